From an optimization exercise on the open Yosys and OpenROAD flow, aimed at small area, a short achievable clock period and few clock cycles; shortcuts taken in it are not production practice.
RTL that was checked went through simulation tests only; none was proved equivalent to the original.
The runs stand in the order in which they began. Some may have run side by side, so a run need not build on the results above it, and the first need not be the original design.
The series may have gaps, and a smaller design here may also do less where the tests do not look.
No functional check of the RTL was part of runs 4 to 9, 13 to 16, 18, 20 and 21.

[flow/run.sh]
#!/bin/bash
# synth_recipe.tcl (not shown) runs the flow's synth.tcl, then flattens the netlist and writes it again
# the make line also repeats each setting of config.mk as NAME=value (left out here)
make -C /OpenROAD-flow-scripts/flow DESIGN_CONFIG=/design/flow/config.mk WORK_HOME=/design/flow/orfs CLKGATE_MAP_FILE= SYNTH_SCRIPT=/design/flow/synth_recipe.tcl finish
[flow/config.mk]
export PLATFORM = sky130hd
export DESIGN_NAME = lz11_dec
export DESIGN_NICKNAME = lz11_dec
export VERILOG_FILES = /design/flow/design.v
export SDC_FILE = /design/flow/constraint.sdc
export NUM_CORES = 4
export LEC_CHECK = 0
export CAP_MARGIN = 20
export CORE_MARGIN = 2
export CORE_UTILIZATION = 40
export PLACE_DENSITY = 0.6
export SLEW_MARGIN = 20
[flow/constraint.sdc]
create_clock -name core_clock -period 5.0 [get_ports {clk}]
set_input_delay 1.0000 -clock core_clock [delete_from_list [all_inputs] [get_ports {clk}]]
set_output_delay 1.0000 -clock core_clock [all_outputs]
set_load 0.01 [all_outputs]
[flow/design.v]
module lz11_dec (
    input  wire        clk,
    input  wire        rst,         
    input  wire        start,       
    input  wire [23:0] ilen,        
    output wire        idle,
    output reg         done,        
    output reg  [3:0]  err,         
    input  wire        in_valid,
    input  wire [7:0]  in_data,
    output reg         in_ready,
    output reg         out_valid,
    output reg  [7:0]  out_data,
    input  wire        out_ready,
    output reg         hist_re,
    output reg  [11:0] hist_raddr,
    input  wire [7:0]  hist_rdata,
    output reg         hist_we,
    output reg  [11:0] hist_waddr,
    output reg  [7:0]  hist_wdata
);
    localparam [3:0] E_OK        = 4'd0;
    localparam [3:0] E_INVALID   = 4'd2;
    localparam [3:0] E_TOO_SHORT = 4'd3;
    localparam [3:0] S_IDLE  = 4'd0,
                     S_HDR   = 4'd1,    
                     S_HDRX  = 4'd2,    
                     S_TOP   = 4'd3,    
                     S_FLAG  = 4'd4,    
                     S_TOK   = 4'd5,    
                     S_TOKN  = 4'd6,    
                     S_CHK   = 4'd7,    
                     S_RD    = 4'd8,    
                     S_RDW   = 4'd9,    
                     S_EMIT  = 4'd10,   
                     S_DONE  = 4'd11;
    reg [3:0]  state;
    reg [23:0] remain;       
    reg [31:0] hdr;          
    reg [1:0]  bcnt;         
    reg [31:0] size;
    reg [31:0] olen;
    reg [11:0] wp;
    reg [7:0]  flags;
    reg [7:0]  mask;
    reg [7:0]  b1, b2, b3;   
    reg [1:0]  need;         
    reg [16:0] len;          
    reg [12:0] disp;
    reg        copying;
    reg [7:0]  byte_r;
    assign idle = (state == S_IDLE);
    wire take = in_valid && in_ready;
    always @(*) begin
        case (state)
            S_HDR, S_HDRX, S_FLAG, S_TOK, S_TOKN: in_ready = (remain != 24'd0);
            default: in_ready = 1'b0;
        endcase
    end
    always @(*) begin
        out_valid  = (state == S_EMIT);
        out_data   = byte_r;
        hist_re    = (state == S_RD);
        hist_raddr = wp - disp[11:0];
        hist_we    = (state == S_EMIT) && out_ready;
        hist_waddr = wp;
        hist_wdata = byte_r;
    end
    always @(posedge clk) begin
        if (rst) begin
            state <= S_IDLE;
            done  <= 1'b0;
            err   <= E_OK;
        end else begin
            done <= 1'b0;
            case (state)
                S_IDLE: begin
                    if (start) begin
                        remain  <= ilen;
                        bcnt    <= 2'd0;
                        olen    <= 32'd0;
                        wp      <= 12'd0;
                        mask    <= 8'd0;
                        flags   <= 8'd0;
                        copying <= 1'b0;
                        state   <= S_HDR;
                    end
                end
                S_HDR: begin
                    if (remain == 24'd0) begin
                        err <= E_TOO_SHORT; state <= S_DONE;
                    end else if (take) begin
                        remain <= remain - 24'd1;
                        hdr    <= {in_data, hdr[31:8]};
                        bcnt   <= bcnt + 2'd1;
                        if (bcnt == 2'd3) begin
                            if (hdr[15:8] != 8'h11) begin
                                err <= E_INVALID; state <= S_DONE;
                            end else if ({in_data, hdr[31:16]} == 24'd0) begin
                                state <= S_HDRX;
                            end else begin
                                size  <= {8'd0, in_data, hdr[31:16]};
                                state <= S_TOP;
                            end
                        end
                    end
                end
                S_HDRX: begin
                    if (remain == 24'd0) begin
                        err <= E_TOO_SHORT; state <= S_DONE;
                    end else if (take) begin
                        remain <= remain - 24'd1;
                        hdr    <= {in_data, hdr[31:8]};
                        bcnt   <= bcnt + 2'd1;
                        if (bcnt == 2'd3) begin
                            size  <= {in_data, hdr[31:8]};
                            state <= S_TOP;
                        end
                    end
                end
                S_TOP: begin
                    if (olen >= size) begin
                        err <= E_OK; state <= S_DONE;
                    end else if (mask == 8'd0) begin
                        state <= S_FLAG;
                    end else begin
                        state <= S_TOK;
                    end
                end
                S_FLAG: begin
                    if (remain == 24'd0) begin
                        err <= E_TOO_SHORT; state <= S_DONE;
                    end else if (take) begin
                        remain <= remain - 24'd1;
                        flags  <= in_data;
                        mask   <= 8'h80;
                        state  <= S_TOK;
                    end
                end
                S_TOK: begin
                    if (remain == 24'd0) begin
                        err <= E_TOO_SHORT; state <= S_DONE;
                    end else if (take) begin
                        remain <= remain - 24'd1;
                        mask   <= mask >> 1;
                        if ((flags & mask) == 8'd0) begin
                            byte_r  <= in_data;
                            copying <= 1'b0;
                            state   <= S_EMIT;
                        end else begin
                            b1 <= in_data;
                            if (in_data[7:4] == 4'h0)      need <= 2'd2;
                            else if (in_data[7:4] == 4'h1) need <= 2'd3;
                            else                           need <= 2'd1;
                            bcnt  <= 2'd0;
                            state <= S_TOKN;
                        end
                    end
                end
                S_TOKN: begin
                    if (remain == 24'd0) begin
                        err <= E_TOO_SHORT; state <= S_DONE;
                    end else if (take) begin
                        remain <= remain - 24'd1;
                        case (bcnt)
                            2'd0: b2 <= in_data;
                            2'd1: b3 <= in_data;
                            default: ;
                        endcase
                        bcnt <= bcnt + 2'd1;
                        if (bcnt + 2'd1 == need) begin
                            if (b1[7:4] == 4'h0) begin
                                len  <= {9'd0, b1[3:0], b2[7:4]} + 17'h11;
                                disp <= {1'b0, b2[3:0], in_data} + 13'd1;
                            end else if (b1[7:4] == 4'h1) begin
                                len  <= {1'b0, b1[3:0], b2, b3[7:4]} + 17'h111;
                                disp <= {1'b0, b3[3:0], in_data} + 13'd1;
                            end else begin
                                len  <= {13'd0, b1[7:4]} + 17'd1;
                                disp <= {1'b0, b1[3:0], in_data} + 13'd1;
                            end
                            state <= S_CHK;
                        end
                    end
                end
                S_CHK: begin
                    if ({19'd0, disp} > olen) begin
                        err <= E_INVALID; state <= S_DONE;
                    end else begin
                        copying <= 1'b1;
                        state   <= S_RD;
                    end
                end
                S_RD: begin
                    state <= S_RDW;
                end
                S_RDW: begin
                    byte_r <= hist_rdata;
                    state  <= S_EMIT;
                end
                S_EMIT: begin
                    if (out_ready) begin
                        olen <= olen + 32'd1;
                        wp   <= wp + 12'd1;
                        if (copying && (len != 17'd1) && (olen + 32'd1 < size)) begin
                            len   <= len - 17'd1;
                            state <= S_RD;
                        end else begin
                            state <= S_TOP;
                        end
                    end
                end
                S_DONE: begin
                    done  <= 1'b1;
                    state <= S_IDLE;
                end
                default: state <= S_IDLE;
            endcase
        end
    end
endmodule
==> results of run 1 <==
[placed cells by master (no fill, tap or decap), drive strengths merged, types with 5 or more instances in the layout]
cell,count
buf,29
dfxtp,7
nand2b,10
ha,104
o22ai,7
inv,85
nor3,46
nor2,84
or4,6
nor4b,5
mux2,26
a211oi,15
bufinv,7
a21o,7
edfxtp,207
xor2,37
o211ai,8
clkdlybuf4s50,92
or3,12
xnor2,77
nor2b,11
and3,5
nand4,27
a31oi,9
nand2,105
and2,59
nand3,38
and4,5
clkbuf,28
clkinv,8
nand3b,5
nor4,32
a21oi,64
o21ai,64
[cell families after synthesis]
family | Yosys count | share of synthesized area (%)
simple gates | 462 | 18.04
flops | 214 | 48.00
compound gates | 211 | 9.761
buf+inv | 140 | 4.290
xor+xnor | 114 | 7.540
fa+ha+maj | 105 | 9.978
mux | 28 | 2.362
other cells | 1 | 0.02832
[layout make-up]
cell class,instances,area (um2),area share [%]
Clock buffer,28,636.9,4.072
Clock inverter,16,256.5,1.640
Inverter,86,322.8,2.064
Multi-Input combinational cell,922,6375,40.76
Sequential cell,214,6356,40.64
Tap cell,442,553.0,3.536
Timing Repair Buffer,121,1139,7.281
[metal layers]
metal / up-vias / wire [um]
met5: - / 0
met4: 0 / 533
met3: 38 / 1713
met2: 270 / 14340
met1: 4716 / 15550
li1: 4837 / -
[critical path, delay by kind of cell, from the launching register on]
| family | cells | cell delay, ns |
|---|---|---|
| compound gates | 2 | 0.85 |
| xor+xnor | 1 | 0.18 |
| fa+ha+maj | 2 | 0.52 |
| flops | 1 | 0.46 |
| simple gates | 8 | 1.82 |
| buf+inv | 2 | 0.43 |
[registers in the layout, indices dropped and copies added (netlist names)]
| name | cells |
|---|---|
| size | 32 |
| b1 | 8 |
| state | 4 |
| byte_r | 8 |
| mask | 8 |
| done | 1 |
| need | 2 |
| b2 | 8 |
| len | 17 |
| remain | 24 |
| bcnt | 2 |
| flags | 8 |
| hdr | 24 |
| wp | 12 |
| disp | 13 |
| b3 | 8 |
| olen | 32 |
| copying | 1 |
| err | 2 |
[per-stage QoR]
step                instance area (um2)  setup slack (ns)  hold WS [ns]  std cells  util [%]
floorplan                         13250            0.4215        0.4638       1276         -
global route                      15640            0.2690        0.5055       1829     48.07
CTS                               15640            0.4939        0.4936       1829     48.07
detailed placement                14750            0.5779        0.4768       1785     45.32
global placement                  14750            0.6533        0.4772       1785     45.32
finish                            15640            0.4545        0.4951       1829     48.07
[synthesized netlist by cell type (all sizes together), types with 4 or more instances]
| master | number |
|---|---|
| a211oi | 15 |
| a21o | 7 |
| a21oi | 64 |
| a221oi | 4 |
| a22oi | 4 |
| a31oi | 9 |
| and2 | 59 |
| and3 | 5 |
| and4 | 5 |
| buf | 16 |
| clkbuf | 38 |
| dfxtp | 7 |
| edfxtp | 207 |
| ha | 104 |
| inv | 85 |
| mux2 | 26 |
| nand2 | 105 |
| nand2b | 10 |
| nand3 | 38 |
| nand3b | 5 |
| nand4 | 27 |
| nor2 | 84 |
| nor2b | 11 |
| nor3 | 46 |
| nor3b | 4 |
| nor4 | 32 |
| nor4b | 5 |
| o211ai | 8 |
| o21ai | 64 |
| o22ai | 7 |
| or2 | 4 |
| or3 | 12 |
| or4 | 6 |
| xnor2 | 77 |
| xor2 | 37 |
[path summary, 6_finish.rpt]
kind	slack, ns	from	to	cells after the start
max	0.45	olen[0]	len[4]	15
min	0.50	err[0]	err[0]	2
max reg2reg	0.45	olen[0]	len[4]	15
min reg2reg	0.50	err[0]	err[0]	2
==> report_table.html, run 1 <==
<table>
<tr><th>Metric</th><th>Value</th></tr>
<tr><th colspan="2">STA</th></tr>
<tr><td>Clock skew</td><td>between 0.01 and 0.015 ns</td></tr>
<tr><td>Final Hold Violating Endpoints</td><td>0</td></tr>
<tr><td>Transition time at the pin with the least slew margin</td><td>about 0.96 ns</td></tr>
<tr><td>Post-route minimum period</td><td>between 4 and 5 ns</td></tr>
<tr><td>Worst max-slew margin expressed relative to the limit</td><td>a little over a third</td></tr>
<tr><td>Share of the clock period used by the worst path</td><td>90.91%</td></tr>
<tr><td>Maximum clock frequency</td><td>about 0.22 GHz</td></tr>
<tr><td>Total Neg Setup Slack</td><td>0 ns</td></tr>
<tr><td>Setup repair after global routing missed its margin</td><td>false</td></tr>
<tr><td>Final slew viol count</td><td>0</td></tr>
<tr><td>Final setup violation count</td><td>0</td></tr>
<tr><th colspan="2">Clock tree</th></tr>
<tr><td>Clock edge transition at the registers on the reported setup and hold paths</td><td>0.06 ns</td></tr>
<tr><td>Post-CTS Hold Fix Bufs</td><td>0</td></tr>
<tr><td>Setup bufs post-CTS</td><td>0</td></tr>
<tr><td>TritonCTS buffer count</td><td>24</td></tr>
<tr><td>CTS H-tree depth</td><td>1</td></tr>
<tr><td>Count of instances resized after the clock tree is built</td><td>0</td></tr>
<tr><td>Worst-Skew Late Latency</td><td>between 0.5 and 0.6 ns</td></tr>
<tr><td>CTS tree</td><td>done</td></tr>
<tr><td>Max Root-Sink Buffers</td><td>3</td></tr>
<tr><td>Clk sinks</td><td>between 200 and 250</td></tr>
<tr><td>Root buffer cell</td><td>sky130_fd_sc_hd__clkbuf_16</td></tr>
<tr><th colspan="2">Global route</th></tr>
<tr><td>Met2 usage</td><td>roughly 30%</td></tr>
<tr><td>Routing layer with the top usage in global route</td><td>met2</td></tr>
<tr><td>Initial antenna violation count</td><td>0</td></tr>
<tr><td>Grt met3 use</td><td>about 2.2%</td></tr>
<tr><td>Grt met1 use</td><td>27.26%</td></tr>
<tr><td>Vias in the first global route</td><td>around 9400</td></tr>
<tr><td>Grt total ovfl</td><td>0</td></tr>
<tr><td>Overall track demand over capacity in global routing</td><td>approximately a fifth</td></tr>
<tr><td>Maximum number of pins on one net before global-route repair</td><td>46</td></tr>
<tr><td>First-pass GRT wire length</td><td>50780 um</td></tr>
<tr><th colspan="2">Routing</th></tr>
<tr><td>Detail-routed net length per standard cell</td><td>between 15 and 20 um</td></tr>
<tr><td>Count of antenna-violating nets left after detailed routing</td><td>0</td></tr>
<tr><td>DRT Pass-1 Iters</td><td>5</td></tr>
<tr><td>Iteration-0 DRC count of the detailed router</td><td>735</td></tr>
<tr><td>Drt total wl</td><td>between 30000 and 40000 um</td></tr>
<tr><td>Vias post-DR</td><td>approximately 9900</td></tr>
<tr><td>Remaining DRCs</td><td>0</td></tr>
<tr><td>DR vias/cell</td><td>approximately 5.4</td></tr>
<tr><th colspan="2">Synthesis</th></tr>
<tr><td>Cell area after synthesis</td><td>~13000 um2</td></tr>
<tr><td>Synth unique cells</td><td>67</td></tr>
<tr><td>Warnings from Yosys</td><td>1</td></tr>
<tr><td>Most area-consuming cells after synthesis</td><td>sky130_fd_sc_hd__edfxtp_1 (47%), sky130_fd_sc_hd__ha_1 (9.8%), sky130_fd_sc_hd__xnor2_1 (5.1%)</td></tr>
<tr><td>Sequential fraction of the synthesis area</td><td>approximately half</td></tr>
<tr><td>Fraction of registers with async set/reset</td><td>0%</td></tr>
<tr><td>Number of flops mapped to enable cells by yosys</td><td>just over 200</td></tr>
<tr><td>Library cell occupying the most area in the post-synthesis netlist</td><td>sky130_fd_sc_hd__edfxtp_1</td></tr>
<tr><td>Share of Yosys cell area claimed by the top area cell type</td><td>a little under half</td></tr>
<tr><td>Instance count of the mapped netlist</td><td>~1300</td></tr>
<tr><td>Average footprint of a synthesized cell</td><td>10.39 um2</td></tr>
<tr><td>Flip-flop cell with the highest count after synthesis</td><td>sky130_fd_sc_hd__edfxtp_1</td></tr>
<tr><td>Number of storage elements in the synthesis netlist</td><td>between 200 and 250</td></tr>
<tr><th colspan="2">Place</th></tr>
<tr><td>Final HPWL DP</td><td>between 20000 and 25000 um</td></tr>
<tr><td>Count of port buffers added during placement</td><td>92</td></tr>
<tr><td>Global placement routability congestion</td><td>0.8899</td></tr>
<tr><th colspan="2">Critical path</th></tr>
<tr><td>Category of the worst setup path launch point</td><td>flop</td></tr>
<tr><td>Arrival time at the worst endpoint</td><td>roughly 4.8 ns</td></tr>
<tr><td>Capturing element type of the critical path</td><td>flop</td></tr>
<tr><td>Required time at the endpoint of the critical path</td><td>about 5.3 ns</td></tr>
<tr><td>Largest fanout on the critical path</td><td>17</td></tr>
<tr><td>Worst-path cell chain</td><td>ha_1 &gt; nand2_1 &gt; or2_2 &gt; nor4_1 &gt; buf_4 &gt; and2_1 &gt; nand4_1 &gt; xnor2_1 &gt; ha_1 &gt; nand4_1 &gt; nor4_1 &gt; o311ai_0 &gt; a31oi_1 &gt; nor3_2 &gt; buf_4</td></tr>
<tr><td>Critical path's largest stage delay</td><td>between 0.5 and 0.6 ns</td></tr>
<tr><td>Slowest library cell on the worst path</td><td>sky130_fd_sc_hd__a31oi_1</td></tr>
<tr><td>Critical path class</td><td>flop to flop</td></tr>
<tr><th colspan="2">Die</th></tr>
<tr><td>Chip Width</td><td>around 190 um</td></tr>
<tr><td>Number of standard-cell rows in the floorplan</td><td>66</td></tr>
<tr><td>Y dimension of the die</td><td>approximately 190 um</td></tr>
<tr><td>Overall die area</td><td>about 35000 um2</td></tr>
<tr><td>Standard cell core area</td><td>between 30000 and 40000 um2</td></tr>
<tr><td>Io pins</td><td>95</td></tr>
<tr><td>Initial standard-cell utilization of the core</td><td>about two fifths</td></tr>
<tr><th colspan="2">Cells and area</th></tr>
<tr><td>Area Growth Syn to Fin</td><td>18.10%</td></tr>
<tr><td>Fill cell total of the finished layout</td><td>3084</td></tr>
<tr><td>Share of post-route cells with drive strength above 1</td><td>a little under 8%</td></tr>
<tr><td>Inserted Diodes</td><td>0</td></tr>
<tr><td>Nets@finish</td><td>between 1500 and 2000</td></tr>
<tr><th colspan="2">Min path</th></tr>
<tr><td>Type of the tightest min-delay check</td><td>flop to flop</td></tr>
<tr><th colspan="2">Run status</th></tr>
<tr><td>Result of the run</td><td>finished clean</td></tr>
<tr><th colspan="2">Job</th></tr>
<tr><td>Count of max-cap constraint violations</td><td>0</td></tr>
</table>
Testbench counts, summed over its fixed seeds: cycles 791,905.
Power of run 1 is not shown: the default activity estimate is doubtful for this run.
==> run 2, diff against run 1 <==
==> flow/design.v (replaced) <==
module lz11_dec (
    input  wire        clk,
    input  wire        rst,         
    input  wire        start,       
    input  wire [23:0] ilen,        
    output wire        idle,
    output wire        done,        
    output wire [3:0]  err,         
    input  wire        in_valid,
    input  wire [7:0]  in_data,
    output reg         in_ready,
    output reg         out_valid,
    output reg  [7:0]  out_data,
    input  wire        out_ready,
    output reg         hist_re,
    output reg  [11:0] hist_raddr,
    input  wire [7:0]  hist_rdata,
    output reg         hist_we,
    output reg  [11:0] hist_waddr,
    output reg  [7:0]  hist_wdata
);
    localparam [4:0] S_IDLE = 5'd0,
                     S_H0   = 5'd1,    
                     S_H1   = 5'd2,
                     S_H2   = 5'd3,
                     S_H3   = 5'd4,
                     S_X0   = 5'd5,    
                     S_X1   = 5'd6,
                     S_X2   = 5'd7,
                     S_X3   = 5'd8,
                     S_MAIN = 5'd9,    
                     S_B23  = 5'd10,   
                     S_B24  = 5'd11,   
                     S_B34  = 5'd12,   
                     S_LAST = 5'd13,   
                     S_CHK  = 5'd14,   
                     S_COPY = 5'd15,   
                     S_DONE = 5'd16;
    reg [4:0]  state;
    reg [23:0] remain;       
    reg [31:0] left;         
    reg [11:0] wp;           
    reg        wrapped;      
    reg [8:0]  flags;        
    reg [16:0] cnt;          
    reg [11:0] dm1;          
    reg        f3, f4;       
    reg [1:0]  ecode;        
    assign idle = (state == S_IDLE) || (state == S_DONE);
    assign done = (state == S_DONE);
    assign err  = {2'b00, ecode};
    wire rem_nz   = (remain != 24'd0);
    wire fl_empty = (flags[7:0] == 8'd0);
    wire is_ref   = flags[8];
    wire left_hi0 = (left[31:1] == 31'd0);
    wire left_one = left_hi0 & left[0];
    wire cnt_zero = (cnt == 17'd0);
    wire d1       = (dm1 == 12'd0);
    wire lit      = (state == S_MAIN) && !fl_empty && !is_ref;
    wire copy     = (state == S_COPY);
    wire take     = in_valid && in_ready;
    wire emit     = out_valid && out_ready;
    wire last_out = left_one || (copy && cnt_zero);
    always @(*) begin
        case (state)
            S_H0:                       in_ready = (remain[23:2] != 22'd0);
            S_H1, S_H2, S_H3:           in_ready = 1'b1;
            S_X0, S_X1, S_X2, S_X3,
            S_B23, S_B24, S_B34, S_LAST: in_ready = rem_nz;
            S_MAIN:                     in_ready = rem_nz && (fl_empty || is_ref || out_ready);
            default:                    in_ready = 1'b0;
        endcase
        out_valid  = copy || (lit && rem_nz && in_valid);
        out_data   = copy ? hist_rdata : in_data;
        hist_we    = emit;
        hist_waddr = wp;
        hist_wdata = out_data;
        hist_re    = (state == S_CHK) || (copy && out_ready && !last_out && !d1);
        hist_raddr = wp + ~dm1 + {11'd0, copy};
    end
    always @(posedge clk) begin
        if (rst) begin
            state <= S_IDLE;
        end else begin
            if (take)
                remain <= remain - 24'd1;
            if (emit) begin
                left    <= left - 32'd1;
                wp      <= wp + 12'd1;
                wrapped <= wrapped | (wp == 12'hfff);
            end
            case (state)
                S_IDLE: begin
                    if (start) begin
                        remain  <= ilen;
                        left    <= 32'd0;
                        wp      <= 12'd0;
                        wrapped <= 1'b0;
                        flags   <= 9'h100;
                        state   <= S_H0;
                    end
                end
                S_H0: begin
                    if (remain[23:2] == 22'd0) begin
                        ecode <= 2'b11; state <= S_DONE;
                    end else if (in_valid) begin
                        if (in_data != 8'h11) begin
                            ecode <= 2'b10; state <= S_DONE;
                        end else
                            state <= S_H1;
                    end
                end
                S_H1: if (in_valid) begin left[7:0]   <= in_data; state <= S_H2; end
                S_H2: if (in_valid) begin left[15:8]  <= in_data; state <= S_H3; end
                S_H3: if (in_valid) begin
                    left[23:16] <= in_data;
                    state <= ({in_data, left[15:0]} == 24'd0) ? S_X0 : S_MAIN;
                end
                S_X0, S_X1, S_X2, S_X3: begin
                    if (!rem_nz) begin
                        ecode <= 2'b11; state <= S_DONE;
                    end else if (in_valid) begin
                        case (state)
                            S_X0: begin left[7:0]   <= in_data; state <= S_X1; end
                            S_X1: begin left[15:8]  <= in_data; state <= S_X2; end
                            S_X2: begin left[23:16] <= in_data; state <= S_X3; end
                            default: begin
                                left[31:24] <= in_data;
                                if ({in_data, left[23:0]} == 32'd0) begin
                                    ecode <= 2'b00; state <= S_DONE;
                                end else
                                    state <= S_MAIN;
                            end
                        endcase
                    end
                end
                S_MAIN: begin
                    if (!rem_nz) begin
                        ecode <= 2'b11; state <= S_DONE;
                    end else if (fl_empty) begin
                        if (in_valid) flags <= {in_data, 1'b1};
                    end else if (!is_ref) begin
                        if (in_valid && out_ready) begin
                            flags <= {flags[7:0], 1'b0};
                            if (left_one) begin
                                ecode <= 2'b00; state <= S_DONE;
                            end
                        end
                    end else if (in_valid) begin
                        flags <= {flags[7:0], 1'b0};
                        f3 <= (in_data[7:4] == 4'h0);
                        f4 <= (in_data[7:4] == 4'h1);
                        if (in_data[7:5] == 3'd0) begin
                            cnt   <= {9'd0, in_data[3:0], 4'd0};
                            state <= in_data[4] ? S_B24 : S_B23;
                        end else begin
                            cnt       <= {13'd0, in_data[7:4]};
                            dm1[11:8] <= in_data[3:0];
                            state     <= S_LAST;
                        end
                    end
                end
                S_B23: if (rem_nz && in_valid) begin
                    cnt[3:0]  <= in_data[7:4];
                    dm1[11:8] <= in_data[3:0];
                    state     <= S_LAST;
                end else if (!rem_nz) begin
                    ecode <= 2'b11; state <= S_DONE;
                end
                S_B24: if (rem_nz && in_valid) begin
                    cnt[11:0] <= {cnt[7:4], in_data};
                    state     <= S_B34;
                end else if (!rem_nz) begin
                    ecode <= 2'b11; state <= S_DONE;
                end
                S_B34: if (rem_nz && in_valid) begin
                    cnt[15:0] <= {cnt[11:0], in_data[7:4]};
                    dm1[11:8] <= in_data[3:0];
                    state     <= S_LAST;
                end else if (!rem_nz) begin
                    ecode <= 2'b11; state <= S_DONE;
                end
                S_LAST: if (rem_nz && in_valid) begin
                    dm1[7:0] <= in_data;
                    cnt[16:4] <= cnt[16:4] + (f4 ? 13'h11 : f3 ? 13'h1 : 13'h0);
                    state    <= S_CHK;
                end else if (!rem_nz) begin
                    ecode <= 2'b11; state <= S_DONE;
                end
                S_CHK: begin
                    if (!wrapped && (dm1 >= wp)) begin
                        ecode <= 2'b10; state <= S_DONE;
                    end else
                        state <= S_COPY;
                end
                S_COPY: begin
                    if (out_ready) begin
                        cnt <= cnt - 17'd1;
                        if (left_one) begin
                            ecode <= 2'b00; state <= S_DONE;
                        end else if (cnt_zero)
                            state <= S_MAIN;
                    end
                end
                S_DONE: state <= S_IDLE;
                default: state <= S_IDLE;
            endcase
        end
    end
endmodule
==> run 2 against run 1 <==
Core utilization is essentially flat. Via count shrank 15%. Sequential share of layout area shrank 8.8 points. Area after synthesis shrank 32%. Fmax shrank 2.4%. Critical path depth shrank 2. Largest cell class unchanged. Non-clock buffer count shrank 5. Final area shrank 31%. Cell count shrank 22%. Die area shrank 31%. Still clean on timing, DRC and antenna. Flip-flop and latch count shrank 98.
==> report_table.html, run 2 <==
<table>
<tr><th>Metric</th><th>Value</th></tr>
<tr><th colspan="2">Global route</th></tr>
<tr><td>Routing layer with the top usage in global route</td><td>met2</td></tr>
<tr><td>Vias in the first global route</td><td>a little under 8000</td></tr>
<tr><td>Maximum number of pins on one net before global-route repair</td><td>48</td></tr>
<tr><td>Initial antenna violation count</td><td>0</td></tr>
<tr><td>Grt total ovfl</td><td>0</td></tr>
<tr><td>Overall track demand over capacity in global routing</td><td>between 20 and 25%</td></tr>
<tr><td>Grt met1 use</td><td>a little under a third</td></tr>
<tr><td>First-pass GRT wire length</td><td>43210 um</td></tr>
<tr><td>Met2 usage</td><td>36.12%</td></tr>
<tr><td>Grt met3 use</td><td>4.595%</td></tr>
<tr><th colspan="2">Critical path</th></tr>
<tr><td>Arrival time at the worst endpoint</td><td>between 3 and 4 ns</td></tr>
<tr><td>Critical path's largest stage delay</td><td>around 0.54 ns</td></tr>
<tr><td>Required time at the endpoint of the critical path</td><td>about 4 ns</td></tr>
<tr><td>Capturing element type of the critical path</td><td>primary output</td></tr>
<tr><td>Worst-path cell chain</td><td>nand2_1 &gt; nor2_1 &gt; inv_1 &gt; fa_1 &gt; fa_1 &gt; nor2b_1 &gt; o21ai_0 &gt; a21boi_0 &gt; o21ai_0 &gt; a21oi_1 &gt; nand4_1 &gt; nand4_1 &gt; clkdlybuf4s50_1</td></tr>
<tr><td>Critical path class</td><td>flop to primary output</td></tr>
<tr><td>Buffers plus inverters on the worst setup path</td><td>2</td></tr>
<tr><td>Crit-path leading delay family</td><td>adder cells</td></tr>
<tr><td>Category of the worst setup path launch point</td><td>flop</td></tr>
<tr><td>Largest fanout on the critical path</td><td>5</td></tr>
<tr><td>Slowest library cell on the worst path</td><td>sky130_fd_sc_hd__clkdlybuf4s50_1</td></tr>
<tr><th colspan="2">Clock tree</th></tr>
<tr><td>TritonCTS buffer count</td><td>17</td></tr>
<tr><td>Root buffer cell</td><td>sky130_fd_sc_hd__clkbuf_16</td></tr>
<tr><td>CTS tree</td><td>done</td></tr>
<tr><td>Clock edge transition at the registers on the reported setup and hold paths</td><td>around 0.060 ns</td></tr>
<tr><td>Worst-Skew Late Latency</td><td>roughly 0.42 ns</td></tr>
<tr><td>Count of instances resized after the clock tree is built</td><td>0</td></tr>
<tr><td>Post-CTS Hold Fix Bufs</td><td>0</td></tr>
<tr><td>Clk sinks</td><td>116</td></tr>
<tr><td>Setup bufs post-CTS</td><td>0</td></tr>
<tr><td>CTS H-tree depth</td><td>4</td></tr>
<tr><td>Max Root-Sink Buffers</td><td>2</td></tr>
<tr><th colspan="2">Die</th></tr>
<tr><td>Number of standard-cell rows in the floorplan</td><td>55</td></tr>
<tr><td>Overall die area</td><td>23880 um2</td></tr>
<tr><td>Y dimension of the die</td><td>approximately 150 um</td></tr>
<tr><td>Chip Width</td><td>154.5 um</td></tr>
<tr><td>Initial standard-cell utilization of the core</td><td>40.40%</td></tr>
<tr><td>Standard cell core area</td><td>22430 um2</td></tr>
<tr><td>Io pins</td><td>95</td></tr>
<tr><th colspan="2">Routing</th></tr>
<tr><td>Drt total wl</td><td>around 27000 um</td></tr>
<tr><td>Detail-routed net length per standard cell</td><td>roughly 19 um</td></tr>
<tr><td>DRT Pass-1 Iters</td><td>8</td></tr>
<tr><td>Iteration-0 DRC count of the detailed router</td><td>672</td></tr>
<tr><td>Vias post-DR</td><td>about 8300</td></tr>
<tr><td>Count of antenna-violating nets left after detailed routing</td><td>0</td></tr>
<tr><td>Remaining DRCs</td><td>0</td></tr>
<tr><td>DR vias/cell</td><td>5.857</td></tr>
<tr><th colspan="2">STA</th></tr>
<tr><td>Final Hold Violating Endpoints</td><td>0</td></tr>
<tr><td>Total Neg Setup Slack</td><td>0 ns</td></tr>
<tr><td>Final slew viol count</td><td>0</td></tr>
<tr><td>Transition time at the pin with the least slew margin</td><td>~1.0 ns</td></tr>
<tr><td>Worst max-slew margin expressed relative to the limit</td><td>a little under a third</td></tr>
<tr><td>Clock skew</td><td>0.01241 ns</td></tr>
<tr><td>Setup repair after global routing missed its margin</td><td>false</td></tr>
<tr><td>Share of the clock period used by the worst path</td><td>a little over 90%</td></tr>
<tr><td>Post-route minimum period</td><td>approximately 4.7 ns</td></tr>
<tr><td>Maximum clock frequency</td><td>roughly 0.21 GHz</td></tr>
<tr><td>Final setup violation count</td><td>0</td></tr>
<tr><th colspan="2">Job</th></tr>
<tr><td>Count of max-cap constraint violations</td><td>0</td></tr>
<tr><th colspan="2">Synthesis</th></tr>
<tr><td>Synth unique cells</td><td>81</td></tr>
<tr><td>Sequential fraction of the synthesis area</td><td>between 30% and 40%</td></tr>
<tr><td>Number of storage elements in the synthesis netlist</td><td>around 120</td></tr>
<tr><td>Share of Yosys cell area claimed by the top area cell type</td><td>a little under two fifths</td></tr>
<tr><td>Most frequent cell after synthesis</td><td>sky130_fd_sc_hd__nand2_1</td></tr>
<tr><td>Number of flops mapped to enable cells by yosys</td><td>111</td></tr>
<tr><td>Instance count of the mapped netlist</td><td>around 1100</td></tr>
<tr><td>Cell area after synthesis</td><td>between 9000 and 10000 um2</td></tr>
<tr><td>Library cell occupying the most area in the post-synthesis netlist</td><td>sky130_fd_sc_hd__edfxtp_1</td></tr>
<tr><td>Cell types with the highest counts after synthesis</td><td>sky130_fd_sc_hd__nand2_1 (126), sky130_fd_sc_hd__edfxtp_1 (111), sky130_fd_sc_hd__nor2_1 (102), sky130_fd_sc_hd__o21ai_0 (83), sky130_fd_sc_hd__a21oi_1 (64)</td></tr>
<tr><td>Average footprint of a synthesized cell</td><td>between 8 and 9 um2</td></tr>
<tr><td>Fraction of registers with async set/reset</td><td>0%</td></tr>
<tr><td>Warnings from Yosys</td><td>1</td></tr>
<tr><td>Most area-consuming cells after synthesis</td><td>sky130_fd_sc_hd__edfxtp_1 (37%), sky130_fd_sc_hd__nand2_1 (5.2%), sky130_fd_sc_hd__xnor2_1 (5.1%)</td></tr>
<tr><td>Flip-flop cell with the highest count after synthesis</td><td>sky130_fd_sc_hd__edfxtp_1</td></tr>
<tr><th colspan="2">Min path</th></tr>
<tr><td>Type of the tightest min-delay check</td><td>flop to flop</td></tr>
<tr><th colspan="2">Cells and area</th></tr>
<tr><td>Leading cell types in the layout, fill and taps excluded</td><td>sky130_fd_sc_hd__nand2_1 (126), sky130_fd_sc_hd__edfxtp_1 (111), sky130_fd_sc_hd__nor2_1 (102), sky130_fd_sc_hd__clkdlybuf4s50_1 (92), sky130_fd_sc_hd__o21ai_0 (83)</td></tr>
<tr><td>Area Growth Syn to Fin</td><td>19.04%</td></tr>
<tr><td>Leading registers by flop count</td><td>left x32, remain x24, cnt x17</td></tr>
<tr><td>Reg with most FFs</td><td>left</td></tr>
<tr><td>Inserted Diodes</td><td>0</td></tr>
<tr><td>Most frequent standard cell in the layout excluding fill and tap cells</td><td>sky130_fd_sc_hd__nand2_1</td></tr>
<tr><td>Share of post-route cells with drive strength above 1</td><td>between 7 and 8%</td></tr>
<tr><td>Nets@finish</td><td>around 1200</td></tr>
<tr><td>Max reg flops</td><td>32</td></tr>
<tr><th colspan="2">Place</th></tr>
<tr><td>Global placement routability congestion</td><td>around 0.98</td></tr>
<tr><td>Final HPWL DP</td><td>~20000 um</td></tr>
<tr><td>Count of port buffers added during placement</td><td>slightly above 90</td></tr>
<tr><th colspan="2">Run status</th></tr>
<tr><td>Result of the run</td><td>finished clean</td></tr>
</table>
-- run 2: cells by family (layout without fill, tap and decap cells) --
family          after synthesis  in the layout  synth area share [%]
mux                           4              4                0.4418
other cells                   1              2               0.04137
fa+ha+maj                    32             32                 4.583
simple gates                458            458                 25.91
buf+inv                     108            191                 5.467
flops                       116            116                 37.88
compound gates              256            256                 17.85
xor+xnor                     81             81                 7.827
-- run 2: final timing paths --
kind | slack (ns) | end | start | cells past startpoint
hold reg to reg | 0.58 | wrapped | wrapped | 2
setup reg to reg | 1.58 | cnt[5] | remain[16] | 8
hold / removal | 0.58 | wrapped | wrapped | 2
setup / recovery | 0.34 | hist_raddr[10] | state[1] | 13
-- run 2: final cells by class --
type	instances	area (um2)
Fill cell	2150	11640
Clock buffer	17	425.4
Inverter	43	161.4
Sequential cell	116	3433
Clock inverter	15	158.9
Tap cell	285	356.6
Multi-Input combinational cell	833	5140
Timing Repair Buffer	116	1114
-- run 2: tightest hold or removal path, delay by kind of cell, from the launching register on --
kind               cells  cell delay [ns]
DFF                    1             0.34
and+or+nand+nor        1             0.08
AOI/OAI and AO/OA      1             0.04
-- run 2: metal layers --
metal | part of all wire (%) | routed length [um]
met1 | 45 | 12210
met2 | 45 | 12280
met3 | 8.7 | 2377
met4 | 2.1 | 563
met5 | 0 | 0
-- run 2: per-stage QoR --
stage / setup slack, ns / std cells / hold WS [ns] / utilization, % / instance area [um2]
final: 0.3427 / 1425 / 0.5778 / 48.09 / 10790
after floorplan: 0.6146 / 1057 / 0.5360 / - / 9067
after CTS: 0.3354 / 1425 / 0.5884 / 48.09 / 10790
after global placement: 0.8184 / 1393 / 0.5570 / 45.49 / 10200
after global routing: 0.04133 / 1425 / 0.6309 / 48.09 / 10790
after detailed placement: 0.7844 / 1393 / 0.5744 / 45.49 / 10200
Testbench counts for the RTL of run 2, summed over its fixed seeds: cycles 275,318.
Power of run 2 is not shown: the default activity estimate is doubtful for this run.
==> run 3, diff against run 2 <==
--- a/flow/config.mk
+++ b/flow/config.mk
@@ -5,8 +5,10 @@
 export SDC_FILE = /design/flow/constraint.sdc
 export NUM_CORES = 4
 export LEC_CHECK = 0
+export ABC_CLOCK_PERIOD_IN_PS = 2300
 export CAP_MARGIN = 20
 export CORE_MARGIN = 2
-export CORE_UTILIZATION = 40
-export PLACE_DENSITY = 0.6
+export CORE_UTILIZATION = 50
+export PLACE_DENSITY = 0.65
+export SETUP_SLACK_MARGIN = 2.7
 export SLEW_MARGIN = 20
==> run 3 against run 2 <==
Final area grew 25%. Core utilization grew 27 points. Setup slack better by 0.67 ns.
==> report_table.html, run 3 <==
<table>
<tr><th>Metric</th><th>Value</th></tr>
<tr><th colspan="2">Place</th></tr>
<tr><td>Global placement routability congestion</td><td>0.9690</td></tr>
<tr><td>Final HPWL DP</td><td>between 15000 and 20000 um</td></tr>
<tr><td>Number of placed cells counting well taps</td><td>approximately 1300</td></tr>
<tr><td>Setup WS pre-CTS</td><td>approximately 0.72 ns</td></tr>
<tr><td>Count of port buffers added during placement</td><td>slightly above 90</td></tr>
<tr><th colspan="2">STA</th></tr>
<tr><td>Post-route minimum period</td><td>3.983 ns</td></tr>
<tr><td>Final Hold Violating Endpoints</td><td>0</td></tr>
<tr><td>Total Neg Setup Slack</td><td>0 ns</td></tr>
<tr><td>Worst max-slew margin expressed relative to the limit</td><td>38.21%</td></tr>
<tr><td>Maximum clock frequency</td><td>between 0.2 and 0.3 GHz</td></tr>
<tr><td>Transition time at the pin with the least slew margin</td><td>slightly above 0.9 ns</td></tr>
<tr><td>Final slew viol count</td><td>0</td></tr>
<tr><td>Setup repair after global routing missed its margin</td><td>true</td></tr>
<tr><td>Clock skew</td><td>slightly above 0.009 ns</td></tr>
<tr><td>Final setup violation count</td><td>0</td></tr>
<tr><td>Share of the clock period used by the worst path</td><td>about four fifths</td></tr>
<tr><td>Setup slack of the critical path after layout</td><td>between 1 and 1.5 ns</td></tr>
<tr><th colspan="2">Cells and area</th></tr>
<tr><td>Area taken by multi-input logic gates</td><td>around 6500 um2</td></tr>
<tr><td>Share of post-route cells with drive strength above 1</td><td>36.86%</td></tr>
<tr><td>Nets@finish</td><td>approximately 1400</td></tr>
<tr><td>Inserted Diodes</td><td>0</td></tr>
<tr><td>Most frequent standard cell in the layout excluding fill and tap cells</td><td>sky130_fd_sc_hd__buf_4</td></tr>
<tr><td>Area Growth Syn to Fin</td><td>49.27%</td></tr>
<tr><td>Leading registers by flop count</td><td>left x32, remain x24, cnt x17</td></tr>
<tr><td>Finished Layout Cells</td><td>1523</td></tr>
<tr><td>Leading cell types in the layout, fill and taps excluded</td><td>sky130_fd_sc_hd__buf_4 (117), sky130_fd_sc_hd__edfxtp_1 (111), sky130_fd_sc_hd__nand2_1 (95), sky130_fd_sc_hd__nor2_1 (86), sky130_fd_sc_hd__buf_6 (64)</td></tr>
<tr><td>Register Area</td><td>approximately 3400 um2</td></tr>
<tr><td>Max reg flops</td><td>32</td></tr>
<tr><td>Reg with most FFs</td><td>left</td></tr>
<tr><td>Fill cell total of the finished layout</td><td>1224</td></tr>
<tr><th colspan="2">Synthesis</th></tr>
<tr><td>Combinational family with the most area after synthesis</td><td>simple AND/OR/NAND/NOR gates</td></tr>
<tr><td>Xor/xnor cell area share of the yosys netlist</td><td>between 7 and 8%</td></tr>
<tr><td>Share of cell area taken by muxes after synthesis</td><td>less than 1%</td></tr>
<tr><td>Average footprint of a synthesized cell</td><td>8.583 um2</td></tr>
<tr><td>Share of Yosys cell area claimed by the top area cell type</td><td>a little under two fifths</td></tr>
<tr><td>Cell types with the highest counts after synthesis</td><td>sky130_fd_sc_hd__nand2_1 (126), sky130_fd_sc_hd__edfxtp_1 (111), sky130_fd_sc_hd__nor2_1 (102), sky130_fd_sc_hd__o21ai_0 (83), sky130_fd_sc_hd__a21oi_1 (64)</td></tr>
<tr><td>Number of storage elements in the synthesis netlist</td><td>about 120</td></tr>
<tr><td>Flip-flop cell with the highest count after synthesis</td><td>sky130_fd_sc_hd__edfxtp_1</td></tr>
<tr><td>Simple-gate portion of the synthesized area</td><td>between 20% and 30%</td></tr>
<tr><td>Most area-consuming cells after synthesis</td><td>sky130_fd_sc_hd__edfxtp_1 (37%), sky130_fd_sc_hd__nand2_1 (5.2%), sky130_fd_sc_hd__xnor2_1 (5.1%)</td></tr>
<tr><td>Synthesized-area fraction occupied by ao, oa, aoi and oai cells</td><td>roughly 18%</td></tr>
<tr><td>Most frequent cell after synthesis</td><td>sky130_fd_sc_hd__nand2_1</td></tr>
<tr><td>Library cell occupying the most area in the post-synthesis netlist</td><td>sky130_fd_sc_hd__edfxtp_1</td></tr>
<tr><td>Synth unique cells</td><td>81</td></tr>
<tr><td>Instance count of the mapped netlist</td><td>between 1000 and 1500</td></tr>
<tr><td>Warnings from Yosys</td><td>1</td></tr>
<tr><td>Cell area after synthesis</td><td>9064 um2</td></tr>
<tr><td>Fraction of registers with async set/reset</td><td>0%</td></tr>
<tr><td>Sequential fraction of the synthesis area</td><td>37.88%</td></tr>
<tr><td>Number of flops mapped to enable cells by yosys</td><td>approximately 110</td></tr>
<tr><td>Adder and majority gate portion of the synthesized area</td><td>about 4.6%</td></tr>
<tr><th colspan="2">Routing</th></tr>
<tr><td>Drt total wl</td><td>about 33000 um</td></tr>
<tr><td>DR vias/cell</td><td>approximately 6.4</td></tr>
<tr><td>Remaining DRCs</td><td>0</td></tr>
<tr><td>Detail-routed net length per standard cell</td><td>between 20 and 25 um</td></tr>
<tr><td>DRT Pass-1 Iters</td><td>7</td></tr>
<tr><td>Vias post-DR</td><td>around 9700</td></tr>
<tr><td>Iteration-0 DRC count of the detailed router</td><td>~1200</td></tr>
<tr><td>Count of antenna-violating nets left after detailed routing</td><td>0</td></tr>
<tr><th colspan="2">Critical path</th></tr>
<tr><td>Last element of the critical path</td><td>hist_raddr[10]</td></tr>
<tr><td>Required time at the endpoint of the critical path</td><td>about 4 ns</td></tr>
<tr><td>Largest fanout on the critical path</td><td>2</td></tr>
<tr><td>Critical path class</td><td>flop to primary output</td></tr>
<tr><td>Cell count of the worst reg-to-reg path</td><td>14</td></tr>
<tr><td>Reg2Reg Capture Point</td><td>left[12]</td></tr>
<tr><td>Capturing element type of the critical path</td><td>primary output</td></tr>
<tr><td>Source of the worst register-to-register timing path</td><td>remain[17]</td></tr>
<tr><td>Startpoint of the worst setup timing path</td><td>state[4]</td></tr>
<tr><td>Arrival time at the worst endpoint</td><td>between 2 and 3 ns</td></tr>
<tr><td>Category of the worst setup path launch point</td><td>flop</td></tr>
<tr><td>Setup slack, reg-to-reg</td><td>roughly 1.7 ns</td></tr>
<tr><th colspan="2">Clock tree</th></tr>
<tr><td>CTS H-tree depth</td><td>4</td></tr>
<tr><td>CTS tree</td><td>done</td></tr>
<tr><td>Post-CTS Hold Fix Bufs</td><td>0</td></tr>
<tr><td>Clock edge transition at the registers on the reported setup and hold paths</td><td>0.05 ns</td></tr>
<tr><td>Clk sinks</td><td>between 100 and 150</td></tr>
<tr><td>Worst-Skew Late Latency</td><td>roughly 0.42 ns</td></tr>
<tr><td>Root buffer cell</td><td>sky130_fd_sc_hd__clkbuf_16</td></tr>
<tr><td>Max Root-Sink Buffers</td><td>2</td></tr>
<tr><td>TritonCTS buffer count</td><td>17</td></tr>
<tr><th colspan="2">Die</th></tr>
<tr><td>Number of standard-cell rows in the floorplan</td><td>a little under 50</td></tr>
<tr><td>Overall die area</td><td>19220 um2</td></tr>
<tr><td>Initial standard-cell utilization of the core</td><td>50.63%</td></tr>
<tr><td>Y dimension of the die</td><td>roughly 140 um</td></tr>
<tr><td>Standard cell core area</td><td>17900 um2</td></tr>
<tr><td>Chip Width</td><td>roughly 140 um</td></tr>
<tr><td>Io pins</td><td>between 90 and 100</td></tr>
<tr><th colspan="2">Global route</th></tr>
<tr><td>Vias in the first global route</td><td>slightly above 9000</td></tr>
<tr><td>Maximum number of pins on one net before global-route repair</td><td>40</td></tr>
<tr><td>Routing layer with the top usage in global route</td><td>met2</td></tr>
<tr><td>Grt met1 use</td><td>42.11%</td></tr>
<tr><td>Grt total ovfl</td><td>0</td></tr>
<tr><td>Met2 usage</td><td>roughly 52%</td></tr>
<tr><td>Initial antenna violation count</td><td>0</td></tr>
<tr><td>Overall track demand over capacity in global routing</td><td>between 30% and 40%</td></tr>
<tr><td>First-pass GRT wire length</td><td>roughly 49000 um</td></tr>
<tr><td>Grt met3 use</td><td>under 10%</td></tr>
<tr><th colspan="2">Run status</th></tr>
<tr><td>Result of the run</td><td>finished clean</td></tr>
<tr><th colspan="2">Job</th></tr>
<tr><td>Count of max-cap constraint violations</td><td>0</td></tr>
<tr><th colspan="2">Min path</th></tr>
<tr><td>Type of the tightest min-delay check</td><td>flop to flop</td></tr>
</table>
run 3: cell counts after synthesis:
No cell type changed its count.
run 3: final cells by class:
cell class	instances	area share, %
well taps	229	2.118
repair inverters	1	0.05549
clock inverters	8	0.8323
clock buffers	20	3.228
repair buffers	270	18.84
multi-input cells	836	48.13
flip-flops and latches	116	25.45
inverters	43	1.350
run 3: worst min-delay path by stage:
stage,start,end,slack (ns),cells after the start
floorplan,wrapped,wrapped,0.54,2
global placement,wrapped,wrapped,0.56,2
detailed placement,wrapped,wrapped,0.59,2
CTS,wrapped,wrapped,0.60,2
global route,ecode[1],ecode[1],0.62,1
finish,ecode[1],ecode[1],0.59,1
run 3: routing by layer:
layer  wire length [um]  up-vias
li1                   -     4316
met1              13100     4666
met2              15280      562
met3               3267      139
met4               1345        0
met5                  0        -
run 3: what timing repair did:
item / in CTS / in global routing
pin swaps: 92 / 64
setup endpoints to repair: 244 / 218
gates resized for setup: 349 / 114
setup buffers: 107 / 50
gates cloned: 5 / 0
run 3: kinds of logic (layout without fill, tap and decap cells):
family                     after synthesis  after routing
AOI/OAI and AO/OA                      256            256
xor gates and xnor gates                81             81
adders and majority gates               32             32
buffers and inverters                  108            342
DFF                                    116            116
muxes                                    4              4
other                                    1              2
and+or+nand+nor                        458            461
run 3: stage by stage:
stage | area, um2 | hold slack, ns | utilization, %
floorplan | 9731 | 0.5360 | -
global placement | 10570 | 0.5586 | 59.05
detailed placement | 10570 | 0.5898 | 59.05
CTS | 12680 | 0.5996 | 70.83
global route | 13530 | 0.6231 | 75.57
finish | 13530 | 0.5930 | 75.57
run 3: critical path, cell delays in order, from the launching register on:
cell and delay [ns]:
sky130_fd_sc_hd__dfxtp_1 0.30, sky130_fd_sc_hd__nand3b_1 0.21, sky130_fd_sc_hd__nor2_4 0.15, sky130_fd_sc_hd__inv_2 0.06
sky130_fd_sc_hd__fa_2 0.37, sky130_fd_sc_hd__fa_2 0.36, sky130_fd_sc_hd__nor2b_2 0.13, sky130_fd_sc_hd__o21ai_2 0.07
sky130_fd_sc_hd__a21boi_2 0.17, sky130_fd_sc_hd__o21ai_2 0.09, sky130_fd_sc_hd__a21oi_2 0.19, sky130_fd_sc_hd__buf_4 0.14
sky130_fd_sc_hd__or4_1 0.09, sky130_fd_sc_hd__nand4_1 0.08, sky130_fd_sc_hd__buf_2 0.15
Power of run 3 is not shown: the default activity estimate is doubtful for this run.
==> run 4, diff against run 3 <==
--- a/flow/design.v
+++ b/flow/design.v
@@ -38,61 +38,73 @@
                      S_DONE = 5'd16;
     reg [4:0]  state;
     reg [23:0] remain;       
+    reg        rz;           
     reg [31:0] left;         
     reg [11:0] wp;           
     reg        wrapped;      
     reg [8:0]  flags;        
     reg [16:0] cnt;          
-    reg [11:0] dm1;          
+    reg [3:0]  dhi;          
     reg        f3, f4;       
+    reg [11:0] rp;           
+    reg        d1;           
+    reg        bad;          
+    reg        lastc;        
     reg [1:0]  ecode;        
     assign idle = (state == S_IDLE) || (state == S_DONE);
     assign done = (state == S_DONE);
     assign err  = {2'b00, ecode};
-    wire rem_nz   = (remain != 24'd0);
     wire fl_empty = (flags[7:0] == 8'd0);
     wire is_ref   = flags[8];
-    wire left_hi0 = (left[31:1] == 31'd0);
-    wire left_one = left_hi0 & left[0];
-    wire cnt_zero = (cnt == 17'd0);
-    wire d1       = (dm1 == 12'd0);
+    wire left_hi0 = (left[31:2] == 30'd0);
+    wire left_one = left_hi0 & ~left[1] & left[0];
+    wire left_two = left_hi0 & left[1] & ~left[0];
+    wire cnt_hi0  = (cnt[16:1] == 16'd0);
+    wire cnt_zero = cnt_hi0 & ~cnt[0];
+    wire cnt_one  = cnt_hi0 & cnt[0];
     wire lit      = (state == S_MAIN) && !fl_empty && !is_ref;
     wire copy     = (state == S_COPY);
     wire take     = in_valid && in_ready;
     wire emit     = out_valid && out_ready;
-    wire last_out = left_one || (copy && cnt_zero);
+    wire [11:0] field = {dhi, in_data};
+    wire [12:0] diff  = {1'b0, wp} + {1'b1, ~field};    
     always @(*) begin
         case (state)
             S_H0:                       in_ready = (remain[23:2] != 22'd0);
             S_H1, S_H2, S_H3:           in_ready = 1'b1;
             S_X0, S_X1, S_X2, S_X3,
-            S_B23, S_B24, S_B34, S_LAST: in_ready = rem_nz;
-            S_MAIN:                     in_ready = rem_nz && (fl_empty || is_ref || out_ready);
+            S_B23, S_B24, S_B34, S_LAST: in_ready = !rz;
+            S_MAIN:                     in_ready = !rz && (fl_empty || is_ref || out_ready);
             default:                    in_ready = 1'b0;
         endcase
-        out_valid  = copy || (lit && rem_nz && in_valid);
+        out_valid  = copy || (lit && !rz && in_valid);
         out_data   = copy ? hist_rdata : in_data;
         hist_we    = emit;
         hist_waddr = wp;
         hist_wdata = out_data;
-        hist_re    = (state == S_CHK) || (copy && out_ready && !last_out && !d1);
-        hist_raddr = wp + ~dm1 + {11'd0, copy};
+        hist_re    = (state == S_CHK) || (copy && out_ready && !lastc && !d1);
+        hist_raddr = rp;
     end
     always @(posedge clk) begin
         if (rst) begin
             state <= S_IDLE;
         end else begin
-            if (take)
+            if (take) begin
                 remain <= remain - 24'd1;
+                rz     <= (remain == 24'd1);
+            end
             if (emit) begin
                 left    <= left - 32'd1;
                 wp      <= wp + 12'd1;
                 wrapped <= wrapped | (wp == 12'hfff);
             end
+            if (hist_re)
+                rp <= rp + 12'd1;
             case (state)
                 S_IDLE: begin
                     if (start) begin
                         remain  <= ilen;
+                        rz      <= (ilen == 24'd0);
                         left    <= 32'd0;
                         wp      <= 12'd0;
                         wrapped <= 1'b0;
@@ -117,7 +129,7 @@
                     state <= ({in_data, left[15:0]} == 24'd0) ? S_X0 : S_MAIN;
                 end
                 S_X0, S_X1, S_X2, S_X3: begin
-                    if (!rem_nz) begin
+                    if (rz) begin
                         ecode <= 2'b11; state <= S_DONE;
                     end else if (in_valid) begin
                         case (state)
@@ -135,7 +147,7 @@
                     end
                 end
                 S_MAIN: begin
-                    if (!rem_nz) begin
+                    if (rz) begin
                         ecode <= 2'b11; state <= S_DONE;
                     end else if (fl_empty) begin
                         if (in_valid) flags <= {in_data, 1'b1};
@@ -154,52 +166,56 @@
                             cnt   <= {9'd0, in_data[3:0], 4'd0};
                             state <= in_data[4] ? S_B24 : S_B23;
                         end else begin
-                            cnt       <= {13'd0, in_data[7:4]};
-                            dm1[11:8] <= in_data[3:0];
-                            state     <= S_LAST;
+                            cnt   <= {13'd0, in_data[7:4]};
+                            dhi   <= in_data[3:0];
+                            state <= S_LAST;
                         end
                     end
                 end
-                S_B23: if (rem_nz && in_valid) begin
-                    cnt[3:0]  <= in_data[7:4];
-                    dm1[11:8] <= in_data[3:0];
-                    state     <= S_LAST;
-                end else if (!rem_nz) begin
-                    ecode <= 2'b11; state <= S_DONE;
-                end
-                S_B24: if (rem_nz && in_valid) begin
+                S_B23: if (rz) begin
+                    ecode <= 2'b11; state <= S_DONE;
+                end else if (in_valid) begin
+                    cnt[3:0] <= in_data[7:4];
+                    dhi      <= in_data[3:0];
+                    state    <= S_LAST;
+                end
+                S_B24: if (rz) begin
+                    ecode <= 2'b11; state <= S_DONE;
+                end else if (in_valid) begin
                     cnt[11:0] <= {cnt[7:4], in_data};
                     state     <= S_B34;
-                end else if (!rem_nz) begin
-                    ecode <= 2'b11; state <= S_DONE;
-                end
-                S_B34: if (rem_nz && in_valid) begin
+                end
+                S_B34: if (rz) begin
+                    ecode <= 2'b11; state <= S_DONE;
+                end else if (in_valid) begin
                     cnt[15:0] <= {cnt[11:0], in_data[7:4]};
-                    dm1[11:8] <= in_data[3:0];
+                    dhi       <= in_data[3:0];
                     state     <= S_LAST;
-                end else if (!rem_nz) begin
-                    ecode <= 2'b11; state <= S_DONE;
-                end
-                S_LAST: if (rem_nz && in_valid) begin
-                    dm1[7:0] <= in_data;
+                end
+                S_LAST: if (rz) begin
+                    ecode <= 2'b11; state <= S_DONE;
+                end else if (in_valid) begin
                     cnt[16:4] <= cnt[16:4] + (f4 ? 13'h11 : f3 ? 13'h1 : 13'h0);
-                    state    <= S_CHK;
-                end else if (!rem_nz) begin
-                    ecode <= 2'b11; state <= S_DONE;
+                    rp    <= diff[11:0];
+                    bad   <= !wrapped && diff[12];
+                    d1    <= (field == 12'd0);
+                    state <= S_CHK;
                 end
                 S_CHK: begin
-                    if (!wrapped && (dm1 >= wp)) begin
+                    lastc <= cnt_zero || left_one;
+                    if (bad) begin
                         ecode <= 2'b10; state <= S_DONE;
                     end else
                         state <= S_COPY;
                 end
                 S_COPY: begin
                     if (out_ready) begin
-                        cnt <= cnt - 17'd1;
-                        if (left_one) begin
-                            ecode <= 2'b00; state <= S_DONE;
-                        end else if (cnt_zero)
-                            state <= S_MAIN;
+                        cnt   <= cnt - 17'd1;
+                        lastc <= cnt_one || left_two;
+                        if (lastc)
+                            state <= left_one ? S_DONE : S_MAIN;
+                        if (left_one)
+                            ecode <= 2'b00;
                     end
                 end
                 S_DONE: state <= S_IDLE;
==> flow/config.mk (replaced) <==
export PLATFORM = sky130hd
export DESIGN_NAME = lz11_dec
export DESIGN_NICKNAME = lz11_dec
export VERILOG_FILES = /design/flow/design.v
export SDC_FILE = /design/flow/constraint.sdc
export NUM_CORES = 4
export LEC_CHECK = 0
export CAP_MARGIN = 20
export CORE_MARGIN = 2
export CORE_UTILIZATION = 40
export PLACE_DENSITY = 0.6
export SLEW_MARGIN = 20
==> run 4 against run 3 <==
Still clean on timing, DRC and antenna. Final area decreased by 17%. Critical path depth decreased by 8. Flip-flop and latch count grew 8. Via count decreased by 10%. Synthesized cell count grew 2.5%. Global-route usage decreased by 7.4 points. Critical endpoint is now in_ready.
==> report_table.html, run 4 <==
<table>
<tr><th>Metric</th><th>Value</th></tr>
<tr><th colspan="2">Die</th></tr>
<tr><td>Number of standard-cell rows in the floorplan</td><td>between 50 and 60</td></tr>
<tr><td>Standard cell core area</td><td>23260 um2</td></tr>
<tr><td>Initial standard-cell utilization of the core</td><td>between 40% and 50%</td></tr>
<tr><td>Y dimension of the die</td><td>157.4 um</td></tr>
<tr><td>Chip Width</td><td>between 150 and 200 um</td></tr>
<tr><td>Io pins</td><td>95</td></tr>
<tr><td>Overall die area</td><td>~25000 um2</td></tr>
<tr><th colspan="2">Routing</th></tr>
<tr><td>Vias post-DR</td><td>8718</td></tr>
<tr><td>Remaining DRCs</td><td>0</td></tr>
<tr><td>Iteration-0 DRC count of the detailed router</td><td>~1100</td></tr>
<tr><td>Drt total wl</td><td>between 30000 and 40000 um</td></tr>
<tr><td>Count of antenna-violating nets left after detailed routing</td><td>0</td></tr>
<tr><td>Detail-routed net length per standard cell</td><td>20.35 um</td></tr>
<tr><td>DR vias/cell</td><td>roughly 6</td></tr>
<tr><td>DRT Pass-1 Iters</td><td>8</td></tr>
<tr><th colspan="2">Min path</th></tr>
<tr><td>Start point of the worst min-delay path</td><td>flags[3]</td></tr>
<tr><td>Type of the tightest min-delay check</td><td>flop to flop</td></tr>
<tr><td>Hold Path End</td><td>flags[4]</td></tr>
<tr><td>Hold depth</td><td>1</td></tr>
<tr><th colspan="2">STA</th></tr>
<tr><td>Final slew viol count</td><td>0</td></tr>
<tr><td>Total Neg Setup Slack</td><td>0 ns</td></tr>
<tr><td>Share of the clock period used by the worst path</td><td>about 87%</td></tr>
<tr><td>Worst max-slew margin expressed relative to the limit</td><td>about a quarter</td></tr>
<tr><td>Clock skew</td><td>0.01472 ns</td></tr>
<tr><td>Final Hold Violating Endpoints</td><td>0</td></tr>
<tr><td>Setup repair after global routing missed its margin</td><td>false</td></tr>
<tr><td>Final setup violation count</td><td>0</td></tr>
<tr><td>Setup slack of the critical path after layout</td><td>around 0.67 ns</td></tr>
<tr><td>Transition time at the pin with the least slew margin</td><td>roughly 1.1 ns</td></tr>
<tr><td>Maximum clock frequency</td><td>around 0.23 GHz</td></tr>
<tr><td>Post-route minimum period</td><td>4.334 ns</td></tr>
<tr><th colspan="2">Clock tree</th></tr>
<tr><td>TritonCTS buffer count</td><td>17</td></tr>
<tr><td>Clock edge transition at the registers on the reported setup and hold paths</td><td>~0.06 ns</td></tr>
<tr><td>CTS tree</td><td>done</td></tr>
<tr><td>Post-CTS Hold Fix Bufs</td><td>0</td></tr>
<tr><td>Clk sinks</td><td>124</td></tr>
<tr><td>Worst-Skew Late Latency</td><td>~0.44 ns</td></tr>
<tr><td>Count of instances resized after the clock tree is built</td><td>0</td></tr>
<tr><td>Setup bufs post-CTS</td><td>0</td></tr>
<tr><td>Root buffer cell</td><td>sky130_fd_sc_hd__clkbuf_16</td></tr>
<tr><td>CTS H-tree depth</td><td>4</td></tr>
<tr><td>Max Root-Sink Buffers</td><td>2</td></tr>
<tr><th colspan="2">Critical path</th></tr>
<tr><td>Source of the worst register-to-register timing path</td><td>state[0]</td></tr>
<tr><td>Slowest library cell on the worst path</td><td>sky130_fd_sc_hd__dfxtp_1</td></tr>
<tr><td>Critical path's largest stage delay</td><td>between 0.8 and 0.9 ns</td></tr>
<tr><td>Setup slack, reg-to-reg</td><td>1.33 ns</td></tr>
<tr><td>Category of the worst setup path launch point</td><td>flop</td></tr>
<tr><td>Largest fanout on the critical path</td><td>20</td></tr>
<tr><td>Critical path class</td><td>flop to primary output</td></tr>
<tr><td>Required time at the endpoint of the critical path</td><td>around 4 ns</td></tr>
<tr><td>Startpoint of the worst setup timing path</td><td>state[0]</td></tr>
<tr><td>Worst-path cell chain</td><td>nor3b_1 &gt; nand3_1 &gt; o22ai_1 &gt; nor2_2 &gt; inv_1 &gt; clkdlybuf4s50_1</td></tr>
<tr><td>Capturing element type of the critical path</td><td>primary output</td></tr>
<tr><td>Reg2Reg Capture Point</td><td>wp[11]</td></tr>
<tr><td>Arrival time at the worst endpoint</td><td>3.33 ns</td></tr>
<tr><td>Cell count of the worst reg-to-reg path</td><td>8</td></tr>
<tr><th colspan="2">Synthesis</th></tr>
<tr><td>Most frequent cell after synthesis</td><td>sky130_fd_sc_hd__nand2_1</td></tr>
<tr><td>Most area-consuming cells after synthesis</td><td>sky130_fd_sc_hd__edfxtp_1 (38%), sky130_fd_sc_hd__xnor2_1 (5.6%), sky130_fd_sc_hd__nand2_1 (5.2%)</td></tr>
<tr><td>Number of storage elements in the synthesis netlist</td><td>124</td></tr>
<tr><td>Warnings from Yosys</td><td>1</td></tr>
<tr><td>Instance count of the mapped netlist</td><td>around 1100</td></tr>
<tr><td>Library cell occupying the most area in the post-synthesis netlist</td><td>sky130_fd_sc_hd__edfxtp_1</td></tr>
<tr><td>Flip-flop cell with the highest count after synthesis</td><td>sky130_fd_sc_hd__edfxtp_1</td></tr>
<tr><td>Share of Yosys cell area claimed by the top area cell type</td><td>37.99%</td></tr>
<tr><td>Fraction of registers with async set/reset</td><td>0%</td></tr>
<tr><td>Cell area after synthesis</td><td>~9400 um2</td></tr>
<tr><td>Average footprint of a synthesized cell</td><td>8.694 um2</td></tr>
<tr><td>Synth unique cells</td><td>80</td></tr>
<tr><td>Sequential fraction of the synthesis area</td><td>about two fifths</td></tr>
<tr><td>Number of flops mapped to enable cells by yosys</td><td>approximately 120</td></tr>
<tr><td>Cell types with the highest counts after synthesis</td><td>sky130_fd_sc_hd__nand2_1 (130), sky130_fd_sc_hd__edfxtp_1 (119), sky130_fd_sc_hd__o21ai_0 (94), sky130_fd_sc_hd__nor2_1 (91), sky130_fd_sc_hd__xnor2_1 (60)</td></tr>
<tr><th colspan="2">Cells and area</th></tr>
<tr><td>Nets@finish</td><td>~1200</td></tr>
<tr><td>Reg with most FFs</td><td>left</td></tr>
<tr><td>Leading cell types in the layout, fill and taps excluded</td><td>sky130_fd_sc_hd__nand2_1 (130), sky130_fd_sc_hd__edfxtp_1 (119), sky130_fd_sc_hd__o21ai_0 (94), sky130_fd_sc_hd__clkdlybuf4s50_1 (92), sky130_fd_sc_hd__nor2_1 (91)</td></tr>
<tr><td>Share of post-route cells with drive strength above 1</td><td>around 8.3%</td></tr>
<tr><td>Register Area</td><td>around 3700 um2</td></tr>
<tr><td>Area taken by multi-input logic gates</td><td>roughly 5300 um2</td></tr>
<tr><td>Max reg flops</td><td>32</td></tr>
<tr><td>Most frequent standard cell in the layout excluding fill and tap cells</td><td>sky130_fd_sc_hd__nand2_1</td></tr>
<tr><td>Leading registers by flop count</td><td>left x32, remain x24, cnt x17</td></tr>
<tr><td>Area Growth Syn to Fin</td><td>18.98%</td></tr>
<tr><td>Inserted Diodes</td><td>0</td></tr>
<tr><td>Fill cell total of the finished layout</td><td>about 2300</td></tr>
<tr><th colspan="2">Global route</th></tr>
<tr><td>Grt total ovfl</td><td>0</td></tr>
<tr><td>Maximum number of pins on one net before global-route repair</td><td>67</td></tr>
<tr><td>Overall track demand over capacity in global routing</td><td>about a quarter</td></tr>
<tr><td>First-pass GRT wire length</td><td>around 47000 um</td></tr>
<tr><td>Vias in the first global route</td><td>~8100</td></tr>
<tr><td>Initial antenna violation count</td><td>0</td></tr>
<tr><th colspan="2">Place</th></tr>
<tr><td>Count of port buffers added during placement</td><td>92</td></tr>
<tr><td>Global placement routability congestion</td><td>around 0.94</td></tr>
<tr><td>Setup WS pre-CTS</td><td>about 0.83 ns</td></tr>
<tr><td>Final HPWL DP</td><td>21550 um</td></tr>
<tr><th colspan="2">Run status</th></tr>
<tr><td>Result of the run</td><td>finished clean</td></tr>
<tr><th colspan="2">Job</th></tr>
<tr><td>Count of max-cap constraint violations</td><td>0</td></tr>
</table>
[run 4: changes by cell type after synthesis, moves of 9 or more]
cell | before | now
sky130_fd_sc_hd__nor4_1 | 21 | 30
sky130_fd_sc_hd__nor2_1 | 102 | 91
sky130_fd_sc_hd__o31ai_1 | 2 | 12
sky130_fd_sc_hd__inv_1 | 42 | 33
sky130_fd_sc_hd__a21oi_1 | 64 | 41
sky130_fd_sc_hd__ha_1 | 30 | 21
sky130_fd_sc_hd__nor3_1 | 42 | 52
sky130_fd_sc_hd__o21ai_0 | 83 | 94
sky130_fd_sc_hd__xor2_1 | 28 | 44
sky130_fd_sc_hd__clkbuf_1 | 41 | 54
[run 4: layer usage]
metal  track usage, %  routed length, um  vias up
li1                 -                  -     4147
met1            34.81              13710     4145
met2            37.18              13520      381
met3            5.727               2315       45
met4            7.056                592        0
met5                0                  0        -
[run 4: final cells by class]
type	instances	area share (%)
clock buffer	17	3.801
tap	319	3.566
inverter	33	1.118
clock inverter	15	1.252
sequential	124	32.82
multi-input combinational	854	47.40
timing repair buffer	119	10.04
[run 4: cells by family (layout without fill, tap and decap cells)]
group	Yosys count	count (layout)	synth area share, %
flip-flops	124	124	39.05
buffers and inverters	105	184	4.695
AND/OR/NAND/NOR	457	457	24.69
multiplexers	5	5	0.5321
other	1	2	0.03987
XOR/XNOR	104	104	9.683
AO/OA/AOI/OAI	264	264	18.30
adder cells (fa/ha/maj)	22	22	3.006
[run 4: worst max path at each step]
| stage | cells past startpoint | endpoint |
|---|---|---|
| floorplan | 5 | cnt[10] |
| CTS | 6 | in_ready |
| global placement | 6 | out_valid |
| detailed placement | 10 | rp[11] |
| finish | 6 | in_ready |
| global route | 6 | in_ready |
[run 4: stage by stage]
| stage | util [%] | hold slack, ns | instances | cell area (um2) |
|---|---|---|---|---|
| after floorplan | - | 0.5313 | 1083 | 9410 |
| after global placement | 45.64 | 0.5521 | 1449 | 10620 |
| after detailed placement | 45.66 | 0.5617 | 1449 | 10620 |
| after CTS | 48.10 | 0.5784 | 1481 | 11190 |
| after global routing | 48.11 | 0.6147 | 1481 | 11190 |
| final | 48.11 | 0.5788 | 1481 | 11190 |
[run 4: critical path: cells and delay by family, from the launching register on]
family,cells,cell delay [ns]
AND/OR/NAND/NOR,3,0.92
flip-flops,1,0.83
buffers and inverters,2,0.63
AO/OA/AOI/OAI,1,0.51
Power of run 4 is not shown: the default activity estimate is doubtful for this run.
==> run 5, diff against run 4 <==
--- a/flow/design.v
+++ b/flow/design.v
@@ -86,9 +86,7 @@
         hist_raddr = rp;
     end
     always @(posedge clk) begin
-        if (rst) begin
-            state <= S_IDLE;
-        end else begin
+        begin
             if (take) begin
                 remain <= remain - 24'd1;
                 rz     <= (remain == 24'd1);
@@ -222,5 +220,7 @@
                 default: state <= S_IDLE;
             endcase
         end
+        if (rst)
+            state <= S_IDLE;
     end
 endmodule
==> run 5 against run 4 <==
Critical path depth down 1. Flip-flop and latch count unchanged. Clock skew down 0.0025 ns.
==> report_table.html, run 5 <==
<table>
<tr><th>Metric</th><th>Value</th></tr>
<tr><th colspan="2">Run status</th></tr>
<tr><td>Result of the run</td><td>finished clean</td></tr>
<tr><th colspan="2">Global route</th></tr>
<tr><td>First-pass GRT wire length</td><td>roughly 44000 um</td></tr>
<tr><td>Initial antenna violation count</td><td>0</td></tr>
<tr><td>Vias in the first global route</td><td>8026</td></tr>
<tr><td>Maximum number of pins on one net before global-route repair</td><td>37</td></tr>
<tr><td>Overall track demand over capacity in global routing</td><td>24.86%</td></tr>
<tr><td>Grt total ovfl</td><td>0</td></tr>
<tr><th colspan="2">Synthesis</th></tr>
<tr><td>Synth unique cells</td><td>80</td></tr>
<tr><td>Average footprint of a synthesized cell</td><td>~8.0 um2</td></tr>
<tr><td>Instance count of the mapped netlist</td><td>around 1100</td></tr>
<tr><td>Flip-flop cell with the highest count after synthesis</td><td>sky130_fd_sc_hd__dfxtp_1</td></tr>
<tr><td>Sequential fraction of the synthesis area</td><td>between 30% and 40%</td></tr>
<tr><td>Fraction of registers with async set/reset</td><td>0%</td></tr>
<tr><td>Most area-consuming cells after synthesis</td><td>sky130_fd_sc_hd__dfxtp_1 (20%), sky130_fd_sc_hd__edfxtp_1 (13%), sky130_fd_sc_hd__nand2_1 (5.4%)</td></tr>
<tr><td>Library cell occupying the most area in the post-synthesis netlist</td><td>sky130_fd_sc_hd__dfxtp_1</td></tr>
<tr><td>Warnings from Yosys</td><td>1</td></tr>
<tr><td>Cell area after synthesis</td><td>~8600 um2</td></tr>
<tr><td>Number of storage elements in the synthesis netlist</td><td>approximately 120</td></tr>
<tr><td>Most frequent cell after synthesis</td><td>sky130_fd_sc_hd__nand2_1</td></tr>
<tr><td>Cell types with the highest counts after synthesis</td><td>sky130_fd_sc_hd__nand2_1 (124), sky130_fd_sc_hd__nor2_1 (91), sky130_fd_sc_hd__dfxtp_1 (87), sky130_fd_sc_hd__o21ai_0 (66), sky130_fd_sc_hd__clkbuf_1 (51)</td></tr>
<tr><td>Number of flops mapped to enable cells by yosys</td><td>37</td></tr>
<tr><td>Share of Yosys cell area claimed by the top area cell type</td><td>between 20% and 30%</td></tr>
<tr><th colspan="2">STA</th></tr>
<tr><td>Transition time at the pin with the least slew margin</td><td>about 0.80 ns</td></tr>
<tr><td>Worst max-slew margin expressed relative to the limit</td><td>about 45%</td></tr>
<tr><td>Setup repair after global routing missed its margin</td><td>false</td></tr>
<tr><td>Final Hold Violating Endpoints</td><td>0</td></tr>
<tr><td>Total Neg Setup Slack</td><td>0 ns</td></tr>
<tr><td>Share of the clock period used by the worst path</td><td>between 80% and 90%</td></tr>
<tr><td>Maximum clock frequency</td><td>0.2304 GHz</td></tr>
<tr><td>Final setup violation count</td><td>0</td></tr>
<tr><td>Final slew viol count</td><td>0</td></tr>
<tr><td>Post-route minimum period</td><td>4.340 ns</td></tr>
<tr><td>Clock skew</td><td>roughly 0.012 ns</td></tr>
<tr><th colspan="2">Place</th></tr>
<tr><td>Count of port buffers added during placement</td><td>just over 90</td></tr>
<tr><td>Global placement routability congestion</td><td>~0.94</td></tr>
<tr><td>Cell area after placement</td><td>between 9000 and 10000 um2</td></tr>
<tr><td>Final HPWL DP</td><td>20310 um</td></tr>
<tr><th colspan="2">Clock tree</th></tr>
<tr><td>Worst-Skew Late Latency</td><td>roughly 0.43 ns</td></tr>
<tr><td>CTS tree</td><td>done</td></tr>
<tr><td>Clk sinks</td><td>124</td></tr>
<tr><td>Root buffer cell</td><td>sky130_fd_sc_hd__clkbuf_16</td></tr>
<tr><td>Post-CTS Hold Fix Bufs</td><td>0</td></tr>
<tr><td>TritonCTS buffer count</td><td>17</td></tr>
<tr><td>CTS H-tree depth</td><td>4</td></tr>
<tr><td>Count of instances resized after the clock tree is built</td><td>0</td></tr>
<tr><td>Clock edge transition at the registers on the reported setup and hold paths</td><td>0.06 ns</td></tr>
<tr><td>Setup bufs post-CTS</td><td>0</td></tr>
<tr><td>Max Root-Sink Buffers</td><td>2</td></tr>
<tr><th colspan="2">Cells and area</th></tr>
<tr><td>Most frequent standard cell in the layout excluding fill and tap cells</td><td>sky130_fd_sc_hd__nand2_1</td></tr>
<tr><td>Leading cell types in the layout, fill and taps excluded</td><td>sky130_fd_sc_hd__nand2_1 (124), sky130_fd_sc_hd__clkdlybuf4s50_1 (92), sky130_fd_sc_hd__nor2_1 (90), sky130_fd_sc_hd__dfxtp_1 (87), sky130_fd_sc_hd__o21ai_0 (66)</td></tr>
<tr><td>Reg with most FFs</td><td>left</td></tr>
<tr><td>Share of post-route cells with drive strength above 1</td><td>roughly 7.7%</td></tr>
<tr><td>Post-Layout Inst Area</td><td>a little over 10000 um2</td></tr>
<tr><td>Inserted Diodes</td><td>0</td></tr>
<tr><td>Area Growth Syn to Fin</td><td>20.72%</td></tr>
<tr><td>Leading registers by flop count</td><td>left x32, remain x24, cnt x17</td></tr>
<tr><td>Nets@finish</td><td>roughly 1200</td></tr>
<tr><td>Max reg flops</td><td>32</td></tr>
<tr><td>Final core occ</td><td>around half</td></tr>
<tr><th colspan="2">Min path</th></tr>
<tr><td>Hold depth</td><td>1</td></tr>
<tr><td>Type of the tightest min-delay check</td><td>flop to flop</td></tr>
<tr><th colspan="2">Critical path</th></tr>
<tr><td>Cell count of the worst reg-to-reg path</td><td>8</td></tr>
<tr><td>Setup slack, reg-to-reg</td><td>about 1.6 ns</td></tr>
<tr><td>Arrival time at the worst endpoint</td><td>~3.3 ns</td></tr>
<tr><td>Largest fanout on the critical path</td><td>9</td></tr>
<tr><td>Critical path class</td><td>primary input to primary output</td></tr>
<tr><td>Capturing element type of the critical path</td><td>primary output</td></tr>
<tr><td>Required time at the endpoint of the critical path</td><td>~4 ns</td></tr>
<tr><td>Category of the worst setup path launch point</td><td>primary input</td></tr>
<tr><th colspan="2">Die</th></tr>
<tr><td>Chip Width</td><td>about 150 um</td></tr>
<tr><td>Overall die area</td><td>22640 um2</td></tr>
<tr><td>Number of standard-cell rows in the floorplan</td><td>53</td></tr>
<tr><td>Io pins</td><td>95</td></tr>
<tr><td>Y dimension of the die</td><td>150.5 um</td></tr>
<tr><td>Initial standard-cell utilization of the core</td><td>between 40% and 50%</td></tr>
<tr><td>Standard cell core area</td><td>between 20000 and 25000 um2</td></tr>
<tr><th colspan="2">Routing</th></tr>
<tr><td>Count of antenna-violating nets left after detailed routing</td><td>0</td></tr>
<tr><td>Iteration-0 DRC count of the detailed router</td><td>roughly 790</td></tr>
<tr><td>Drt total wl</td><td>about 28000 um</td></tr>
<tr><td>Remaining DRCs</td><td>0</td></tr>
<tr><td>DR vias/cell</td><td>6.039</td></tr>
<tr><td>Vias post-DR</td><td>8642</td></tr>
<tr><td>DRT Pass-1 Iters</td><td>6</td></tr>
<tr><td>Detail-routed net length per standard cell</td><td>19.42 um</td></tr>
<tr><th colspan="2">Job</th></tr>
<tr><td>Count of max-cap constraint violations</td><td>0</td></tr>
</table>
[run 5: changes by cell type after synthesis, moves of 9 or more]
cell	previous run	this run
sky130_fd_sc_hd__dfxtp_1	5	87
sky130_fd_sc_hd__edfxtp_1	119	37
sky130_fd_sc_hd__nor3_1	52	42
sky130_fd_sc_hd__o2111ai_1	0	9
sky130_fd_sc_hd__o21ai_0	94	66
sky130_fd_sc_hd__o21ai_1	4	14
sky130_fd_sc_hd__or3_1	16	29
sky130_fd_sc_hd__xnor2_1	60	45
sky130_fd_sc_hd__xor2_1	44	23
[run 5: path summary, 6_finish.rpt]
path / start / to
worst max-delay path: in_valid / hist_we
worst min-delay path: wrapped / wrapped
worst max register to register: state[3] / wp[11]
worst min register to register: wrapped / wrapped
[run 5: area by class of cell]
type	count	area [um2]
Fill cell	2030	10660
Clock inverter	13	100.1
Clock buffer	19	475.5
Multi-Input combinational cell	844	5310
Sequential cell	124	2853
Timing Repair Buffer	123	1154
Inverter	33	123.9
Tap cell	275	344.1
[run 5: stage by stage]
| stage | cells | hold WS (ns) | worst slack [ns] |
|---|---|---|---|
| after floorplan | 1073 | 0.4413 | 1.545 |
| after global placement | 1399 | 0.4563 | 0.7210 |
| after detailed placement | 1399 | 0.4557 | 0.7087 |
| after CTS | 1431 | 0.4724 | 0.6985 |
| after global routing | 1431 | 0.4938 | 0.5935 |
| final | 1431 | 0.4696 | 0.6599 |
[run 5: routing by layer]
layer	wire length (um)	global-route usage [%]
met5	0	0
met4	467	6.887
met3	1824	5.212
met2	12950	40.11
met1	12550	33.67
[run 5: cell families after synthesis]
group | count (synthesis) | synth area share, %
other | 1 | 0.04370
AO/OA/AOI/OAI | 278 | 22.34
XOR/XNOR | 68 | 6.940
buffers and inverters | 105 | 5.132
flip-flops | 124 | 33.24
multiplexers | 7 | 0.8310
adder cells (fa/ha/maj) | 23 | 3.441
AND/OR/NAND/NOR | 466 | 28.04
[run 5: worst max-delay path, stage by stage]
cell	delay, ns
sky130_fd_sc_hd__clkdlybuf4s50_1	0.53
sky130_fd_sc_hd__or3b_1	0.41
sky130_fd_sc_hd__a2111oi_4	0.62
sky130_fd_sc_hd__o21a_1	0.24
sky130_fd_sc_hd__clkdlybuf4s50_1	0.55
Power of run 5 is not shown: the default activity estimate is doubtful for this run.
==> run 6, diff against run 5 <==
--- a/flow/design.v
+++ b/flow/design.v
@@ -75,6 +75,7 @@
             S_X0, S_X1, S_X2, S_X3,
             S_B23, S_B24, S_B34, S_LAST: in_ready = !rz;
             S_MAIN:                     in_ready = !rz && (fl_empty || is_ref || out_ready);
+            S_CHK, S_COPY:              in_ready = !rz && fl_empty;    
             default:                    in_ready = 1'b0;
         endcase
         out_valid  = copy || (lit && !rz && in_valid);
@@ -200,6 +201,7 @@
                     state <= S_CHK;
                 end
                 S_CHK: begin
+                    if (take) flags <= {in_data, 1'b1};
                     lastc <= cnt_zero || left_one;
                     if (bad) begin
                         ecode <= 2'b10; state <= S_DONE;
@@ -207,6 +209,7 @@
                         state <= S_COPY;
                 end
                 S_COPY: begin
+                    if (take) flags <= {in_data, 1'b1};
                     if (out_ready) begin
                         cnt   <= cnt - 17'd1;
                         lastc <= cnt_one || left_two;
--- a/flow/config.mk
+++ b/flow/config.mk
@@ -9,4 +9,5 @@
 export CORE_MARGIN = 2
 export CORE_UTILIZATION = 40
 export PLACE_DENSITY = 0.6
+export SETUP_SLACK_MARGIN = 1.5
 export SLEW_MARGIN = 20
==> run 6 against run 5 <==
Sequential share of layout area down 0.81 points. Register-to-register slack better by 0.16 ns. Hold slack better by 0.027 ns. Clock skew down 0.0011 ns. Still clean. Flip-flop and latch count unchanged. First-iteration DRC count up 12%. Count of clock-buffer cells in the layout unchanged. Wire length up 0.79%. Cell count up 1.3%. Largest cell class unchanged. Synthesized cell count down 0.37%. Via count down 1.8%. Critical path depth down 1.
==> report_table.html, run 6 <==
<table>
<tr><th>Metric</th><th>Value</th></tr>
<tr><th colspan="2">Clock tree</th></tr>
<tr><td>TritonCTS buffer count</td><td>17</td></tr>
<tr><td>Clock edge transition at the registers on the reported setup and hold paths</td><td>roughly 0.060 ns</td></tr>
<tr><td>CTS H-tree depth</td><td>4</td></tr>
<tr><td>CTS tree</td><td>done</td></tr>
<tr><td>Post-CTS Hold Fix Bufs</td><td>0</td></tr>
<tr><td>Max Root-Sink Buffers</td><td>2</td></tr>
<tr><td>Clk sinks</td><td>about 120</td></tr>
<tr><td>Worst-Skew Late Latency</td><td>0.43 ns</td></tr>
<tr><td>Root buffer cell</td><td>sky130_fd_sc_hd__clkbuf_16</td></tr>
<tr><th colspan="2">Synthesis</th></tr>
<tr><td>Warnings from Yosys</td><td>1</td></tr>
<tr><td>Fraction of registers with async set/reset</td><td>0%</td></tr>
<tr><td>Average footprint of a synthesized cell</td><td>roughly 8.1 um2</td></tr>
<tr><td>Number of flops mapped to enable cells by yosys</td><td>37</td></tr>
<tr><td>Sequential fraction of the synthesis area</td><td>around a third</td></tr>
<tr><td>Flip-flop cell with the highest count after synthesis</td><td>sky130_fd_sc_hd__dfxtp_1</td></tr>
<tr><td>Cell area after synthesis</td><td>~8700 um2</td></tr>
<tr><td>Cell types with the highest counts after synthesis</td><td>sky130_fd_sc_hd__nand2_1 (121), sky130_fd_sc_hd__nor2_1 (101), sky130_fd_sc_hd__dfxtp_1 (87), sky130_fd_sc_hd__o21ai_0 (85), sky130_fd_sc_hd__xor2_1 (57)</td></tr>
<tr><td>Instance count of the mapped netlist</td><td>~1100</td></tr>
<tr><td>Most frequent cell after synthesis</td><td>sky130_fd_sc_hd__nand2_1</td></tr>
<tr><td>Library cell occupying the most area in the post-synthesis netlist</td><td>sky130_fd_sc_hd__dfxtp_1</td></tr>
<tr><td>Share of Yosys cell area claimed by the top area cell type</td><td>20.11%</td></tr>
<tr><td>Most area-consuming cells after synthesis</td><td>sky130_fd_sc_hd__dfxtp_1 (20%), sky130_fd_sc_hd__edfxtp_1 (13%), sky130_fd_sc_hd__xor2_1 (5.8%)</td></tr>
<tr><td>Number of storage elements in the synthesis netlist</td><td>around 120</td></tr>
<tr><td>Synth unique cells</td><td>85</td></tr>
<tr><th colspan="2">Die</th></tr>
<tr><td>Chip Width</td><td>approximately 150 um</td></tr>
<tr><td>Number of standard-cell rows in the floorplan</td><td>53</td></tr>
<tr><td>Io pins</td><td>95</td></tr>
<tr><td>Initial standard-cell utilization of the core</td><td>between 40 and 50%</td></tr>
<tr><td>Y dimension of the die</td><td>between 150 and 200 um</td></tr>
<tr><td>Overall die area</td><td>roughly 23000 um2</td></tr>
<tr><td>Standard cell core area</td><td>about 21000 um2</td></tr>
<tr><th colspan="2">Critical path</th></tr>
<tr><td>Capturing element type of the critical path</td><td>primary output</td></tr>
<tr><td>Arrival time at the worst endpoint</td><td>approximately 2.5 ns</td></tr>
<tr><td>Source of the worst register-to-register timing path</td><td>left[14]</td></tr>
<tr><td>Cell count of the worst reg-to-reg path</td><td>6</td></tr>
<tr><td>Largest fanout on the critical path</td><td>6</td></tr>
<tr><td>Category of the worst setup path launch point</td><td>primary input</td></tr>
<tr><td>Last element of the critical path</td><td>hist_wdata[5]</td></tr>
<tr><td>Critical path class</td><td>primary input to primary output</td></tr>
<tr><td>Startpoint of the worst setup timing path</td><td>in_data[5]</td></tr>
<tr><td>Required time at the endpoint of the critical path</td><td>4.00 ns</td></tr>
<tr><td>Setup slack, reg-to-reg</td><td>between 1.5 and 2 ns</td></tr>
<tr><td>Reg2Reg Capture Point</td><td>ecode[1]</td></tr>
<tr><th colspan="2">Cells and area</th></tr>
<tr><td>Most frequent standard cell in the layout excluding fill and tap cells</td><td>sky130_fd_sc_hd__nand2_1</td></tr>
<tr><td>Inserted Diodes</td><td>0</td></tr>
<tr><td>Area taken by multi-input logic gates</td><td>5449 um2</td></tr>
<tr><td>Area Growth Syn to Fin</td><td>23.36%</td></tr>
<tr><td>Nets@finish</td><td>about 1200</td></tr>
<tr><td>Fill cell total of the finished layout</td><td>between 2000 and 2500</td></tr>
<tr><td>Leading registers by flop count</td><td>left x32, remain x24, cnt x17</td></tr>
<tr><td>Register Area</td><td>2855 um2</td></tr>
<tr><td>Leading cell types in the layout, fill and taps excluded</td><td>sky130_fd_sc_hd__nand2_1 (120), sky130_fd_sc_hd__nor2_1 (101), sky130_fd_sc_hd__dfxtp_1 (85), sky130_fd_sc_hd__o21ai_0 (78), sky130_fd_sc_hd__clkdlybuf4s50_1 (74)</td></tr>
<tr><td>Max reg flops</td><td>32</td></tr>
<tr><td>Post-Layout Inst Area</td><td>10680 um2</td></tr>
<tr><td>Share of post-route cells with drive strength above 1</td><td>between 10% and 20%</td></tr>
<tr><td>Reg with most FFs</td><td>left</td></tr>
<tr><th colspan="2">Global route</th></tr>
<tr><td>Initial antenna violation count</td><td>0</td></tr>
<tr><td>Vias in the first global route</td><td>~8000</td></tr>
<tr><td>Maximum number of pins on one net before global-route repair</td><td>42</td></tr>
<tr><td>Grt total ovfl</td><td>0</td></tr>
<tr><td>First-pass GRT wire length</td><td>44490 um</td></tr>
<tr><td>Overall track demand over capacity in global routing</td><td>25.14%</td></tr>
<tr><th colspan="2">STA</th></tr>
<tr><td>Final slew viol count</td><td>0</td></tr>
<tr><td>Final Hold Violating Endpoints</td><td>0</td></tr>
<tr><td>Final setup violation count</td><td>0</td></tr>
<tr><td>Setup repair after global routing missed its margin</td><td>true</td></tr>
<tr><td>Maximum clock frequency</td><td>between 0.2 and 0.3 GHz</td></tr>
<tr><td>Clock skew</td><td>0.01106 ns</td></tr>
<tr><td>Total Neg Setup Slack</td><td>0 ns</td></tr>
<tr><td>Share of the clock period used by the worst path</td><td>69.21%</td></tr>
<tr><td>Post-route minimum period</td><td>between 3 and 4 ns</td></tr>
<tr><td>Worst max-slew margin expressed relative to the limit</td><td>37.97%</td></tr>
<tr><td>Transition time at the pin with the least slew margin</td><td>roughly 0.9 ns</td></tr>
<tr><th colspan="2">Run status</th></tr>
<tr><td>Result of the run</td><td>finished clean</td></tr>
<tr><th colspan="2">Min path</th></tr>
<tr><td>Type of the tightest min-delay check</td><td>flop to flop</td></tr>
<tr><td>Hold depth</td><td>2</td></tr>
<tr><th colspan="2">Routing</th></tr>
<tr><td>Iteration-0 DRC count of the detailed router</td><td>887</td></tr>
<tr><td>Detail-routed net length per standard cell</td><td>between 15 and 20 um</td></tr>
<tr><td>Remaining DRCs</td><td>0</td></tr>
<tr><td>Vias post-DR</td><td>8483</td></tr>
<tr><td>DR vias/cell</td><td>around 5.9</td></tr>
<tr><td>Count of antenna-violating nets left after detailed routing</td><td>0</td></tr>
<tr><td>DRT Pass-1 Iters</td><td>6</td></tr>
<tr><td>Drt total wl</td><td>between 20000 and 30000 um</td></tr>
<tr><th colspan="2">Place</th></tr>
<tr><td>Count of port buffers added during placement</td><td>92</td></tr>
<tr><td>Final HPWL DP</td><td>slightly above 20000 um</td></tr>
<tr><td>Cell area after placement</td><td>just under 10000 um2</td></tr>
<tr><td>Global placement routability congestion</td><td>roughly 0.95</td></tr>
<tr><th colspan="2">Job</th></tr>
<tr><td>Count of max-cap constraint violations</td><td>0</td></tr>
</table>
[run 6: worst min path at each step]
stage,from,to,slack [ns]
after floorplan,wrapped,wrapped,0.44
after global placement,remain[17],remain[17],0.48
after detailed placement,remain[17],remain[17],0.49
after CTS,remain[17],remain[17],0.50
after global routing,remain[17],remain[17],0.53
final,remain[17],remain[17],0.50
[run 6: cell families after synthesis]
kind of cell | after synthesis | share of synthesized area [%]
adder cells (fa/ha/maj) | 23 | 3.381
flip-flops | 124 | 32.94
AND/OR/NAND/NOR | 457 | 28.28
AO/OA/AOI/OAI | 259 | 19.88
buffers and inverters | 105 | 5.389
XOR/XNOR | 94 | 9.507
multiplexers | 5 | 0.5780
other | 1 | 0.04330
[run 6: routing by layer]
layer / vias up / GRT usage (%) / share of wire [%]
li1: 4111 / - / -
met1: 3968 / 34.35 / 45
met2: 336 / 38.66 / 45
met3: 68 / 5.542 / 7.0
met4: 0 / 9.860 / 3.0
met5: - / 0 / 0
[run 6: through the flow]
stage | instances | hold slack, ns | utilization, % | setup slack, ns
floorplan | 1069 | 0.4381 | - | 1.613
global placement | 1392 | 0.4826 | 46.35 | 0.8041
detailed placement | 1392 | 0.4879 | 46.35 | 0.7994
CTS | 1436 | 0.4992 | 49.70 | 1.420
global route | 1450 | 0.5332 | 50.50 | 1.444
finish | 1450 | 0.4967 | 50.50 | 1.539
[run 6: area by class of cell]
cell class	count	share of cell area (%)
clock buffers	19	4.146
clock inverters	13	0.9487
inverters	34	1.288
multi-input cells	840	51.01
flip-flops and latches	124	26.73
well taps	275	3.221
repair buffers	145	12.66
[run 6: repair_timing]
item / in CTS / in global routing
resized for setup: 58 / 20
setup buffers: 12 / 14
pin swaps: 5 / 6
setup endpoints to repair: 51 / 46
[run 6: critical path, cell delays in order]
cell and delay, ns:
sky130_fd_sc_hd__dlygate4sd2_1 0.40, sky130_fd_sc_hd__inv_1 0.20, sky130_fd_sc_hd__o21ai_0 0.27, sky130_fd_sc_hd__clkdlybuf4s50_1 0.59
Power of run 6 is not shown: the default activity estimate is doubtful for this run.
==> run 7, diff against run 6 <==
--- a/flow/config.mk
+++ b/flow/config.mk
@@ -9,5 +9,5 @@
 export CORE_MARGIN = 2
 export CORE_UTILIZATION = 40
 export PLACE_DENSITY = 0.6
-export SETUP_SLACK_MARGIN = 1.5
+export SETUP_SLACK_MARGIN = 2.2
 export SLEW_MARGIN = 20
==> run 7 against run 6 <==
Fmax grew 8.3%. Critical path depth rose by 1. Via count is 5.1% higher. Die area is the same. Count of clock-buffer cells in the layout increased by 3. Setup slack better by 0.27 ns. Highest routed layer unchanged. Still clean. Core utilization up 4.2 points. Flip-flop and latch count is the same. Non-clock buffer count rose by 46.
==> report_table.html, run 7 <==
<table>
<tr><th>Metric</th><th>Value</th></tr>
<tr><th colspan="2">Synthesis</th></tr>
<tr><td>Flip-flop cell with the highest count after synthesis</td><td>sky130_fd_sc_hd__dfxtp_1</td></tr>
<tr><td>Cell types with the highest counts after synthesis</td><td>sky130_fd_sc_hd__nand2_1 (121), sky130_fd_sc_hd__nor2_1 (101), sky130_fd_sc_hd__dfxtp_1 (87), sky130_fd_sc_hd__o21ai_0 (85), sky130_fd_sc_hd__xor2_1 (57)</td></tr>
<tr><td>Average footprint of a synthesized cell</td><td>~8 um2</td></tr>
<tr><td>Most area-consuming cells after synthesis</td><td>sky130_fd_sc_hd__dfxtp_1 (20%), sky130_fd_sc_hd__edfxtp_1 (13%), sky130_fd_sc_hd__xor2_1 (5.8%)</td></tr>
<tr><td>Warnings from Yosys</td><td>1</td></tr>
<tr><td>Most frequent cell after synthesis</td><td>sky130_fd_sc_hd__nand2_1</td></tr>
<tr><td>Library cell occupying the most area in the post-synthesis netlist</td><td>sky130_fd_sc_hd__dfxtp_1</td></tr>
<tr><td>Synth unique cells</td><td>85</td></tr>
<tr><td>Share of Yosys cell area claimed by the top area cell type</td><td>roughly a fifth</td></tr>
<tr><td>Number of flops mapped to enable cells by yosys</td><td>37</td></tr>
<tr><td>Number of storage elements in the synthesis netlist</td><td>approximately 120</td></tr>
<tr><td>Instance count of the mapped netlist</td><td>1068</td></tr>
<tr><td>Fraction of registers with async set/reset</td><td>0%</td></tr>
<tr><td>Sequential fraction of the synthesis area</td><td>between 30% and 40%</td></tr>
<tr><td>Cell area after synthesis</td><td>8660 um2</td></tr>
<tr><th colspan="2">Cells and area</th></tr>
<tr><td>Leading registers by flop count</td><td>left x32, remain x24, cnt x17</td></tr>
<tr><td>Register Area</td><td>around 2900 um2</td></tr>
<tr><td>Inserted Diodes</td><td>0</td></tr>
<tr><td>Fill cell total of the finished layout</td><td>between 1500 and 2000</td></tr>
<tr><td>Share of post-route cells with drive strength above 1</td><td>between 20% and 30%</td></tr>
<tr><td>Nets@finish</td><td>around 1300</td></tr>
<tr><td>Area Growth Syn to Fin</td><td>33.52%</td></tr>
<tr><td>Reg with most FFs</td><td>left</td></tr>
<tr><td>Most frequent standard cell in the layout excluding fill and tap cells</td><td>sky130_fd_sc_hd__nand2_1</td></tr>
<tr><td>Area taken by multi-input logic gates</td><td>~5700 um2</td></tr>
<tr><td>Max reg flops</td><td>32</td></tr>
<tr><td>Leading cell types in the layout, fill and taps excluded</td><td>sky130_fd_sc_hd__nand2_1 (113), sky130_fd_sc_hd__nor2_1 (99), sky130_fd_sc_hd__dfxtp_1 (79), sky130_fd_sc_hd__o21ai_0 (73), sky130_fd_sc_hd__buf_4 (68)</td></tr>
<tr><th colspan="2">Die</th></tr>
<tr><td>Y dimension of the die</td><td>approximately 150 um</td></tr>
<tr><td>Io pins</td><td>95</td></tr>
<tr><td>Chip Width</td><td>151.1 um</td></tr>
<tr><td>Number of standard-cell rows in the floorplan</td><td>53</td></tr>
<tr><td>Initial standard-cell utilization of the core</td><td>40.94%</td></tr>
<tr><td>Overall die area</td><td>~23000 um2</td></tr>
<tr><td>Standard cell core area</td><td>about 21000 um2</td></tr>
<tr><th colspan="2">Clock tree</th></tr>
<tr><td>Clk sinks</td><td>124</td></tr>
<tr><td>Worst-Skew Late Latency</td><td>0.43 ns</td></tr>
<tr><td>TritonCTS buffer count</td><td>17</td></tr>
<tr><td>CTS tree</td><td>done</td></tr>
<tr><td>Max Root-Sink Buffers</td><td>2</td></tr>
<tr><td>CTS H-tree depth</td><td>4</td></tr>
<tr><td>Root buffer cell</td><td>sky130_fd_sc_hd__clkbuf_16</td></tr>
<tr><td>Clock edge transition at the registers on the reported setup and hold paths</td><td>0.06 ns</td></tr>
<tr><th colspan="2">STA</th></tr>
<tr><td>Final slew viol count</td><td>0</td></tr>
<tr><td>Maximum clock frequency</td><td>approximately 0.31 GHz</td></tr>
<tr><td>Transition time at the pin with the least slew margin</td><td>between 0.9 and 1 ns</td></tr>
<tr><td>Setup repair after global routing missed its margin</td><td>true</td></tr>
<tr><td>Final Hold Violating Endpoints</td><td>0</td></tr>
<tr><td>Clock skew</td><td>approximately 0.015 ns</td></tr>
<tr><td>Post-route minimum period</td><td>3.195 ns</td></tr>
<tr><td>Worst max-slew margin expressed relative to the limit</td><td>between 30 and 40%</td></tr>
<tr><td>Final setup violation count</td><td>0</td></tr>
<tr><td>Total Neg Setup Slack</td><td>0 ns</td></tr>
<tr><td>Share of the clock period used by the worst path</td><td>a little under two thirds</td></tr>
<tr><th colspan="2">Run status</th></tr>
<tr><td>Result of the run</td><td>finished clean</td></tr>
<tr><th colspan="2">Critical path</th></tr>
<tr><td>Largest fanout on the critical path</td><td>15</td></tr>
<tr><td>Category of the worst setup path launch point</td><td>flop</td></tr>
<tr><td>Critical path class</td><td>flop to primary output</td></tr>
<tr><td>Capturing element type of the critical path</td><td>primary output</td></tr>
<tr><td>Arrival time at the worst endpoint</td><td>around 2.2 ns</td></tr>
<tr><td>Setup slack, reg-to-reg</td><td>roughly 2.3 ns</td></tr>
<tr><td>Required time at the endpoint of the critical path</td><td>around 4.0 ns</td></tr>
<tr><th colspan="2">Global route</th></tr>
<tr><td>Maximum number of pins on one net before global-route repair</td><td>26</td></tr>
<tr><td>Grt total ovfl</td><td>0</td></tr>
<tr><td>Overall track demand over capacity in global routing</td><td>around a quarter</td></tr>
<tr><td>First-pass GRT wire length</td><td>46640 um</td></tr>
<tr><td>Vias in the first global route</td><td>8378</td></tr>
<tr><td>Initial antenna violation count</td><td>0</td></tr>
<tr><th colspan="2">Routing</th></tr>
<tr><td>Count of antenna-violating nets left after detailed routing</td><td>0</td></tr>
<tr><td>Remaining DRCs</td><td>0</td></tr>
<tr><td>DRT Pass-1 Iters</td><td>7</td></tr>
<tr><td>Drt total wl</td><td>30170 um</td></tr>
<tr><td>Iteration-0 DRC count of the detailed router</td><td>just under 1000</td></tr>
<tr><td>DR vias/cell</td><td>between 5 and 6</td></tr>
<tr><td>Detail-routed net length per standard cell</td><td>approximately 20 um</td></tr>
<tr><td>Vias post-DR</td><td>~8900</td></tr>
<tr><th colspan="2">Place</th></tr>
<tr><td>Final HPWL DP</td><td>20590 um</td></tr>
<tr><td>Count of port buffers added during placement</td><td>about 90</td></tr>
<tr><td>Global placement routability congestion</td><td>around 1</td></tr>
<tr><th colspan="2">Job</th></tr>
<tr><td>Count of max-cap constraint violations</td><td>0</td></tr>
<tr><th colspan="2">Min path</th></tr>
<tr><td>Type of the tightest min-delay check</td><td>flop to flop</td></tr>
</table>
[run 7: cell counts after synthesis]
Identical to the previous run, type by type.
[run 7: kinds of logic after synthesis]
family	synth area share [%]
other cells	0.04330
compound gates	19.88
flops	32.94
mux	0.5780
fa+ha+maj	3.381
xor+xnor	9.507
simple gates	28.28
buf+inv	5.389
[run 7: timing repair]
item                       in CTS  in global routing
setup buffers                  57                 14
cloned                          2                  0
hold buffers                    0                  0
pin swaps                      35                 28
setup endpoints to repair     128                 70
resized for setup             224                 35
[run 7: final cells by class]
cell class / instances / share of cell area, %
clock buffer: 22 / 4.567
clock inverter: 9 / 0.8008
inverter: 34 / 1.504
multi-input combinational: 840 / 49.51
sequential: 124 / 24.85
tap: 275 / 2.976
timing repair buffer: 191 / 15.80
[run 7: critical path, cell delays in order, from the launching register on]
cell and delay [ns]:
sky130_fd_sc_hd__dfxtp_4 0.37, sky130_fd_sc_hd__buf_6 0.16, sky130_fd_sc_hd__nor3b_1 0.14, sky130_fd_sc_hd__o211ai_1 0.63
sky130_fd_sc_hd__o221ai_4 0.28, sky130_fd_sc_hd__buf_6 0.19
[run 7: final timing paths]
kind / start / endpoint / depth (start not counted)
max: state[2] / in_ready / 5
min: remain[17] / remain[17] / 2
max reg2reg: left[25] / ecode[1] / 7
min reg2reg: remain[17] / remain[17] / 2
[run 7: per-layer routing]
layer / track usage [%] / share of wire [%]
met1: 36.33 / 43
met2: 40.98 / 45
met3: 5.904 / 8.2
met4: 10.47 / 3.5
met5: 0 / 0
[run 7: through the flow]
step | worst slack (ns) | hold slack (ns) | utilization (%) | area (um2) | cells
final | 1.805 | 0.5000 | 54.66 | 11560 | 1495
after global routing | 1.783 | 0.5361 | 54.66 | 11560 | 1495
after CTS | 1.773 | 0.4977 | 53.43 | 11300 | 1481
after detailed placement | 0.8393 | 0.4810 | 46.71 | 9881 | 1391
after global placement | 1.006 | 0.4674 | 46.71 | 9881 | 1391
after floorplan | 2.044 | 0.4381 | - | 8833 | 1069
Power of run 7 is not shown: the default activity estimate is doubtful for this run.
==> run 8, diff against run 7 <==
==> flow/design.v (replaced) <==
module lz11_dec (
    input  wire        clk,
    input  wire        rst,         
    input  wire        start,       
    input  wire [23:0] ilen,        
    output wire        idle,
    output wire        done,        
    output wire [3:0]  err,         
    input  wire        in_valid,
    input  wire [7:0]  in_data,
    output wire        in_ready,
    output wire        out_valid,
    output wire [7:0]  out_data,
    input  wire        out_ready,
    output wire        hist_re,
    output wire [11:0] hist_raddr,
    input  wire [7:0]  hist_rdata,
    output wire        hist_we,
    output wire [11:0] hist_waddr,
    output wire [7:0]  hist_wdata
);
    localparam [4:0] S_IDLE = 5'd0,
                     S_H0   = 5'd1,    
                     S_H1   = 5'd2,
                     S_H2   = 5'd3,
                     S_H3   = 5'd4,
                     S_X0   = 5'd5,    
                     S_X1   = 5'd6,
                     S_X2   = 5'd7,
                     S_X3   = 5'd8,
                     S_MAIN = 5'd9,    
                     S_B23  = 5'd10,   
                     S_B24  = 5'd11,   
                     S_B34  = 5'd12,   
                     S_LAST = 5'd13,   
                     S_CHK  = 5'd14,   
                     S_COPY = 5'd15,   
                     S_DONE = 5'd16;
    reg [4:0]  state;
    reg [23:0] remain;       
    reg        rz;           
    reg [31:0] left;         
    reg [11:0] wp;           
    reg        wrapped;      
    reg [8:0]  flags;        
    reg [16:0] cnt;          
    reg [3:0]  dhi;          
    reg        f3, f4;       
    reg [11:0] rp;           
    reg        d1;           
    reg        bad;          
    reg        lastc;        
    reg [1:0]  ecode;        
    reg        o_idle, o_done, o_copy, o_chk, o_lit, o_rdy, o_more;
    assign idle       = o_idle;
    assign done       = o_done;
    assign err        = {2'b00, ecode};
    assign in_ready   = o_rdy | (o_lit & out_ready);
    assign out_valid  = o_copy | (o_lit & in_valid);
    assign out_data   = o_copy ? hist_rdata : in_data;
    assign hist_we    = (o_copy | (o_lit & in_valid)) & out_ready;
    assign hist_waddr = wp;
    assign hist_wdata = out_data;
    assign hist_re    = o_chk | (o_more & out_ready);
    assign hist_raddr = rp;
    wire take = in_valid & in_ready;
    wire emit = hist_we;
    wire fl_empty = (flags[7:0] == 8'd0);
    wire is_ref   = flags[8];
    wire left_hi0 = (left[31:2] == 30'd0);
    wire left_one = left_hi0 & ~left[1] & left[0];
    wire left_two = left_hi0 & left[1] & ~left[0];
    wire cnt_hi0  = (cnt[16:1] == 16'd0);
    wire cnt_zero = cnt_hi0 & ~cnt[0];
    wire cnt_one  = cnt_hi0 & cnt[0];
    wire [11:0] field = {dhi, in_data};
    wire [12:0] diff  = {1'b0, wp} + {1'b1, ~field};    
    reg [4:0]  n_state;
    reg [23:0] n_remain;
    reg        n_rz;
    reg [31:0] n_left;
    reg [11:0] n_wp;
    reg        n_wrapped;
    reg [8:0]  n_flags;
    reg [16:0] n_cnt;
    reg [3:0]  n_dhi;
    reg        n_f3, n_f4;
    reg [11:0] n_rp;
    reg        n_d1, n_bad, n_lastc;
    reg [1:0]  n_ecode;
    always @(*) begin
        n_state   = state;
        n_remain  = remain;
        n_rz      = rz;
        n_left    = left;
        n_wp      = wp;
        n_wrapped = wrapped;
        n_flags   = flags;
        n_cnt     = cnt;
        n_dhi     = dhi;
        n_f3      = f3;
        n_f4      = f4;
        n_rp      = rp;
        n_d1      = d1;
        n_bad     = bad;
        n_lastc   = lastc;
        n_ecode   = ecode;
        if (take) begin
            n_remain = remain - 24'd1;
            n_rz     = (remain == 24'd1);
        end
        if (emit) begin
            n_left    = left - 32'd1;
            n_wp      = wp + 12'd1;
            n_wrapped = wrapped | (wp == 12'hfff);
        end
        if (hist_re)
            n_rp = rp + 12'd1;
        case (state)
            S_IDLE: begin
                if (start) begin
                    n_remain  = ilen;
                    n_rz      = (ilen == 24'd0);
                    n_left    = 32'd0;
                    n_wp      = 12'd0;
                    n_wrapped = 1'b0;
                    n_flags   = 9'h100;
                    n_state   = S_H0;
                end
            end
            S_H0: begin
                if (remain[23:2] == 22'd0) begin
                    n_ecode = 2'b11; n_state = S_DONE;
                end else if (in_valid) begin
                    if (in_data != 8'h11) begin
                        n_ecode = 2'b10; n_state = S_DONE;
                    end else
                        n_state = S_H1;
                end
            end
            S_H1: if (in_valid) begin n_left[7:0]  = in_data; n_state = S_H2; end
            S_H2: if (in_valid) begin n_left[15:8] = in_data; n_state = S_H3; end
            S_H3: if (in_valid) begin
                n_left[23:16] = in_data;
                n_state = ({in_data, left[15:0]} == 24'd0) ? S_X0 : S_MAIN;
            end
            S_X0, S_X1, S_X2, S_X3: begin
                if (rz) begin
                    n_ecode = 2'b11; n_state = S_DONE;
                end else if (in_valid) begin
                    case (state)
                        S_X0: begin n_left[7:0]   = in_data; n_state = S_X1; end
                        S_X1: begin n_left[15:8]  = in_data; n_state = S_X2; end
                        S_X2: begin n_left[23:16] = in_data; n_state = S_X3; end
                        default: begin
                            n_left[31:24] = in_data;
                            if ({in_data, left[23:0]} == 32'd0) begin
                                n_ecode = 2'b00; n_state = S_DONE;
                            end else
                                n_state = S_MAIN;
                        end
                    endcase
                end
            end
            S_MAIN: begin
                if (rz) begin
                    n_ecode = 2'b11; n_state = S_DONE;
                end else if (fl_empty) begin
                    if (in_valid) n_flags = {in_data, 1'b1};
                end else if (!is_ref) begin
                    if (in_valid && out_ready) begin
                        n_flags = {flags[7:0], 1'b0};
                        if (left_one) begin
                            n_ecode = 2'b00; n_state = S_DONE;
                        end
                    end
                end else if (in_valid) begin
                    n_flags = {flags[7:0], 1'b0};
                    n_f3 = (in_data[7:4] == 4'h0);
                    n_f4 = (in_data[7:4] == 4'h1);
                    if (in_data[7:5] == 3'd0) begin
                        n_cnt   = {9'd0, in_data[3:0], 4'd0};
                        n_state = in_data[4] ? S_B24 : S_B23;
                    end else begin
                        n_cnt   = {13'd0, in_data[7:4]};
                        n_dhi   = in_data[3:0];
                        n_state = S_LAST;
                    end
                end
            end
            S_B23: if (rz) begin
                n_ecode = 2'b11; n_state = S_DONE;
            end else if (in_valid) begin
                n_cnt[3:0] = in_data[7:4];
                n_dhi      = in_data[3:0];
                n_state    = S_LAST;
            end
            S_B24: if (rz) begin
                n_ecode = 2'b11; n_state = S_DONE;
            end else if (in_valid) begin
                n_cnt[11:0] = {cnt[7:4], in_data};
                n_state     = S_B34;
            end
            S_B34: if (rz) begin
                n_ecode = 2'b11; n_state = S_DONE;
            end else if (in_valid) begin
                n_cnt[15:0] = {cnt[11:0], in_data[7:4]};
                n_dhi       = in_data[3:0];
                n_state     = S_LAST;
            end
            S_LAST: if (rz) begin
                n_ecode = 2'b11; n_state = S_DONE;
            end else if (in_valid) begin
                n_cnt[16:4] = cnt[16:4] + (f4 ? 13'h11 : f3 ? 13'h1 : 13'h0);
                n_rp    = diff[11:0];
                n_bad   = !wrapped && diff[12];
                n_d1    = (field == 12'd0);
                n_state = S_CHK;
            end
            S_CHK: begin
                if (take) n_flags = {in_data, 1'b1};       
                n_lastc = cnt_zero || left_one;
                if (bad) begin
                    n_ecode = 2'b10; n_state = S_DONE;
                end else
                    n_state = S_COPY;
            end
            S_COPY: begin
                if (take) n_flags = {in_data, 1'b1};       
                if (out_ready) begin
                    n_cnt   = cnt - 17'd1;
                    n_lastc = cnt_one || left_two;
                    if (lastc)
                        n_state = left_one ? S_DONE : S_MAIN;
                    if (left_one)
                        n_ecode = 2'b00;
                end
            end
            S_DONE: n_state = S_IDLE;
            default: n_state = S_IDLE;
        endcase
        if (rst)
            n_state = S_IDLE;
    end
    wire n_fl_empty = (n_flags[7:0] == 8'd0);
    wire n_main     = (n_state == S_MAIN);
    wire n_hdr      = (n_state == S_H1) || (n_state == S_H2) || (n_state == S_H3);
    wire n_fetch    = (n_state == S_X0) || (n_state == S_X1) || (n_state == S_X2) ||
                      (n_state == S_X3) || (n_state == S_B23) || (n_state == S_B24) ||
                      (n_state == S_B34) || (n_state == S_LAST);
    wire n_h0ok     = (n_state == S_H0) && (n_remain[23:2] != 22'd0);
    wire n_pref     = ((n_state == S_CHK) || (n_state == S_COPY)) && n_fl_empty;
    always @(posedge clk) begin
        state   <= n_state;
        remain  <= n_remain;
        rz      <= n_rz;
        left    <= n_left;
        wp      <= n_wp;
        wrapped <= n_wrapped;
        flags   <= n_flags;
        cnt     <= n_cnt;
        dhi     <= n_dhi;
        f3      <= n_f3;
        f4      <= n_f4;
        rp      <= n_rp;
        d1      <= n_d1;
        bad     <= n_bad;
        lastc   <= n_lastc;
        ecode   <= n_ecode;
        o_idle  <= (n_state == S_IDLE) || (n_state == S_DONE);
        o_done  <= (n_state == S_DONE);
        o_copy  <= (n_state == S_COPY);
        o_chk   <= (n_state == S_CHK);
        o_lit   <= n_main && !n_rz && !n_fl_empty && !n_flags[8];
        o_rdy   <= n_hdr || n_h0ok ||
                   (!n_rz && (n_fetch || (n_main && (n_fl_empty || n_flags[8])) || n_pref));
        o_more  <= (n_state == S_COPY) && !n_lastc && !n_d1;
    end
endmodule
==> run 8 against run 7 <==
Still clean. Core utilization down 1.3 points. Area after synthesis up 4.0%. Fmax up 1.8%. Setup slack better by 0.055 ns. Largest cell class unchanged.
==> report_table.html, run 8 <==
<table>
<tr><th>Metric</th><th>Value</th></tr>
<tr><th colspan="2">Critical path</th></tr>
<tr><td>Capturing element type of the critical path</td><td>flop</td></tr>
<tr><td>Cell count of the worst reg-to-reg path</td><td>9</td></tr>
<tr><td>Category of the worst setup path launch point</td><td>flop</td></tr>
<tr><td>Critical path class</td><td>flop to flop</td></tr>
<tr><td>Arrival time at the worst endpoint</td><td>3.49 ns</td></tr>
<tr><td>Largest fanout on the critical path</td><td>4</td></tr>
<tr><td>Setup slack, reg-to-reg</td><td>between 1.5 and 2 ns</td></tr>
<tr><td>Required time at the endpoint of the critical path</td><td>between 5 and 6 ns</td></tr>
<tr><td>Reg2Reg Capture Point</td><td>o_rdy</td></tr>
<tr><td>Source of the worst register-to-register timing path</td><td>remain[3]</td></tr>
<tr><th colspan="2">Die</th></tr>
<tr><td>Chip Width</td><td>~150 um</td></tr>
<tr><td>Overall die area</td><td>approximately 24000 um2</td></tr>
<tr><td>Y dimension of the die</td><td>154.0 um</td></tr>
<tr><td>Initial standard-cell utilization of the core</td><td>between 40% and 50%</td></tr>
<tr><td>Standard cell core area</td><td>between 20000 and 25000 um2</td></tr>
<tr><td>Io pins</td><td>95</td></tr>
<tr><td>Number of standard-cell rows in the floorplan</td><td>54</td></tr>
<tr><th colspan="2">Clock tree</th></tr>
<tr><td>TritonCTS buffer count</td><td>17</td></tr>
<tr><td>Worst-Skew Late Latency</td><td>0.43 ns</td></tr>
<tr><td>CTS tree</td><td>done</td></tr>
<tr><td>CTS H-tree depth</td><td>4</td></tr>
<tr><td>Clock edge transition at the registers on the reported setup and hold paths</td><td>roughly 0.070 ns</td></tr>
<tr><td>Clk sinks</td><td>between 100 and 150</td></tr>
<tr><td>Root buffer cell</td><td>sky130_fd_sc_hd__clkbuf_16</td></tr>
<tr><td>Max Root-Sink Buffers</td><td>2</td></tr>
<tr><th colspan="2">Global route</th></tr>
<tr><td>Initial antenna violation count</td><td>0</td></tr>
<tr><td>Maximum number of pins on one net before global-route repair</td><td>between 50 and 60</td></tr>
<tr><td>Overall track demand over capacity in global routing</td><td>around 26%</td></tr>
<tr><td>Vias in the first global route</td><td>roughly 9100</td></tr>
<tr><td>First-pass GRT wire length</td><td>between 40000 and 50000 um</td></tr>
<tr><td>Grt total ovfl</td><td>0</td></tr>
<tr><th colspan="2">Synthesis</th></tr>
<tr><td>Share of cell area taken by muxes after synthesis</td><td>less than 1%</td></tr>
<tr><td>Instance count of the mapped netlist</td><td>approximately 1200</td></tr>
<tr><td>Library cell occupying the most area in the post-synthesis netlist</td><td>sky130_fd_sc_hd__dfxtp_1</td></tr>
<tr><td>Number of storage elements in the synthesis netlist</td><td>between 100 and 150</td></tr>
<tr><td>Flip-flop cell with the highest count after synthesis</td><td>sky130_fd_sc_hd__dfxtp_1</td></tr>
<tr><td>Average footprint of a synthesized cell</td><td>7.616 um2</td></tr>
<tr><td>Most area-consuming cells after synthesis</td><td>sky130_fd_sc_hd__dfxtp_1 (23%), sky130_fd_sc_hd__edfxtp_1 (8.7%), sky130_fd_sc_hd__o21ai_0 (6.4%)</td></tr>
<tr><td>Synthesized-area fraction occupied by ao, oa, aoi and oai cells</td><td>around a fifth</td></tr>
<tr><td>Most frequent cell after synthesis</td><td>sky130_fd_sc_hd__nand2_1</td></tr>
<tr><td>Fraction of registers with async set/reset</td><td>0%</td></tr>
<tr><td>Cell types with the highest counts after synthesis</td><td>sky130_fd_sc_hd__nand2_1 (143), sky130_fd_sc_hd__o21ai_0 (116), sky130_fd_sc_hd__nor2_1 (108), sky130_fd_sc_hd__dfxtp_1 (105), sky130_fd_sc_hd__xnor2_1 (63)</td></tr>
<tr><td>Cell area after synthesis</td><td>between 9000 and 10000 um2</td></tr>
<tr><td>Warnings from Yosys</td><td>1</td></tr>
<tr><td>Sequential fraction of the synthesis area</td><td>32.02%</td></tr>
<tr><td>Xor/xnor cell area share of the yosys netlist</td><td>9.243%</td></tr>
<tr><td>Synth unique cells</td><td>76</td></tr>
<tr><td>Share of Yosys cell area claimed by the top area cell type</td><td>a little under a quarter</td></tr>
<tr><td>Adder and majority gate portion of the synthesized area</td><td>around 3.3%</td></tr>
<tr><td>Combinational family with the most area after synthesis</td><td>simple AND/OR/NAND/NOR gates</td></tr>
<tr><td>Simple-gate portion of the synthesized area</td><td>28.63%</td></tr>
<tr><td>Number of flops mapped to enable cells by yosys</td><td>26</td></tr>
<tr><th colspan="2">Min path</th></tr>
<tr><td>Start point of the worst min-delay path</td><td>wp[7]</td></tr>
<tr><td>Hold Path End</td><td>wp[7]</td></tr>
<tr><td>Hold depth</td><td>2</td></tr>
<tr><td>Type of the tightest min-delay check</td><td>flop to flop</td></tr>
<tr><th colspan="2">STA</th></tr>
<tr><td>Share of the clock period used by the worst path</td><td>a little over three fifths</td></tr>
<tr><td>Setup slack of the critical path after layout</td><td>approximately 1.9 ns</td></tr>
<tr><td>Maximum clock frequency</td><td>between 0.3 and 0.4 GHz</td></tr>
<tr><td>Post-route minimum period</td><td>between 3 and 4 ns</td></tr>
<tr><td>Total Neg Setup Slack</td><td>0 ns</td></tr>
<tr><td>Final slew viol count</td><td>0</td></tr>
<tr><td>Worst max-slew margin expressed relative to the limit</td><td>43.46%</td></tr>
<tr><td>Setup repair after global routing missed its margin</td><td>true</td></tr>
<tr><td>Clock skew</td><td>0.01319 ns</td></tr>
<tr><td>Transition time at the pin with the least slew margin</td><td>around 0.84 ns</td></tr>
<tr><td>Final setup violation count</td><td>0</td></tr>
<tr><td>Final Hold Violating Endpoints</td><td>0</td></tr>
<tr><th colspan="2">Cells and area</th></tr>
<tr><td>Register Area</td><td>approximately 2900 um2</td></tr>
<tr><td>Area Growth Syn to Fin</td><td>30.16%</td></tr>
<tr><td>Leading cell types in the layout, fill and taps excluded</td><td>sky130_fd_sc_hd__nand2_1 (140), sky130_fd_sc_hd__nor2_1 (103), sky130_fd_sc_hd__o21ai_0 (102), sky130_fd_sc_hd__dfxtp_1 (97), sky130_fd_sc_hd__buf_4 (63)</td></tr>
<tr><td>Most frequent standard cell in the layout excluding fill and tap cells</td><td>sky130_fd_sc_hd__nand2_1</td></tr>
<tr><td>Leading registers by flop count</td><td>left x32, remain x24, cnt x17</td></tr>
<tr><td>Area taken by multi-input logic gates</td><td>roughly 6200 um2</td></tr>
<tr><td>Nets@finish</td><td>1362</td></tr>
<tr><td>Max reg flops</td><td>32</td></tr>
<tr><td>Reg with most FFs</td><td>left</td></tr>
<tr><td>Fill cell total of the finished layout</td><td>approximately 2100</td></tr>
<tr><td>Inserted Diodes</td><td>0</td></tr>
<tr><td>Share of post-route cells with drive strength above 1</td><td>~20%</td></tr>
<tr><td>Final core occ</td><td>between 50% and 60%</td></tr>
<tr><th colspan="2">Routing</th></tr>
<tr><td>DRT Pass-1 Iters</td><td>6</td></tr>
<tr><td>Vias post-DR</td><td>around 9500</td></tr>
<tr><td>Iteration-0 DRC count of the detailed router</td><td>approximately 880</td></tr>
<tr><td>Drt total wl</td><td>approximately 31000 um</td></tr>
<tr><td>Count of antenna-violating nets left after detailed routing</td><td>0</td></tr>
<tr><td>DR vias/cell</td><td>just under 6</td></tr>
<tr><td>Detail-routed net length per standard cell</td><td>around 20 um</td></tr>
<tr><td>Remaining DRCs</td><td>0</td></tr>
<tr><th colspan="2">Run status</th></tr>
<tr><td>Result of the run</td><td>finished clean</td></tr>
<tr><th colspan="2">Place</th></tr>
<tr><td>Count of port buffers added during placement</td><td>about 90</td></tr>
<tr><td>Setup WS pre-CTS</td><td>0.5759 ns</td></tr>
<tr><td>Global placement routability congestion</td><td>between 0.9 and 1</td></tr>
<tr><td>Final HPWL DP</td><td>21730 um</td></tr>
<tr><th colspan="2">Job</th></tr>
<tr><td>Count of max-cap constraint violations</td><td>0</td></tr>
</table>
## run 8: changes by cell type in the layout (fill, tap and decap cells not counted), sizes merged, moves of 8 or more
cell,before,now
nor4,31,46
o21ai,91,118
xor2,57,32
buf,125,98
nand2,122,143
a21oi,37,61
xnor2,37,63
dfxtp,87,105
or2,7,18
nor2,101,109
edfxtp,37,26
## run 8: repair_timing
item | in CTS | in global routing
pin swaps | 32 | 34
setup endpoints to repair | 116 | 61
setup buffers | 41 | 8
gates cloned | 1 | 0
hold buffers | 0 | 0
resized for setup | 190 | 59
## run 8: cell families (layout without fill, tap and decap cells)
family / Yosys count / after routing
and+or+nand+nor: 514 / 515
muxes: 6 / 6
xor gates and xnor gates: 95 / 95
DFF: 131 / 131
AOI/OAI and AO/OA: 303 / 303
adders and majority gates: 23 / 23
other: 1 / 2
buffers and inverters: 109 / 232
## run 8: metrics by stage
| stage | hold WS, ns | area, um2 | instances |
|---|---|---|---|
| global placement | 0.4836 | 10330 | 1505 |
| detailed placement | 0.4843 | 10330 | 1505 |
| CTS | 0.5106 | 11420 | 1579 |
| global route | 0.5726 | 11720 | 1587 |
| floorplan | 0.4351 | 9240 | 1183 |
| finish | 0.5334 | 11720 | 1587 |
## run 8: cell type report
class / count / area share, %
Inverter: 33 / 1.196
Sequential cell: 131 / 24.77
Tap cell: 280 / 2.990
Clock buffer: 19 / 3.780
Timing Repair Buffer: 167 / 13.10
Clock inverter: 13 / 1.046
Multi-Input combinational cell: 944 / 53.11
## run 8: metal layers
layer | up-vias | wire length, um | share of wire (%) | global-route usage, %
met3 | 83 | 1921 | 6.2 | 4.932
met2 | 363 | 14720 | 47 | 42.13
met4 | 0 | 1077 | 3.5 | 10.90
met1 | 4487 | 13350 | 43 | 33.46
li1 | 4532 | - | - | -
met5 | - | 0 | 0 | 0
## run 8: worst max-delay path, stage by stage (launching register included)
cell and delay (ns):
sky130_fd_sc_hd__dfxtp_2 0.33, sky130_fd_sc_hd__or4_4 0.56, sky130_fd_sc_hd__or4_4 0.50, sky130_fd_sc_hd__o41a_1 0.46, sky130_fd_sc_hd__or3_4 0.36, sky130_fd_sc_hd__nor4_4 0.22
sky130_fd_sc_hd__nor2_2 0.11, sky130_fd_sc_hd__o22a_1 0.21, sky130_fd_sc_hd__o22a_1 0.15, sky130_fd_sc_hd__o221ai_1 0.16
## run 8: worst max-delay path by stage
stage,endpoint,startpoint,cells after the start,slack [ns]
final,o_rdy,remain[3],9,1.86
after global routing,o_rdy,remain[3],10,1.77
after CTS,o_rdy,remain[5],9,1.79
after detailed placement,o_idle,in_data[5],10,0.58
after global placement,o_idle,in_data[5],10,0.58
after floorplan,bad,in_data[0],13,1.87
Power of run 8 is not shown: the default activity estimate is doubtful for this run.
==> run 9, diff against run 8 <==
--- a/flow/config.mk
+++ b/flow/config.mk
@@ -9,5 +9,5 @@
 export CORE_MARGIN = 2
 export CORE_UTILIZATION = 40
 export PLACE_DENSITY = 0.6
-export SETUP_SLACK_MARGIN = 2.2
+export SETUP_SLACK_MARGIN = 2.5
 export SLEW_MARGIN = 20
==> run 9 against run 8 <==
Die area unchanged. Cell count increased by 4.0%. Count of clock-buffer cells in the layout decreased by 1. Sequential share of layout area decreased by 2.1 points. Register-to-register slack got worse by 0.04 ns. Non-clock buffer count increased by 65. Flip-flop and latch count unchanged. Final area increased by 9.5%. Fmax decreased by 1.2%. Clock skew decreased by 0.0011 ns. Synthesized cell count unchanged. Global-route usage increased by 1.1 points.
==> report_table.html, run 9 <==
<table>
<tr><th>Metric</th><th>Value</th></tr>
<tr><th colspan="2">Run status</th></tr>
<tr><td>Result of the run</td><td>finished clean</td></tr>
<tr><th colspan="2">Critical path</th></tr>
<tr><td>Critical path class</td><td>flop to flop</td></tr>
<tr><td>Worst-path cell chain</td><td>buf_8 &gt; or2_4 &gt; a21oi_2 &gt; nand2b_1 &gt; a21oi_1 &gt; o32a_1 &gt; a2111o_1 &gt; or4_1 &gt; o22a_1 &gt; o221ai_1</td></tr>
<tr><td>Arrival time at the worst endpoint</td><td>approximately 3.5 ns</td></tr>
<tr><td>Slowest library cell on the worst path</td><td>sky130_fd_sc_hd__or4_1</td></tr>
<tr><td>Largest fanout on the critical path</td><td>32</td></tr>
<tr><td>Required time at the endpoint of the critical path</td><td>5.35 ns</td></tr>
<tr><td>Capturing element type of the critical path</td><td>flop</td></tr>
<tr><td>Category of the worst setup path launch point</td><td>flop</td></tr>
<tr><td>Critical path's largest stage delay</td><td>~0.53 ns</td></tr>
<tr><th colspan="2">Cells and area</th></tr>
<tr><td>Leading registers by flop count</td><td>left x32, remain x24, cnt x17</td></tr>
<tr><td>Area Growth Syn to Fin</td><td>42.59%</td></tr>
<tr><td>Most frequent standard cell in the layout excluding fill and tap cells</td><td>sky130_fd_sc_hd__nand2_1</td></tr>
<tr><td>Finished Layout Cells</td><td>1651</td></tr>
<tr><td>Nets@finish</td><td>roughly 1400</td></tr>
<tr><td>Max reg flops</td><td>32</td></tr>
<tr><td>Share of post-route cells with drive strength above 1</td><td>a little over a quarter</td></tr>
<tr><td>Reg with most FFs</td><td>left</td></tr>
<tr><td>Inserted Diodes</td><td>0</td></tr>
<tr><td>Leading cell types in the layout, fill and taps excluded</td><td>sky130_fd_sc_hd__nand2_1 (127), sky130_fd_sc_hd__buf_4 (98), sky130_fd_sc_hd__nor2_1 (95), sky130_fd_sc_hd__dfxtp_1 (91), sky130_fd_sc_hd__o21ai_0 (82)</td></tr>
<tr><th colspan="2">Synthesis</th></tr>
<tr><td>Most area-consuming cells after synthesis</td><td>sky130_fd_sc_hd__dfxtp_1 (23%), sky130_fd_sc_hd__edfxtp_1 (8.7%), sky130_fd_sc_hd__o21ai_0 (6.4%)</td></tr>
<tr><td>Synth unique cells</td><td>76</td></tr>
<tr><td>Warnings from Yosys</td><td>1</td></tr>
<tr><td>Average footprint of a synthesized cell</td><td>around 7.6 um2</td></tr>
<tr><td>Fraction of registers with async set/reset</td><td>0%</td></tr>
<tr><td>Number of flops mapped to enable cells by yosys</td><td>26</td></tr>
<tr><td>Flip-flop cell with the highest count after synthesis</td><td>sky130_fd_sc_hd__dfxtp_1</td></tr>
<tr><td>Cell area after synthesis</td><td>9002 um2</td></tr>
<tr><td>Number of storage elements in the synthesis netlist</td><td>131</td></tr>
<tr><td>Share of Yosys cell area claimed by the top area cell type</td><td>between 20% and 30%</td></tr>
<tr><td>Sequential fraction of the synthesis area</td><td>between 30% and 40%</td></tr>
<tr><td>Cell types with the highest counts after synthesis</td><td>sky130_fd_sc_hd__nand2_1 (143), sky130_fd_sc_hd__o21ai_0 (116), sky130_fd_sc_hd__nor2_1 (108), sky130_fd_sc_hd__dfxtp_1 (105), sky130_fd_sc_hd__xnor2_1 (63)</td></tr>
<tr><td>Most frequent cell after synthesis</td><td>sky130_fd_sc_hd__nand2_1</td></tr>
<tr><td>Instance count of the mapped netlist</td><td>1182</td></tr>
<tr><td>Library cell occupying the most area in the post-synthesis netlist</td><td>sky130_fd_sc_hd__dfxtp_1</td></tr>
<tr><th colspan="2">Clock tree</th></tr>
<tr><td>Post-CTS Hold Fix Bufs</td><td>0</td></tr>
<tr><td>CTS H-tree depth</td><td>4</td></tr>
<tr><td>Clk sinks</td><td>approximately 130</td></tr>
<tr><td>Clock edge transition at the registers on the reported setup and hold paths</td><td>around 0.060 ns</td></tr>
<tr><td>Worst-Skew Late Latency</td><td>0.43 ns</td></tr>
<tr><td>Root buffer cell</td><td>sky130_fd_sc_hd__clkbuf_16</td></tr>
<tr><td>Max Root-Sink Buffers</td><td>2</td></tr>
<tr><td>TritonCTS buffer count</td><td>17</td></tr>
<tr><td>CTS tree</td><td>done</td></tr>
<tr><th colspan="2">STA</th></tr>
<tr><td>Final Hold Violating Endpoints</td><td>0</td></tr>
<tr><td>Setup slack of the critical path after layout</td><td>roughly 1.8 ns</td></tr>
<tr><td>Clock skew</td><td>around 0.012 ns</td></tr>
<tr><td>Maximum clock frequency</td><td>between 0.3 and 0.4 GHz</td></tr>
<tr><td>Final setup violation count</td><td>0</td></tr>
<tr><td>Share of the clock period used by the worst path</td><td>around 64%</td></tr>
<tr><td>Final slew viol count</td><td>0</td></tr>
<tr><td>Transition time at the pin with the least slew margin</td><td>approximately 0.96 ns</td></tr>
<tr><td>Total Neg Setup Slack</td><td>0 ns</td></tr>
<tr><td>Setup repair after global routing missed its margin</td><td>true</td></tr>
<tr><td>Post-route minimum period</td><td>between 3 and 4 ns</td></tr>
<tr><td>Worst max-slew margin expressed relative to the limit</td><td>a little over a third</td></tr>
<tr><th colspan="2">Global route</th></tr>
<tr><td>Initial antenna violation count</td><td>0</td></tr>
<tr><td>Grt met1 use</td><td>a little over a third</td></tr>
<tr><td>Maximum number of pins on one net before global-route repair</td><td>33</td></tr>
<tr><td>Overall track demand over capacity in global routing</td><td>26.94%</td></tr>
<tr><td>Grt met3 use</td><td>4.820%</td></tr>
<tr><td>Grt total ovfl</td><td>0</td></tr>
<tr><td>Routing layer with the top usage in global route</td><td>met2</td></tr>
<tr><td>Met2 usage</td><td>between 40% and 50%</td></tr>
<tr><td>First-pass GRT wire length</td><td>slightly above 50000 um</td></tr>
<tr><td>Vias in the first global route</td><td>9381</td></tr>
<tr><th colspan="2">Die</th></tr>
<tr><td>Number of standard-cell rows in the floorplan</td><td>54</td></tr>
<tr><td>Y dimension of the die</td><td>around 150 um</td></tr>
<tr><td>Overall die area</td><td>about 24000 um2</td></tr>
<tr><td>Standard cell core area</td><td>about 22000 um2</td></tr>
<tr><td>Chip Width</td><td>between 150 and 200 um</td></tr>
<tr><td>Initial standard-cell utilization of the core</td><td>41.00%</td></tr>
<tr><td>Io pins</td><td>between 90 and 100</td></tr>
<tr><th colspan="2">Routing</th></tr>
<tr><td>Drt total wl</td><td>roughly 33000 um</td></tr>
<tr><td>Detail-routed net length per standard cell</td><td>between 15 and 20 um</td></tr>
<tr><td>Iteration-0 DRC count of the detailed router</td><td>1017</td></tr>
<tr><td>Count of antenna-violating nets left after detailed routing</td><td>0</td></tr>
<tr><td>Remaining DRCs</td><td>0</td></tr>
<tr><td>Vias post-DR</td><td>approximately 9900</td></tr>
<tr><td>DRT Pass-1 Iters</td><td>6</td></tr>
<tr><td>DR vias/cell</td><td>about 6</td></tr>
<tr><th colspan="2">Place</th></tr>
<tr><td>Number of placed cells counting well taps</td><td>1501</td></tr>
<tr><td>Count of port buffers added during placement</td><td>92</td></tr>
<tr><td>Global placement routability congestion</td><td>0.9929</td></tr>
<tr><td>Setup WS pre-CTS</td><td>0.6459 ns</td></tr>
<tr><td>Final HPWL DP</td><td>approximately 22000 um</td></tr>
<tr><th colspan="2">Job</th></tr>
<tr><td>Count of max-cap constraint violations</td><td>0</td></tr>
<tr><th colspan="2">Min path</th></tr>
<tr><td>Type of the tightest min-delay check</td><td>flop to flop</td></tr>
</table>
==> run 9: cell types whose count changed in the layout (fill, tap and decap cells not counted), moves of 11 or more <==
cell	previous run	this run
sky130_fd_sc_hd__o21ai_0	102	82
sky130_fd_sc_hd__buf_4	63	98
sky130_fd_sc_hd__buf_6	7	52
sky130_fd_sc_hd__buf_2	18	3
sky130_fd_sc_hd__o21ai_1	7	27
sky130_fd_sc_hd__nand2_2	2	13
sky130_fd_sc_hd__nand2_1	140	127
==> run 9: kinds of logic after synthesis <==
group	Yosys count	synth area share, %
xor+xnor	95	9.243
simple gates	514	28.63
flops	131	32.02
buf+inv	109	4.962
compound gates	303	21.15
other cells	1	0.04166
mux	6	0.6672
fa+ha+maj	23	3.280
==> run 9: timing repair <==
item                                    CTS  global route
endpoints found under the setup margin  153            89
resized for setup                       319            76
gates cloned                              3             0
setup buffers                            92            25
pin swaps                                62            42
==> run 9: metal layers <==
| metal | share of wire [%] | vias up |
|---|---|---|
| li1 | - | 4669 |
| met1 | 42 | 4735 |
| met2 | 48 | 413 |
| met3 | 7.2 | 78 |
| met4 | 2.7 | 0 |
| met5 | 0 | - |
==> run 9: area by class of cell <==
type,count,area [um2]
clock buffers,18,429.2
clock inverters,12,110.1
fillers,1894,9123
inverters,33,176.4
multi-input cells,945,6561
flip-flops and latches,131,2910
well taps,280,350.3
repair buffers,232,2298
==> run 9: worst max-delay path: cells and delay by family (launching register included) <==
family | cells | cell delay (ns)
AO/OA/AOI/OAI | 6 | 1.50
buffers and inverters | 1 | 0.19
AND/OR/NAND/NOR | 3 | 1.05
flip-flops | 1 | 0.33
==> run 9: metrics by stage <==
step / util, % / area [um2] / hold slack, ns
2_1_floorplan: - / 9543 / 0.4351
3_3_place_gp: 47.79 / 10490 / 0.4926
3_5_place_dp: 47.79 / 10490 / 0.4898
4_1_cts: 56.24 / 12350 / 0.5280
5_1_grt: 58.46 / 12840 / 0.5692
6_report: 58.46 / 12840 / 0.5198
==> run 9: final timing paths <==
kind,startpoint,endpoint,slack (ns),depth (start not counted)
setup / recovery,state[0],o_rdy,1.82,10
hold / removal,wrapped,wrapped,0.52,2
setup reg to reg,state[0],o_rdy,1.82,10
hold reg to reg,wrapped,wrapped,0.52,2
Power of run 9 is not shown: the default activity estimate is doubtful for this run.
==> run 10, diff against run 9 <==
==> flow/design.v (replaced) <==
module lz11_dec (
    input  wire        clk,
    input  wire        rst,         
    input  wire        start,       
    input  wire [23:0] ilen,        
    output wire        idle,
    output wire        done,        
    output wire [3:0]  err,         
    input  wire        in_valid,
    input  wire [7:0]  in_data,
    output wire        in_ready,
    output wire        out_valid,
    output wire [7:0]  out_data,
    input  wire        out_ready,
    output wire        hist_re,
    output wire [11:0] hist_raddr,
    input  wire [7:0]  hist_rdata,
    output wire        hist_we,
    output wire [11:0] hist_waddr,
    output wire [7:0]  hist_wdata
);
    reg s_idle;              
    reg s_h0;                
    reg s_h1, s_h2, s_h3;    
    reg s_x0, s_x1, s_x2, s_x3;    
    reg s_main;              
    reg s_b23;               
    reg s_b24;               
    reg s_b34;               
    reg s_last;              
    reg s_chk;               
    reg s_copy;              
    reg s_done;              
    reg [23:0] remain;       
    reg        rz;           
    reg        short;        
    reg [31:0] left;         
    reg        l1, l2;       
    reg [11:0] wp;           
    reg        wrapped;      
    reg [7:0]  flags;        
    reg        fle;          
    reg        fref;         
    reg [16:0] cnt;          
    reg [3:0]  dhi;          
    reg        f3, f4;       
    reg [11:0] rp;           
    reg        d1;           
    reg        bad;          
    reg        lastc;        
    reg [1:0]  ecode;        
    reg        o_lit;        
    reg        o_rdy;        
    reg        o_more;       
    assign idle       = s_idle | s_done;
    assign done       = s_done;
    assign err        = {2'b00, ecode};
    assign in_ready   = o_rdy | (o_lit & out_ready);
    assign out_valid  = s_copy | (o_lit & in_valid);
    assign out_data   = s_copy ? hist_rdata : in_data;
    assign hist_we    = out_valid & out_ready;
    assign hist_waddr = wp;
    assign hist_wdata = out_data;
    assign hist_re    = s_chk | (o_more & out_ready);
    assign hist_raddr = rp;
    wire iv   = in_valid;
    wire take = iv & in_ready;
    wire emit = hist_we;
    wire lit   = !fle & !fref;
    wire tref  = !fle & fref;
    wire fetch = s_x0 | s_x1 | s_x2 | s_x3 | s_main | s_b23 | s_b24 | s_b34 | s_last;
    wire magic = (in_data == 8'h11);
    wire sz0   = ({in_data, left[15:0]} == 24'd0);
    wire xz0   = ({in_data, left[23:0]} == 32'd0);
    wire lit_x = s_main & !rz & lit & iv & out_ready;      
    wire ref_1 = s_main & !rz & tref & iv;                 
    wire flg_x = s_main & !rz & fle & iv;                  
    wire cp_x  = s_copy & out_ready;                       
    wire [11:0] field = {dhi, in_data};
    wire [12:0] diff  = {1'b0, wp} + {1'b1, ~field};    
    wire to_short = (s_h0 & short) | (fetch & rz);
    wire to_inv   = (s_h0 & !short & iv & !magic) | (s_chk & bad);
    wire n_done   = to_short | to_inv | (s_x3 & !rz & iv & xz0) |
                    (lit_x & l1) | (cp_x & lastc & l1);
    wire n_idle   = (s_idle & !start) | s_done;
    wire n_h0     = (s_idle & start) | (s_h0 & !short & !iv);
    wire n_h1     = (s_h0 & !short & iv & magic) | (s_h1 & !iv);
    wire n_h2     = (s_h1 & iv) | (s_h2 & !iv);
    wire n_h3     = (s_h2 & iv) | (s_h3 & !iv);
    wire n_x0     = (s_h3 & iv & sz0) | (s_x0 & !rz & !iv);
    wire n_x1     = (s_x0 & !rz & iv) | (s_x1 & !rz & !iv);
    wire n_x2     = (s_x1 & !rz & iv) | (s_x2 & !rz & !iv);
    wire n_x3     = (s_x2 & !rz & iv) | (s_x3 & !rz & !iv);
    wire n_main   = (s_h3 & iv & !sz0) | (s_x3 & !rz & iv & !xz0) |
                    (s_main & !rz & !(lit_x & l1) & !ref_1) |
                    (cp_x & lastc & !l1);
    wire n_b23    = (ref_1 & (in_data[7:4] == 4'h0)) | (s_b23 & !rz & !iv);
    wire n_b24    = (ref_1 & (in_data[7:4] == 4'h1)) | (s_b24 & !rz & !iv);
    wire n_b34    = (s_b24 & !rz & iv) | (s_b34 & !rz & !iv);
    wire n_last   = (ref_1 & (in_data[7:5] != 3'd0)) | (s_b23 & !rz & iv) |
                    (s_b34 & !rz & iv) | (s_last & !rz & !iv);
    wire n_chk    = s_last & !rz & iv;
    wire n_copy   = (s_chk & !bad) | (s_copy & !(out_ready & lastc));
    wire fl_load  = flg_x | ((s_chk | s_copy) & take);
    wire fl_shift = lit_x | ref_1;
    wire n_fle    = fl_load ? 1'b0 : fl_shift ? (flags[6:0] == 7'd0) : fle;
    wire n_fref   = fl_load ? in_data[7] : fl_shift ? flags[7] : fref;
    wire n_rz     = (s_idle & start) ? (ilen == 24'd0) :
                    take ? (remain == 24'd1) : rz;
    wire n_short  = (s_idle & start) ? (ilen[23:2] == 22'd0) : short;
    wire n_d1     = n_chk ? (field == 12'd0) : d1;
    wire n_lastc  = s_chk ? ((cnt == 17'd0) | l1) :
                    cp_x ? ((cnt == 17'd1) | l2) : lastc;
    always @(posedge clk) begin
        s_idle <= n_idle | rst;
        s_h0   <= n_h0   & !rst;
        s_h1   <= n_h1   & !rst;
        s_h2   <= n_h2   & !rst;
        s_h3   <= n_h3   & !rst;
        s_x0   <= n_x0   & !rst;
        s_x1   <= n_x1   & !rst;
        s_x2   <= n_x2   & !rst;
        s_x3   <= n_x3   & !rst;
        s_main <= n_main & !rst;
        s_b23  <= n_b23  & !rst;
        s_b24  <= n_b24  & !rst;
        s_b34  <= n_b34  & !rst;
        s_last <= n_last & !rst;
        s_chk  <= n_chk  & !rst;
        s_copy <= n_copy & !rst;
        s_done <= n_done & !rst;
        o_lit  <= n_main & !rst & !n_rz & !n_fle & !n_fref;
        o_rdy  <= !rst & ((n_h0 & !n_short) | n_h1 | n_h2 | n_h3 |
                  (!n_rz & (n_x0 | n_x1 | n_x2 | n_x3 | n_b23 | n_b24 | n_b34 | n_last |
                            (n_main & (n_fle | n_fref)) | ((n_chk | n_copy) & n_fle))));
        o_more <= n_copy & !n_lastc & !n_d1;
        if (!s_done)
            ecode <= {to_short | to_inv, to_short};
        rz    <= n_rz;
        fle   <= n_fle;
        fref  <= n_fref;
        d1    <= n_d1;
        lastc <= n_lastc;
        if (s_idle & start) begin
            remain  <= ilen;
            short   <= (ilen[23:2] == 22'd0);
            left    <= 32'd0;
            wp      <= 12'd0;
            wrapped <= 1'b0;
            fle     <= 1'b1;
        end else begin
            if (take)
                remain <= remain - 24'd1;
            if (emit) begin
                left    <= left - 32'd1;
                l1      <= l2;
                l2      <= (left == 32'd3);
                wp      <= wp + 12'd1;
                wrapped <= wrapped | (wp == 12'hfff);
            end
            if (iv) begin
                if (s_h1 | s_x0) left[7:0]   <= in_data;
                if (s_h2 | s_x1) left[15:8]  <= in_data;
                if (s_h3 | s_x2) left[23:16] <= in_data;
                if (s_x3)        left[31:24] <= in_data;
                if (s_h3) begin
                    l1 <= ({in_data, left[15:0]} == 24'd1);
                    l2 <= ({in_data, left[15:0]} == 24'd2);
                end
                if (s_x3) begin
                    l1 <= ({in_data, left[23:0]} == 32'd1);
                    l2 <= ({in_data, left[23:0]} == 32'd2);
                end
            end
        end
        if (fl_load)
            flags <= {in_data[6:0], 1'b1};
        else if (fl_shift)
            flags <= {flags[6:0], 1'b0};
        if (ref_1) begin
            f3 <= (in_data[7:4] == 4'h0);
            f4 <= (in_data[7:4] == 4'h1);
            if (in_data[7:5] == 3'd0)
                cnt <= {9'd0, in_data[3:0], 4'd0};
            else begin
                cnt <= {13'd0, in_data[7:4]};
                dhi <= in_data[3:0];
            end
        end
        if (s_b23 & iv) begin
            cnt[3:0] <= in_data[7:4];
            dhi      <= in_data[3:0];
        end
        if (s_b24 & iv)
            cnt[11:0] <= {cnt[7:4], in_data};
        if (s_b34 & iv) begin
            cnt[15:0] <= {cnt[11:0], in_data[7:4]};
            dhi       <= in_data[3:0];
        end
        if (s_last & iv) begin
            cnt[16:4] <= cnt[16:4] + (f4 ? 13'h11 : f3 ? 13'h1 : 13'h0);
            rp        <= diff[11:0];
            bad       <= !wrapped && diff[12];
        end else if (hist_re)
            rp <= rp + 12'd1;
        if (cp_x)
            cnt <= cnt - 17'd1;
    end
endmodule
--- a/flow/config.mk
+++ b/flow/config.mk
@@ -9,5 +9,5 @@
 export CORE_MARGIN = 2
 export CORE_UTILIZATION = 40
 export PLACE_DENSITY = 0.6
-export SETUP_SLACK_MARGIN = 2.5
+export SETUP_SLACK_MARGIN = 2.0
 export SLEW_MARGIN = 20
==> run 10 against run 9 <==
Die area is 3.7% lower. Area after synthesis shrank 3.8%. Final area decreased by 17%. Register-to-register slack improved by 0.45 ns. Cell count is 16% lower. Clock skew is 0.00090 ns lower. Still clean on timing, DRC and antenna. Via count decreased by 23%. Critical endpoint is now out_data[6]. Flip-flop and latch count increased by 12.
==> report_table.html, run 10 <==
<table>
<tr><th>Metric</th><th>Value</th></tr>
<tr><th colspan="2">Run status</th></tr>
<tr><td>Result of the run</td><td>finished clean</td></tr>
<tr><th colspan="2">Global route</th></tr>
<tr><td>Vias in the first global route</td><td>between 7000 and 8000</td></tr>
<tr><td>Maximum number of pins on one net before global-route repair</td><td>just over 80</td></tr>
<tr><td>Overall track demand over capacity in global routing</td><td>~22%</td></tr>
<tr><td>First-pass GRT wire length</td><td>just under 40000 um</td></tr>
<tr><td>Grt total ovfl</td><td>0</td></tr>
<tr><td>Initial antenna violation count</td><td>0</td></tr>
<tr><th colspan="2">Synthesis</th></tr>
<tr><td>Flip-flop cell with the highest count after synthesis</td><td>sky130_fd_sc_hd__dfxtp_1</td></tr>
<tr><td>Instance count of the mapped netlist</td><td>1006</td></tr>
<tr><td>Fraction of registers with async set/reset</td><td>0%</td></tr>
<tr><td>Cell types with the highest counts after synthesis</td><td>sky130_fd_sc_hd__nand2_1 (122), sky130_fd_sc_hd__nor2_1 (101), sky130_fd_sc_hd__o21ai_0 (90), sky130_fd_sc_hd__dfxtp_1 (72), sky130_fd_sc_hd__edfxtp_1 (71)</td></tr>
<tr><td>Number of storage elements in the synthesis netlist</td><td>143</td></tr>
<tr><td>Warnings from Yosys</td><td>1</td></tr>
<tr><td>Synthesized-area fraction occupied by ao, oa, aoi and oai cells</td><td>approximately 18%</td></tr>
<tr><td>Adder and majority gate portion of the synthesized area</td><td>~4.0%</td></tr>
<tr><td>Library cell occupying the most area in the post-synthesis netlist</td><td>sky130_fd_sc_hd__edfxtp_1</td></tr>
<tr><td>Average footprint of a synthesized cell</td><td>about 8.6 um2</td></tr>
<tr><td>Share of Yosys cell area claimed by the top area cell type</td><td>24.63%</td></tr>
<tr><td>Synth unique cells</td><td>between 60 and 70</td></tr>
<tr><td>Most area-consuming cells after synthesis</td><td>sky130_fd_sc_hd__edfxtp_1 (25%), sky130_fd_sc_hd__dfxtp_1 (17%), sky130_fd_sc_hd__nand2_1 (5.3%)</td></tr>
<tr><td>Xor/xnor cell area share of the yosys netlist</td><td>between 8 and 9%</td></tr>
<tr><td>Share of cell area taken by muxes after synthesis</td><td>less than 1%</td></tr>
<tr><td>Cell area after synthesis</td><td>8657 um2</td></tr>
<tr><td>Most frequent cell after synthesis</td><td>sky130_fd_sc_hd__nand2_1</td></tr>
<tr><td>Sequential fraction of the synthesis area</td><td>roughly two fifths</td></tr>
<tr><td>Number of flops mapped to enable cells by yosys</td><td>71</td></tr>
<tr><td>Combinational family with the most area after synthesis</td><td>simple AND/OR/NAND/NOR gates</td></tr>
<tr><td>Simple-gate portion of the synthesized area</td><td>between 20% and 30%</td></tr>
<tr><th colspan="2">Routing</th></tr>
<tr><td>DRT Pass-1 Iters</td><td>5</td></tr>
<tr><td>Iteration-0 DRC count of the detailed router</td><td>between 500 and 600</td></tr>
<tr><td>Remaining DRCs</td><td>0</td></tr>
<tr><td>Count of antenna-violating nets left after detailed routing</td><td>0</td></tr>
<tr><td>DR vias/cell</td><td>around 5.5</td></tr>
<tr><td>Detail-routed net length per standard cell</td><td>17.69 um</td></tr>
<tr><td>Vias post-DR</td><td>7639</td></tr>
<tr><td>Drt total wl</td><td>roughly 24000 um</td></tr>
<tr><th colspan="2">Critical path</th></tr>
<tr><td>Source of the worst register-to-register timing path</td><td>cnt[5]</td></tr>
<tr><td>Cell count of the worst reg-to-reg path</td><td>6</td></tr>
<tr><td>Setup slack, reg-to-reg</td><td>~2.3 ns</td></tr>
<tr><td>Critical path class</td><td>primary input to primary output</td></tr>
<tr><td>Arrival time at the worst endpoint</td><td>between 1.5 and 2 ns</td></tr>
<tr><td>Required time at the endpoint of the critical path</td><td>approximately 4.0 ns</td></tr>
<tr><td>Largest fanout on the critical path</td><td>3</td></tr>
<tr><td>Category of the worst setup path launch point</td><td>primary input</td></tr>
<tr><td>Capturing element type of the critical path</td><td>primary output</td></tr>
<tr><td>Reg2Reg Capture Point</td><td>cnt[15]</td></tr>
<tr><th colspan="2">STA</th></tr>
<tr><td>Worst max-slew margin expressed relative to the limit</td><td>between 30% and 40%</td></tr>
<tr><td>Setup repair after global routing missed its margin</td><td>false</td></tr>
<tr><td>Clock skew</td><td>roughly 0.011 ns</td></tr>
<tr><td>Total Neg Setup Slack</td><td>0 ns</td></tr>
<tr><td>Maximum clock frequency</td><td>roughly 0.34 GHz</td></tr>
<tr><td>Share of the clock period used by the worst path</td><td>59.11%</td></tr>
<tr><td>Post-route minimum period</td><td>about 3.0 ns</td></tr>
<tr><td>Final Hold Violating Endpoints</td><td>0</td></tr>
<tr><td>Final slew viol count</td><td>0</td></tr>
<tr><td>Transition time at the pin with the least slew margin</td><td>between 0.9 and 1 ns</td></tr>
<tr><td>Final setup violation count</td><td>0</td></tr>
<tr><th colspan="2">Clock tree</th></tr>
<tr><td>TritonCTS buffer count</td><td>17</td></tr>
<tr><td>CTS H-tree depth</td><td>4</td></tr>
<tr><td>Worst-Skew Late Latency</td><td>between 0.4 and 0.5 ns</td></tr>
<tr><td>Root buffer cell</td><td>sky130_fd_sc_hd__clkbuf_16</td></tr>
<tr><td>Clock edge transition at the registers on the reported setup and hold paths</td><td>approximately 0.060 ns</td></tr>
<tr><td>Post-CTS Hold Fix Bufs</td><td>0</td></tr>
<tr><td>CTS tree</td><td>done</td></tr>
<tr><td>Clk sinks</td><td>between 100 and 150</td></tr>
<tr><td>Max Root-Sink Buffers</td><td>2</td></tr>
<tr><th colspan="2">Die</th></tr>
<tr><td>Io pins</td><td>95</td></tr>
<tr><td>Overall die area</td><td>between 20000 and 25000 um2</td></tr>
<tr><td>Initial standard-cell utilization of the core</td><td>40.92%</td></tr>
<tr><td>Number of standard-cell rows in the floorplan</td><td>53</td></tr>
<tr><td>Standard cell core area</td><td>around 21000 um2</td></tr>
<tr><td>Chip Width</td><td>between 150 and 200 um</td></tr>
<tr><td>Y dimension of the die</td><td>151.1 um</td></tr>
<tr><th colspan="2">Min path</th></tr>
<tr><td>Type of the tightest min-delay check</td><td>flop to flop</td></tr>
<tr><td>Hold Path End</td><td>s_idle</td></tr>
<tr><td>Start point of the worst min-delay path</td><td>s_idle</td></tr>
<tr><td>Hold depth</td><td>2</td></tr>
<tr><th colspan="2">Cells and area</th></tr>
<tr><td>Max reg flops</td><td>32</td></tr>
<tr><td>Most frequent standard cell in the layout excluding fill and tap cells</td><td>sky130_fd_sc_hd__nand2_1</td></tr>
<tr><td>Inserted Diodes</td><td>0</td></tr>
<tr><td>Share of post-route cells with drive strength above 1</td><td>a little under an eighth</td></tr>
<tr><td>Reg with most FFs</td><td>left</td></tr>
<tr><td>Area Growth Syn to Fin</td><td>22.63%</td></tr>
<tr><td>Final core occ</td><td>between 50 and 60%</td></tr>
<tr><td>Leading cell types in the layout, fill and taps excluded</td><td>sky130_fd_sc_hd__nand2_1 (120), sky130_fd_sc_hd__nor2_1 (101), sky130_fd_sc_hd__o21ai_0 (82), sky130_fd_sc_hd__edfxtp_1 (71), sky130_fd_sc_hd__dfxtp_1 (71)</td></tr>
<tr><td>Nets@finish</td><td>1163</td></tr>
<tr><td>Fill cell total of the finished layout</td><td>just over 2000</td></tr>
<tr><td>Leading registers by flop count</td><td>left x32, remain x24, cnt x17</td></tr>
<tr><th colspan="2">Place</th></tr>
<tr><td>Final HPWL DP</td><td>between 15000 and 20000 um</td></tr>
<tr><td>Global placement routability congestion</td><td>about 0.85</td></tr>
<tr><td>Count of port buffers added during placement</td><td>~90</td></tr>
<tr><th colspan="2">Job</th></tr>
<tr><td>Count of max-cap constraint violations</td><td>0</td></tr>
</table>
==> run 10: cell types whose count changed after synthesis, sizes merged, moves of 9 or more <==
| cell | previous run | this run |
|---|---|---|
| a211oi | 7 | 21 |
| a21oi | 61 | 48 |
| clkbuf | 62 | 53 |
| dfxtp | 105 | 72 |
| edfxtp | 26 | 71 |
| nand2 | 143 | 122 |
| nand3 | 42 | 21 |
| nor3 | 45 | 34 |
| nor4 | 46 | 22 |
| o21ai | 118 | 93 |
| xnor2 | 63 | 45 |
| xor2 | 32 | 43 |
==> run 10: repair_timing <==
item / 4_1_cts / 5_1_grt
cloned: 1 / 0
endpoints found under the setup margin: 63 / 23
resized for setup: 116 / 12
setup buffers: 18 / 2
pin swaps: 12 / 0
==> run 10: worst max path at each step <==
| stage | startpoint | to | slack, ns | depth (start not counted) |
|---|---|---|---|---|
| 3_3_place_gp | in_data[2] | hist_wdata[2] | 1.28 | 4 |
| 3_5_place_dp | in_data[2] | out_data[2] | 1.23 | 4 |
| 4_1_cts | in_data[1] | hist_wdata[1] | 1.87 | 5 |
| 2_1_floorplan | in_data[0] | rp[8] | 1.92 | 10 |
| 5_1_grt | in_data[1] | rp[8] | 1.98 | 10 |
| 6_report | in_data[6] | out_data[6] | 2.04 | 5 |
==> run 10: cell families after synthesis <==
logic type	after synthesis
buffers and inverters	99
adder cells (fa/ha/maj)	27
flip-flops	143
XOR/XNOR	88
AND/OR/NAND/NOR	399
other	1
AO/OA/AOI/OAI	242
multiplexers	7
==> run 10: area by class of cell <==
cell class	instances	area [um2]	share of cell area [%]
clock inverter	9	77.57	0.7307
sequential	143	3575	33.67
clock buffer	23	499.2	4.702
timing repair buffer	129	1209	11.38
tap	275	344.1	3.241
multi-input combinational	765	4777	45.00
inverter	35	135.1	1.273
==> run 10: stage by stage <==
step | cell area [um2] | std cells | hold slack, ns | setup WS [ns]
6_report | 10620 | 1379 | 0.4824 | 2.045
5_1_grt | 10620 | 1379 | 0.4998 | 1.976
4_1_cts | 10570 | 1377 | 0.4793 | 1.871
3_5_place_dp | 9778 | 1326 | 0.4651 | 1.228
3_3_place_gp | 9774 | 1326 | 0.4548 | 1.282
2_1_floorplan | 8670 | 1007 | 0.4374 | 1.920
==> run 10: critical path, cell delays in order <==
cell and delay, ns:
sky130_fd_sc_hd__clkdlybuf4s50_1 0.47, sky130_fd_sc_hd__buf_6 0.12, sky130_fd_sc_hd__inv_2 0.07, sky130_fd_sc_hd__o21ai_2 0.14
sky130_fd_sc_hd__buf_2 0.15
==> run 10: per-layer routing <==
metal / vias up / share of wire, % / global-route usage (%) / wire [um]
met5: - / 0 / 0 / 0
met4: 0 / 1.4 / 5.561 / 348
met3: 24 / 4.3 / 4.157 / 1049
met2: 159 / 47 / 35.18 / 11480
met1: 3647 / 47 / 30.19 / 11510
li1: 3809 / - / - / -
Testbench counts for the RTL of run 10, summed over its fixed seeds: cycles 274,677.
Power of run 10 is not shown: the default activity estimate is doubtful for this run.
==> run 11, diff against run 10 <==
--- a/flow/config.mk
+++ b/flow/config.mk
@@ -9,5 +9,5 @@
 export CORE_MARGIN = 2
 export CORE_UTILIZATION = 40
 export PLACE_DENSITY = 0.6
-export SETUP_SLACK_MARGIN = 2.0
+export SETUP_SLACK_MARGIN = 2.4
 export SLEW_MARGIN = 20
==> run 11 against run 10 <==
Still clean on timing, DRC and antenna. Non-clock buffer count is 2 lower. Sequential share of layout area decreased by 0.44 points. Critical path depth unchanged. Via count rose by 0.59%. First-iteration DRC count is 21% lower. Wire length is 1.1% higher. Fmax grew 12%. Area after synthesis unchanged. Highest routed layer is now met5.
==> report_table.html, run 11 <==
<table>
<tr><th>Metric</th><th>Value</th></tr>
<tr><th colspan="2">Run status</th></tr>
<tr><td>Result of the run</td><td>finished clean</td></tr>
<tr><th colspan="2">Synthesis</th></tr>
<tr><td>Library cell occupying the most area in the post-synthesis netlist</td><td>sky130_fd_sc_hd__edfxtp_1</td></tr>
<tr><td>Most frequent cell after synthesis</td><td>sky130_fd_sc_hd__nand2_1</td></tr>
<tr><td>Share of cell area taken by muxes after synthesis</td><td>less than 1%</td></tr>
<tr><td>Adder and majority gate portion of the synthesized area</td><td>3.989%</td></tr>
<tr><td>Cell area after synthesis</td><td>8657 um2</td></tr>
<tr><td>Average footprint of a synthesized cell</td><td>8.605 um2</td></tr>
<tr><td>Number of storage elements in the synthesis netlist</td><td>143</td></tr>
<tr><td>Share of Yosys cell area claimed by the top area cell type</td><td>between 20% and 30%</td></tr>
<tr><td>Instance count of the mapped netlist</td><td>1006</td></tr>
<tr><td>Simple-gate portion of the synthesized area</td><td>22.73%</td></tr>
<tr><td>Warnings from Yosys</td><td>1</td></tr>
<tr><td>Most area-consuming cells after synthesis</td><td>sky130_fd_sc_hd__edfxtp_1 (25%), sky130_fd_sc_hd__dfxtp_1 (17%), sky130_fd_sc_hd__nand2_1 (5.3%)</td></tr>
<tr><td>Synth unique cells</td><td>68</td></tr>
<tr><td>Combinational family with the most area after synthesis</td><td>simple AND/OR/NAND/NOR gates</td></tr>
<tr><td>Synthesized-area fraction occupied by ao, oa, aoi and oai cells</td><td>between 10% and 20%</td></tr>
<tr><td>Fraction of registers with async set/reset</td><td>0%</td></tr>
<tr><td>Cell types with the highest counts after synthesis</td><td>sky130_fd_sc_hd__nand2_1 (122), sky130_fd_sc_hd__nor2_1 (101), sky130_fd_sc_hd__o21ai_0 (90), sky130_fd_sc_hd__dfxtp_1 (72), sky130_fd_sc_hd__edfxtp_1 (71)</td></tr>
<tr><td>Sequential fraction of the synthesis area</td><td>between 40% and 50%</td></tr>
<tr><td>Number of flops mapped to enable cells by yosys</td><td>71</td></tr>
<tr><td>Flip-flop cell with the highest count after synthesis</td><td>sky130_fd_sc_hd__dfxtp_1</td></tr>
<tr><td>Xor/xnor cell area share of the yosys netlist</td><td>roughly 9%</td></tr>
<tr><th colspan="2">Die</th></tr>
<tr><td>Chip Width</td><td>151.1 um</td></tr>
<tr><td>Number of standard-cell rows in the floorplan</td><td>between 50 and 60</td></tr>
<tr><td>Overall die area</td><td>roughly 23000 um2</td></tr>
<tr><td>Y dimension of the die</td><td>between 150 and 200 um</td></tr>
<tr><td>Standard cell core area</td><td>between 20000 and 25000 um2</td></tr>
<tr><td>Initial standard-cell utilization of the core</td><td>around 41%</td></tr>
<tr><td>Io pins</td><td>95</td></tr>
<tr><th colspan="2">Cells and area</th></tr>
<tr><td>Leading cell types in the layout, fill and taps excluded</td><td>sky130_fd_sc_hd__nand2_1 (118), sky130_fd_sc_hd__nor2_1 (101), sky130_fd_sc_hd__o21ai_0 (78), sky130_fd_sc_hd__edfxtp_1 (71), sky130_fd_sc_hd__dfxtp_1 (69)</td></tr>
<tr><td>Share of post-route cells with drive strength above 1</td><td>roughly 15%</td></tr>
<tr><td>Max reg flops</td><td>32</td></tr>
<tr><td>Nets@finish</td><td>1162</td></tr>
<tr><td>Most frequent standard cell in the layout excluding fill and tap cells</td><td>sky130_fd_sc_hd__nand2_1</td></tr>
<tr><td>Fill cell total of the finished layout</td><td>around 2000</td></tr>
<tr><td>Inserted Diodes</td><td>0</td></tr>
<tr><td>Leading registers by flop count</td><td>left x32, remain x24, cnt x17</td></tr>
<tr><td>Reg with most FFs</td><td>left</td></tr>
<tr><td>Area Growth Syn to Fin</td><td>24.44%</td></tr>
<tr><td>Post-Layout Inst Area</td><td>roughly 11000 um2</td></tr>
<tr><th colspan="2">Clock tree</th></tr>
<tr><td>Worst-Skew Late Latency</td><td>~0.43 ns</td></tr>
<tr><td>CTS H-tree depth</td><td>4</td></tr>
<tr><td>CTS tree</td><td>done</td></tr>
<tr><td>Root buffer cell</td><td>sky130_fd_sc_hd__clkbuf_16</td></tr>
<tr><td>Max Root-Sink Buffers</td><td>2</td></tr>
<tr><td>TritonCTS buffer count</td><td>17</td></tr>
<tr><td>Clk sinks</td><td>143</td></tr>
<tr><td>Clock edge transition at the registers on the reported setup and hold paths</td><td>0.06 ns</td></tr>
<tr><th colspan="2">Critical path</th></tr>
<tr><td>Slowest library cell on the worst path</td><td>sky130_fd_sc_hd__a21o_4</td></tr>
<tr><td>Worst-path cell chain</td><td>buf_8 &gt; a21o_4 &gt; nand2_8 &gt; clkinv_8 &gt; buf_6</td></tr>
<tr><td>Required time at the endpoint of the critical path</td><td>~4 ns</td></tr>
<tr><td>Crit-path leading delay family</td><td>buffers and inverters</td></tr>
<tr><td>Arrival time at the worst endpoint</td><td>about 1.6 ns</td></tr>
<tr><td>Largest fanout on the critical path</td><td>6</td></tr>
<tr><td>Critical path's largest stage delay</td><td>0.24 ns</td></tr>
<tr><td>Category of the worst setup path launch point</td><td>primary input</td></tr>
<tr><td>Critical path class</td><td>primary input to primary output</td></tr>
<tr><td>Buffers plus inverters on the worst setup path</td><td>3</td></tr>
<tr><td>Capturing element type of the critical path</td><td>primary output</td></tr>
<tr><th colspan="2">STA</th></tr>
<tr><td>Clock skew</td><td>approximately 0.0092 ns</td></tr>
<tr><td>Worst max-slew margin expressed relative to the limit</td><td>42.26%</td></tr>
<tr><td>Post-route minimum period</td><td>2.628 ns</td></tr>
<tr><td>Maximum clock frequency</td><td>between 0.3 and 0.4 GHz</td></tr>
<tr><td>Transition time at the pin with the least slew margin</td><td>~0.86 ns</td></tr>
<tr><td>Total Neg Setup Slack</td><td>0 ns</td></tr>
<tr><td>Share of the clock period used by the worst path</td><td>52.55%</td></tr>
<tr><td>Final Hold Violating Endpoints</td><td>0</td></tr>
<tr><td>Final setup violation count</td><td>0</td></tr>
<tr><td>Setup repair after global routing missed its margin</td><td>true</td></tr>
<tr><td>Worst hold slack across all endpoints</td><td>between 0.4 and 0.5 ns</td></tr>
<tr><td>Final slew viol count</td><td>0</td></tr>
<tr><th colspan="2">Routing</th></tr>
<tr><td>Vias post-DR</td><td>approximately 7700</td></tr>
<tr><td>Remaining DRCs</td><td>0</td></tr>
<tr><td>DR vias/cell</td><td>5.576</td></tr>
<tr><td>Detail-routed net length per standard cell</td><td>around 18 um</td></tr>
<tr><td>Iteration-0 DRC count of the detailed router</td><td>roughly 400</td></tr>
<tr><td>Count of antenna-violating nets left after detailed routing</td><td>0</td></tr>
<tr><td>DRT Pass-1 Iters</td><td>5</td></tr>
<tr><td>Drt total wl</td><td>around 25000 um</td></tr>
<tr><th colspan="2">Global route</th></tr>
<tr><td>First-pass GRT wire length</td><td>around 40000 um</td></tr>
<tr><td>Vias in the first global route</td><td>7181</td></tr>
<tr><td>Maximum number of pins on one net before global-route repair</td><td>a little over 40</td></tr>
<tr><td>Initial antenna violation count</td><td>1</td></tr>
<tr><td>Grt total ovfl</td><td>0</td></tr>
<tr><td>Overall track demand over capacity in global routing</td><td>roughly 22%</td></tr>
<tr><th colspan="2">Min path</th></tr>
<tr><td>Type of the tightest min-delay check</td><td>flop to flop</td></tr>
<tr><th colspan="2">Job</th></tr>
<tr><td>Count of max-cap constraint violations</td><td>0</td></tr>
<tr><th colspan="2">Place</th></tr>
<tr><td>Final HPWL DP</td><td>16980 um</td></tr>
<tr><td>Global placement routability congestion</td><td>~0.83</td></tr>
<tr><td>Count of port buffers added during placement</td><td>92</td></tr>
<tr><td>Cell area after placement</td><td>around 10000 um2</td></tr>
</table>
==> run 11: cell counts after synthesis <==
Identical to the previous run, type by type.
==> run 11: area by class of cell <==
cell class / instances / area, um2 / area share [%]
clock buffers: 20 / 479.2 / 4.448
clock inverters: 12 / 105.1 / 0.9756
inverters: 35 / 161.4 / 1.498
multi-input cells: 765 / 4933 / 45.80
flip-flops and latches: 143 / 3580 / 33.23
well taps: 275 / 344.1 / 3.194
repair buffers: 127 / 1165 / 10.81
repair inverters: 1 / 5.005 / 0.04646
==> run 11: worst paths after layout <==
check	startpoint	to	slack, ns	cells past startpoint
max reg2reg	left[6]	left[20]	2.51	6
min	s_idle	s_idle	0.48	2
max	in_valid	hist_we	2.37	5
min reg2reg	s_idle	s_idle	0.48	2
==> run 11: kinds of logic after synthesis <==
kind of cell             count (synthesis)
flip-flops                             143
multiplexers                             7
other                                    1
AND/OR/NAND/NOR                        399
XOR/XNOR                                88
buffers and inverters                   99
AO/OA/AOI/OAI                          242
adder cells (fa/ha/maj)                 27
==> run 11: layer usage <==
layer	share of wire (%)	track usage [%]	up-vias
met5	0.053	0	-
met1	46	30.59	3679
li1	-	-	3803
met2	47	34.93	165
met3	4.7	4.217	35
met4	1.6	5.888	2
==> run 11: per-stage QoR <==
step | setup slack (ns) | cells | utilization (%)
after floorplan | 2.022 | 1007 | -
after global placement | 1.149 | 1320 | 46.26
after detailed placement | 1.024 | 1320 | 46.26
after CTS | 2.251 | 1362 | 49.51
after global routing | 2.344 | 1378 | 50.93
final | 2.372 | 1378 | 50.93
==> run 11: worst reg2reg max path, stage by stage (launching register included) <==
cell	delay, ns
sky130_fd_sc_hd__dfxtp_1	0.34
sky130_fd_sc_hd__or4_4	0.58
sky130_fd_sc_hd__or4_4	0.57
sky130_fd_sc_hd__or3_4	0.45
sky130_fd_sc_hd__nor4_4	0.17
sky130_fd_sc_hd__xnor2_1	0.16
sky130_fd_sc_hd__a211oi_2	0.09
==> run 11: repair_timing <==
item                       4_1_cts  5_1_grt
hold buffers                     0        0
pin swaps                        9       14
setup endpoints to repair      146       65
gates cloned                     2        0
setup buffers                    8       16
resized for setup              177       39
Power of run 11 is not shown: the default activity estimate is doubtful for this run.
==> run 12, diff against run 11 <==
--- a/flow/config.mk
+++ b/flow/config.mk
@@ -7,7 +7,7 @@
 export LEC_CHECK = 0
 export CAP_MARGIN = 20
 export CORE_MARGIN = 2
-export CORE_UTILIZATION = 40
-export PLACE_DENSITY = 0.6
-export SETUP_SLACK_MARGIN = 2.4
+export CORE_UTILIZATION = 60
+export PLACE_DENSITY = 0.7
+export SETUP_SLACK_MARGIN = 2.5
 export SLEW_MARGIN = 20
==> run 12 against run 11 <==
Fmax up 2.1%. Die area down 33%. Area after synthesis unchanged. First-iteration DRC count up 110%. Wire length down 2.2%. Sequential share of layout area up 0.23 points. Non-clock buffer count down 7. Global-route usage up 9.6 points. Critical endpoint unchanged. Final area down 0.59%. Highest routed layer is now met4.
==> report_table.html, run 12 <==
<table>
<tr><th>Metric</th><th>Value</th></tr>
<tr><th colspan="2">Run status</th></tr>
<tr><td>Result of the run</td><td>finished clean</td></tr>
<tr><th colspan="2">Cells and area</th></tr>
<tr><td>Inserted Diodes</td><td>0</td></tr>
<tr><td>Share of post-route cells with drive strength above 1</td><td>15.24%</td></tr>
<tr><td>Leading cell types in the layout, fill and taps excluded</td><td>sky130_fd_sc_hd__nand2_1 (115), sky130_fd_sc_hd__nor2_1 (101), sky130_fd_sc_hd__o21ai_0 (78), sky130_fd_sc_hd__edfxtp_1 (71), sky130_fd_sc_hd__dfxtp_1 (64)</td></tr>
<tr><td>Leading registers by flop count</td><td>left x32, remain x24, cnt x17</td></tr>
<tr><td>Area Growth Syn to Fin</td><td>23.70%</td></tr>
<tr><td>Reg with most FFs</td><td>left</td></tr>
<tr><td>Nets@finish</td><td>approximately 1200</td></tr>
<tr><td>Most frequent standard cell in the layout excluding fill and tap cells</td><td>sky130_fd_sc_hd__nand2_1</td></tr>
<tr><td>Max reg flops</td><td>32</td></tr>
<tr><th colspan="2">Synthesis</th></tr>
<tr><td>Most frequent cell after synthesis</td><td>sky130_fd_sc_hd__nand2_1</td></tr>
<tr><td>Number of storage elements in the synthesis netlist</td><td>143</td></tr>
<tr><td>Share of Yosys cell area claimed by the top area cell type</td><td>approximately 25%</td></tr>
<tr><td>Cell area after synthesis</td><td>around 8700 um2</td></tr>
<tr><td>Library cell occupying the most area in the post-synthesis netlist</td><td>sky130_fd_sc_hd__edfxtp_1</td></tr>
<tr><td>Sequential fraction of the synthesis area</td><td>41.28%</td></tr>
<tr><td>Cell types with the highest counts after synthesis</td><td>sky130_fd_sc_hd__nand2_1 (122), sky130_fd_sc_hd__nor2_1 (101), sky130_fd_sc_hd__o21ai_0 (90), sky130_fd_sc_hd__dfxtp_1 (72), sky130_fd_sc_hd__edfxtp_1 (71)</td></tr>
<tr><td>Number of flops mapped to enable cells by yosys</td><td>a little over 70</td></tr>
<tr><td>Most area-consuming cells after synthesis</td><td>sky130_fd_sc_hd__edfxtp_1 (25%), sky130_fd_sc_hd__dfxtp_1 (17%), sky130_fd_sc_hd__nand2_1 (5.3%)</td></tr>
<tr><td>Average footprint of a synthesized cell</td><td>8.605 um2</td></tr>
<tr><td>Flip-flop cell with the highest count after synthesis</td><td>sky130_fd_sc_hd__dfxtp_1</td></tr>
<tr><td>Instance count of the mapped netlist</td><td>just over 1000</td></tr>
<tr><td>Synth unique cells</td><td>between 60 and 70</td></tr>
<tr><td>Fraction of registers with async set/reset</td><td>0%</td></tr>
<tr><td>Warnings from Yosys</td><td>1</td></tr>
<tr><th colspan="2">Routing</th></tr>
<tr><td>DR vias/cell</td><td>approximately 6.3</td></tr>
<tr><td>Drt total wl</td><td>24100 um</td></tr>
<tr><td>Iteration-0 DRC count of the detailed router</td><td>about 840</td></tr>
<tr><td>Remaining DRCs</td><td>0</td></tr>
<tr><td>DRT Pass-1 Iters</td><td>5</td></tr>
<tr><td>Count of antenna-violating nets left after detailed routing</td><td>0</td></tr>
<tr><td>Vias post-DR</td><td>around 8000</td></tr>
<tr><td>Detail-routed net length per standard cell</td><td>~19 um</td></tr>
<tr><th colspan="2">Place</th></tr>
<tr><td>Count of port buffers added during placement</td><td>between 90 and 100</td></tr>
<tr><td>Final HPWL DP</td><td>16170 um</td></tr>
<tr><td>Global placement routability congestion</td><td>about 0.9</td></tr>
<tr><th colspan="2">Clock tree</th></tr>
<tr><td>CTS tree</td><td>done</td></tr>
<tr><td>Clk sinks</td><td>143</td></tr>
<tr><td>Max Root-Sink Buffers</td><td>2</td></tr>
<tr><td>Root buffer cell</td><td>sky130_fd_sc_hd__clkbuf_16</td></tr>
<tr><td>TritonCTS buffer count</td><td>17</td></tr>
<tr><td>Worst-Skew Late Latency</td><td>0.43 ns</td></tr>
<tr><td>Clock edge transition at the registers on the reported setup and hold paths</td><td>roughly 0.050 ns</td></tr>
<tr><td>CTS H-tree depth</td><td>4</td></tr>
<tr><th colspan="2">STA</th></tr>
<tr><td>Worst max-slew margin expressed relative to the limit</td><td>roughly half</td></tr>
<tr><td>Maximum clock frequency</td><td>around 0.39 GHz</td></tr>
<tr><td>Clock skew</td><td>0.008516 ns</td></tr>
<tr><td>Final setup violation count</td><td>0</td></tr>
<tr><td>Share of the clock period used by the worst path</td><td>between 50 and 60%</td></tr>
<tr><td>Setup repair after global routing missed its margin</td><td>true</td></tr>
<tr><td>Total Neg Setup Slack</td><td>0 ns</td></tr>
<tr><td>Post-route minimum period</td><td>2.574 ns</td></tr>
<tr><td>Transition time at the pin with the least slew margin</td><td>roughly 0.75 ns</td></tr>
<tr><td>Final slew viol count</td><td>0</td></tr>
<tr><td>Final Hold Violating Endpoints</td><td>0</td></tr>
<tr><th colspan="2">Min path</th></tr>
<tr><td>Start point of the worst min-delay path</td><td>d1</td></tr>
<tr><td>Hold depth</td><td>2</td></tr>
<tr><td>Hold Path End</td><td>d1</td></tr>
<tr><td>Type of the tightest min-delay check</td><td>flop to flop</td></tr>
<tr><th colspan="2">Critical path</th></tr>
<tr><td>Required time at the endpoint of the critical path</td><td>roughly 4 ns</td></tr>
<tr><td>Source of the worst register-to-register timing path</td><td>left[6]</td></tr>
<tr><td>Capturing element type of the critical path</td><td>primary output</td></tr>
<tr><td>Arrival time at the worst endpoint</td><td>approximately 1.6 ns</td></tr>
<tr><td>Category of the worst setup path launch point</td><td>primary input</td></tr>
<tr><td>Cell count of the worst reg-to-reg path</td><td>6</td></tr>
<tr><td>Setup slack, reg-to-reg</td><td>2.48 ns</td></tr>
<tr><td>Reg2Reg Capture Point</td><td>left[30]</td></tr>
<tr><td>Largest fanout on the critical path</td><td>4</td></tr>
<tr><td>Critical path class</td><td>primary input to primary output</td></tr>
<tr><th colspan="2">Die</th></tr>
<tr><td>Standard cell core area</td><td>between 10000 and 15000 um2</td></tr>
<tr><td>Y dimension of the die</td><td>about 120 um</td></tr>
<tr><td>Overall die area</td><td>15410 um2</td></tr>
<tr><td>Io pins</td><td>95</td></tr>
<tr><td>Initial standard-cell utilization of the core</td><td>between 60% and 70%</td></tr>
<tr><td>Number of standard-cell rows in the floorplan</td><td>43</td></tr>
<tr><td>Chip Width</td><td>between 100 and 150 um</td></tr>
<tr><th colspan="2">Global route</th></tr>
<tr><td>Grt total ovfl</td><td>0</td></tr>
<tr><td>First-pass GRT wire length</td><td>approximately 38000 um</td></tr>
<tr><td>Overall track demand over capacity in global routing</td><td>between 30% and 40%</td></tr>
<tr><td>Maximum number of pins on one net before global-route repair</td><td>between 60 and 70</td></tr>
<tr><td>Vias in the first global route</td><td>7362</td></tr>
<tr><td>Initial antenna violation count</td><td>0</td></tr>
<tr><th colspan="2">Job</th></tr>
<tr><td>Count of max-cap constraint violations</td><td>0</td></tr>
</table>
[run 12: timing repair]
item / 4_1_cts / 5_1_grt
pin swaps: 16 / 14
gates cloned: 1 / 0
endpoints found under the setup margin: 189 / 45
setup buffers: 12 / 7
gates resized for setup: 213 / 37
hold buffers: 0 / 0
[run 12: critical path: stages]
cell                      delay (ns)
sky130_fd_sc_hd__buf_8          0.10
sky130_fd_sc_hd__a21o_4         0.24
sky130_fd_sc_hd__nand2_8        0.09
sky130_fd_sc_hd__inv_8          0.03
sky130_fd_sc_hd__buf_6          0.11
[run 12: cell families after synthesis]
family,after synthesis,synth area share (%)
and+or+nand+nor,399,22.73
AOI/OAI and AO/OA,242,17.50
DFF,143,41.28
buffers and inverters,99,4.741
xor gates and xnor gates,88,8.903
adders and majority gates,27,3.989
muxes,7,0.8094
other,1,0.04332
[run 12: worst max path at each step]
stage / start / endpoint / slack, ns / depth (start not counted)
2_1_floorplan: in_data[0] / rp[8] / 2.02 / 10
3_3_place_gp: out_ready / hist_we / 1.21 / 4
3_5_place_dp: in_data[0] / rp[8] / 1.20 / 10
4_1_cts: in_valid / hist_we / 2.41 / 5
5_1_grt: ilen[21] / o_rdy / 2.34 / 9
6_report: in_valid / hist_we / 2.43 / 5
[run 12: metrics by stage]
| stage | util [%] | cells | setup slack (ns) | cell area (um2) | hold slack (ns) |
|---|---|---|---|---|---|
| after floorplan | - | 1007 | 2.022 | 8892 | 0.4374 |
| after global placement | 69.39 | 1224 | 1.210 | 9707 | 0.4534 |
| after detailed placement | 69.42 | 1224 | 1.195 | 9711 | 0.4736 |
| after CTS | 74.92 | 1269 | 2.408 | 10480 | 0.4846 |
| after global routing | 76.56 | 1276 | 2.335 | 10710 | 0.5214 |
| final | 76.56 | 1276 | 2.426 | 10710 | 0.4842 |
[run 12: final cells by class]
class	instances	area, um2
well taps	180	225.2
multi-input cells	765	4982
clock buffers	23	489.2
clock inverters	9	82.58
inverters	35	155.1
repair inverters	1	5.005
flip-flops and latches	143	3583
repair buffers	120	1186
fillers	989	3279
[run 12: routing by layer]
metal  track usage (%)  share of wire, %  vias to the layer above
met5                 0                 0                        -
met4             10.46               2.3                        0
met3             7.647               9.0                       52
met2             49.08                45                      403
met1             43.20                44                     3730
li1                  -                 -                     3794
Power of run 12 is not shown: the default activity estimate is doubtful for this run.
==> run 13, diff against run 12 <==
==> flow/design.v (replaced) <==
module lz11_dec (
    input  wire        clk,
    input  wire        rst,         
    input  wire        start,       
    input  wire [23:0] ilen,        
    output wire        idle,
    output wire        done,        
    output wire [3:0]  err,         
    input  wire        in_valid,
    input  wire [7:0]  in_data,
    output wire        in_ready,
    output wire        out_valid,
    output wire [7:0]  out_data,
    input  wire        out_ready,
    output wire        hist_re,
    output wire [11:0] hist_raddr,
    input  wire [7:0]  hist_rdata,
    output wire        hist_we,
    output wire [11:0] hist_waddr,
    output wire [7:0]  hist_wdata
);
    reg s_idle;              
    reg s_h0;                
    reg s_h1, s_h2, s_h3;    
    reg s_x0, s_x1, s_x2, s_x3;    
    reg s_main;              
    reg s_b23;               
    reg s_b24;               
    reg s_b34;               
    reg s_last;              
    reg s_chk;               
    reg s_copy;              
    reg s_fin;               
    reg s_done;              
    reg [23:0] remain;       
    reg        rz;           
    reg        short;        
    reg [7:0]  ib;           
    reg        ibv;
    reg        irdy;         
    reg [31:0] left;         
    reg        l1, l2;       
    reg [11:0] wa;           
    reg        wrapped;      
    reg [7:0]  od, od2;      
    reg        ov;           
    reg        hwe;          
    reg [7:0]  flags;        
    reg        fle;          
    reg        fref;         
    reg [16:0] cnt;          
    reg [3:0]  dhi;          
    reg        f3, f4;       
    reg [11:0] rp;           
    reg        hre;          
    reg        rdv;          
    reg        d1, d2;       
    reg        lastc;        
    reg [1:0]  ecode;        
    assign idle       = s_idle | s_done;
    assign done       = s_done;
    assign err        = {2'b00, ecode};
    assign in_ready   = irdy;
    assign out_valid  = ov;
    assign out_data   = od;
    assign hist_we    = hwe;
    assign hist_waddr = wa;
    assign hist_wdata = od;
    assign hist_re    = hre;
    assign hist_raddr = rp;
    wire xin  = in_valid & irdy;                   
    wire have = ibv | xin;                         
    wire [7:0] b = ibv ? ib : in_data;
    wire eos  = !ibv & rz;                         
    wire sp   = !ov | out_ready;                   
    wire lit   = !fle & !fref;
    wire tref  = !fle & fref;
    wire fetch = s_x0 | s_x1 | s_x2 | s_x3 | s_main | s_b23 | s_b24 | s_b34 | s_last;
    wire d12   = d1 | d2;
    wire magic = (b == 8'h11);
    wire sz0   = ({b, left[15:0]} == 24'd0);
    wire xz0   = ({b, left[23:0]} == 32'd0);
    wire lit_x = s_main & !eos & lit & have & sp;       
    wire ref_1 = s_main & !eos & tref & have;           
    wire flg_x = s_main & !eos & fle & have;            
    wire pre_x = (s_chk | s_copy) & fle & have;         
    wire cp_x  = s_copy & sp & (d12 | rdv);             
    wire fail  = s_copy & !d12 & rdv & !sp;             
    wire prod  = lit_x | cp_x;
    wire tok_x = (s_b23 | s_b24 | s_b34 | s_last) & !eos & have;
    wire hx_x  = (s_h1 | s_h2 | s_h3 | ((s_x0 | s_x1 | s_x2 | s_x3) & !eos)) & have;
    wire eat   = (s_h0 & !short & have) | hx_x | lit_x | ref_1 | flg_x | pre_x | tok_x;
    wire [11:0] field = {dhi, rp[7:0]};
    wire [12:0] diff  = {1'b0, wa} + {1'b1, ~field} + 13'd1;
    wire        bad   = !wrapped & (diff[12] | (diff[11:0] == 12'd0));
    wire to_short = (s_h0 & short) | (fetch & eos);
    wire to_inv   = (s_h0 & !short & have & !magic) | (s_chk & bad);
    wire n_fin    = (lit_x & l1) | (cp_x & lastc & l1) | (s_fin & ov & !out_ready);
    wire n_done   = to_short | to_inv | ((s_x3 & !eos & have) & xz0) |
                    (s_fin & !(ov & !out_ready));
    wire n_idle   = (s_idle & !start) | s_done;
    wire n_h0     = (s_idle & start) | (s_h0 & !short & !have);
    wire n_h1     = (s_h0 & !short & have & magic) | (s_h1 & !have);
    wire n_h2     = (s_h1 & have) | (s_h2 & !have);
    wire n_h3     = (s_h2 & have) | (s_h3 & !have);
    wire n_x0     = (s_h3 & have & sz0) | (s_x0 & !eos & !have);
    wire n_x1     = (s_x0 & !eos & have) | (s_x1 & !eos & !have);
    wire n_x2     = (s_x1 & !eos & have) | (s_x2 & !eos & !have);
    wire n_x3     = (s_x2 & !eos & have) | (s_x3 & !eos & !have);
    wire n_main   = (s_h3 & have & !sz0) | (s_x3 & !eos & have & !xz0) |
                    (s_main & !eos & !(lit_x & l1) & !ref_1) |
                    (cp_x & lastc & !l1);
    wire n_b23    = (ref_1 & (b[7:4] == 4'h0)) | (s_b23 & !eos & !have);
    wire n_b24    = (ref_1 & (b[7:4] == 4'h1)) | (s_b24 & !eos & !have);
    wire n_b34    = (s_b24 & !eos & have) | (s_b34 & !eos & !have);
    wire n_last   = (ref_1 & (b[7:5] != 3'd0)) | (s_b23 & !eos & have) |
                    (s_b34 & !eos & have) | (s_last & !eos & !have);
    wire n_chk    = s_last & !eos & have;
    wire n_copy   = (s_chk & !bad) | (s_copy & !(cp_x & lastc));
    wire fl_load  = flg_x | pre_x;
    wire fl_shift = lit_x | ref_1;
    wire n_fle    = fl_load ? 1'b0 : fl_shift ? (flags[6:0] == 7'd0) : fle;
    wire n_fref   = fl_load ? b[7] : fl_shift ? flags[7] : fref;
    wire n_short  = (s_idle & start) ? (ilen[23:2] == 22'd0) : short;
    wire n_rz     = (s_idle & start) ? (ilen == 24'd0) :
                    xin ? (remain == 24'd1) : rz;
    wire n_ibv    = ibv ? !eat : (xin & !eat);
    wire n_active = (n_h0 & !n_short) | n_h1 | n_h2 | n_h3 | n_x0 | n_x1 | n_x2 | n_x3 |
                    n_main | n_b23 | n_b24 | n_b34 | n_last | n_chk | n_copy;
    always @(posedge clk) begin
        s_idle <= n_idle | rst;
        s_h0   <= n_h0   & !rst;
        s_h1   <= n_h1   & !rst;
        s_h2   <= n_h2   & !rst;
        s_h3   <= n_h3   & !rst;
        s_x0   <= n_x0   & !rst;
        s_x1   <= n_x1   & !rst;
        s_x2   <= n_x2   & !rst;
        s_x3   <= n_x3   & !rst;
        s_main <= n_main & !rst;
        s_b23  <= n_b23  & !rst;
        s_b24  <= n_b24  & !rst;
        s_b34  <= n_b34  & !rst;
        s_last <= n_last & !rst;
        s_chk  <= n_chk  & !rst;
        s_copy <= n_copy & !rst;
        s_fin  <= n_fin  & !rst;
        s_done <= n_done & !rst;
        irdy  <= !rst & !n_ibv & !n_rz & n_active;
        ibv   <= !rst & !n_done & !n_idle & n_ibv;
        if (!ibv & xin & !eat)
            ib <= in_data;
        rz    <= n_rz;
        short <= n_short;
        if (s_idle & start)
            remain <= ilen;
        else if (xin)
            remain <= remain - 24'd1;
        if (!s_done & !s_fin)
            ecode <= {to_short | to_inv, to_short};
        if (prod) begin
            od  <= s_copy ? (d1 ? od : d2 ? od2 : hist_rdata) : b;
            od2 <= od;
        end
        ov  <= !rst & !n_done & (prod | (ov & !out_ready));
        hwe <= !rst & prod;
        fle  <= (s_idle & start) | n_fle;
        fref <= n_fref;
        if (fl_load)
            flags <= {b[6:0], 1'b1};
        else if (fl_shift)
            flags <= {flags[6:0], 1'b0};
        if (s_idle & start) begin
            left    <= 32'd0;
            wa      <= 12'd0;
            wrapped <= 1'b0;
        end else begin
            if (prod) begin
                left    <= left - 32'd1;
                l1      <= l2;
                l2      <= (left == 32'd3);
                wa      <= wa + 12'd1;
                wrapped <= wrapped | (wa == 12'hfff);
            end
            if (hx_x) begin
                if (s_h1 | s_x0) left[7:0]   <= b;
                if (s_h2 | s_x1) left[15:8]  <= b;
                if (s_h3 | s_x2) left[23:16] <= b;
                if (s_x3)        left[31:24] <= b;
                if (s_h3) begin
                    l1 <= ({b, left[15:0]} == 24'd1);
                    l2 <= ({b, left[15:0]} == 24'd2);
                end
                if (s_x3) begin
                    l1 <= ({b, left[23:0]} == 32'd1);
                    l2 <= ({b, left[23:0]} == 32'd2);
                end
            end
        end
        if (ref_1) begin
            f3 <= (b[7:4] == 4'h0);
            f4 <= (b[7:4] == 4'h1);
            if (b[7:5] == 3'd0)
                cnt <= {9'd0, b[3:0], 4'd0};
            else begin
                cnt <= {13'd0, b[7:4]};
                dhi <= b[3:0];
            end
        end
        if (s_b23 & tok_x) begin
            cnt[3:0] <= b[7:4];
            dhi      <= b[3:0];
        end
        if (s_b24 & tok_x)
            cnt[11:0] <= {cnt[7:4], b};
        if (s_b34 & tok_x) begin
            cnt[15:0] <= {cnt[11:0], b[7:4]};
            dhi       <= b[3:0];
        end
        if (s_last & tok_x) begin
            cnt[16:4] <= cnt[16:4] + (f4 ? 13'h11 : f3 ? 13'h1 : 13'h0);
            d1 <= ({dhi, b} == 12'd0);
            d2 <= ({dhi, b} == 12'd1);
        end
        if (cp_x)
            cnt <= cnt - 17'd1;
        if (s_last & tok_x)
            rp[7:0] <= b;
        else if (s_chk)
            rp <= diff[11:0];
        else if (fail)
            rp <= rp - 12'd1;
        else if (hre)
            rp <= rp + 12'd1;
        hre <= !rst & ((s_chk & !bad & !d12) | (s_copy & !d12 & n_copy));
        rdv <= hre & !fail & s_copy;
        if (s_chk)
            lastc <= (cnt == 17'd0) | l1;
        else if (cp_x)
            lastc <= (cnt == 17'd1) | l2;
    end
endmodule
--- a/flow/config.mk
+++ b/flow/config.mk
@@ -7,7 +7,7 @@
 export LEC_CHECK = 0
 export CAP_MARGIN = 20
 export CORE_MARGIN = 2
-export CORE_UTILIZATION = 60
-export PLACE_DENSITY = 0.7
-export SETUP_SLACK_MARGIN = 2.5
+export CORE_UTILIZATION = 50
+export PLACE_DENSITY = 0.65
+export SETUP_SLACK_MARGIN = 2.7
 export SLEW_MARGIN = 20
==> run 13 against run 12 <==
First-iteration DRC count down 25%. Final area up 32%. Wire length up 27%. Die area up 38%. Critical endpoint is now ibv. Largest cell class unchanged.
==> report_table.html, run 13 <==
<table>
<tr><th>Metric</th><th>Value</th></tr>
<tr><th colspan="2">Run status</th></tr>
<tr><td>Result of the run</td><td>finished clean</td></tr>
<tr><th colspan="2">Routing</th></tr>
<tr><td>Met2 wire length</td><td>between 15000 and 20000 um</td></tr>
<tr><td>Vias post-DR</td><td>just over 9000</td></tr>
<tr><td>DR vias/cell</td><td>approximately 5.9</td></tr>
<tr><td>Met1 wire length</td><td>approximately 13000 um</td></tr>
<tr><td>DRT Pass-1 Iters</td><td>6</td></tr>
<tr><td>Uppermost routed layer</td><td>met4</td></tr>
<tr><td>Remaining DRCs</td><td>0</td></tr>
<tr><td>Count of antenna-violating nets left after detailed routing</td><td>0</td></tr>
<tr><td>Drt total wl</td><td>around 31000 um</td></tr>
<tr><td>Routed wl met3</td><td>1527 um</td></tr>
<tr><td>Iteration-0 DRC count of the detailed router</td><td>~640</td></tr>
<tr><td>Detail-routed net length per standard cell</td><td>between 15 and 20 um</td></tr>
<tr><th colspan="2">Cells and area</th></tr>
<tr><td>Nets@finish</td><td>about 1400</td></tr>
<tr><td>Share of post-route cells with drive strength above 1</td><td>~31%</td></tr>
<tr><td>Max reg flops</td><td>32</td></tr>
<tr><td>Area Growth Syn to Fin</td><td>40.45%</td></tr>
<tr><td>Finished Layout Cells</td><td>1575</td></tr>
<tr><td>Inserted Diodes</td><td>0</td></tr>
<tr><td>Most frequent standard cell in the layout excluding fill and tap cells</td><td>sky130_fd_sc_hd__nor2_1</td></tr>
<tr><td>Leading cell types in the layout, fill and taps excluded</td><td>sky130_fd_sc_hd__nor2_1 (122), sky130_fd_sc_hd__edfxtp_1 (98), sky130_fd_sc_hd__buf_4 (95), sky130_fd_sc_hd__a21oi_1 (79), sky130_fd_sc_hd__nand2_1 (73)</td></tr>
<tr><td>Reg with most FFs</td><td>left</td></tr>
<tr><td>Leading registers by flop count</td><td>left x32, remain x24, cnt x17</td></tr>
<tr><td>Fill cell total of the finished layout</td><td>approximately 1500</td></tr>
<tr><th colspan="2">Die</th></tr>
<tr><td>Overall die area</td><td>approximately 21000 um2</td></tr>
<tr><td>Standard cell core area</td><td>roughly 20000 um2</td></tr>
<tr><td>Io pins</td><td>between 90 and 100</td></tr>
<tr><td>Chip Width</td><td>approximately 150 um</td></tr>
<tr><td>Y dimension of the die</td><td>between 100 and 150 um</td></tr>
<tr><td>Number of standard-cell rows in the floorplan</td><td>51</td></tr>
<tr><td>Initial standard-cell utilization of the core</td><td>about half</td></tr>
<tr><th colspan="2">Critical path</th></tr>
<tr><td>Largest fanout on the critical path</td><td>8</td></tr>
<tr><td>Critical path class</td><td>flop to flop</td></tr>
<tr><td>Critical path's largest stage delay</td><td>between 0.4 and 0.5 ns</td></tr>
<tr><td>Crit-path leading delay family</td><td>compound AO/OA/AOI/OAI gates</td></tr>
<tr><td>Setup slack, reg-to-reg</td><td>2.10 ns</td></tr>
<tr><td>Category of the worst setup path launch point</td><td>flop</td></tr>
<tr><td>Worst-path cell chain</td><td>inv_2 &gt; ha_2 &gt; and3_2 &gt; and3_1 &gt; a221oi_4 &gt; xnor2_2 &gt; a2111oi_4 &gt; a41oi_4 &gt; o31a_1 &gt; and2_1</td></tr>
<tr><td>Slowest library cell on the worst path</td><td>sky130_fd_sc_hd__edfxtp_1</td></tr>
<tr><td>Buffers plus inverters on the worst setup path</td><td>1</td></tr>
<tr><td>Source of the worst register-to-register timing path</td><td>rp[7]</td></tr>
<tr><td>Reg2Reg Capture Point</td><td>ibv</td></tr>
<tr><td>Cell count of the worst reg-to-reg path</td><td>10</td></tr>
<tr><td>Capturing element type of the critical path</td><td>flop</td></tr>
<tr><td>Arrival time at the worst endpoint</td><td>around 3.2 ns</td></tr>
<tr><td>Required time at the endpoint of the critical path</td><td>between 5 and 6 ns</td></tr>
<tr><th colspan="2">Clock tree</th></tr>
<tr><td>Worst-Skew Late Latency</td><td>0.44 ns</td></tr>
<tr><td>Clk sinks</td><td>171</td></tr>
<tr><td>Post-CTS Hold Fix Bufs</td><td>0</td></tr>
<tr><td>Max Root-Sink Buffers</td><td>2</td></tr>
<tr><td>CTS H-tree depth</td><td>4</td></tr>
<tr><td>Clock edge transition at the registers on the reported setup and hold paths</td><td>approximately 0.07 ns</td></tr>
<tr><td>TritonCTS buffer count</td><td>17</td></tr>
<tr><td>CTS tree</td><td>done</td></tr>
<tr><td>Root buffer cell</td><td>sky130_fd_sc_hd__clkbuf_16</td></tr>
<tr><th colspan="2">Synthesis</th></tr>
<tr><td>Instance count of the mapped netlist</td><td>around 1100</td></tr>
<tr><td>Synth unique cells</td><td>between 80 and 90</td></tr>
<tr><td>Most frequent cell after synthesis</td><td>sky130_fd_sc_hd__nor2_1</td></tr>
<tr><td>Number of storage elements in the synthesis netlist</td><td>~170</td></tr>
<tr><td>Most area-consuming cells after synthesis</td><td>sky130_fd_sc_hd__edfxtp_1 (29%), sky130_fd_sc_hd__dfxtp_1 (15%), sky130_fd_sc_hd__xnor2_1 (5.5%)</td></tr>
<tr><td>Number of flops mapped to enable cells by yosys</td><td>a little under 100</td></tr>
<tr><td>Cell types with the highest counts after synthesis</td><td>sky130_fd_sc_hd__nor2_1 (137), sky130_fd_sc_hd__edfxtp_1 (98), sky130_fd_sc_hd__nand2_1 (92), sky130_fd_sc_hd__a21oi_1 (89), sky130_fd_sc_hd__dfxtp_1 (73)</td></tr>
<tr><td>Cell area after synthesis</td><td>about 10000 um2</td></tr>
<tr><td>Flip-flop cell with the highest count after synthesis</td><td>sky130_fd_sc_hd__edfxtp_1</td></tr>
<tr><td>Share of Yosys cell area claimed by the top area cell type</td><td>29.31%</td></tr>
<tr><td>Warnings from Yosys</td><td>1</td></tr>
<tr><td>Library cell occupying the most area in the post-synthesis netlist</td><td>sky130_fd_sc_hd__edfxtp_1</td></tr>
<tr><td>Fraction of registers with async set/reset</td><td>0%</td></tr>
<tr><td>Average footprint of a synthesized cell</td><td>slightly above 9 um2</td></tr>
<tr><td>Sequential fraction of the synthesis area</td><td>43.86%</td></tr>
<tr><th colspan="2">Global route</th></tr>
<tr><td>Initial antenna violation count</td><td>0</td></tr>
<tr><td>Vias in the first global route</td><td>a little under 9000</td></tr>
<tr><td>Grt total ovfl</td><td>0</td></tr>
<tr><td>Overall track demand over capacity in global routing</td><td>between 20 and 30%</td></tr>
<tr><td>First-pass GRT wire length</td><td>~47000 um</td></tr>
<tr><td>Maximum number of pins on one net before global-route repair</td><td>47</td></tr>
<tr><th colspan="2">STA</th></tr>
<tr><td>Transition time at the pin with the least slew margin</td><td>between 0.8 and 0.9 ns</td></tr>
<tr><td>Final setup violation count</td><td>0</td></tr>
<tr><td>Clock skew</td><td>~0.012 ns</td></tr>
<tr><td>Setup repair after global routing missed its margin</td><td>true</td></tr>
<tr><td>Worst max-slew margin expressed relative to the limit</td><td>40.82%</td></tr>
<tr><td>Final slew viol count</td><td>0</td></tr>
<tr><td>Post-route minimum period</td><td>around 2.9 ns</td></tr>
<tr><td>Final Hold Violating Endpoints</td><td>0</td></tr>
<tr><td>Total Neg Setup Slack</td><td>0 ns</td></tr>
<tr><td>Maximum clock frequency</td><td>roughly 0.34 GHz</td></tr>
<tr><td>Share of the clock period used by the worst path</td><td>about three fifths</td></tr>
<tr><th colspan="2">Job</th></tr>
<tr><td>Count of max-cap constraint violations</td><td>0</td></tr>
<tr><th colspan="2">Place</th></tr>
<tr><td>Count of port buffers added during placement</td><td>92</td></tr>
<tr><td>Final HPWL DP</td><td>just under 20000 um</td></tr>
<tr><td>Global placement routability congestion</td><td>between 0.9 and 1</td></tr>
<tr><td>Number of placed cells counting well taps</td><td>1413</td></tr>
<tr><th colspan="2">Min path</th></tr>
<tr><td>Type of the tightest min-delay check</td><td>flop to flop</td></tr>
<tr><td>Hold depth</td><td>0</td></tr>
<tr><td>Start point of the worst min-delay path</td><td>od[1]</td></tr>
<tr><td>Hold Path End</td><td>od2[1]</td></tr>
</table>
==> run 13: cell count changes after synthesis, moves of 10 or more <==
cell                       before  now
sky130_fd_sc_hd__a21oi_1       48   89
sky130_fd_sc_hd__nor2_1       101  137
sky130_fd_sc_hd__o21ai_0       90   59
sky130_fd_sc_hd__nand2_1      122   92
sky130_fd_sc_hd__edfxtp_1      71   98
sky130_fd_sc_hd__clkbuf_1      53   29
sky130_fd_sc_hd__xnor2_1       45   63
sky130_fd_sc_hd__xor2_1        43   28
sky130_fd_sc_hd__mux2i_1        7   17
sky130_fd_sc_hd__nand4_1       15    5
sky130_fd_sc_hd__nor2b_1        5   15
==> run 13: kinds of logic (layout without fill, tap and decap cells) <==
family | Yosys count | after routing | synth area share (%)
AO/OA/AOI/OAI | 272 | 272 | 17.26
XOR/XNOR | 91 | 91 | 7.938
adder cells (fa/ha/maj) | 28 | 28 | 3.564
buffers and inverters | 93 | 304 | 4.199
flip-flops | 171 | 171 | 43.86
multiplexers | 24 | 24 | 2.505
other | 1 | 2 | 0.03735
AND/OR/NAND/NOR | 417 | 418 | 20.64
==> run 13: how the worst max path moves through the flow <==
stage / start / endpoint / slack, ns / cells past startpoint
global route: rp[1] / hre / 2.00 / 10
finish: rp[7] / ibv / 2.10 / 10
global placement: in_valid / cnt[7] / 1.14 / 10
detailed placement: in_valid / cnt[7] / 1.16 / 10
floorplan: rp[1] / ibv / 2.16 / 10
CTS: rp[0] / ibv / 2.11 / 10
==> run 13: cell type report <==
type                       count  area [um2]  share of cell area, %
clock inverter                13       167.7                  1.189
sequential                   171        4432                  31.43
timing repair buffer         232        2163                  15.34
tap                          265       331.6                  2.351
clock buffer                  19       442.9                  3.141
multi-input combinational    835        6396                  45.36
inverter                      40       168.9                  1.198
==> run 13: timing repair <==
| item | in CTS | in global routing |
|---|---|---|
| setup buffers | 91 | 36 |
| pin swaps | 65 | 63 |
| gates resized for setup | 237 | 125 |
| cloned | 2 | 1 |
| endpoints found under the hold margin | 0 | 0 |
| setup endpoints to repair | 265 | 156 |
==> run 13: layer usage <==
layer  vias up  track usage, %
met5         -               0
met4         0           10.78
met3        69           4.138
met2       310           46.82
met1      4528           36.40
li1       4413               -
==> run 13: per-stage QoR <==
stage	utilization (%)	setup WS, ns	hold slack, ns	cell area, um2
2_1_floorplan	-	2.160	0.4425	10400
3_3_place_gp	58.32	1.142	0.4590	11420
3_5_place_dp	58.32	1.156	0.4700	11420
4_1_cts	67.87	2.110	0.4750	13300
5_1_grt	71.99	2.002	0.4897	14100
6_report	71.99	2.097	0.4724	14100
Power of run 13 is not shown: the default activity estimate is doubtful for this run.
==> run 14, diff against run 13 <==
--- a/flow/config.mk
+++ b/flow/config.mk
@@ -9,5 +9,5 @@
 export CORE_MARGIN = 2
 export CORE_UTILIZATION = 50
 export PLACE_DENSITY = 0.65
-export SETUP_SLACK_MARGIN = 2.7
+export SETUP_SLACK_MARGIN = 3.0
 export SLEW_MARGIN = 20
==> run 14 against run 13 <==
Cell count is 4.3% higher. Count of clock-buffer cells in the layout down 1. Critical path depth is the same. Synthesized cell count stayed put. Wire length rose by 9.4%. Non-clock buffer count rose by 64. Largest cell class unchanged.
==> report_table.html, run 14 <==
<table>
<tr><th>Metric</th><th>Value</th></tr>
<tr><th colspan="2">Synthesis</th></tr>
<tr><td>Sequential fraction of the synthesis area</td><td>about 44%</td></tr>
<tr><td>Instance count of the mapped netlist</td><td>~1100</td></tr>
<tr><td>Average footprint of a synthesized cell</td><td>between 9 and 10 um2</td></tr>
<tr><td>Cell types with the highest counts after synthesis</td><td>sky130_fd_sc_hd__nor2_1 (137), sky130_fd_sc_hd__edfxtp_1 (98), sky130_fd_sc_hd__nand2_1 (92), sky130_fd_sc_hd__a21oi_1 (89), sky130_fd_sc_hd__dfxtp_1 (73)</td></tr>
<tr><td>Cell area after synthesis</td><td>10040 um2</td></tr>
<tr><td>Most area-consuming cells after synthesis</td><td>sky130_fd_sc_hd__edfxtp_1 (29%), sky130_fd_sc_hd__dfxtp_1 (15%), sky130_fd_sc_hd__xnor2_1 (5.5%)</td></tr>
<tr><td>Synth unique cells</td><td>82</td></tr>
<tr><td>Most frequent cell after synthesis</td><td>sky130_fd_sc_hd__nor2_1</td></tr>
<tr><td>Number of flops mapped to enable cells by yosys</td><td>98</td></tr>
<tr><td>Fraction of registers with async set/reset</td><td>0%</td></tr>
<tr><td>Share of Yosys cell area claimed by the top area cell type</td><td>between 20 and 30%</td></tr>
<tr><td>Number of storage elements in the synthesis netlist</td><td>171</td></tr>
<tr><td>Flip-flop cell with the highest count after synthesis</td><td>sky130_fd_sc_hd__edfxtp_1</td></tr>
<tr><td>Library cell occupying the most area in the post-synthesis netlist</td><td>sky130_fd_sc_hd__edfxtp_1</td></tr>
<tr><td>Warnings from Yosys</td><td>1</td></tr>
<tr><th colspan="2">Cells and area</th></tr>
<tr><td>Post-Layout Inst Area</td><td>~15000 um2</td></tr>
<tr><td>Share of post-route cells with drive strength above 1</td><td>between 40% and 50%</td></tr>
<tr><td>Reg with most FFs</td><td>left</td></tr>
<tr><td>Leading cell types in the layout, fill and taps excluded</td><td>sky130_fd_sc_hd__buf_4 (118), sky130_fd_sc_hd__nor2_1 (112), sky130_fd_sc_hd__buf_6 (99), sky130_fd_sc_hd__edfxtp_1 (98), sky130_fd_sc_hd__a21oi_1 (77)</td></tr>
<tr><td>Max reg flops</td><td>32</td></tr>
<tr><td>Nets@finish</td><td>between 1000 and 1500</td></tr>
<tr><td>Leading registers by flop count</td><td>left x32, remain x24, cnt x17</td></tr>
<tr><td>Final core occ</td><td>about 78%</td></tr>
<tr><td>Area Growth Syn to Fin</td><td>51.43%</td></tr>
<tr><td>Most frequent standard cell in the layout excluding fill and tap cells</td><td>sky130_fd_sc_hd__buf_4</td></tr>
<tr><th colspan="2">Global route</th></tr>
<tr><td>Initial antenna violation count</td><td>1</td></tr>
<tr><td>First-pass GRT wire length</td><td>approximately 51000 um</td></tr>
<tr><td>Vias in the first global route</td><td>a little over 9000</td></tr>
<tr><td>Grt total ovfl</td><td>0</td></tr>
<tr><td>Maximum number of pins on one net before global-route repair</td><td>37</td></tr>
<tr><td>Overall track demand over capacity in global routing</td><td>between 30% and 40%</td></tr>
<tr><th colspan="2">Clock tree</th></tr>
<tr><td>Clock edge transition at the registers on the reported setup and hold paths</td><td>0.07 ns</td></tr>
<tr><td>TritonCTS buffer count</td><td>17</td></tr>
<tr><td>Max Root-Sink Buffers</td><td>2</td></tr>
<tr><td>Root buffer cell</td><td>sky130_fd_sc_hd__clkbuf_16</td></tr>
<tr><td>Worst-Skew Late Latency</td><td>0.44 ns</td></tr>
<tr><td>Clk sinks</td><td>171</td></tr>
<tr><td>CTS H-tree depth</td><td>4</td></tr>
<tr><td>CTS tree</td><td>done</td></tr>
<tr><th colspan="2">Job</th></tr>
<tr><td>Count of max-cap constraint violations</td><td>0</td></tr>
<tr><th colspan="2">Die</th></tr>
<tr><td>Initial standard-cell utilization of the core</td><td>51.26%</td></tr>
<tr><td>Y dimension of the die</td><td>145.7 um</td></tr>
<tr><td>Io pins</td><td>95</td></tr>
<tr><td>Overall die area</td><td>21230 um2</td></tr>
<tr><td>Number of standard-cell rows in the floorplan</td><td>51</td></tr>
<tr><td>Chip Width</td><td>approximately 150 um</td></tr>
<tr><td>Standard cell core area</td><td>19590 um2</td></tr>
<tr><th colspan="2">STA</th></tr>
<tr><td>Worst max-slew margin expressed relative to the limit</td><td>between 30% and 40%</td></tr>
<tr><td>Post-route minimum period</td><td>just over 3 ns</td></tr>
<tr><td>Total Neg Setup Slack</td><td>0 ns</td></tr>
<tr><td>Final slew viol count</td><td>0</td></tr>
<tr><td>Final setup violation count</td><td>0</td></tr>
<tr><td>Transition time at the pin with the least slew margin</td><td>approximately 0.96 ns</td></tr>
<tr><td>Setup repair after global routing missed its margin</td><td>true</td></tr>
<tr><td>Final Hold Violating Endpoints</td><td>0</td></tr>
<tr><td>Share of the clock period used by the worst path</td><td>between 60% and 70%</td></tr>
<tr><td>Clock skew</td><td>~0.0074 ns</td></tr>
<tr><td>Maximum clock frequency</td><td>0.3299 GHz</td></tr>
<tr><th colspan="2">Routing</th></tr>
<tr><td>DRT Pass-1 Iters</td><td>6</td></tr>
<tr><td>Detail-routed net length per standard cell</td><td>around 20 um</td></tr>
<tr><td>Vias post-DR</td><td>approximately 9700</td></tr>
<tr><td>Drt total wl</td><td>between 30000 and 40000 um</td></tr>
<tr><td>Remaining DRCs</td><td>0</td></tr>
<tr><td>Count of antenna-violating nets left after detailed routing</td><td>0</td></tr>
<tr><td>Iteration-0 DRC count of the detailed router</td><td>between 700 and 800</td></tr>
<tr><td>DR vias/cell</td><td>between 5 and 6</td></tr>
<tr><th colspan="2">Run status</th></tr>
<tr><td>Result of the run</td><td>finished clean</td></tr>
<tr><th colspan="2">Min path</th></tr>
<tr><td>Type of the tightest min-delay check</td><td>flop to flop</td></tr>
<tr><th colspan="2">Place</th></tr>
<tr><td>Count of port buffers added during placement</td><td>92</td></tr>
<tr><td>Global placement routability congestion</td><td>0.9182</td></tr>
<tr><td>Cell area after placement</td><td>~12000 um2</td></tr>
<tr><td>Final HPWL DP</td><td>just under 20000 um</td></tr>
<tr><th colspan="2">Critical path</th></tr>
<tr><td>Category of the worst setup path launch point</td><td>flop</td></tr>
<tr><td>Critical path class</td><td>flop to flop</td></tr>
<tr><td>Capturing element type of the critical path</td><td>flop</td></tr>
<tr><td>Required time at the endpoint of the critical path</td><td>about 5.3 ns</td></tr>
<tr><td>Arrival time at the worst endpoint</td><td>around 3.4 ns</td></tr>
<tr><td>Largest fanout on the critical path</td><td>5</td></tr>
</table>
==> run 14: final cells by class <==
| class | instances | area, um2 |
|---|---|---|
| Multi-Input combinational cell | 838 | 6907 |
| Sequential cell | 171 | 4482 |
| Fill cell | 1315 | 4385 |
| Timing Repair Buffer | 296 | 2729 |
| Clock buffer | 18 | 429.2 |
| Tap cell | 265 | 331.6 |
| Inverter | 40 | 198.9 |
| Clock inverter | 14 | 125.1 |
| Antenna cell | 1 | 2.502 |
==> run 14: critical path, cell delays in order, from the launching register on <==
cell                        delay (ns)
sky130_fd_sc_hd__edfxtp_1         0.36
sky130_fd_sc_hd__inv_1            0.09
sky130_fd_sc_hd__ha_1             0.38
sky130_fd_sc_hd__o21a_1           0.16
sky130_fd_sc_hd__o31a_1           0.22
sky130_fd_sc_hd__a21oi_1          0.09
sky130_fd_sc_hd__or4_4            0.56
sky130_fd_sc_hd__a2111oi_4        0.33
sky130_fd_sc_hd__a41oi_2          0.26
sky130_fd_sc_hd__o31a_1           0.33
sky130_fd_sc_hd__and2_1           0.15
==> run 14: logic make-up (layout without fill, tap and decap cells) <==
logic type	count (synthesis)	after routing	share of synthesized area, %
buf+inv	93	368	4.199
mux	24	24	2.505
simple gates	417	419	20.64
fa+ha+maj	28	28	3.564
xor+xnor	91	91	7.938
compound gates	272	274	17.26
other cells	1	3	0.03735
flops	171	171	43.86
==> run 14: worst paths after layout <==
path / cells past startpoint / to / slack (ns) / start
max: 10 / ibv / 1.97 / rp[3]
min: 0 / od2[4] / 0.47 / od[4]
max reg2reg: 10 / ibv / 1.97 / rp[3]
min reg2reg: 0 / od2[4] / 0.47 / od[4]
==> run 14: what timing repair did <==
item	CTS	global route
endpoints found under the setup margin	288	217
gates resized for setup	512	150
hold buffers	0	0
pin swaps	93	102
setup buffers	138	59
cloned	6	0
==> run 14: metrics by stage <==
| stage | std cells | hold WS [ns] | setup WS [ns] |
|---|---|---|---|
| finish | 1643 | 0.4739 | 1.969 |
| floorplan | 1098 | 0.4493 | 2.160 |
| global route | 1642 | 0.4969 | 1.865 |
| global placement | 1407 | 0.4618 | 1.177 |
| detailed placement | 1407 | 0.4636 | 1.148 |
| CTS | 1583 | 0.4698 | 1.954 |
==> run 14: layer usage <==
metal | global-route usage (%) | up-vias | routed length, um
met5 | 0 | - | 0
met4 | 10.49 | 0 | 921
met3 | 4.859 | 72 | 2041
met2 | 49.81 | 401 | 16900
met1 | 40.30 | 4727 | 13630
li1 | - | 4544 | -
Power of run 14 is not shown: the default activity estimate is doubtful for this run.
==> run 15, diff against run 14 <==
--- a/flow/design.v
+++ b/flow/design.v
@@ -56,6 +56,7 @@
     reg        rdv;          
     reg        d1, d2;       
     reg        lastc;        
+    reg        bad_r;        
     reg [1:0]  ecode;        
     assign idle       = s_idle | s_done;
     assign done       = s_done;
@@ -84,7 +85,7 @@
     wire ref_1 = s_main & !eos & tref & have;           
     wire flg_x = s_main & !eos & fle & have;            
     wire pre_x = (s_chk | s_copy) & fle & have;         
-    wire cp_x  = s_copy & sp & (d12 | rdv);             
+    wire cp_x  = s_copy & !bad_r & sp & (d12 | rdv);    
     wire fail  = s_copy & !d12 & rdv & !sp;             
     wire prod  = lit_x | cp_x;
     wire tok_x = (s_b23 | s_b24 | s_b34 | s_last) & !eos & have;
@@ -94,7 +95,7 @@
     wire [12:0] diff  = {1'b0, wa} + {1'b1, ~field} + 13'd1;
     wire        bad   = !wrapped & (diff[12] | (diff[11:0] == 12'd0));
     wire to_short = (s_h0 & short) | (fetch & eos);
-    wire to_inv   = (s_h0 & !short & have & !magic) | (s_chk & bad);
+    wire to_inv   = (s_h0 & !short & have & !magic) | (s_copy & bad_r);
     wire n_fin    = (lit_x & l1) | (cp_x & lastc & l1) | (s_fin & ov & !out_ready);
     wire n_done   = to_short | to_inv | ((s_x3 & !eos & have) & xz0) |
                     (s_fin & !(ov & !out_ready));
@@ -116,7 +117,7 @@
     wire n_last   = (ref_1 & (b[7:5] != 3'd0)) | (s_b23 & !eos & have) |
                     (s_b34 & !eos & have) | (s_last & !eos & !have);
     wire n_chk    = s_last & !eos & have;
-    wire n_copy   = (s_chk & !bad) | (s_copy & !(cp_x & lastc));
+    wire n_copy   = s_chk | (s_copy & !bad_r & !(cp_x & lastc));
     wire fl_load  = flg_x | pre_x;
     wire fl_shift = lit_x | ref_1;
     wire n_fle    = fl_load ? 1'b0 : fl_shift ? (flags[6:0] == 7'd0) : fle;
@@ -218,12 +219,17 @@
             dhi       <= b[3:0];
         end
         if (s_last & tok_x) begin
-            cnt[16:4] <= cnt[16:4] + (f4 ? 13'h11 : f3 ? 13'h1 : 13'h0);
             d1 <= ({dhi, b} == 12'd0);
             d2 <= ({dhi, b} == 12'd1);
         end
-        if (cp_x)
-            cnt <= cnt - 17'd1;
+        if (cp_x) begin
+            if (cnt == 17'd0) begin
+                cnt <= {8'd0, f4, 8'h0f};
+                f3  <= 1'b0;
+                f4  <= 1'b0;
+            end else
+                cnt <= cnt - 17'd1;
+        end
         if (s_last & tok_x)
             rp[7:0] <= b;
         else if (s_chk)
@@ -232,11 +238,13 @@
             rp <= rp - 12'd1;
         else if (hre)
             rp <= rp + 12'd1;
-        hre <= !rst & ((s_chk & !bad & !d12) | (s_copy & !d12 & n_copy));
+        hre <= !rst & ((s_chk & !d12) | (s_copy & !d12 & n_copy));
+        if (s_chk)
+            bad_r <= bad;
         rdv <= hre & !fail & s_copy;
         if (s_chk)
-            lastc <= (cnt == 17'd0) | l1;
+            lastc <= ((cnt == 17'd0) & !f3 & !f4) | l1;
         else if (cp_x)
-            lastc <= (cnt == 17'd1) | l2;
+            lastc <= ((cnt == 17'd1) & !f3 & !f4) | l2;
     end
 endmodule
--- a/flow/config.mk
+++ b/flow/config.mk
@@ -9,5 +9,5 @@
 export CORE_MARGIN = 2
 export CORE_UTILIZATION = 50
 export PLACE_DENSITY = 0.65
-export SETUP_SLACK_MARGIN = 3.0
+export SETUP_SLACK_MARGIN = 2.8
 export SLEW_MARGIN = 20
==> run 15 against run 14 <==
Clock skew up 0.0010 ns. Core utilization down 7.1 points. Non-clock buffer count down 69. Largest cell class unchanged. Sequential share of layout area up 3.1 points. Still clean. Critical path depth down 1. Hold slack worse by 0.0074 ns. Wire length down 13%. Final area down 10%. Cell count down 7.2%. Setup slack better by 0.51 ns. Synthesized cell count down 4.2%. Flip-flop and latch count up 1.
==> report_table.html, run 15 <==
<table>
<tr><th>Metric</th><th>Value</th></tr>
<tr><th colspan="2">Run status</th></tr>
<tr><td>Result of the run</td><td>finished clean</td></tr>
<tr><th colspan="2">Synthesis</th></tr>
<tr><td>Number of storage elements in the synthesis netlist</td><td>172</td></tr>
<tr><td>Cell types with the highest counts after synthesis</td><td>sky130_fd_sc_hd__nor2_1 (108), sky130_fd_sc_hd__edfxtp_1 (97), sky130_fd_sc_hd__o21ai_0 (88), sky130_fd_sc_hd__a21oi_1 (87), sky130_fd_sc_hd__nand2_1 (87)</td></tr>
<tr><td>Cell area after synthesis</td><td>approximately 9800 um2</td></tr>
<tr><td>Flip-flop cell with the highest count after synthesis</td><td>sky130_fd_sc_hd__edfxtp_1</td></tr>
<tr><td>Sequential fraction of the synthesis area</td><td>roughly 45%</td></tr>
<tr><td>Library cell occupying the most area in the post-synthesis netlist</td><td>sky130_fd_sc_hd__edfxtp_1</td></tr>
<tr><td>Warnings from Yosys</td><td>1</td></tr>
<tr><td>Number of flops mapped to enable cells by yosys</td><td>slightly below 100</td></tr>
<tr><td>Fraction of registers with async set/reset</td><td>0%</td></tr>
<tr><td>Synth unique cells</td><td>84</td></tr>
<tr><td>Average footprint of a synthesized cell</td><td>9.351 um2</td></tr>
<tr><td>Most area-consuming cells after synthesis</td><td>sky130_fd_sc_hd__edfxtp_1 (30%), sky130_fd_sc_hd__dfxtp_1 (15%), sky130_fd_sc_hd__xnor2_1 (5.6%)</td></tr>
<tr><td>Most frequent cell after synthesis</td><td>sky130_fd_sc_hd__nor2_1</td></tr>
<tr><td>Share of Yosys cell area claimed by the top area cell type</td><td>29.64%</td></tr>
<tr><td>Instance count of the mapped netlist</td><td>roughly 1100</td></tr>
<tr><th colspan="2">Routing</th></tr>
<tr><td>Detail-routed net length per standard cell</td><td>~19 um</td></tr>
<tr><td>Iteration-0 DRC count of the detailed router</td><td>around 740</td></tr>
<tr><td>Drt total wl</td><td>about 29000 um</td></tr>
<tr><td>Vias post-DR</td><td>approximately 9000</td></tr>
<tr><td>Remaining DRCs</td><td>0</td></tr>
<tr><td>Count of antenna-violating nets left after detailed routing</td><td>0</td></tr>
<tr><td>DR vias/cell</td><td>slightly below 6</td></tr>
<tr><td>DRT Pass-1 Iters</td><td>6</td></tr>
<tr><th colspan="2">Clock tree</th></tr>
<tr><td>TritonCTS buffer count</td><td>17</td></tr>
<tr><td>CTS H-tree depth</td><td>4</td></tr>
<tr><td>Worst-Skew Late Latency</td><td>roughly 0.43 ns</td></tr>
<tr><td>Max Root-Sink Buffers</td><td>2</td></tr>
<tr><td>CTS tree</td><td>done</td></tr>
<tr><td>Clock edge transition at the registers on the reported setup and hold paths</td><td>roughly 0.07 ns</td></tr>
<tr><td>Clk sinks</td><td>roughly 170</td></tr>
<tr><td>Root buffer cell</td><td>sky130_fd_sc_hd__clkbuf_16</td></tr>
<tr><th colspan="2">Min path</th></tr>
<tr><td>Type of the tightest min-delay check</td><td>flop to flop</td></tr>
<tr><td>Hold depth</td><td>2</td></tr>
<tr><th colspan="2">Critical path</th></tr>
<tr><td>Required time at the endpoint of the critical path</td><td>5.28 ns</td></tr>
<tr><td>Capturing element type of the critical path</td><td>flop</td></tr>
<tr><td>Slowest library cell on the worst path</td><td>sky130_fd_sc_hd__edfxtp_1</td></tr>
<tr><td>Worst-path cell chain</td><td>inv_2 &gt; ha_4 &gt; nor2b_4 &gt; o2111a_1 &gt; o311a_1 &gt; or3_1 &gt; a21o_1 &gt; a211oi_2 &gt; a41o_1</td></tr>
<tr><td>Category of the worst setup path launch point</td><td>flop</td></tr>
<tr><td>Critical path's largest stage delay</td><td>0.42 ns</td></tr>
<tr><td>Critical path class</td><td>flop to flop</td></tr>
<tr><td>Arrival time at the worst endpoint</td><td>2.80 ns</td></tr>
<tr><td>Cell count of the worst reg-to-reg path</td><td>9</td></tr>
<tr><td>Largest fanout on the critical path</td><td>3</td></tr>
<tr><th colspan="2">Cells and area</th></tr>
<tr><td>Most frequent standard cell in the layout excluding fill and tap cells</td><td>sky130_fd_sc_hd__edfxtp_1</td></tr>
<tr><td>Max reg flops</td><td>32</td></tr>
<tr><td>Finished Layout Cells</td><td>~1500</td></tr>
<tr><td>Area Growth Syn to Fin</td><td>39.10%</td></tr>
<tr><td>Post-Layout Inst Area</td><td>13670 um2</td></tr>
<tr><td>Reg with most FFs</td><td>left</td></tr>
<tr><td>Nets@finish</td><td>1316</td></tr>
<tr><td>Leading registers by flop count</td><td>left x32, remain x24, cnt x17</td></tr>
<tr><td>Leading cell types in the layout, fill and taps excluded</td><td>sky130_fd_sc_hd__edfxtp_1 (97), sky130_fd_sc_hd__buf_4 (91), sky130_fd_sc_hd__nor2_1 (88), sky130_fd_sc_hd__nand2_1 (79), sky130_fd_sc_hd__a21oi_1 (78)</td></tr>
<tr><td>Inserted Diodes</td><td>0</td></tr>
<tr><td>Share of post-route cells with drive strength above 1</td><td>a little under a third</td></tr>
<tr><th colspan="2">STA</th></tr>
<tr><td>Post-route minimum period</td><td>roughly 2.5 ns</td></tr>
<tr><td>Final slew viol count</td><td>0</td></tr>
<tr><td>Clock skew</td><td>~0.0084 ns</td></tr>
<tr><td>Total Neg Setup Slack</td><td>0 ns</td></tr>
<tr><td>Worst hold slack across all endpoints</td><td>roughly 0.47 ns</td></tr>
<tr><td>Final Hold Violating Endpoints</td><td>0</td></tr>
<tr><td>Worst max-slew margin expressed relative to the limit</td><td>46.06%</td></tr>
<tr><td>Setup repair after global routing missed its margin</td><td>true</td></tr>
<tr><td>Maximum clock frequency</td><td>between 0.3 and 0.4 GHz</td></tr>
<tr><td>Final setup violation count</td><td>0</td></tr>
<tr><td>Share of the clock period used by the worst path</td><td>about 50%</td></tr>
<tr><td>Transition time at the pin with the least slew margin</td><td>around 0.81 ns</td></tr>
<tr><th colspan="2">Die</th></tr>
<tr><td>Chip Width</td><td>between 100 and 150 um</td></tr>
<tr><td>Number of standard-cell rows in the floorplan</td><td>~50</td></tr>
<tr><td>Initial standard-cell utilization of the core</td><td>50.66%</td></tr>
<tr><td>Y dimension of the die</td><td>about 140 um</td></tr>
<tr><td>Standard cell core area</td><td>a little under 20000 um2</td></tr>
<tr><td>Io pins</td><td>95</td></tr>
<tr><td>Overall die area</td><td>just over 20000 um2</td></tr>
<tr><th colspan="2">Global route</th></tr>
<tr><td>First-pass GRT wire length</td><td>44030 um</td></tr>
<tr><td>Grt total ovfl</td><td>0</td></tr>
<tr><td>Initial antenna violation count</td><td>0</td></tr>
<tr><td>Overall track demand over capacity in global routing</td><td>between 20% and 30%</td></tr>
<tr><td>Vias in the first global route</td><td>~8300</td></tr>
<tr><td>Maximum number of pins on one net before global-route repair</td><td>38</td></tr>
<tr><th colspan="2">Place</th></tr>
<tr><td>Final HPWL DP</td><td>18200 um</td></tr>
<tr><td>Global placement routability congestion</td><td>approximately 0.9</td></tr>
<tr><td>Cell area after placement</td><td>11070 um2</td></tr>
<tr><td>Number of placed cells counting well taps</td><td>~1400</td></tr>
<tr><td>Count of port buffers added during placement</td><td>92</td></tr>
<tr><th colspan="2">Job</th></tr>
<tr><td>Count of max-cap constraint violations</td><td>0</td></tr>
</table>
==> run 15: final cells by class <==
class	instances	area, um2
multi-input combinational	793	6072
fill	1502	5728
sequential	172	4459
timing repair buffer	227	2101
clock buffer	26	523.0
tap	265	331.6
inverter	34	141.4
clock inverter	6	36.28
timing repair inverter	1	6.256
==> run 15: path summary, 6_finish.rpt <==
kind / startpoint / to / slack [ns]
max: rp[2] / bad_r / 2.48
max reg2reg: rp[2] / bad_r / 2.48
min reg2reg: f3 / f3 / 0.47
min: f3 / f3 / 0.47
==> run 15: metrics by stage <==
step | utilization, % | worst slack, ns
CTS | 66.05 | 2.511
detailed placement | 57.07 | 1.427
finish | 70.47 | 2.483
floorplan | - | 2.164
global route | 70.47 | 2.410
global placement | 57.07 | 1.476
==> run 15: kinds of logic after synthesis <==
kind of cell | Yosys count | synth area share, %
XOR/XNOR | 84 | 7.486
AND/OR/NAND/NOR | 386 | 20.32
multiplexers | 30 | 3.234
buffers and inverters | 90 | 4.214
adder cells (fa/ha/maj) | 25 | 3.259
AO/OA/AOI/OAI | 263 | 16.54
other | 1 | 0.03816
flip-flops | 172 | 44.91
==> run 15: timing repair <==
item / 4_1_cts / 5_1_grt
hold buffers: 0 / 0
cloned: 4 / 2
resized for setup: 253 / 149
setup endpoints to repair: 263 / 96
hold endpoints to repair: 0 / 0
setup buffers: 86 / 41
pin swaps: 59 / 99
==> run 15: routing by layer <==
| layer | vias to the layer above | global-route usage [%] | part of all wire [%] |
|---|---|---|---|
| li1 | 4258 | - | - |
| met2 | 305 | 46.04 | 49 |
| met4 | 0 | 8.074 | 3.0 |
| met5 | - | 0 | 0 |
| met3 | 69 | 4.007 | 5.7 |
| met1 | 4328 | 36.49 | 43 |
==> run 15: critical path: cells and delay by family (launching register included) <==
family | cells | cell delay, ns
compound gates | 5 | 1.15
buf+inv | 1 | 0.13
fa+ha+maj | 1 | 0.21
simple gates | 2 | 0.46
flops | 1 | 0.42
Power of run 15 is not shown: the default activity estimate is doubtful for this run.
==> run 16, diff against run 15 <==
==> flow/design.v (replaced) <==
module lz11_dec (
    input  wire        clk,
    input  wire        rst,         
    input  wire        start,       
    input  wire [23:0] ilen,        
    output wire        idle,
    output wire        done,        
    output wire [3:0]  err,         
    input  wire        in_valid,
    input  wire [7:0]  in_data,
    output wire        in_ready,
    output wire        out_valid,
    output wire [7:0]  out_data,
    input  wire        out_ready,
    output wire        hist_re,
    output wire [11:0] hist_raddr,
    input  wire [7:0]  hist_rdata,
    output wire        hist_we,
    output wire [11:0] hist_waddr,
    output wire [7:0]  hist_wdata
);
    reg s_idle;              
    reg s_h0;                
    reg s_h1, s_h2, s_h3;    
    reg s_x0, s_x1, s_x2, s_x3;    
    reg s_main;              
    reg s_b23;               
    reg s_b24;               
    reg s_b34;               
    reg s_last;              
    reg s_chk;               
    reg s_copy;              
    reg s_done;              
    reg [23:0] remain;       
    reg        rz;           
    reg        short;        
    reg [31:0] left;         
    reg [11:0] wp;           
    reg        wrapped;      
    reg [7:0]  flags;        
    reg        fle;          
    reg        fref;         
    reg [16:0] cnt;          
    reg [3:0]  dhi;          
    reg        f3, f4;       
    reg [11:0] rp;           
    reg        d1;           
    reg        bad;          
    reg        lastc;        
    reg [1:0]  ecode;        
    reg        o_lit;        
    reg        o_rdy;        
    reg        o_more;       
    assign idle       = s_idle | s_done;
    assign done       = s_done;
    assign err        = {2'b00, ecode};
    assign in_ready   = o_rdy | (o_lit & out_ready);
    assign out_valid  = s_copy | (o_lit & in_valid);
    assign out_data   = s_copy ? hist_rdata : in_data;
    assign hist_we    = out_valid & out_ready;
    assign hist_waddr = wp;
    assign hist_wdata = out_data;
    assign hist_re    = s_chk | (o_more & out_ready);
    assign hist_raddr = rp;
    wire iv   = in_valid;
    wire lhz  = (left[31:2] == 30'd0);
    wire l1   = lhz & (left[1:0] == 2'd1);
    wire l2   = lhz & (left[1:0] == 2'd2);
    wire take = iv & in_ready;
    wire emit = hist_we;
    wire lit   = !fle & !fref;
    wire tref  = !fle & fref;
    wire fetch = s_x0 | s_x1 | s_x2 | s_x3 | s_main | s_b23 | s_b24 | s_b34 | s_last;
    wire magic = (in_data == 8'h11);
    wire sz0   = ({in_data, left[15:0]} == 24'd0);
    wire xz0   = ({in_data, left[23:0]} == 32'd0);
    wire lit_x = s_main & !rz & lit & iv & out_ready;      
    wire ref_1 = s_main & !rz & tref & iv;                 
    wire flg_x = s_main & !rz & fle & iv;                  
    wire cp_x  = s_copy & out_ready;                       
    wire [11:0] field = {dhi, in_data};
    wire [12:0] diff  = {1'b0, wp} + {1'b1, ~field};    
    wire to_short = (s_h0 & short) | (fetch & rz);
    wire to_inv   = (s_h0 & !short & iv & !magic) | (s_chk & bad);
    wire n_done   = to_short | to_inv | (s_x3 & !rz & iv & xz0) |
                    (lit_x & l1) | (cp_x & lastc & l1);
    wire n_idle   = (s_idle & !start) | s_done;
    wire n_h0     = (s_idle & start) | (s_h0 & !short & !iv);
    wire n_h1     = (s_h0 & !short & iv & magic) | (s_h1 & !iv);
    wire n_h2     = (s_h1 & iv) | (s_h2 & !iv);
    wire n_h3     = (s_h2 & iv) | (s_h3 & !iv);
    wire n_x0     = (s_h3 & iv & sz0) | (s_x0 & !rz & !iv);
    wire n_x1     = (s_x0 & !rz & iv) | (s_x1 & !rz & !iv);
    wire n_x2     = (s_x1 & !rz & iv) | (s_x2 & !rz & !iv);
    wire n_x3     = (s_x2 & !rz & iv) | (s_x3 & !rz & !iv);
    wire n_main   = (s_h3 & iv & !sz0) | (s_x3 & !rz & iv & !xz0) |
                    (s_main & !rz & !(lit_x & l1) & !ref_1) |
                    (cp_x & lastc & !l1);
    wire n_b23    = (ref_1 & (in_data[7:4] == 4'h0)) | (s_b23 & !rz & !iv);
    wire n_b24    = (ref_1 & (in_data[7:4] == 4'h1)) | (s_b24 & !rz & !iv);
    wire n_b34    = (s_b24 & !rz & iv) | (s_b34 & !rz & !iv);
    wire n_last   = (ref_1 & (in_data[7:5] != 3'd0)) | (s_b23 & !rz & iv) |
                    (s_b34 & !rz & iv) | (s_last & !rz & !iv);
    wire n_chk    = s_last & !rz & iv;
    wire n_copy   = (s_chk & !bad) | (s_copy & !(out_ready & lastc));
    wire fl_load  = flg_x | ((s_chk | s_copy) & take);
    wire fl_shift = lit_x | ref_1;
    wire n_fle    = fl_load ? 1'b0 : fl_shift ? (flags[6:0] == 7'd0) : fle;
    wire n_fref   = fl_load ? in_data[7] : fl_shift ? flags[7] : fref;
    wire n_rz     = (s_idle & start) ? (ilen == 24'd0) :
                    take ? (remain == 24'd1) : rz;
    wire n_short  = (s_idle & start) ? (ilen[23:2] == 22'd0) : short;
    wire n_d1     = n_chk ? (field == 12'd0) : d1;
    wire cnt0     = (cnt == 17'd0);
    wire n_lastc  = s_chk ? ((cnt0 & !f3 & !f4) | l1) :
                    cp_x ? ((cnt == 17'd1) & !f3 & !f4) | l2 : lastc;
    always @(posedge clk) begin
        s_idle <= n_idle | rst;
        s_h0   <= n_h0   & !rst;
        s_h1   <= n_h1   & !rst;
        s_h2   <= n_h2   & !rst;
        s_h3   <= n_h3   & !rst;
        s_x0   <= n_x0   & !rst;
        s_x1   <= n_x1   & !rst;
        s_x2   <= n_x2   & !rst;
        s_x3   <= n_x3   & !rst;
        s_main <= n_main & !rst;
        s_b23  <= n_b23  & !rst;
        s_b24  <= n_b24  & !rst;
        s_b34  <= n_b34  & !rst;
        s_last <= n_last & !rst;
        s_chk  <= n_chk  & !rst;
        s_copy <= n_copy & !rst;
        s_done <= n_done & !rst;
        o_lit  <= n_main & !rst & !n_rz & !n_fle & !n_fref;
        o_rdy  <= !rst & ((n_h0 & !n_short) | n_h1 | n_h2 | n_h3 |
                  (!n_rz & (n_x0 | n_x1 | n_x2 | n_x3 | n_b23 | n_b24 | n_b34 | n_last |
                            (n_main & (n_fle | n_fref)) | ((n_chk | n_copy) & n_fle))));
        o_more <= n_copy & !n_lastc & !n_d1;
        if (!s_done)
            ecode <= {to_short | to_inv, to_short};
        rz    <= n_rz;
        fle   <= n_fle;
        fref  <= n_fref;
        d1    <= n_d1;
        lastc <= n_lastc;
        if (s_idle & start) begin
            remain  <= ilen;
            short   <= (ilen[23:2] == 22'd0);
            left    <= 32'd0;
            wp      <= 12'd0;
            wrapped <= 1'b0;
            fle     <= 1'b1;
        end else begin
            if (take)
                remain <= remain - 24'd1;
            if (emit) begin
                left    <= left - 32'd1;
                wp      <= wp + 12'd1;
                wrapped <= wrapped | (wp == 12'hfff);
            end
            if (iv) begin
                if (s_h1 | s_x0) left[7:0]   <= in_data;
                if (s_h2 | s_x1) left[15:8]  <= in_data;
                if (s_h3 | s_x2) left[23:16] <= in_data;
                if (s_x3)        left[31:24] <= in_data;
            end
        end
        if (fl_load)
            flags <= {in_data[6:0], 1'b1};
        else if (fl_shift)
            flags <= {flags[6:0], 1'b0};
        if (ref_1) begin
            f3 <= (in_data[7:4] == 4'h0);
            f4 <= (in_data[7:4] == 4'h1);
            if (in_data[7:5] == 3'd0)
                cnt <= {9'd0, in_data[3:0], 4'd0};
            else begin
                cnt <= {13'd0, in_data[7:4]};
                dhi <= in_data[3:0];
            end
        end
        if (s_b23 & iv) begin
            cnt[3:0] <= in_data[7:4];
            dhi      <= in_data[3:0];
        end
        if (s_b24 & iv)
            cnt[11:0] <= {cnt[7:4], in_data};
        if (s_b34 & iv) begin
            cnt[15:0] <= {cnt[11:0], in_data[7:4]};
            dhi       <= in_data[3:0];
        end
        if (s_last & iv) begin
            rp        <= diff[11:0];
            bad       <= !wrapped && diff[12];
        end else if (hist_re)
            rp <= rp + 12'd1;
        if (cp_x) begin
            if (cnt0) begin
                cnt <= {8'd0, f4, 8'h0f};
                f3  <= 1'b0;
                f4  <= 1'b0;
            end else
                cnt <= cnt - 17'd1;
        end
    end
endmodule
--- a/flow/config.mk
+++ b/flow/config.mk
@@ -7,7 +7,7 @@
 export LEC_CHECK = 0
 export CAP_MARGIN = 20
 export CORE_MARGIN = 2
-export CORE_UTILIZATION = 50
-export PLACE_DENSITY = 0.65
-export SETUP_SLACK_MARGIN = 2.8
+export CORE_UTILIZATION = 60
+export PLACE_DENSITY = 0.7
+export SETUP_SLACK_MARGIN = 2.5
 export SLEW_MARGIN = 20
==> run 16 against run 15 <==
Critical path type is now primary input to flop. Sequential share of layout area grew 1.0 points. Clock skew shrank 0.0015 ns. Area after synthesis shrank 17%. Cell count shrank 19%. Core utilization grew 8.1 points.
==> report_table.html, run 16 <==
<table>
<tr><th>Metric</th><th>Value</th></tr>
<tr><th colspan="2">Cells and area</th></tr>
<tr><td>Leading cell types in the layout, fill and taps excluded</td><td>sky130_fd_sc_hd__nor2_1 (110), sky130_fd_sc_hd__nand2_1 (92), sky130_fd_sc_hd__edfxtp_1 (67), sky130_fd_sc_hd__o21ai_0 (65), sky130_fd_sc_hd__dfxtp_1 (61)</td></tr>
<tr><td>Area taken by multi-input logic gates</td><td>around 4700 um2</td></tr>
<tr><td>Nets@finish</td><td>about 1100</td></tr>
<tr><td>Inserted Diodes</td><td>0</td></tr>
<tr><td>Finished Layout Cells</td><td>between 1000 and 1500</td></tr>
<tr><td>Reg with most FFs</td><td>left</td></tr>
<tr><td>Max reg flops</td><td>32</td></tr>
<tr><td>Leading registers by flop count</td><td>left x32, remain x24, cnt x17</td></tr>
<tr><td>Most frequent standard cell in the layout excluding fill and tap cells</td><td>sky130_fd_sc_hd__nor2_1</td></tr>
<tr><td>Register Area</td><td>between 3000 and 4000 um2</td></tr>
<tr><td>Share of post-route cells with drive strength above 1</td><td>19.70%</td></tr>
<tr><td>Area Growth Syn to Fin</td><td>27.81%</td></tr>
<tr><td>Fill cell total of the finished layout</td><td>~890</td></tr>
<tr><th colspan="2">Die</th></tr>
<tr><td>Y dimension of the die</td><td>~120 um</td></tr>
<tr><td>Standard cell core area</td><td>13300 um2</td></tr>
<tr><td>Overall die area</td><td>between 10000 and 15000 um2</td></tr>
<tr><td>Initial standard-cell utilization of the core</td><td>between 60 and 70%</td></tr>
<tr><td>Number of standard-cell rows in the floorplan</td><td>42</td></tr>
<tr><td>Chip Width</td><td>about 120 um</td></tr>
<tr><td>Io pins</td><td>95</td></tr>
<tr><th colspan="2">Critical path</th></tr>
<tr><td>Critical path's largest stage delay</td><td>roughly 0.39 ns</td></tr>
<tr><td>Source of the worst register-to-register timing path</td><td>left[12]</td></tr>
<tr><td>Cell count of the worst reg-to-reg path</td><td>6</td></tr>
<tr><td>Most common cell on crit path</td><td>sky130_fd_sc_hd__buf_6</td></tr>
<tr><td>Category of the worst setup path launch point</td><td>primary input</td></tr>
<tr><td>Arrival time at the worst endpoint</td><td>between 2 and 3 ns</td></tr>
<tr><td>Last element of the critical path</td><td>rp[8]</td></tr>
<tr><td>Setup slack, reg-to-reg</td><td>~2.4 ns</td></tr>
<tr><td>Worst-path cell chain</td><td>buf_6 &gt; buf_6 &gt; clkinvlp_4 &gt; buf_6 &gt; fa_2 &gt; a21o_1 &gt; a21oi_2 &gt; o21a_1 &gt; o21bai_1 &gt; a2111oi_1 &gt; nor3b_1</td></tr>
<tr><td>Startpoint of the worst setup timing path</td><td>in_data[1]</td></tr>
<tr><td>Slowest library cell on the worst path</td><td>sky130_fd_sc_hd__fa_2</td></tr>
<tr><td>Required time at the endpoint of the critical path</td><td>just over 5 ns</td></tr>
<tr><td>Critical path class</td><td>primary input to flop</td></tr>
<tr><td>Reg2Reg Capture Point</td><td>o_rdy</td></tr>
<tr><td>Largest fanout on the critical path</td><td>3</td></tr>
<tr><td>Capturing element type of the critical path</td><td>flop</td></tr>
<tr><th colspan="2">Synthesis</th></tr>
<tr><td>Cell area after synthesis</td><td>roughly 8000 um2</td></tr>
<tr><td>Most frequent cell after synthesis</td><td>sky130_fd_sc_hd__nor2_1</td></tr>
<tr><td>Fraction of registers with async set/reset</td><td>0%</td></tr>
<tr><td>Warnings from Yosys</td><td>1</td></tr>
<tr><td>Synth unique cells</td><td>between 60 and 70</td></tr>
<tr><td>Library cell occupying the most area in the post-synthesis netlist</td><td>sky130_fd_sc_hd__edfxtp_1</td></tr>
<tr><td>Average footprint of a synthesized cell</td><td>approximately 8.7 um2</td></tr>
<tr><td>Instance count of the mapped netlist</td><td>between 900 and 1000</td></tr>
<tr><td>Flip-flop cell with the highest count after synthesis</td><td>sky130_fd_sc_hd__dfxtp_1</td></tr>
<tr><td>Cell types with the highest counts after synthesis</td><td>sky130_fd_sc_hd__nor2_1 (115), sky130_fd_sc_hd__nand2_1 (97), sky130_fd_sc_hd__o21ai_0 (79), sky130_fd_sc_hd__dfxtp_1 (74), sky130_fd_sc_hd__edfxtp_1 (67)</td></tr>
<tr><td>Number of storage elements in the synthesis netlist</td><td>141</td></tr>
<tr><td>Sequential fraction of the synthesis area</td><td>a little over two fifths</td></tr>
<tr><td>Share of Yosys cell area claimed by the top area cell type</td><td>between 20% and 30%</td></tr>
<tr><td>Most area-consuming cells after synthesis</td><td>sky130_fd_sc_hd__edfxtp_1 (25%), sky130_fd_sc_hd__dfxtp_1 (18%), sky130_fd_sc_hd__xnor2_1 (5.6%)</td></tr>
<tr><td>Number of flops mapped to enable cells by yosys</td><td>67</td></tr>
<tr><th colspan="2">Global route</th></tr>
<tr><td>Maximum number of pins on one net before global-route repair</td><td>86</td></tr>
<tr><td>Vias in the first global route</td><td>7351</td></tr>
<tr><td>Grt total ovfl</td><td>0</td></tr>
<tr><td>Initial antenna violation count</td><td>0</td></tr>
<tr><td>Overall track demand over capacity in global routing</td><td>roughly a third</td></tr>
<tr><td>First-pass GRT wire length</td><td>37530 um</td></tr>
<tr><th colspan="2">Job</th></tr>
<tr><td>Count of max-cap constraint violations</td><td>0</td></tr>
<tr><th colspan="2">STA</th></tr>
<tr><td>Final slew viol count</td><td>0</td></tr>
<tr><td>Clock skew</td><td>0.006890 ns</td></tr>
<tr><td>Total Neg Setup Slack</td><td>0 ns</td></tr>
<tr><td>Share of the clock period used by the worst path</td><td>~54%</td></tr>
<tr><td>Final setup violation count</td><td>0</td></tr>
<tr><td>Final Hold Violating Endpoints</td><td>0</td></tr>
<tr><td>Post-route minimum period</td><td>2.694 ns</td></tr>
<tr><td>Maximum clock frequency</td><td>0.3712 GHz</td></tr>
<tr><td>Worst max-slew margin expressed relative to the limit</td><td>~45%</td></tr>
<tr><td>Transition time at the pin with the least slew margin</td><td>approximately 0.83 ns</td></tr>
<tr><td>Setup repair after global routing missed its margin</td><td>true</td></tr>
<tr><th colspan="2">Routing</th></tr>
<tr><td>Detail-routed net length per standard cell</td><td>roughly 19 um</td></tr>
<tr><td>Count of antenna-violating nets left after detailed routing</td><td>0</td></tr>
<tr><td>DR vias/cell</td><td>6.258</td></tr>
<tr><td>Vias post-DR</td><td>roughly 7700</td></tr>
<tr><td>Drt total wl</td><td>approximately 24000 um</td></tr>
<tr><td>Iteration-0 DRC count of the detailed router</td><td>slightly below 700</td></tr>
<tr><td>Remaining DRCs</td><td>0</td></tr>
<tr><td>DRT Pass-1 Iters</td><td>7</td></tr>
<tr><th colspan="2">Min path</th></tr>
<tr><td>Type of the tightest min-delay check</td><td>flop to flop</td></tr>
<tr><th colspan="2">Clock tree</th></tr>
<tr><td>CTS tree</td><td>done</td></tr>
<tr><td>CTS H-tree depth</td><td>4</td></tr>
<tr><td>Worst-Skew Late Latency</td><td>about 0.43 ns</td></tr>
<tr><td>TritonCTS buffer count</td><td>17</td></tr>
<tr><td>Post-CTS Hold Fix Bufs</td><td>0</td></tr>
<tr><td>Clk sinks</td><td>roughly 140</td></tr>
<tr><td>Root buffer cell</td><td>sky130_fd_sc_hd__clkbuf_16</td></tr>
<tr><td>Clock edge transition at the registers on the reported setup and hold paths</td><td>roughly 0.06 ns</td></tr>
<tr><td>Max Root-Sink Buffers</td><td>2</td></tr>
<tr><th colspan="2">Place</th></tr>
<tr><td>Count of port buffers added during placement</td><td>92</td></tr>
<tr><td>Global placement routability congestion</td><td>around 1</td></tr>
<tr><td>Number of placed cells counting well taps</td><td>approximately 1200</td></tr>
<tr><td>Final HPWL DP</td><td>approximately 16000 um</td></tr>
<tr><th colspan="2">Run status</th></tr>
<tr><td>Result of the run</td><td>finished clean</td></tr>
</table>
run 16: final cells by class:
| cell class | count | share of cell area (%) |
|---|---|---|
| clock inverters | 14 | 1.593 |
| inverters | 32 | 1.306 |
| clock buffers | 18 | 4.205 |
| flip-flops and latches | 141 | 33.63 |
| repair buffers | 133 | 11.94 |
| well taps | 176 | 2.109 |
| multi-input cells | 718 | 45.21 |
run 16: per-stage QoR:
| step | util [%] | instance area (um2) | hold WS [ns] | setup slack [ns] |
|---|---|---|---|---|
| 2_1_floorplan | - | 8372 | 0.4359 | 2.019 |
| 3_3_place_gp | 69.50 | 9240 | 0.4498 | 1.178 |
| 3_5_place_dp | 69.50 | 9240 | 0.4649 | 1.140 |
| 4_1_cts | 76.51 | 10170 | 0.4745 | 2.335 |
| 5_1_grt | 78.55 | 10440 | 0.4999 | 2.263 |
| 6_report | 78.55 | 10440 | 0.4725 | 2.306 |
run 16: logic make-up after synthesis:
group	Yosys count	synth area share (%)
XOR/XNOR	83	8.896
AO/OA/AOI/OAI	215	16.35
flip-flops	141	42.75
AND/OR/NAND/NOR	389	23.12
multiplexers	6	0.7503
adder cells (fa/ha/maj)	23	3.613
buffers and inverters	85	4.471
other	1	0.04589
run 16: worst min path at each step:
| stage | startpoint | to | depth (start not counted) |
|---|---|---|---|
| 2_1_floorplan | flags[0] | flags[0] | 2 |
| 3_3_place_gp | flags[0] | flags[0] | 2 |
| 3_5_place_dp | wrapped | wrapped | 2 |
| 4_1_cts | flags[0] | flags[0] | 2 |
| 5_1_grt | f4 | f4 | 2 |
| 6_report | flags[0] | flags[0] | 2 |
run 16: routing by layer:
| layer | up-vias | track usage [%] | wire [um] |
|---|---|---|---|
| met5 | - | 0 | 0 |
| met4 | 0 | 14.03 | 709 |
| met3 | 68 | 5.802 | 1881 |
| met2 | 371 | 53.11 | 11610 |
| met1 | 3651 | 43.57 | 9782 |
| li1 | 3620 | - | - |
run 16: critical path, delay by kind of cell:
kind	cells	cell delay [ns]
compound gates	5	0.96
buf+inv	4	0.41
fa+ha+maj	1	0.39
simple gates	1	0.11
run 16: repair_timing:
action / 4_1_cts / 5_1_grt
hold endpoints to repair: 0 / 0
pin swaps: 26 / 22
setup buffers: 21 / 13
setup endpoints to repair: 155 / 77
resized for setup: 234 / 45
Power of run 16 is not shown: the default activity estimate is doubtful for this run.
==> run 17, diff against run 16 <==
--- a/flow/design.v
+++ b/flow/design.v
@@ -22,7 +22,9 @@
     reg s_idle;              
     reg s_h0;                
     reg s_h1, s_h2, s_h3;    
+    reg s_h4;                
     reg s_x0, s_x1, s_x2, s_x3;    
+    reg s_x4;                
     reg s_main;              
     reg s_b23;               
     reg s_b24;               
@@ -72,8 +74,7 @@
     wire tref  = !fle & fref;
     wire fetch = s_x0 | s_x1 | s_x2 | s_x3 | s_main | s_b23 | s_b24 | s_b34 | s_last;
     wire magic = (in_data == 8'h11);
-    wire sz0   = ({in_data, left[15:0]} == 24'd0);
-    wire xz0   = ({in_data, left[23:0]} == 32'd0);
+    wire l0    = lhz & (left[1:0] == 2'd0);
     wire lit_x = s_main & !rz & lit & iv & out_ready;      
     wire ref_1 = s_main & !rz & tref & iv;                 
     wire flg_x = s_main & !rz & fle & iv;                  
@@ -82,18 +83,20 @@
     wire [12:0] diff  = {1'b0, wp} + {1'b1, ~field};    
     wire to_short = (s_h0 & short) | (fetch & rz);
     wire to_inv   = (s_h0 & !short & iv & !magic) | (s_chk & bad);
-    wire n_done   = to_short | to_inv | (s_x3 & !rz & iv & xz0) |
+    wire n_done   = to_short | to_inv | (s_x4 & l0) |
                     (lit_x & l1) | (cp_x & lastc & l1);
     wire n_idle   = (s_idle & !start) | s_done;
     wire n_h0     = (s_idle & start) | (s_h0 & !short & !iv);
     wire n_h1     = (s_h0 & !short & iv & magic) | (s_h1 & !iv);
     wire n_h2     = (s_h1 & iv) | (s_h2 & !iv);
     wire n_h3     = (s_h2 & iv) | (s_h3 & !iv);
-    wire n_x0     = (s_h3 & iv & sz0) | (s_x0 & !rz & !iv);
+    wire n_h4     = s_h3 & iv;
+    wire n_x0     = (s_h4 & (left[23:0] == 24'd0)) | (s_x0 & !rz & !iv);
     wire n_x1     = (s_x0 & !rz & iv) | (s_x1 & !rz & !iv);
     wire n_x2     = (s_x1 & !rz & iv) | (s_x2 & !rz & !iv);
     wire n_x3     = (s_x2 & !rz & iv) | (s_x3 & !rz & !iv);
-    wire n_main   = (s_h3 & iv & !sz0) | (s_x3 & !rz & iv & !xz0) |
+    wire n_x4     = s_x3 & !rz & iv;
+    wire n_main   = (s_h4 & (left[23:0] != 24'd0)) | (s_x4 & !l0) |
                     (s_main & !rz & !(lit_x & l1) & !ref_1) |
                     (cp_x & lastc & !l1);
     wire n_b23    = (ref_1 & (in_data[7:4] == 4'h0)) | (s_b23 & !rz & !iv);
@@ -120,10 +123,12 @@
         s_h1   <= n_h1   & !rst;
         s_h2   <= n_h2   & !rst;
         s_h3   <= n_h3   & !rst;
+        s_h4   <= n_h4   & !rst;
         s_x0   <= n_x0   & !rst;
         s_x1   <= n_x1   & !rst;
         s_x2   <= n_x2   & !rst;
         s_x3   <= n_x3   & !rst;
+        s_x4   <= n_x4   & !rst;
         s_main <= n_main & !rst;
         s_b23  <= n_b23  & !rst;
         s_b24  <= n_b24  & !rst;
==> run 17 against run 16 <==
Still clean on timing, DRC and antenna. Final area is 0.54% higher. Count of clock-buffer cells in the layout is 1 higher. Clock skew hardly changed. Register-to-register slack better by 0.17 ns. Critical path depth is 6 lower. Flip-flop and latch count is 2 higher. Wire length is 2.2% lower. Non-clock buffer count is 9 lower. First-iteration DRC count is 6.3% higher. Fmax is 2.1% higher. Area after synthesis is 1.3% higher. Largest cell class unchanged.
==> report_table.html, run 17 <==
<table>
<tr><th>Metric</th><th>Value</th></tr>
<tr><th colspan="2">Cells and area</th></tr>
<tr><td>Inserted Diodes</td><td>0</td></tr>
<tr><td>Leading cell types in the layout, fill and taps excluded</td><td>sky130_fd_sc_hd__nand2_1 (107), sky130_fd_sc_hd__nor2_1 (101), sky130_fd_sc_hd__o21ai_0 (77), sky130_fd_sc_hd__dfxtp_1 (69), sky130_fd_sc_hd__edfxtp_1 (67)</td></tr>
<tr><td>Max reg flops</td><td>32</td></tr>
<tr><td>Leading registers by flop count</td><td>left x32, remain x24, cnt x17</td></tr>
<tr><td>Final core occ</td><td>78.67%</td></tr>
<tr><td>Share of post-route cells with drive strength above 1</td><td>16.54%</td></tr>
<tr><td>Reg with most FFs</td><td>left</td></tr>
<tr><td>Register Area</td><td>3547 um2</td></tr>
<tr><td>Fill cell total of the finished layout</td><td>slightly below 900</td></tr>
<tr><td>Nets@finish</td><td>around 1100</td></tr>
<tr><td>Most frequent standard cell in the layout excluding fill and tap cells</td><td>sky130_fd_sc_hd__nand2_1</td></tr>
<tr><td>Area Growth Syn to Fin</td><td>26.79%</td></tr>
<tr><td>Area taken by multi-input logic gates</td><td>approximately 4700 um2</td></tr>
<tr><th colspan="2">Synthesis</th></tr>
<tr><td>Number of flops mapped to enable cells by yosys</td><td>67</td></tr>
<tr><td>Flip-flop cell with the highest count after synthesis</td><td>sky130_fd_sc_hd__dfxtp_1</td></tr>
<tr><td>Library cell occupying the most area in the post-synthesis netlist</td><td>sky130_fd_sc_hd__edfxtp_1</td></tr>
<tr><td>Average footprint of a synthesized cell</td><td>between 8 and 9 um2</td></tr>
<tr><td>Number of storage elements in the synthesis netlist</td><td>roughly 140</td></tr>
<tr><td>Fraction of registers with async set/reset</td><td>0%</td></tr>
<tr><td>Synth unique cells</td><td>slightly below 70</td></tr>
<tr><td>Most area-consuming cells after synthesis</td><td>sky130_fd_sc_hd__edfxtp_1 (24%), sky130_fd_sc_hd__dfxtp_1 (18%), sky130_fd_sc_hd__o21ai_0 (5.3%)</td></tr>
<tr><td>Most frequent cell after synthesis</td><td>sky130_fd_sc_hd__nand2_1</td></tr>
<tr><td>Cell types with the highest counts after synthesis</td><td>sky130_fd_sc_hd__nand2_1 (114), sky130_fd_sc_hd__nor2_1 (102), sky130_fd_sc_hd__o21ai_0 (88), sky130_fd_sc_hd__dfxtp_1 (76), sky130_fd_sc_hd__edfxtp_1 (67)</td></tr>
<tr><td>Sequential fraction of the synthesis area</td><td>42.67%</td></tr>
<tr><td>Instance count of the mapped netlist</td><td>~950</td></tr>
<tr><td>Cell area after synthesis</td><td>8282 um2</td></tr>
<tr><td>Warnings from Yosys</td><td>1</td></tr>
<tr><td>Share of Yosys cell area claimed by the top area cell type</td><td>between 20% and 30%</td></tr>
<tr><th colspan="2">Global route</th></tr>
<tr><td>First-pass GRT wire length</td><td>approximately 37000 um</td></tr>
<tr><td>Vias in the first global route</td><td>around 7300</td></tr>
<tr><td>Overall track demand over capacity in global routing</td><td>about a third</td></tr>
<tr><td>Grt total ovfl</td><td>0</td></tr>
<tr><td>Initial antenna violation count</td><td>0</td></tr>
<tr><td>Maximum number of pins on one net before global-route repair</td><td>55</td></tr>
<tr><th colspan="2">Job</th></tr>
<tr><td>Count of max-cap constraint violations</td><td>0</td></tr>
<tr><th colspan="2">Routing</th></tr>
<tr><td>Detail-routed net length per standard cell</td><td>around 19 um</td></tr>
<tr><td>Count of antenna-violating nets left after detailed routing</td><td>0</td></tr>
<tr><td>DRT Pass-1 Iters</td><td>6</td></tr>
<tr><td>Iteration-0 DRC count of the detailed router</td><td>approximately 730</td></tr>
<tr><td>DR vias/cell</td><td>about 6.3</td></tr>
<tr><td>Vias post-DR</td><td>7739</td></tr>
<tr><td>Drt total wl</td><td>~23000 um</td></tr>
<tr><td>Remaining DRCs</td><td>0</td></tr>
<tr><th colspan="2">Clock tree</th></tr>
<tr><td>Clk sinks</td><td>approximately 140</td></tr>
<tr><td>Post-CTS Hold Fix Bufs</td><td>0</td></tr>
<tr><td>Root buffer cell</td><td>sky130_fd_sc_hd__clkbuf_16</td></tr>
<tr><td>CTS tree</td><td>done</td></tr>
<tr><td>Max Root-Sink Buffers</td><td>2</td></tr>
<tr><td>Worst-Skew Late Latency</td><td>0.42 ns</td></tr>
<tr><td>Clock edge transition at the registers on the reported setup and hold paths</td><td>0.06 ns</td></tr>
<tr><td>CTS H-tree depth</td><td>4</td></tr>
<tr><td>TritonCTS buffer count</td><td>17</td></tr>
<tr><th colspan="2">STA</th></tr>
<tr><td>Transition time at the pin with the least slew margin</td><td>approximately 0.9 ns</td></tr>
<tr><td>Setup slack of the critical path after layout</td><td>2.362 ns</td></tr>
<tr><td>Final setup violation count</td><td>0</td></tr>
<tr><td>Worst max-slew margin expressed relative to the limit</td><td>about 40%</td></tr>
<tr><td>Clock skew</td><td>0.007013 ns</td></tr>
<tr><td>Setup repair after global routing missed its margin</td><td>true</td></tr>
<tr><td>Post-route minimum period</td><td>about 2.6 ns</td></tr>
<tr><td>Final Hold Violating Endpoints</td><td>0</td></tr>
<tr><td>Maximum clock frequency</td><td>0.3791 GHz</td></tr>
<tr><td>Total Neg Setup Slack</td><td>0 ns</td></tr>
<tr><td>Share of the clock period used by the worst path</td><td>a little over half</td></tr>
<tr><td>Final slew viol count</td><td>0</td></tr>
<tr><th colspan="2">Critical path</th></tr>
<tr><td>Reg2Reg Capture Point</td><td>remain[23]</td></tr>
<tr><td>Largest fanout on the critical path</td><td>4</td></tr>
<tr><td>Startpoint of the worst setup timing path</td><td>in_data[1]</td></tr>
<tr><td>Last element of the critical path</td><td>out_data[1]</td></tr>
<tr><td>Setup slack, reg-to-reg</td><td>approximately 2.6 ns</td></tr>
<tr><td>Source of the worst register-to-register timing path</td><td>remain[10]</td></tr>
<tr><td>Required time at the endpoint of the critical path</td><td>4.00 ns</td></tr>
<tr><td>Cell count of the worst reg-to-reg path</td><td>6</td></tr>
<tr><td>Capturing element type of the critical path</td><td>primary output</td></tr>
<tr><td>Category of the worst setup path launch point</td><td>primary input</td></tr>
<tr><td>Critical path class</td><td>primary input to primary output</td></tr>
<tr><td>Arrival time at the worst endpoint</td><td>around 1.6 ns</td></tr>
<tr><th colspan="2">Min path</th></tr>
<tr><td>Type of the tightest min-delay check</td><td>flop to flop</td></tr>
<tr><td>Start point of the worst min-delay path</td><td>wrapped</td></tr>
<tr><th colspan="2">Die</th></tr>
<tr><td>Y dimension of the die</td><td>~120 um</td></tr>
<tr><td>Initial standard-cell utilization of the core</td><td>62.05%</td></tr>
<tr><td>Number of standard-cell rows in the floorplan</td><td>42</td></tr>
<tr><td>Standard cell core area</td><td>13350 um2</td></tr>
<tr><td>Io pins</td><td>95</td></tr>
<tr><td>Chip Width</td><td>121.5 um</td></tr>
<tr><td>Overall die area</td><td>14760 um2</td></tr>
<tr><th colspan="2">Place</th></tr>
<tr><td>Final HPWL DP</td><td>about 16000 um</td></tr>
<tr><td>Count of port buffers added during placement</td><td>slightly above 90</td></tr>
<tr><td>Setup WS pre-CTS</td><td>approximately 1.1 ns</td></tr>
<tr><td>Global placement routability congestion</td><td>0.9065</td></tr>
<tr><th colspan="2">Run status</th></tr>
<tr><td>Result of the run</td><td>finished clean</td></tr>
</table>
-- run 17: cell count changes after synthesis, sizes merged, moves of 6 or more --
cell	previous run	this run
nand3	33	24
nand2	97	114
o21ai	82	91
xor2	31	39
or3	12	18
a211oi	34	26
nor2	115	102
-- run 17: kinds of logic (layout without fill, tap and decap cells) --
logic type	count (synthesis)	count (layout)	synth area share, %
AOI/OAI and AO/OA	215	215	16.12
xor gates and xnor gates	88	88	9.307
adders and majority gates	23	23	3.565
buffers and inverters	86	190	4.366
DFF	143	143	42.67
muxes	7	7	0.8612
other	1	2	0.04528
and+or+nand+nor	389	390	23.07
-- run 17: what timing repair did --
item                                    in CTS  in global routing
gates resized for setup                    213                 44
endpoints found under the setup margin     172                 62
pin swaps                                   18                 20
cloned                                       0                  1
setup buffers                               14                 10
-- run 17: cell type report --
cell class	count	area share (%)
timing repair buffer	124	11.26
clock buffer	19	4.314
inverter	34	1.394
clock inverter	13	2.050
tap	176	2.097
multi-input combinational	725	45.10
sequential	143	33.78
-- run 17: critical path, stage by stage --
cell	delay, ns
sky130_fd_sc_hd__buf_6	0.07
sky130_fd_sc_hd__buf_6	0.12
sky130_fd_sc_hd__clkinvlp_4	0.15
sky130_fd_sc_hd__o21ai_2	0.15
sky130_fd_sc_hd__buf_2	0.15
-- run 17: worst min path at each step --
| stage | endpoint | slack (ns) | cells after the start |
|---|---|---|---|
| 3_3_place_gp | wrapped | 0.45 | 2 |
| 4_1_cts | wrapped | 0.48 | 2 |
| 3_5_place_dp | wrapped | 0.47 | 2 |
| 2_1_floorplan | wrapped | 0.44 | 2 |
| 6_report | wrapped | 0.48 | 2 |
| 5_1_grt | wrapped | 0.50 | 2 |
-- run 17: per-layer routing --
layer  routed length [um]  GRT usage, %  vias up
met1                 9471         41.55     3676
met3                 2087         6.156       69
met4                  714         12.07        0
li1                     -             -     3598
met2                11170         52.46      396
met5                    0             0        -
-- run 17: stage by stage --
| stage | std cells | cell area [um2] | hold WS (ns) |
|---|---|---|---|
| 2_1_floorplan | 953 | 8487 | 0.4375 |
| 3_3_place_gp | 1177 | 9351 | 0.4540 |
| 3_5_place_dp | 1177 | 9351 | 0.4677 |
| 4_1_cts | 1223 | 10230 | 0.4820 |
| 5_1_grt | 1234 | 10500 | 0.4982 |
| 6_report | 1234 | 10500 | 0.4799 |
Testbench counts for the RTL of run 17, summed over its fixed seeds: cycles 274,869.
Power of run 17 is not shown: the default activity estimate is doubtful for this run.
==> run 18, diff against run 17 <==
--- a/flow/design.v
+++ b/flow/design.v
@@ -31,6 +31,7 @@
     reg s_b34;               
     reg s_last;              
     reg s_chk;               
+    reg s_rd;                
     reg s_copy;              
     reg s_done;              
     reg [23:0] remain;       
@@ -62,7 +63,7 @@
     assign hist_we    = out_valid & out_ready;
     assign hist_waddr = wp;
     assign hist_wdata = out_data;
-    assign hist_re    = s_chk | (o_more & out_ready);
+    assign hist_re    = s_rd | (o_more & out_ready);
     assign hist_raddr = rp;
     wire iv   = in_valid;
     wire lhz  = (left[31:2] == 30'd0);
@@ -79,10 +80,10 @@
     wire ref_1 = s_main & !rz & tref & iv;                 
     wire flg_x = s_main & !rz & fle & iv;                  
     wire cp_x  = s_copy & out_ready;                       
-    wire [11:0] field = {dhi, in_data};
+    wire [11:0] field = {dhi, rp[7:0]};
     wire [12:0] diff  = {1'b0, wp} + {1'b1, ~field};    
     wire to_short = (s_h0 & short) | (fetch & rz);
-    wire to_inv   = (s_h0 & !short & iv & !magic) | (s_chk & bad);
+    wire to_inv   = (s_h0 & !short & iv & !magic) | (s_rd & bad);
     wire n_done   = to_short | to_inv | (s_x4 & l0) |
                     (lit_x & l1) | (cp_x & lastc & l1);
     wire n_idle   = (s_idle & !start) | s_done;
@@ -105,17 +106,18 @@
     wire n_last   = (ref_1 & (in_data[7:5] != 3'd0)) | (s_b23 & !rz & iv) |
                     (s_b34 & !rz & iv) | (s_last & !rz & !iv);
     wire n_chk    = s_last & !rz & iv;
-    wire n_copy   = (s_chk & !bad) | (s_copy & !(out_ready & lastc));
-    wire fl_load  = flg_x | ((s_chk | s_copy) & take);
+    wire n_rd     = s_chk;
+    wire n_copy   = (s_rd & !bad) | (s_copy & !(out_ready & lastc));
+    wire fl_load  = flg_x | ((s_chk | s_rd | s_copy) & take);
     wire fl_shift = lit_x | ref_1;
     wire n_fle    = fl_load ? 1'b0 : fl_shift ? (flags[6:0] == 7'd0) : fle;
     wire n_fref   = fl_load ? in_data[7] : fl_shift ? flags[7] : fref;
     wire n_rz     = (s_idle & start) ? (ilen == 24'd0) :
                     take ? (remain == 24'd1) : rz;
     wire n_short  = (s_idle & start) ? (ilen[23:2] == 22'd0) : short;
-    wire n_d1     = n_chk ? (field == 12'd0) : d1;
+    wire n_d1     = n_chk ? ({dhi, in_data} == 12'd0) : d1;
     wire cnt0     = (cnt == 17'd0);
-    wire n_lastc  = s_chk ? ((cnt0 & !f3 & !f4) | l1) :
+    wire n_lastc  = s_rd ? ((cnt0 & !f3 & !f4) | l1) :
                     cp_x ? ((cnt == 17'd1) & !f3 & !f4) | l2 : lastc;
     always @(posedge clk) begin
         s_idle <= n_idle | rst;
@@ -135,12 +137,13 @@
         s_b34  <= n_b34  & !rst;
         s_last <= n_last & !rst;
         s_chk  <= n_chk  & !rst;
+        s_rd   <= n_rd   & !rst;
         s_copy <= n_copy & !rst;
         s_done <= n_done & !rst;
         o_lit  <= n_main & !rst & !n_rz & !n_fle & !n_fref;
         o_rdy  <= !rst & ((n_h0 & !n_short) | n_h1 | n_h2 | n_h3 |
                   (!n_rz & (n_x0 | n_x1 | n_x2 | n_x3 | n_b23 | n_b24 | n_b34 | n_last |
-                            (n_main & (n_fle | n_fref)) | ((n_chk | n_copy) & n_fle))));
+                            (n_main & (n_fle | n_fref)) | ((n_chk | n_rd | n_copy) & n_fle))));
         o_more <= n_copy & !n_lastc & !n_d1;
         if (!s_done)
             ecode <= {to_short | to_inv, to_short};
@@ -195,9 +198,11 @@
             cnt[15:0] <= {cnt[11:0], in_data[7:4]};
             dhi       <= in_data[3:0];
         end
-        if (s_last & iv) begin
-            rp        <= diff[11:0];
-            bad       <= !wrapped && diff[12];
+        if (s_last & iv)
+            rp[7:0] <= in_data;
+        else if (s_chk) begin
+            rp  <= diff[11:0];
+            bad <= !wrapped && diff[12];
         end else if (hist_re)
             rp <= rp + 12'd1;
         if (cp_x) begin
==> run 18 against run 17 <==
Register-to-register slack got worse by 0.15 ns. Still clean. Die area increased by 1.4%. Area after synthesis increased by 1.5%. Fmax increased by 1.9%. Hold slack about the same. Synthesized cell count increased by 1.3%. Critical path type unchanged.
==> report_table.html, run 18 <==
<table>
<tr><th>Metric</th><th>Value</th></tr>
<tr><th colspan="2">Run status</th></tr>
<tr><td>Result of the run</td><td>finished clean</td></tr>
<tr><th colspan="2">Die</th></tr>
<tr><td>Overall die area</td><td>~15000 um2</td></tr>
<tr><td>Io pins</td><td>between 90 and 100</td></tr>
<tr><td>Number of standard-cell rows in the floorplan</td><td>between 40 and 50</td></tr>
<tr><td>Standard cell core area</td><td>13770 um2</td></tr>
<tr><td>Y dimension of the die</td><td>122.3 um</td></tr>
<tr><td>Initial standard-cell utilization of the core</td><td>61.01%</td></tr>
<tr><td>Chip Width</td><td>122.3 um</td></tr>
<tr><th colspan="2">STA</th></tr>
<tr><td>Worst max-slew margin expressed relative to the limit</td><td>40.68%</td></tr>
<tr><td>Total Neg Setup Slack</td><td>0 ns</td></tr>
<tr><td>Setup repair after global routing missed its margin</td><td>true</td></tr>
<tr><td>Clock skew</td><td>around 0.0086 ns</td></tr>
<tr><td>Final Hold Violating Endpoints</td><td>0</td></tr>
<tr><td>Maximum clock frequency</td><td>approximately 0.39 GHz</td></tr>
<tr><td>Post-route minimum period</td><td>between 2 and 3 ns</td></tr>
<tr><td>Final slew viol count</td><td>0</td></tr>
<tr><td>Share of the clock period used by the worst path</td><td>approximately 52%</td></tr>
<tr><td>Transition time at the pin with the least slew margin</td><td>0.8839 ns</td></tr>
<tr><td>Final setup violation count</td><td>0</td></tr>
<tr><th colspan="2">Cells and area</th></tr>
<tr><td>Nets@finish</td><td>1124</td></tr>
<tr><td>Leading registers by flop count</td><td>left x32, remain x24, cnt x17</td></tr>
<tr><td>Max reg flops</td><td>32</td></tr>
<tr><td>Inserted Diodes</td><td>0</td></tr>
<tr><td>Share of post-route cells with drive strength above 1</td><td>17.68%</td></tr>
<tr><td>Reg with most FFs</td><td>left</td></tr>
<tr><td>Most frequent standard cell in the layout excluding fill and tap cells</td><td>sky130_fd_sc_hd__nor2_1</td></tr>
<tr><td>Leading cell types in the layout, fill and taps excluded</td><td>sky130_fd_sc_hd__nor2_1 (97), sky130_fd_sc_hd__nand2_1 (90), sky130_fd_sc_hd__o21ai_0 (80), sky130_fd_sc_hd__dfxtp_1 (68), sky130_fd_sc_hd__edfxtp_1 (67)</td></tr>
<tr><td>Area Growth Syn to Fin</td><td>26.40%</td></tr>
<tr><td>Final core occ</td><td>just under 80%</td></tr>
<tr><th colspan="2">Global route</th></tr>
<tr><td>Initial antenna violation count</td><td>0</td></tr>
<tr><td>First-pass GRT wire length</td><td>38210 um</td></tr>
<tr><td>Overall track demand over capacity in global routing</td><td>about a third</td></tr>
<tr><td>Maximum number of pins on one net before global-route repair</td><td>71</td></tr>
<tr><td>Vias in the first global route</td><td>approximately 7500</td></tr>
<tr><td>Grt total ovfl</td><td>0</td></tr>
<tr><th colspan="2">Synthesis</th></tr>
<tr><td>Warnings from Yosys</td><td>1</td></tr>
<tr><td>Average footprint of a synthesized cell</td><td>~8.7 um2</td></tr>
<tr><td>Share of Yosys cell area claimed by the top area cell type</td><td>23.94%</td></tr>
<tr><td>Sequential fraction of the synthesis area</td><td>between 40% and 50%</td></tr>
<tr><td>Synth unique cells</td><td>~70</td></tr>
<tr><td>Instance count of the mapped netlist</td><td>about 960</td></tr>
<tr><td>Number of storage elements in the synthesis netlist</td><td>~140</td></tr>
<tr><td>Number of flops mapped to enable cells by yosys</td><td>67</td></tr>
<tr><td>Cell types with the highest counts after synthesis</td><td>sky130_fd_sc_hd__nor2_1 (98), sky130_fd_sc_hd__nand2_1 (96), sky130_fd_sc_hd__o21ai_0 (89), sky130_fd_sc_hd__dfxtp_1 (77), sky130_fd_sc_hd__edfxtp_1 (67)</td></tr>
<tr><td>Flip-flop cell with the highest count after synthesis</td><td>sky130_fd_sc_hd__dfxtp_1</td></tr>
<tr><td>Most area-consuming cells after synthesis</td><td>sky130_fd_sc_hd__edfxtp_1 (24%), sky130_fd_sc_hd__dfxtp_1 (18%), sky130_fd_sc_hd__xnor2_1 (5.6%)</td></tr>
<tr><td>Cell area after synthesis</td><td>between 8000 and 9000 um2</td></tr>
<tr><td>Fraction of registers with async set/reset</td><td>0%</td></tr>
<tr><td>Most frequent cell after synthesis</td><td>sky130_fd_sc_hd__nor2_1</td></tr>
<tr><td>Library cell occupying the most area in the post-synthesis netlist</td><td>sky130_fd_sc_hd__edfxtp_1</td></tr>
<tr><th colspan="2">Clock tree</th></tr>
<tr><td>Clk sinks</td><td>144</td></tr>
<tr><td>Worst-Skew Late Latency</td><td>0.42 ns</td></tr>
<tr><td>Max Root-Sink Buffers</td><td>2</td></tr>
<tr><td>CTS tree</td><td>done</td></tr>
<tr><td>TritonCTS buffer count</td><td>17</td></tr>
<tr><td>Root buffer cell</td><td>sky130_fd_sc_hd__clkbuf_16</td></tr>
<tr><td>Clock edge transition at the registers on the reported setup and hold paths</td><td>0.06 ns</td></tr>
<tr><td>CTS H-tree depth</td><td>4</td></tr>
<tr><td>Post-CTS Hold Fix Bufs</td><td>0</td></tr>
<tr><th colspan="2">Critical path</th></tr>
<tr><td>Critical path class</td><td>primary input to primary output</td></tr>
<tr><td>Largest fanout on the critical path</td><td>3</td></tr>
<tr><td>Capturing element type of the critical path</td><td>primary output</td></tr>
<tr><td>Arrival time at the worst endpoint</td><td>between 1.5 and 2 ns</td></tr>
<tr><td>Category of the worst setup path launch point</td><td>primary input</td></tr>
<tr><td>Required time at the endpoint of the critical path</td><td>around 4.0 ns</td></tr>
<tr><th colspan="2">Routing</th></tr>
<tr><td>Drt total wl</td><td>approximately 24000 um</td></tr>
<tr><td>Remaining DRCs</td><td>0</td></tr>
<tr><td>DR vias/cell</td><td>approximately 6.3</td></tr>
<tr><td>Iteration-0 DRC count of the detailed router</td><td>892</td></tr>
<tr><td>Vias post-DR</td><td>7846</td></tr>
<tr><td>Count of antenna-violating nets left after detailed routing</td><td>0</td></tr>
<tr><td>Detail-routed net length per standard cell</td><td>between 15 and 20 um</td></tr>
<tr><td>DRT Pass-1 Iters</td><td>6</td></tr>
<tr><th colspan="2">Min path</th></tr>
<tr><td>Type of the tightest min-delay check</td><td>flop to flop</td></tr>
<tr><th colspan="2">Place</th></tr>
<tr><td>Final HPWL DP</td><td>16250 um</td></tr>
<tr><td>Global placement routability congestion</td><td>0.9679</td></tr>
<tr><td>Count of port buffers added during placement</td><td>92</td></tr>
<tr><th colspan="2">Job</th></tr>
<tr><td>Count of max-cap constraint violations</td><td>0</td></tr>
</table>
[run 18: what timing repair did]
item                                    4_1_cts  5_1_grt
endpoints found under the setup margin      157       60
setup buffers                                14       15
resized for setup                           214       62
pin swaps                                    13       24
[run 18: path summary, 6_finish.rpt]
check	from	to	slack (ns)	cells after the start
setup / recovery	in_valid	out_valid	2.41	4
hold / removal	f3	f3	0.48	2
setup reg to reg	rp[0]	rp[10]	2.44	9
hold reg to reg	f3	f3	0.48	2
[run 18: cell families after synthesis]
family / share of synthesized area [%]
simple gates: 22.54
compound gates: 16.45
flops: 42.29
buf+inv: 4.943
xor+xnor: 8.859
fa+ha+maj: 3.514
mux: 1.355
other cells: 0.04463
[run 18: per-layer routing]
metal	wire length, um	up-vias	track usage (%)
li1	-	3663	-
met1	10160	3760	42.71
met2	11600	357	52.95
met3	1700	66	6.320
met4	734	0	13.36
met5	0	-	0
[run 18: metrics by stage]
| step | std cells | worst slack [ns] | hold WS [ns] | area, um2 |
|---|---|---|---|---|
| 2_1_floorplan | 965 | 2.366 | 0.4378 | 8587 |
| 3_3_place_gp | 1188 | 1.312 | 0.4532 | 9415 |
| 3_5_place_dp | 1188 | 1.155 | 0.4556 | 9415 |
| 4_1_cts | 1234 | 2.395 | 0.4771 | 10200 |
| 5_1_grt | 1249 | 2.377 | 0.5051 | 10620 |
| 6_report | 1249 | 2.412 | 0.4801 | 10620 |
[run 18: area by class of cell]
type | instances | area, um2
sequential | 144 | 3567
clock buffer | 19 | 475.5
tap | 180 | 225.2
multi-input combinational | 723 | 4835
fill | 995 | 3152
inverter | 42 | 177.7
clock inverter | 13 | 105.1
timing repair buffer | 128 | 1236
[run 18: critical path, stage by stage]
cell and delay [ns]:
sky130_fd_sc_hd__buf_6 0.10, sky130_fd_sc_hd__a21o_4 0.23, sky130_fd_sc_hd__buf_4 0.14, sky130_fd_sc_hd__buf_6 0.12
Power of run 18 is not shown: the default activity estimate is doubtful for this run.
==> run 19, diff against run 18 <==
==> flow/design.v: back to that of run 17 <==
--- a/flow/config.mk
+++ b/flow/config.mk
@@ -8,6 +8,8 @@
 export CAP_MARGIN = 20
 export CORE_MARGIN = 2
 export CORE_UTILIZATION = 60
+export CTS_BUF_LIST = sky130_fd_sc_hd__clkbuf_8
+export CTS_CLUSTER_SIZE = 30
 export PLACE_DENSITY = 0.7
 export SETUP_SLACK_MARGIN = 2.5
 export SLEW_MARGIN = 20
==> run 19 against run 18 <==
Wire length is 5.2% lower. Global-route usage is 1.8 points lower. Highest routed layer unchanged. First-iteration DRC count is 16% lower. Fmax is 4.5% lower. Area after synthesis is 1.4% lower. Register-to-register slack better by 0.15 ns. Clock skew is 0.0052 ns higher. Non-clock buffer count is 7 lower. Hold slack better by 0.0051 ns.
==> report_table.html, run 19 <==
<table>
<tr><th>Metric</th><th>Value</th></tr>
<tr><th colspan="2">Run status</th></tr>
<tr><td>Result of the run</td><td>finished clean</td></tr>
<tr><th colspan="2">Min path</th></tr>
<tr><td>Hold depth</td><td>2</td></tr>
<tr><td>Type of the tightest min-delay check</td><td>flop to flop</td></tr>
<tr><td>Start point of the worst min-delay path</td><td>wrapped</td></tr>
<tr><td>Hold Path End</td><td>wrapped</td></tr>
<tr><th colspan="2">STA</th></tr>
<tr><td>Transition time at the pin with the least slew margin</td><td>0.8705 ns</td></tr>
<tr><td>Worst max-slew margin expressed relative to the limit</td><td>about two fifths</td></tr>
<tr><td>Total Neg Setup Slack</td><td>0 ns</td></tr>
<tr><td>Clock skew</td><td>~0.014 ns</td></tr>
<tr><td>Post-route minimum period</td><td>between 2 and 3 ns</td></tr>
<tr><td>Share of the clock period used by the worst path</td><td>54.22%</td></tr>
<tr><td>Final Hold Violating Endpoints</td><td>0</td></tr>
<tr><td>Maximum clock frequency</td><td>0.3689 GHz</td></tr>
<tr><td>Final setup violation count</td><td>0</td></tr>
<tr><td>Final slew viol count</td><td>0</td></tr>
<tr><td>Setup repair after global routing missed its margin</td><td>true</td></tr>
<tr><th colspan="2">Cells and area</th></tr>
<tr><td>Most frequent standard cell in the layout excluding fill and tap cells</td><td>sky130_fd_sc_hd__nand2_1</td></tr>
<tr><td>Leading cell types in the layout, fill and taps excluded</td><td>sky130_fd_sc_hd__nand2_1 (107), sky130_fd_sc_hd__nor2_1 (102), sky130_fd_sc_hd__o21ai_0 (76), sky130_fd_sc_hd__edfxtp_1 (67), sky130_fd_sc_hd__dfxtp_1 (65)</td></tr>
<tr><td>Share of post-route cells with drive strength above 1</td><td>15.92%</td></tr>
<tr><td>Inserted Diodes</td><td>0</td></tr>
<tr><td>Nets@finish</td><td>1110</td></tr>
<tr><td>Leading registers by flop count</td><td>left x32, remain x24, cnt x17</td></tr>
<tr><td>Max reg flops</td><td>32</td></tr>
<tr><td>Reg with most FFs</td><td>left</td></tr>
<tr><td>Area Growth Syn to Fin</td><td>23.28%</td></tr>
<tr><th colspan="2">Global route</th></tr>
<tr><td>Vias in the first global route</td><td>7177</td></tr>
<tr><td>Initial antenna violation count</td><td>0</td></tr>
<tr><td>Grt total ovfl</td><td>0</td></tr>
<tr><td>Maximum number of pins on one net before global-route repair</td><td>55</td></tr>
<tr><td>First-pass GRT wire length</td><td>roughly 36000 um</td></tr>
<tr><td>Overall track demand over capacity in global routing</td><td>a little under a third</td></tr>
<tr><th colspan="2">Synthesis</th></tr>
<tr><td>Number of flops mapped to enable cells by yosys</td><td>between 60 and 70</td></tr>
<tr><td>Average footprint of a synthesized cell</td><td>between 8 and 9 um2</td></tr>
<tr><td>Cell types with the highest counts after synthesis</td><td>sky130_fd_sc_hd__nand2_1 (114), sky130_fd_sc_hd__nor2_1 (102), sky130_fd_sc_hd__o21ai_0 (88), sky130_fd_sc_hd__dfxtp_1 (76), sky130_fd_sc_hd__edfxtp_1 (67)</td></tr>
<tr><td>Fraction of registers with async set/reset</td><td>0%</td></tr>
<tr><td>Instance count of the mapped netlist</td><td>around 950</td></tr>
<tr><td>Share of Yosys cell area claimed by the top area cell type</td><td>between 20% and 30%</td></tr>
<tr><td>Flip-flop cell with the highest count after synthesis</td><td>sky130_fd_sc_hd__dfxtp_1</td></tr>
<tr><td>Cell area after synthesis</td><td>8282 um2</td></tr>
<tr><td>Sequential fraction of the synthesis area</td><td>42.67%</td></tr>
<tr><td>Number of storage elements in the synthesis netlist</td><td>~140</td></tr>
<tr><td>Most frequent cell after synthesis</td><td>sky130_fd_sc_hd__nand2_1</td></tr>
<tr><td>Warnings from Yosys</td><td>1</td></tr>
<tr><td>Synth unique cells</td><td>69</td></tr>
<tr><td>Library cell occupying the most area in the post-synthesis netlist</td><td>sky130_fd_sc_hd__edfxtp_1</td></tr>
<tr><td>Most area-consuming cells after synthesis</td><td>sky130_fd_sc_hd__edfxtp_1 (24%), sky130_fd_sc_hd__dfxtp_1 (18%), sky130_fd_sc_hd__o21ai_0 (5.3%)</td></tr>
<tr><th colspan="2">Critical path</th></tr>
<tr><td>Worst-path cell chain</td><td>buf_6 &gt; buf_6 &gt; clkinvlp_4 &gt; buf_6 &gt; o21ai_2 &gt; buf_2</td></tr>
<tr><td>Source of the worst register-to-register timing path</td><td>remain[10]</td></tr>
<tr><td>Required time at the endpoint of the critical path</td><td>around 4 ns</td></tr>
<tr><td>Critical path's largest stage delay</td><td>~0.14 ns</td></tr>
<tr><td>Buffers plus inverters on the worst setup path</td><td>5</td></tr>
<tr><td>Category of the worst setup path launch point</td><td>primary input</td></tr>
<tr><td>Capturing element type of the critical path</td><td>primary output</td></tr>
<tr><td>Most common cell on crit path</td><td>sky130_fd_sc_hd__buf_6</td></tr>
<tr><td>Reg2Reg Capture Point</td><td>remain[23]</td></tr>
<tr><td>Crit-path leading delay family</td><td>buffers and inverters</td></tr>
<tr><td>Critical path class</td><td>primary input to primary output</td></tr>
<tr><td>Arrival time at the worst endpoint</td><td>roughly 1.7 ns</td></tr>
<tr><td>Cell count of the worst reg-to-reg path</td><td>6</td></tr>
<tr><td>Setup slack, reg-to-reg</td><td>~2.6 ns</td></tr>
<tr><td>Largest fanout on the critical path</td><td>3</td></tr>
<tr><td>Slowest library cell on the worst path</td><td>sky130_fd_sc_hd__buf_6</td></tr>
<tr><th colspan="2">Clock tree</th></tr>
<tr><td>Post-CTS Hold Fix Bufs</td><td>0</td></tr>
<tr><td>Clock edge transition at the registers on the reported setup and hold paths</td><td>roughly 0.070 ns</td></tr>
<tr><td>TritonCTS buffer count</td><td>17</td></tr>
<tr><td>Worst-Skew Late Latency</td><td>0.45 ns</td></tr>
<tr><td>CTS tree</td><td>done</td></tr>
<tr><td>Root buffer cell</td><td>sky130_fd_sc_hd__clkbuf_8</td></tr>
<tr><td>Max Root-Sink Buffers</td><td>2</td></tr>
<tr><td>Clk sinks</td><td>143</td></tr>
<tr><td>CTS H-tree depth</td><td>4</td></tr>
<tr><th colspan="2">Die</th></tr>
<tr><td>Chip Width</td><td>between 100 and 150 um</td></tr>
<tr><td>Initial standard-cell utilization of the core</td><td>just over 60%</td></tr>
<tr><td>Y dimension of the die</td><td>roughly 120 um</td></tr>
<tr><td>Standard cell core area</td><td>between 10000 and 15000 um2</td></tr>
<tr><td>Number of standard-cell rows in the floorplan</td><td>42</td></tr>
<tr><td>Overall die area</td><td>about 15000 um2</td></tr>
<tr><td>Io pins</td><td>between 90 and 100</td></tr>
<tr><th colspan="2">Job</th></tr>
<tr><td>Count of max-cap constraint violations</td><td>0</td></tr>
<tr><th colspan="2">Place</th></tr>
<tr><td>Count of port buffers added during placement</td><td>92</td></tr>
<tr><td>Global placement routability congestion</td><td>about 0.9</td></tr>
<tr><td>Final HPWL DP</td><td>about 16000 um</td></tr>
<tr><th colspan="2">Routing</th></tr>
<tr><td>Remaining DRCs</td><td>0</td></tr>
<tr><td>Drt total wl</td><td>22940 um</td></tr>
<tr><td>Iteration-0 DRC count of the detailed router</td><td>about 750</td></tr>
<tr><td>Detail-routed net length per standard cell</td><td>18.63 um</td></tr>
<tr><td>DR vias/cell</td><td>~6.2</td></tr>
<tr><td>Count of antenna-violating nets left after detailed routing</td><td>0</td></tr>
<tr><td>Vias post-DR</td><td>7676</td></tr>
<tr><td>DRT Pass-1 Iters</td><td>5</td></tr>
</table>
-- run 19: cell types whose count changed after synthesis, moves of 6 or more --
cell,before,now
sky130_fd_sc_hd__nand2_1,96,114
sky130_fd_sc_hd__inv_1,41,33
sky130_fd_sc_hd__xor2_1,31,39
sky130_fd_sc_hd__a21oi_1,46,39
sky130_fd_sc_hd__a211oi_1,19,25
sky130_fd_sc_hd__a31oi_1,11,5
sky130_fd_sc_hd__nand3_1,30,24
-- run 19: cells by family (layout without fill, tap and decap cells) --
group | count (synthesis) | in the layout | share of synthesized area [%]
XOR/XNOR | 88 | 88 | 9.307
AND/OR/NAND/NOR | 389 | 390 | 23.07
other | 1 | 2 | 0.04528
multiplexers | 7 | 7 | 0.8612
flip-flops | 143 | 143 | 42.67
buffers and inverters | 86 | 187 | 4.366
adder cells (fa/ha/maj) | 23 | 23 | 3.565
AO/OA/AOI/OAI | 215 | 215 | 16.12
-- run 19: area by class of cell --
class / instances / area [um2]
Inverter: 34 / 148.9
Multi-Input combinational cell: 725 / 4667
Clock inverter: 13 / 215.2
Tap cell: 176 / 220.2
Clock buffer: 19 / 261.5
Fill cell: 952 / 3138
Sequential cell: 143 / 3552
Timing Repair Buffer: 121 / 1145
-- run 19: timing repair --
item | CTS | global route
endpoints found under the hold margin | 0 | 0
setup buffers | 13 | 8
resized for setup | 203 | 38
setup endpoints to repair | 168 | 61
pin swaps | 13 | 16
cloned | 0 | 1
-- run 19: worst reg2reg max path: stages (launching register included) --
cell and delay, ns:
sky130_fd_sc_hd__edfxtp_1 0.44, sky130_fd_sc_hd__or3_1 0.47, sky130_fd_sc_hd__or3_1 0.46, sky130_fd_sc_hd__or3b_1 0.43
sky130_fd_sc_hd__nor2_1 0.13, sky130_fd_sc_hd__xnor2_1 0.13, sky130_fd_sc_hd__o21ai_0 0.10
-- run 19: worst max path at each step --
| stage | from | to | slack [ns] | depth (start not counted) |
|---|---|---|---|---|
| 3_5_place_dp | in_data[0] | rp[8] | 1.10 | 10 |
| 5_1_grt | in_data[1] | hist_wdata[1] | 2.27 | 6 |
| 3_3_place_gp | in_data[0] | rp[8] | 1.19 | 10 |
| 2_1_floorplan | in_data[0] | rp[8] | 2.02 | 10 |
| 4_1_cts | in_data[1] | out_data[1] | 2.32 | 6 |
| 6_report | in_data[1] | out_data[1] | 2.29 | 6 |
-- run 19: per-layer routing --
layer  GRT usage [%]  routed length [um]
met5               0                   0
met4           10.49                 483
met3           5.310                1959
met2           51.30               10990
met1           40.66                9498
-- run 19: through the flow --
step	cell area (um2)	utilization, %	instances	worst slack [ns]	hold slack (ns)
2_1_floorplan	8487	-	953	2.022	0.4375
3_5_place_dp	9351	70.06	1177	1.098	0.4677
4_1_cts	9995	74.88	1222	2.317	0.4862
5_1_grt	10210	76.49	1231	2.267	0.5031
3_3_place_gp	9351	70.06	1177	1.190	0.4540
6_report	10210	76.49	1231	2.289	0.4853
Testbench counts for the RTL of run 19, summed over its fixed seeds: cycles 274,869.
Power of run 19 is not shown: the default activity estimate is doubtful for this run.
==> run 20, diff against run 19 <==
==> flow/design.v: back to that of run 18 <==
==> flow/flow/run.sh (new file) <==
#!/bin/bash
# The standard layout (standard.sh: the standard flow's synthesis and ORFS steps), except
# that the port buffers are inserted as buf_1 cells instead of the default
# buffer the flow picks (clkdlybuf4s50_1); timing repair still resizes them.
set -euo pipefail
export BUFFER_PORTS_ARGS="-buffer_cell sky130_fd_sc_hd__buf_1"
bash standard.sh > standard.log 2>&1
==> flow/standard.sh (new file) <==
#!/bin/bash
# synth_recipe.tcl (not shown) runs the flow's synth.tcl, then flattens the netlist and writes it again
# the make line also repeats each setting of config.mk as NAME=value (left out here)
make -C /OpenROAD-flow-scripts/flow DESIGN_CONFIG=/design/flow/config.mk WORK_HOME=/design/flow/orfs CLKGATE_MAP_FILE= SYNTH_SCRIPT=/design/flow/synth_recipe.tcl "${@:-finish}"
--- a/flow/config.mk
+++ b/flow/config.mk
@@ -8,8 +8,6 @@
 export CAP_MARGIN = 20
 export CORE_MARGIN = 2
 export CORE_UTILIZATION = 60
-export CTS_BUF_LIST = sky130_fd_sc_hd__clkbuf_8
-export CTS_CLUSTER_SIZE = 30
 export PLACE_DENSITY = 0.7
 export SETUP_SLACK_MARGIN = 2.5
 export SLEW_MARGIN = 20
removed: flow/run.sh
==> run 20 against run 19 <==
Clock skew shrank 0.0053 ns. Final area down 0.99%. Fmax grew 2.0%. Highest routed layer unchanged. Hold slack worse by 0.015 ns. Via count down 0.79%. Core utilization fell by 3.1 points. Critical endpoint is now hist_we. Setup slack gained 0.053 ns. Wire length shrank 1.1%. Die area grew 1.4%. Flip-flop and latch count increased by 1. Synthesized cell count up 1.3%. Critical path depth unchanged.
==> report_table.html, run 20 <==
<table>
<tr><th>Metric</th><th>Value</th></tr>
<tr><th colspan="2">Place</th></tr>
<tr><td>Count of port buffers added during placement</td><td>between 90 and 100</td></tr>
<tr><td>Final HPWL DP</td><td>around 15000 um</td></tr>
<tr><td>Number of placed cells counting well taps</td><td>around 1200</td></tr>
<tr><td>Cell area after placement</td><td>around 9000 um2</td></tr>
<tr><td>Global placement routability congestion</td><td>0.9403</td></tr>
<tr><th colspan="2">Cells and area</th></tr>
<tr><td>Area Growth Syn to Fin</td><td>20.29%</td></tr>
<tr><td>Finished Layout Cells</td><td>between 1000 and 1500</td></tr>
<tr><td>Leading cell types in the layout, fill and taps excluded</td><td>sky130_fd_sc_hd__nor2_1 (98), sky130_fd_sc_hd__nand2_1 (95), sky130_fd_sc_hd__o21ai_0 (81), sky130_fd_sc_hd__dfxtp_1 (75), sky130_fd_sc_hd__edfxtp_1 (67)</td></tr>
<tr><td>Final core occ</td><td>between 70% and 80%</td></tr>
<tr><td>Max reg flops</td><td>32</td></tr>
<tr><td>Nets@finish</td><td>roughly 1100</td></tr>
<tr><td>Leading registers by flop count</td><td>left x32, remain x24, cnt x17</td></tr>
<tr><td>Reg with most FFs</td><td>left</td></tr>
<tr><td>Most frequent standard cell in the layout excluding fill and tap cells</td><td>sky130_fd_sc_hd__nor2_1</td></tr>
<tr><td>Share of post-route cells with drive strength above 1</td><td>approximately 14%</td></tr>
<tr><td>Inserted Diodes</td><td>0</td></tr>
<tr><td>Post-Layout Inst Area</td><td>about 10000 um2</td></tr>
<tr><td>Fill cell total of the finished layout</td><td>1084</td></tr>
<tr><th colspan="2">Critical path</th></tr>
<tr><td>Critical path class</td><td>primary input to primary output</td></tr>
<tr><td>Capturing element type of the critical path</td><td>primary output</td></tr>
<tr><td>Arrival time at the worst endpoint</td><td>approximately 1.7 ns</td></tr>
<tr><td>Worst-path cell chain</td><td>buf_8 &gt; buf_12 &gt; a21o_4 &gt; nand2_4 &gt; inv_8 &gt; buf_6</td></tr>
<tr><td>Slowest library cell on the worst path</td><td>sky130_fd_sc_hd__a21o_4</td></tr>
<tr><td>Cell count of the worst reg-to-reg path</td><td>10</td></tr>
<tr><td>Critical path's largest stage delay</td><td>0.21 ns</td></tr>
<tr><td>Category of the worst setup path launch point</td><td>primary input</td></tr>
<tr><td>Required time at the endpoint of the critical path</td><td>roughly 4 ns</td></tr>
<tr><td>Largest fanout on the critical path</td><td>3</td></tr>
<tr><th colspan="2">Die</th></tr>
<tr><td>Standard cell core area</td><td>between 10000 and 15000 um2</td></tr>
<tr><td>Number of standard-cell rows in the floorplan</td><td>43</td></tr>
<tr><td>Initial standard-cell utilization of the core</td><td>61.01%</td></tr>
<tr><td>Y dimension of the die</td><td>122.3 um</td></tr>
<tr><td>Chip Width</td><td>122.3 um</td></tr>
<tr><td>Overall die area</td><td>~15000 um2</td></tr>
<tr><td>Io pins</td><td>95</td></tr>
<tr><th colspan="2">Synthesis</th></tr>
<tr><td>Number of storage elements in the synthesis netlist</td><td>between 100 and 150</td></tr>
<tr><td>Most frequent cell after synthesis</td><td>sky130_fd_sc_hd__nor2_1</td></tr>
<tr><td>Cell area after synthesis</td><td>8403 um2</td></tr>
<tr><td>Instance count of the mapped netlist</td><td>964</td></tr>
<tr><td>Cell types with the highest counts after synthesis</td><td>sky130_fd_sc_hd__nor2_1 (98), sky130_fd_sc_hd__nand2_1 (96), sky130_fd_sc_hd__o21ai_0 (89), sky130_fd_sc_hd__dfxtp_1 (77), sky130_fd_sc_hd__edfxtp_1 (67)</td></tr>
<tr><td>Library cell occupying the most area in the post-synthesis netlist</td><td>sky130_fd_sc_hd__edfxtp_1</td></tr>
<tr><td>Share of Yosys cell area claimed by the top area cell type</td><td>between 20% and 30%</td></tr>
<tr><td>Flip-flop cell with the highest count after synthesis</td><td>sky130_fd_sc_hd__dfxtp_1</td></tr>
<tr><td>Sequential fraction of the synthesis area</td><td>around 42%</td></tr>
<tr><td>Average footprint of a synthesized cell</td><td>around 8.7 um2</td></tr>
<tr><td>Number of flops mapped to enable cells by yosys</td><td>67</td></tr>
<tr><td>Warnings from Yosys</td><td>1</td></tr>
<tr><td>Most area-consuming cells after synthesis</td><td>sky130_fd_sc_hd__edfxtp_1 (24%), sky130_fd_sc_hd__dfxtp_1 (18%), sky130_fd_sc_hd__xnor2_1 (5.6%)</td></tr>
<tr><td>Fraction of registers with async set/reset</td><td>0%</td></tr>
<tr><td>Synth unique cells</td><td>72</td></tr>
<tr><th colspan="2">Clock tree</th></tr>
<tr><td>CTS H-tree depth</td><td>4</td></tr>
<tr><td>TritonCTS buffer count</td><td>17</td></tr>
<tr><td>Worst-Skew Late Latency</td><td>~0.43 ns</td></tr>
<tr><td>Clock edge transition at the registers on the reported setup and hold paths</td><td>around 0.060 ns</td></tr>
<tr><td>Post-CTS Hold Fix Bufs</td><td>0</td></tr>
<tr><td>Root buffer cell</td><td>sky130_fd_sc_hd__clkbuf_16</td></tr>
<tr><td>Max Root-Sink Buffers</td><td>2</td></tr>
<tr><td>CTS tree</td><td>done</td></tr>
<tr><td>Clk sinks</td><td>144</td></tr>
<tr><th colspan="2">STA</th></tr>
<tr><td>Final slew viol count</td><td>0</td></tr>
<tr><td>Final setup violation count</td><td>0</td></tr>
<tr><td>Maximum clock frequency</td><td>approximately 0.38 GHz</td></tr>
<tr><td>Setup repair after global routing missed its margin</td><td>true</td></tr>
<tr><td>Transition time at the pin with the least slew margin</td><td>between 1 and 1.5 ns</td></tr>
<tr><td>Worst max-slew margin expressed relative to the limit</td><td>about a quarter</td></tr>
<tr><td>Post-route minimum period</td><td>between 2 and 3 ns</td></tr>
<tr><td>Total Neg Setup Slack</td><td>0 ns</td></tr>
<tr><td>Final Hold Violating Endpoints</td><td>0</td></tr>
<tr><td>Clock skew</td><td>0.008406 ns</td></tr>
<tr><td>Share of the clock period used by the worst path</td><td>between 50 and 60%</td></tr>
<tr><th colspan="2">Job</th></tr>
<tr><td>Count of max-cap constraint violations</td><td>0</td></tr>
<tr><th colspan="2">Min path</th></tr>
<tr><td>Type of the tightest min-delay check</td><td>flop to flop</td></tr>
<tr><td>Hold depth</td><td>2</td></tr>
<tr><th colspan="2">Global route</th></tr>
<tr><td>First-pass GRT wire length</td><td>around 35000 um</td></tr>
<tr><td>Vias in the first global route</td><td>6860</td></tr>
<tr><td>Maximum number of pins on one net before global-route repair</td><td>a little over 70</td></tr>
<tr><td>Initial antenna violation count</td><td>0</td></tr>
<tr><td>Overall track demand over capacity in global routing</td><td>30.59%</td></tr>
<tr><td>Grt total ovfl</td><td>0</td></tr>
<tr><th colspan="2">Routing</th></tr>
<tr><td>Remaining DRCs</td><td>0</td></tr>
<tr><td>DR vias/cell</td><td>between 6 and 7</td></tr>
<tr><td>Vias post-DR</td><td>around 7600</td></tr>
<tr><td>Count of antenna-violating nets left after detailed routing</td><td>0</td></tr>
<tr><td>DRT Pass-1 Iters</td><td>5</td></tr>
<tr><td>Drt total wl</td><td>between 20000 and 25000 um</td></tr>
<tr><td>Detail-routed net length per standard cell</td><td>roughly 18 um</td></tr>
<tr><td>Iteration-0 DRC count of the detailed router</td><td>717</td></tr>
<tr><th colspan="2">Run status</th></tr>
<tr><td>Result of the run</td><td>finished clean</td></tr>
</table>
run 20: cell count changes after synthesis, moves of 7 or more:
cell / before / now
sky130_fd_sc_hd__nand2_1: 114 / 96
sky130_fd_sc_hd__inv_1: 33 / 41
sky130_fd_sc_hd__xor2_1: 39 / 31
sky130_fd_sc_hd__a21oi_1: 39 / 46
run 20: critical path, delay by kind of cell:
family	cells	cell delay [ns]
buffers and inverters	4	0.36
and+or+nand+nor	1	0.08
AOI/OAI and AO/OA	1	0.21
run 20: timing repair:
item | CTS | global route
gates cloned | 1 | 0
setup endpoints to repair | 74 | 70
setup buffers | 17 | 10
gates resized for setup | 77 | 39
pin swaps | 9 | 16
run 20: final timing paths:
check	start	to	slack, ns
min reg2reg	f3	f3	0.47
max	in_valid	hist_we	2.34
min	f3	f3	0.47
max reg2reg	rp[0]	rp[10]	2.53
run 20: cell families (layout without fill, tap and decap cells):
kind of cell / Yosys count / in the layout / share of synthesized area (%)
xor+xnor: 85 / 85 / 8.859
compound gates: 225 / 225 / 16.45
other cells: 1 / 2 / 0.04463
flops: 144 / 144 / 42.29
fa+ha+maj: 23 / 23 / 3.514
buf+inv: 98 / 199 / 4.943
mux: 11 / 11 / 1.355
simple gates: 377 / 377 / 22.54
run 20: layer usage:
metal  GRT usage [%]  share of wire (%)  up-vias
met4           8.405                1.8        0
met2           48.78                 47      296
met1           42.88                 44     3616
met5               0                  0        -
met3           5.576                6.9       38
li1                -                  -     3665
run 20: cell type report:
cell class	count	area, um2	area share [%]
timing repair buffer	125	834.6	8.256
sequential	144	3558	35.20
tap	180	225.2	2.228
inverter	42	172.7	1.708
multi-input combinational	723	4652	46.02
clock buffer	21	491.7	4.864
clock inverter	11	173.9	1.721
run 20: metrics by stage:
stage          worst slack (ns)  hold slack (ns)
3_5_place_dp              1.852           0.4603
4_1_cts                   2.331           0.4715
5_1_grt                   2.330           0.5096
2_1_floorplan             2.366           0.4378
6_report                  2.342           0.4704
3_3_place_gp              1.880           0.4565
Power of run 20 is not shown: the default activity estimate is doubtful for this run.
==> run 21, diff against run 20 <==
--- a/flow/config.mk
+++ b/flow/config.mk
@@ -9,5 +9,5 @@
 export CORE_MARGIN = 2
 export CORE_UTILIZATION = 60
 export PLACE_DENSITY = 0.7
-export SETUP_SLACK_MARGIN = 2.5
+export SETUP_SLACK_MARGIN = 2.7
 export SLEW_MARGIN = 20
==> run 21 against run 20 <==
Critical path depth is the same. Core utilization grew 4.3 points. Via count grew 5.2%. Die area is the same. Register-to-register slack is essentially flat. Fmax shrank 0.35%. Flip-flop and latch count is the same. Critical path type unchanged. Synthesized cell count is the same. Cell count grew 2.2%.
==> report_table.html, run 21 <==
<table>
<tr><th>Metric</th><th>Value</th></tr>
<tr><th colspan="2">Run status</th></tr>
<tr><td>Result of the run</td><td>finished clean</td></tr>
<tr><th colspan="2">Synthesis</th></tr>
<tr><td>Cell area after synthesis</td><td>approximately 8400 um2</td></tr>
<tr><td>Library cell occupying the most area in the post-synthesis netlist</td><td>sky130_fd_sc_hd__edfxtp_1</td></tr>
<tr><td>Sequential fraction of the synthesis area</td><td>42.29%</td></tr>
<tr><td>Flip-flop cell with the highest count after synthesis</td><td>sky130_fd_sc_hd__dfxtp_1</td></tr>
<tr><td>Warnings from Yosys</td><td>1</td></tr>
<tr><td>Share of Yosys cell area claimed by the top area cell type</td><td>between 20% and 30%</td></tr>
<tr><td>Most area-consuming cells after synthesis</td><td>sky130_fd_sc_hd__edfxtp_1 (24%), sky130_fd_sc_hd__dfxtp_1 (18%), sky130_fd_sc_hd__xnor2_1 (5.6%)</td></tr>
<tr><td>Synth unique cells</td><td>between 70 and 80</td></tr>
<tr><td>Instance count of the mapped netlist</td><td>about 960</td></tr>
<tr><td>Most frequent cell after synthesis</td><td>sky130_fd_sc_hd__nor2_1</td></tr>
<tr><td>Fraction of registers with async set/reset</td><td>0%</td></tr>
<tr><td>Number of storage elements in the synthesis netlist</td><td>approximately 140</td></tr>
<tr><td>Cell types with the highest counts after synthesis</td><td>sky130_fd_sc_hd__nor2_1 (98), sky130_fd_sc_hd__nand2_1 (96), sky130_fd_sc_hd__o21ai_0 (89), sky130_fd_sc_hd__dfxtp_1 (77), sky130_fd_sc_hd__edfxtp_1 (67)</td></tr>
<tr><td>Average footprint of a synthesized cell</td><td>between 8 and 9 um2</td></tr>
<tr><td>Number of flops mapped to enable cells by yosys</td><td>67</td></tr>
<tr><th colspan="2">Clock tree</th></tr>
<tr><td>Max Root-Sink Buffers</td><td>2</td></tr>
<tr><td>CTS tree</td><td>done</td></tr>
<tr><td>Worst-Skew Late Latency</td><td>0.44 ns</td></tr>
<tr><td>CTS H-tree depth</td><td>4</td></tr>
<tr><td>Clk sinks</td><td>144</td></tr>
<tr><td>TritonCTS buffer count</td><td>17</td></tr>
<tr><td>Root buffer cell</td><td>sky130_fd_sc_hd__clkbuf_16</td></tr>
<tr><td>Clock edge transition at the registers on the reported setup and hold paths</td><td>approximately 0.06 ns</td></tr>
<tr><td>Post-CTS Hold Fix Bufs</td><td>0</td></tr>
<tr><th colspan="2">Cells and area</th></tr>
<tr><td>Nets@finish</td><td>about 1100</td></tr>
<tr><td>Leading cell types in the layout, fill and taps excluded</td><td>sky130_fd_sc_hd__nor2_1 (97), sky130_fd_sc_hd__nand2_1 (89), sky130_fd_sc_hd__o21ai_0 (79), sky130_fd_sc_hd__dfxtp_1 (70), sky130_fd_sc_hd__edfxtp_1 (67)</td></tr>
<tr><td>Area Growth Syn to Fin</td><td>27.28%</td></tr>
<tr><td>Leading registers by flop count</td><td>left x32, remain x24, cnt x17</td></tr>
<tr><td>Max reg flops</td><td>32</td></tr>
<tr><td>Reg with most FFs</td><td>left</td></tr>
<tr><td>Most frequent standard cell in the layout excluding fill and tap cells</td><td>sky130_fd_sc_hd__nor2_1</td></tr>
<tr><td>Share of post-route cells with drive strength above 1</td><td>between 20% and 30%</td></tr>
<tr><td>Inserted Diodes</td><td>0</td></tr>
<tr><td>Finished Layout Cells</td><td>1274</td></tr>
<tr><th colspan="2">Min path</th></tr>
<tr><td>Hold depth</td><td>2</td></tr>
<tr><td>Start point of the worst min-delay path</td><td>flags[0]</td></tr>
<tr><td>Hold Path End</td><td>flags[0]</td></tr>
<tr><td>Type of the tightest min-delay check</td><td>flop to flop</td></tr>
<tr><th colspan="2">Global route</th></tr>
<tr><td>Overall track demand over capacity in global routing</td><td>33.26%</td></tr>
<tr><td>First-pass GRT wire length</td><td>38490 um</td></tr>
<tr><td>Grt total ovfl</td><td>0</td></tr>
<tr><td>Initial antenna violation count</td><td>0</td></tr>
<tr><td>Vias in the first global route</td><td>approximately 7500</td></tr>
<tr><td>Maximum number of pins on one net before global-route repair</td><td>between 70 and 80</td></tr>
<tr><th colspan="2">Critical path</th></tr>
<tr><td>Worst-path cell chain</td><td>buf_8 &gt; buf_12 &gt; a21o_4 &gt; nand2_4 &gt; inv_8 &gt; buf_6</td></tr>
<tr><td>Critical path class</td><td>primary input to primary output</td></tr>
<tr><td>Slowest library cell on the worst path</td><td>sky130_fd_sc_hd__a21o_4</td></tr>
<tr><td>Required time at the endpoint of the critical path</td><td>4.00 ns</td></tr>
<tr><td>Reg2Reg Capture Point</td><td>rp[8]</td></tr>
<tr><td>Category of the worst setup path launch point</td><td>primary input</td></tr>
<tr><td>Capturing element type of the critical path</td><td>primary output</td></tr>
<tr><td>Arrival time at the worst endpoint</td><td>around 1.7 ns</td></tr>
<tr><td>Largest fanout on the critical path</td><td>3</td></tr>
<tr><td>Critical path's largest stage delay</td><td>0.21 ns</td></tr>
<tr><td>Source of the worst register-to-register timing path</td><td>rp[0]</td></tr>
<tr><td>Cell count of the worst reg-to-reg path</td><td>10</td></tr>
<tr><td>Setup slack, reg-to-reg</td><td>around 2.5 ns</td></tr>
<tr><th colspan="2">STA</th></tr>
<tr><td>Worst max-slew margin expressed relative to the limit</td><td>around a quarter</td></tr>
<tr><td>Maximum clock frequency</td><td>around 0.37 GHz</td></tr>
<tr><td>Post-route minimum period</td><td>around 2.7 ns</td></tr>
<tr><td>Final Hold Violating Endpoints</td><td>0</td></tr>
<tr><td>Total Neg Setup Slack</td><td>0 ns</td></tr>
<tr><td>Transition time at the pin with the least slew margin</td><td>between 1 and 1.5 ns</td></tr>
<tr><td>Share of the clock period used by the worst path</td><td>approximately 53%</td></tr>
<tr><td>Final slew viol count</td><td>0</td></tr>
<tr><td>Setup repair after global routing missed its margin</td><td>true</td></tr>
<tr><td>Final setup violation count</td><td>0</td></tr>
<tr><td>Clock skew</td><td>~0.011 ns</td></tr>
<tr><th colspan="2">Routing</th></tr>
<tr><td>Detail-routed net length per standard cell</td><td>between 15 and 20 um</td></tr>
<tr><td>Iteration-0 DRC count of the detailed router</td><td>1055</td></tr>
<tr><td>Vias post-DR</td><td>roughly 8000</td></tr>
<tr><td>Remaining DRCs</td><td>0</td></tr>
<tr><td>DRT Pass-1 Iters</td><td>6</td></tr>
<tr><td>Drt total wl</td><td>25070 um</td></tr>
<tr><td>DR vias/cell</td><td>6.287</td></tr>
<tr><td>Count of antenna-violating nets left after detailed routing</td><td>0</td></tr>
<tr><th colspan="2">Die</th></tr>
<tr><td>Number of standard-cell rows in the floorplan</td><td>43</td></tr>
<tr><td>Standard cell core area</td><td>about 14000 um2</td></tr>
<tr><td>Io pins</td><td>95</td></tr>
<tr><td>Y dimension of the die</td><td>122.3 um</td></tr>
<tr><td>Initial standard-cell utilization of the core</td><td>between 60% and 70%</td></tr>
<tr><td>Overall die area</td><td>~15000 um2</td></tr>
<tr><td>Chip Width</td><td>around 120 um</td></tr>
<tr><th colspan="2">Place</th></tr>
<tr><td>Number of placed cells counting well taps</td><td>roughly 1200</td></tr>
<tr><td>Global placement routability congestion</td><td>0.8926</td></tr>
<tr><td>Count of port buffers added during placement</td><td>between 90 and 100</td></tr>
<tr><td>Final HPWL DP</td><td>around 16000 um</td></tr>
<tr><th colspan="2">Job</th></tr>
<tr><td>Count of max-cap constraint violations</td><td>0</td></tr>
</table>
==> run 21: cell counts after synthesis <==
No cell type changed its count.
==> run 21: layout make-up <==
cell class | count | area [um2]
fillers | 961 | 3078
clock buffers | 23 | 553.0
clock inverters | 9 | 58.81
well taps | 180 | 225.2
flip-flops and latches | 144 | 3565
inverters | 42 | 212.7
repair buffers | 153 | 1121
multi-input cells | 723 | 4960
==> run 21: kinds of logic after synthesis <==
group,after synthesis,share of synthesized area (%)
XOR/XNOR,85,8.859
multiplexers,11,1.355
other,1,0.04463
adder cells (fa/ha/maj),23,3.514
AND/OR/NAND/NOR,377,22.54
buffers and inverters,98,4.943
AO/OA/AOI/OAI,225,16.45
flip-flops,144,42.29
==> run 21: worst max-delay path by stage <==
stage,cells after the start,end,slack (ns),from
after floorplan,5,hist_we,2.38,in_valid
after global placement,8,o_rdy,1.76,in_valid
after detailed placement,8,o_rdy,1.61,in_valid
after CTS,6,hist_we,2.34,in_valid
after global routing,6,hist_we,2.32,in_valid
final,6,hist_we,2.33,in_valid
==> run 21: repair_timing <==
item,in CTS,in global routing
setup buffers,35,17
setup endpoints to repair,151,115
endpoints found under the hold margin,0,0
gates cloned,1,0
resized for setup,100,67
pin swaps,18,33
==> run 21: metal layers <==
metal,global-route usage [%],wire (um),vias up
met5,0,0,-
met4,15.37,756,0
met3,8.039,2307,66
met2,53.23,12040,411
met1,42.57,9969,3822
li1,-,-,3711
==> run 21: per-stage QoR <==
step	util [%]	setup WS (ns)	area, um2	hold WS (ns)
6_report	77.65	2.333	10700	0.4921
5_1_grt	77.65	2.319	10700	0.5266
4_1_cts	74.40	2.336	10250	0.4903
3_5_place_dp	65.20	1.606	8980	0.4760
3_3_place_gp	65.20	1.761	8980	0.4543
2_1_floorplan	-	2.378	8805	0.4378
==> run 21: critical path, delay by kind of cell <==
family                 cells  cell delay [ns]
AOI/OAI and AO/OA          1             0.21
buffers and inverters      4             0.37
and+or+nand+nor            1             0.09
Power of run 21 is not shown: the default activity estimate is doubtful for this run.
==> run 22, diff against run 21 <==
==> flow/design.v: back to that of run 17 <==
--- a/flow/config.mk
+++ b/flow/config.mk
@@ -9,5 +9,5 @@
 export CORE_MARGIN = 2
 export CORE_UTILIZATION = 60
 export PLACE_DENSITY = 0.7
-export SETUP_SLACK_MARGIN = 2.7
+export SETUP_SLACK_MARGIN = 2.5
 export SLEW_MARGIN = 20
==> run 22 against run 21 <==
Register-to-register slack is essentially flat. Critical path depth down 1. Die area down 1.4%. Cell count shrank 3.2%. Critical path type unchanged. Still clean. Highest routed layer unchanged. Final area down 6.3%. Non-clock buffer count decreased by 29. Setup slack worse by 0.010 ns.
==> report_table.html, run 22 <==
<table>
<tr><th>Metric</th><th>Value</th></tr>
<tr><th colspan="2">Clock tree</th></tr>
<tr><td>Clk sinks</td><td>between 100 and 150</td></tr>
<tr><td>CTS H-tree depth</td><td>4</td></tr>
<tr><td>Worst-Skew Late Latency</td><td>roughly 0.43 ns</td></tr>
<tr><td>Post-CTS Hold Fix Bufs</td><td>0</td></tr>
<tr><td>Root buffer cell</td><td>sky130_fd_sc_hd__clkbuf_16</td></tr>
<tr><td>Clock edge transition at the registers on the reported setup and hold paths</td><td>around 0.060 ns</td></tr>
<tr><td>TritonCTS buffer count</td><td>17</td></tr>
<tr><td>Max Root-Sink Buffers</td><td>2</td></tr>
<tr><td>CTS tree</td><td>done</td></tr>
<tr><th colspan="2">STA</th></tr>
<tr><td>Transition time at the pin with the least slew margin</td><td>about 0.94 ns</td></tr>
<tr><td>Post-route minimum period</td><td>around 2.7 ns</td></tr>
<tr><td>Final Hold Violating Endpoints</td><td>0</td></tr>
<tr><td>Share of the clock period used by the worst path</td><td>53.55%</td></tr>
<tr><td>Total Neg Setup Slack</td><td>0 ns</td></tr>
<tr><td>Setup repair after global routing missed its margin</td><td>true</td></tr>
<tr><td>Maximum clock frequency</td><td>about 0.37 GHz</td></tr>
<tr><td>Setup slack of the critical path after layout</td><td>~2.3 ns</td></tr>
<tr><td>Worst hold slack across all endpoints</td><td>around 0.49 ns</td></tr>
<tr><td>Worst max-slew margin expressed relative to the limit</td><td>36.94%</td></tr>
<tr><td>Final setup violation count</td><td>0</td></tr>
<tr><td>Clock skew</td><td>between 0.006 and 0.007 ns</td></tr>
<tr><td>Final slew viol count</td><td>0</td></tr>
<tr><th colspan="2">Cells and area</th></tr>
<tr><td>Nets@finish</td><td>around 1100</td></tr>
<tr><td>Max reg flops</td><td>32</td></tr>
<tr><td>Most frequent standard cell in the layout excluding fill and tap cells</td><td>sky130_fd_sc_hd__nand2_1</td></tr>
<tr><td>Reg with most FFs</td><td>left</td></tr>
<tr><td>Area Growth Syn to Fin</td><td>21.02%</td></tr>
<tr><td>Share of post-route cells with drive strength above 1</td><td>between 10% and 20%</td></tr>
<tr><td>Leading registers by flop count</td><td>left x32, remain x24, cnt x17</td></tr>
<tr><td>Finished Layout Cells</td><td>1233</td></tr>
<tr><td>Inserted Diodes</td><td>0</td></tr>
<tr><td>Leading cell types in the layout, fill and taps excluded</td><td>sky130_fd_sc_hd__nand2_1 (110), sky130_fd_sc_hd__nor2_1 (101), sky130_fd_sc_hd__o21ai_0 (76), sky130_fd_sc_hd__dfxtp_1 (75), sky130_fd_sc_hd__edfxtp_1 (67)</td></tr>
<tr><th colspan="2">Synthesis</th></tr>
<tr><td>Fraction of registers with async set/reset</td><td>0%</td></tr>
<tr><td>Most frequent cell after synthesis</td><td>sky130_fd_sc_hd__nand2_1</td></tr>
<tr><td>Warnings from Yosys</td><td>1</td></tr>
<tr><td>Most area-consuming cells after synthesis</td><td>sky130_fd_sc_hd__edfxtp_1 (24%), sky130_fd_sc_hd__dfxtp_1 (18%), sky130_fd_sc_hd__o21ai_0 (5.3%)</td></tr>
<tr><td>Flip-flop cell with the highest count after synthesis</td><td>sky130_fd_sc_hd__dfxtp_1</td></tr>
<tr><td>Share of Yosys cell area claimed by the top area cell type</td><td>between 20% and 30%</td></tr>
<tr><td>Synth unique cells</td><td>69</td></tr>
<tr><td>Cell types with the highest counts after synthesis</td><td>sky130_fd_sc_hd__nand2_1 (114), sky130_fd_sc_hd__nor2_1 (102), sky130_fd_sc_hd__o21ai_0 (88), sky130_fd_sc_hd__dfxtp_1 (76), sky130_fd_sc_hd__edfxtp_1 (67)</td></tr>
<tr><td>Cell area after synthesis</td><td>8282 um2</td></tr>
<tr><td>Library cell occupying the most area in the post-synthesis netlist</td><td>sky130_fd_sc_hd__edfxtp_1</td></tr>
<tr><td>Number of storage elements in the synthesis netlist</td><td>143</td></tr>
<tr><td>Number of flops mapped to enable cells by yosys</td><td>between 60 and 70</td></tr>
<tr><td>Instance count of the mapped netlist</td><td>around 950</td></tr>
<tr><td>Average footprint of a synthesized cell</td><td>around 8.7 um2</td></tr>
<tr><td>Sequential fraction of the synthesis area</td><td>a little over two fifths</td></tr>
<tr><th colspan="2">Global route</th></tr>
<tr><td>First-pass GRT wire length</td><td>roughly 35000 um</td></tr>
<tr><td>Initial antenna violation count</td><td>0</td></tr>
<tr><td>Grt total ovfl</td><td>0</td></tr>
<tr><td>Vias in the first global route</td><td>7095</td></tr>
<tr><td>Maximum number of pins on one net before global-route repair</td><td>64</td></tr>
<tr><td>Overall track demand over capacity in global routing</td><td>between 30% and 40%</td></tr>
<tr><th colspan="2">Critical path</th></tr>
<tr><td>Largest fanout on the critical path</td><td>4</td></tr>
<tr><td>Worst-path cell chain</td><td>buf_1 &gt; buf_6 &gt; clkinvlp_4 &gt; o21ai_2 &gt; buf_2</td></tr>
<tr><td>Required time at the endpoint of the critical path</td><td>around 4 ns</td></tr>
<tr><td>Category of the worst setup path launch point</td><td>primary input</td></tr>
<tr><td>Critical path's largest stage delay</td><td>~0.16 ns</td></tr>
<tr><td>Capturing element type of the critical path</td><td>primary output</td></tr>
<tr><td>Critical path class</td><td>primary input to primary output</td></tr>
<tr><td>Arrival time at the worst endpoint</td><td>1.68 ns</td></tr>
<tr><td>Slowest library cell on the worst path</td><td>sky130_fd_sc_hd__o21ai_2</td></tr>
<tr><th colspan="2">Routing</th></tr>
<tr><td>Detail-routed net length per standard cell</td><td>about 18 um</td></tr>
<tr><td>DR vias/cell</td><td>6.148</td></tr>
<tr><td>Iteration-0 DRC count of the detailed router</td><td>between 400 and 500</td></tr>
<tr><td>Drt total wl</td><td>22620 um</td></tr>
<tr><td>Vias post-DR</td><td>about 7600</td></tr>
<tr><td>DRT Pass-1 Iters</td><td>7</td></tr>
<tr><td>Count of antenna-violating nets left after detailed routing</td><td>0</td></tr>
<tr><td>Remaining DRCs</td><td>0</td></tr>
<tr><th colspan="2">Place</th></tr>
<tr><td>Setup WS pre-CTS</td><td>between 1 and 1.5 ns</td></tr>
<tr><td>Count of port buffers added during placement</td><td>between 90 and 100</td></tr>
<tr><td>Number of placed cells counting well taps</td><td>1173</td></tr>
<tr><td>Global placement routability congestion</td><td>0.8802</td></tr>
<tr><td>Final HPWL DP</td><td>15580 um</td></tr>
<tr><th colspan="2">Die</th></tr>
<tr><td>Number of standard-cell rows in the floorplan</td><td>42</td></tr>
<tr><td>Chip Width</td><td>approximately 120 um</td></tr>
<tr><td>Y dimension of the die</td><td>121.5 um</td></tr>
<tr><td>Standard cell core area</td><td>about 13000 um2</td></tr>
<tr><td>Overall die area</td><td>roughly 15000 um2</td></tr>
<tr><td>Io pins</td><td>95</td></tr>
<tr><td>Initial standard-cell utilization of the core</td><td>62.05%</td></tr>
<tr><th colspan="2">Job</th></tr>
<tr><td>Count of max-cap constraint violations</td><td>0</td></tr>
<tr><th colspan="2">Run status</th></tr>
<tr><td>Result of the run</td><td>finished clean</td></tr>
<tr><th colspan="2">Min path</th></tr>
<tr><td>Type of the tightest min-delay check</td><td>flop to flop</td></tr>
</table>
-- run 22: cell types whose count changed in the layout (fill, tap and decap cells not counted), moves of 9 or more --
cell                       before  now
sky130_fd_sc_hd__buf_4         47   26
sky130_fd_sc_hd__nand2_1       89  110
sky130_fd_sc_hd__buf_6         33   14
sky130_fd_sc_hd__buf_2          1   11
sky130_fd_sc_hd__a211oi_1      14   23
sky130_fd_sc_hd__xor2_1        30   39
-- run 22: final cells by class --
type	instances	area, um2
fill	968	3326
sequential	143	3537
timing repair buffer	124	845.8
tap	176	220.2
clock buffer	23	543.0
inverter	34	143.9
clock inverter	9	90.09
multi-input combinational	724	4642
-- run 22: worst max-delay path, delay by kind of cell --
kind	cells	cell delay (ns)
AOI/OAI and AO/OA	1	0.16
buffers and inverters	4	0.51
-- run 22: metrics by stage --
stage | area, um2 | util [%]
floorplan | 8487 | -
global placement | 8746 | 65.52
detailed placement | 8746 | 65.52
CTS | 9652 | 72.31
global route | 10020 | 75.08
finish | 10020 | 75.08
-- run 22: cell families after synthesis --
kind of cell | count (synthesis) | synth area share [%]
AND/OR/NAND/NOR | 389 | 23.07
AO/OA/AOI/OAI | 215 | 16.12
flip-flops | 143 | 42.67
XOR/XNOR | 88 | 9.307
buffers and inverters | 86 | 4.366
adder cells (fa/ha/maj) | 23 | 3.565
multiplexers | 7 | 0.8612
other | 1 | 0.04528
-- run 22: repair_timing --
item,4_1_cts,5_1_grt
resized for setup,77,40
cloned,0,2
endpoints found under the setup margin,120,53
pin swaps,11,14
setup buffers,10,16
-- run 22: metal layers --
metal  wire, um  global-route usage, %  vias to the layer above
met3       1537                  6.015                       63
met5          0                      0                        -
met1       9408                  38.87                     3609
met4        816                  12.07                        0
li1           -                      -                     3602
met2      10860                  50.98                      306
-- run 22: path summary, 6_finish.rpt --
path / startpoint / endpoint / slack (ns) / cells after the start
max reg2reg: left[22] / o_rdy / 2.55 / 6
min reg2reg: wrapped / wrapped / 0.49 / 2
max: in_data[1] / hist_wdata[1] / 2.32 / 5
min: wrapped / wrapped / 0.49 / 2
Testbench counts for the RTL of run 22, summed over its fixed seeds: cycles 274,869.
Power of run 22 is not shown: the default activity estimate is doubtful for this run.
==> run 23, diff against run 22 <==
--- a/flow/config.mk
+++ b/flow/config.mk
@@ -7,7 +7,7 @@
 export LEC_CHECK = 0
 export CAP_MARGIN = 20
 export CORE_MARGIN = 2
-export CORE_UTILIZATION = 60
-export PLACE_DENSITY = 0.7
+export CORE_UTILIZATION = 70
+export PLACE_DENSITY = 0.8
 export SETUP_SLACK_MARGIN = 2.5
 export SLEW_MARGIN = 20
==> run 23 against run 22 <==
Still clean. First-iteration DRC count increased by 120%. Setup slack got worse by 0.087 ns. Die area decreased by 14%. Hold slack improved by 0.020 ns. Critical endpoint is now rp[8]. Largest cell class unchanged. Highest routed layer unchanged.
==> report_table.html, run 23 <==
<table>
<tr><th>Metric</th><th>Value</th></tr>
<tr><th colspan="2">Cells and area</th></tr>
<tr><td>Leading cell types in the layout, fill and taps excluded</td><td>sky130_fd_sc_hd__nand2_1 (109), sky130_fd_sc_hd__nor2_1 (102), sky130_fd_sc_hd__o21ai_0 (77), sky130_fd_sc_hd__dfxtp_1 (75), sky130_fd_sc_hd__edfxtp_1 (67)</td></tr>
<tr><td>Final core occ</td><td>between 80 and 90%</td></tr>
<tr><td>Post-Layout Inst Area</td><td>about 10000 um2</td></tr>
<tr><td>Area taken by multi-input logic gates</td><td>between 4000 and 5000 um2</td></tr>
<tr><td>Fill cell total of the finished layout</td><td>593</td></tr>
<tr><td>Nets@finish</td><td>~1100</td></tr>
<tr><td>Inserted Diodes</td><td>0</td></tr>
<tr><td>Area Growth Syn to Fin</td><td>20.76%</td></tr>
<tr><td>Reg with most FFs</td><td>left</td></tr>
<tr><td>Most frequent standard cell in the layout excluding fill and tap cells</td><td>sky130_fd_sc_hd__nand2_1</td></tr>
<tr><td>Max reg flops</td><td>32</td></tr>
<tr><td>Share of post-route cells with drive strength above 1</td><td>14.88%</td></tr>
<tr><td>Leading registers by flop count</td><td>left x32, remain x24, cnt x17</td></tr>
<tr><td>Register Area</td><td>~3500 um2</td></tr>
<tr><th colspan="2">STA</th></tr>
<tr><td>Final slew viol count</td><td>0</td></tr>
<tr><td>Setup slack of the critical path after layout</td><td>approximately 2.2 ns</td></tr>
<tr><td>Final setup violation count</td><td>0</td></tr>
<tr><td>Clock skew</td><td>roughly 0.0081 ns</td></tr>
<tr><td>Worst max-slew margin expressed relative to the limit</td><td>between 20% and 30%</td></tr>
<tr><td>Post-route minimum period</td><td>around 2.8 ns</td></tr>
<tr><td>Final Hold Violating Endpoints</td><td>0</td></tr>
<tr><td>Share of the clock period used by the worst path</td><td>about 55%</td></tr>
<tr><td>Maximum clock frequency</td><td>approximately 0.36 GHz</td></tr>
<tr><td>Transition time at the pin with the least slew margin</td><td>roughly 1.1 ns</td></tr>
<tr><td>Total Neg Setup Slack</td><td>0 ns</td></tr>
<tr><td>Setup repair after global routing missed its margin</td><td>true</td></tr>
<tr><th colspan="2">Routing</th></tr>
<tr><td>Detail-routed net length per standard cell</td><td>about 21 um</td></tr>
<tr><td>Count of antenna-violating nets left after detailed routing</td><td>0</td></tr>
<tr><td>DR vias/cell</td><td>between 6 and 7</td></tr>
<tr><td>Remaining DRCs</td><td>0</td></tr>
<tr><td>DRT Pass-1 Iters</td><td>6</td></tr>
<tr><td>Vias post-DR</td><td>7955</td></tr>
<tr><td>Drt total wl</td><td>~25000 um</td></tr>
<tr><td>Iteration-0 DRC count of the detailed router</td><td>1010</td></tr>
<tr><th colspan="2">Synthesis</th></tr>
<tr><td>Library cell occupying the most area in the post-synthesis netlist</td><td>sky130_fd_sc_hd__edfxtp_1</td></tr>
<tr><td>Fraction of registers with async set/reset</td><td>0%</td></tr>
<tr><td>Number of storage elements in the synthesis netlist</td><td>roughly 140</td></tr>
<tr><td>Flip-flop cell with the highest count after synthesis</td><td>sky130_fd_sc_hd__dfxtp_1</td></tr>
<tr><td>Share of Yosys cell area claimed by the top area cell type</td><td>roughly a quarter</td></tr>
<tr><td>Cell area after synthesis</td><td>about 8300 um2</td></tr>
<tr><td>Most area-consuming cells after synthesis</td><td>sky130_fd_sc_hd__edfxtp_1 (24%), sky130_fd_sc_hd__dfxtp_1 (18%), sky130_fd_sc_hd__o21ai_0 (5.3%)</td></tr>
<tr><td>Synth unique cells</td><td>between 60 and 70</td></tr>
<tr><td>Cell types with the highest counts after synthesis</td><td>sky130_fd_sc_hd__nand2_1 (114), sky130_fd_sc_hd__nor2_1 (102), sky130_fd_sc_hd__o21ai_0 (88), sky130_fd_sc_hd__dfxtp_1 (76), sky130_fd_sc_hd__edfxtp_1 (67)</td></tr>
<tr><td>Average footprint of a synthesized cell</td><td>8.699 um2</td></tr>
<tr><td>Number of flops mapped to enable cells by yosys</td><td>67</td></tr>
<tr><td>Most frequent cell after synthesis</td><td>sky130_fd_sc_hd__nand2_1</td></tr>
<tr><td>Warnings from Yosys</td><td>1</td></tr>
<tr><td>Sequential fraction of the synthesis area</td><td>between 40% and 50%</td></tr>
<tr><td>Instance count of the mapped netlist</td><td>952</td></tr>
<tr><th colspan="2">Critical path</th></tr>
<tr><td>Source of the worst register-to-register timing path</td><td>cnt[10]</td></tr>
<tr><td>Most common cell on crit path</td><td>sky130_fd_sc_hd__buf_6</td></tr>
<tr><td>Slowest library cell on the worst path</td><td>sky130_fd_sc_hd__fa_2</td></tr>
<tr><td>Critical path class</td><td>primary input to flop</td></tr>
<tr><td>Reg2Reg Capture Point</td><td>cnt[3]</td></tr>
<tr><td>Setup slack, reg-to-reg</td><td>between 2 and 2.5 ns</td></tr>
<tr><td>Cell count of the worst reg-to-reg path</td><td>5</td></tr>
<tr><td>Capturing element type of the critical path</td><td>flop</td></tr>
<tr><td>Category of the worst setup path launch point</td><td>primary input</td></tr>
<tr><td>Largest fanout on the critical path</td><td>4</td></tr>
<tr><td>Arrival time at the worst endpoint</td><td>around 3 ns</td></tr>
<tr><td>Worst-path cell chain</td><td>buf_6 &gt; buf_6 &gt; clkinvlp_4 &gt; fa_2 &gt; a21o_1 &gt; a21oi_2 &gt; o21a_1 &gt; o21bai_2 &gt; a2111oi_2 &gt; nor3b_1</td></tr>
<tr><td>Critical path's largest stage delay</td><td>approximately 0.44 ns</td></tr>
<tr><td>Required time at the endpoint of the critical path</td><td>5.17 ns</td></tr>
<tr><th colspan="2">Global route</th></tr>
<tr><td>Maximum number of pins on one net before global-route repair</td><td>60</td></tr>
<tr><td>Vias in the first global route</td><td>between 7000 and 8000</td></tr>
<tr><td>Overall track demand over capacity in global routing</td><td>a little under two fifths</td></tr>
<tr><td>Grt total ovfl</td><td>0</td></tr>
<tr><td>Initial antenna violation count</td><td>0</td></tr>
<tr><td>First-pass GRT wire length</td><td>roughly 37000 um</td></tr>
<tr><th colspan="2">Die</th></tr>
<tr><td>Number of standard-cell rows in the floorplan</td><td>39</td></tr>
<tr><td>Standard cell core area</td><td>~11000 um2</td></tr>
<tr><td>Io pins</td><td>95</td></tr>
<tr><td>Chip Width</td><td>112.8 um</td></tr>
<tr><td>Overall die area</td><td>roughly 13000 um2</td></tr>
<tr><td>Y dimension of the die</td><td>roughly 110 um</td></tr>
<tr><td>Initial standard-cell utilization of the core</td><td>about 72%</td></tr>
<tr><th colspan="2">Min path</th></tr>
<tr><td>Hold depth</td><td>2</td></tr>
<tr><td>Type of the tightest min-delay check</td><td>flop to flop</td></tr>
<tr><td>Start point of the worst min-delay path</td><td>wrapped</td></tr>
<tr><td>Hold Path End</td><td>wrapped</td></tr>
<tr><th colspan="2">Place</th></tr>
<tr><td>Cell area after placement</td><td>about 8700 um2</td></tr>
<tr><td>Count of port buffers added during placement</td><td>between 90 and 100</td></tr>
<tr><td>Setup WS pre-CTS</td><td>between 1 and 1.5 ns</td></tr>
<tr><td>Global placement routability congestion</td><td>between 0.9 and 1</td></tr>
<tr><td>Final HPWL DP</td><td>between 15000 and 20000 um</td></tr>
<tr><th colspan="2">Clock tree</th></tr>
<tr><td>Post-CTS Hold Fix Bufs</td><td>0</td></tr>
<tr><td>Clk sinks</td><td>roughly 140</td></tr>
<tr><td>TritonCTS buffer count</td><td>17</td></tr>
<tr><td>Worst-Skew Late Latency</td><td>roughly 0.43 ns</td></tr>
<tr><td>Clock edge transition at the registers on the reported setup and hold paths</td><td>0.06 ns</td></tr>
<tr><td>CTS tree</td><td>done</td></tr>
<tr><td>Max Root-Sink Buffers</td><td>2</td></tr>
<tr><td>CTS H-tree depth</td><td>4</td></tr>
<tr><td>Root buffer cell</td><td>sky130_fd_sc_hd__clkbuf_16</td></tr>
<tr><th colspan="2">Run status</th></tr>
<tr><td>Result of the run</td><td>finished clean</td></tr>
<tr><th colspan="2">Job</th></tr>
<tr><td>Count of max-cap constraint violations</td><td>0</td></tr>
</table>
run 23: cell types whose count changed in the layout (fill, tap and decap cells not counted), sizes merged:
cell | previous run | this run
bufbuf | 0 | 1
inv | 35 | 36
clkbuf | 25 | 24
buf | 122 | 120
clkinvlp | 4 | 3
run 23: stage by stage:
step                hold WS (ns)  std cells
detailed placement        0.4790       1139
global placement          0.4477       1139
floorplan                 0.4375        953
global route              0.5385       1198
CTS                       0.4981       1192
finish                    0.5055       1198
run 23: timing repair:
action / CTS / global route
gates resized for setup: 81 / 46
cloned: 1 / 0
setup buffers: 20 / 6
endpoints found under the setup margin: 65 / 46
pin swaps: 13 / 14
run 23: area by class of cell:
class                      instances  area share (%)
multi-input combinational        724           47.14
sequential                       143           35.37
timing repair buffer             122           8.457
clock buffer                      23           5.104
tap                              143           1.789
inverter                          34           1.389
clock inverter                     9          0.7507
run 23: how the worst max path moves through the flow:
| stage | startpoint | endpoint | depth (start not counted) |
|---|---|---|---|
| 2_1_floorplan | in_data[0] | rp[8] | 10 |
| 3_3_place_gp | in_data[0] | rp[8] | 10 |
| 3_5_place_dp | in_data[0] | rp[8] | 10 |
| 4_1_cts | in_valid | hist_we | 5 |
| 5_1_grt | in_data[1] | rp[8] | 10 |
| 6_report | in_data[1] | rp[8] | 10 |
run 23: cells by family (layout without fill, tap and decap cells):
group / after synthesis / in the layout / synth area share (%)
mux: 7 / 7 / 0.8612
other cells: 1 / 2 / 0.04528
compound gates: 215 / 215 / 16.12
xor+xnor: 88 / 88 / 9.307
buf+inv: 86 / 188 / 4.366
fa+ha+maj: 23 / 23 / 3.565
flops: 143 / 143 / 42.67
simple gates: 389 / 389 / 23.07
run 23: per-layer routing:
metal | GRT usage, % | wire [um] | up-vias
li1 | - | - | 3594
met1 | 46.76 | 9348 | 3736
met2 | 60.76 | 12040 | 532
met3 | 7.766 | 2144 | 93
met4 | 17.64 | 1079 | 0
met5 | 0 | 0 | -
run 23: critical path: cells and delay by family:
family	cells	cell delay, ns
AOI/OAI and AO/OA	5	1.04
and+or+nand+nor	1	0.11
adders and majority gates	1	0.44
buffers and inverters	3	0.33
Power of run 23 is not shown: the default activity estimate is doubtful for this run.
==> run 24, diff against run 23 <==
--- a/flow/design.v
+++ b/flow/design.v
@@ -35,15 +35,13 @@
     reg s_done;              
     reg [23:0] remain;       
     reg        rz;           
-    reg        short;        
     reg [31:0] left;         
     reg [11:0] wp;           
     reg        wrapped;      
     reg [7:0]  flags;        
     reg        fle;          
     reg        fref;         
-    reg [16:0] cnt;          
-    reg [3:0]  dhi;          
+    reg [15:0] cnt;          
     reg        f3, f4;       
     reg [11:0] rp;           
     reg        d1;           
@@ -52,7 +50,6 @@
     reg [1:0]  ecode;        
     reg        o_lit;        
     reg        o_rdy;        
-    reg        o_more;       
     assign idle       = s_idle | s_done;
     assign done       = s_done;
     assign err        = {2'b00, ecode};
@@ -62,7 +59,7 @@
     assign hist_we    = out_valid & out_ready;
     assign hist_waddr = wp;
     assign hist_wdata = out_data;
-    assign hist_re    = s_chk | (o_more & out_ready);
+    assign hist_re    = s_chk | (s_copy & !lastc & !d1 & out_ready);
     assign hist_raddr = rp;
     wire iv   = in_valid;
     wire lhz  = (left[31:2] == 30'd0);
@@ -79,15 +76,16 @@
     wire ref_1 = s_main & !rz & tref & iv;                 
     wire flg_x = s_main & !rz & fle & iv;                  
     wire cp_x  = s_copy & out_ready;                       
-    wire [11:0] field = {dhi, in_data};
+    wire [11:0] field = {rp[11:8], in_data};    
     wire [12:0] diff  = {1'b0, wp} + {1'b1, ~field};    
-    wire to_short = (s_h0 & short) | (fetch & rz);
-    wire to_inv   = (s_h0 & !short & iv & !magic) | (s_chk & bad);
+    wire ilen_s   = (ilen[23:2] == 22'd0);
+    wire to_short = (s_idle & start & ilen_s) | (fetch & rz);
+    wire to_inv   = (s_h0 & iv & !magic) | (s_chk & bad);
     wire n_done   = to_short | to_inv | (s_x4 & l0) |
                     (lit_x & l1) | (cp_x & lastc & l1);
     wire n_idle   = (s_idle & !start) | s_done;
-    wire n_h0     = (s_idle & start) | (s_h0 & !short & !iv);
-    wire n_h1     = (s_h0 & !short & iv & magic) | (s_h1 & !iv);
+    wire n_h0     = (s_idle & start & !ilen_s) | (s_h0 & !iv);
+    wire n_h1     = (s_h0 & iv & magic) | (s_h1 & !iv);
     wire n_h2     = (s_h1 & iv) | (s_h2 & !iv);
     wire n_h3     = (s_h2 & iv) | (s_h3 & !iv);
     wire n_h4     = s_h3 & iv;
@@ -112,11 +110,10 @@
     wire n_fref   = fl_load ? in_data[7] : fl_shift ? flags[7] : fref;
     wire n_rz     = (s_idle & start) ? (ilen == 24'd0) :
                     take ? (remain == 24'd1) : rz;
-    wire n_short  = (s_idle & start) ? (ilen[23:2] == 22'd0) : short;
     wire n_d1     = n_chk ? (field == 12'd0) : d1;
-    wire cnt0     = (cnt == 17'd0);
+    wire cnt0     = (cnt == 16'd0);
     wire n_lastc  = s_chk ? ((cnt0 & !f3 & !f4) | l1) :
-                    cp_x ? ((cnt == 17'd1) & !f3 & !f4) | l2 : lastc;
+                    cp_x ? ((cnt == 16'd1) & !f3 & !f4) | l2 : lastc;
     always @(posedge clk) begin
         s_idle <= n_idle | rst;
         s_h0   <= n_h0   & !rst;
@@ -138,10 +135,9 @@
         s_copy <= n_copy & !rst;
         s_done <= n_done & !rst;
         o_lit  <= n_main & !rst & !n_rz & !n_fle & !n_fref;
-        o_rdy  <= !rst & ((n_h0 & !n_short) | n_h1 | n_h2 | n_h3 |
+        o_rdy  <= !rst & (n_h0 | n_h1 | n_h2 | n_h3 |
                   (!n_rz & (n_x0 | n_x1 | n_x2 | n_x3 | n_b23 | n_b24 | n_b34 | n_last |
                             (n_main & (n_fle | n_fref)) | ((n_chk | n_copy) & n_fle))));
-        o_more <= n_copy & !n_lastc & !n_d1;
         if (!s_done)
             ecode <= {to_short | to_inv, to_short};
         rz    <= n_rz;
@@ -151,7 +147,6 @@
         lastc <= n_lastc;
         if (s_idle & start) begin
             remain  <= ilen;
-            short   <= (ilen[23:2] == 22'd0);
             left    <= 32'd0;
             wp      <= 12'd0;
             wrapped <= 1'b0;
@@ -179,21 +174,21 @@
             f3 <= (in_data[7:4] == 4'h0);
             f4 <= (in_data[7:4] == 4'h1);
             if (in_data[7:5] == 3'd0)
-                cnt <= {9'd0, in_data[3:0], 4'd0};
+                cnt <= {8'd0, in_data[3:0], 4'd0};
             else begin
-                cnt <= {13'd0, in_data[7:4]};
-                dhi <= in_data[3:0];
+                cnt <= {12'd0, in_data[7:4]};
+                rp[11:8] <= in_data[3:0];
             end
         end
         if (s_b23 & iv) begin
             cnt[3:0] <= in_data[7:4];
-            dhi      <= in_data[3:0];
+            rp[11:8]      <= in_data[3:0];
         end
         if (s_b24 & iv)
             cnt[11:0] <= {cnt[7:4], in_data};
         if (s_b34 & iv) begin
             cnt[15:0] <= {cnt[11:0], in_data[7:4]};
-            dhi       <= in_data[3:0];
+            rp[11:8]       <= in_data[3:0];
         end
         if (s_last & iv) begin
             rp        <= diff[11:0];
@@ -202,11 +197,11 @@
             rp <= rp + 12'd1;
         if (cp_x) begin
             if (cnt0) begin
-                cnt <= {8'd0, f4, 8'h0f};
+                cnt <= {7'd0, f4, 8'h0f};
                 f3  <= 1'b0;
                 f4  <= 1'b0;
             end else
-                cnt <= cnt - 17'd1;
+                cnt <= cnt - 16'd1;
         end
     end
 endmodule
--- a/flow/config.mk
+++ b/flow/config.mk
@@ -7,7 +7,9 @@
 export LEC_CHECK = 0
 export CAP_MARGIN = 20
 export CORE_MARGIN = 2
-export CORE_UTILIZATION = 70
-export PLACE_DENSITY = 0.8
+export CORE_UTILIZATION = 60
+export CTS_BUF_LIST = sky130_fd_sc_hd__clkbuf_8
+export CTS_CLUSTER_SIZE = 50
+export PLACE_DENSITY = 0.7
 export SETUP_SLACK_MARGIN = 2.5
 export SLEW_MARGIN = 20
==> run 24 against run 23 <==
Core utilization fell by 13 points. Final area fell by 2.6%. Sequential share of layout area shrank 0.80 points. Highest routed layer unchanged. Still clean. Area after synthesis down 2.9%. Global-route usage down 5.0 points. Largest cell class unchanged. Cell count increased by 3.2%.
==> report_table.html, run 24 <==
<table>
<tr><th>Metric</th><th>Value</th></tr>
<tr><th colspan="2">Synthesis</th></tr>
<tr><td>Combinational family with the most area after synthesis</td><td>simple AND/OR/NAND/NOR gates</td></tr>
<tr><td>Warnings from Yosys</td><td>1</td></tr>
<tr><td>Sequential fraction of the synthesis area</td><td>about two fifths</td></tr>
<tr><td>Fraction of registers with async set/reset</td><td>0%</td></tr>
<tr><td>Simple-gate portion of the synthesized area</td><td>23.57%</td></tr>
<tr><td>Average footprint of a synthesized cell</td><td>roughly 8.5 um2</td></tr>
<tr><td>Flip-flop cell with the highest count after synthesis</td><td>sky130_fd_sc_hd__dfxtp_1</td></tr>
<tr><td>Cell types with the highest counts after synthesis</td><td>sky130_fd_sc_hd__nand2_1 (116), sky130_fd_sc_hd__o21ai_0 (95), sky130_fd_sc_hd__nor2_1 (93), sky130_fd_sc_hd__dfxtp_1 (72), sky130_fd_sc_hd__edfxtp_1 (64)</td></tr>
<tr><td>Share of Yosys cell area claimed by the top area cell type</td><td>roughly a quarter</td></tr>
<tr><td>Number of storage elements in the synthesis netlist</td><td>about 140</td></tr>
<tr><td>Instance count of the mapped netlist</td><td>roughly 940</td></tr>
<tr><td>Number of flops mapped to enable cells by yosys</td><td>64</td></tr>
<tr><td>Synth unique cells</td><td>between 60 and 70</td></tr>
<tr><td>Cell area after synthesis</td><td>between 8000 and 9000 um2</td></tr>
<tr><td>Share of cell area taken by muxes after synthesis</td><td>0.7467%</td></tr>
<tr><td>Xor/xnor cell area share of the yosys netlist</td><td>under 10%</td></tr>
<tr><td>Library cell occupying the most area in the post-synthesis netlist</td><td>sky130_fd_sc_hd__edfxtp_1</td></tr>
<tr><td>Adder and majority gate portion of the synthesized area</td><td>under 10%</td></tr>
<tr><td>Most area-consuming cells after synthesis</td><td>sky130_fd_sc_hd__edfxtp_1 (24%), sky130_fd_sc_hd__dfxtp_1 (18%), sky130_fd_sc_hd__xnor2_1 (6.0%)</td></tr>
<tr><td>Synthesized-area fraction occupied by ao, oa, aoi and oai cells</td><td>16.86%</td></tr>
<tr><td>Most frequent cell after synthesis</td><td>sky130_fd_sc_hd__nand2_1</td></tr>
<tr><th colspan="2">Critical path</th></tr>
<tr><td>Required time at the endpoint of the critical path</td><td>approximately 4.0 ns</td></tr>
<tr><td>Critical path's largest stage delay</td><td>0.17 ns</td></tr>
<tr><td>Most common cell on crit path</td><td>sky130_fd_sc_hd__buf_12</td></tr>
<tr><td>Worst-path cell chain</td><td>buf_12 &gt; buf_12 &gt; a21o_1 &gt; nand2_2 &gt; inv_4 &gt; buf_6</td></tr>
<tr><td>Category of the worst setup path launch point</td><td>primary input</td></tr>
<tr><td>Capturing element type of the critical path</td><td>primary output</td></tr>
<tr><td>Buffers plus inverters on the worst setup path</td><td>4</td></tr>
<tr><td>Slowest library cell on the worst path</td><td>sky130_fd_sc_hd__a21o_1</td></tr>
<tr><td>Setup slack, reg-to-reg</td><td>2.58 ns</td></tr>
<tr><td>Arrival time at the worst endpoint</td><td>1.67 ns</td></tr>
<tr><td>Crit-path leading delay family</td><td>buffers and inverters</td></tr>
<tr><td>Largest fanout on the critical path</td><td>3</td></tr>
<tr><td>Critical path class</td><td>primary input to primary output</td></tr>
<tr><th colspan="2">STA</th></tr>
<tr><td>Total Neg Setup Slack</td><td>0 ns</td></tr>
<tr><td>Final Hold Violating Endpoints</td><td>0</td></tr>
<tr><td>Post-route minimum period</td><td>2.671 ns</td></tr>
<tr><td>Final slew viol count</td><td>0</td></tr>
<tr><td>Worst max-slew margin expressed relative to the limit</td><td>around 33%</td></tr>
<tr><td>Setup repair after global routing missed its margin</td><td>true</td></tr>
<tr><td>Final setup violation count</td><td>0</td></tr>
<tr><td>Share of the clock period used by the worst path</td><td>between 50% and 60%</td></tr>
<tr><td>Clock skew</td><td>0.01241 ns</td></tr>
<tr><td>Transition time at the pin with the least slew margin</td><td>0.9951 ns</td></tr>
<tr><td>Maximum clock frequency</td><td>about 0.37 GHz</td></tr>
<tr><td>Setup slack of the critical path after layout</td><td>2.329 ns</td></tr>
<tr><th colspan="2">Run status</th></tr>
<tr><td>Result of the run</td><td>finished clean</td></tr>
<tr><th colspan="2">Place</th></tr>
<tr><td>Count of port buffers added during placement</td><td>between 90 and 100</td></tr>
<tr><td>Final HPWL DP</td><td>roughly 15000 um</td></tr>
<tr><td>Setup WS pre-CTS</td><td>between 1.5 and 2 ns</td></tr>
<tr><td>Cell area after placement</td><td>approximately 8600 um2</td></tr>
<tr><td>Global placement routability congestion</td><td>between 0.9 and 1</td></tr>
<tr><th colspan="2">Global route</th></tr>
<tr><td>Grt total ovfl</td><td>0</td></tr>
<tr><td>First-pass GRT wire length</td><td>around 36000 um</td></tr>
<tr><td>Initial antenna violation count</td><td>0</td></tr>
<tr><td>Maximum number of pins on one net before global-route repair</td><td>67</td></tr>
<tr><td>Overall track demand over capacity in global routing</td><td>31.94%</td></tr>
<tr><td>Vias in the first global route</td><td>between 7000 and 8000</td></tr>
<tr><th colspan="2">Cells and area</th></tr>
<tr><td>Max reg flops</td><td>32</td></tr>
<tr><td>Leading registers by flop count</td><td>left x32, remain x24, cnt x16</td></tr>
<tr><td>Nets@finish</td><td>between 1000 and 1500</td></tr>
<tr><td>Area Growth Syn to Fin</td><td>21.10%</td></tr>
<tr><td>Post-Layout Inst Area</td><td>between 9000 and 10000 um2</td></tr>
<tr><td>Share of post-route cells with drive strength above 1</td><td>around 16%</td></tr>
<tr><td>Fill cell total of the finished layout</td><td>1006</td></tr>
<tr><td>Leading cell types in the layout, fill and taps excluded</td><td>sky130_fd_sc_hd__nand2_1 (113), sky130_fd_sc_hd__nor2_1 (90), sky130_fd_sc_hd__o21ai_0 (81), sky130_fd_sc_hd__dfxtp_1 (71)</td></tr>
<tr><td>Most frequent standard cell in the layout excluding fill and tap cells</td><td>sky130_fd_sc_hd__nand2_1</td></tr>
<tr><td>Inserted Diodes</td><td>0</td></tr>
<tr><td>Reg with most FFs</td><td>left</td></tr>
<tr><th colspan="2">Clock tree</th></tr>
<tr><td>Clock edge transition at the registers on the reported setup and hold paths</td><td>about 0.080 ns</td></tr>
<tr><td>TritonCTS buffer count</td><td>17</td></tr>
<tr><td>Root buffer cell</td><td>sky130_fd_sc_hd__clkbuf_8</td></tr>
<tr><td>Clk sinks</td><td>roughly 140</td></tr>
<tr><td>Max Root-Sink Buffers</td><td>2</td></tr>
<tr><td>CTS H-tree depth</td><td>4</td></tr>
<tr><td>Post-CTS Hold Fix Bufs</td><td>0</td></tr>
<tr><td>Worst-Skew Late Latency</td><td>about 0.47 ns</td></tr>
<tr><td>CTS tree</td><td>done</td></tr>
<tr><th colspan="2">Routing</th></tr>
<tr><td>Vias post-DR</td><td>just under 8000</td></tr>
<tr><td>Iteration-0 DRC count of the detailed router</td><td>just over 700</td></tr>
<tr><td>Remaining DRCs</td><td>0</td></tr>
<tr><td>Drt total wl</td><td>23050 um</td></tr>
<tr><td>DRT Pass-1 Iters</td><td>6</td></tr>
<tr><td>DR vias/cell</td><td>6.248</td></tr>
<tr><td>Count of antenna-violating nets left after detailed routing</td><td>0</td></tr>
<tr><td>Detail-routed net length per standard cell</td><td>18.65 um</td></tr>
<tr><th colspan="2">Die</th></tr>
<tr><td>Y dimension of the die</td><td>119.8 um</td></tr>
<tr><td>Overall die area</td><td>roughly 14000 um2</td></tr>
<tr><td>Io pins</td><td>between 90 and 100</td></tr>
<tr><td>Initial standard-cell utilization of the core</td><td>60.98%</td></tr>
<tr><td>Number of standard-cell rows in the floorplan</td><td>42</td></tr>
<tr><td>Chip Width</td><td>roughly 120 um</td></tr>
<tr><td>Standard cell core area</td><td>between 10000 and 15000 um2</td></tr>
<tr><th colspan="2">Min path</th></tr>
<tr><td>Type of the tightest min-delay check</td><td>flop to flop</td></tr>
<tr><th colspan="2">Job</th></tr>
<tr><td>Count of max-cap constraint violations</td><td>0</td></tr>
</table>
[run 24: changes by cell type in the layout (fill, tap and decap cells not counted), moves of 6 or more]
| cell | previous run | this run |
|---|---|---|
| sky130_fd_sc_hd__buf_4 | 25 | 34 |
| sky130_fd_sc_hd__buf_6 | 15 | 23 |
| sky130_fd_sc_hd__clkbuf_8 | 2 | 17 |
| sky130_fd_sc_hd__clkbuf_16 | 19 | 0 |
| sky130_fd_sc_hd__xnor2_1 | 49 | 55 |
| sky130_fd_sc_hd__a31oi_1 | 3 | 13 |
| sky130_fd_sc_hd__a21oi_1 | 37 | 44 |
| sky130_fd_sc_hd__nor2_1 | 102 | 90 |
| sky130_fd_sc_hd__nand3_1 | 22 | 32 |
| sky130_fd_sc_hd__a211oi_1 | 23 | 14 |
| sky130_fd_sc_hd__xor2_1 | 39 | 26 |
[run 24: worst paths after layout]
check / start / depth (start not counted) / endpoint
setup reg to reg: left[26] / 6 / o_rdy
hold reg to reg: s_h3 / 2 / s_h4
hold / removal: s_h3 / 2 / s_h4
setup / recovery: in_valid / 6 / hist_we
[run 24: kinds of logic after synthesis]
group / count (synthesis)
and+or+nand+nor: 386
AOI/OAI and AO/OA: 224
DFF: 136
buffers and inverters: 85
xor gates and xnor gates: 81
adders and majority gates: 23
muxes: 6
other: 1
[run 24: metrics by stage]
step	instances	hold WS (ns)	util [%]
finish	1236	0.4791	73.84
global route	1236	0.4951	73.84
detailed placement	1167	0.4598	64.94
global placement	1167	0.4492	64.94
floorplan	943	0.4306	-
CTS	1225	0.4702	72.17
[run 24: worst reg2reg max path, stage by stage, from the launching register on]
cell	delay, ns
sky130_fd_sc_hd__dfxtp_1	0.32
sky130_fd_sc_hd__or4_4	0.56
sky130_fd_sc_hd__or3_4	0.40
sky130_fd_sc_hd__nor4_4	0.40
sky130_fd_sc_hd__a31oi_2	0.22
sky130_fd_sc_hd__a221oi_4	0.28
sky130_fd_sc_hd__o211ai_2	0.12
[run 24: layer usage]
metal,up-vias,track usage [%],wire length (um)
li1,3598,-,-
met1,3645,41.46,9506
met2,406,51.36,10950
met3,74,7.937,1885
met4,0,12.79,710
met5,-,0,0
[run 24: final cells by class]
cell class,instances,area (um2),area share [%]
sequential,136,3367,34.57
clock inverter,15,232.7,2.390
inverter,34,172.7,1.773
clock buffer,17,234.0,2.402
timing repair buffer,136,887.1,9.108
tap,176,220.2,2.261
multi-input combinational,722,4626,47.49
[run 24: repair_timing]
action	4_1_cts	5_1_grt
endpoints found under the hold margin	0	0
setup buffers	26	10
endpoints found under the setup margin	81	50
resized for setup	91	28
pin swaps	15	12
Testbench counts for the RTL of run 24, summed over its fixed seeds: cycles 274,869.
Power of run 24 is not shown: the default activity estimate is doubtful for this run.
==> run 25, diff against run 24 <==
==> flow/design.v: back to that of run 17 <==
--- a/flow/config.mk
+++ b/flow/config.mk
@@ -9,7 +9,7 @@
 export CORE_MARGIN = 2
 export CORE_UTILIZATION = 60
 export CTS_BUF_LIST = sky130_fd_sc_hd__clkbuf_8
-export CTS_CLUSTER_SIZE = 50
+export CTS_CLUSTER_SIZE = 30
 export PLACE_DENSITY = 0.7
 export SETUP_SLACK_MARGIN = 2.5
 export SLEW_MARGIN = 20
==> run 25 against run 24 <==
Register-to-register slack barely moved. Fmax down 0.15%. Synthesized cell count up 1.1%. Count of clock-buffer cells in the layout rose by 1. Wire length fell by 3.6%.
==> report_table.html, run 25 <==
<table>
<tr><th>Metric</th><th>Value</th></tr>
<tr><th colspan="2">Critical path</th></tr>
<tr><td>Source of the worst register-to-register timing path</td><td>left[22]</td></tr>
<tr><td>Crit-path leading delay family</td><td>buffers and inverters</td></tr>
<tr><td>Capturing element type of the critical path</td><td>primary output</td></tr>
<tr><td>Largest fanout on the critical path</td><td>4</td></tr>
<tr><td>Setup slack, reg-to-reg</td><td>approximately 2.6 ns</td></tr>
<tr><td>Required time at the endpoint of the critical path</td><td>approximately 4.0 ns</td></tr>
<tr><td>Slowest library cell on the worst path</td><td>sky130_fd_sc_hd__o21ai_2</td></tr>
<tr><td>Arrival time at the worst endpoint</td><td>around 1.7 ns</td></tr>
<tr><td>Cell count of the worst reg-to-reg path</td><td>6</td></tr>
<tr><td>Worst-path cell chain</td><td>buf_1 &gt; buf_6 &gt; clkinvlp_4 &gt; o21ai_2 &gt; buf_2</td></tr>
<tr><td>Reg2Reg Capture Point</td><td>o_rdy</td></tr>
<tr><td>Category of the worst setup path launch point</td><td>primary input</td></tr>
<tr><td>Buffers plus inverters on the worst setup path</td><td>4</td></tr>
<tr><td>Critical path class</td><td>primary input to primary output</td></tr>
<tr><td>Critical path's largest stage delay</td><td>0.16 ns</td></tr>
<tr><th colspan="2">Clock tree</th></tr>
<tr><td>Post-CTS Hold Fix Bufs</td><td>0</td></tr>
<tr><td>Max Root-Sink Buffers</td><td>2</td></tr>
<tr><td>CTS H-tree depth</td><td>4</td></tr>
<tr><td>Clk sinks</td><td>about 140</td></tr>
<tr><td>Clock edge transition at the registers on the reported setup and hold paths</td><td>0.08 ns</td></tr>
<tr><td>Root buffer cell</td><td>sky130_fd_sc_hd__clkbuf_8</td></tr>
<tr><td>TritonCTS buffer count</td><td>17</td></tr>
<tr><td>Worst-Skew Late Latency</td><td>~0.46 ns</td></tr>
<tr><td>CTS tree</td><td>done</td></tr>
<tr><th colspan="2">Synthesis</th></tr>
<tr><td>Most area-consuming cells after synthesis</td><td>sky130_fd_sc_hd__edfxtp_1 (24%), sky130_fd_sc_hd__dfxtp_1 (18%), sky130_fd_sc_hd__o21ai_0 (5.3%)</td></tr>
<tr><td>Number of flops mapped to enable cells by yosys</td><td>67</td></tr>
<tr><td>Fraction of registers with async set/reset</td><td>0%</td></tr>
<tr><td>Cell types with the highest counts after synthesis</td><td>sky130_fd_sc_hd__nand2_1 (114), sky130_fd_sc_hd__nor2_1 (102), sky130_fd_sc_hd__o21ai_0 (88), sky130_fd_sc_hd__dfxtp_1 (76), sky130_fd_sc_hd__edfxtp_1 (67)</td></tr>
<tr><td>Number of storage elements in the synthesis netlist</td><td>143</td></tr>
<tr><td>Library cell occupying the most area in the post-synthesis netlist</td><td>sky130_fd_sc_hd__edfxtp_1</td></tr>
<tr><td>Flip-flop cell with the highest count after synthesis</td><td>sky130_fd_sc_hd__dfxtp_1</td></tr>
<tr><td>Most frequent cell after synthesis</td><td>sky130_fd_sc_hd__nand2_1</td></tr>
<tr><td>Share of Yosys cell area claimed by the top area cell type</td><td>between 20% and 30%</td></tr>
<tr><td>Cell area after synthesis</td><td>between 8000 and 9000 um2</td></tr>
<tr><td>Instance count of the mapped netlist</td><td>about 950</td></tr>
<tr><td>Average footprint of a synthesized cell</td><td>8.699 um2</td></tr>
<tr><td>Sequential fraction of the synthesis area</td><td>42.67%</td></tr>
<tr><td>Synth unique cells</td><td>69</td></tr>
<tr><td>Warnings from Yosys</td><td>1</td></tr>
<tr><th colspan="2">Routing</th></tr>
<tr><td>Remaining DRCs</td><td>0</td></tr>
<tr><td>Vias post-DR</td><td>~7500</td></tr>
<tr><td>Detail-routed net length per standard cell</td><td>around 18 um</td></tr>
<tr><td>Count of antenna-violating nets left after detailed routing</td><td>0</td></tr>
<tr><td>DRT Pass-1 Iters</td><td>5</td></tr>
<tr><td>DR vias/cell</td><td>slightly above 6</td></tr>
<tr><td>Iteration-0 DRC count of the detailed router</td><td>549</td></tr>
<tr><td>Drt total wl</td><td>22230 um</td></tr>
<tr><th colspan="2">Place</th></tr>
<tr><td>Cell area after placement</td><td>a little under 9000 um2</td></tr>
<tr><td>Final HPWL DP</td><td>approximately 16000 um</td></tr>
<tr><td>Global placement routability congestion</td><td>between 0.8 and 0.9</td></tr>
<tr><td>Count of port buffers added during placement</td><td>92</td></tr>
<tr><th colspan="2">Global route</th></tr>
<tr><td>Initial antenna violation count</td><td>0</td></tr>
<tr><td>Grt total ovfl</td><td>0</td></tr>
<tr><td>Vias in the first global route</td><td>7056</td></tr>
<tr><td>First-pass GRT wire length</td><td>34790 um</td></tr>
<tr><td>Overall track demand over capacity in global routing</td><td>between 30% and 40%</td></tr>
<tr><td>Maximum number of pins on one net before global-route repair</td><td>64</td></tr>
<tr><th colspan="2">STA</th></tr>
<tr><td>Worst max-slew margin expressed relative to the limit</td><td>between 30% and 40%</td></tr>
<tr><td>Final setup violation count</td><td>0</td></tr>
<tr><td>Final Hold Violating Endpoints</td><td>0</td></tr>
<tr><td>Clock skew</td><td>roughly 0.0083 ns</td></tr>
<tr><td>Total Neg Setup Slack</td><td>0 ns</td></tr>
<tr><td>Share of the clock period used by the worst path</td><td>a little over half</td></tr>
<tr><td>Final slew viol count</td><td>0</td></tr>
<tr><td>Worst hold slack across all endpoints</td><td>0.4898 ns</td></tr>
<tr><td>Setup repair after global routing missed its margin</td><td>true</td></tr>
<tr><td>Post-route minimum period</td><td>approximately 2.7 ns</td></tr>
<tr><td>Maximum clock frequency</td><td>0.3739 GHz</td></tr>
<tr><td>Transition time at the pin with the least slew margin</td><td>roughly 0.95 ns</td></tr>
<tr><th colspan="2">Cells and area</th></tr>
<tr><td>Area Growth Syn to Fin</td><td>19.01%</td></tr>
<tr><td>Post-Layout Inst Area</td><td>approximately 9900 um2</td></tr>
<tr><td>Share of post-route cells with drive strength above 1</td><td>roughly 14%</td></tr>
<tr><td>Leading registers by flop count</td><td>left x32, remain x24, cnt x17</td></tr>
<tr><td>Leading cell types in the layout, fill and taps excluded</td><td>sky130_fd_sc_hd__nand2_1 (110), sky130_fd_sc_hd__nor2_1 (101), sky130_fd_sc_hd__o21ai_0 (75), sky130_fd_sc_hd__dfxtp_1 (75), sky130_fd_sc_hd__edfxtp_1 (67)</td></tr>
<tr><td>Max reg flops</td><td>32</td></tr>
<tr><td>Inserted Diodes</td><td>0</td></tr>
<tr><td>Nets@finish</td><td>around 1100</td></tr>
<tr><td>Most frequent standard cell in the layout excluding fill and tap cells</td><td>sky130_fd_sc_hd__nand2_1</td></tr>
<tr><td>Reg with most FFs</td><td>left</td></tr>
<tr><th colspan="2">Min path</th></tr>
<tr><td>Hold depth</td><td>2</td></tr>
<tr><td>Hold Path End</td><td>wrapped</td></tr>
<tr><td>Type of the tightest min-delay check</td><td>flop to flop</td></tr>
<tr><td>Start point of the worst min-delay path</td><td>wrapped</td></tr>
<tr><th colspan="2">Die</th></tr>
<tr><td>Number of standard-cell rows in the floorplan</td><td>42</td></tr>
<tr><td>Io pins</td><td>95</td></tr>
<tr><td>Chip Width</td><td>121.5 um</td></tr>
<tr><td>Y dimension of the die</td><td>around 120 um</td></tr>
<tr><td>Standard cell core area</td><td>13350 um2</td></tr>
<tr><td>Overall die area</td><td>14760 um2</td></tr>
<tr><td>Initial standard-cell utilization of the core</td><td>about 62%</td></tr>
<tr><th colspan="2">Job</th></tr>
<tr><td>Count of max-cap constraint violations</td><td>0</td></tr>
<tr><th colspan="2">Run status</th></tr>
<tr><td>Result of the run</td><td>finished clean</td></tr>
</table>
==> run 25: cell count changes after synthesis, moves of 4 or more <==
cell	delta
sky130_fd_sc_hd__o21ai_0	-7
sky130_fd_sc_hd__nand3_1	-8
sky130_fd_sc_hd__a31oi_1	-9
sky130_fd_sc_hd__a21oi_1	-6
sky130_fd_sc_hd__a211oi_1	+8
sky130_fd_sc_hd__nor4_1	-6
sky130_fd_sc_hd__xnor2_1	-6
sky130_fd_sc_hd__nor2_1	+9
sky130_fd_sc_hd__and2_1	+5
sky130_fd_sc_hd__xor2_1	+13
sky130_fd_sc_hd__dfxtp_1	+4
==> run 25: what timing repair did <==
item                                    CTS  global route
endpoints found under the hold margin     0             0
setup buffers                             9            18
pin swaps                                 6            17
gates resized for setup                  67            52
endpoints found under the setup margin  111            60
cloned                                    0             2
==> run 25: through the flow <==
step	worst slack (ns)	util [%]	std cells
final	2.325	73.84	1234
after global routing	2.278	73.84	1234
after CTS	2.318	70.82	1214
after detailed placement	1.397	65.52	1173
after global placement	1.461	65.52	1173
after floorplan	2.022	-	953
==> run 25: worst min-delay path: stages (launching register included) <==
cell	delay [ns]
sky130_fd_sc_hd__dfxtp_1	0.34
sky130_fd_sc_hd__a31oi_1	0.05
sky130_fd_sc_hd__nor2_1	0.07
==> run 25: worst max path at each step <==
| stage | cells after the start | start | slack (ns) | to |
|---|---|---|---|---|
| final | 5 | in_data[1] | 2.33 | hist_wdata[1] |
| after global routing | 5 | in_data[1] | 2.28 | hist_wdata[1] |
| after CTS | 5 | in_data[1] | 2.32 | hist_wdata[1] |
| after detailed placement | 10 | in_data[0] | 1.40 | rp[8] |
| after global placement | 10 | in_data[0] | 1.46 | rp[8] |
| after floorplan | 10 | in_data[0] | 2.02 | rp[8] |
==> run 25: cell type report <==
type | instances | area (um2)
clock buffers | 18 | 247.7
clock inverters | 14 | 214.0
fillers | 997 | 3492
inverters | 34 | 143.9
multi-input cells | 724 | 4623
flip-flops and latches | 143 | 3537
well taps | 176 | 220.2
repair buffers | 125 | 869.6
==> run 25: per-layer routing <==
layer	global-route usage, %	vias to the layer above	part of all wire (%)
met5	0	-	0
met4	10.56	0	2.1
met3	4.840	37	6.5
met2	50.63	322	48
met1	39.26	3581	43
li1	-	3606	-
==> run 25: logic make-up after synthesis <==
logic type / share of synthesized area (%)
AND/OR/NAND/NOR: 23.07
AO/OA/AOI/OAI: 16.12
flip-flops: 42.67
XOR/XNOR: 9.307
buffers and inverters: 4.366
adder cells (fa/ha/maj): 3.565
multiplexers: 0.8612
other: 0.04528
Testbench counts for the RTL of run 25, summed over its fixed seeds: cycles 274,869.
Power of run 25 is not shown: the default activity estimate is doubtful for this run.
==> run 26, diff against run 25 <==
==> flow/design.v: back to that of run 24 <==
==> run 26 against run 25 <==
Area after synthesis shrank 2.9%. Clock skew grew 0.0041 ns. Global-route usage grew 1.9 points. Final area shrank 1.2%. Largest cell class unchanged. Critical endpoint is now hist_we. Hold slack lost 0.011 ns.
==> report_table.html, run 26 <==
<table>
<tr><th>Metric</th><th>Value</th></tr>
<tr><th colspan="2">Clock tree</th></tr>
<tr><td>CTS tree</td><td>done</td></tr>
<tr><td>TritonCTS buffer count</td><td>17</td></tr>
<tr><td>Max Root-Sink Buffers</td><td>2</td></tr>
<tr><td>Clk sinks</td><td>between 100 and 150</td></tr>
<tr><td>CTS H-tree depth</td><td>4</td></tr>
<tr><td>Worst-Skew Late Latency</td><td>approximately 0.47 ns</td></tr>
<tr><td>Clock edge transition at the registers on the reported setup and hold paths</td><td>0.08 ns</td></tr>
<tr><td>Root buffer cell</td><td>sky130_fd_sc_hd__clkbuf_8</td></tr>
<tr><th colspan="2">Die</th></tr>
<tr><td>Y dimension of the die</td><td>roughly 120 um</td></tr>
<tr><td>Chip Width</td><td>roughly 120 um</td></tr>
<tr><td>Initial standard-cell utilization of the core</td><td>between 60% and 70%</td></tr>
<tr><td>Number of standard-cell rows in the floorplan</td><td>42</td></tr>
<tr><td>Standard cell core area</td><td>13190 um2</td></tr>
<tr><td>Overall die area</td><td>between 10000 and 15000 um2</td></tr>
<tr><td>Io pins</td><td>between 90 and 100</td></tr>
<tr><th colspan="2">Routing</th></tr>
<tr><td>Drt total wl</td><td>between 20000 and 25000 um</td></tr>
<tr><td>Met1 wire length</td><td>9506 um</td></tr>
<tr><td>Detail-routed net length per standard cell</td><td>~19 um</td></tr>
<tr><td>Iteration-0 DRC count of the detailed router</td><td>704</td></tr>
<tr><td>Count of antenna-violating nets left after detailed routing</td><td>0</td></tr>
<tr><td>Remaining DRCs</td><td>0</td></tr>
<tr><td>Vias post-DR</td><td>just under 8000</td></tr>
<tr><td>Uppermost routed layer</td><td>met4</td></tr>
<tr><td>Met2 wire length</td><td>10950 um</td></tr>
<tr><td>Routed wl met3</td><td>between 1500 and 2000 um</td></tr>
<tr><td>DR vias/cell</td><td>6.248</td></tr>
<tr><td>DRT Pass-1 Iters</td><td>6</td></tr>
<tr><th colspan="2">Synthesis</th></tr>
<tr><td>Flip-flop cell with the highest count after synthesis</td><td>sky130_fd_sc_hd__dfxtp_1</td></tr>
<tr><td>Number of storage elements in the synthesis netlist</td><td>136</td></tr>
<tr><td>Fraction of registers with async set/reset</td><td>0%</td></tr>
<tr><td>Warnings from Yosys</td><td>1</td></tr>
<tr><td>Library cell occupying the most area in the post-synthesis netlist</td><td>sky130_fd_sc_hd__edfxtp_1</td></tr>
<tr><td>Average footprint of a synthesized cell</td><td>between 8 and 9 um2</td></tr>
<tr><td>Instance count of the mapped netlist</td><td>roughly 940</td></tr>
<tr><td>Synth unique cells</td><td>just under 70</td></tr>
<tr><td>Most area-consuming cells after synthesis</td><td>sky130_fd_sc_hd__edfxtp_1 (24%), sky130_fd_sc_hd__dfxtp_1 (18%), sky130_fd_sc_hd__xnor2_1 (6.0%)</td></tr>
<tr><td>Cell area after synthesis</td><td>8043 um2</td></tr>
<tr><td>Sequential fraction of the synthesis area</td><td>41.82%</td></tr>
<tr><td>Most frequent cell after synthesis</td><td>sky130_fd_sc_hd__nand2_1</td></tr>
<tr><td>Cell types with the highest counts after synthesis</td><td>sky130_fd_sc_hd__nand2_1 (116), sky130_fd_sc_hd__o21ai_0 (95), sky130_fd_sc_hd__nor2_1 (93), sky130_fd_sc_hd__dfxtp_1 (72), sky130_fd_sc_hd__edfxtp_1 (64)</td></tr>
<tr><td>Number of flops mapped to enable cells by yosys</td><td>64</td></tr>
<tr><td>Share of Yosys cell area claimed by the top area cell type</td><td>23.90%</td></tr>
<tr><th colspan="2">Critical path</th></tr>
<tr><td>Capturing element type of the critical path</td><td>primary output</td></tr>
<tr><td>Arrival time at the worst endpoint</td><td>roughly 1.7 ns</td></tr>
<tr><td>Largest fanout on the critical path</td><td>3</td></tr>
<tr><td>Required time at the endpoint of the critical path</td><td>around 4.0 ns</td></tr>
<tr><td>Cell count of the worst reg-to-reg path</td><td>6</td></tr>
<tr><td>Critical path class</td><td>primary input to primary output</td></tr>
<tr><td>Category of the worst setup path launch point</td><td>primary input</td></tr>
<tr><th colspan="2">Cells and area</th></tr>
<tr><td>Inserted Diodes</td><td>0</td></tr>
<tr><td>Area taken by multi-input logic gates</td><td>4626 um2</td></tr>
<tr><td>Leading registers by flop count</td><td>left x32, remain x24, cnt x16</td></tr>
<tr><td>Final core occ</td><td>73.84%</td></tr>
<tr><td>Max reg flops</td><td>32</td></tr>
<tr><td>Fill cell total of the finished layout</td><td>1006</td></tr>
<tr><td>Leading cell types in the layout, fill and taps excluded</td><td>sky130_fd_sc_hd__nand2_1 (113), sky130_fd_sc_hd__nor2_1 (90), sky130_fd_sc_hd__o21ai_0 (81), sky130_fd_sc_hd__dfxtp_1 (71)</td></tr>
<tr><td>Register Area</td><td>between 3000 and 4000 um2</td></tr>
<tr><td>Area Growth Syn to Fin</td><td>21.10%</td></tr>
<tr><td>Most frequent standard cell in the layout excluding fill and tap cells</td><td>sky130_fd_sc_hd__nand2_1</td></tr>
<tr><td>Share of post-route cells with drive strength above 1</td><td>between 10% and 20%</td></tr>
<tr><td>Nets@finish</td><td>roughly 1100</td></tr>
<tr><td>Reg with most FFs</td><td>left</td></tr>
<tr><th colspan="2">Global route</th></tr>
<tr><td>Overall track demand over capacity in global routing</td><td>31.94%</td></tr>
<tr><td>Grt total ovfl</td><td>0</td></tr>
<tr><td>Initial antenna violation count</td><td>0</td></tr>
<tr><td>First-pass GRT wire length</td><td>about 36000 um</td></tr>
<tr><td>Maximum number of pins on one net before global-route repair</td><td>67</td></tr>
<tr><td>Vias in the first global route</td><td>slightly above 7000</td></tr>
<tr><th colspan="2">STA</th></tr>
<tr><td>Transition time at the pin with the least slew margin</td><td>approximately 1.0 ns</td></tr>
<tr><td>Final Hold Violating Endpoints</td><td>0</td></tr>
<tr><td>Total Neg Setup Slack</td><td>0 ns</td></tr>
<tr><td>Maximum clock frequency</td><td>0.3744 GHz</td></tr>
<tr><td>Setup repair after global routing missed its margin</td><td>true</td></tr>
<tr><td>Final slew viol count</td><td>0</td></tr>
<tr><td>Post-route minimum period</td><td>between 2 and 3 ns</td></tr>
<tr><td>Final setup violation count</td><td>0</td></tr>
<tr><td>Clock skew</td><td>0.01241 ns</td></tr>
<tr><td>Share of the clock period used by the worst path</td><td>between 50% and 60%</td></tr>
<tr><td>Worst max-slew margin expressed relative to the limit</td><td>approximately 33%</td></tr>
<tr><th colspan="2">Place</th></tr>
<tr><td>Count of port buffers added during placement</td><td>just over 90</td></tr>
<tr><td>Global placement routability congestion</td><td>between 0.9 and 1</td></tr>
<tr><td>Final HPWL DP</td><td>15420 um</td></tr>
<tr><th colspan="2">Min path</th></tr>
<tr><td>Type of the tightest min-delay check</td><td>flop to flop</td></tr>
<tr><td>Hold depth</td><td>2</td></tr>
<tr><th colspan="2">Run status</th></tr>
<tr><td>Result of the run</td><td>finished clean</td></tr>
<tr><th colspan="2">Job</th></tr>
<tr><td>Count of max-cap constraint violations</td><td>0</td></tr>
</table>
==> run 26: worst paths after layout <==
path	startpoint	end	slack [ns]
setup / recovery	in_valid	hist_we	2.33
hold / removal	s_h3	s_h4	0.48
setup reg to reg	left[26]	o_rdy	2.58
hold reg to reg	s_h3	s_h4	0.48
==> run 26: area by class of cell <==
class	instances	area share (%)
Multi-Input combinational cell	722	47.49
Clock buffer	17	2.402
Timing Repair Buffer	136	9.108
Clock inverter	15	2.390
Tap cell	176	2.261
Sequential cell	136	34.57
Inverter	34	1.773
==> run 26: what timing repair did <==
item | CTS | global route
setup buffers | 26 | 10
resized for setup | 91 | 28
pin swaps | 15 | 12
hold buffers | 0 | 0
endpoints found under the setup margin | 81 | 50
==> run 26: cell families (layout without fill, tap and decap cells) <==
kind of cell | after synthesis | in the layout | share of synthesized area [%]
mux | 6 | 6 | 0.7468
xor+xnor | 81 | 81 | 8.821
fa+ha+maj | 23 | 23 | 3.671
other cells | 1 | 2 | 0.04663
simple gates | 386 | 386 | 23.57
buf+inv | 85 | 202 | 4.465
flops | 136 | 136 | 41.82
compound gates | 224 | 224 | 16.86
==> run 26: per-layer routing <==
| layer | vias to the layer above | global-route usage (%) |
|---|---|---|
| li1 | 3598 | - |
| met1 | 3645 | 41.46 |
| met2 | 406 | 51.36 |
| met3 | 74 | 7.937 |
| met4 | 0 | 12.79 |
| met5 | - | 0 |
==> run 26: metrics by stage <==
| stage | std cells | setup WS (ns) | area (um2) | hold slack (ns) |
|---|---|---|---|---|
| 2_1_floorplan | 943 | 2.096 | 8255 | 0.4306 |
| 3_3_place_gp | 1167 | 1.741 | 8566 | 0.4492 |
| 3_5_place_dp | 1167 | 1.663 | 8566 | 0.4598 |
| 4_1_cts | 1225 | 2.321 | 9519 | 0.4702 |
| 5_1_grt | 1236 | 2.323 | 9739 | 0.4951 |
| 6_report | 1236 | 2.329 | 9739 | 0.4791 |
==> run 26: worst max-delay path, cell delays in order <==
cell and delay [ns]:
sky130_fd_sc_hd__buf_12 0.11, sky130_fd_sc_hd__buf_12 0.11, sky130_fd_sc_hd__a21o_1 0.17, sky130_fd_sc_hd__nand2_2 0.11, sky130_fd_sc_hd__inv_4 0.05, sky130_fd_sc_hd__buf_6 0.11
Testbench counts for the RTL of run 26, summed over its fixed seeds: cycles 274,869.
Power of run 26 is not shown: the default activity estimate is doubtful for this run.
==> run 27, diff against run 26 <==
--- a/flow/config.mk
+++ b/flow/config.mk
@@ -11,5 +11,5 @@
 export CTS_BUF_LIST = sky130_fd_sc_hd__clkbuf_8
 export CTS_CLUSTER_SIZE = 30
 export PLACE_DENSITY = 0.7
-export SETUP_SLACK_MARGIN = 2.5
+export SETUP_SLACK_MARGIN = 2.6
 export SLEW_MARGIN = 20
==> run 27 against run 26 <==
Non-clock buffer count increased by 14. Global-route usage up 0.42 points. Via count up 0.62%. Sequential share of layout area is 0.85 points lower. Setup slack worse by 0.014 ns. Area after synthesis unchanged. Cell count up 1.1%. First-iteration DRC count is 1.1% higher. Final area up 2.5%. Die area stayed put. Fmax decreased by 0.51%. Critical endpoint is now out_data[6]. Largest cell class unchanged.
==> report_table.html, run 27 <==
<table>
<tr><th>Metric</th><th>Value</th></tr>
<tr><th colspan="2">STA</th></tr>
<tr><td>Clock skew</td><td>a little over 0.009 ns</td></tr>
<tr><td>Worst max-slew margin expressed relative to the limit</td><td>between 20 and 30%</td></tr>
<tr><td>Maximum clock frequency</td><td>between 0.3 and 0.4 GHz</td></tr>
<tr><td>Final Hold Violating Endpoints</td><td>0</td></tr>
<tr><td>Transition time at the pin with the least slew margin</td><td>1.063 ns</td></tr>
<tr><td>Post-route minimum period</td><td>~2.7 ns</td></tr>
<tr><td>Share of the clock period used by the worst path</td><td>between 50% and 60%</td></tr>
<tr><td>Total Neg Setup Slack</td><td>0 ns</td></tr>
<tr><td>Final slew viol count</td><td>0</td></tr>
<tr><td>Setup repair after global routing missed its margin</td><td>true</td></tr>
<tr><td>Final setup violation count</td><td>0</td></tr>
<tr><th colspan="2">Synthesis</th></tr>
<tr><td>Synth unique cells</td><td>69</td></tr>
<tr><td>Number of flops mapped to enable cells by yosys</td><td>64</td></tr>
<tr><td>Fraction of registers with async set/reset</td><td>0%</td></tr>
<tr><td>Share of Yosys cell area claimed by the top area cell type</td><td>about a quarter</td></tr>
<tr><td>Number of storage elements in the synthesis netlist</td><td>around 140</td></tr>
<tr><td>Synthesized-area fraction occupied by ao, oa, aoi and oai cells</td><td>around 17%</td></tr>
<tr><td>Adder and majority gate portion of the synthesized area</td><td>under 10%</td></tr>
<tr><td>Share of cell area taken by muxes after synthesis</td><td>less than 1%</td></tr>
<tr><td>Cell types with the highest counts after synthesis</td><td>sky130_fd_sc_hd__nand2_1 (116), sky130_fd_sc_hd__o21ai_0 (95), sky130_fd_sc_hd__nor2_1 (93), sky130_fd_sc_hd__dfxtp_1 (72), sky130_fd_sc_hd__edfxtp_1 (64)</td></tr>
<tr><td>Most area-consuming cells after synthesis</td><td>sky130_fd_sc_hd__edfxtp_1 (24%), sky130_fd_sc_hd__dfxtp_1 (18%), sky130_fd_sc_hd__xnor2_1 (6.0%)</td></tr>
<tr><td>Simple-gate portion of the synthesized area</td><td>23.57%</td></tr>
<tr><td>Cell area after synthesis</td><td>8043 um2</td></tr>
<tr><td>Average footprint of a synthesized cell</td><td>8.538 um2</td></tr>
<tr><td>Library cell occupying the most area in the post-synthesis netlist</td><td>sky130_fd_sc_hd__edfxtp_1</td></tr>
<tr><td>Flip-flop cell with the highest count after synthesis</td><td>sky130_fd_sc_hd__dfxtp_1</td></tr>
<tr><td>Xor/xnor cell area share of the yosys netlist</td><td>a little under 9%</td></tr>
<tr><td>Warnings from Yosys</td><td>1</td></tr>
<tr><td>Instance count of the mapped netlist</td><td>around 940</td></tr>
<tr><td>Combinational family with the most area after synthesis</td><td>simple AND/OR/NAND/NOR gates</td></tr>
<tr><td>Most frequent cell after synthesis</td><td>sky130_fd_sc_hd__nand2_1</td></tr>
<tr><td>Sequential fraction of the synthesis area</td><td>about two fifths</td></tr>
<tr><th colspan="2">Routing</th></tr>
<tr><td>Drt total wl</td><td>23500 um</td></tr>
<tr><td>Iteration-0 DRC count of the detailed router</td><td>between 700 and 800</td></tr>
<tr><td>Remaining DRCs</td><td>0</td></tr>
<tr><td>Count of antenna-violating nets left after detailed routing</td><td>0</td></tr>
<tr><td>DR vias/cell</td><td>approximately 6.2</td></tr>
<tr><td>DRT Pass-1 Iters</td><td>7</td></tr>
<tr><td>Detail-routed net length per standard cell</td><td>approximately 19 um</td></tr>
<tr><td>Vias post-DR</td><td>approximately 7800</td></tr>
<tr><th colspan="2">Global route</th></tr>
<tr><td>Grt total ovfl</td><td>0</td></tr>
<tr><td>First-pass GRT wire length</td><td>around 37000 um</td></tr>
<tr><td>Overall track demand over capacity in global routing</td><td>around 32%</td></tr>
<tr><td>Maximum number of pins on one net before global-route repair</td><td>67</td></tr>
<tr><td>Vias in the first global route</td><td>between 7000 and 8000</td></tr>
<tr><td>Initial antenna violation count</td><td>0</td></tr>
<tr><th colspan="2">Run status</th></tr>
<tr><td>Result of the run</td><td>finished clean</td></tr>
<tr><th colspan="2">Clock tree</th></tr>
<tr><td>Root buffer cell</td><td>sky130_fd_sc_hd__clkbuf_8</td></tr>
<tr><td>CTS H-tree depth</td><td>4</td></tr>
<tr><td>Worst-Skew Late Latency</td><td>about 0.46 ns</td></tr>
<tr><td>CTS tree</td><td>done</td></tr>
<tr><td>Post-CTS Hold Fix Bufs</td><td>0</td></tr>
<tr><td>Clock edge transition at the registers on the reported setup and hold paths</td><td>0.07 ns</td></tr>
<tr><td>TritonCTS buffer count</td><td>17</td></tr>
<tr><td>Max Root-Sink Buffers</td><td>2</td></tr>
<tr><td>Clk sinks</td><td>roughly 140</td></tr>
<tr><th colspan="2">Cells and area</th></tr>
<tr><td>Leading registers by flop count</td><td>left x32, remain x24, cnt x16</td></tr>
<tr><td>Inserted Diodes</td><td>0</td></tr>
<tr><td>Reg with most FFs</td><td>left</td></tr>
<tr><td>Most frequent standard cell in the layout excluding fill and tap cells</td><td>sky130_fd_sc_hd__nand2_1</td></tr>
<tr><td>Leading cell types in the layout, fill and taps excluded</td><td>sky130_fd_sc_hd__nand2_1 (112), sky130_fd_sc_hd__nor2_1 (91), sky130_fd_sc_hd__o21ai_0 (81), sky130_fd_sc_hd__dfxtp_1 (68), sky130_fd_sc_hd__buf_1 (65)</td></tr>
<tr><td>Nets@finish</td><td>between 1000 and 1500</td></tr>
<tr><td>Share of post-route cells with drive strength above 1</td><td>roughly a fifth</td></tr>
<tr><td>Max reg flops</td><td>32</td></tr>
<tr><td>Area Growth Syn to Fin</td><td>24.18%</td></tr>
<tr><th colspan="2">Critical path</th></tr>
<tr><td>Critical path class</td><td>primary input to primary output</td></tr>
<tr><td>Arrival time at the worst endpoint</td><td>around 1.7 ns</td></tr>
<tr><td>Most common cell on crit path</td><td>sky130_fd_sc_hd__buf_6</td></tr>
<tr><td>Worst-path cell chain</td><td>buf_1 &gt; buf_6 &gt; clkinvlp_4 &gt; o21ai_4 &gt; buf_6</td></tr>
<tr><td>Largest fanout on the critical path</td><td>4</td></tr>
<tr><td>Category of the worst setup path launch point</td><td>primary input</td></tr>
<tr><td>Capturing element type of the critical path</td><td>primary output</td></tr>
<tr><td>Slowest library cell on the worst path</td><td>sky130_fd_sc_hd__o21ai_4</td></tr>
<tr><td>Required time at the endpoint of the critical path</td><td>4.00 ns</td></tr>
<tr><td>Buffers plus inverters on the worst setup path</td><td>4</td></tr>
<tr><td>Critical path's largest stage delay</td><td>roughly 0.20 ns</td></tr>
<tr><td>Crit-path leading delay family</td><td>buffers and inverters</td></tr>
<tr><th colspan="2">Die</th></tr>
<tr><td>Number of standard-cell rows in the floorplan</td><td>42</td></tr>
<tr><td>Io pins</td><td>95</td></tr>
<tr><td>Chip Width</td><td>119.8 um</td></tr>
<tr><td>Initial standard-cell utilization of the core</td><td>around 61%</td></tr>
<tr><td>Standard cell core area</td><td>~13000 um2</td></tr>
<tr><td>Y dimension of the die</td><td>approximately 120 um</td></tr>
<tr><td>Overall die area</td><td>around 14000 um2</td></tr>
<tr><th colspan="2">Job</th></tr>
<tr><td>Count of max-cap constraint violations</td><td>0</td></tr>
<tr><th colspan="2">Place</th></tr>
<tr><td>Count of port buffers added during placement</td><td>between 90 and 100</td></tr>
<tr><td>Global placement routability congestion</td><td>between 0.9 and 1</td></tr>
<tr><td>Final HPWL DP</td><td>around 15000 um</td></tr>
<tr><th colspan="2">Min path</th></tr>
<tr><td>Type of the tightest min-delay check</td><td>flop to flop</td></tr>
</table>
==> run 27: cell counts after synthesis <==
No cell type changed its count.
==> run 27: worst paths after layout <==
path,from,endpoint,slack [ns],cells past startpoint
min,flags[0],flags[0],0.48,2
max reg2reg,left[25],o_rdy,2.59,6
min reg2reg,flags[0],flags[0],0.48,2
max,in_data[6],out_data[6],2.32,5
==> run 27: stage by stage <==
| stage | area (um2) | std cells | hold slack (ns) | worst slack [ns] | util [%] |
|---|---|---|---|---|---|
| finish | 9987 | 1250 | 0.4828 | 2.316 | 75.72 |
| global route | 9987 | 1250 | 0.5102 | 2.286 | 75.72 |
| CTS | 9641 | 1234 | 0.4634 | 2.302 | 73.09 |
| detailed placement | 8665 | 1170 | 0.4524 | 1.402 | 65.69 |
| global placement | 8665 | 1170 | 0.4522 | 1.496 | 65.69 |
| floorplan | 8393 | 943 | 0.4306 | 2.097 | - |
==> run 27: cell type report <==
class,instances,area (um2)
Clock buffer,22,302.8
Clock inverter,10,136.4
Fill cell,957,3203
Inverter,34,182.7
Multi-Input combinational cell,722,4732
Sequential cell,136,3368
Tap cell,176,220.2
Timing Repair Buffer,150,1045
==> run 27: logic make-up (layout without fill, tap and decap cells) <==
group	after synthesis	in the layout
simple gates	386	386
compound gates	224	224
xor+xnor	81	81
other cells	1	2
flops	136	136
fa+ha+maj	23	23
buf+inv	85	216
mux	6	6
==> run 27: per-layer routing <==
metal,global-route usage [%],part of all wire (%),vias up
li1,-,-,3631
met1,42.38,41,3688
met2,54.11,48,372
met3,5.513,7.3,80
met4,11.62,3.3,0
met5,0,0,-
==> run 27: tightest hold or removal path, stage by stage (launching register included) <==
cell and delay (ns):
sky130_fd_sc_hd__dfxtp_1 0.33, sky130_fd_sc_hd__nand2_1 0.06, sky130_fd_sc_hd__nand2_1 0.05
==> run 27: repair_timing <==
item / CTS / global route
pin swaps: 12 / 31
cloned: 0 / 0
setup buffers: 32 / 15
endpoints found under the setup margin: 82 / 58
gates resized for setup: 83 / 44
Power of run 27 is not shown: the default activity estimate is doubtful for this run.
==> run 28, diff against run 27 <==
--- a/flow/config.mk
+++ b/flow/config.mk
@@ -8,8 +8,8 @@
 export CAP_MARGIN = 20
 export CORE_MARGIN = 2
 export CORE_UTILIZATION = 60
-export CTS_BUF_LIST = sky130_fd_sc_hd__clkbuf_8
-export CTS_CLUSTER_SIZE = 30
+export CTS_BUF_LIST = sky130_fd_sc_hd__clkbuf_4
+export CTS_CLUSTER_SIZE = 20
 export PLACE_DENSITY = 0.7
-export SETUP_SLACK_MARGIN = 2.6
+export SETUP_SLACK_MARGIN = 2.5
 export SLEW_MARGIN = 20
==> run 28 against run 27 <==
Clock skew is 0.0072 ns higher. Register-to-register slack hardly changed. Hold slack better by 0.0037 ns. Fmax is 0.10% lower. Cell count is 1.2% lower. Global-route usage is 0.62 points lower. Critical path depth is 1 higher. Area after synthesis stayed put. First-iteration DRC count is 7.0% higher. Final area is 3.4% lower. Die area stayed put. Synthesized cell count stayed put. Critical path type unchanged.
==> report_table.html, run 28 <==
<table>
<tr><th>Metric</th><th>Value</th></tr>
<tr><th colspan="2">Run status</th></tr>
<tr><td>Result of the run</td><td>finished clean</td></tr>
<tr><th colspan="2">Clock tree</th></tr>
<tr><td>CTS tree</td><td>done</td></tr>
<tr><td>CTS H-tree depth</td><td>4</td></tr>
<tr><td>TritonCTS buffer count</td><td>17</td></tr>
<tr><td>Worst-Skew Late Latency</td><td>between 0.5 and 0.6 ns</td></tr>
<tr><td>Clock edge transition at the registers on the reported setup and hold paths</td><td>about 0.12 ns</td></tr>
<tr><td>Max Root-Sink Buffers</td><td>2</td></tr>
<tr><td>Clk sinks</td><td>around 140</td></tr>
<tr><td>Root buffer cell</td><td>sky130_fd_sc_hd__clkbuf_4</td></tr>
<tr><td>Post-CTS Hold Fix Bufs</td><td>0</td></tr>
<tr><th colspan="2">Global route</th></tr>
<tr><td>Routing layer with the top usage in global route</td><td>met2</td></tr>
<tr><td>Initial antenna violation count</td><td>1</td></tr>
<tr><td>Maximum number of pins on one net before global-route repair</td><td>67</td></tr>
<tr><td>Grt met1 use</td><td>a little over two fifths</td></tr>
<tr><td>First-pass GRT wire length</td><td>between 30000 and 40000 um</td></tr>
<tr><td>Grt met3 use</td><td>5.941%</td></tr>
<tr><td>Overall track demand over capacity in global routing</td><td>approximately a third</td></tr>
<tr><td>Grt total ovfl</td><td>0</td></tr>
<tr><td>Vias in the first global route</td><td>~7100</td></tr>
<tr><td>Met2 usage</td><td>a little over half</td></tr>
<tr><th colspan="2">Cells and area</th></tr>
<tr><td>Nets@finish</td><td>~1100</td></tr>
<tr><td>Most frequent standard cell in the layout excluding fill and tap cells</td><td>sky130_fd_sc_hd__nand2_1</td></tr>
<tr><td>Leading cell types in the layout, fill and taps excluded</td><td>sky130_fd_sc_hd__nand2_1 (112), sky130_fd_sc_hd__nor2_1 (91), sky130_fd_sc_hd__o21ai_0 (82), sky130_fd_sc_hd__dfxtp_1 (71)</td></tr>
<tr><td>Reg with most FFs</td><td>left</td></tr>
<tr><td>Area Growth Syn to Fin</td><td>19.94%</td></tr>
<tr><td>Share of post-route cells with drive strength above 1</td><td>15.60%</td></tr>
<tr><td>Leading registers by flop count</td><td>left x32, remain x24, cnt x16</td></tr>
<tr><td>Post-Layout Inst Area</td><td>roughly 9600 um2</td></tr>
<tr><td>Max reg flops</td><td>32</td></tr>
<tr><th colspan="2">Routing</th></tr>
<tr><td>Drt total wl</td><td>between 20000 and 25000 um</td></tr>
<tr><td>DRT Pass-1 Iters</td><td>8</td></tr>
<tr><td>Vias post-DR</td><td>7743</td></tr>
<tr><td>Count of antenna-violating nets left after detailed routing</td><td>0</td></tr>
<tr><td>Remaining DRCs</td><td>0</td></tr>
<tr><td>Iteration-0 DRC count of the detailed router</td><td>762</td></tr>
<tr><td>Detail-routed net length per standard cell</td><td>18.67 um</td></tr>
<tr><td>DR vias/cell</td><td>roughly 6.3</td></tr>
<tr><th colspan="2">STA</th></tr>
<tr><td>Worst hold slack across all endpoints</td><td>around 0.5 ns</td></tr>
<tr><td>Maximum clock frequency</td><td>0.3721 GHz</td></tr>
<tr><td>Final slew viol count</td><td>0</td></tr>
<tr><td>Transition time at the pin with the least slew margin</td><td>around 1.0 ns</td></tr>
<tr><td>Clock skew</td><td>0.01633 ns</td></tr>
<tr><td>Final Hold Violating Endpoints</td><td>0</td></tr>
<tr><td>Final setup violation count</td><td>0</td></tr>
<tr><td>Share of the clock period used by the worst path</td><td>about 54%</td></tr>
<tr><td>Setup repair after global routing missed its margin</td><td>true</td></tr>
<tr><td>Total Neg Setup Slack</td><td>0 ns</td></tr>
<tr><td>Post-route minimum period</td><td>~2.7 ns</td></tr>
<tr><td>Worst max-slew margin expressed relative to the limit</td><td>31.60%</td></tr>
<tr><th colspan="2">Place</th></tr>
<tr><td>Cell area after placement</td><td>~8600 um2</td></tr>
<tr><td>Final HPWL DP</td><td>between 15000 and 20000 um</td></tr>
<tr><td>Global placement routability congestion</td><td>0.9566</td></tr>
<tr><td>Count of port buffers added during placement</td><td>around 90</td></tr>
<tr><th colspan="2">Synthesis</th></tr>
<tr><td>Share of Yosys cell area claimed by the top area cell type</td><td>about a quarter</td></tr>
<tr><td>Warnings from Yosys</td><td>1</td></tr>
<tr><td>Average footprint of a synthesized cell</td><td>~8.5 um2</td></tr>
<tr><td>Flip-flop cell with the highest count after synthesis</td><td>sky130_fd_sc_hd__dfxtp_1</td></tr>
<tr><td>Sequential fraction of the synthesis area</td><td>around two fifths</td></tr>
<tr><td>Number of storage elements in the synthesis netlist</td><td>between 100 and 150</td></tr>
<tr><td>Cell types with the highest counts after synthesis</td><td>sky130_fd_sc_hd__nand2_1 (116), sky130_fd_sc_hd__o21ai_0 (95), sky130_fd_sc_hd__nor2_1 (93), sky130_fd_sc_hd__dfxtp_1 (72), sky130_fd_sc_hd__edfxtp_1 (64)</td></tr>
<tr><td>Most frequent cell after synthesis</td><td>sky130_fd_sc_hd__nand2_1</td></tr>
<tr><td>Library cell occupying the most area in the post-synthesis netlist</td><td>sky130_fd_sc_hd__edfxtp_1</td></tr>
<tr><td>Synth unique cells</td><td>~70</td></tr>
<tr><td>Instance count of the mapped netlist</td><td>between 900 and 1000</td></tr>
<tr><td>Most area-consuming cells after synthesis</td><td>sky130_fd_sc_hd__edfxtp_1 (24%), sky130_fd_sc_hd__dfxtp_1 (18%), sky130_fd_sc_hd__xnor2_1 (6.0%)</td></tr>
<tr><td>Fraction of registers with async set/reset</td><td>0%</td></tr>
<tr><td>Cell area after synthesis</td><td>~8000 um2</td></tr>
<tr><td>Number of flops mapped to enable cells by yosys</td><td>64</td></tr>
<tr><th colspan="2">Critical path</th></tr>
<tr><td>Category of the worst setup path launch point</td><td>primary input</td></tr>
<tr><td>Largest fanout on the critical path</td><td>3</td></tr>
<tr><td>Arrival time at the worst endpoint</td><td>1.69 ns</td></tr>
<tr><td>Cell count of the worst reg-to-reg path</td><td>6</td></tr>
<tr><td>Required time at the endpoint of the critical path</td><td>about 4 ns</td></tr>
<tr><td>Reg2Reg Capture Point</td><td>o_rdy</td></tr>
<tr><td>Critical path class</td><td>primary input to primary output</td></tr>
<tr><td>Last element of the critical path</td><td>hist_we</td></tr>
<tr><td>Startpoint of the worst setup timing path</td><td>in_valid</td></tr>
<tr><td>Setup slack, reg-to-reg</td><td>approximately 2.6 ns</td></tr>
<tr><td>Source of the worst register-to-register timing path</td><td>left[26]</td></tr>
<tr><td>Capturing element type of the critical path</td><td>primary output</td></tr>
<tr><th colspan="2">Die</th></tr>
<tr><td>Y dimension of the die</td><td>119.8 um</td></tr>
<tr><td>Initial standard-cell utilization of the core</td><td>between 60% and 70%</td></tr>
<tr><td>Overall die area</td><td>between 10000 and 15000 um2</td></tr>
<tr><td>Standard cell core area</td><td>about 13000 um2</td></tr>
<tr><td>Io pins</td><td>95</td></tr>
<tr><td>Chip Width</td><td>between 100 and 150 um</td></tr>
<tr><td>Number of standard-cell rows in the floorplan</td><td>42</td></tr>
<tr><th colspan="2">Min path</th></tr>
<tr><td>Type of the tightest min-delay check</td><td>flop to flop</td></tr>
<tr><td>Hold depth</td><td>2</td></tr>
<tr><th colspan="2">Job</th></tr>
<tr><td>Count of max-cap constraint violations</td><td>0</td></tr>
</table>
-- run 28: worst min-delay path by stage --
stage,slack [ns],to,from
detailed placement,0.46,flags[0],flags[0]
CTS,0.48,flags[0],flags[0]
floorplan,0.43,flags[0],flags[0]
finish,0.49,flags[0],flags[0]
global placement,0.45,flags[0],flags[0]
global route,0.49,s_h4,s_h3
-- run 28: worst max-delay path, stage by stage --
cell and delay (ns):
sky130_fd_sc_hd__buf_12 0.11, sky130_fd_sc_hd__buf_12 0.11, sky130_fd_sc_hd__a21o_1 0.18, sky130_fd_sc_hd__nand2_2 0.12, sky130_fd_sc_hd__inv_4 0.05, sky130_fd_sc_hd__buf_6 0.11
-- run 28: cells by family (layout without fill, tap and decap cells) --
logic type / Yosys count / in the layout / share of synthesized area (%)
AO/OA/AOI/OAI: 224 / 224 / 16.86
XOR/XNOR: 81 / 81 / 8.821
adder cells (fa/ha/maj): 23 / 23 / 3.671
buffers and inverters: 85 / 200 / 4.465
flip-flops: 136 / 136 / 41.82
multiplexers: 6 / 6 / 0.7468
other: 1 / 3 / 0.04663
AND/OR/NAND/NOR: 386 / 386 / 23.57
-- run 28: metrics by stage --
| step | utilization, % | cells | setup slack, ns |
|---|---|---|---|
| 5_1_grt | 73.14 | 1235 | 2.309 |
| 2_1_floorplan | - | 943 | 2.096 |
| 3_5_place_dp | 64.94 | 1167 | 1.663 |
| 6_report | 73.14 | 1235 | 2.313 |
| 3_3_place_gp | 64.94 | 1167 | 1.741 |
| 4_1_cts | 70.70 | 1218 | 2.307 |
-- run 28: layer usage --
metal | up-vias | wire length (um)
met5 | - | 0
met4 | 0 | 810
met3 | 91 | 1907
met2 | 394 | 10750
met1 | 3654 | 9589
li1 | 3604 | -
-- run 28: area by class of cell --
cell class                      instances  area [um2]
Sequential cell                       136        3367
Tap cell                              176       220.2
Clock inverter                         14       229.0
Fill cell                            1014        3543
Antenna cell                            1       2.502
Multi-Input combinational cell        722        4604
Timing Repair Buffer                  134       915.9
Clock buffer                           18       135.1
Inverter                               34       172.7
-- run 28: timing repair --
item	in CTS	in global routing
endpoints found under the hold margin	0	0
setup buffers	19	16
setup endpoints to repair	54	44
pin swaps	11	17
gates resized for setup	79	40
Power of run 28 is not shown: the default activity estimate is doubtful for this run.

## port drivers added, routing unchanged
The results above use ideal ports. As a check the final layouts listed here were re-extracted and re-timed, cells and wires unchanged.
Step 1 sets driving cells, clkbuf_16 on the clock port and buf_2 on the other inputs (assumed; they add their load-dependent delay and slew).
Step 2 moves the port delays by t, midway between the first and last clock arrival at a register: inputs arrive t later, outputs are due t later. That takes back most of the time a late clock gives input paths.
Three values: no drivers, after step 1, after step 2; two values: the first two.
| run | t (ns) | setup WS [ns] | worst hold slack (ns) | worst setup path after step 2 | worst register clock-pin slew, ns |
|---|---|---|---|---|---|
| run 1 | 0.568 | 0.455 / 0.455 / 0.455 | 0.495 / 0.495 / 0.495 | register to register | 0.06 / 0.06 |
| run 2 | 0.466 | 0.343 / 0.292 / 0.758 | 0.578 / 0.578 / 0.578 | register to output | 0.06 / 0.06 |
| run 3 | 0.469 | 1.017 / 0.966 / 1.430 | 0.593 / 0.593 / 0.593 | input to register | 0.06 / 0.06 |
| run 4 | 0.477 | 0.666 / 0.618 / 0.796 | 0.579 / 0.579 / 0.579 | input to register | 0.07 / 0.07 |
| run 5 | 0.467 | 0.660 / 0.631 / 0.631 | 0.470 / 0.470 / 0.470 | input to output | 0.07 / 0.07 |
| run 6 | 0.474 | 1.539 / 1.518 / 1.151 | 0.497 / 0.497 / 0.497 | input to register | 0.07 / 0.07 |
| run 7 | 0.471 | 1.805 / 1.759 / 1.805 | 0.500 / 0.500 / 0.500 | input to register | 0.07 / 0.07 |
| run 8 | 0.476 | 1.861 / 1.861 / 1.523 | 0.533 / 0.533 / 0.533 | input to register | 0.07 / 0.07 |
| run 9 | 0.476 | 1.823 / 1.823 / 1.452 | 0.520 / 0.520 / 0.520 | input to register | 0.06 / 0.06 |
| run 10 | 0.466 | 2.045 / 2.019 / 1.666 | 0.482 / 0.482 / 0.482 | input to register | 0.07 / 0.07 |
| run 11 | 0.472 | 2.372 / 2.334 / 1.941 | 0.476 / 0.476 / 0.476 | input to register | 0.07 / 0.07 |
| run 12 | 0.472 | 2.426 / 2.380 / 2.006 | 0.484 / 0.484 / 0.484 | input to register | 0.06 / 0.06 |
| run 13 | 0.480 | 2.097 / 2.097 / 1.879 | 0.472 / 0.472 / 0.472 | input to register | 0.07 / 0.07 |
| run 14 | 0.481 | 1.969 / 1.969 / 1.969 | 0.474 / 0.474 / 0.474 | register to register | 0.07 / 0.07 |
| run 15 | 0.471 | 2.483 / 2.483 / 2.096 | 0.466 / 0.466 / 0.466 | input to register | 0.07 / 0.07 |
| run 16 | 0.467 | 2.306 / 2.287 / 1.837 | 0.472 / 0.472 / 0.472 | input to register | 0.06 / 0.06 |
| run 17 | 0.459 | 2.362 / 2.321 / 1.923 | 0.480 / 0.480 / 0.480 | input to register | 0.06 / 0.06 |
| run 18 | 0.462 | 2.412 / 2.355 / 2.032 | 0.480 / 0.480 / 0.480 | input to register | 0.06 / 0.06 |
| run 19 | 0.484 | 2.289 / 2.248 / 1.869 | 0.485 / 0.485 / 0.485 | input to register | 0.08 / 0.08 |
| run 20 | 0.470 | 2.342 / 2.282 / 1.955 | 0.470 / 0.470 / 0.470 | input to register | 0.06 / 0.06 |
| run 21 | 0.477 | 2.333 / 2.268 / 2.110 | 0.492 / 0.492 / 0.492 | input to register | 0.07 / 0.07 |
| run 22 | 0.467 | 2.322 / 2.254 / 1.848 | 0.485 / 0.485 / 0.485 | input to register | 0.06 / 0.06 |
| run 23 | 0.470 | 2.236 / 2.241 / 1.771 | 0.505 / 0.505 / 0.505 | input to register | 0.06 / 0.06 |
| run 24 | 0.504 | 2.329 / 2.281 / 1.951 | 0.479 / 0.479 / 0.479 | input to register | 0.08 / 0.08 |
| run 25 | 0.491 | 2.325 / 2.263 / 1.897 | 0.490 / 0.490 / 0.490 | input to register | 0.08 / 0.08 |
| run 26 | 0.504 | 2.329 / 2.281 / 1.951 | 0.479 / 0.479 / 0.479 | input to register | 0.08 / 0.08 |
| run 27 | 0.496 | 2.316 / 2.294 / 1.874 | 0.483 / 0.483 / 0.483 | input to register | 0.08 / 0.08 |
| run 28 | 0.595 | 2.313 / 2.265 / 1.873 | 0.487 / 0.487 / 0.487 | input to register | 0.12 / 0.12 |
After both steps setup and hold are still met in every run listed. For run 22, which loses most, drivers alone change the setup slack by -0.068 ns; drivers and shift together by -0.474 ns.
